This design comes from an exercise in tuning for small area, a short achievable clock period and few clock cycles per item on the open sky130 flow, not from production work. At most, simulation tests tie the RTL to the original design; equivalence was not proved. Runs are listed by start time; runs that overlapped did not see each other's results, and the first one shown may already differ from the original design. The series may have gaps, and a smaller design here may also do less where the tests do not look. No functional check of the RTL was part of runs 2 to 4, 7 and 11.

==> flow/design.v <==
module mdle_fadd (
    input  wire [31:0] a,
    input  wire [31:0] b,
    output reg  [31:0] y
);
    wire a_nan = (a[30:23] == 8'hFF) && (a[22:0] != 0);
    wire b_nan = (b[30:23] == 8'hFF) && (b[22:0] != 0);
    wire a_inf = (a[30:23] == 8'hFF) && (a[22:0] == 0);
    wire b_inf = (b[30:23] == 8'hFF) && (b[22:0] == 0);
    wire        swap = b[30:0] > a[30:0];
    wire [31:0] p = swap ? b : a;
    wire [31:0] q = swap ? a : b;
    wire [9:0]  ep = (p[30:23] == 0) ? 10'd1 : {2'b00, p[30:23]};
    wire [9:0]  eq = (q[30:23] == 0) ? 10'd1 : {2'b00, q[30:23]};
    wire [23:0] mp = {p[30:23] != 0, p[22:0]};
    wire [23:0] mq = {q[30:23] != 0, q[22:0]};
    wire [9:0]  d  = ep - eq;
    reg [27:0] xp, xq, s;
    reg [55:0] al;
    reg [9:0]  e, lz, sh;
    reg [32:0] r;
    reg        rnd;
    integer    i;
    always @* begin
        xp = {1'b0, mp, 3'b000};
        al = {1'b0, mq, 3'b000, 28'd0} >> ((d > 10'd28) ? 10'd28 : d);
        xq = {al[55:29], al[28] | (al[27:0] != 0)};
        s  = (p[31] == q[31]) ? xp + xq : xp - xq;
        e  = ep;
        if (s[27]) begin
            s = {1'b0, s[27:2], s[1] | s[0]};
            e = e + 10'd1;
        end else begin
            lz = 10'd27;
            for (i = 0; i <= 26; i = i + 1)
                if (s[i]) lz = 10'd26 - i;
            sh = (lz < e - 10'd1) ? lz : e - 10'd1;
            s  = s << sh;
            e  = e - sh;
        end
        rnd = s[2] & (s[1] | s[0] | s[3]);
        r   = {e - 10'd1, 23'd0} + {9'd0, s[26:3]} + {32'd0, rnd};
        if (a_nan || b_nan || (a_inf && b_inf && (a[31] != b[31])))
            y = 32'h7FC00000;
        else if (a_inf)
            y = a;
        else if (b_inf)
            y = b;
        else if (s == 0)
            y = {a[31] & b[31], 31'd0};
        else if (r[32:23] >= 10'd255)
            y = {p[31], 8'hFF, 23'd0};
        else
            y = {p[31], r[30:0]};
    end
endmodule
module mdle_fmul (
    input  wire [31:0] a,
    input  wire [31:0] b,
    output reg  [31:0] y
);
    wire sgn   = a[31] ^ b[31];
    wire a_nan = (a[30:23] == 8'hFF) && (a[22:0] != 0);
    wire b_nan = (b[30:23] == 8'hFF) && (b[22:0] != 0);
    wire a_inf = (a[30:23] == 8'hFF) && (a[22:0] == 0);
    wire b_inf = (b[30:23] == 8'hFF) && (b[22:0] == 0);
    wire a_zero = (a[30:0] == 0);
    wire b_zero = (b[30:0] == 0);
    wire [11:0] ea = (a[30:23] == 0) ? 12'd1 : {4'd0, a[30:23]};
    wire [11:0] eb = (b[30:23] == 0) ? 12'd1 : {4'd0, b[30:23]};
    wire [23:0] ma = {a[30:23] != 0, a[22:0]};
    wire [23:0] mb = {b[30:23] != 0, b[22:0]};
    wire [47:0] prod = ma * mb;
    reg [47:0] pn;
    reg [95:0] al;
    reg [11:0] e, lz, rs;
    reg [23:0] m;
    reg        g, st, rnd;
    reg [34:0] r;
    integer    i;
    always @* begin
        lz = 12'd0;
        for (i = 0; i <= 47; i = i + 1)
            if (prod[i]) lz = 12'd47 - i;
        pn = prod << lz;
        e  = ea + eb - 12'd126 - lz;
        if (e[11] || e == 0) begin
            rs = 12'd1 - e;
            if (rs > 12'd48) rs = 12'd48;
            al = {pn, 48'd0} >> rs;
            e  = 12'd1;
        end else begin
            al = {pn, 48'd0};
        end
        m   = al[95:72];
        g   = al[71];
        st  = al[70:0] != 0;
        rnd = g & (st | m[0]);
        r   = {e - 12'd1, 23'd0} + {11'd0, m} + {34'd0, rnd};
        if (a_nan || b_nan || (a_inf && b_zero) || (b_inf && a_zero))
            y = 32'h7FC00000;
        else if (a_inf || b_inf)
            y = {sgn, 8'hFF, 23'd0};
        else if (a_zero || b_zero)
            y = {sgn, 31'd0};
        else if (r[34:23] >= 12'd255)
            y = {sgn, 8'hFF, 23'd0};
        else
            y = {sgn, r[30:0]};
    end
endmodule
module mdle_tick (
    input  wire        clk,
    input  wire        rst,
    input  wire        in_valid,
    output wire        in_ready,
    input  wire [31:0] in_x,
    input  wire [31:0] in_a,
    input  wire [31:0] in_b,
    input  wire [31:0] in_f,
    input  wire [31:0] in_feedback,
    input  wire [31:0] in_mix,
    output reg         out_valid,
    input  wire        out_ready,
    output reg  [31:0] out_y,
    output reg  [31:0] out_v
);
    localparam [31:0] ONE = 32'h3F800000;
    wire [31:0] ba, fba, w;
    mdle_fadd u_sub_ba  (.a(in_b), .b({~in_a[31], in_a[30:0]}), .y(ba));
    mdle_fmul u_mul_fba (.a(in_f), .b(ba), .y(fba));
    mdle_fadd u_add_w   (.a(in_a), .b(fba), .y(w));
    wire [31:0] fbw, v;
    mdle_fmul u_mul_fbw (.a(in_feedback), .b(w), .y(fbw));
    mdle_fadd u_add_v   (.a(in_x), .b(fbw), .y(v));
    wire [31:0] g, yd, yw, ymix;
    mdle_fadd u_sub_g   (.a(ONE), .b({~in_mix[31], in_mix[30:0]}), .y(g));
    mdle_fmul u_mul_yd  (.a(g), .b(in_x), .y(yd));
    mdle_fmul u_mul_yw  (.a(in_mix), .b(w), .y(yw));
    mdle_fadd u_add_y   (.a(yd), .b(yw), .y(ymix));
    wire        bypass = (in_mix[30:0] == 31'd0);
    wire [31:0] y      = bypass ? in_x : ymix;
    assign in_ready = !out_valid || out_ready;
    always @(posedge clk) begin
        if (rst) begin
            out_valid <= 1'b0;
        end else if (in_ready) begin
            out_valid <= in_valid;
        end
    end
    always @(posedge clk) begin
        if (in_valid && in_ready) begin
            out_y <= y;
            out_v <= v;
        end
    end
endmodule
==> flow/run.sh <==
#!/bin/bash
# synth_recipe.tcl (not shown) runs the flow's synth.tcl, then flattens the netlist and writes it again
# the make line also repeats each setting of config.mk as NAME=value (left out here)
make -C /OpenROAD-flow-scripts/flow DESIGN_CONFIG=/design/flow/config.mk WORK_HOME=/design/flow/orfs CLKGATE_MAP_FILE= SYNTH_SCRIPT=/design/flow/synth_recipe.tcl finish
==> flow/config.mk <==
export PLATFORM = sky130hd
export DESIGN_NAME = mdle_tick
export DESIGN_NICKNAME = mdle_tick
export VERILOG_FILES = /design/flow/design.v
export SDC_FILE = /design/flow/constraint.sdc
export NUM_CORES = 8
export LEC_CHECK = 0
export CAP_MARGIN = 20
export CORE_MARGIN = 2
export CORE_UTILIZATION = 40
export SLEW_MARGIN = 20
==> flow/constraint.sdc <==
create_clock -name core_clock -period 110.0 [get_ports {clk}]
set_input_delay 22.0000 -clock core_clock [delete_from_list [all_inputs] [get_ports {clk}]]
set_output_delay 22.0000 -clock core_clock [all_outputs]
set_load 0.01 [all_outputs]
==> results of run 1 <==
final cells by class:
cell class	count	share of cell area
diodes	15	0.000199
clock buffers	9	0.00119
clock inverters	7	0.000662
inverters	2098	0.0417
multi-input cells	19600	0.827
flip-flops and latches	65	0.0103
well taps	5640	0.0373
repair buffers	1878	0.0818
cell usage in the layout, fill, tap and decap left out, types with 156 or more instances in the layout:
cell type and instances:
a21oi_1 1225, nor3_1 655, clkdlybuf4s50_1 248, o211ai_1 296, nand2b_1 183, o21ai_1 187
and2_1 373, a31oi_1 221, mux2i_1 469, nand4_1 246, xnor2_1 476, nand3_1 629
o21ai_0 901, buf_4 1531, and3_1 253, ha_1 1242, nand2_1 3602, o21bai_1 225
a21o_1 265, a22oi_1 156, nor2_1 1883, fa_1 1967, o22ai_1 165, xor2_1 235
a211oi_1 266, inv_1 2054, nor4_1 216
kinds of logic after synthesis:
kind of cell,share of synthesized area
xor gates and xnor gates,0.0388
other,0.0000222
adders and majority gates,0.326
DFF,0.0115
and+or+nand+nor,0.245
buffers and inverters,0.0857
AOI/OAI and AO/OA,0.247
muxes,0.0461
path summary, 6_finish.rpt:
path                          start                endpoint  slack [ns]  cells past startpoint
min          out_valid$_SDFFE_PP0N_  out_valid$_SDFFE_PP0N_        0.54                      2
max                        in_b[10]      out_y[3]$_DFFE_PP_        3.52                    437
min reg2reg  out_valid$_SDFFE_PP0N_  out_valid$_SDFFE_PP0N_        0.54                      2
max reg2reg  out_valid$_SDFFE_PP0N_     out_y[18]$_DFFE_PP_      108.00                      3
worst max-delay path, delay by kind of cell:
kind                       cells  cell delay [ns]
buffers and inverters         57             8.31
muxes                          6             1.72
xor gates and xnor gates       8             1.42
and+or+nand+nor              158            24.27
adders and majority gates     42            14.73
AOI/OAI and AO/OA            166            33.84
synth_stat cells, types with 246 or more instances:
cell | instances | area, sq um
nand3_1 | 641 | 3210
a211oi_1 | 288 | 2160
fa_1 | 1971 | 39500
clkbuf_1 | 998 | 3750
nand4_1 | 246 | 1540
and2_1 | 400 | 2500
nand2_1 | 3636 | 13600
a21o_1 | 267 | 2000
and3_1 | 259 | 1620
inv_1 | 2058 | 7720
nor2_1 | 1960 | 7360
o211ai_1 | 296 | 2220
mux2i_1 | 486 | 4860
nor3_1 | 697 | 3490
a21oi_1 | 1322 | 6620
xnor2_1 | 498 | 4360
ha_1 | 1252 | 15700
o21ai_0 | 954 | 4770
metrics by stage:
step	hold slack [ns]	cell area, sq um	worst slack [ns]
after floorplan	0.593	169000	0.139
after global placement	0.521	184000	-2.14
after detailed placement	0.536	184000	-2.56
after CTS	0.550	185000	0.0142
after global routing	0.574	189000	-0.668
final	0.541	189000	3.52
registers in the layout, indices dropped and copies added, names as in the netlist:
signal	cells
out_y	32
out_v	32
out_valid	1
repair_timing:
item / 4_1_cts / 5_1_grt
gates cloned: 2 / 12
setup buffers: 13 / 158
hold buffers: 0 / 0
endpoints found under the setup margin: 59 / 64
pin swaps: 5 / 191
endpoints found under the hold margin: 0 / 0
resized for setup: 60 / 666
per-layer routing:
layer | vias to the layer above | global-route usage | share of wire
li1 | 82900 | - | -
met1 | 92800 | 0.528 | 0.43
met2 | 10400 | 0.566 | 0.42
met3 | 1783 | 0.0637 | 0.094
met4 | 12 | 0.156 | 0.052
met5 | - | 0 | 0.000096
==> results.yml, run 1 <==
worst_setup_path:
  end_kind: "flip-flop"
  crit_type: "in2reg"
  startpoint_type: "input pin"
  cpMostUsedCell: "nor2_1"
  cpMaxStageDelayCell: "o41ai_1"
  critPathRequiredTime_ns: 110.19
  crit_fanout: 25
  arrival_ns: 106.68
  slowest_delay_ns: 0.89
synthesis:
  yosysSeqAreaShare: 0.0115
  avgSynthCellArea_sq_um: 7.27
  ys_async_sr_fraction: 0
  synth_top_flop_cell: "edfxtp_1"
  ys_warn_count: 3
  ys_seq_elements: 65
  synth_enable_flop_cells: 64
  synthesis.instances: 23300
  syn_area_sq_um: 169000
  synth.distinct_cells: 165
timing:
  hold_viol: 0
  worst_pin_slew_ns: 1.31
  fin_skew_ns: 0.0182
  finalCritPeriodShare: 0.968
  slew_viol_final: 0
  tns_ns: 0
  min_period_ns: 106.48
  fmax_ghz: 0.00939
  finalSetupViolCount: 0
  slew_headroom: 0.120
route:
  route.detailed.drc: 0
  routed_wirelength_um: 834000
  wl_per_cell_um: 28.4
  route.vias.total: 188000
  avgViaCountPerCell: 6.40
  drt_iter0_drc: 22100
  antenna_left: 0
  dr.pass1.iters: 9
clock_tree:
  cts_max_level: 3
  cts.clk_slew.worst_paths_ns: 0.08
  cts_tree: "built"
  insertion_delay_ns: 0.40
  cts.path.max_buffers: 2
  cts_root_buffer: "clkbuf_16"
  cts_inserted_buffers: 9
  cts_sinks: 65
min_path:
  hold_class: "reg2reg"
cells_and_area:
  final_util: 0.449
  final_layout_size_suffix_gt1_frac: 0.120
  final-seq-area_sq_um: 1940
  n_fill_cell: 43800
  final_nets: 27100
  layout-area-overhead-vs-synth_pct: 11.8
  multi_input_area_sq_um: 156000
  instances_no_fill: 29400
die:
  fp-row-count: 238
  pin_count: 262
  core_area_sq_um: 420000
  die_h_um: 654
  die_w_um: 654
  initial_utilization: 0.402
  die_area_sq_um: 428000
place:
  gp_congestion: 1.05
  port_buffers: 261
  placed_cells: 29100
  hpwlAfterDp_um: 673000
job:
  drv_cap: 0
global_route:
  grt_remaining_overflow: 0
  antenna_found_initial: 35
  grt_pass1_vias: 181000
  grt_pass1_wl_um: 1230000
  grt_usage: 0.376
  grt_max_degree: 73
run_status:
  status: "finished clean"
Testbench counts, summed over its fixed seeds: cycles 16,008, items 16,000.
Power of run 1 is left out: the tool's default activity adds up to more than one toggle a clock period on the data nets, which glitch-free logic cannot reach.
## Run 2: large edit since run 1, in outline
flow/design.v: 157 -> 2151 lines; modules unchanged: 0
  mdle_fadd: edited, 56 -> 53 lines
  mdle_fmuln: new, 40 lines
  mdle_fnorm: new, 21 lines
  mdle_omix: new, 34 lines
  mdle_mul24: new, 1916 lines, shown in part
  mdle_tick: edited, 46 -> 87 lines
  removed: mdle_fmul
==> module mdle_fadd as of run 2 <==
module mdle_fadd (
    input  wire [31:0] a,
    input  wire [31:0] b,
    output wire [31:0] y
);
    wire a_ff = (a[30:23] == 8'hFF), b_ff = (b[30:23] == 8'hFF);
    wire a_fz = (a[22:0] == 0),      b_fz = (b[22:0] == 0);
    wire a_inf = a_ff & a_fz, b_inf = b_ff & b_fz;
    wire nan = (a_ff & ~a_fz) | (b_ff & ~b_fz) | (a_inf & b_inf & (a[31] ^ b[31]));
    wire az = (a[30:23] == 0), bz = (b[30:23] == 0);
    wire [7:0] ea = {a[30:24], a[23] | az};
    wire [7:0] eb = {b[30:24], b[23] | bz};
    wire [8:0] dab = {1'b0, ea} - {1'b0, eb};
    wire [8:0] dba = {1'b0, eb} - {1'b0, ea};
    wire        swap = b[30:0] > a[30:0];
    wire        ps = swap ? b[31] : a[31];
    wire        sub = a[31] ^ b[31];
    wire [7:0]  ep = swap ? eb : ea;
    wire [23:0] mp = swap ? {~bz, b[22:0]} : {~az, a[22:0]};
    wire [23:0] mq = swap ? {~az, a[22:0]} : {~bz, b[22:0]};
    wire [7:0]  d  = swap ? dba[7:0] : dab[7:0];
    wire [4:0]  ds = (d[7:5] != 0) ? 5'd31 : d[4:0];
    reg  [26:0] xq;
    always @* begin
        xq = {mq, 3'b000};
        if (ds[0]) xq = {1'b0,  xq[26:1]}  | {26'd0, xq[0]};
        if (ds[1]) xq = {2'b0,  xq[26:2]}  | {26'd0, |xq[1:0]};
        if (ds[2]) xq = {4'b0,  xq[26:4]}  | {26'd0, |xq[3:0]};
        if (ds[3]) xq = {8'b0,  xq[26:8]}  | {26'd0, |xq[7:0]};
        if (ds[4]) xq = {16'b0, xq[26:16]} | {26'd0, |xq[15:0]};
    end
    wire [27:0] s = {1'b0, mp, 3'b000} + ({1'b0, xq} ^ {28{sub}}) + {27'd0, sub};
    wire [27:0] mark = (ep > 8'd27) ? 28'd0 : (28'h8000000 >> ep);
    wire [27:0] sm = s | mark;
    reg  [4:0]  sh;
    integer     i;
    always @* begin
        sh = 5'd0;
        for (i = 0; i <= 27; i = i + 1)
            if (sm[i]) sh = 5'd27 - i;
    end
    wire [27:0] t  = s << sh;
    wire [7:0]  eb1 = ep - {3'd0, sh};       
    wire [23:0] m   = t[27:4];
    wire        rnd = t[3] & ((|t[2:0]) | t[4]);
    wire [24:0] mr  = {1'b0, m} + {24'd0, rnd};
    wire [8:0]  fe  = {1'b0, eb1} + {7'd0, mr[24:23]};
    wire        zero = (s == 0);
    wire        inf  = a_inf | b_inf | (fe >= 9'd255);
    assign y[31]    = ~nan & (zero ? (a[31] & b[31]) : ps);
    assign y[30:23] = (nan | inf) ? 8'hFF : zero ? 8'h00 : fe[7:0];
    assign y[22:0]  = nan ? 23'h400000 : (inf | zero) ? 23'd0 : mr[22:0];
endmodule
==> module mdle_fmuln as of run 2 <==
module mdle_fmuln (
    input  wire        sa,
    input  wire [9:0]  ea,      
    input  wire [23:0] ma,
    input  wire        az,
    input  wire [31:0] b,
    output wire [31:0] y
);
    wire b_ff  = (b[30:23] == 8'hFF);
    wire b_fz  = (b[22:0] == 0);
    wire be0   = (b[30:23] == 0);
    wire bz    = be0 & b_fz;
    wire nan   = b_ff & (~b_fz | az);
    wire sgn   = sa ^ b[31];
    wire [47:0] prod;
    mdle_mul24 u_mul (.a(ma), .b({~be0, b[22:0]}), .p(prod));
    wire [9:0]  e1 = ea + {2'b00, b[30:24], b[23] | be0} - 10'd127;
    wire [9:0]  k  = 10'd1 - e1;                   
    wire        sub = ~k[9] & (k != 0);            
    wire [4:0]  ks = !sub ? {4'd0, prod[47]} : (k[9:5] != 0) ? 5'd31 : k[4:0];
    wire [8:0]  eb1 = sub ? 9'd0 : (e1[8:0] - 9'd1 + {8'd0, prod[47]});
    reg  [26:0] w;
    always @* begin
        w = {prod[47:22], |prod[21:0]};
        if (ks[0]) w = {1'b0,  w[26:1]}  | {26'd0, w[0]};
        if (ks[1]) w = {2'b0,  w[26:2]}  | {26'd0, |w[1:0]};
        if (ks[2]) w = {4'b0,  w[26:4]}  | {26'd0, |w[3:0]};
        if (ks[3]) w = {8'b0,  w[26:8]}  | {26'd0, |w[7:0]};
        if (ks[4]) w = {16'b0, w[26:16]} | {26'd0, |w[15:0]};
    end
    wire [23:0] m   = w[25:2];
    wire        rnd = w[1] & (w[0] | m[0]);
    wire [24:0] mr  = {1'b0, m} + {24'd0, rnd};
    wire [9:0]  fe  = {1'b0, eb1} + {8'd0, mr[24:23]};
    wire        zero = az | bz;
    wire        inf  = (b_ff & ~nan) | (~zero & (fe >= 10'd255));
    assign y[31]    = ~nan & sgn;
    assign y[30:23] = (nan | inf) ? 8'hFF : zero ? 8'h00 : fe[7:0];
    assign y[22:0]  = nan ? 23'h400000 : (inf | zero) ? 23'd0 : mr[22:0];
endmodule
==> module mdle_fnorm as of run 2 <==
module mdle_fnorm (
    input  wire [31:0] v,
    output wire        s,
    output wire [9:0]  e,
    output wire [23:0] m,
    output wire        z
);
    wire        v0 = (v[30:23] == 0);
    wire [23:0] mv = {~v0, v[22:0]};
    reg  [4:0]  lz;
    integer     i;
    always @* begin
        lz = 5'd0;
        for (i = 0; i <= 23; i = i + 1)
            if (mv[i]) lz = 5'd23 - i;
    end
    assign s = v[31];
    assign m = mv << lz;
    assign e = {2'b00, v[30:24], v[23] | v0} - {5'd0, lz};
    assign z = (v[30:0] == 0);
endmodule
==> module mdle_omix as of run 2 <==
module mdle_omix (
    input  wire [31:0] mix,
    output wire [9:0]  e,
    output wire [23:0] m,
    output wire        z
);
    wire [7:0]  em = mix[30:23];
    wire        m0 = (em == 0);
    wire [23:0] mm = {~m0, mix[22:0]};
    wire [7:0]  rs = 8'd126 - {em[7:1], em[0] | m0};    
    wire [4:0]  rk = (rs[7:5] != 0 || em == 8'd127) ? 5'd31 : rs[4:0];
    reg  [25:0] u;
    reg  [24:0] xi, gi;
    reg  [4:0]  lz;
    integer     i;
    always @* begin
        u = {mm, 2'b00};
        if (rk[0]) u = {1'b0,  u[25:1]}  | {25'd0, u[0]};
        if (rk[1]) u = {2'b0,  u[25:2]}  | {25'd0, |u[1:0]};
        if (rk[2]) u = {4'b0,  u[25:4]}  | {25'd0, |u[3:0]};
        if (rk[3]) u = {8'b0,  u[25:8]}  | {25'd0, |u[7:0]};
        if (rk[4]) u = {16'b0, u[25:16]} | {25'd0, |u[15:0]};
        xi = {1'b0, u[25:2]} + {24'd0, u[1] & (u[0] | u[2])};
        if (em == 8'd127) xi = 25'h1000000;
        gi = 25'h1000000 - xi;                
        lz = 5'd0;
        for (i = 0; i <= 23; i = i + 1)
            if (gi[i]) lz = 5'd24 - i;
    end
    wire [24:0] gn = gi << lz;
    assign m = gn[24:1];
    assign e = 10'd127 - {5'd0, lz};
    assign z = (gi == 0);
endmodule
==> module mdle_mul24 as of run 2, first 62 of 1916 lines <==
module mdle_mul24 (
    input  wire [23:0] a,
    input  wire [23:0] b,
    output wire [47:0] p
);
    wire pp1 = a[0] & b[0];
    wire pp2 = a[1] & b[0];
    wire pp3 = a[2] & b[0];
    wire pp4 = a[3] & b[0];
    wire pp5 = a[4] & b[0];
    wire pp6 = a[5] & b[0];
    wire pp7 = a[6] & b[0];
    wire pp8 = a[7] & b[0];
    wire pp9 = a[8] & b[0];
    wire pp10 = a[9] & b[0];
    wire pp11 = a[10] & b[0];
    wire pp12 = a[11] & b[0];
    wire pp13 = a[12] & b[0];
    wire pp14 = a[13] & b[0];
    wire pp15 = a[14] & b[0];
    wire pp16 = a[15] & b[0];
    wire pp17 = a[16] & b[0];
    wire pp18 = a[17] & b[0];
    wire pp19 = a[18] & b[0];
    wire pp20 = a[19] & b[0];
    wire pp21 = a[20] & b[0];
    wire pp22 = a[21] & b[0];
    wire pp23 = a[22] & b[0];
    wire pp24 = a[23] & b[0];
    wire pp25 = a[0] & b[1];
    wire pp26 = a[1] & b[1];
    wire pp27 = a[2] & b[1];
    wire pp28 = a[3] & b[1];
    wire pp29 = a[4] & b[1];
    wire pp30 = a[5] & b[1];
    wire pp31 = a[6] & b[1];
    wire pp32 = a[7] & b[1];
    wire pp33 = a[8] & b[1];
    wire pp34 = a[9] & b[1];
    wire pp35 = a[10] & b[1];
    wire pp36 = a[11] & b[1];
    wire pp37 = a[12] & b[1];
    wire pp38 = a[13] & b[1];
    wire pp39 = a[14] & b[1];
    wire pp40 = a[15] & b[1];
    wire pp41 = a[16] & b[1];
    wire pp42 = a[17] & b[1];
    wire pp43 = a[18] & b[1];
    wire pp44 = a[19] & b[1];
    wire pp45 = a[20] & b[1];
    wire pp46 = a[21] & b[1];
    wire pp47 = a[22] & b[1];
    wire pp48 = a[23] & b[1];
    wire pp49 = a[0] & b[2];
    wire pp50 = a[1] & b[2];
    wire pp51 = a[2] & b[2];
    wire pp52 = a[3] & b[2];
    wire pp53 = a[4] & b[2];
    wire pp54 = a[5] & b[2];
    wire pp55 = a[6] & b[2];
    wire pp56 = a[7] & b[2];
    wire pp57 = a[8] & b[2];
==> module mdle_tick as of run 2 <==
module mdle_tick (
    input  wire        clk,
    input  wire        rst,
    input  wire        in_valid,
    output wire        in_ready,
    input  wire [31:0] in_x,
    input  wire [31:0] in_a,
    input  wire [31:0] in_b,
    input  wire [31:0] in_f,
    input  wire [31:0] in_feedback,
    input  wire [31:0] in_mix,
    output wire        out_valid,
    input  wire        out_ready,
    output reg  [31:0] out_y,
    output reg  [31:0] out_v
);
    reg  [1:0] cnt;                  
    reg        vl0, vl1, vl2;        
    wire       adv = ~cnt[1];
    assign in_ready  = adv;
    assign out_valid = (cnt != 2'd0);
    reg [31:0] x0, a0, b0, f0, fb0, mx0;
    always @(posedge clk)
        if (adv) begin
            x0 <= in_x; a0 <= in_a; b0 <= in_b;
            f0 <= in_f; fb0 <= in_feedback; mx0 <= in_mix;
        end
    wire [31:0] d1, t1;
    wire        fs, fz;
    wire [9:0]  fe;
    wire [23:0] fm;
    mdle_fadd  u_sub_ba  (.a(b0), .b({~a0[31], a0[30:0]}), .y(d1));
    mdle_fnorm u_nrm_f   (.v(f0), .s(fs), .e(fe), .m(fm), .z(fz));
    mdle_fmuln u_mul_fba (.sa(fs), .ea(fe), .ma(fm), .az(fz), .b(d1), .y(t1));
    reg [31:0] t_1, a_1, x_1, fb_1, mx_1;
    always @(posedge clk)
        if (adv) begin
            t_1 <= t1; a_1 <= a0; x_1 <= x0; fb_1 <= fb0; mx_1 <= mx0;
        end
    wire [31:0] w2, fbw2, yw2, yd2;
    wire        bs, bz, ms, mz, gz;
    wire [9:0]  be, me, ge;
    wire [23:0] bm, mm, gm;
    mdle_fadd  u_add_w   (.a(a_1), .b(t_1), .y(w2));
    mdle_fnorm u_nrm_fb  (.v(fb_1), .s(bs), .e(be), .m(bm), .z(bz));
    mdle_fnorm u_nrm_mix (.v(mx_1), .s(ms), .e(me), .m(mm), .z(mz));
    mdle_omix  u_sub_g   (.mix(mx_1), .e(ge), .m(gm), .z(gz));
    mdle_fmuln u_mul_fbw (.sa(bs), .ea(be), .ma(bm), .az(bz), .b(w2), .y(fbw2));
    mdle_fmuln u_mul_yw  (.sa(ms), .ea(me), .ma(mm), .az(mz), .b(w2), .y(yw2));
    mdle_fmuln u_mul_yd  (.sa(1'b0), .ea(ge), .ma(gm), .az(gz), .b(x_1), .y(yd2));
    reg [31:0] fbw_2, yw_2, yd_2, x_2;
    reg        byp_2;
    always @(posedge clk)
        if (adv) begin
            fbw_2 <= fbw2; yw_2 <= yw2; yd_2 <= yd2; x_2 <= x_1;
            byp_2 <= (mx_1[30:0] == 31'd0);
        end
    wire [31:0] v3, ym3;
    mdle_fadd  u_add_v   (.a(x_2), .b(fbw_2), .y(v3));
    mdle_fadd  u_add_y   (.a(yd_2), .b(yw_2), .y(ym3));
    wire [31:0] y3 = byp_2 ? x_2 : ym3;
    reg [31:0] y_b, v_b;             
    wire       take = out_valid & out_ready;
    always @(posedge clk) begin
        if (rst) begin
            vl0 <= 1'b0; vl1 <= 1'b0; vl2 <= 1'b0;
            cnt <= 2'd0;
        end else begin
            if (adv) begin
                vl0 <= in_valid; vl1 <= vl0; vl2 <= vl1;
            end
            cnt <= cnt + {1'b0, adv & vl2} - {1'b0, take};
        end
    end
    always @(posedge clk) begin
        if (adv) begin
            y_b <= y3; v_b <= v3;
        end
        if (cnt[1]) begin
            if (out_ready) begin
                out_y <= y_b; out_v <= v_b;
            end
        end else if (!cnt[0] || out_ready) begin
            out_y <= y3; out_v <= v3;
        end
    end
endmodule
--- a/flow/config.mk
+++ b/flow/config.mk
@@ -6,6 +6,7 @@
 export NUM_CORES = 8
 export LEC_CHECK = 0
+export ABC_AREA = 1
 export CAP_MARGIN = 20
 export CORE_MARGIN = 2
-export CORE_UTILIZATION = 40
+export CORE_UTILIZATION = 60
 export SLEW_MARGIN = 20
==> results.yml, run 2 <==
route:
  route.detailed.drc: 0
  route.vias.total: 132000
  routed_wirelength_um: 479000
  drt_iter0_drc: 13000
  avgViaCountPerCell: 5.84
  dr.pass1.iters: 9
  wl_per_cell_um: 21.2
  antenna_left: 0
cells_and_area:
  design_area_sq_um: 148000
  layout_common_cells: "4984 x nand2_1, 3399 x inv_1, 2051 x fa_1, 1969 x nor2_1, 1322 x nand3_1"
  layout-area-overhead-vs-synth_pct: 5.28
  final_nets: 22300
  final_layout_size_suffix_gt1_frac: 0.0449
  final_common_cell: "nand2_1"
clock_tree:
  cts_inserted_buffers: 75
  cts_tree: "built"
  cts_sinks: 614
  cts.clk_slew.worst_paths_ns: 0.06
  insertion_delay_ns: 0.77
  post-cts-setup-buffers: 0
  cts_root_buffer: "clkbuf_16"
  cts.path.max_buffers: 3
  cts_max_level: 3
  ctsHoldBuffers: 0
  cts.repair.resized: 0
place:
  gp_congestion: 1.00
  port_buffers: 261
  pre_cts_slack_ns: 78.75
  hpwlAfterDp_um: 372000
  dpl_cell_area_sq_um: 146000
timing:
  worst_slack_ns: 78.29
  fin_skew_ns: 0.0762
  slew_viol_final: 0
  finalCritPeriodShare: 0.288
  worst_pin_slew_ns: 1.19
  rsz0062_at_grt: "false"
  tns_ns: 0
  finalSetupViolCount: 0
  slew_headroom: 0.203
  hold_viol: 0
  fmax_ghz: 0.0315
  min_period_ns: 31.71
die:
  die_area_sq_um: 239000
  core_area_sq_um: 233000
  initial_utilization: 0.604
  die_h_um: 489
  pin_count: 262
  die_w_um: 489
  fp-row-count: 177
synthesis:
  avgSynthCellArea_sq_um: 7.18
  yosys.area.top_type: "fa_1"
  synth.distinct_cells: 95
  synth_enable_flop_cells: 609
  ys_warn_count: 5
  ys_seq_elements: 614
  ys_async_sr_fraction: 0
  synth.most_common_cell: "nand2_1"
  synth_top_flop_cell: "edfxtp_1"
  synth_top_area_share: 0.291
  yosysSeqAreaShare: 0.130
  yosys-top-cells-count: "4986 x nand2_1, 3399 x inv_1, 2051 x fa_1"
  syn_area_sq_um: 141000
  ys_top_cells_by_area: "fa_1 29%, nand2_1 13%, edfxtp_1 13%"
  synthesis.instances: 19600
min_path:
  worstHoldPathCells: 0
  hold_class: "reg2reg"
  hold_end: "mx_1[19]$_DFFE_PN_"
  hold_start: "mx0[19]$_DFFE_PN_"
global_route:
  grt_remaining_overflow: 0
  grt_pass1_vias: 131000
  grt_usage: 0.403
  grt_max_degree: 143
  grt_pass1_wl_um: 743000
  antenna_found_initial: 26
worst_setup_path:
  cpMostUsedCell: "nand2_1"
  r2r.worst_path.cells: 153
  startpoint_type: "flip-flop"
  arrival_ns: 32.23
  end_kind: "flip-flop"
  crit_start: "a0[24]$_DFFE_PN_"
  cpMaxStageDelayCell: "nor2_1"
  critPathRequiredTime_ns: 110.52
  slowest_delay_ns: 0.69
  r2r_slack_ns: 78.29
  crit_type: "reg2reg"
  r2r-start: "a0[24]$_DFFE_PN_"
  r2r_end: "t_1[19]$_SDFFCE_PP0N_"
  crit_fanout: 31
run_status:
  status: "finished clean"
job:
  drv_cap: 0
==> run 2: changes by cell type in the layout (fill, tap and decap cells not counted), sizes merged, moves of 586 or more <==
cell / before / now
a21oi: 1332 / 578
buf: 1611 / 248
ha: 1252 / 666
inv: 2083 / 3497
nand2: 3642 / 5073
nand3: 648 / 1381
==> run 2: area by class of cell <==
class / count / area, sq um
well taps: 3132 / 3920
flip-flops and latches: 614 / 18400
fillers: 21600 / 84800
multi-input cells: 14700 / 106000
repair buffers: 509 / 4490
inverters: 3537 / 13300
clock inverters: 51 / 703
diodes: 17 / 42.5
clock buffers: 85 / 1910
==> run 2: logic make-up (layout without fill, tap and decap cells) <==
kind of cell | Yosys count | count (layout) | synth area share
AO/OA/AOI/OAI | 2157 | 2157 | 0.0847
XOR/XNOR | 483 | 483 | 0.0305
adder cells (fa/ha/maj) | 2717 | 2717 | 0.350
buffers and inverters | 4336 | 4182 | 0.121
flip-flops | 614 | 614 | 0.130
multiplexers | 26 | 26 | 0.00185
other | 1 | 18 | 0.0000266
AND/OR/NAND/NOR | 9299 | 9299 | 0.281
==> run 2: worst max-delay path by stage <==
stage                                   end  slack (ns)  cells after the start
finish                t_1[19]$_SDFFCE_PP0N_       78.29                    153
global route          t_1[11]$_SDFFCE_PP0N_       75.30                    168
CTS                   t_1[19]$_SDFFCE_PP0N_       78.64                    157
detailed placement    t_1[19]$_SDFFCE_PP0N_       78.75                    157
global placement    fbw_2[17]$_SDFFCE_PP0N_       79.18                    147
floorplan                          in_ready       72.51                      3
==> run 2: worst max-delay path: cells and delay by family, from the launching register on <==
| family | cells | cell delay, ns |
|---|---|---|
| AOI/OAI and AO/OA | 31 | 7.29 |
| xor gates and xnor gates | 3 | 0.84 |
| adders and majority gates | 16 | 5.90 |
| buffers and inverters | 24 | 3.69 |
| DFF | 1 | 0.51 |
| and+or+nand+nor | 79 | 13.18 |
==> run 2: per-layer routing <==
metal / global-route usage / vias up / share of wire
met4: 0.212 / 14 / 0.065
met5: 0.000408 / - / 0.00030
met3: 0.0986 / 1807 / 0.11
met2: 0.633 / 7214 / 0.44
li1: - / 60800 / -
met1: 0.515 / 62400 / 0.38
==> run 2: through the flow <==
stage,hold slack (ns),instances,utilization
finish,0.372,22600,0.636
global route,0.395,22600,0.636
CTS,0.376,22600,0.636
detailed placement,0.405,22500,0.625
global placement,0.400,22500,0.625
floorplan,0.400,19600,-
Power of run 2 is left out for the same reason.
==> run 3, diff against run 2 <==
--- a/flow/design.v
+++ b/flow/design.v
@@ -113,21 +113,21 @@
     assign z = (v[30:0] == 0);
 endmodule
-module mdle_omix (
+module mdle_mixg (
     input  wire [31:0] mix,
-    output wire [9:0]  e,
-    output wire [23:0] m,
-    output wire        z
+    output wire [9:0]  me,
+    output wire [23:0] mm,
+    output wire        mz,
+    output wire [9:0]  ge,
+    output wire [23:0] gm,
+    output wire        gz
 );
     wire [7:0]  em = mix[30:23];
     wire        m0 = (em == 0);
-    wire [23:0] mm = {~m0, mix[22:0]};
-    wire [7:0]  rs = 8'd126 - {em[7:1], em[0] | m0};    
-    wire [4:0]  rk = (rs[7:5] != 0 || em == 8'd127) ? 5'd31 : rs[4:0];
+    wire [23:0] mv = {~m0, mix[22:0]};
+    wire [7:0]  rs = 8'd126 - {em[7:1], em[0] | m0};
+    wire [4:0]  rk = (rs[7:5] != 0) ? 5'd31 : rs[4:0];
     reg  [25:0] u;
-    reg  [24:0] xi, gi;
-    reg  [4:0]  lz;
-    integer     i;
     always @* begin
-        u = {mm, 2'b00};
+        u = {mv, 2'b00};
         if (rk[0]) u = {1'b0,  u[25:1]}  | {25'd0, u[0]};
         if (rk[1]) u = {2'b0,  u[25:2]}  | {25'd0, |u[1:0]};
@@ -135,15 +135,23 @@
         if (rk[3]) u = {8'b0,  u[25:8]}  | {25'd0, |u[7:0]};
         if (rk[4]) u = {16'b0, u[25:16]} | {25'd0, |u[15:0]};
-        xi = {1'b0, u[25:2]} + {24'd0, u[1] & (u[0] | u[2])};
-        if (em == 8'd127) xi = 25'h1000000;
-        gi = 25'h1000000 - xi;                
+    end
+    wire [23:0] xi = u[25:2] + {23'd0, u[1] & (u[0] | u[2])};    
+    wire [24:0] gi = 25'h1000000 - {1'b0, xi};                  
+    wire        one = (em == 8'd127);                           
+    wire [23:0] nin = m0 ? mv : gi[23:0];
+    reg  [4:0]  lz;
+    integer     i;
+    always @* begin
         lz = 5'd0;
         for (i = 0; i <= 23; i = i + 1)
-            if (gi[i]) lz = 5'd24 - i;
+            if (nin[i]) lz = 5'd23 - i;
     end
-    wire [24:0] gn = gi << lz;
-    assign m = gn[24:1];
-    assign e = 10'd127 - {5'd0, lz};
-    assign z = (gi == 0);
+    wire [23:0] nn = nin << lz;
+    assign mm = m0 ? nn : mv;
+    assign me = m0 ? (10'd1 - {5'd0, lz}) : {2'b00, em};
+    assign mz = m0 & (mix[22:0] == 0);
+    assign gm = gi[24] ? 24'h800000 : nn;
+    assign ge = gi[24] ? 10'd127 : (10'd126 - {5'd0, lz});
+    assign gz = one;
 endmodule
 module mdle_mul24 (
@@ -2108,6 +2116,6 @@
     mdle_fadd  u_add_w   (.a(a_1), .b(t_1), .y(w2));
     mdle_fnorm u_nrm_fb  (.v(fb_1), .s(bs), .e(be), .m(bm), .z(bz));
-    mdle_fnorm u_nrm_mix (.v(mx_1), .s(ms), .e(me), .m(mm), .z(mz));
-    mdle_omix  u_sub_g   (.mix(mx_1), .e(ge), .m(gm), .z(gz));
+    mdle_mixg  u_mix_g   (.mix(mx_1), .me(me), .mm(mm), .mz(mz), .ge(ge), .gm(gm), .gz(gz));
+    assign ms = mx_1[31];
     mdle_fmuln u_mul_fbw (.sa(bs), .ea(be), .ma(bm), .az(bz), .b(w2), .y(fbw2));
     mdle_fmuln u_mul_yw  (.sa(ms), .ea(me), .ma(mm), .az(mz), .b(w2), .y(yw2));
--- a/flow/config.mk
+++ b/flow/config.mk
@@ -7,6 +7,6 @@
 export LEC_CHECK = 0
 export ABC_AREA = 1
-export CAP_MARGIN = 20
+export CAP_MARGIN = 50
 export CORE_MARGIN = 2
 export CORE_UTILIZATION = 60
-export SLEW_MARGIN = 20
+export SLEW_MARGIN = 70
==> results.yml, run 3 <==
clock_tree:
  cts.repair.resized: 0
  ctsHoldBuffers: 0
  cts_inserted_buffers: 76
  cts_sinks: 614
  post-cts-setup-buffers: 0
  cts.clk_slew.worst_paths_ns: 0.07
  cts_max_level: 3
  insertion_delay_ns: 0.77
  cts_tree: "built"
  cts.path.max_buffers: 3
  cts_root_buffer: "clkbuf_16"
cells_and_area:
  final_layout_size_suffix_gt1_frac: 0.0631
  final_nets: 22300
  instances_no_fill: 22400
  design_area_sq_um: 150000
  layout-area-overhead-vs-synth_pct: 7.29
  n_fill_cell: 21100
  final_common_cell: "nand2_1"
  layout_common_cells: "5013 x nand2_1, 3293 x inv_1, 2057 x nor2_1, 2050 x fa_1, 1268 x nand3_1"
  final_util: 0.649
synthesis:
  synth_top_area_share: 0.294
  ys_top_cells_by_area: "fa_1 29%, nand2_1 14%, edfxtp_1 13%"
  yosys.area.top_type: "fa_1"
  ys_seq_elements: 614
  yosysSeqAreaShare: 0.132
  ys_warn_count: 5
  synthesis.instances: 19500
  avgSynthCellArea_sq_um: 7.15
  yosys-top-cells-count: "5045 x nand2_1, 3394 x inv_1, 2080 x nor2_1"
  syn_area_sq_um: 139000
  synth_top_flop_cell: "edfxtp_1"
  ys_async_sr_fraction: 0
  synth.distinct_cells: 93
  synth_enable_flop_cells: 609
  synth.most_common_cell: "nand2_1"
place:
  gp_congestion: 1.05
  port_buffers: 261
  hpwlAfterDp_um: 379000
  placed_cells: 22300
  dpl_cell_area_sq_um: 146000
global_route:
  grt_pass1_wl_um: 744000
  grt_max_degree: 92
  grt_usage: 0.408
  grt_remaining_overflow: 0
  antenna_found_initial: 17
  grt_pass1_vias: 129000
route:
  routed_wirelength_um: 483000
  route.vias.total: 132000
  route.detailed.drc: 0
  avgViaCountPerCell: 5.89
  wl_per_cell_um: 21.5
  dr.pass1.iters: 7
  drt_iter0_drc: 14800
  antenna_left: 0
die:
  initial_utilization: 0.605
  pin_count: 262
  die_area_sq_um: 236000
  core_area_sq_um: 231000
  die_h_um: 486
  fp-row-count: 176
  die_w_um: 486
min_path:
  hold_class: "reg2reg"
worst_setup_path:
  critPathRequiredTime_ns: 110.45
  end_kind: "flip-flop"
  slowest_delay_ns: 0.55
  crit_type: "reg2reg"
  startpoint_type: "flip-flop"
  cpMaxStageDelayCell: "fa_1"
  cpMostUsedCell: "nand2_1"
  arrival_ns: 29.26
  crit_fanout: 37
job:
  drv_cap: 0
timing:
  worst_pin_slew_ns: 0.510
  hold_viol: 0
  tns_ns: 0
  finalCritPeriodShare: 0.262
  fin_skew_ns: 0.0811
  finalSetupViolCount: 0
  slew_headroom: 0.658
  slew_viol_final: 0
  fmax_ghz: 0.0347
  min_period_ns: 28.81
  rsz0062_at_grt: "false"
run_status:
  status: "finished clean"
==> run 3: final cells by class <==
class / count / area (sq um) / share of cell area
Tap cell: 3026 / 3790 / 0.0253
Clock inverter: 57 / 707 / 0.00473
Sequential cell: 614 / 18400 / 0.123
Antenna cell: 7 / 17.5 / 0.000117
Timing Repair Buffer: 567 / 5360 / 0.0359
Clock buffer: 81 / 1920 / 0.0128
Inverter: 3540 / 13400 / 0.0898
Multi-Input combinational cell: 14600 / 106000 / 0.708
==> run 3: cell families after synthesis <==
| family | count (synthesis) | synth area share |
|---|---|---|
| flip-flops | 614 | 0.132 |
| other | 2 | 0.0000539 |
| XOR/XNOR | 474 | 0.0304 |
| AO/OA/AOI/OAI | 2034 | 0.0808 |
| multiplexers | 16 | 0.00116 |
| buffers and inverters | 4320 | 0.121 |
| AND/OR/NAND/NOR | 9312 | 0.281 |
| adder cells (fa/ha/maj) | 2713 | 0.354 |
==> run 3: per-layer routing <==
metal  part of all wire  global-route usage
met1               0.39               0.542
met2               0.43               0.621
met3               0.12               0.106
met4              0.060               0.194
met5            0.00040             0.00388
==> run 3: path summary, 6_finish.rpt <==
kind              slack (ns)                    end        startpoint  depth (start not counted)
setup reg to reg       81.19  t_1[22]$_SDFFCE_PP1N_  b0[28]$_DFFE_PN_                        149
setup / recovery       81.19  t_1[22]$_SDFFCE_PP1N_  b0[28]$_DFFE_PN_                        149
hold / removal          0.41      x_1[25]$_DFFE_PN_  x0[25]$_DFFE_PN_                          0
hold reg to reg         0.41      x_1[25]$_DFFE_PN_  x0[25]$_DFFE_PN_                          0
==> run 3: stage by stage <==
step	hold WS, ns	setup slack [ns]
floorplan	0.400	72.50
global placement	0.401	79.59
detailed placement	0.405	81.31
CTS	0.410	81.18
global route	0.412	78.04
finish	0.406	81.19
==> run 3: critical path: cells and delay by family (launching register included) <==
| kind | cells | cell delay, ns |
|---|---|---|
| flops | 1 | 0.43 |
| compound gates | 29 | 5.31 |
| buf+inv | 24 | 3.54 |
| simple gates | 76 | 12.01 |
| fa+ha+maj | 17 | 6.61 |
| xor+xnor | 3 | 0.50 |
Power of run 3 is left out for the same reason.
==> run 4, diff against run 3 <==
--- a/flow/design.v
+++ b/flow/design.v
@@ -52,5 +52,5 @@
     assign y[22:0]  = nan ? 23'h400000 : (inf | zero) ? 23'd0 : mr[22:0];
 endmodule
-module mdle_fmuln (
+module mdle_fmul_p (
     input  wire        sa,
     input  wire [9:0]  ea,      
@@ -58,22 +58,39 @@
     input  wire        az,
     input  wire [31:0] b,
-    output wire [31:0] y
+    output wire [26:0] pw,      
+    output wire [9:0]  pe,      
+    output wire        ps,      
+    output wire        pnan,
+    output wire        pinf,    
+    output wire        pzero    
 );
     wire b_ff  = (b[30:23] == 8'hFF);
     wire b_fz  = (b[22:0] == 0);
     wire be0   = (b[30:23] == 0);
-    wire bz    = be0 & b_fz;
-    wire nan   = b_ff & (~b_fz | az);
-    wire sgn   = sa ^ b[31];
     wire [47:0] prod;
     mdle_mul24 u_mul (.a(ma), .b({~be0, b[22:0]}), .p(prod));
-    wire [9:0]  e1 = ea + {2'b00, b[30:24], b[23] | be0} - 10'd127;
-    wire [9:0]  k  = 10'd1 - e1;                   
+    assign pw    = {prod[47:22], |prod[21:0]};
+    assign pe    = ea + {2'b00, b[30:24], b[23] | be0} - 10'd127;
+    assign ps    = sa ^ b[31];
+    assign pnan  = b_ff & (~b_fz | az);
+    assign pinf  = b_ff & b_fz & ~az;
+    assign pzero = az | (be0 & b_fz);
+endmodule
+module mdle_fmul_r (
+    input  wire [26:0] pw,
+    input  wire [9:0]  pe,
+    input  wire        ps,
+    input  wire        pnan,
+    input  wire        pinf,
+    input  wire        pzero,
+    output wire [31:0] y
+);
+    wire [9:0]  k   = 10'd1 - pe;                  
     wire        sub = ~k[9] & (k != 0);            
-    wire [4:0]  ks = !sub ? {4'd0, prod[47]} : (k[9:5] != 0) ? 5'd31 : k[4:0];
-    wire [8:0]  eb1 = sub ? 9'd0 : (e1[8:0] - 9'd1 + {8'd0, prod[47]});
+    wire [4:0]  ks  = !sub ? {4'd0, pw[26]} : (k[9:5] != 0) ? 5'd31 : k[4:0];
+    wire [8:0]  eb1 = sub ? 9'd0 : (pe[8:0] - 9'd1 + {8'd0, pw[26]});
     reg  [26:0] w;
     always @* begin
-        w = {prod[47:22], |prod[21:0]};
+        w = pw;
         if (ks[0]) w = {1'b0,  w[26:1]}  | {26'd0, w[0]};
         if (ks[1]) w = {2'b0,  w[26:2]}  | {26'd0, |w[1:0]};
@@ -86,9 +103,23 @@
     wire [24:0] mr  = {1'b0, m} + {24'd0, rnd};
     wire [9:0]  fe  = {1'b0, eb1} + {8'd0, mr[24:23]};
-    wire        zero = az | bz;
-    wire        inf  = (b_ff & ~nan) | (~zero & (fe >= 10'd255));
-    assign y[31]    = ~nan & sgn;
-    assign y[30:23] = (nan | inf) ? 8'hFF : zero ? 8'h00 : fe[7:0];
-    assign y[22:0]  = nan ? 23'h400000 : (inf | zero) ? 23'd0 : mr[22:0];
+    wire        inf = pinf | (~pzero & ~pnan & (fe >= 10'd255));
+    assign y[31]    = ~pnan & ps;
+    assign y[30:23] = (pnan | inf) ? 8'hFF : pzero ? 8'h00 : fe[7:0];
+    assign y[22:0]  = pnan ? 23'h400000 : (inf | pzero) ? 23'd0 : mr[22:0];
+endmodule
+module mdle_fmuln (
+    input  wire        sa,
+    input  wire [9:0]  ea,
+    input  wire [23:0] ma,
+    input  wire        az,
+    input  wire [31:0] b,
+    output wire [31:0] y
+);
+    wire [26:0] pw;
+    wire [9:0]  pe;
+    wire        ps, pnan, pinf, pzero;
+    mdle_fmul_p u_p (.sa(sa), .ea(ea), .ma(ma), .az(az), .b(b),
+                     .pw(pw), .pe(pe), .ps(ps), .pnan(pnan), .pinf(pinf), .pzero(pzero));
+    mdle_fmul_r u_r (.pw(pw), .pe(pe), .ps(ps), .pnan(pnan), .pinf(pinf), .pzero(pzero), .y(y));
 endmodule
 module mdle_fnorm (
@@ -2088,8 +2119,10 @@
 );
     reg  [1:0] cnt;                  
-    reg        vl0, vl1, vl2;        
-    wire       adv = ~cnt[1];
-    assign in_ready  = adv;
-    assign out_valid = (cnt != 2'd0);
+    reg        rdy;                  
+    reg        ovl;                  
+    reg  [3:0] vl;                   
+    wire       adv = ~cnt[1];        
+    assign in_ready  = rdy;
+    assign out_valid = ovl;
     reg [31:0] x0, a0, b0, f0, fb0, mx0;
     always @(posedge clk)
@@ -2098,54 +2131,83 @@
             f0 <= in_f; fb0 <= in_feedback; mx0 <= in_mix;
         end
-    wire [31:0] d1, t1;
+    wire [31:0] d1;
     wire        fs, fz;
     wire [9:0]  fe;
     wire [23:0] fm;
-    mdle_fadd  u_sub_ba  (.a(b0), .b({~a0[31], a0[30:0]}), .y(d1));
-    mdle_fnorm u_nrm_f   (.v(f0), .s(fs), .e(fe), .m(fm), .z(fz));
-    mdle_fmuln u_mul_fba (.sa(fs), .ea(fe), .ma(fm), .az(fz), .b(d1), .y(t1));
-    reg [31:0] t_1, a_1, x_1, fb_1, mx_1;
+    wire [26:0] tw1;
+    wire [9:0]  te1;
+    wire        ts1, tnan1, tinf1, tz1;
+    mdle_fadd   u_sub_ba  (.a(b0), .b({~a0[31], a0[30:0]}), .y(d1));
+    mdle_fnorm  u_nrm_f   (.v(f0), .s(fs), .e(fe), .m(fm), .z(fz));
+    mdle_fmul_p u_mul_fba (.sa(fs), .ea(fe), .ma(fm), .az(fz), .b(d1),
+                           .pw(tw1), .pe(te1), .ps(ts1), .pnan(tnan1), .pinf(tinf1), .pzero(tz1));
+    reg [26:0] tw_1;
+    reg [9:0]  te_1;
+    reg        ts_1, tnan_1, tinf_1, tz_1;
+    reg [31:0] a_1, x_1, fb_1, mx_1;
     always @(posedge clk)
         if (adv) begin
-            t_1 <= t1; a_1 <= a0; x_1 <= x0; fb_1 <= fb0; mx_1 <= mx0;
+            tw_1 <= tw1; te_1 <= te1; ts_1 <= ts1; tnan_1 <= tnan1; tinf_1 <= tinf1; tz_1 <= tz1;
+            a_1 <= a0; x_1 <= x0; fb_1 <= fb0; mx_1 <= mx0;
         end
-    wire [31:0] w2, fbw2, yw2, yd2;
-    wire        bs, bz, ms, mz, gz;
-    wire [9:0]  be, me, ge;
-    wire [23:0] bm, mm, gm;
-    mdle_fadd  u_add_w   (.a(a_1), .b(t_1), .y(w2));
-    mdle_fnorm u_nrm_fb  (.v(fb_1), .s(bs), .e(be), .m(bm), .z(bz));
-    mdle_mixg  u_mix_g   (.mix(mx_1), .me(me), .mm(mm), .mz(mz), .ge(ge), .gm(gm), .gz(gz));
-    assign ms = mx_1[31];
-    mdle_fmuln u_mul_fbw (.sa(bs), .ea(be), .ma(bm), .az(bz), .b(w2), .y(fbw2));
-    mdle_fmuln u_mul_yw  (.sa(ms), .ea(me), .ma(mm), .az(mz), .b(w2), .y(yw2));
-    mdle_fmuln u_mul_yd  (.sa(1'b0), .ea(ge), .ma(gm), .az(gz), .b(x_1), .y(yd2));
-    reg [31:0] fbw_2, yw_2, yd_2, x_2;
-    reg        byp_2;
+    wire [31:0] t2, w2;
+    mdle_fmul_r u_rnd_fba (.pw(tw_1), .pe(te_1), .ps(ts_1), .pnan(tnan_1), .pinf(tinf_1), .pzero(tz_1), .y(t2));
+    mdle_fadd   u_add_w   (.a(a_1), .b(t2), .y(w2));
+    wire [9:0]  me2, ge2;
+    wire [23:0] mm2, gm2;
+    wire        mz2, gz2;
+    mdle_mixg   u_mix_g   (.mix(mx_1), .me(me2), .mm(mm2), .mz(mz2), .ge(ge2), .gm(gm2), .gz(gz2));
+    wire        bs2, bz2;
+    wire [9:0]  be2;
+    wire [23:0] bm2;
+    mdle_fnorm  u_nrm_fb  (.v(fb_1), .s(bs2), .e(be2), .m(bm2), .z(bz2));
+    reg [31:0] w_3, x_3;
+    reg [9:0]  be_3, me_3, ge_3;
+    reg [23:0] bm_3;
+    reg        bs_3, bz_3;
+    reg [23:0] mm_3, gm_3;
+    reg        ms_3, mz_3, gz_3, byp_3;
     always @(posedge clk)
         if (adv) begin
-            fbw_2 <= fbw2; yw_2 <= yw2; yd_2 <= yd2; x_2 <= x_1;
-            byp_2 <= (mx_1[30:0] == 31'd0);
+            w_3 <= w2; x_3 <= x_1;
+            bs_3 <= bs2; be_3 <= be2; bm_3 <= bm2; bz_3 <= bz2;
+            ms_3 <= mx_1[31]; me_3 <= me2; mm_3 <= mm2; mz_3 <= mz2;
+            ge_3 <= ge2; gm_3 <= gm2; gz_3 <= gz2;
+            byp_3 <= (mx_1[30:0] == 31'd0);
         end
-    wire [31:0] v3, ym3;
-    mdle_fadd  u_add_v   (.a(x_2), .b(fbw_2), .y(v3));
-    mdle_fadd  u_add_y   (.a(yd_2), .b(yw_2), .y(ym3));
-    wire [31:0] y3 = byp_2 ? x_2 : ym3;
-    reg [31:0] y_b, v_b;             
-    wire       take = out_valid & out_ready;
+    wire [31:0] fbw4, yw4, yd4;
+    mdle_fmuln u_mul_fbw (.sa(bs_3), .ea(be_3), .ma(bm_3), .az(bz_3), .b(w_3), .y(fbw4));
+    mdle_fmuln u_mul_yw  (.sa(ms_3), .ea(me_3), .ma(mm_3), .az(mz_3), .b(w_3), .y(yw4));
+    mdle_fmuln u_mul_yd  (.sa(1'b0), .ea(ge_3), .ma(gm_3), .az(gz_3), .b(x_3), .y(yd4));
+    reg [31:0] fbw_4, yw_4, yd_4, x_4;
+    reg        byp_4;
+    always @(posedge clk)
+        if (adv) begin
+            fbw_4 <= fbw4; yw_4 <= yw4; yd_4 <= yd4; x_4 <= x_3;
+            byp_4 <= byp_3;
+        end
+    wire [31:0] v5, ym5;
+    mdle_fadd  u_add_v   (.a(x_4), .b(fbw_4), .y(v5));
+    mdle_fadd  u_add_y   (.a(yd_4), .b(yw_4), .y(ym5));
+    wire [31:0] y5 = byp_4 ? x_4 : ym5;
+    reg  [31:0] y_b, v_b;            
+    wire        take = ovl & out_ready;
+    wire        put  = adv & vl[3];
+    wire [1:0]  cnt_n = cnt + {1'b0, put} - {1'b0, take};
     always @(posedge clk) begin
         if (rst) begin
-            vl0 <= 1'b0; vl1 <= 1'b0; vl2 <= 1'b0;
-            cnt <= 2'd0;
+            vl <= 4'd0;
+            cnt <= 2'd0; rdy <= 1'b1; ovl <= 1'b0;
         end else begin
-            if (adv) begin
-                vl0 <= in_valid; vl1 <= vl0; vl2 <= vl1;
-            end
-            cnt <= cnt + {1'b0, adv & vl2} - {1'b0, take};
+            if (adv)
+                vl <= {vl[2:0], in_valid};
+            cnt    <= cnt_n;
+            rdy    <= ~cnt_n[1];
+            ovl    <= (cnt_n != 2'd0);
         end
     end
     always @(posedge clk) begin
         if (adv) begin
-            y_b <= y3; v_b <= v3;
+            y_b <= y5; v_b <= v5;
         end
         if (cnt[1]) begin
@@ -2154,5 +2216,5 @@
             end
         end else if (!cnt[0] || out_ready) begin
-            out_y <= y3; out_v <= v3;
+            out_y <= y5; out_v <= v5;
         end
     end
--- a/flow/config.mk
+++ b/flow/config.mk
@@ -7,6 +7,6 @@
 export LEC_CHECK = 0
 export ABC_AREA = 1
-export CAP_MARGIN = 50
+export CAP_MARGIN = 60
 export CORE_MARGIN = 2
 export CORE_UTILIZATION = 60
-export SLEW_MARGIN = 70
+export SLEW_MARGIN = 85
==> results.yml, run 4 <==
run_status:
  status: "finished clean"
timing:
  finalSetupViolCount: 0
  slew_viol_final: 0
  hold_viol: 0
  fin_skew_ns: 0.0614
  tns_ns: 0
  finalCritPeriodShare: 0.415
  fmax_ghz: 0.0219
  rsz0062_at_grt: "false"
  min_period_ns: 45.70
synthesis:
  muxShareOfSynthArea: 0.00214
  synth_compound_area_frac: 0.0816
  synth.most_common_cell: "nand2_1"
  synth_top_flop_cell: "edfxtp_1"
  avgSynthCellArea_sq_um: 7.27
  yosys.area.top_type: "fa_1"
  ys_warn_count: 5
  synth_enable_flop_cells: 784
  synth_fa_ha_area_frac: 0.341
  synth.distinct_cells: 85
  synth_top_area_share: 0.283
  ys_seq_elements: 792
  ys_async_sr_fraction: 0
  yosysSeqAreaShare: 0.164
  synth_comb_area_leader: "adder cells"
  yosys-top-cells-count: "5739 x nand2_1, 3698 x inv_1, 2050 x fa_1"
  synthesis.instances: 19900
  syn_area_sq_um: 145000
  ys_top_cells_by_area: "fa_1 28%, edfxtp_1 16%, nand2_1 15%"
  synth_xor_area_frac: 0.0260
  yosys.area_share.simple: 0.264
global_route:
  grt_max_degree: 37
  grt_pass1_wl_um: 806000
  grt_pass1_vias: 144000
  antenna_found_initial: 12
  grt_usage: 0.424
  grt_remaining_overflow: 0
worst_setup_path:
  slowest_delay_ns: 0.57
  end_kind: "flip-flop"
  cpMaxStageDelayCell: "clkdlybuf4s50_1"
  path_buf_inv: 88
  critPathRequiredTime_ns: 110.50
  cpMostUsedCell: "clkdlybuf4s50_1"
  crit_family: "buffers and inverters"
  crit_fanout: 27
  startpoint_type: "flip-flop"
  arrival_ns: 46.20
  crit_type: "reg2reg"
die:
  pin_count: 262
  die_area_sq_um: 245000
  initial_utilization: 0.602
  die_h_um: 495
  fp-row-count: 180
  core_area_sq_um: 240000
  die_w_um: 495
place:
  hpwlAfterDp_um: 421000
  port_buffers: 261
  gp_congestion: 1.02
cells_and_area:
  final-seq-area_sq_um: 23700
  final_nets: 24100
  n_fill_cell: 16700
  layout_common_cells: "5407 x nand2_1, 3526 x inv_1, 2010 x fa_1, 1210 x nand3_1, 999 x nor2_1"
  final_common_cell: "nand2_1"
  multi_input_area_sq_um: 122000
  final_layout_size_suffix_gt1_frac: 0.204
  layout-area-overhead-vs-synth_pct: 30.1
clock_tree:
  cts_tree: "built"
  cts.path.max_buffers: 3
  cts.clk_slew.worst_paths_ns: 0.07
  cts_root_buffer: "clkbuf_16"
  post-cts-setup-buffers: 0
  cts_sinks: 792
  ctsHoldBuffers: 0
  cts.repair.resized: 0
  cts_inserted_buffers: 92
  cts_max_level: 3
  insertion_delay_ns: 0.80
min_path:
  hold_class: "reg2reg"
route:
  routed_wirelength_um: 540000
  antenna_left: 0
  route.vias.total: 146000
  dr.pass1.iters: 9
  wl_per_cell_um: 22.0
  route.detailed.drc: 0
  drt_iter0_drc: 16000
  avgViaCountPerCell: 5.95
job:
  drv_cap: 0
==> run 4: cell types whose count changed after synthesis, moves of 43 or more <==
cell      previous run  this run
clkbuf_1           481       614
nor2_1            2080      1334
edfxtp_1           609       784
nand2_1           5045      5739
a31oi_1            108        65
o21ai_0           1012      1140
inv_1             3394      3698
==> run 4: through the flow <==
stage | cell area [sq um] | util | hold slack, ns | setup WS, ns | std cells
finish | 188000 | 0.784 | 0.409 | 64.30 | 24500
global route | 188000 | 0.784 | 0.410 | 63.00 | 24500
CTS | 182000 | 0.756 | 0.390 | 84.55 | 24200
detailed placement | 179000 | 0.744 | 0.405 | 84.67 | 24000
global placement | 150000 | 0.625 | 0.400 | 86.34 | 22800
floorplan | 145000 | - | 0.400 | 85.93 | 19900
==> run 4: cell families after synthesis <==
| kind of cell | after synthesis |
|---|---|
| simple gates | 9166 |
| buf+inv | 4628 |
| fa+ha+maj | 2713 |
| compound gates | 2150 |
| flops | 792 |
| xor+xnor | 428 |
| mux | 31 |
| other cells | 1 |
==> run 4: worst register-to-register path: cells and delay by family (launching register included) <==
kind,cells,cell delay (ns)
adder cells (fa/ha/maj),9,3.45
AO/OA/AOI/OAI,25,3.41
buffers and inverters,88,33.80
flip-flops,1,0.42
XOR/XNOR,2,0.29
AND/OR/NAND/NOR,34,4.05
==> run 4: final cells by class <==
cell class | count | share of cell area
antenna | 15 | 0.000199
clock buffer | 104 | 0.0126
clock inverter | 69 | 0.00369
inverter | 3794 | 0.0793
multi-input combinational | 14500 | 0.648
sequential | 792 | 0.126
tap | 3185 | 0.0212
timing repair buffer | 2051 | 0.109
==> run 4: path summary, 6_finish.rpt <==
path                            cells past startpoint  slack (ns)                  to               from
worst max-delay path                              158       64.30   tw_1[0]$_DFFE_PN_    b0[7]$_DFFE_PN_
worst min-delay path                                0        0.41  fb_1[30]$_DFFE_PN_  fb0[30]$_DFFE_PN_
worst max register to register                    158       64.30   tw_1[0]$_DFFE_PN_    b0[7]$_DFFE_PN_
worst min register to register                      0        0.41  fb_1[30]$_DFFE_PN_  fb0[30]$_DFFE_PN_
==> run 4: metal layers <==
layer / track usage / share of wire / up-vias
met3: 0.0965 / 0.11 / 2722
li1: - / - / 64600
met5: 0 / 0.0010 / -
met4: 0.276 / 0.084 / 12
met2: 0.680 / 0.46 / 8809
met1: 0.516 / 0.35 / 69700
Power of run 4 is left out for the same reason.
==> run 5: too many edits to list; what changed since run 4 <==
flow/design.v: 2221 -> 1649 lines; modules unchanged: 4
  mdle_fmul_p: edited, 25 -> 29 lines
  mdle_fmuln: edited, 15 -> 18 lines
  mdle_mul24: edited, 1916 -> 1159 lines, shown in part
  mdle_x3: new, 173 lines
  mdle_tick: edited, 118 -> 123 lines
==> module mdle_fmul_p as of run 5 <==
module mdle_fmul_p #(
    parameter SW = 0            
) (
    input  wire        sa,
    input  wire [9:0]  ea,      
    input  wire [23:0] ma,
    input  wire        az,
    input  wire [31:0] b,
    input  wire [25:0] m3,      
    output wire [26:0] pw,      
    output wire [9:0]  pe,      
    output wire        ps,      
    output wire        pnan,
    output wire        pinf,    
    output wire        pzero    
);
    wire b_ff  = (b[30:23] == 8'hFF);
    wire b_fz  = (b[22:0] == 0);
    wire be0   = (b[30:23] == 0);
    wire [23:0] mb = {~be0, b[22:0]};
    wire [47:0] prod;
    mdle_mul24 u_mul (.a(SW ? mb : ma), .a3(m3), .b(SW ? ma : mb), .p(prod));
    assign pw    = {prod[47:22], |prod[21:0]};
    assign pe    = ea + {2'b00, b[30:24], b[23] | be0} - 10'd127;
    assign ps    = sa ^ b[31];
    assign pnan  = b_ff & (~b_fz | az);
    assign pinf  = b_ff & b_fz & ~az;
    assign pzero = az | (be0 & b_fz);
endmodule
==> module mdle_fmuln as of run 5 <==
module mdle_fmuln #(
    parameter SW = 0
) (
    input  wire        sa,
    input  wire [9:0]  ea,
    input  wire [23:0] ma,
    input  wire        az,
    input  wire [31:0] b,
    input  wire [25:0] m3,
    output wire [31:0] y
);
    wire [26:0] pw;
    wire [9:0]  pe;
    wire        ps, pnan, pinf, pzero;
    mdle_fmul_p #(.SW(SW)) u_p (.sa(sa), .ea(ea), .ma(ma), .az(az), .b(b), .m3(m3),
                     .pw(pw), .pe(pe), .ps(ps), .pnan(pnan), .pinf(pinf), .pzero(pzero));
    mdle_fmul_r u_r (.pw(pw), .pe(pe), .ps(ps), .pnan(pnan), .pinf(pinf), .pzero(pzero), .y(y));
endmodule
==> module mdle_mul24 as of run 5, first 33 of 1159 lines <==
module mdle_mul24 (
    input  wire [23:0] a,
    input  wire [25:0] a3,      
    input  wire [23:0] b,
    output wire [47:0] p
);
    wire [25:0] a1 = {2'b00, a};
    wire [25:0] a2 = {1'b0, a, 1'b0};
    wire s1_0 = b[0] & ~b[1];
    wire s2_0 = ~b[0] & b[1];
    wire s3_0 = b[0] & b[1];
    wire pp1 = (s1_0 & a1[0]) | (s2_0 & a2[0]) | (s3_0 & a3[0]);
    wire pp2 = (s1_0 & a1[1]) | (s2_0 & a2[1]) | (s3_0 & a3[1]);
    wire pp3 = (s1_0 & a1[2]) | (s2_0 & a2[2]) | (s3_0 & a3[2]);
    wire pp4 = (s1_0 & a1[3]) | (s2_0 & a2[3]) | (s3_0 & a3[3]);
    wire pp5 = (s1_0 & a1[4]) | (s2_0 & a2[4]) | (s3_0 & a3[4]);
    wire pp6 = (s1_0 & a1[5]) | (s2_0 & a2[5]) | (s3_0 & a3[5]);
    wire pp7 = (s1_0 & a1[6]) | (s2_0 & a2[6]) | (s3_0 & a3[6]);
    wire pp8 = (s1_0 & a1[7]) | (s2_0 & a2[7]) | (s3_0 & a3[7]);
    wire pp9 = (s1_0 & a1[8]) | (s2_0 & a2[8]) | (s3_0 & a3[8]);
    wire pp10 = (s1_0 & a1[9]) | (s2_0 & a2[9]) | (s3_0 & a3[9]);
    wire pp11 = (s1_0 & a1[10]) | (s2_0 & a2[10]) | (s3_0 & a3[10]);
    wire pp12 = (s1_0 & a1[11]) | (s2_0 & a2[11]) | (s3_0 & a3[11]);
    wire pp13 = (s1_0 & a1[12]) | (s2_0 & a2[12]) | (s3_0 & a3[12]);
    wire pp14 = (s1_0 & a1[13]) | (s2_0 & a2[13]) | (s3_0 & a3[13]);
    wire pp15 = (s1_0 & a1[14]) | (s2_0 & a2[14]) | (s3_0 & a3[14]);
    wire pp16 = (s1_0 & a1[15]) | (s2_0 & a2[15]) | (s3_0 & a3[15]);
    wire pp17 = (s1_0 & a1[16]) | (s2_0 & a2[16]) | (s3_0 & a3[16]);
    wire pp18 = (s1_0 & a1[17]) | (s2_0 & a2[17]) | (s3_0 & a3[17]);
    wire pp19 = (s1_0 & a1[18]) | (s2_0 & a2[18]) | (s3_0 & a3[18]);
    wire pp20 = (s1_0 & a1[19]) | (s2_0 & a2[19]) | (s3_0 & a3[19]);
    wire pp21 = (s1_0 & a1[20]) | (s2_0 & a2[20]) | (s3_0 & a3[20]);
    wire pp22 = (s1_0 & a1[21]) | (s2_0 & a2[21]) | (s3_0 & a3[21]);
==> module mdle_x3 as of run 5 <==
module mdle_x3 (
    input  wire [23:0] a,
    output wire [25:0] y
);
    wire [25:0] a1 = {2'b00, a};
    wire [25:0] a2 = {1'b0, a, 1'b0};
    wire x_g0 = a1[0] & a2[0];
    wire x_p0 = a1[0] ^ a2[0];
    wire x_g1 = a1[1] & a2[1];
    wire x_p1 = a1[1] ^ a2[1];
    wire x_g2 = a1[2] & a2[2];
    wire x_p2 = a1[2] ^ a2[2];
    wire x_g3 = a1[3] & a2[3];
    wire x_p3 = a1[3] ^ a2[3];
    wire x_g4 = a1[4] & a2[4];
    wire x_p4 = a1[4] ^ a2[4];
    wire x_g5 = a1[5] & a2[5];
    wire x_p5 = a1[5] ^ a2[5];
    wire x_g6 = a1[6] & a2[6];
    wire x_p6 = a1[6] ^ a2[6];
    wire x_g7 = a1[7] & a2[7];
    wire x_p7 = a1[7] ^ a2[7];
    wire x_g8 = a1[8] & a2[8];
    wire x_p8 = a1[8] ^ a2[8];
    wire x_g9 = a1[9] & a2[9];
    wire x_p9 = a1[9] ^ a2[9];
    wire x_g10 = a1[10] & a2[10];
    wire x_p10 = a1[10] ^ a2[10];
    wire x_g11 = a1[11] & a2[11];
    wire x_p11 = a1[11] ^ a2[11];
    wire x_g12 = a1[12] & a2[12];
    wire x_p12 = a1[12] ^ a2[12];
    wire x_g13 = a1[13] & a2[13];
    wire x_p13 = a1[13] ^ a2[13];
    wire x_g14 = a1[14] & a2[14];
    wire x_p14 = a1[14] ^ a2[14];
    wire x_g15 = a1[15] & a2[15];
    wire x_p15 = a1[15] ^ a2[15];
    wire x_g16 = a1[16] & a2[16];
    wire x_p16 = a1[16] ^ a2[16];
    wire x_g17 = a1[17] & a2[17];
    wire x_p17 = a1[17] ^ a2[17];
    wire x_g18 = a1[18] & a2[18];
    wire x_p18 = a1[18] ^ a2[18];
    wire x_g19 = a1[19] & a2[19];
    wire x_p19 = a1[19] ^ a2[19];
    wire x_g20 = a1[20] & a2[20];
    wire x_p20 = a1[20] ^ a2[20];
    wire x_g21 = a1[21] & a2[21];
    wire x_p21 = a1[21] ^ a2[21];
    wire x_g22 = a1[22] & a2[22];
    wire x_p22 = a1[22] ^ a2[22];
    wire x_g23 = a1[23] & a2[23];
    wire x_p23 = a1[23] ^ a2[23];
    wire x_g24 = a1[24] & a2[24];
    wire x_p24 = a1[24] ^ a2[24];
    wire x_g25 = a1[25] & a2[25];
    wire x_p25 = a1[25] ^ a2[25];
    wire x_G1 = x_g1 | (x_p1 & x_g0);
    wire x_P1 = x_p1 & x_p0;
    wire x_G2 = x_g3 | (x_p3 & x_g2);
    wire x_P2 = x_p3 & x_p2;
    wire x_G3 = x_g5 | (x_p5 & x_g4);
    wire x_P3 = x_p5 & x_p4;
    wire x_G4 = x_g7 | (x_p7 & x_g6);
    wire x_P4 = x_p7 & x_p6;
    wire x_G5 = x_g9 | (x_p9 & x_g8);
    wire x_P5 = x_p9 & x_p8;
    wire x_G6 = x_g11 | (x_p11 & x_g10);
    wire x_P6 = x_p11 & x_p10;
    wire x_G7 = x_g13 | (x_p13 & x_g12);
    wire x_P7 = x_p13 & x_p12;
    wire x_G8 = x_g15 | (x_p15 & x_g14);
    wire x_P8 = x_p15 & x_p14;
    wire x_G9 = x_g17 | (x_p17 & x_g16);
    wire x_P9 = x_p17 & x_p16;
    wire x_G10 = x_g19 | (x_p19 & x_g18);
    wire x_P10 = x_p19 & x_p18;
    wire x_G11 = x_g21 | (x_p21 & x_g20);
    wire x_P11 = x_p21 & x_p20;
    wire x_G12 = x_g23 | (x_p23 & x_g22);
    wire x_P12 = x_p23 & x_p22;
    wire x_G13 = x_g25 | (x_p25 & x_g24);
    wire x_P13 = x_p25 & x_p24;
    wire x_G14 = x_G2 | (x_P2 & x_G1);
    wire x_P14 = x_P2 & x_P1;
    wire x_G15 = x_G4 | (x_P4 & x_G3);
    wire x_P15 = x_P4 & x_P3;
    wire x_G16 = x_G6 | (x_P6 & x_G5);
    wire x_P16 = x_P6 & x_P5;
    wire x_G17 = x_G8 | (x_P8 & x_G7);
    wire x_P17 = x_P8 & x_P7;
    wire x_G18 = x_G10 | (x_P10 & x_G9);
    wire x_P18 = x_P10 & x_P9;
    wire x_G19 = x_G12 | (x_P12 & x_G11);
    wire x_P19 = x_P12 & x_P11;
    wire x_G20 = x_G15 | (x_P15 & x_G14);
    wire x_P20 = x_P15 & x_P14;
    wire x_G21 = x_G17 | (x_P17 & x_G16);
    wire x_P21 = x_P17 & x_P16;
    wire x_G22 = x_G19 | (x_P19 & x_G18);
    wire x_P22 = x_P19 & x_P18;
    wire x_G23 = x_G21 | (x_P21 & x_G20);
    wire x_P23 = x_P21 & x_P20;
    wire x_G24 = x_G22 | (x_P22 & x_G23);
    wire x_P24 = x_P22 & x_P23;
    wire x_G25 = x_G16 | (x_P16 & x_G20);
    wire x_P25 = x_P16 & x_P20;
    wire x_G26 = x_G18 | (x_P18 & x_G23);
    wire x_P26 = x_P18 & x_P23;
    wire x_G27 = x_G3 | (x_P3 & x_G14);
    wire x_P27 = x_P3 & x_P14;
    wire x_G28 = x_G5 | (x_P5 & x_G20);
    wire x_P28 = x_P5 & x_P20;
    wire x_G29 = x_G7 | (x_P7 & x_G25);
    wire x_P29 = x_P7 & x_P25;
    wire x_G30 = x_G9 | (x_P9 & x_G23);
    wire x_P30 = x_P9 & x_P23;
    wire x_G31 = x_G11 | (x_P11 & x_G26);
    wire x_P31 = x_P11 & x_P26;
    wire x_G32 = x_G13 | (x_P13 & x_G24);
    wire x_P32 = x_P13 & x_P24;
    wire x_G33 = x_g2 | (x_p2 & x_G1);
    wire x_P33 = x_p2 & x_P1;
    wire x_G34 = x_g4 | (x_p4 & x_G14);
    wire x_P34 = x_p4 & x_P14;
    wire x_G35 = x_g6 | (x_p6 & x_G27);
    wire x_P35 = x_p6 & x_P27;
    wire x_G36 = x_g8 | (x_p8 & x_G20);
    wire x_P36 = x_p8 & x_P20;
    wire x_G37 = x_g10 | (x_p10 & x_G28);
    wire x_P37 = x_p10 & x_P28;
    wire x_G38 = x_g12 | (x_p12 & x_G25);
    wire x_P38 = x_p12 & x_P25;
    wire x_G39 = x_g14 | (x_p14 & x_G29);
    wire x_P39 = x_p14 & x_P29;
    wire x_G40 = x_g16 | (x_p16 & x_G23);
    wire x_P40 = x_p16 & x_P23;
    wire x_G41 = x_g18 | (x_p18 & x_G30);
    wire x_P41 = x_p18 & x_P30;
    wire x_G42 = x_g20 | (x_p20 & x_G26);
    wire x_P42 = x_p20 & x_P26;
    wire x_G43 = x_g22 | (x_p22 & x_G31);
    wire x_P43 = x_p22 & x_P31;
    wire x_G44 = x_g24 | (x_p24 & x_G24);
    wire x_P44 = x_p24 & x_P24;
    assign y[0] = x_p0 ^ 1'b0;
    assign y[1] = x_p1 ^ x_g0;
    assign y[2] = x_p2 ^ x_G1;
    assign y[3] = x_p3 ^ x_G33;
    assign y[4] = x_p4 ^ x_G14;
    assign y[5] = x_p5 ^ x_G34;
    assign y[6] = x_p6 ^ x_G27;
    assign y[7] = x_p7 ^ x_G35;
    assign y[8] = x_p8 ^ x_G20;
    assign y[9] = x_p9 ^ x_G36;
    assign y[10] = x_p10 ^ x_G28;
    assign y[11] = x_p11 ^ x_G37;
    assign y[12] = x_p12 ^ x_G25;
    assign y[13] = x_p13 ^ x_G38;
    assign y[14] = x_p14 ^ x_G29;
    assign y[15] = x_p15 ^ x_G39;
    assign y[16] = x_p16 ^ x_G23;
    assign y[17] = x_p17 ^ x_G40;
    assign y[18] = x_p18 ^ x_G30;
    assign y[19] = x_p19 ^ x_G41;
    assign y[20] = x_p20 ^ x_G26;
    assign y[21] = x_p21 ^ x_G42;
    assign y[22] = x_p22 ^ x_G31;
    assign y[23] = x_p23 ^ x_G43;
    assign y[24] = x_p24 ^ x_G24;
    assign y[25] = x_p25 ^ x_G44;
endmodule
==> module mdle_tick, changes in run 5 <==
@@ -37,5 +37,7 @@
     mdle_fadd   u_sub_ba  (.a(b0), .b({~a0[31], a0[30:0]}), .y(d1));
     mdle_fnorm  u_nrm_f   (.v(f0), .s(fs), .e(fe), .m(fm), .z(fz));
-    mdle_fmul_p u_mul_fba (.sa(fs), .ea(fe), .ma(fm), .az(fz), .b(d1),
+    wire [25:0] f3;
+    mdle_x3     u_x3_f    (.a(fm), .y(f3));
+    mdle_fmul_p u_mul_fba (.sa(fs), .ea(fe), .ma(fm), .az(fz), .b(d1), .m3(f3),
                            .pw(tw1), .pe(te1), .ps(ts1), .pnan(tnan1), .pinf(tinf1), .pzero(tz1));
     reg [26:0] tw_1;
@@ -74,7 +76,10 @@
         end
     wire [31:0] fbw4, yw4, yd4;
-    mdle_fmuln u_mul_fbw (.sa(bs_3), .ea(be_3), .ma(bm_3), .az(bz_3), .b(w_3), .y(fbw4));
-    mdle_fmuln u_mul_yw  (.sa(ms_3), .ea(me_3), .ma(mm_3), .az(mz_3), .b(w_3), .y(yw4));
-    mdle_fmuln u_mul_yd  (.sa(1'b0), .ea(ge_3), .ma(gm_3), .az(gz_3), .b(x_3), .y(yd4));
+    wire [25:0] w3x, g3x;
+    mdle_x3    u_x3_w    (.a({w_3[30:23] != 8'd0, w_3[22:0]}), .y(w3x));
+    mdle_x3    u_x3_g    (.a(gm_3), .y(g3x));
+    mdle_fmuln #(.SW(1)) u_mul_fbw (.sa(bs_3), .ea(be_3), .ma(bm_3), .az(bz_3), .b(w_3), .m3(w3x), .y(fbw4));
+    mdle_fmuln #(.SW(1)) u_mul_yw  (.sa(ms_3), .ea(me_3), .ma(mm_3), .az(mz_3), .b(w_3), .m3(w3x), .y(yw4));
+    mdle_fmuln u_mul_yd  (.sa(1'b0), .ea(ge_3), .ma(gm_3), .az(gz_3), .b(x_3), .m3(g3x), .y(yd4));
     reg [31:0] fbw_4, yw_4, yd_4, x_4;
     reg        byp_4;
--- a/flow/config.mk
+++ b/flow/config.mk
@@ -7,6 +7,6 @@
 export LEC_CHECK = 0
 export ABC_AREA = 1
-export CAP_MARGIN = 60
+export CAP_MARGIN = 50
 export CORE_MARGIN = 2
 export CORE_UTILIZATION = 60
-export SLEW_MARGIN = 85
+export SLEW_MARGIN = 70
==> results.yml, run 5 <==
die:
  die_area_sq_um: 217000
  die_w_um: 466
  initial_utilization: 0.603
  core_area_sq_um: 212000
  die_h_um: 466
  pin_count: 262
  fp-row-count: 169
clock_tree:
  insertion_delay_ns: 0.80
  post-cts-setup-buffers: 0
  cts_sinks: 792
  cts_tree: "built"
  cts_inserted_buffers: 90
  cts.clk_slew.worst_paths_ns: 0.06
  cts_root_buffer: "clkbuf_16"
  cts.path.max_buffers: 3
  cts_max_level: 3
  ctsHoldBuffers: 0
  cts.repair.resized: 0
synthesis:
  synth_fa_ha_area_frac: 0.232
  ys_warn_count: 5
  ys_top_cells_by_area: "edfxtp_1 18%, fa_1 16%, nand2_1 13%"
  ys_async_sr_fraction: 0
  synth_enable_flop_cells: 784
  synth_xor_area_frac: 0.0327
  synth.most_common_cell: "nand2_1"
  synth_comb_area_leader: "simple AND/OR/NAND/NOR gates"
  synthesis.instances: 18100
  synth_top_flop_cell: "edfxtp_1"
  ys_seq_elements: 792
  syn_area_sq_um: 128000
  avgSynthCellArea_sq_um: 7.06
  synth_top_area_share: 0.184
  yosys.area_share.simple: 0.266
  yosysSeqAreaShare: 0.185
  muxShareOfSynthArea: 0.00258
  synth_compound_area_frac: 0.179
  synth.distinct_cells: 92
  yosys.area.top_type: "edfxtp_1"
  yosys-top-cells-count: "4472 x nand2_1, 2257 x inv_1, 1315 x nand3_1"
route:
  antenna_left: 0
  wl_per_cell_um: 23.4
  route.detailed.drc: 0
  routed_wirelength_um: 488000
  route.vias.total: 134000
  avgViaCountPerCell: 6.45
  dr.pass1.iters: 31
  drt_iter0_drc: 18800
place:
  gp_congestion: 1.08
  hpwlAfterDp_um: 367000
  port_buffers: 261
min_path:
  hold_start: "fb0[24]$_DFFE_PN_"
  hold_end: "fb_1[24]$_DFFE_PN_"
  hold_class: "reg2reg"
  worstHoldPathCells: 0
worst_setup_path:
  path_buf_inv: 1
  crit_family: "buffers and inverters"
  cpMaxStageDelayCell: "clkdlybuf4s50_1"
  startpoint_type: "flip-flop"
  arrival_ns: 1.67
  r2r-start: "a0[26]$_DFFE_PN_"
  r2r_end: "tw_1[26]$_DFFE_PN_"
  end_kind: "output port"
  crit_fanout: 1
  slowest_delay_ns: 0.57
  critPathRequiredTime_ns: 88.00
  r2r.worst_path.cells: 110
  crit_type: "reg2out"
  cp_cell_sequence: "clkdlybuf4s50_1"
  r2r_slack_ns: 88.27
timing:
  slew_viol_final: 0
  tns_ns: 0
  hold_viol: 0
  finalSetupViolCount: 0
  worst_pin_slew_ns: 0.505
  fin_skew_ns: 0.0593
  min_period_ns: 23.67
  fmax_ghz: 0.0422
  finalCritPeriodShare: 0.215
  slew_headroom: 0.661
  rsz0062_at_grt: "false"
job:
  drv_cap: 0
cells_and_area:
  final_common_cell: "nand2_1"
  n_fill_cell: 19300
  layout-area-overhead-vs-synth_pct: 8.51
  final-seq-area_sq_um: 23700
  layout_common_cells: "4425 x nand2_1, 2147 x inv_1, 1313 x nand3_1, 1244 x nor2_1, 1016 x fa_1"
  final_layout_size_suffix_gt1_frac: 0.0744
  multi_input_area_sq_um: 93400
  final_nets: 19800
run_status:
  status: "finished clean"
global_route:
  grt_max_degree: 113
  grt_usage: 0.438
  grt_pass1_wl_um: 739000
  grt_pass1_vias: 128000
  grt_remaining_overflow: 0
  antenna_found_initial: 16
## run 5: cell types whose count changed after synthesis, sizes merged, moves of 67 or more
cell	change
a21oi	+382
clkbuf	+100
fa	-1023
ha	+67
inv	-1425
nand2	-1270
o221ai	+675
o22ai	+379
## run 5: kinds of logic after synthesis
logic type               count (synthesis)
AND/OR/NAND/NOR                       7981
AO/OA/AOI/OAI                         3697
flip-flops                             792
other                                    1
adder cells (fa/ha/maj)               1757
XOR/XNOR                               472
multiplexers                            33
buffers and inverters                 3383
## run 5: layout make-up
cell class | instances | share of cell area
antenna | 7 | 0.000126
clock buffer | 100 | 0.0165
clock inverter | 59 | 0.00442
sequential | 792 | 0.171
multi-input combinational | 13900 | 0.673
tap | 2821 | 0.0254
timing repair buffer | 660 | 0.0436
inverter | 2409 | 0.0662
## run 5: how the worst max path moves through the flow
stage | startpoint | to | slack [ns] | cells past startpoint
final | out_v[1]$_DFFE_PP_ | out_v[1] | 86.33 | 1
after CTS | out_v[1]$_DFFE_PP_ | out_v[1] | 86.27 | 1
after floorplan | out_ready | out_v[0]$_DFFE_PP_ | 85.93 | 1
after global routing | out_v[13]$_DFFE_PP_ | out_v[13] | 86.28 | 1
after detailed placement | out_ready | rdy$_SDFF_PP1_ | 86.37 | 9
after global placement | out_ready | out_y[22]$_DFFE_PP_ | 86.32 | 3
## run 5: metal layers
metal | up-vias | part of all wire | GRT usage
li1 | 60800 | - | -
met1 | 61400 | 0.35 | 0.511
met2 | 8988 | 0.44 | 0.688
met3 | 2916 | 0.12 | 0.133
met4 | 18 | 0.091 | 0.306
met5 | - | 0.00084 | 0.00966
## run 5: metrics by stage
step / area, sq um / util / hold slack (ns) / setup slack [ns] / cells
after global placement: 132000 / 0.625 / 0.401 / 86.32 / 20500
final: 139000 / 0.655 / 0.389 / 86.33 / 20800
after CTS: 138000 / 0.651 / 0.411 / 86.27 / 20800
after floorplan: 128000 / - / 0.400 / 85.93 / 18100
after detailed placement: 135000 / 0.637 / 0.405 / 86.37 / 20600
after global routing: 139000 / 0.655 / 0.418 / 86.28 / 20800
Testbench counts for the RTL of run 5, summed over its fixed seeds: cycles 16,040, items 16,000.
Power of run 5 is left out for the same reason.
==> run 6, diff against run 5 <==
--- a/flow/config.mk
+++ b/flow/config.mk
@@ -7,6 +7,6 @@
 export LEC_CHECK = 0
 export ABC_AREA = 1
-export CAP_MARGIN = 50
+export CAP_MARGIN = 20
 export CORE_MARGIN = 2
 export CORE_UTILIZATION = 60
-export SLEW_MARGIN = 70
+export SLEW_MARGIN = 20
==> results.yml, run 6 <==
worst_setup_path:
  startpoint_type: "flip-flop"
  path_buf_inv: 1
  critPathRequiredTime_ns: 88.00
  slowest_delay_ns: 0.54
  crit_family: "buffers and inverters"
  cp_cell_sequence: "clkdlybuf4s50_1"
  end_kind: "output port"
  arrival_ns: 1.66
  crit_fanout: 1
  crit_type: "reg2out"
  cpMaxStageDelayCell: "clkdlybuf4s50_1"
die:
  core_area_sq_um: 212000
  die_w_um: 466
  initial_utilization: 0.603
  die_h_um: 466
  fp-row-count: 169
  die_area_sq_um: 217000
  pin_count: 262
global_route:
  grt_pass1_vias: 127000
  grt_usage: 0.437
  grt_pass1_wl_um: 738000
  antenna_found_initial: 13
  grt_remaining_overflow: 0
  grt_max_degree: 166
place:
  placed_cells: 20500
  gp_congestion: 1.08
  port_buffers: 261
  hpwlAfterDp_um: 362000
timing:
  holdWs_ns: 0.401
  slew_viol_final: 0
  hold_viol: 0
  finalCritPeriodShare: 0.215
  finalSetupViolCount: 0
  fin_skew_ns: 0.0518
  fmax_ghz: 0.0423
  tns_ns: 0
  min_period_ns: 23.66
  rsz0062_at_grt: "false"
  worst_pin_slew_ns: 1.26
  slew_headroom: 0.151
synthesis:
  ys_top_cells_by_area: "edfxtp_1 18%, fa_1 16%, nand2_1 13%"
  ys_warn_count: 5
  yosys.area.top_type: "edfxtp_1"
  synth.most_common_cell: "nand2_1"
  yosys-top-cells-count: "4472 x nand2_1, 2257 x inv_1, 1315 x nand3_1"
  syn_area_sq_um: 128000
  synthesis.instances: 18100
  avgSynthCellArea_sq_um: 7.06
  synth.distinct_cells: 92
  synth_top_area_share: 0.184
  yosysSeqAreaShare: 0.185
  synth_top_flop_cell: "edfxtp_1"
  ys_seq_elements: 792
  ys_async_sr_fraction: 0
  synth_enable_flop_cells: 784
clock_tree:
  cts_inserted_buffers: 92
  cts_sinks: 792
  cts.path.max_buffers: 3
  insertion_delay_ns: 0.81
  cts_root_buffer: "clkbuf_16"
  cts.clk_slew.worst_paths_ns: 0.06
  post-cts-setup-buffers: 0
  ctsHoldBuffers: 0
  cts_tree: "built"
  cts.repair.resized: 0
  cts_max_level: 3
route:
  drt_iter0_drc: 19500
  wl_met2_um: 214000
  route.vias.total: 134000
  routed_wirelength_um: 487000
  wl_per_cell_um: 23.5
  met3WireLength_um: 59300
  avgViaCountPerCell: 6.45
  route.detailed.drc: 0
  antenna_left: 0
  dr.pass1.iters: 31
  wl_met1_um: 170000
  top_layer: "met5"
cells_and_area:
  final-seq-area_sq_um: 23700
  layout_common_cells: "4467 x nand2_1, 2255 x inv_1, 1315 x nand3_1, 1278 x nor2_1, 1109 x o21ai_0"
  layout-area-overhead-vs-synth_pct: 6.01
  final_nets: 19700
  final_common_cell: "nand2_1"
  instances_no_fill: 20700
  final_layout_size_suffix_gt1_frac: 0.0457
  multi_input_area_sq_um: 91300
  n_fill_cell: 19600
job:
  drv_cap: 0
min_path:
  hold_class: "reg2reg"
run_status:
  status: "finished clean"
==> run 6: final cells by class <==
cell class,count,share of cell area
inverters,2409,0.0667
clock buffers,109,0.0178
clock inverters,64,0.00529
multi-input cells,13900,0.673
repair buffers,558,0.0360
diodes,12,0.000221
flip-flops and latches,792,0.175
well taps,2821,0.0260
==> run 6: worst paths after layout <==
| kind | from | endpoint | slack [ns] | depth (start not counted) |
|---|---|---|---|---|
| worst max-delay path | out_v[0]$_DFFE_PP_ | out_v[0] | 86.34 | 1 |
| worst min register to register | fb0[24]$_DFFE_PN_ | fb_1[24]$_DFFE_PN_ | 0.40 | 0 |
| worst min-delay path | fb0[24]$_DFFE_PN_ | fb_1[24]$_DFFE_PN_ | 0.40 | 0 |
| worst max register to register | a0[27]$_DFFE_PN_ | tw_1[26]$_DFFE_PN_ | 87.10 | 110 |
==> run 6: logic make-up after synthesis <==
group                    count (synthesis)  share of synthesized area
buffers and inverters                 3383                      0.102
other                                    1                  0.0000293
flip-flops                             792                      0.185
XOR/XNOR                               472                     0.0327
adder cells (fa/ha/maj)               1757                      0.232
multiplexers                            33                    0.00258
AND/OR/NAND/NOR                       7981                      0.266
AO/OA/AOI/OAI                         3697                      0.179
==> run 6: per-stage QoR <==
step,utilization,setup slack (ns),cell area [sq um]
after CTS,0.639,86.29,136000
after global placement,0.625,86.32,132000
after detailed placement,0.625,86.30,132000
final,0.640,86.34,136000
after floorplan,-,85.93,128000
after global routing,0.639,84.94,136000
==> run 6: metal layers <==
| layer | vias to the layer above | global-route usage |
|---|---|---|
| li1 | 60600 | - |
| met1 | 61000 | 0.509 |
| met2 | 9054 | 0.687 |
| met3 | 2870 | 0.138 |
| met4 | 16 | 0.301 |
| met5 | - | 0.0105 |
Power of run 6 is left out for the same reason.
==> run 7, diff against run 6 <==
--- a/flow/design.v
+++ b/flow/design.v
@@ -52,4 +52,66 @@
     assign y[22:0]  = nan ? 23'h400000 : (inf | zero) ? 23'd0 : mr[22:0];
 endmodule
+module mdle_fadd_u (
+    input  wire [31:0] a,
+    input  wire [31:0] b,
+    output wire        ys,
+    output wire [8:0]  ye,      
+    output wire [23:0] ym,
+    output wire        yr,
+    output wire        ynan,
+    output wire        yinf,    
+    output wire        yzero
+);
+    wire a_ff = (a[30:23] == 8'hFF), b_ff = (b[30:23] == 8'hFF);
+    wire a_fz = (a[22:0] == 0),      b_fz = (b[22:0] == 0);
+    wire a_inf = a_ff & a_fz, b_inf = b_ff & b_fz;
+    wire nan = (a_ff & ~a_fz) | (b_ff & ~b_fz) | (a_inf & b_inf & (a[31] ^ b[31]));
+    wire az = (a[30:23] == 0), bz = (b[30:23] == 0);
+    wire [7:0] ea = {a[30:24], a[23] | az};
+    wire [7:0] eb = {b[30:24], b[23] | bz};
+    wire [8:0] dab = {1'b0, ea} - {1'b0, eb};
+    wire [8:0] dba = {1'b0, eb} - {1'b0, ea};
+    wire        swap = b[30:0] > a[30:0];
+    wire        ps = swap ? b[31] : a[31];
+    wire        sub = a[31] ^ b[31];
+    wire [7:0]  ep = swap ? eb : ea;
+    wire [23:0] mp = swap ? {~bz, b[22:0]} : {~az, a[22:0]};
+    wire [23:0] mq = swap ? {~az, a[22:0]} : {~bz, b[22:0]};
+    wire [7:0]  d  = swap ? dba[7:0] : dab[7:0];
+    wire [4:0]  ds = (d[7:5] != 0) ? 5'd31 : d[4:0];
+    reg  [26:0] xq;
+    always @* begin
+        xq = {mq, 3'b000};
+        if (ds[0]) xq = {1'b0,  xq[26:1]}  | {26'd0, xq[0]};
+        if (ds[1]) xq = {2'b0,  xq[26:2]}  | {26'd0, |xq[1:0]};
+        if (ds[2]) xq = {4'b0,  xq[26:4]}  | {26'd0, |xq[3:0]};
+        if (ds[3]) xq = {8'b0,  xq[26:8]}  | {26'd0, |xq[7:0]};
+        if (ds[4]) xq = {16'b0, xq[26:16]} | {26'd0, |xq[15:0]};
+    end
+    wire [27:0] s = {1'b0, mp, 3'b000} + ({1'b0, xq} ^ {28{sub}}) + {27'd0, sub};
+    wire [27:0] mark = (ep > 8'd27) ? 28'd0 : (28'h8000000 >> ep);
+    wire [27:0] sm = s | mark;
+    reg  [4:0]  sh;
+    integer     i;
+    always @* begin
+        sh = 5'd0;
+        for (i = 0; i <= 27; i = i + 1)
+            if (sm[i]) sh = 5'd27 - i;
+    end
+    wire [27:0] t  = s << sh;
+    wire [7:0]  eb1 = ep - {3'd0, sh};       
+    wire [23:0] m   = t[27:4];
+    wire        rnd = t[3] & ((|t[2:0]) | t[4]);
+    wire        zero = (s == 0);
+    wire [8:0]  fe0 = {1'b0, eb1} + {8'd0, m[23]};
+    wire        ovf = (fe0 >= 9'd255) | ((fe0 == 9'd254) & (&m) & rnd);
+    assign ys    = ~nan & (zero ? (a[31] & b[31]) : ps);
+    assign ye    = {1'b0, eb1} + 9'd1;
+    assign ym    = m;
+    assign yr    = rnd;
+    assign ynan  = nan;
+    assign yinf  = a_inf | b_inf | ovf;
+    assign yzero = zero;
+endmodule
 module mdle_fmul_p #(
     parameter SW = 0            
@@ -81,4 +143,33 @@
     assign pzero = az | (be0 & b_fz);
 endmodule
+module mdle_fmul_pu (
+    input  wire        sa,
+    input  wire [9:0]  ea,
+    input  wire [23:0] ma,
+    input  wire        az,
+    input  wire [25:0] m3,      
+    input  wire        sb,
+    input  wire [8:0]  eb,
+    input  wire [23:0] mb,
+    input  wire        rb,
+    input  wire        bnan,
+    input  wire        binf,
+    input  wire        bzero,
+    output wire [26:0] pw,
+    output wire [9:0]  pe,
+    output wire        ps,
+    output wire        pnan,
+    output wire        pinf,
+    output wire        pzero
+);
+    wire [47:0] prod;
+    mdle_mul24c u_mul (.a(ma), .a3(m3), .b(mb), .c(rb), .p(prod));
+    assign pw    = {prod[47:22], |prod[21:0]};
+    assign pe    = ea + {1'b0, eb} - 10'd127;
+    assign ps    = sa ^ sb;
+    assign pnan  = bnan | (binf & az);
+    assign pinf  = binf & ~az & ~bnan;
+    assign pzero = az | bzero;
+endmodule
 module mdle_fmul_r (
     input  wire [26:0] pw,
@@ -1525,4 +1616,1236 @@
     assign y[25] = x_p25 ^ x_G44;
 endmodule
+module mdle_mul24c (
+    input  wire [23:0] a,
+    input  wire [25:0] a3,      
+    input  wire [23:0] b,
+    input  wire        c,       
+    output wire [47:0] p
+);
+    wire [25:0] a1 = {2'b00, a};
+    wire [25:0] a2 = {1'b0, a, 1'b0};
+    wire pp1 = c & a[0];
+    wire pp2 = c & a[1];
+    wire pp3 = c & a[2];
+    wire pp4 = c & a[3];
+    wire pp5 = c & a[4];
+    wire pp6 = c & a[5];
+    wire pp7 = c & a[6];
+    wire pp8 = c & a[7];
+    wire pp9 = c & a[8];
+    wire pp10 = c & a[9];
+    wire pp11 = c & a[10];
+    wire pp12 = c & a[11];
+    wire pp13 = c & a[12];
+    wire pp14 = c & a[13];
+    wire pp15 = c & a[14];
+    wire pp16 = c & a[15];
+    wire pp17 = c & a[16];
+    wire pp18 = c & a[17];
+    wire pp19 = c & a[18];
+    wire pp20 = c & a[19];
+    wire pp21 = c & a[20];
+    wire pp22 = c & a[21];
+    wire pp23 = c & a[22];
+    wire pp24 = c & a[23];
+    wire s1_0 = b[0] & ~b[1];
+    wire s2_0 = ~b[0] & b[1];
+    wire s3_0 = b[0] & b[1];
+    wire pp25 = (s1_0 & a1[0]) | (s2_0 & a2[0]) | (s3_0 & a3[0]);
+    wire pp26 = (s1_0 & a1[1]) | (s2_0 & a2[1]) | (s3_0 & a3[1]);
+    wire pp27 = (s1_0 & a1[2]) | (s2_0 & a2[2]) | (s3_0 & a3[2]);
+    wire pp28 = (s1_0 & a1[3]) | (s2_0 & a2[3]) | (s3_0 & a3[3]);
+    wire pp29 = (s1_0 & a1[4]) | (s2_0 & a2[4]) | (s3_0 & a3[4]);
+    wire pp30 = (s1_0 & a1[5]) | (s2_0 & a2[5]) | (s3_0 & a3[5]);
+    wire pp31 = (s1_0 & a1[6]) | (s2_0 & a2[6]) | (s3_0 & a3[6]);
+    wire pp32 = (s1_0 & a1[7]) | (s2_0 & a2[7]) | (s3_0 & a3[7]);
+    wire pp33 = (s1_0 & a1[8]) | (s2_0 & a2[8]) | (s3_0 & a3[8]);
+    wire pp34 = (s1_0 & a1[9]) | (s2_0 & a2[9]) | (s3_0 & a3[9]);
+    wire pp35 = (s1_0 & a1[10]) | (s2_0 & a2[10]) | (s3_0 & a3[10]);
+    wire pp36 = (s1_0 & a1[11]) | (s2_0 & a2[11]) | (s3_0 & a3[11]);
+    wire pp37 = (s1_0 & a1[12]) | (s2_0 & a2[12]) | (s3_0 & a3[12]);
+    wire pp38 = (s1_0 & a1[13]) | (s2_0 & a2[13]) | (s3_0 & a3[13]);
+    wire pp39 = (s1_0 & a1[14]) | (s2_0 & a2[14]) | (s3_0 & a3[14]);
+    wire pp40 = (s1_0 & a1[15]) | (s2_0 & a2[15]) | (s3_0 & a3[15]);
+    wire pp41 = (s1_0 & a1[16]) | (s2_0 & a2[16]) | (s3_0 & a3[16]);
+    wire pp42 = (s1_0 & a1[17]) | (s2_0 & a2[17]) | (s3_0 & a3[17]);
+    wire pp43 = (s1_0 & a1[18]) | (s2_0 & a2[18]) | (s3_0 & a3[18]);
+    wire pp44 = (s1_0 & a1[19]) | (s2_0 & a2[19]) | (s3_0 & a3[19]);
+    wire pp45 = (s1_0 & a1[20]) | (s2_0 & a2[20]) | (s3_0 & a3[20]);
+    wire pp46 = (s1_0 & a1[21]) | (s2_0 & a2[21]) | (s3_0 & a3[21]);
+    wire pp47 = (s1_0 & a1[22]) | (s2_0 & a2[22]) | (s3_0 & a3[22]);
+    wire pp48 = (s1_0 & a1[23]) | (s2_0 & a2[23]) | (s3_0 & a3[23]);
+    wire pp49 = (s1_0 & a1[24]) | (s2_0 & a2[24]) | (s3_0 & a3[24]);
+    wire pp50 = (s1_0 & a1[25]) | (s2_0 & a2[25]) | (s3_0 & a3[25]);
+    wire s1_1 = b[2] & ~b[3];
+    wire s2_1 = ~b[2] & b[3];
+    wire s3_1 = b[2] & b[3];
+    wire pp51 = (s1_1 & a1[0]) | (s2_1 & a2[0]) | (s3_1 & a3[0]);
+    wire pp52 = (s1_1 & a1[1]) | (s2_1 & a2[1]) | (s3_1 & a3[1]);
+    wire pp53 = (s1_1 & a1[2]) | (s2_1 & a2[2]) | (s3_1 & a3[2]);
+    wire pp54 = (s1_1 & a1[3]) | (s2_1 & a2[3]) | (s3_1 & a3[3]);
+    wire pp55 = (s1_1 & a1[4]) | (s2_1 & a2[4]) | (s3_1 & a3[4]);
+    wire pp56 = (s1_1 & a1[5]) | (s2_1 & a2[5]) | (s3_1 & a3[5]);
+    wire pp57 = (s1_1 & a1[6]) | (s2_1 & a2[6]) | (s3_1 & a3[6]);
+    wire pp58 = (s1_1 & a1[7]) | (s2_1 & a2[7]) | (s3_1 & a3[7]);
+    wire pp59 = (s1_1 & a1[8]) | (s2_1 & a2[8]) | (s3_1 & a3[8]);
+    wire pp60 = (s1_1 & a1[9]) | (s2_1 & a2[9]) | (s3_1 & a3[9]);
+    wire pp61 = (s1_1 & a1[10]) | (s2_1 & a2[10]) | (s3_1 & a3[10]);
+    wire pp62 = (s1_1 & a1[11]) | (s2_1 & a2[11]) | (s3_1 & a3[11]);
+    wire pp63 = (s1_1 & a1[12]) | (s2_1 & a2[12]) | (s3_1 & a3[12]);
+    wire pp64 = (s1_1 & a1[13]) | (s2_1 & a2[13]) | (s3_1 & a3[13]);
+    wire pp65 = (s1_1 & a1[14]) | (s2_1 & a2[14]) | (s3_1 & a3[14]);
+    wire pp66 = (s1_1 & a1[15]) | (s2_1 & a2[15]) | (s3_1 & a3[15]);
+    wire pp67 = (s1_1 & a1[16]) | (s2_1 & a2[16]) | (s3_1 & a3[16]);
+    wire pp68 = (s1_1 & a1[17]) | (s2_1 & a2[17]) | (s3_1 & a3[17]);
+    wire pp69 = (s1_1 & a1[18]) | (s2_1 & a2[18]) | (s3_1 & a3[18]);
+    wire pp70 = (s1_1 & a1[19]) | (s2_1 & a2[19]) | (s3_1 & a3[19]);
+    wire pp71 = (s1_1 & a1[20]) | (s2_1 & a2[20]) | (s3_1 & a3[20]);
+    wire pp72 = (s1_1 & a1[21]) | (s2_1 & a2[21]) | (s3_1 & a3[21]);
+    wire pp73 = (s1_1 & a1[22]) | (s2_1 & a2[22]) | (s3_1 & a3[22]);
+    wire pp74 = (s1_1 & a1[23]) | (s2_1 & a2[23]) | (s3_1 & a3[23]);
+    wire pp75 = (s1_1 & a1[24]) | (s2_1 & a2[24]) | (s3_1 & a3[24]);
+    wire pp76 = (s1_1 & a1[25]) | (s2_1 & a2[25]) | (s3_1 & a3[25]);
+    wire s1_2 = b[4] & ~b[5];
+    wire s2_2 = ~b[4] & b[5];
+    wire s3_2 = b[4] & b[5];
+    wire pp77 = (s1_2 & a1[0]) | (s2_2 & a2[0]) | (s3_2 & a3[0]);
+    wire pp78 = (s1_2 & a1[1]) | (s2_2 & a2[1]) | (s3_2 & a3[1]);
+    wire pp79 = (s1_2 & a1[2]) | (s2_2 & a2[2]) | (s3_2 & a3[2]);
+    wire pp80 = (s1_2 & a1[3]) | (s2_2 & a2[3]) | (s3_2 & a3[3]);
+    wire pp81 = (s1_2 & a1[4]) | (s2_2 & a2[4]) | (s3_2 & a3[4]);
+    wire pp82 = (s1_2 & a1[5]) | (s2_2 & a2[5]) | (s3_2 & a3[5]);
+    wire pp83 = (s1_2 & a1[6]) | (s2_2 & a2[6]) | (s3_2 & a3[6]);
+    wire pp84 = (s1_2 & a1[7]) | (s2_2 & a2[7]) | (s3_2 & a3[7]);
+    wire pp85 = (s1_2 & a1[8]) | (s2_2 & a2[8]) | (s3_2 & a3[8]);
+    wire pp86 = (s1_2 & a1[9]) | (s2_2 & a2[9]) | (s3_2 & a3[9]);
+    wire pp87 = (s1_2 & a1[10]) | (s2_2 & a2[10]) | (s3_2 & a3[10]);
+    wire pp88 = (s1_2 & a1[11]) | (s2_2 & a2[11]) | (s3_2 & a3[11]);
+    wire pp89 = (s1_2 & a1[12]) | (s2_2 & a2[12]) | (s3_2 & a3[12]);
+    wire pp90 = (s1_2 & a1[13]) | (s2_2 & a2[13]) | (s3_2 & a3[13]);
+    wire pp91 = (s1_2 & a1[14]) | (s2_2 & a2[14]) | (s3_2 & a3[14]);
+    wire pp92 = (s1_2 & a1[15]) | (s2_2 & a2[15]) | (s3_2 & a3[15]);
+    wire pp93 = (s1_2 & a1[16]) | (s2_2 & a2[16]) | (s3_2 & a3[16]);
+    wire pp94 = (s1_2 & a1[17]) | (s2_2 & a2[17]) | (s3_2 & a3[17]);
+    wire pp95 = (s1_2 & a1[18]) | (s2_2 & a2[18]) | (s3_2 & a3[18]);
+    wire pp96 = (s1_2 & a1[19]) | (s2_2 & a2[19]) | (s3_2 & a3[19]);
+    wire pp97 = (s1_2 & a1[20]) | (s2_2 & a2[20]) | (s3_2 & a3[20]);
+    wire pp98 = (s1_2 & a1[21]) | (s2_2 & a2[21]) | (s3_2 & a3[21]);
+    wire pp99 = (s1_2 & a1[22]) | (s2_2 & a2[22]) | (s3_2 & a3[22]);
+    wire pp100 = (s1_2 & a1[23]) | (s2_2 & a2[23]) | (s3_2 & a3[23]);
+    wire pp101 = (s1_2 & a1[24]) | (s2_2 & a2[24]) | (s3_2 & a3[24]);
+    wire pp102 = (s1_2 & a1[25]) | (s2_2 & a2[25]) | (s3_2 & a3[25]);
+    wire s1_3 = b[6] & ~b[7];
+    wire s2_3 = ~b[6] & b[7];
+    wire s3_3 = b[6] & b[7];
+    wire pp103 = (s1_3 & a1[0]) | (s2_3 & a2[0]) | (s3_3 & a3[0]);
+    wire pp104 = (s1_3 & a1[1]) | (s2_3 & a2[1]) | (s3_3 & a3[1]);
+    wire pp105 = (s1_3 & a1[2]) | (s2_3 & a2[2]) | (s3_3 & a3[2]);
+    wire pp106 = (s1_3 & a1[3]) | (s2_3 & a2[3]) | (s3_3 & a3[3]);
+    wire pp107 = (s1_3 & a1[4]) | (s2_3 & a2[4]) | (s3_3 & a3[4]);
+    wire pp108 = (s1_3 & a1[5]) | (s2_3 & a2[5]) | (s3_3 & a3[5]);
+    wire pp109 = (s1_3 & a1[6]) | (s2_3 & a2[6]) | (s3_3 & a3[6]);
+    wire pp110 = (s1_3 & a1[7]) | (s2_3 & a2[7]) | (s3_3 & a3[7]);
+    wire pp111 = (s1_3 & a1[8]) | (s2_3 & a2[8]) | (s3_3 & a3[8]);
+    wire pp112 = (s1_3 & a1[9]) | (s2_3 & a2[9]) | (s3_3 & a3[9]);
+    wire pp113 = (s1_3 & a1[10]) | (s2_3 & a2[10]) | (s3_3 & a3[10]);
+    wire pp114 = (s1_3 & a1[11]) | (s2_3 & a2[11]) | (s3_3 & a3[11]);
+    wire pp115 = (s1_3 & a1[12]) | (s2_3 & a2[12]) | (s3_3 & a3[12]);
+    wire pp116 = (s1_3 & a1[13]) | (s2_3 & a2[13]) | (s3_3 & a3[13]);
+    wire pp117 = (s1_3 & a1[14]) | (s2_3 & a2[14]) | (s3_3 & a3[14]);
+    wire pp118 = (s1_3 & a1[15]) | (s2_3 & a2[15]) | (s3_3 & a3[15]);
+    wire pp119 = (s1_3 & a1[16]) | (s2_3 & a2[16]) | (s3_3 & a3[16]);
+    wire pp120 = (s1_3 & a1[17]) | (s2_3 & a2[17]) | (s3_3 & a3[17]);
+    wire pp121 = (s1_3 & a1[18]) | (s2_3 & a2[18]) | (s3_3 & a3[18]);
+    wire pp122 = (s1_3 & a1[19]) | (s2_3 & a2[19]) | (s3_3 & a3[19]);
+    wire pp123 = (s1_3 & a1[20]) | (s2_3 & a2[20]) | (s3_3 & a3[20]);
+    wire pp124 = (s1_3 & a1[21]) | (s2_3 & a2[21]) | (s3_3 & a3[21]);
+    wire pp125 = (s1_3 & a1[22]) | (s2_3 & a2[22]) | (s3_3 & a3[22]);
+    wire pp126 = (s1_3 & a1[23]) | (s2_3 & a2[23]) | (s3_3 & a3[23]);
+    wire pp127 = (s1_3 & a1[24]) | (s2_3 & a2[24]) | (s3_3 & a3[24]);
+    wire pp128 = (s1_3 & a1[25]) | (s2_3 & a2[25]) | (s3_3 & a3[25]);
+    wire s1_4 = b[8] & ~b[9];
+    wire s2_4 = ~b[8] & b[9];
+    wire s3_4 = b[8] & b[9];
+    wire pp129 = (s1_4 & a1[0]) | (s2_4 & a2[0]) | (s3_4 & a3[0]);
+    wire pp130 = (s1_4 & a1[1]) | (s2_4 & a2[1]) | (s3_4 & a3[1]);
+    wire pp131 = (s1_4 & a1[2]) | (s2_4 & a2[2]) | (s3_4 & a3[2]);
+    wire pp132 = (s1_4 & a1[3]) | (s2_4 & a2[3]) | (s3_4 & a3[3]);
+    wire pp133 = (s1_4 & a1[4]) | (s2_4 & a2[4]) | (s3_4 & a3[4]);
+    wire pp134 = (s1_4 & a1[5]) | (s2_4 & a2[5]) | (s3_4 & a3[5]);
+    wire pp135 = (s1_4 & a1[6]) | (s2_4 & a2[6]) | (s3_4 & a3[6]);
+    wire pp136 = (s1_4 & a1[7]) | (s2_4 & a2[7]) | (s3_4 & a3[7]);
+    wire pp137 = (s1_4 & a1[8]) | (s2_4 & a2[8]) | (s3_4 & a3[8]);
+    wire pp138 = (s1_4 & a1[9]) | (s2_4 & a2[9]) | (s3_4 & a3[9]);
+    wire pp139 = (s1_4 & a1[10]) | (s2_4 & a2[10]) | (s3_4 & a3[10]);
+    wire pp140 = (s1_4 & a1[11]) | (s2_4 & a2[11]) | (s3_4 & a3[11]);
+    wire pp141 = (s1_4 & a1[12]) | (s2_4 & a2[12]) | (s3_4 & a3[12]);
+    wire pp142 = (s1_4 & a1[13]) | (s2_4 & a2[13]) | (s3_4 & a3[13]);
+    wire pp143 = (s1_4 & a1[14]) | (s2_4 & a2[14]) | (s3_4 & a3[14]);
+    wire pp144 = (s1_4 & a1[15]) | (s2_4 & a2[15]) | (s3_4 & a3[15]);
+    wire pp145 = (s1_4 & a1[16]) | (s2_4 & a2[16]) | (s3_4 & a3[16]);
+    wire pp146 = (s1_4 & a1[17]) | (s2_4 & a2[17]) | (s3_4 & a3[17]);
+    wire pp147 = (s1_4 & a1[18]) | (s2_4 & a2[18]) | (s3_4 & a3[18]);
+    wire pp148 = (s1_4 & a1[19]) | (s2_4 & a2[19]) | (s3_4 & a3[19]);
+    wire pp149 = (s1_4 & a1[20]) | (s2_4 & a2[20]) | (s3_4 & a3[20]);
+    wire pp150 = (s1_4 & a1[21]) | (s2_4 & a2[21]) | (s3_4 & a3[21]);
+    wire pp151 = (s1_4 & a1[22]) | (s2_4 & a2[22]) | (s3_4 & a3[22]);
+    wire pp152 = (s1_4 & a1[23]) | (s2_4 & a2[23]) | (s3_4 & a3[23]);
+    wire pp153 = (s1_4 & a1[24]) | (s2_4 & a2[24]) | (s3_4 & a3[24]);
+    wire pp154 = (s1_4 & a1[25]) | (s2_4 & a2[25]) | (s3_4 & a3[25]);
+    wire s1_5 = b[10] & ~b[11];
+    wire s2_5 = ~b[10] & b[11];
+    wire s3_5 = b[10] & b[11];
+    wire pp155 = (s1_5 & a1[0]) | (s2_5 & a2[0]) | (s3_5 & a3[0]);
+    wire pp156 = (s1_5 & a1[1]) | (s2_5 & a2[1]) | (s3_5 & a3[1]);
+    wire pp157 = (s1_5 & a1[2]) | (s2_5 & a2[2]) | (s3_5 & a3[2]);
+    wire pp158 = (s1_5 & a1[3]) | (s2_5 & a2[3]) | (s3_5 & a3[3]);
+    wire pp159 = (s1_5 & a1[4]) | (s2_5 & a2[4]) | (s3_5 & a3[4]);
+    wire pp160 = (s1_5 & a1[5]) | (s2_5 & a2[5]) | (s3_5 & a3[5]);
+    wire pp161 = (s1_5 & a1[6]) | (s2_5 & a2[6]) | (s3_5 & a3[6]);
+    wire pp162 = (s1_5 & a1[7]) | (s2_5 & a2[7]) | (s3_5 & a3[7]);
+    wire pp163 = (s1_5 & a1[8]) | (s2_5 & a2[8]) | (s3_5 & a3[8]);
+    wire pp164 = (s1_5 & a1[9]) | (s2_5 & a2[9]) | (s3_5 & a3[9]);
+    wire pp165 = (s1_5 & a1[10]) | (s2_5 & a2[10]) | (s3_5 & a3[10]);
+    wire pp166 = (s1_5 & a1[11]) | (s2_5 & a2[11]) | (s3_5 & a3[11]);
+    wire pp167 = (s1_5 & a1[12]) | (s2_5 & a2[12]) | (s3_5 & a3[12]);
+    wire pp168 = (s1_5 & a1[13]) | (s2_5 & a2[13]) | (s3_5 & a3[13]);
+    wire pp169 = (s1_5 & a1[14]) | (s2_5 & a2[14]) | (s3_5 & a3[14]);
+    wire pp170 = (s1_5 & a1[15]) | (s2_5 & a2[15]) | (s3_5 & a3[15]);
+    wire pp171 = (s1_5 & a1[16]) | (s2_5 & a2[16]) | (s3_5 & a3[16]);
+    wire pp172 = (s1_5 & a1[17]) | (s2_5 & a2[17]) | (s3_5 & a3[17]);
+    wire pp173 = (s1_5 & a1[18]) | (s2_5 & a2[18]) | (s3_5 & a3[18]);
+    wire pp174 = (s1_5 & a1[19]) | (s2_5 & a2[19]) | (s3_5 & a3[19]);
+    wire pp175 = (s1_5 & a1[20]) | (s2_5 & a2[20]) | (s3_5 & a3[20]);
+    wire pp176 = (s1_5 & a1[21]) | (s2_5 & a2[21]) | (s3_5 & a3[21]);
+    wire pp177 = (s1_5 & a1[22]) | (s2_5 & a2[22]) | (s3_5 & a3[22]);
+    wire pp178 = (s1_5 & a1[23]) | (s2_5 & a2[23]) | (s3_5 & a3[23]);
+    wire pp179 = (s1_5 & a1[24]) | (s2_5 & a2[24]) | (s3_5 & a3[24]);
+    wire pp180 = (s1_5 & a1[25]) | (s2_5 & a2[25]) | (s3_5 & a3[25]);
+    wire s1_6 = b[12] & ~b[13];
+    wire s2_6 = ~b[12] & b[13];
+    wire s3_6 = b[12] & b[13];
+    wire pp181 = (s1_6 & a1[0]) | (s2_6 & a2[0]) | (s3_6 & a3[0]);
+    wire pp182 = (s1_6 & a1[1]) | (s2_6 & a2[1]) | (s3_6 & a3[1]);
+    wire pp183 = (s1_6 & a1[2]) | (s2_6 & a2[2]) | (s3_6 & a3[2]);
+    wire pp184 = (s1_6 & a1[3]) | (s2_6 & a2[3]) | (s3_6 & a3[3]);
+    wire pp185 = (s1_6 & a1[4]) | (s2_6 & a2[4]) | (s3_6 & a3[4]);
+    wire pp186 = (s1_6 & a1[5]) | (s2_6 & a2[5]) | (s3_6 & a3[5]);
+    wire pp187 = (s1_6 & a1[6]) | (s2_6 & a2[6]) | (s3_6 & a3[6]);
+    wire pp188 = (s1_6 & a1[7]) | (s2_6 & a2[7]) | (s3_6 & a3[7]);
+    wire pp189 = (s1_6 & a1[8]) | (s2_6 & a2[8]) | (s3_6 & a3[8]);
+    wire pp190 = (s1_6 & a1[9]) | (s2_6 & a2[9]) | (s3_6 & a3[9]);
+    wire pp191 = (s1_6 & a1[10]) | (s2_6 & a2[10]) | (s3_6 & a3[10]);
+    wire pp192 = (s1_6 & a1[11]) | (s2_6 & a2[11]) | (s3_6 & a3[11]);
+    wire pp193 = (s1_6 & a1[12]) | (s2_6 & a2[12]) | (s3_6 & a3[12]);
+    wire pp194 = (s1_6 & a1[13]) | (s2_6 & a2[13]) | (s3_6 & a3[13]);
+    wire pp195 = (s1_6 & a1[14]) | (s2_6 & a2[14]) | (s3_6 & a3[14]);
+    wire pp196 = (s1_6 & a1[15]) | (s2_6 & a2[15]) | (s3_6 & a3[15]);
+    wire pp197 = (s1_6 & a1[16]) | (s2_6 & a2[16]) | (s3_6 & a3[16]);
+    wire pp198 = (s1_6 & a1[17]) | (s2_6 & a2[17]) | (s3_6 & a3[17]);
+    wire pp199 = (s1_6 & a1[18]) | (s2_6 & a2[18]) | (s3_6 & a3[18]);
+    wire pp200 = (s1_6 & a1[19]) | (s2_6 & a2[19]) | (s3_6 & a3[19]);
+    wire pp201 = (s1_6 & a1[20]) | (s2_6 & a2[20]) | (s3_6 & a3[20]);
+    wire pp202 = (s1_6 & a1[21]) | (s2_6 & a2[21]) | (s3_6 & a3[21]);
+    wire pp203 = (s1_6 & a1[22]) | (s2_6 & a2[22]) | (s3_6 & a3[22]);
+    wire pp204 = (s1_6 & a1[23]) | (s2_6 & a2[23]) | (s3_6 & a3[23]);
+    wire pp205 = (s1_6 & a1[24]) | (s2_6 & a2[24]) | (s3_6 & a3[24]);
+    wire pp206 = (s1_6 & a1[25]) | (s2_6 & a2[25]) | (s3_6 & a3[25]);
+    wire s1_7 = b[14] & ~b[15];
+    wire s2_7 = ~b[14] & b[15];
+    wire s3_7 = b[14] & b[15];
+    wire pp207 = (s1_7 & a1[0]) | (s2_7 & a2[0]) | (s3_7 & a3[0]);
+    wire pp208 = (s1_7 & a1[1]) | (s2_7 & a2[1]) | (s3_7 & a3[1]);
+    wire pp209 = (s1_7 & a1[2]) | (s2_7 & a2[2]) | (s3_7 & a3[2]);
+    wire pp210 = (s1_7 & a1[3]) | (s2_7 & a2[3]) | (s3_7 & a3[3]);
+    wire pp211 = (s1_7 & a1[4]) | (s2_7 & a2[4]) | (s3_7 & a3[4]);
+    wire pp212 = (s1_7 & a1[5]) | (s2_7 & a2[5]) | (s3_7 & a3[5]);
+    wire pp213 = (s1_7 & a1[6]) | (s2_7 & a2[6]) | (s3_7 & a3[6]);
+    wire pp214 = (s1_7 & a1[7]) | (s2_7 & a2[7]) | (s3_7 & a3[7]);
+    wire pp215 = (s1_7 & a1[8]) | (s2_7 & a2[8]) | (s3_7 & a3[8]);
+    wire pp216 = (s1_7 & a1[9]) | (s2_7 & a2[9]) | (s3_7 & a3[9]);
+    wire pp217 = (s1_7 & a1[10]) | (s2_7 & a2[10]) | (s3_7 & a3[10]);
+    wire pp218 = (s1_7 & a1[11]) | (s2_7 & a2[11]) | (s3_7 & a3[11]);
+    wire pp219 = (s1_7 & a1[12]) | (s2_7 & a2[12]) | (s3_7 & a3[12]);
+    wire pp220 = (s1_7 & a1[13]) | (s2_7 & a2[13]) | (s3_7 & a3[13]);
+    wire pp221 = (s1_7 & a1[14]) | (s2_7 & a2[14]) | (s3_7 & a3[14]);
+    wire pp222 = (s1_7 & a1[15]) | (s2_7 & a2[15]) | (s3_7 & a3[15]);
+    wire pp223 = (s1_7 & a1[16]) | (s2_7 & a2[16]) | (s3_7 & a3[16]);
+    wire pp224 = (s1_7 & a1[17]) | (s2_7 & a2[17]) | (s3_7 & a3[17]);
+    wire pp225 = (s1_7 & a1[18]) | (s2_7 & a2[18]) | (s3_7 & a3[18]);
+    wire pp226 = (s1_7 & a1[19]) | (s2_7 & a2[19]) | (s3_7 & a3[19]);
+    wire pp227 = (s1_7 & a1[20]) | (s2_7 & a2[20]) | (s3_7 & a3[20]);
+    wire pp228 = (s1_7 & a1[21]) | (s2_7 & a2[21]) | (s3_7 & a3[21]);
+    wire pp229 = (s1_7 & a1[22]) | (s2_7 & a2[22]) | (s3_7 & a3[22]);
+    wire pp230 = (s1_7 & a1[23]) | (s2_7 & a2[23]) | (s3_7 & a3[23]);
+    wire pp231 = (s1_7 & a1[24]) | (s2_7 & a2[24]) | (s3_7 & a3[24]);
+    wire pp232 = (s1_7 & a1[25]) | (s2_7 & a2[25]) | (s3_7 & a3[25]);
+    wire s1_8 = b[16] & ~b[17];
+    wire s2_8 = ~b[16] & b[17];
+    wire s3_8 = b[16] & b[17];
+    wire pp233 = (s1_8 & a1[0]) | (s2_8 & a2[0]) | (s3_8 & a3[0]);
+    wire pp234 = (s1_8 & a1[1]) | (s2_8 & a2[1]) | (s3_8 & a3[1]);
+    wire pp235 = (s1_8 & a1[2]) | (s2_8 & a2[2]) | (s3_8 & a3[2]);
+    wire pp236 = (s1_8 & a1[3]) | (s2_8 & a2[3]) | (s3_8 & a3[3]);
+    wire pp237 = (s1_8 & a1[4]) | (s2_8 & a2[4]) | (s3_8 & a3[4]);
+    wire pp238 = (s1_8 & a1[5]) | (s2_8 & a2[5]) | (s3_8 & a3[5]);
+    wire pp239 = (s1_8 & a1[6]) | (s2_8 & a2[6]) | (s3_8 & a3[6]);
+    wire pp240 = (s1_8 & a1[7]) | (s2_8 & a2[7]) | (s3_8 & a3[7]);
+    wire pp241 = (s1_8 & a1[8]) | (s2_8 & a2[8]) | (s3_8 & a3[8]);
+    wire pp242 = (s1_8 & a1[9]) | (s2_8 & a2[9]) | (s3_8 & a3[9]);
+    wire pp243 = (s1_8 & a1[10]) | (s2_8 & a2[10]) | (s3_8 & a3[10]);
+    wire pp244 = (s1_8 & a1[11]) | (s2_8 & a2[11]) | (s3_8 & a3[11]);
+    wire pp245 = (s1_8 & a1[12]) | (s2_8 & a2[12]) | (s3_8 & a3[12]);
+    wire pp246 = (s1_8 & a1[13]) | (s2_8 & a2[13]) | (s3_8 & a3[13]);
+    wire pp247 = (s1_8 & a1[14]) | (s2_8 & a2[14]) | (s3_8 & a3[14]);
+    wire pp248 = (s1_8 & a1[15]) | (s2_8 & a2[15]) | (s3_8 & a3[15]);
+    wire pp249 = (s1_8 & a1[16]) | (s2_8 & a2[16]) | (s3_8 & a3[16]);
+    wire pp250 = (s1_8 & a1[17]) | (s2_8 & a2[17]) | (s3_8 & a3[17]);
+    wire pp251 = (s1_8 & a1[18]) | (s2_8 & a2[18]) | (s3_8 & a3[18]);
+    wire pp252 = (s1_8 & a1[19]) | (s2_8 & a2[19]) | (s3_8 & a3[19]);
+    wire pp253 = (s1_8 & a1[20]) | (s2_8 & a2[20]) | (s3_8 & a3[20]);
+    wire pp254 = (s1_8 & a1[21]) | (s2_8 & a2[21]) | (s3_8 & a3[21]);
+    wire pp255 = (s1_8 & a1[22]) | (s2_8 & a2[22]) | (s3_8 & a3[22]);
+    wire pp256 = (s1_8 & a1[23]) | (s2_8 & a2[23]) | (s3_8 & a3[23]);
+    wire pp257 = (s1_8 & a1[24]) | (s2_8 & a2[24]) | (s3_8 & a3[24]);
+    wire pp258 = (s1_8 & a1[25]) | (s2_8 & a2[25]) | (s3_8 & a3[25]);
+    wire s1_9 = b[18] & ~b[19];
+    wire s2_9 = ~b[18] & b[19];
+    wire s3_9 = b[18] & b[19];
+    wire pp259 = (s1_9 & a1[0]) | (s2_9 & a2[0]) | (s3_9 & a3[0]);
+    wire pp260 = (s1_9 & a1[1]) | (s2_9 & a2[1]) | (s3_9 & a3[1]);
+    wire pp261 = (s1_9 & a1[2]) | (s2_9 & a2[2]) | (s3_9 & a3[2]);
+    wire pp262 = (s1_9 & a1[3]) | (s2_9 & a2[3]) | (s3_9 & a3[3]);
+    wire pp263 = (s1_9 & a1[4]) | (s2_9 & a2[4]) | (s3_9 & a3[4]);
+    wire pp264 = (s1_9 & a1[5]) | (s2_9 & a2[5]) | (s3_9 & a3[5]);
+    wire pp265 = (s1_9 & a1[6]) | (s2_9 & a2[6]) | (s3_9 & a3[6]);
+    wire pp266 = (s1_9 & a1[7]) | (s2_9 & a2[7]) | (s3_9 & a3[7]);
+    wire pp267 = (s1_9 & a1[8]) | (s2_9 & a2[8]) | (s3_9 & a3[8]);
+    wire pp268 = (s1_9 & a1[9]) | (s2_9 & a2[9]) | (s3_9 & a3[9]);
+    wire pp269 = (s1_9 & a1[10]) | (s2_9 & a2[10]) | (s3_9 & a3[10]);
+    wire pp270 = (s1_9 & a1[11]) | (s2_9 & a2[11]) | (s3_9 & a3[11]);
+    wire pp271 = (s1_9 & a1[12]) | (s2_9 & a2[12]) | (s3_9 & a3[12]);
+    wire pp272 = (s1_9 & a1[13]) | (s2_9 & a2[13]) | (s3_9 & a3[13]);
+    wire pp273 = (s1_9 & a1[14]) | (s2_9 & a2[14]) | (s3_9 & a3[14]);
+    wire pp274 = (s1_9 & a1[15]) | (s2_9 & a2[15]) | (s3_9 & a3[15]);
+    wire pp275 = (s1_9 & a1[16]) | (s2_9 & a2[16]) | (s3_9 & a3[16]);
+    wire pp276 = (s1_9 & a1[17]) | (s2_9 & a2[17]) | (s3_9 & a3[17]);
+    wire pp277 = (s1_9 & a1[18]) | (s2_9 & a2[18]) | (s3_9 & a3[18]);
+    wire pp278 = (s1_9 & a1[19]) | (s2_9 & a2[19]) | (s3_9 & a3[19]);
+    wire pp279 = (s1_9 & a1[20]) | (s2_9 & a2[20]) | (s3_9 & a3[20]);
+    wire pp280 = (s1_9 & a1[21]) | (s2_9 & a2[21]) | (s3_9 & a3[21]);
+    wire pp281 = (s1_9 & a1[22]) | (s2_9 & a2[22]) | (s3_9 & a3[22]);
+    wire pp282 = (s1_9 & a1[23]) | (s2_9 & a2[23]) | (s3_9 & a3[23]);
+    wire pp283 = (s1_9 & a1[24]) | (s2_9 & a2[24]) | (s3_9 & a3[24]);
+    wire pp284 = (s1_9 & a1[25]) | (s2_9 & a2[25]) | (s3_9 & a3[25]);
+    wire s1_10 = b[20] & ~b[21];
+    wire s2_10 = ~b[20] & b[21];
+    wire s3_10 = b[20] & b[21];
+    wire pp285 = (s1_10 & a1[0]) | (s2_10 & a2[0]) | (s3_10 & a3[0]);
+    wire pp286 = (s1_10 & a1[1]) | (s2_10 & a2[1]) | (s3_10 & a3[1]);
+    wire pp287 = (s1_10 & a1[2]) | (s2_10 & a2[2]) | (s3_10 & a3[2]);
+    wire pp288 = (s1_10 & a1[3]) | (s2_10 & a2[3]) | (s3_10 & a3[3]);
+    wire pp289 = (s1_10 & a1[4]) | (s2_10 & a2[4]) | (s3_10 & a3[4]);
+    wire pp290 = (s1_10 & a1[5]) | (s2_10 & a2[5]) | (s3_10 & a3[5]);
+    wire pp291 = (s1_10 & a1[6]) | (s2_10 & a2[6]) | (s3_10 & a3[6]);
+    wire pp292 = (s1_10 & a1[7]) | (s2_10 & a2[7]) | (s3_10 & a3[7]);
+    wire pp293 = (s1_10 & a1[8]) | (s2_10 & a2[8]) | (s3_10 & a3[8]);
+    wire pp294 = (s1_10 & a1[9]) | (s2_10 & a2[9]) | (s3_10 & a3[9]);
+    wire pp295 = (s1_10 & a1[10]) | (s2_10 & a2[10]) | (s3_10 & a3[10]);
+    wire pp296 = (s1_10 & a1[11]) | (s2_10 & a2[11]) | (s3_10 & a3[11]);
+    wire pp297 = (s1_10 & a1[12]) | (s2_10 & a2[12]) | (s3_10 & a3[12]);
+    wire pp298 = (s1_10 & a1[13]) | (s2_10 & a2[13]) | (s3_10 & a3[13]);
+    wire pp299 = (s1_10 & a1[14]) | (s2_10 & a2[14]) | (s3_10 & a3[14]);
+    wire pp300 = (s1_10 & a1[15]) | (s2_10 & a2[15]) | (s3_10 & a3[15]);
+    wire pp301 = (s1_10 & a1[16]) | (s2_10 & a2[16]) | (s3_10 & a3[16]);
+    wire pp302 = (s1_10 & a1[17]) | (s2_10 & a2[17]) | (s3_10 & a3[17]);
+    wire pp303 = (s1_10 & a1[18]) | (s2_10 & a2[18]) | (s3_10 & a3[18]);
+    wire pp304 = (s1_10 & a1[19]) | (s2_10 & a2[19]) | (s3_10 & a3[19]);
+    wire pp305 = (s1_10 & a1[20]) | (s2_10 & a2[20]) | (s3_10 & a3[20]);
+    wire pp306 = (s1_10 & a1[21]) | (s2_10 & a2[21]) | (s3_10 & a3[21]);
+    wire pp307 = (s1_10 & a1[22]) | (s2_10 & a2[22]) | (s3_10 & a3[22]);
+    wire pp308 = (s1_10 & a1[23]) | (s2_10 & a2[23]) | (s3_10 & a3[23]);
+    wire pp309 = (s1_10 & a1[24]) | (s2_10 & a2[24]) | (s3_10 & a3[24]);
+    wire pp310 = (s1_10 & a1[25]) | (s2_10 & a2[25]) | (s3_10 & a3[25]);
+    wire s1_11 = b[22] & ~b[23];
+    wire s2_11 = ~b[22] & b[23];
+    wire s3_11 = b[22] & b[23];
+    wire pp311 = (s1_11 & a1[0]) | (s2_11 & a2[0]) | (s3_11 & a3[0]);
+    wire pp312 = (s1_11 & a1[1]) | (s2_11 & a2[1]) | (s3_11 & a3[1]);
+    wire pp313 = (s1_11 & a1[2]) | (s2_11 & a2[2]) | (s3_11 & a3[2]);
+    wire pp314 = (s1_11 & a1[3]) | (s2_11 & a2[3]) | (s3_11 & a3[3]);
+    wire pp315 = (s1_11 & a1[4]) | (s2_11 & a2[4]) | (s3_11 & a3[4]);
+    wire pp316 = (s1_11 & a1[5]) | (s2_11 & a2[5]) | (s3_11 & a3[5]);
+    wire pp317 = (s1_11 & a1[6]) | (s2_11 & a2[6]) | (s3_11 & a3[6]);
+    wire pp318 = (s1_11 & a1[7]) | (s2_11 & a2[7]) | (s3_11 & a3[7]);
+    wire pp319 = (s1_11 & a1[8]) | (s2_11 & a2[8]) | (s3_11 & a3[8]);
+    wire pp320 = (s1_11 & a1[9]) | (s2_11 & a2[9]) | (s3_11 & a3[9]);
+    wire pp321 = (s1_11 & a1[10]) | (s2_11 & a2[10]) | (s3_11 & a3[10]);
+    wire pp322 = (s1_11 & a1[11]) | (s2_11 & a2[11]) | (s3_11 & a3[11]);
+    wire pp323 = (s1_11 & a1[12]) | (s2_11 & a2[12]) | (s3_11 & a3[12]);
+    wire pp324 = (s1_11 & a1[13]) | (s2_11 & a2[13]) | (s3_11 & a3[13]);
+    wire pp325 = (s1_11 & a1[14]) | (s2_11 & a2[14]) | (s3_11 & a3[14]);
+    wire pp326 = (s1_11 & a1[15]) | (s2_11 & a2[15]) | (s3_11 & a3[15]);
+    wire pp327 = (s1_11 & a1[16]) | (s2_11 & a2[16]) | (s3_11 & a3[16]);
+    wire pp328 = (s1_11 & a1[17]) | (s2_11 & a2[17]) | (s3_11 & a3[17]);
+    wire pp329 = (s1_11 & a1[18]) | (s2_11 & a2[18]) | (s3_11 & a3[18]);
+    wire pp330 = (s1_11 & a1[19]) | (s2_11 & a2[19]) | (s3_11 & a3[19]);
+    wire pp331 = (s1_11 & a1[20]) | (s2_11 & a2[20]) | (s3_11 & a3[20]);
+    wire pp332 = (s1_11 & a1[21]) | (s2_11 & a2[21]) | (s3_11 & a3[21]);
+    wire pp333 = (s1_11 & a1[22]) | (s2_11 & a2[22]) | (s3_11 & a3[22]);
+    wire pp334 = (s1_11 & a1[23]) | (s2_11 & a2[23]) | (s3_11 & a3[23]);
+    wire pp335 = (s1_11 & a1[24]) | (s2_11 & a2[24]) | (s3_11 & a3[24]);
+    wire pp336 = (s1_11 & a1[25]) | (s2_11 & a2[25]) | (s3_11 & a3[25]);
+    wire s337 = pp17 ^ pp41;
+    wire c338 = pp17 & pp41;
+    wire s339 = pp18 ^ pp42 ^ pp66;
+    wire c340 = (pp18 & pp42) | (pp66 & (pp18 ^ pp42));
+    wire s341 = pp19 ^ pp43 ^ pp67;
+    wire c342 = (pp19 & pp43) | (pp67 & (pp19 ^ pp43));
+    wire s343 = pp91 ^ pp115;
+    wire c344 = pp91 & pp115;
+    wire s345 = pp20 ^ pp44 ^ pp68;
+    wire c346 = (pp20 & pp44) | (pp68 & (pp20 ^ pp44));
+    wire s347 = pp92 ^ pp116 ^ pp140;
+    wire c348 = (pp92 & pp116) | (pp140 & (pp92 ^ pp116));
+    wire s349 = pp21 ^ pp45 ^ pp69;
+    wire c350 = (pp21 & pp45) | (pp69 & (pp21 ^ pp45));
+    wire s351 = pp93 ^ pp117 ^ pp141;
+    wire c352 = (pp93 & pp117) | (pp141 & (pp93 ^ pp117));
+    wire s353 = pp165 ^ pp189;
+    wire c354 = pp165 & pp189;
+    wire s355 = pp22 ^ pp46 ^ pp70;
+    wire c356 = (pp22 & pp46) | (pp70 & (pp22 ^ pp46));
+    wire s357 = pp94 ^ pp118 ^ pp142;
+    wire c358 = (pp94 & pp118) | (pp142 & (pp94 ^ pp118));
+    wire s359 = pp166 ^ pp190 ^ pp214;
+    wire c360 = (pp166 & pp190) | (pp214 & (pp166 ^ pp190));
+    wire s361 = pp23 ^ pp47 ^ pp71;
+    wire c362 = (pp23 & pp47) | (pp71 & (pp23 ^ pp47));
+    wire s363 = pp95 ^ pp119 ^ pp143;
+    wire c364 = (pp95 & pp119) | (pp143 & (pp95 ^ pp119));
+    wire s365 = pp167 ^ pp191 ^ pp215;
+    wire c366 = (pp167 & pp191) | (pp215 & (pp167 ^ pp191));
+    wire s367 = pp239 ^ pp263;
+    wire c368 = pp239 & pp263;
+    wire s369 = pp24 ^ pp48 ^ pp72;
+    wire c370 = (pp24 & pp48) | (pp72 & (pp24 ^ pp48));
+    wire s371 = pp96 ^ pp120 ^ pp144;
+    wire c372 = (pp96 & pp120) | (pp144 & (pp96 ^ pp120));
+    wire s373 = pp168 ^ pp192 ^ pp216;
+    wire c374 = (pp168 & pp192) | (pp216 & (pp168 ^ pp192));
+    wire s375 = pp240 ^ pp264 ^ pp288;
+    wire c376 = (pp240 & pp264) | (pp288 & (pp240 ^ pp264));
+    wire s377 = pp49 ^ pp73 ^ pp97;
+    wire c378 = (pp49 & pp73) | (pp97 & (pp49 ^ pp73));
+    wire s379 = pp121 ^ pp145 ^ pp169;
+    wire c380 = (pp121 & pp145) | (pp169 & (pp121 ^ pp145));
+    wire s381 = pp193 ^ pp217 ^ pp241;
+    wire c382 = (pp193 & pp217) | (pp241 & (pp193 ^ pp217));
+    wire s383 = pp265 ^ pp289;
+    wire c384 = pp265 & pp289;
+    wire s385 = pp50 ^ pp74 ^ pp98;
+    wire c386 = (pp50 & pp74) | (pp98 & (pp50 ^ pp74));
+    wire s387 = pp122 ^ pp146 ^ pp170;
+    wire c388 = (pp122 & pp146) | (pp170 & (pp122 ^ pp146));
+    wire s389 = pp194 ^ pp218 ^ pp242;
+    wire c390 = (pp194 & pp218) | (pp242 & (pp194 ^ pp218));
+    wire s391 = pp266 ^ pp290;
+    wire c392 = pp266 & pp290;
+    wire s393 = pp75 ^ pp99 ^ pp123;
+    wire c394 = (pp75 & pp99) | (pp123 & (pp75 ^ pp99));
+    wire s395 = pp147 ^ pp171 ^ pp195;
+    wire c396 = (pp147 & pp171) | (pp195 & (pp147 ^ pp171));
+    wire s397 = pp219 ^ pp243 ^ pp267;
+    wire c398 = (pp219 & pp243) | (pp267 & (pp219 ^ pp243));
+    wire s399 = pp76 ^ pp100 ^ pp124;
+    wire c400 = (pp76 & pp100) | (pp124 & (pp76 ^ pp100));
+    wire s401 = pp148 ^ pp172 ^ pp196;
+    wire c402 = (pp148 & pp172) | (pp196 & (pp148 ^ pp172));
+    wire s403 = pp220 ^ pp244;
+    wire c404 = pp220 & pp244;
+    wire s405 = pp101 ^ pp125 ^ pp149;
+    wire c406 = (pp101 & pp125) | (pp149 & (pp101 ^ pp125));
+    wire s407 = pp173 ^ pp197 ^ pp221;
+    wire c408 = (pp173 & pp197) | (pp221 & (pp173 ^ pp197));
+    wire s409 = pp102 ^ pp126 ^ pp150;
+    wire c410 = (pp102 & pp126) | (pp150 & (pp102 ^ pp126));
+    wire s411 = pp174 ^ pp198;
+    wire c412 = pp174 & pp198;
+    wire s413 = pp127 ^ pp151 ^ pp175;
+    wire c414 = (pp127 & pp151) | (pp175 & (pp127 ^ pp151));
+    wire s415 = pp128 ^ pp152;
+    wire c416 = pp128 & pp152;
+    wire s417 = pp11 ^ pp35;
+    wire c418 = pp11 & pp35;
+    wire s419 = pp12 ^ pp36 ^ pp60;
+    wire c420 = (pp12 & pp36) | (pp60 & (pp12 ^ pp36));
+    wire s421 = pp13 ^ pp37 ^ pp61;
+    wire c422 = (pp13 & pp37) | (pp61 & (pp13 ^ pp37));
+    wire s423 = pp85 ^ pp109;
+    wire c424 = pp85 & pp109;
+    wire s425 = pp14 ^ pp38 ^ pp62;
+    wire c426 = (pp14 & pp38) | (pp62 & (pp14 ^ pp38));
+    wire s427 = pp86 ^ pp110 ^ pp134;
+    wire c428 = (pp86 & pp110) | (pp134 & (pp86 ^ pp110));
+    wire s429 = pp15 ^ pp39 ^ pp63;
+    wire c430 = (pp15 & pp39) | (pp63 & (pp15 ^ pp39));
+    wire s431 = pp87 ^ pp111 ^ pp135;
+    wire c432 = (pp87 & pp111) | (pp135 & (pp87 ^ pp111));
+    wire s433 = pp159 ^ pp183;
+    wire c434 = pp159 & pp183;
+    wire s435 = pp16 ^ pp40 ^ pp64;
+    wire c436 = (pp16 & pp40) | (pp64 & (pp16 ^ pp40));
+    wire s437 = pp88 ^ pp112 ^ pp136;
+    wire c438 = (pp88 & pp112) | (pp136 & (pp88 ^ pp112));
+    wire s439 = pp160 ^ pp184 ^ pp208;
+    wire c440 = (pp160 & pp184) | (pp208 & (pp160 ^ pp184));
+    wire s441 = s337 ^ pp65 ^ pp89;
+    wire c442 = (s337 & pp65) | (pp89 & (s337 ^ pp65));
+    wire s443 = pp113 ^ pp137 ^ pp161;
+    wire c444 = (pp113 & pp137) | (pp161 & (pp113 ^ pp137));
+    wire s445 = pp185 ^ pp209 ^ pp233;
+    wire c446 = (pp185 & pp209) | (pp233 & (pp185 ^ pp209));
+    wire s447 = s339 ^ pp90 ^ pp114;
+    wire c448 = (s339 & pp90) | (pp114 & (s339 ^ pp90));
+    wire s449 = pp138 ^ pp162 ^ pp186;
+    wire c450 = (pp138 & pp162) | (pp186 & (pp138 ^ pp162));
+    wire s451 = pp210 ^ pp234 ^ c338;
+    wire c452 = (pp210 & pp234) | (c338 & (pp210 ^ pp234));
+    wire s453 = s341 ^ s343 ^ pp139;
+    wire c454 = (s341 & s343) | (pp139 & (s341 ^ s343));
+    wire s455 = pp163 ^ pp187 ^ pp211;
+    wire c456 = (pp163 & pp187) | (pp211 & (pp163 ^ pp187));
+    wire s457 = pp235 ^ pp259 ^ c340;
+    wire c458 = (pp235 & pp259) | (c340 & (pp235 ^ pp259));
+    wire s459 = s345 ^ s347 ^ pp164;
+    wire c460 = (s345 & s347) | (pp164 & (s345 ^ s347));
+    wire s461 = pp188 ^ pp212 ^ pp236;
+    wire c462 = (pp188 & pp212) | (pp236 & (pp188 ^ pp212));
+    wire s463 = pp260 ^ c342 ^ c344;
+    wire c464 = (pp260 & c342) | (c344 & (pp260 ^ c342));
+    wire s465 = s349 ^ s351 ^ s353;
+    wire c466 = (s349 & s351) | (s353 & (s349 ^ s351));
+    wire s467 = pp213 ^ pp237 ^ pp261;
+    wire c468 = (pp213 & pp237) | (pp261 & (pp213 ^ pp237));
+    wire s469 = pp285 ^ c346 ^ c348;
+    wire c470 = (pp285 & c346) | (c348 & (pp285 ^ c346));
+    wire s471 = s355 ^ s357 ^ s359;
+    wire c472 = (s355 & s357) | (s359 & (s355 ^ s357));
+    wire s473 = pp238 ^ pp262 ^ pp286;
+    wire c474 = (pp238 & pp262) | (pp286 & (pp238 ^ pp262));
+    wire s475 = c350 ^ c352 ^ c354;
+    wire c476 = (c350 & c352) | (c354 & (c350 ^ c352));
+    wire s477 = s361 ^ s363 ^ s365;
+    wire c478 = (s361 & s363) | (s365 & (s361 ^ s363));
+    wire s479 = s367 ^ pp287 ^ pp311;
+    wire c480 = (s367 & pp287) | (pp311 & (s367 ^ pp287));
+    wire s481 = c356 ^ c358 ^ c360;
+    wire c482 = (c356 & c358) | (c360 & (c356 ^ c358));
+    wire s483 = s369 ^ s371 ^ s373;
+    wire c484 = (s369 & s371) | (s373 & (s369 ^ s371));
+    wire s485 = s375 ^ pp312 ^ c362;
+    wire c486 = (s375 & pp312) | (c362 & (s375 ^ pp312));
+    wire s487 = c364 ^ c366 ^ c368;
+    wire c488 = (c364 & c366) | (c368 & (c364 ^ c366));
+    wire s489 = s377 ^ s379 ^ s381;
+    wire c490 = (s377 & s379) | (s381 & (s377 ^ s379));
+    wire s491 = s383 ^ pp313 ^ c370;
+    wire c492 = (s383 & pp313) | (c370 & (s383 ^ pp313));
+    wire s493 = c372 ^ c374 ^ c376;
+    wire c494 = (c372 & c374) | (c376 & (c372 ^ c374));
+    wire s495 = s385 ^ s387 ^ s389;
+    wire c496 = (s385 & s387) | (s389 & (s385 ^ s387));
+    wire s497 = s391 ^ pp314 ^ c378;
+    wire c498 = (s391 & pp314) | (c378 & (s391 ^ pp314));
+    wire s499 = c380 ^ c382 ^ c384;
+    wire c500 = (c380 & c382) | (c384 & (c380 ^ c382));
+    wire s501 = s393 ^ s395 ^ s397;
+    wire c502 = (s393 & s395) | (s397 & (s393 ^ s395));
+    wire s503 = pp291 ^ pp315 ^ c386;
+    wire c504 = (pp291 & pp315) | (c386 & (pp291 ^ pp315));
+    wire s505 = c388 ^ c390 ^ c392;
+    wire c506 = (c388 & c390) | (c392 & (c388 ^ c390));
+    wire s507 = s399 ^ s401 ^ s403;
+    wire c508 = (s399 & s401) | (s403 & (s399 ^ s401));
+    wire s509 = pp268 ^ pp292 ^ pp316;
+    wire c510 = (pp268 & pp292) | (pp316 & (pp268 ^ pp292));
+    wire s511 = c394 ^ c396 ^ c398;
+    wire c512 = (c394 & c396) | (c398 & (c394 ^ c396));
+    wire s513 = s405 ^ s407 ^ pp245;
+    wire c514 = (s405 & s407) | (pp245 & (s405 ^ s407));
+    wire s515 = pp269 ^ pp293 ^ pp317;
+    wire c516 = (pp269 & pp293) | (pp317 & (pp269 ^ pp293));
+    wire s517 = c400 ^ c402 ^ c404;
+    wire c518 = (c400 & c402) | (c404 & (c400 ^ c402));
+    wire s519 = s409 ^ s411 ^ pp222;
+    wire c520 = (s409 & s411) | (pp222 & (s409 ^ s411));
+    wire s521 = pp246 ^ pp270 ^ pp294;
+    wire c522 = (pp246 & pp270) | (pp294 & (pp246 ^ pp270));
+    wire s523 = pp318 ^ c406 ^ c408;
+    wire c524 = (pp318 & c406) | (c408 & (pp318 ^ c406));
+    wire s525 = s413 ^ pp199 ^ pp223;
+    wire c526 = (s413 & pp199) | (pp223 & (s413 ^ pp199));
+    wire s527 = pp247 ^ pp271 ^ pp295;
+    wire c528 = (pp247 & pp271) | (pp295 & (pp247 ^ pp271));
+    wire s529 = pp319 ^ c410 ^ c412;
+    wire c530 = (pp319 & c410) | (c412 & (pp319 ^ c410));
+    wire s531 = s415 ^ pp176 ^ pp200;
+    wire c532 = (s415 & pp176) | (pp200 & (s415 ^ pp176));
+    wire s533 = pp224 ^ pp248 ^ pp272;
+    wire c534 = (pp224 & pp248) | (pp272 & (pp224 ^ pp248));
+    wire s535 = pp296 ^ pp320 ^ c414;
+    wire c536 = (pp296 & pp320) | (c414 & (pp296 ^ pp320));
+    wire s537 = pp153 ^ pp177 ^ pp201;
+    wire c538 = (pp153 & pp177) | (pp201 & (pp153 ^ pp177));
+    wire s539 = pp225 ^ pp249 ^ pp273;
+    wire c540 = (pp225 & pp249) | (pp273 & (pp225 ^ pp249));
+    wire s541 = pp297 ^ pp321 ^ c416;
+    wire c542 = (pp297 & pp321) | (c416 & (pp297 ^ pp321));
+    wire s543 = pp154 ^ pp178 ^ pp202;
+    wire c544 = (pp154 & pp178) | (pp202 & (pp154 ^ pp178));
+    wire s545 = pp226 ^ pp250 ^ pp274;
+    wire c546 = (pp226 & pp250) | (pp274 & (pp226 ^ pp250));
+    wire s547 = pp298 ^ pp322;
+    wire c548 = pp298 & pp322;
+    wire s549 = pp179 ^ pp203 ^ pp227;
+    wire c550 = (pp179 & pp203) | (pp227 & (pp179 ^ pp203));
+    wire s551 = pp251 ^ pp275 ^ pp299;
+    wire c552 = (pp251 & pp275) | (pp299 & (pp251 ^ pp275));
+    wire s553 = pp180 ^ pp204 ^ pp228;
+    wire c554 = (pp180 & pp204) | (pp228 & (pp180 ^ pp204));
+    wire s555 = pp252 ^ pp276;
+    wire c556 = pp252 & pp276;
+    wire s557 = pp205 ^ pp229 ^ pp253;
+    wire c558 = (pp205 & pp229) | (pp253 & (pp205 ^ pp229));
+    wire s559 = pp206 ^ pp230;
+    wire c560 = pp206 & pp230;
+    wire s561 = pp7 ^ pp31;
+    wire c562 = pp7 & pp31;
+    wire s563 = pp8 ^ pp32 ^ pp56;
+    wire c564 = (pp8 & pp32) | (pp56 & (pp8 ^ pp32));
+    wire s565 = pp9 ^ pp33 ^ pp57;
+    wire c566 = (pp9 & pp33) | (pp57 & (pp9 ^ pp33));
+    wire s567 = pp81 ^ pp105;
+    wire c568 = pp81 & pp105;
+    wire s569 = pp10 ^ pp34 ^ pp58;
+    wire c570 = (pp10 & pp34) | (pp58 & (pp10 ^ pp34));
+    wire s571 = pp82 ^ pp106 ^ pp130;
+    wire c572 = (pp82 & pp106) | (pp130 & (pp82 ^ pp106));
+    wire s573 = s417 ^ pp59 ^ pp83;
+    wire c574 = (s417 & pp59) | (pp83 & (s417 ^ pp59));
+    wire s575 = pp107 ^ pp131 ^ pp155;
+    wire c576 = (pp107 & pp131) | (pp155 & (pp107 ^ pp131));
+    wire s577 = s419 ^ pp84 ^ pp108;
+    wire c578 = (s419 & pp84) | (pp108 & (s419 ^ pp84));
+    wire s579 = pp132 ^ pp156 ^ c418;
+    wire c580 = (pp132 & pp156) | (c418 & (pp132 ^ pp156));
+    wire s581 = s421 ^ s423 ^ pp133;
+    wire c582 = (s421 & s423) | (pp133 & (s421 ^ s423));
+    wire s583 = pp157 ^ pp181 ^ c420;
+    wire c584 = (pp157 & pp181) | (c420 & (pp157 ^ pp181));
+    wire s585 = s425 ^ s427 ^ pp158;
+    wire c586 = (s425 & s427) | (pp158 & (s425 ^ s427));
+    wire s587 = pp182 ^ c422 ^ c424;
+    wire c588 = (pp182 & c422) | (c424 & (pp182 ^ c422));
+    wire s589 = s429 ^ s431 ^ s433;
+    wire c590 = (s429 & s431) | (s433 & (s429 ^ s431));
+    wire s591 = pp207 ^ c426 ^ c428;
+    wire c592 = (pp207 & c426) | (c428 & (pp207 ^ c426));
+    wire s593 = s435 ^ s437 ^ s439;
+    wire c594 = (s435 & s437) | (s439 & (s435 ^ s437));
+    wire s595 = c430 ^ c432 ^ c434;
+    wire c596 = (c430 & c432) | (c434 & (c430 ^ c432));
+    wire s597 = s441 ^ s443 ^ s445;
+    wire c598 = (s441 & s443) | (s445 & (s441 ^ s443));
+    wire s599 = c436 ^ c438 ^ c440;
+    wire c600 = (c436 & c438) | (c440 & (c436 ^ c438));
+    wire s601 = s447 ^ s449 ^ s451;
+    wire c602 = (s447 & s449) | (s451 & (s447 ^ s449));
+    wire s603 = c442 ^ c444 ^ c446;
+    wire c604 = (c442 & c444) | (c446 & (c442 ^ c444));
+    wire s605 = s453 ^ s455 ^ s457;
+    wire c606 = (s453 & s455) | (s457 & (s453 ^ s455));
+    wire s607 = c448 ^ c450 ^ c452;
+    wire c608 = (c448 & c450) | (c452 & (c448 ^ c450));
+    wire s609 = s459 ^ s461 ^ s463;
+    wire c610 = (s459 & s461) | (s463 & (s459 ^ s461));
+    wire s611 = c454 ^ c456 ^ c458;
+    wire c612 = (c454 & c456) | (c458 & (c454 ^ c456));
+    wire s613 = s465 ^ s467 ^ s469;
+    wire c614 = (s465 & s467) | (s469 & (s465 ^ s467));
+    wire s615 = c460 ^ c462 ^ c464;
+    wire c616 = (c460 & c462) | (c464 & (c460 ^ c462));
+    wire s617 = s471 ^ s473 ^ s475;
+    wire c618 = (s471 & s473) | (s475 & (s471 ^ s473));
+    wire s619 = c466 ^ c468 ^ c470;
+    wire c620 = (c466 & c468) | (c470 & (c466 ^ c468));
+    wire s621 = s477 ^ s479 ^ s481;
+    wire c622 = (s477 & s479) | (s481 & (s477 ^ s479));
+    wire s623 = c472 ^ c474 ^ c476;
+    wire c624 = (c472 & c474) | (c476 & (c472 ^ c474));
+    wire s625 = s483 ^ s485 ^ s487;
+    wire c626 = (s483 & s485) | (s487 & (s483 ^ s485));
+    wire s627 = c478 ^ c480 ^ c482;
+    wire c628 = (c478 & c480) | (c482 & (c478 ^ c480));
+    wire s629 = s489 ^ s491 ^ s493;
+    wire c630 = (s489 & s491) | (s493 & (s489 ^ s491));
+    wire s631 = c484 ^ c486 ^ c488;
+    wire c632 = (c484 & c486) | (c488 & (c484 ^ c486));
+    wire s633 = s495 ^ s497 ^ s499;
+    wire c634 = (s495 & s497) | (s499 & (s495 ^ s497));
+    wire s635 = c490 ^ c492 ^ c494;
+    wire c636 = (c490 & c492) | (c494 & (c490 ^ c492));
+    wire s637 = s501 ^ s503 ^ s505;
+    wire c638 = (s501 & s503) | (s505 & (s501 ^ s503));
+    wire s639 = c496 ^ c498 ^ c500;
+    wire c640 = (c496 & c498) | (c500 & (c496 ^ c498));
+    wire s641 = s507 ^ s509 ^ s511;
+    wire c642 = (s507 & s509) | (s511 & (s507 ^ s509));
+    wire s643 = c502 ^ c504 ^ c506;
+    wire c644 = (c502 & c504) | (c506 & (c502 ^ c504));
+    wire s645 = s513 ^ s515 ^ s517;
+    wire c646 = (s513 & s515) | (s517 & (s513 ^ s515));
+    wire s647 = c508 ^ c510 ^ c512;
+    wire c648 = (c508 & c510) | (c512 & (c508 ^ c510));
+    wire s649 = s519 ^ s521 ^ s523;
+    wire c650 = (s519 & s521) | (s523 & (s519 ^ s521));
+    wire s651 = c514 ^ c516 ^ c518;
+    wire c652 = (c514 & c516) | (c518 & (c514 ^ c516));
+    wire s653 = s525 ^ s527 ^ s529;
+    wire c654 = (s525 & s527) | (s529 & (s525 ^ s527));
+    wire s655 = c520 ^ c522 ^ c524;
+    wire c656 = (c520 & c522) | (c524 & (c520 ^ c522));
+    wire s657 = s531 ^ s533 ^ s535;
+    wire c658 = (s531 & s533) | (s535 & (s531 ^ s533));
+    wire s659 = c526 ^ c528 ^ c530;
+    wire c660 = (c526 & c528) | (c530 & (c526 ^ c528));
+    wire s661 = s537 ^ s539 ^ s541;
+    wire c662 = (s537 & s539) | (s541 & (s537 ^ s539));
+    wire s663 = c532 ^ c534 ^ c536;
+    wire c664 = (c532 & c534) | (c536 & (c532 ^ c534));
+    wire s665 = s543 ^ s545 ^ s547;
+    wire c666 = (s543 & s545) | (s547 & (s543 ^ s545));
+    wire s667 = c538 ^ c540 ^ c542;
+    wire c668 = (c538 & c540) | (c542 & (c538 ^ c540));
+    wire s669 = s549 ^ s551 ^ pp323;
+    wire c670 = (s549 & s551) | (pp323 & (s549 ^ s551));
+    wire s671 = c544 ^ c546 ^ c548;
+    wire c672 = (c544 & c546) | (c548 & (c544 ^ c546));
+    wire s673 = s553 ^ s555 ^ pp300;
+    wire c674 = (s553 & s555) | (pp300 & (s553 ^ s555));
+    wire s675 = pp324 ^ c550 ^ c552;
+    wire c676 = (pp324 & c550) | (c552 & (pp324 ^ c550));
+    wire s677 = s557 ^ pp277 ^ pp301;
+    wire c678 = (s557 & pp277) | (pp301 & (s557 ^ pp277));
+    wire s679 = pp325 ^ c554 ^ c556;
+    wire c680 = (pp325 & c554) | (c556 & (pp325 ^ c554));
+    wire s681 = s559 ^ pp254 ^ pp278;
+    wire c682 = (s559 & pp254) | (pp278 & (s559 ^ pp254));
+    wire s683 = pp302 ^ pp326 ^ c558;
+    wire c684 = (pp302 & pp326) | (c558 & (pp302 ^ pp326));
+    wire s685 = pp231 ^ pp255 ^ pp279;
+    wire c686 = (pp231 & pp255) | (pp279 & (pp231 ^ pp255));
+    wire s687 = pp303 ^ pp327 ^ c560;
+    wire c688 = (pp303 & pp327) | (c560 & (pp303 ^ pp327));
+    wire s689 = pp232 ^ pp256 ^ pp280;
+    wire c690 = (pp232 & pp256) | (pp280 & (pp232 ^ pp256));
+    wire s691 = pp304 ^ pp328;
+    wire c692 = pp304 & pp328;
+    wire s693 = pp257 ^ pp281 ^ pp305;
+    wire c694 = (pp257 & pp281) | (pp305 & (pp257 ^ pp281));
+    wire s695 = pp258 ^ pp282;
+    wire c696 = pp258 & pp282;
+    wire s697 = pp5 ^ pp29;
+    wire c698 = pp5 & pp29;
+    wire s699 = pp6 ^ pp30 ^ pp54;
+    wire c700 = (pp6 & pp30) | (pp54 & (pp6 ^ pp30));
+    wire s701 = s561 ^ pp55 ^ pp79;
+    wire c702 = (s561 & pp55) | (pp79 & (s561 ^ pp55));
+    wire s703 = s563 ^ pp80 ^ pp104;
+    wire c704 = (s563 & pp80) | (pp104 & (s563 ^ pp80));
+    wire s705 = s565 ^ s567 ^ pp129;
+    wire c706 = (s565 & s567) | (pp129 & (s565 ^ s567));
+    wire s707 = s569 ^ s571 ^ c566;
+    wire c708 = (s569 & s571) | (c566 & (s569 ^ s571));
+    wire s709 = s573 ^ s575 ^ c570;
+    wire c710 = (s573 & s575) | (c570 & (s573 ^ s575));
+    wire s711 = s577 ^ s579 ^ c574;
+    wire c712 = (s577 & s579) | (c574 & (s577 ^ s579));
+    wire s713 = s581 ^ s583 ^ c578;
+    wire c714 = (s581 & s583) | (c578 & (s581 ^ s583));
+    wire s715 = s585 ^ s587 ^ c582;
+    wire c716 = (s585 & s587) | (c582 & (s585 ^ s587));
+    wire s717 = s589 ^ s591 ^ c586;
+    wire c718 = (s589 & s591) | (c586 & (s589 ^ s591));
+    wire s719 = s593 ^ s595 ^ c590;
+    wire c720 = (s593 & s595) | (c590 & (s593 ^ s595));
+    wire s721 = s597 ^ s599 ^ c594;
+    wire c722 = (s597 & s599) | (c594 & (s597 ^ s599));
+    wire s723 = s601 ^ s603 ^ c598;
+    wire c724 = (s601 & s603) | (c598 & (s601 ^ s603));
+    wire s725 = s605 ^ s607 ^ c602;
+    wire c726 = (s605 & s607) | (c602 & (s605 ^ s607));
+    wire s727 = s609 ^ s611 ^ c606;
+    wire c728 = (s609 & s611) | (c606 & (s609 ^ s611));
+    wire s729 = s613 ^ s615 ^ c610;
+    wire c730 = (s613 & s615) | (c610 & (s613 ^ s615));
+    wire s731 = s617 ^ s619 ^ c614;
+    wire c732 = (s617 & s619) | (c614 & (s617 ^ s619));
+    wire s733 = s621 ^ s623 ^ c618;
+    wire c734 = (s621 & s623) | (c618 & (s621 ^ s623));
+    wire s735 = s625 ^ s627 ^ c622;
+    wire c736 = (s625 & s627) | (c622 & (s625 ^ s627));
+    wire s737 = s629 ^ s631 ^ c626;
+    wire c738 = (s629 & s631) | (c626 & (s629 ^ s631));
+    wire s739 = s633 ^ s635 ^ c630;
+    wire c740 = (s633 & s635) | (c630 & (s633 ^ s635));
+    wire s741 = s637 ^ s639 ^ c634;
+    wire c742 = (s637 & s639) | (c634 & (s637 ^ s639));
+    wire s743 = s641 ^ s643 ^ c638;
+    wire c744 = (s641 & s643) | (c638 & (s641 ^ s643));
+    wire s745 = s645 ^ s647 ^ c642;
+    wire c746 = (s645 & s647) | (c642 & (s645 ^ s647));
+    wire s747 = s649 ^ s651 ^ c646;
+    wire c748 = (s649 & s651) | (c646 & (s649 ^ s651));
+    wire s749 = s653 ^ s655 ^ c650;
+    wire c750 = (s653 & s655) | (c650 & (s653 ^ s655));
+    wire s751 = s657 ^ s659 ^ c654;
+    wire c752 = (s657 & s659) | (c654 & (s657 ^ s659));
+    wire s753 = s661 ^ s663 ^ c658;
+    wire c754 = (s661 & s663) | (c658 & (s661 ^ s663));
+    wire s755 = s665 ^ s667 ^ c662;
+    wire c756 = (s665 & s667) | (c662 & (s665 ^ s667));
+    wire s757 = s669 ^ s671 ^ c666;
+    wire c758 = (s669 & s671) | (c666 & (s669 ^ s671));
+    wire s759 = s673 ^ s675 ^ c670;
+    wire c760 = (s673 & s675) | (c670 & (s673 ^ s675));
+    wire s761 = s677 ^ s679 ^ c674;
+    wire c762 = (s677 & s679) | (c674 & (s677 ^ s679));
+    wire s763 = s681 ^ s683 ^ c678;
+    wire c764 = (s681 & s683) | (c678 & (s681 ^ s683));
+    wire s765 = s685 ^ s687 ^ c682;
+    wire c766 = (s685 & s687) | (c682 & (s685 ^ s687));
+    wire s767 = s689 ^ s691 ^ c686;
+    wire c768 = (s689 & s691) | (c686 & (s689 ^ s691));
+    wire s769 = s693 ^ pp329 ^ c690;
+    wire c770 = (s693 & pp329) | (c690 & (s693 ^ pp329));
+    wire s771 = s695 ^ pp306 ^ pp330;
+    wire c772 = (s695 & pp306) | (pp330 & (s695 ^ pp306));
+    wire s773 = pp283 ^ pp307 ^ pp331;
+    wire c774 = (pp283 & pp307) | (pp331 & (pp283 ^ pp307));
+    wire s775 = pp284 ^ pp308;
+    wire c776 = pp284 & pp308;
+    wire s777 = pp3 ^ pp27;
+    wire c778 = pp3 & pp27;
+    wire s779 = pp4 ^ pp28 ^ pp52;
+    wire c780 = (pp4 & pp28) | (pp52 & (pp4 ^ pp28));
+    wire s781 = s697 ^ pp53 ^ pp77;
+    wire c782 = (s697 & pp53) | (pp77 & (s697 ^ pp53));
+    wire s783 = s699 ^ pp78 ^ c698;
+    wire c784 = (s699 & pp78) | (c698 & (s699 ^ pp78));
+    wire s785 = s701 ^ pp103 ^ c700;
+    wire c786 = (s701 & pp103) | (c700 & (s701 ^ pp103));
+    wire s787 = s703 ^ c562 ^ c702;
+    wire c788 = (s703 & c562) | (c702 & (s703 ^ c562));
+    wire s789 = s705 ^ c564 ^ c704;
+    wire c790 = (s705 & c564) | (c704 & (s705 ^ c564));
+    wire s791 = s707 ^ c568 ^ c706;
+    wire c792 = (s707 & c568) | (c706 & (s707 ^ c568));
+    wire s793 = s709 ^ c572 ^ c708;
+    wire c794 = (s709 & c572) | (c708 & (s709 ^ c572));
+    wire s795 = s711 ^ c576 ^ c710;
+    wire c796 = (s711 & c576) | (c710 & (s711 ^ c576));
+    wire s797 = s713 ^ c580 ^ c712;
+    wire c798 = (s713 & c580) | (c712 & (s713 ^ c580));
+    wire s799 = s715 ^ c584 ^ c714;
+    wire c800 = (s715 & c584) | (c714 & (s715 ^ c584));
+    wire s801 = s717 ^ c588 ^ c716;
+    wire c802 = (s717 & c588) | (c716 & (s717 ^ c588));
+    wire s803 = s719 ^ c592 ^ c718;
+    wire c804 = (s719 & c592) | (c718 & (s719 ^ c592));
+    wire s805 = s721 ^ c596 ^ c720;
+    wire c806 = (s721 & c596) | (c720 & (s721 ^ c596));
+    wire s807 = s723 ^ c600 ^ c722;
+    wire c808 = (s723 & c600) | (c722 & (s723 ^ c600));
+    wire s809 = s725 ^ c604 ^ c724;
+    wire c810 = (s725 & c604) | (c724 & (s725 ^ c604));
+    wire s811 = s727 ^ c608 ^ c726;
+    wire c812 = (s727 & c608) | (c726 & (s727 ^ c608));
+    wire s813 = s729 ^ c612 ^ c728;
+    wire c814 = (s729 & c612) | (c728 & (s729 ^ c612));
+    wire s815 = s731 ^ c616 ^ c730;
+    wire c816 = (s731 & c616) | (c730 & (s731 ^ c616));
+    wire s817 = s733 ^ c620 ^ c732;
+    wire c818 = (s733 & c620) | (c732 & (s733 ^ c620));
+    wire s819 = s735 ^ c624 ^ c734;
+    wire c820 = (s735 & c624) | (c734 & (s735 ^ c624));
+    wire s821 = s737 ^ c628 ^ c736;
+    wire c822 = (s737 & c628) | (c736 & (s737 ^ c628));
+    wire s823 = s739 ^ c632 ^ c738;
+    wire c824 = (s739 & c632) | (c738 & (s739 ^ c632));
+    wire s825 = s741 ^ c636 ^ c740;
+    wire c826 = (s741 & c636) | (c740 & (s741 ^ c636));
+    wire s827 = s743 ^ c640 ^ c742;
+    wire c828 = (s743 & c640) | (c742 & (s743 ^ c640));
+    wire s829 = s745 ^ c644 ^ c744;
+    wire c830 = (s745 & c644) | (c744 & (s745 ^ c644));
+    wire s831 = s747 ^ c648 ^ c746;
+    wire c832 = (s747 & c648) | (c746 & (s747 ^ c648));
+    wire s833 = s749 ^ c652 ^ c748;
+    wire c834 = (s749 & c652) | (c748 & (s749 ^ c652));
+    wire s835 = s751 ^ c656 ^ c750;
+    wire c836 = (s751 & c656) | (c750 & (s751 ^ c656));
+    wire s837 = s753 ^ c660 ^ c752;
+    wire c838 = (s753 & c660) | (c752 & (s753 ^ c660));
+    wire s839 = s755 ^ c664 ^ c754;
+    wire c840 = (s755 & c664) | (c754 & (s755 ^ c664));
+    wire s841 = s757 ^ c668 ^ c756;
+    wire c842 = (s757 & c668) | (c756 & (s757 ^ c668));
+    wire s843 = s759 ^ c672 ^ c758;
+    wire c844 = (s759 & c672) | (c758 & (s759 ^ c672));
+    wire s845 = s761 ^ c676 ^ c760;
+    wire c846 = (s761 & c676) | (c760 & (s761 ^ c676));
+    wire s847 = s763 ^ c680 ^ c762;
+    wire c848 = (s763 & c680) | (c762 & (s763 ^ c680));
+    wire s849 = s765 ^ c684 ^ c764;
+    wire c850 = (s765 & c684) | (c764 & (s765 ^ c684));
+    wire s851 = s767 ^ c688 ^ c766;
+    wire c852 = (s767 & c688) | (c766 & (s767 ^ c688));
+    wire s853 = s769 ^ c692 ^ c768;
+    wire c854 = (s769 & c692) | (c768 & (s769 ^ c692));
+    wire s855 = s771 ^ c694 ^ c770;
+    wire c856 = (s771 & c694) | (c770 & (s771 ^ c694));
+    wire s857 = s773 ^ c696 ^ c772;
+    wire c858 = (s773 & c696) | (c772 & (s773 ^ c696));
+    wire s859 = s775 ^ pp332 ^ c774;
+    wire c860 = (s775 & pp332) | (c774 & (s775 ^ pp332));
+    wire s861 = pp309 ^ pp333 ^ c776;
+    wire c862 = (pp309 & pp333) | (c776 & (pp309 ^ pp333));
+    wire s863 = pp310 ^ pp334;
+    wire c864 = pp310 & pp334;
+    wire [47:0] r0 = {pp336, pp335, s863, s861, s859, s857, s855, s853, s851, s849, s847, s845, s843, s841, s839, s837, s835, s833, s831, s829, s827, s825, s823, s821, s819, s817, s815, s813, s811, s809, s807, s805, s803, s801, s799, s797, s795, s793, s791, s789, s787, s785, s783, s781, s779, s777, pp2, pp1};
+    wire [47:0] r1 = {1'b0, c864, c862, c860, c858, c856, c854, c852, c850, c848, c846, c844, c842, c840, c838, c836, c834, c832, c830, c828, c826, c824, c822, c820, c818, c816, c814, c812, c810, c808, c806, c804, c802, c800, c798, c796, c794, c792, c790, c788, c786, c784, c782, c780, c778, pp51, pp26, pp25};
+    wire f_g0 = r0[0] & r1[0];
+    wire f_p0 = r0[0] ^ r1[0];
+    wire f_g1 = r0[1] & r1[1];
+    wire f_p1 = r0[1] ^ r1[1];
+    wire f_g2 = r0[2] & r1[2];
+    wire f_p2 = r0[2] ^ r1[2];
+    wire f_g3 = r0[3] & r1[3];
+    wire f_p3 = r0[3] ^ r1[3];
+    wire f_g4 = r0[4] & r1[4];
+    wire f_p4 = r0[4] ^ r1[4];
+    wire f_g5 = r0[5] & r1[5];
+    wire f_p5 = r0[5] ^ r1[5];
+    wire f_g6 = r0[6] & r1[6];
+    wire f_p6 = r0[6] ^ r1[6];
+    wire f_g7 = r0[7] & r1[7];
+    wire f_p7 = r0[7] ^ r1[7];
+    wire f_g8 = r0[8] & r1[8];
+    wire f_p8 = r0[8] ^ r1[8];
+    wire f_g9 = r0[9] & r1[9];
+    wire f_p9 = r0[9] ^ r1[9];
+    wire f_g10 = r0[10] & r1[10];
+    wire f_p10 = r0[10] ^ r1[10];
+    wire f_g11 = r0[11] & r1[11];
+    wire f_p11 = r0[11] ^ r1[11];
+    wire f_g12 = r0[12] & r1[12];
+    wire f_p12 = r0[12] ^ r1[12];
+    wire f_g13 = r0[13] & r1[13];
+    wire f_p13 = r0[13] ^ r1[13];
+    wire f_g14 = r0[14] & r1[14];
+    wire f_p14 = r0[14] ^ r1[14];
+    wire f_g15 = r0[15] & r1[15];
+    wire f_p15 = r0[15] ^ r1[15];
+    wire f_g16 = r0[16] & r1[16];
+    wire f_p16 = r0[16] ^ r1[16];
+    wire f_g17 = r0[17] & r1[17];
+    wire f_p17 = r0[17] ^ r1[17];
+    wire f_g18 = r0[18] & r1[18];
+    wire f_p18 = r0[18] ^ r1[18];
+    wire f_g19 = r0[19] & r1[19];
+    wire f_p19 = r0[19] ^ r1[19];
+    wire f_g20 = r0[20] & r1[20];
+    wire f_p20 = r0[20] ^ r1[20];
+    wire f_g21 = r0[21] & r1[21];
+    wire f_p21 = r0[21] ^ r1[21];
+    wire f_g22 = r0[22] & r1[22];
+    wire f_p22 = r0[22] ^ r1[22];
+    wire f_g23 = r0[23] & r1[23];
+    wire f_p23 = r0[23] ^ r1[23];
+    wire f_g24 = r0[24] & r1[24];
+    wire f_p24 = r0[24] ^ r1[24];
+    wire f_g25 = r0[25] & r1[25];
+    wire f_p25 = r0[25] ^ r1[25];
+    wire f_g26 = r0[26] & r1[26];
+    wire f_p26 = r0[26] ^ r1[26];
+    wire f_g27 = r0[27] & r1[27];
+    wire f_p27 = r0[27] ^ r1[27];
+    wire f_g28 = r0[28] & r1[28];
+    wire f_p28 = r0[28] ^ r1[28];
+    wire f_g29 = r0[29] & r1[29];
+    wire f_p29 = r0[29] ^ r1[29];
+    wire f_g30 = r0[30] & r1[30];
+    wire f_p30 = r0[30] ^ r1[30];
+    wire f_g31 = r0[31] & r1[31];
+    wire f_p31 = r0[31] ^ r1[31];
+    wire f_g32 = r0[32] & r1[32];
+    wire f_p32 = r0[32] ^ r1[32];
+    wire f_g33 = r0[33] & r1[33];
+    wire f_p33 = r0[33] ^ r1[33];
+    wire f_g34 = r0[34] & r1[34];
+    wire f_p34 = r0[34] ^ r1[34];
+    wire f_g35 = r0[35] & r1[35];
+    wire f_p35 = r0[35] ^ r1[35];
+    wire f_g36 = r0[36] & r1[36];
+    wire f_p36 = r0[36] ^ r1[36];
+    wire f_g37 = r0[37] & r1[37];
+    wire f_p37 = r0[37] ^ r1[37];
+    wire f_g38 = r0[38] & r1[38];
+    wire f_p38 = r0[38] ^ r1[38];
+    wire f_g39 = r0[39] & r1[39];
+    wire f_p39 = r0[39] ^ r1[39];
+    wire f_g40 = r0[40] & r1[40];
+    wire f_p40 = r0[40] ^ r1[40];
+    wire f_g41 = r0[41] & r1[41];
+    wire f_p41 = r0[41] ^ r1[41];
+    wire f_g42 = r0[42] & r1[42];
+    wire f_p42 = r0[42] ^ r1[42];
+    wire f_g43 = r0[43] & r1[43];
+    wire f_p43 = r0[43] ^ r1[43];
+    wire f_g44 = r0[44] & r1[44];
+    wire f_p44 = r0[44] ^ r1[44];
+    wire f_g45 = r0[45] & r1[45];
+    wire f_p45 = r0[45] ^ r1[45];
+    wire f_g46 = r0[46] & r1[46];
+    wire f_p46 = r0[46] ^ r1[46];
+    wire f_g47 = r0[47] & r1[47];
+    wire f_p47 = r0[47] ^ r1[47];
+    wire f_G1 = f_g1 | (f_p1 & f_g0);
+    wire f_P1 = f_p1 & f_p0;
+    wire f_G2 = f_g3 | (f_p3 & f_g2);
+    wire f_P2 = f_p3 & f_p2;
+    wire f_G3 = f_g5 | (f_p5 & f_g4);
+    wire f_P3 = f_p5 & f_p4;
+    wire f_G4 = f_g7 | (f_p7 & f_g6);
+    wire f_P4 = f_p7 & f_p6;
+    wire f_G5 = f_g9 | (f_p9 & f_g8);
+    wire f_P5 = f_p9 & f_p8;
+    wire f_G6 = f_g11 | (f_p11 & f_g10);
+    wire f_P6 = f_p11 & f_p10;
+    wire f_G7 = f_g13 | (f_p13 & f_g12);
+    wire f_P7 = f_p13 & f_p12;
+    wire f_G8 = f_g15 | (f_p15 & f_g14);
+    wire f_P8 = f_p15 & f_p14;
+    wire f_G9 = f_g17 | (f_p17 & f_g16);
+    wire f_P9 = f_p17 & f_p16;
+    wire f_G10 = f_g19 | (f_p19 & f_g18);
+    wire f_P10 = f_p19 & f_p18;
+    wire f_G11 = f_g21 | (f_p21 & f_g20);
+    wire f_P11 = f_p21 & f_p20;
+    wire f_G12 = f_g23 | (f_p23 & f_g22);
+    wire f_P12 = f_p23 & f_p22;
+    wire f_G13 = f_g25 | (f_p25 & f_g24);
+    wire f_P13 = f_p25 & f_p24;
+    wire f_G14 = f_g27 | (f_p27 & f_g26);
+    wire f_P14 = f_p27 & f_p26;
+    wire f_G15 = f_g29 | (f_p29 & f_g28);
+    wire f_P15 = f_p29 & f_p28;
+    wire f_G16 = f_g31 | (f_p31 & f_g30);
+    wire f_P16 = f_p31 & f_p30;
+    wire f_G17 = f_g33 | (f_p33 & f_g32);
+    wire f_P17 = f_p33 & f_p32;
+    wire f_G18 = f_g35 | (f_p35 & f_g34);
+    wire f_P18 = f_p35 & f_p34;
+    wire f_G19 = f_g37 | (f_p37 & f_g36);
+    wire f_P19 = f_p37 & f_p36;
+    wire f_G20 = f_g39 | (f_p39 & f_g38);
+    wire f_P20 = f_p39 & f_p38;
+    wire f_G21 = f_g41 | (f_p41 & f_g40);
+    wire f_P21 = f_p41 & f_p40;
+    wire f_G22 = f_g43 | (f_p43 & f_g42);
+    wire f_P22 = f_p43 & f_p42;
+    wire f_G23 = f_g45 | (f_p45 & f_g44);
+    wire f_P23 = f_p45 & f_p44;
+    wire f_G24 = f_g47 | (f_p47 & f_g46);
+    wire f_P24 = f_p47 & f_p46;
+    wire f_G25 = f_G2 | (f_P2 & f_G1);
+    wire f_P25 = f_P2 & f_P1;
+    wire f_G26 = f_G4 | (f_P4 & f_G3);
+    wire f_P26 = f_P4 & f_P3;
+    wire f_G27 = f_G6 | (f_P6 & f_G5);
+    wire f_P27 = f_P6 & f_P5;
+    wire f_G28 = f_G8 | (f_P8 & f_G7);
+    wire f_P28 = f_P8 & f_P7;
+    wire f_G29 = f_G10 | (f_P10 & f_G9);
+    wire f_P29 = f_P10 & f_P9;
+    wire f_G30 = f_G12 | (f_P12 & f_G11);
+    wire f_P30 = f_P12 & f_P11;
+    wire f_G31 = f_G14 | (f_P14 & f_G13);
+    wire f_P31 = f_P14 & f_P13;
+    wire f_G32 = f_G16 | (f_P16 & f_G15);
+    wire f_P32 = f_P16 & f_P15;
+    wire f_G33 = f_G18 | (f_P18 & f_G17);
+    wire f_P33 = f_P18 & f_P17;
+    wire f_G34 = f_G20 | (f_P20 & f_G19);
+    wire f_P34 = f_P20 & f_P19;
+    wire f_G35 = f_G22 | (f_P22 & f_G21);
+    wire f_P35 = f_P22 & f_P21;
+    wire f_G36 = f_G24 | (f_P24 & f_G23);
+    wire f_P36 = f_P24 & f_P23;
+    wire f_G37 = f_G26 | (f_P26 & f_G25);
+    wire f_P37 = f_P26 & f_P25;
+    wire f_G38 = f_G28 | (f_P28 & f_G27);
+    wire f_P38 = f_P28 & f_P27;
+    wire f_G39 = f_G30 | (f_P30 & f_G29);
+    wire f_P39 = f_P30 & f_P29;
+    wire f_G40 = f_G32 | (f_P32 & f_G31);
+    wire f_P40 = f_P32 & f_P31;
+    wire f_G41 = f_G34 | (f_P34 & f_G33);
+    wire f_P41 = f_P34 & f_P33;
+    wire f_G42 = f_G36 | (f_P36 & f_G35);
+    wire f_P42 = f_P36 & f_P35;
+    wire f_G43 = f_G38 | (f_P38 & f_G37);
+    wire f_P43 = f_P38 & f_P37;
+    wire f_G44 = f_G40 | (f_P40 & f_G39);
+    wire f_P44 = f_P40 & f_P39;
+    wire f_G45 = f_G42 | (f_P42 & f_G41);
+    wire f_P45 = f_P42 & f_P41;
+    wire f_G46 = f_G44 | (f_P44 & f_G43);
+    wire f_P46 = f_P44 & f_P43;
+    wire f_G47 = f_G45 | (f_P45 & f_G46);
+    wire f_P47 = f_P45 & f_P46;
+    wire f_G48 = f_G39 | (f_P39 & f_G43);
+    wire f_P48 = f_P39 & f_P43;
+    wire f_G49 = f_G41 | (f_P41 & f_G46);
+    wire f_P49 = f_P41 & f_P46;
+    wire f_G50 = f_G27 | (f_P27 & f_G37);
+    wire f_P50 = f_P27 & f_P37;
+    wire f_G51 = f_G29 | (f_P29 & f_G43);
+    wire f_P51 = f_P29 & f_P43;
+    wire f_G52 = f_G31 | (f_P31 & f_G48);
+    wire f_P52 = f_P31 & f_P48;
+    wire f_G53 = f_G33 | (f_P33 & f_G46);
+    wire f_P53 = f_P33 & f_P46;
+    wire f_G54 = f_G35 | (f_P35 & f_G49);
+    wire f_P54 = f_P35 & f_P49;
+    wire f_G55 = f_G3 | (f_P3 & f_G25);
+    wire f_P55 = f_P3 & f_P25;
+    wire f_G56 = f_G5 | (f_P5 & f_G37);
+    wire f_P56 = f_P5 & f_P37;
+    wire f_G57 = f_G7 | (f_P7 & f_G50);
+    wire f_P57 = f_P7 & f_P50;
+    wire f_G58 = f_G9 | (f_P9 & f_G43);
+    wire f_P58 = f_P9 & f_P43;
+    wire f_G59 = f_G11 | (f_P11 & f_G51);
+    wire f_P59 = f_P11 & f_P51;
+    wire f_G60 = f_G13 | (f_P13 & f_G48);
+    wire f_P60 = f_P13 & f_P48;
+    wire f_G61 = f_G15 | (f_P15 & f_G52);
+    wire f_P61 = f_P15 & f_P52;
+    wire f_G62 = f_G17 | (f_P17 & f_G46);
+    wire f_P62 = f_P17 & f_P46;
+    wire f_G63 = f_G19 | (f_P19 & f_G53);
+    wire f_P63 = f_P19 & f_P53;
+    wire f_G64 = f_G21 | (f_P21 & f_G49);
+    wire f_P64 = f_P21 & f_P49;
+    wire f_G65 = f_G23 | (f_P23 & f_G54);
+    wire f_P65 = f_P23 & f_P54;
+    wire f_G66 = f_g2 | (f_p2 & f_G1);
+    wire f_P66 = f_p2 & f_P1;
+    wire f_G67 = f_g4 | (f_p4 & f_G25);
+    wire f_P67 = f_p4 & f_P25;
+    wire f_G68 = f_g6 | (f_p6 & f_G55);
+    wire f_P68 = f_p6 & f_P55;
+    wire f_G69 = f_g8 | (f_p8 & f_G37);
+    wire f_P69 = f_p8 & f_P37;
+    wire f_G70 = f_g10 | (f_p10 & f_G56);
+    wire f_P70 = f_p10 & f_P56;
+    wire f_G71 = f_g12 | (f_p12 & f_G50);
+    wire f_P71 = f_p12 & f_P50;
+    wire f_G72 = f_g14 | (f_p14 & f_G57);
+    wire f_P72 = f_p14 & f_P57;
+    wire f_G73 = f_g16 | (f_p16 & f_G43);
+    wire f_P73 = f_p16 & f_P43;
+    wire f_G74 = f_g18 | (f_p18 & f_G58);
+    wire f_P74 = f_p18 & f_P58;
+    wire f_G75 = f_g20 | (f_p20 & f_G51);
+    wire f_P75 = f_p20 & f_P51;
+    wire f_G76 = f_g22 | (f_p22 & f_G59);
+    wire f_P76 = f_p22 & f_P59;
+    wire f_G77 = f_g24 | (f_p24 & f_G48);
+    wire f_P77 = f_p24 & f_P48;
+    wire f_G78 = f_g26 | (f_p26 & f_G60);
+    wire f_P78 = f_p26 & f_P60;
+    wire f_G79 = f_g28 | (f_p28 & f_G52);
+    wire f_P79 = f_p28 & f_P52;
+    wire f_G80 = f_g30 | (f_p30 & f_G61);
+    wire f_P80 = f_p30 & f_P61;
+    wire f_G81 = f_g32 | (f_p32 & f_G46);
+    wire f_P81 = f_p32 & f_P46;
+    wire f_G82 = f_g34 | (f_p34 & f_G62);
+    wire f_P82 = f_p34 & f_P62;
+    wire f_G83 = f_g36 | (f_p36 & f_G53);
+    wire f_P83 = f_p36 & f_P53;
+    wire f_G84 = f_g38 | (f_p38 & f_G63);
+    wire f_P84 = f_p38 & f_P63;
+    wire f_G85 = f_g40 | (f_p40 & f_G49);
+    wire f_P85 = f_p40 & f_P49;
+    wire f_G86 = f_g42 | (f_p42 & f_G64);
+    wire f_P86 = f_p42 & f_P64;
+    wire f_G87 = f_g44 | (f_p44 & f_G54);
+    wire f_P87 = f_p44 & f_P54;
+    wire f_G88 = f_g46 | (f_p46 & f_G65);
+    wire f_P88 = f_p46 & f_P65;
+    assign p[0] = f_p0 ^ 1'b0;
+    assign p[1] = f_p1 ^ f_g0;
+    assign p[2] = f_p2 ^ f_G1;
+    assign p[3] = f_p3 ^ f_G66;
+    assign p[4] = f_p4 ^ f_G25;
+    assign p[5] = f_p5 ^ f_G67;
+    assign p[6] = f_p6 ^ f_G55;
+    assign p[7] = f_p7 ^ f_G68;
+    assign p[8] = f_p8 ^ f_G37;
+    assign p[9] = f_p9 ^ f_G69;
+    assign p[10] = f_p10 ^ f_G56;
+    assign p[11] = f_p11 ^ f_G70;
+    assign p[12] = f_p12 ^ f_G50;
+    assign p[13] = f_p13 ^ f_G71;
+    assign p[14] = f_p14 ^ f_G57;
+    assign p[15] = f_p15 ^ f_G72;
+    assign p[16] = f_p16 ^ f_G43;
+    assign p[17] = f_p17 ^ f_G73;
+    assign p[18] = f_p18 ^ f_G58;
+    assign p[19] = f_p19 ^ f_G74;
+    assign p[20] = f_p20 ^ f_G51;
+    assign p[21] = f_p21 ^ f_G75;
+    assign p[22] = f_p22 ^ f_G59;
+    assign p[23] = f_p23 ^ f_G76;
+    assign p[24] = f_p24 ^ f_G48;
+    assign p[25] = f_p25 ^ f_G77;
+    assign p[26] = f_p26 ^ f_G60;
+    assign p[27] = f_p27 ^ f_G78;
+    assign p[28] = f_p28 ^ f_G52;
+    assign p[29] = f_p29 ^ f_G79;
+    assign p[30] = f_p30 ^ f_G61;
+    assign p[31] = f_p31 ^ f_G80;
+    assign p[32] = f_p32 ^ f_G46;
+    assign p[33] = f_p33 ^ f_G81;
+    assign p[34] = f_p34 ^ f_G62;
+    assign p[35] = f_p35 ^ f_G82;
+    assign p[36] = f_p36 ^ f_G53;
+    assign p[37] = f_p37 ^ f_G83;
+    assign p[38] = f_p38 ^ f_G63;
+    assign p[39] = f_p39 ^ f_G84;
+    assign p[40] = f_p40 ^ f_G49;
+    assign p[41] = f_p41 ^ f_G85;
+    assign p[42] = f_p42 ^ f_G64;
+    assign p[43] = f_p43 ^ f_G86;
+    assign p[44] = f_p44 ^ f_G54;
+    assign p[45] = f_p45 ^ f_G87;
+    assign p[46] = f_p46 ^ f_G65;
+    assign p[47] = f_p47 ^ f_G88;
+endmodule
 module mdle_tick (
     input  wire        clk,
@@ -1554,5 +2877,7 @@
             f0 <= in_f; fb0 <= in_feedback; mx0 <= in_mix;
         end
-    wire [31:0] d1;
+    wire        ds1, dr1, dnan1, dinf1, dz1;
+    wire [8:0]  de1;
+    wire [23:0] dm1;
     wire        fs, fz;
     wire [9:0]  fe;
@@ -1561,10 +2886,12 @@
     wire [9:0]  te1;
     wire        ts1, tnan1, tinf1, tz1;
-    mdle_fadd   u_sub_ba  (.a(b0), .b({~a0[31], a0[30:0]}), .y(d1));
-    mdle_fnorm  u_nrm_f   (.v(f0), .s(fs), .e(fe), .m(fm), .z(fz));
+    mdle_fadd_u  u_sub_ba  (.a(b0), .b({~a0[31], a0[30:0]}), .ys(ds1), .ye(de1), .ym(dm1), .yr(dr1),
+                            .ynan(dnan1), .yinf(dinf1), .yzero(dz1));
+    mdle_fnorm   u_nrm_f   (.v(f0), .s(fs), .e(fe), .m(fm), .z(fz));
     wire [25:0] f3;
-    mdle_x3     u_x3_f    (.a(fm), .y(f3));
-    mdle_fmul_p u_mul_fba (.sa(fs), .ea(fe), .ma(fm), .az(fz), .b(d1), .m3(f3),
-                           .pw(tw1), .pe(te1), .ps(ts1), .pnan(tnan1), .pinf(tinf1), .pzero(tz1));
+    mdle_x3      u_x3_f    (.a(fm), .y(f3));
+    mdle_fmul_pu u_mul_fba (.sa(fs), .ea(fe), .ma(fm), .az(fz), .m3(f3),
+                            .sb(ds1), .eb(de1), .mb(dm1), .rb(dr1), .bnan(dnan1), .binf(dinf1), .bzero(dz1),
+                            .pw(tw1), .pe(te1), .ps(ts1), .pnan(tnan1), .pinf(tinf1), .pzero(tz1));
     reg [26:0] tw_1;
     reg [9:0]  te_1;
==> flow/flow/run.sh (new file) <==
#!/bin/bash
# Layout flow: the standard flow (standard.sh, all steps unchanged),
# except that the input and output ports are buffered with buf_2 cells
# instead of the delay buffer the port buffering picks by default.
set -e
cp standard.sh standard_sh_copy.txt
export BUFFER_PORTS_ARGS="-buffer_cell sky130_fd_sc_hd__buf_2"
bash standard.sh > standard.log 2>&1
==> flow/standard.sh (new file) <==
#!/bin/bash
# synth_recipe.tcl (not shown) runs the flow's synth.tcl, then flattens the netlist and writes it again
# the make line also repeats each setting of config.mk as NAME=value (left out here)
make -C /OpenROAD-flow-scripts/flow DESIGN_CONFIG=/design/flow/config.mk WORK_HOME=/design/flow/orfs CLKGATE_MAP_FILE= SYNTH_SCRIPT=/design/flow/synth_recipe.tcl "${@:-finish}"
removed: flow/run.sh
==> results.yml, run 7 <==
run_status:
  status: "finished clean"
die:
  die_w_um: 465
  pin_count: 262
  initial_utilization: 0.602
  core_area_sq_um: 211000
  die_area_sq_um: 216000
  die_h_um: 465
  fp-row-count: 169
place:
  hpwlAfterDp_um: 362000
  gp_congestion: 1.06
  port_buffers: 261
route:
  avgViaCountPerCell: 6.44
  routed_wirelength_um: 483000
  dr.pass1.iters: 12
  antenna_left: 0
  drt_iter0_drc: 19300
  route.vias.total: 131000
  wl_per_cell_um: 23.6
  route.detailed.drc: 0
global_route:
  grt_usage: 0.433
  grt_pass1_wl_um: 729000
  grt_pass1_vias: 123000
  grt_remaining_overflow: 0
  antenna_found_initial: 14
  grt_max_degree: 173
worst_setup_path:
  end_kind: "output port"
  critPathRequiredTime_ns: 88.00
  crit_fanout: 1
  cp_cell_sequence: "buf_2"
  cpMaxStageDelayCell: "edfxtp_1"
  slowest_delay_ns: 0.38
  startpoint_type: "flip-flop"
  path_buf_inv: 1
  arrival_ns: 1.31
  crit_type: "reg2out"
  crit_family: "flip-flops"
clock_tree:
  cts.clk_slew.worst_paths_ns: 0.07
  post-cts-setup-buffers: 0
  ctsHoldBuffers: 0
  cts_sinks: 792
  cts.repair.resized: 0
  cts_inserted_buffers: 92
  cts_root_buffer: "clkbuf_16"
  cts_tree: "built"
  insertion_delay_ns: 0.79
  cts_max_level: 3
  cts.path.max_buffers: 3
job:
  drv_cap: 0
synthesis:
  ys_async_sr_fraction: 0
  avgSynthCellArea_sq_um: 7.15
  syn_area_sq_um: 127000
  yosys.area.top_type: "edfxtp_1"
  synth.distinct_cells: 97
  yosys-top-cells-count: "4496 x nand2_1, 2206 x inv_1, 1219 x nor2_1"
  yosysSeqAreaShare: 0.186
  synth_top_flop_cell: "edfxtp_1"
  synth.most_common_cell: "nand2_1"
  ys_warn_count: 6
  synthesis.instances: 17800
  ys_seq_elements: 792
  synth_enable_flop_cells: 784
  ys_top_cells_by_area: "edfxtp_1 18%, fa_1 17%, nand2_1 13%"
  synth_top_area_share: 0.185
cells_and_area:
  final_nets: 19500
  layout-area-overhead-vs-synth_pct: 5.06
  layout_common_cells: "4494 x nand2_1, 2205 x inv_1, 1213 x nor2_1, 1174 x nand3_1, 1168 x o21ai_0"
  final_common_cell: "nand2_1"
  final_layout_size_suffix_gt1_frac: 0.0603
min_path:
  hold_class: "reg2reg"
timing:
  holdWs_ns: 0.415
  slew_viol_final: 0
  finalSetupViolCount: 0
  fmax_ghz: 0.0429
  min_period_ns: 23.31
  finalCritPeriodShare: 0.212
  hold_viol: 0
  worst_pin_slew_ns: 1.32
  rsz0062_at_grt: "false"
  slew_headroom: 0.118
  fin_skew_ns: 0.0528
  tns_ns: 0
[run 7: cell type report]
class | instances | area, sq um
fillers | 19600 | 77700
diodes | 8 | 20.0
clock inverters | 59 | 773
flip-flops and latches | 792 | 23700
well taps | 2821 | 3530
inverters | 2341 | 8820
multi-input cells | 13700 | 90600
clock buffers | 110 | 2400
repair buffers | 600 | 3870
[run 7: cell families (layout without fill, tap and decap cells)]
family | after synthesis | in the layout | synth area share
adders and majority gates | 1783 | 1783 | 0.237
xor gates and xnor gates | 465 | 465 | 0.0324
buffers and inverters | 3307 | 3110 | 0.103
and+or+nand+nor | 7709 | 7709 | 0.257
muxes | 44 | 44 | 0.00346
DFF | 792 | 792 | 0.186
AOI/OAI and AO/OA | 3696 | 3696 | 0.180
other | 1 | 10 | 0.0000295
[run 7: path summary, 6_finish.rpt]
kind                                      startpoint  depth (start not counted)                      end  slack [ns]
worst min-delay path               x_1[21]$_DFFE_PN_                          0        x_3[21]$_DFFE_PN_        0.41
worst min register to register     x_1[21]$_DFFE_PN_                          0        x_3[21]$_DFFE_PN_        0.41
worst max register to register  w_3[5]$_SDFFCE_PP0N_                         93  fbw_4[13]$_SDFFCE_PP0N_       86.84
worst max-delay path             out_y[27]$_DFFE_PP_                          1                out_y[27]       86.69
[run 7: routing by layer]
layer | vias up | GRT usage | wire, um
li1 | 59600 | - | -
met4 | 24 | 0.223 | 32800
met1 | 60300 | 0.560 | 183000
met3 | 2407 | 0.156 | 67000
met2 | 9139 | 0.633 | 199000
met5 | - | 0.0192 | 605
[run 7: per-stage QoR]
stage / setup WS (ns) / cells / area, sq um / utilization
2_1_floorplan: 85.93 / 17800 / 127000 / -
3_3_place_gp: 86.78 / 20300 / 130000 / 0.617
3_5_place_dp: 86.75 / 20300 / 130000 / 0.617
4_1_cts: 86.66 / 20400 / 134000 / 0.632
5_1_grt: 85.21 / 20400 / 134000 / 0.632
6_report: 86.69 / 20400 / 134000 / 0.632
[run 7: worst reg2reg max path: cells and delay by family (launching register included)]
kind	cells	cell delay, ns
simple gates	35	5.05
compound gates	33	8.05
xor+xnor	2	0.91
flops	1	0.32
fa+ha+maj	11	4.89
buf+inv	12	3.77
Power of run 7 is left out for the same reason.
==> run 8, diff against run 7 <==
--- a/flow/design.v
+++ b/flow/design.v
@@ -172,4 +172,56 @@
     assign pzero = az | bzero;
 endmodule
+module mdle_fmul_pw (
+    input  wire        sa,
+    input  wire [9:0]  ea,
+    input  wire [23:0] ma,
+    input  wire        az,
+    input  wire        sb,
+    input  wire [8:0]  eb,
+    input  wire [23:0] mb,
+    input  wire [25:0] mb3,     
+    input  wire        rb,
+    input  wire        bnan,
+    input  wire        binf,
+    input  wire        bzero,
+    output wire [26:0] pw,
+    output wire [9:0]  pe,
+    output wire        ps,
+    output wire        pnan,
+    output wire        pinf,
+    output wire        pzero
+);
+    wire [47:0] prod;
+    mdle_mul24d u_mul (.a(mb), .a3(mb3), .b(ma), .c(rb), .p(prod));
+    assign pw    = {prod[47:22], |prod[21:0]};
+    assign pe    = ea + {1'b0, eb} - 10'd127;
+    assign ps    = sa ^ sb;
+    assign pnan  = bnan | (binf & az);
+    assign pinf  = binf & ~az & ~bnan;
+    assign pzero = az | bzero;
+endmodule
+module mdle_fmulw (
+    input  wire        sa,
+    input  wire [9:0]  ea,
+    input  wire [23:0] ma,
+    input  wire        az,
+    input  wire        sb,
+    input  wire [8:0]  eb,
+    input  wire [23:0] mb,
+    input  wire [25:0] mb3,
+    input  wire        rb,
+    input  wire        bnan,
+    input  wire        binf,
+    input  wire        bzero,
+    output wire [31:0] y
+);
+    wire [26:0] pw;
+    wire [9:0]  pe;
+    wire        ps, pnan, pinf, pzero;
+    mdle_fmul_pw u_p (.sa(sa), .ea(ea), .ma(ma), .az(az), .sb(sb), .eb(eb), .mb(mb), .mb3(mb3), .rb(rb),
+                      .bnan(bnan), .binf(binf), .bzero(bzero),
+                      .pw(pw), .pe(pe), .ps(ps), .pnan(pnan), .pinf(pinf), .pzero(pzero));
+    mdle_fmul_r u_r (.pw(pw), .pe(pe), .ps(ps), .pnan(pnan), .pinf(pinf), .pzero(pzero), .y(y));
+endmodule
 module mdle_fmul_r (
     input  wire [26:0] pw,
@@ -2848,4 +2900,1236 @@
     assign p[47] = f_p47 ^ f_G88;
 endmodule
+module mdle_mul24d (
+    input  wire [23:0] a,
+    input  wire [25:0] a3,      
+    input  wire [23:0] b,
+    input  wire        c,       
+    output wire [47:0] p
+);
+    wire [25:0] a1 = {2'b00, a};
+    wire [25:0] a2 = {1'b0, a, 1'b0};
+    wire pp1 = c & b[0];
+    wire pp2 = c & b[1];
+    wire pp3 = c & b[2];
+    wire pp4 = c & b[3];
+    wire pp5 = c & b[4];
+    wire pp6 = c & b[5];
+    wire pp7 = c & b[6];
+    wire pp8 = c & b[7];
+    wire pp9 = c & b[8];
+    wire pp10 = c & b[9];
+    wire pp11 = c & b[10];
+    wire pp12 = c & b[11];
+    wire pp13 = c & b[12];
+    wire pp14 = c & b[13];
+    wire pp15 = c & b[14];
+    wire pp16 = c & b[15];
+    wire pp17 = c & b[16];
+    wire pp18 = c & b[17];
+    wire pp19 = c & b[18];
+    wire pp20 = c & b[19];
+    wire pp21 = c & b[20];
+    wire pp22 = c & b[21];
+    wire pp23 = c & b[22];
+    wire pp24 = c & b[23];
+    wire s1_0 = b[0] & ~b[1];
+    wire s2_0 = ~b[0] & b[1];
+    wire s3_0 = b[0] & b[1];
+    wire pp25 = (s1_0 & a1[0]) | (s2_0 & a2[0]) | (s3_0 & a3[0]);
+    wire pp26 = (s1_0 & a1[1]) | (s2_0 & a2[1]) | (s3_0 & a3[1]);
+    wire pp27 = (s1_0 & a1[2]) | (s2_0 & a2[2]) | (s3_0 & a3[2]);
+    wire pp28 = (s1_0 & a1[3]) | (s2_0 & a2[3]) | (s3_0 & a3[3]);
+    wire pp29 = (s1_0 & a1[4]) | (s2_0 & a2[4]) | (s3_0 & a3[4]);
+    wire pp30 = (s1_0 & a1[5]) | (s2_0 & a2[5]) | (s3_0 & a3[5]);
+    wire pp31 = (s1_0 & a1[6]) | (s2_0 & a2[6]) | (s3_0 & a3[6]);
+    wire pp32 = (s1_0 & a1[7]) | (s2_0 & a2[7]) | (s3_0 & a3[7]);
+    wire pp33 = (s1_0 & a1[8]) | (s2_0 & a2[8]) | (s3_0 & a3[8]);
+    wire pp34 = (s1_0 & a1[9]) | (s2_0 & a2[9]) | (s3_0 & a3[9]);
+    wire pp35 = (s1_0 & a1[10]) | (s2_0 & a2[10]) | (s3_0 & a3[10]);
+    wire pp36 = (s1_0 & a1[11]) | (s2_0 & a2[11]) | (s3_0 & a3[11]);
+    wire pp37 = (s1_0 & a1[12]) | (s2_0 & a2[12]) | (s3_0 & a3[12]);
+    wire pp38 = (s1_0 & a1[13]) | (s2_0 & a2[13]) | (s3_0 & a3[13]);
+    wire pp39 = (s1_0 & a1[14]) | (s2_0 & a2[14]) | (s3_0 & a3[14]);
+    wire pp40 = (s1_0 & a1[15]) | (s2_0 & a2[15]) | (s3_0 & a3[15]);
+    wire pp41 = (s1_0 & a1[16]) | (s2_0 & a2[16]) | (s3_0 & a3[16]);
+    wire pp42 = (s1_0 & a1[17]) | (s2_0 & a2[17]) | (s3_0 & a3[17]);
+    wire pp43 = (s1_0 & a1[18]) | (s2_0 & a2[18]) | (s3_0 & a3[18]);
+    wire pp44 = (s1_0 & a1[19]) | (s2_0 & a2[19]) | (s3_0 & a3[19]);
+    wire pp45 = (s1_0 & a1[20]) | (s2_0 & a2[20]) | (s3_0 & a3[20]);
+    wire pp46 = (s1_0 & a1[21]) | (s2_0 & a2[21]) | (s3_0 & a3[21]);
+    wire pp47 = (s1_0 & a1[22]) | (s2_0 & a2[22]) | (s3_0 & a3[22]);
+    wire pp48 = (s1_0 & a1[23]) | (s2_0 & a2[23]) | (s3_0 & a3[23]);
+    wire pp49 = (s1_0 & a1[24]) | (s2_0 & a2[24]) | (s3_0 & a3[24]);
+    wire pp50 = (s1_0 & a1[25]) | (s2_0 & a2[25]) | (s3_0 & a3[25]);
+    wire s1_1 = b[2] & ~b[3];
+    wire s2_1 = ~b[2] & b[3];
+    wire s3_1 = b[2] & b[3];
+    wire pp51 = (s1_1 & a1[0]) | (s2_1 & a2[0]) | (s3_1 & a3[0]);
+    wire pp52 = (s1_1 & a1[1]) | (s2_1 & a2[1]) | (s3_1 & a3[1]);
+    wire pp53 = (s1_1 & a1[2]) | (s2_1 & a2[2]) | (s3_1 & a3[2]);
+    wire pp54 = (s1_1 & a1[3]) | (s2_1 & a2[3]) | (s3_1 & a3[3]);
+    wire pp55 = (s1_1 & a1[4]) | (s2_1 & a2[4]) | (s3_1 & a3[4]);
+    wire pp56 = (s1_1 & a1[5]) | (s2_1 & a2[5]) | (s3_1 & a3[5]);
+    wire pp57 = (s1_1 & a1[6]) | (s2_1 & a2[6]) | (s3_1 & a3[6]);
+    wire pp58 = (s1_1 & a1[7]) | (s2_1 & a2[7]) | (s3_1 & a3[7]);
+    wire pp59 = (s1_1 & a1[8]) | (s2_1 & a2[8]) | (s3_1 & a3[8]);
+    wire pp60 = (s1_1 & a1[9]) | (s2_1 & a2[9]) | (s3_1 & a3[9]);
+    wire pp61 = (s1_1 & a1[10]) | (s2_1 & a2[10]) | (s3_1 & a3[10]);
+    wire pp62 = (s1_1 & a1[11]) | (s2_1 & a2[11]) | (s3_1 & a3[11]);
+    wire pp63 = (s1_1 & a1[12]) | (s2_1 & a2[12]) | (s3_1 & a3[12]);
+    wire pp64 = (s1_1 & a1[13]) | (s2_1 & a2[13]) | (s3_1 & a3[13]);
+    wire pp65 = (s1_1 & a1[14]) | (s2_1 & a2[14]) | (s3_1 & a3[14]);
+    wire pp66 = (s1_1 & a1[15]) | (s2_1 & a2[15]) | (s3_1 & a3[15]);
+    wire pp67 = (s1_1 & a1[16]) | (s2_1 & a2[16]) | (s3_1 & a3[16]);
+    wire pp68 = (s1_1 & a1[17]) | (s2_1 & a2[17]) | (s3_1 & a3[17]);
+    wire pp69 = (s1_1 & a1[18]) | (s2_1 & a2[18]) | (s3_1 & a3[18]);
+    wire pp70 = (s1_1 & a1[19]) | (s2_1 & a2[19]) | (s3_1 & a3[19]);
+    wire pp71 = (s1_1 & a1[20]) | (s2_1 & a2[20]) | (s3_1 & a3[20]);
+    wire pp72 = (s1_1 & a1[21]) | (s2_1 & a2[21]) | (s3_1 & a3[21]);
+    wire pp73 = (s1_1 & a1[22]) | (s2_1 & a2[22]) | (s3_1 & a3[22]);
+    wire pp74 = (s1_1 & a1[23]) | (s2_1 & a2[23]) | (s3_1 & a3[23]);
+    wire pp75 = (s1_1 & a1[24]) | (s2_1 & a2[24]) | (s3_1 & a3[24]);
+    wire pp76 = (s1_1 & a1[25]) | (s2_1 & a2[25]) | (s3_1 & a3[25]);
+    wire s1_2 = b[4] & ~b[5];
+    wire s2_2 = ~b[4] & b[5];
+    wire s3_2 = b[4] & b[5];
+    wire pp77 = (s1_2 & a1[0]) | (s2_2 & a2[0]) | (s3_2 & a3[0]);
+    wire pp78 = (s1_2 & a1[1]) | (s2_2 & a2[1]) | (s3_2 & a3[1]);
+    wire pp79 = (s1_2 & a1[2]) | (s2_2 & a2[2]) | (s3_2 & a3[2]);
+    wire pp80 = (s1_2 & a1[3]) | (s2_2 & a2[3]) | (s3_2 & a3[3]);
+    wire pp81 = (s1_2 & a1[4]) | (s2_2 & a2[4]) | (s3_2 & a3[4]);
+    wire pp82 = (s1_2 & a1[5]) | (s2_2 & a2[5]) | (s3_2 & a3[5]);
+    wire pp83 = (s1_2 & a1[6]) | (s2_2 & a2[6]) | (s3_2 & a3[6]);
+    wire pp84 = (s1_2 & a1[7]) | (s2_2 & a2[7]) | (s3_2 & a3[7]);
+    wire pp85 = (s1_2 & a1[8]) | (s2_2 & a2[8]) | (s3_2 & a3[8]);
+    wire pp86 = (s1_2 & a1[9]) | (s2_2 & a2[9]) | (s3_2 & a3[9]);
+    wire pp87 = (s1_2 & a1[10]) | (s2_2 & a2[10]) | (s3_2 & a3[10]);
+    wire pp88 = (s1_2 & a1[11]) | (s2_2 & a2[11]) | (s3_2 & a3[11]);
+    wire pp89 = (s1_2 & a1[12]) | (s2_2 & a2[12]) | (s3_2 & a3[12]);
+    wire pp90 = (s1_2 & a1[13]) | (s2_2 & a2[13]) | (s3_2 & a3[13]);
+    wire pp91 = (s1_2 & a1[14]) | (s2_2 & a2[14]) | (s3_2 & a3[14]);
+    wire pp92 = (s1_2 & a1[15]) | (s2_2 & a2[15]) | (s3_2 & a3[15]);
+    wire pp93 = (s1_2 & a1[16]) | (s2_2 & a2[16]) | (s3_2 & a3[16]);
+    wire pp94 = (s1_2 & a1[17]) | (s2_2 & a2[17]) | (s3_2 & a3[17]);
+    wire pp95 = (s1_2 & a1[18]) | (s2_2 & a2[18]) | (s3_2 & a3[18]);
+    wire pp96 = (s1_2 & a1[19]) | (s2_2 & a2[19]) | (s3_2 & a3[19]);
+    wire pp97 = (s1_2 & a1[20]) | (s2_2 & a2[20]) | (s3_2 & a3[20]);
+    wire pp98 = (s1_2 & a1[21]) | (s2_2 & a2[21]) | (s3_2 & a3[21]);
+    wire pp99 = (s1_2 & a1[22]) | (s2_2 & a2[22]) | (s3_2 & a3[22]);
+    wire pp100 = (s1_2 & a1[23]) | (s2_2 & a2[23]) | (s3_2 & a3[23]);
+    wire pp101 = (s1_2 & a1[24]) | (s2_2 & a2[24]) | (s3_2 & a3[24]);
+    wire pp102 = (s1_2 & a1[25]) | (s2_2 & a2[25]) | (s3_2 & a3[25]);
+    wire s1_3 = b[6] & ~b[7];
+    wire s2_3 = ~b[6] & b[7];
+    wire s3_3 = b[6] & b[7];
+    wire pp103 = (s1_3 & a1[0]) | (s2_3 & a2[0]) | (s3_3 & a3[0]);
+    wire pp104 = (s1_3 & a1[1]) | (s2_3 & a2[1]) | (s3_3 & a3[1]);
+    wire pp105 = (s1_3 & a1[2]) | (s2_3 & a2[2]) | (s3_3 & a3[2]);
+    wire pp106 = (s1_3 & a1[3]) | (s2_3 & a2[3]) | (s3_3 & a3[3]);
+    wire pp107 = (s1_3 & a1[4]) | (s2_3 & a2[4]) | (s3_3 & a3[4]);
+    wire pp108 = (s1_3 & a1[5]) | (s2_3 & a2[5]) | (s3_3 & a3[5]);
+    wire pp109 = (s1_3 & a1[6]) | (s2_3 & a2[6]) | (s3_3 & a3[6]);
+    wire pp110 = (s1_3 & a1[7]) | (s2_3 & a2[7]) | (s3_3 & a3[7]);
+    wire pp111 = (s1_3 & a1[8]) | (s2_3 & a2[8]) | (s3_3 & a3[8]);
+    wire pp112 = (s1_3 & a1[9]) | (s2_3 & a2[9]) | (s3_3 & a3[9]);
+    wire pp113 = (s1_3 & a1[10]) | (s2_3 & a2[10]) | (s3_3 & a3[10]);
+    wire pp114 = (s1_3 & a1[11]) | (s2_3 & a2[11]) | (s3_3 & a3[11]);
+    wire pp115 = (s1_3 & a1[12]) | (s2_3 & a2[12]) | (s3_3 & a3[12]);
+    wire pp116 = (s1_3 & a1[13]) | (s2_3 & a2[13]) | (s3_3 & a3[13]);
+    wire pp117 = (s1_3 & a1[14]) | (s2_3 & a2[14]) | (s3_3 & a3[14]);
+    wire pp118 = (s1_3 & a1[15]) | (s2_3 & a2[15]) | (s3_3 & a3[15]);
+    wire pp119 = (s1_3 & a1[16]) | (s2_3 & a2[16]) | (s3_3 & a3[16]);
+    wire pp120 = (s1_3 & a1[17]) | (s2_3 & a2[17]) | (s3_3 & a3[17]);
+    wire pp121 = (s1_3 & a1[18]) | (s2_3 & a2[18]) | (s3_3 & a3[18]);
+    wire pp122 = (s1_3 & a1[19]) | (s2_3 & a2[19]) | (s3_3 & a3[19]);
+    wire pp123 = (s1_3 & a1[20]) | (s2_3 & a2[20]) | (s3_3 & a3[20]);
+    wire pp124 = (s1_3 & a1[21]) | (s2_3 & a2[21]) | (s3_3 & a3[21]);
+    wire pp125 = (s1_3 & a1[22]) | (s2_3 & a2[22]) | (s3_3 & a3[22]);
+    wire pp126 = (s1_3 & a1[23]) | (s2_3 & a2[23]) | (s3_3 & a3[23]);
+    wire pp127 = (s1_3 & a1[24]) | (s2_3 & a2[24]) | (s3_3 & a3[24]);
+    wire pp128 = (s1_3 & a1[25]) | (s2_3 & a2[25]) | (s3_3 & a3[25]);
+    wire s1_4 = b[8] & ~b[9];
+    wire s2_4 = ~b[8] & b[9];
+    wire s3_4 = b[8] & b[9];
+    wire pp129 = (s1_4 & a1[0]) | (s2_4 & a2[0]) | (s3_4 & a3[0]);
+    wire pp130 = (s1_4 & a1[1]) | (s2_4 & a2[1]) | (s3_4 & a3[1]);
+    wire pp131 = (s1_4 & a1[2]) | (s2_4 & a2[2]) | (s3_4 & a3[2]);
+    wire pp132 = (s1_4 & a1[3]) | (s2_4 & a2[3]) | (s3_4 & a3[3]);
+    wire pp133 = (s1_4 & a1[4]) | (s2_4 & a2[4]) | (s3_4 & a3[4]);
+    wire pp134 = (s1_4 & a1[5]) | (s2_4 & a2[5]) | (s3_4 & a3[5]);
+    wire pp135 = (s1_4 & a1[6]) | (s2_4 & a2[6]) | (s3_4 & a3[6]);
+    wire pp136 = (s1_4 & a1[7]) | (s2_4 & a2[7]) | (s3_4 & a3[7]);
+    wire pp137 = (s1_4 & a1[8]) | (s2_4 & a2[8]) | (s3_4 & a3[8]);
+    wire pp138 = (s1_4 & a1[9]) | (s2_4 & a2[9]) | (s3_4 & a3[9]);
+    wire pp139 = (s1_4 & a1[10]) | (s2_4 & a2[10]) | (s3_4 & a3[10]);
+    wire pp140 = (s1_4 & a1[11]) | (s2_4 & a2[11]) | (s3_4 & a3[11]);
+    wire pp141 = (s1_4 & a1[12]) | (s2_4 & a2[12]) | (s3_4 & a3[12]);
+    wire pp142 = (s1_4 & a1[13]) | (s2_4 & a2[13]) | (s3_4 & a3[13]);
+    wire pp143 = (s1_4 & a1[14]) | (s2_4 & a2[14]) | (s3_4 & a3[14]);
+    wire pp144 = (s1_4 & a1[15]) | (s2_4 & a2[15]) | (s3_4 & a3[15]);
+    wire pp145 = (s1_4 & a1[16]) | (s2_4 & a2[16]) | (s3_4 & a3[16]);
+    wire pp146 = (s1_4 & a1[17]) | (s2_4 & a2[17]) | (s3_4 & a3[17]);
+    wire pp147 = (s1_4 & a1[18]) | (s2_4 & a2[18]) | (s3_4 & a3[18]);
+    wire pp148 = (s1_4 & a1[19]) | (s2_4 & a2[19]) | (s3_4 & a3[19]);
+    wire pp149 = (s1_4 & a1[20]) | (s2_4 & a2[20]) | (s3_4 & a3[20]);
+    wire pp150 = (s1_4 & a1[21]) | (s2_4 & a2[21]) | (s3_4 & a3[21]);
+    wire pp151 = (s1_4 & a1[22]) | (s2_4 & a2[22]) | (s3_4 & a3[22]);
+    wire pp152 = (s1_4 & a1[23]) | (s2_4 & a2[23]) | (s3_4 & a3[23]);
+    wire pp153 = (s1_4 & a1[24]) | (s2_4 & a2[24]) | (s3_4 & a3[24]);
+    wire pp154 = (s1_4 & a1[25]) | (s2_4 & a2[25]) | (s3_4 & a3[25]);
+    wire s1_5 = b[10] & ~b[11];
+    wire s2_5 = ~b[10] & b[11];
+    wire s3_5 = b[10] & b[11];
+    wire pp155 = (s1_5 & a1[0]) | (s2_5 & a2[0]) | (s3_5 & a3[0]);
+    wire pp156 = (s1_5 & a1[1]) | (s2_5 & a2[1]) | (s3_5 & a3[1]);
+    wire pp157 = (s1_5 & a1[2]) | (s2_5 & a2[2]) | (s3_5 & a3[2]);
+    wire pp158 = (s1_5 & a1[3]) | (s2_5 & a2[3]) | (s3_5 & a3[3]);
+    wire pp159 = (s1_5 & a1[4]) | (s2_5 & a2[4]) | (s3_5 & a3[4]);
+    wire pp160 = (s1_5 & a1[5]) | (s2_5 & a2[5]) | (s3_5 & a3[5]);
+    wire pp161 = (s1_5 & a1[6]) | (s2_5 & a2[6]) | (s3_5 & a3[6]);
+    wire pp162 = (s1_5 & a1[7]) | (s2_5 & a2[7]) | (s3_5 & a3[7]);
+    wire pp163 = (s1_5 & a1[8]) | (s2_5 & a2[8]) | (s3_5 & a3[8]);
+    wire pp164 = (s1_5 & a1[9]) | (s2_5 & a2[9]) | (s3_5 & a3[9]);
+    wire pp165 = (s1_5 & a1[10]) | (s2_5 & a2[10]) | (s3_5 & a3[10]);
+    wire pp166 = (s1_5 & a1[11]) | (s2_5 & a2[11]) | (s3_5 & a3[11]);
+    wire pp167 = (s1_5 & a1[12]) | (s2_5 & a2[12]) | (s3_5 & a3[12]);
+    wire pp168 = (s1_5 & a1[13]) | (s2_5 & a2[13]) | (s3_5 & a3[13]);
+    wire pp169 = (s1_5 & a1[14]) | (s2_5 & a2[14]) | (s3_5 & a3[14]);
+    wire pp170 = (s1_5 & a1[15]) | (s2_5 & a2[15]) | (s3_5 & a3[15]);
+    wire pp171 = (s1_5 & a1[16]) | (s2_5 & a2[16]) | (s3_5 & a3[16]);
+    wire pp172 = (s1_5 & a1[17]) | (s2_5 & a2[17]) | (s3_5 & a3[17]);
+    wire pp173 = (s1_5 & a1[18]) | (s2_5 & a2[18]) | (s3_5 & a3[18]);
+    wire pp174 = (s1_5 & a1[19]) | (s2_5 & a2[19]) | (s3_5 & a3[19]);
+    wire pp175 = (s1_5 & a1[20]) | (s2_5 & a2[20]) | (s3_5 & a3[20]);
+    wire pp176 = (s1_5 & a1[21]) | (s2_5 & a2[21]) | (s3_5 & a3[21]);
+    wire pp177 = (s1_5 & a1[22]) | (s2_5 & a2[22]) | (s3_5 & a3[22]);
+    wire pp178 = (s1_5 & a1[23]) | (s2_5 & a2[23]) | (s3_5 & a3[23]);
+    wire pp179 = (s1_5 & a1[24]) | (s2_5 & a2[24]) | (s3_5 & a3[24]);
+    wire pp180 = (s1_5 & a1[25]) | (s2_5 & a2[25]) | (s3_5 & a3[25]);
+    wire s1_6 = b[12] & ~b[13];
+    wire s2_6 = ~b[12] & b[13];
+    wire s3_6 = b[12] & b[13];
+    wire pp181 = (s1_6 & a1[0]) | (s2_6 & a2[0]) | (s3_6 & a3[0]);
+    wire pp182 = (s1_6 & a1[1]) | (s2_6 & a2[1]) | (s3_6 & a3[1]);
+    wire pp183 = (s1_6 & a1[2]) | (s2_6 & a2[2]) | (s3_6 & a3[2]);
+    wire pp184 = (s1_6 & a1[3]) | (s2_6 & a2[3]) | (s3_6 & a3[3]);
+    wire pp185 = (s1_6 & a1[4]) | (s2_6 & a2[4]) | (s3_6 & a3[4]);
+    wire pp186 = (s1_6 & a1[5]) | (s2_6 & a2[5]) | (s3_6 & a3[5]);
+    wire pp187 = (s1_6 & a1[6]) | (s2_6 & a2[6]) | (s3_6 & a3[6]);
+    wire pp188 = (s1_6 & a1[7]) | (s2_6 & a2[7]) | (s3_6 & a3[7]);
+    wire pp189 = (s1_6 & a1[8]) | (s2_6 & a2[8]) | (s3_6 & a3[8]);
+    wire pp190 = (s1_6 & a1[9]) | (s2_6 & a2[9]) | (s3_6 & a3[9]);
+    wire pp191 = (s1_6 & a1[10]) | (s2_6 & a2[10]) | (s3_6 & a3[10]);
+    wire pp192 = (s1_6 & a1[11]) | (s2_6 & a2[11]) | (s3_6 & a3[11]);
+    wire pp193 = (s1_6 & a1[12]) | (s2_6 & a2[12]) | (s3_6 & a3[12]);
+    wire pp194 = (s1_6 & a1[13]) | (s2_6 & a2[13]) | (s3_6 & a3[13]);
+    wire pp195 = (s1_6 & a1[14]) | (s2_6 & a2[14]) | (s3_6 & a3[14]);
+    wire pp196 = (s1_6 & a1[15]) | (s2_6 & a2[15]) | (s3_6 & a3[15]);
+    wire pp197 = (s1_6 & a1[16]) | (s2_6 & a2[16]) | (s3_6 & a3[16]);
+    wire pp198 = (s1_6 & a1[17]) | (s2_6 & a2[17]) | (s3_6 & a3[17]);
+    wire pp199 = (s1_6 & a1[18]) | (s2_6 & a2[18]) | (s3_6 & a3[18]);
+    wire pp200 = (s1_6 & a1[19]) | (s2_6 & a2[19]) | (s3_6 & a3[19]);
+    wire pp201 = (s1_6 & a1[20]) | (s2_6 & a2[20]) | (s3_6 & a3[20]);
+    wire pp202 = (s1_6 & a1[21]) | (s2_6 & a2[21]) | (s3_6 & a3[21]);
+    wire pp203 = (s1_6 & a1[22]) | (s2_6 & a2[22]) | (s3_6 & a3[22]);
+    wire pp204 = (s1_6 & a1[23]) | (s2_6 & a2[23]) | (s3_6 & a3[23]);
+    wire pp205 = (s1_6 & a1[24]) | (s2_6 & a2[24]) | (s3_6 & a3[24]);
+    wire pp206 = (s1_6 & a1[25]) | (s2_6 & a2[25]) | (s3_6 & a3[25]);
+    wire s1_7 = b[14] & ~b[15];
+    wire s2_7 = ~b[14] & b[15];
+    wire s3_7 = b[14] & b[15];
+    wire pp207 = (s1_7 & a1[0]) | (s2_7 & a2[0]) | (s3_7 & a3[0]);
+    wire pp208 = (s1_7 & a1[1]) | (s2_7 & a2[1]) | (s3_7 & a3[1]);
+    wire pp209 = (s1_7 & a1[2]) | (s2_7 & a2[2]) | (s3_7 & a3[2]);
+    wire pp210 = (s1_7 & a1[3]) | (s2_7 & a2[3]) | (s3_7 & a3[3]);
+    wire pp211 = (s1_7 & a1[4]) | (s2_7 & a2[4]) | (s3_7 & a3[4]);
+    wire pp212 = (s1_7 & a1[5]) | (s2_7 & a2[5]) | (s3_7 & a3[5]);
+    wire pp213 = (s1_7 & a1[6]) | (s2_7 & a2[6]) | (s3_7 & a3[6]);
+    wire pp214 = (s1_7 & a1[7]) | (s2_7 & a2[7]) | (s3_7 & a3[7]);
+    wire pp215 = (s1_7 & a1[8]) | (s2_7 & a2[8]) | (s3_7 & a3[8]);
+    wire pp216 = (s1_7 & a1[9]) | (s2_7 & a2[9]) | (s3_7 & a3[9]);
+    wire pp217 = (s1_7 & a1[10]) | (s2_7 & a2[10]) | (s3_7 & a3[10]);
+    wire pp218 = (s1_7 & a1[11]) | (s2_7 & a2[11]) | (s3_7 & a3[11]);
+    wire pp219 = (s1_7 & a1[12]) | (s2_7 & a2[12]) | (s3_7 & a3[12]);
+    wire pp220 = (s1_7 & a1[13]) | (s2_7 & a2[13]) | (s3_7 & a3[13]);
+    wire pp221 = (s1_7 & a1[14]) | (s2_7 & a2[14]) | (s3_7 & a3[14]);
+    wire pp222 = (s1_7 & a1[15]) | (s2_7 & a2[15]) | (s3_7 & a3[15]);
+    wire pp223 = (s1_7 & a1[16]) | (s2_7 & a2[16]) | (s3_7 & a3[16]);
+    wire pp224 = (s1_7 & a1[17]) | (s2_7 & a2[17]) | (s3_7 & a3[17]);
+    wire pp225 = (s1_7 & a1[18]) | (s2_7 & a2[18]) | (s3_7 & a3[18]);
+    wire pp226 = (s1_7 & a1[19]) | (s2_7 & a2[19]) | (s3_7 & a3[19]);
+    wire pp227 = (s1_7 & a1[20]) | (s2_7 & a2[20]) | (s3_7 & a3[20]);
+    wire pp228 = (s1_7 & a1[21]) | (s2_7 & a2[21]) | (s3_7 & a3[21]);
+    wire pp229 = (s1_7 & a1[22]) | (s2_7 & a2[22]) | (s3_7 & a3[22]);
+    wire pp230 = (s1_7 & a1[23]) | (s2_7 & a2[23]) | (s3_7 & a3[23]);
+    wire pp231 = (s1_7 & a1[24]) | (s2_7 & a2[24]) | (s3_7 & a3[24]);
+    wire pp232 = (s1_7 & a1[25]) | (s2_7 & a2[25]) | (s3_7 & a3[25]);
+    wire s1_8 = b[16] & ~b[17];
+    wire s2_8 = ~b[16] & b[17];
+    wire s3_8 = b[16] & b[17];
+    wire pp233 = (s1_8 & a1[0]) | (s2_8 & a2[0]) | (s3_8 & a3[0]);
+    wire pp234 = (s1_8 & a1[1]) | (s2_8 & a2[1]) | (s3_8 & a3[1]);
+    wire pp235 = (s1_8 & a1[2]) | (s2_8 & a2[2]) | (s3_8 & a3[2]);
+    wire pp236 = (s1_8 & a1[3]) | (s2_8 & a2[3]) | (s3_8 & a3[3]);
+    wire pp237 = (s1_8 & a1[4]) | (s2_8 & a2[4]) | (s3_8 & a3[4]);
+    wire pp238 = (s1_8 & a1[5]) | (s2_8 & a2[5]) | (s3_8 & a3[5]);
+    wire pp239 = (s1_8 & a1[6]) | (s2_8 & a2[6]) | (s3_8 & a3[6]);
+    wire pp240 = (s1_8 & a1[7]) | (s2_8 & a2[7]) | (s3_8 & a3[7]);
+    wire pp241 = (s1_8 & a1[8]) | (s2_8 & a2[8]) | (s3_8 & a3[8]);
+    wire pp242 = (s1_8 & a1[9]) | (s2_8 & a2[9]) | (s3_8 & a3[9]);
+    wire pp243 = (s1_8 & a1[10]) | (s2_8 & a2[10]) | (s3_8 & a3[10]);
+    wire pp244 = (s1_8 & a1[11]) | (s2_8 & a2[11]) | (s3_8 & a3[11]);
+    wire pp245 = (s1_8 & a1[12]) | (s2_8 & a2[12]) | (s3_8 & a3[12]);
+    wire pp246 = (s1_8 & a1[13]) | (s2_8 & a2[13]) | (s3_8 & a3[13]);
+    wire pp247 = (s1_8 & a1[14]) | (s2_8 & a2[14]) | (s3_8 & a3[14]);
+    wire pp248 = (s1_8 & a1[15]) | (s2_8 & a2[15]) | (s3_8 & a3[15]);
+    wire pp249 = (s1_8 & a1[16]) | (s2_8 & a2[16]) | (s3_8 & a3[16]);
+    wire pp250 = (s1_8 & a1[17]) | (s2_8 & a2[17]) | (s3_8 & a3[17]);
+    wire pp251 = (s1_8 & a1[18]) | (s2_8 & a2[18]) | (s3_8 & a3[18]);
+    wire pp252 = (s1_8 & a1[19]) | (s2_8 & a2[19]) | (s3_8 & a3[19]);
+    wire pp253 = (s1_8 & a1[20]) | (s2_8 & a2[20]) | (s3_8 & a3[20]);
+    wire pp254 = (s1_8 & a1[21]) | (s2_8 & a2[21]) | (s3_8 & a3[21]);
+    wire pp255 = (s1_8 & a1[22]) | (s2_8 & a2[22]) | (s3_8 & a3[22]);
+    wire pp256 = (s1_8 & a1[23]) | (s2_8 & a2[23]) | (s3_8 & a3[23]);
+    wire pp257 = (s1_8 & a1[24]) | (s2_8 & a2[24]) | (s3_8 & a3[24]);
+    wire pp258 = (s1_8 & a1[25]) | (s2_8 & a2[25]) | (s3_8 & a3[25]);
+    wire s1_9 = b[18] & ~b[19];
+    wire s2_9 = ~b[18] & b[19];
+    wire s3_9 = b[18] & b[19];
+    wire pp259 = (s1_9 & a1[0]) | (s2_9 & a2[0]) | (s3_9 & a3[0]);
+    wire pp260 = (s1_9 & a1[1]) | (s2_9 & a2[1]) | (s3_9 & a3[1]);
+    wire pp261 = (s1_9 & a1[2]) | (s2_9 & a2[2]) | (s3_9 & a3[2]);
+    wire pp262 = (s1_9 & a1[3]) | (s2_9 & a2[3]) | (s3_9 & a3[3]);
+    wire pp263 = (s1_9 & a1[4]) | (s2_9 & a2[4]) | (s3_9 & a3[4]);
+    wire pp264 = (s1_9 & a1[5]) | (s2_9 & a2[5]) | (s3_9 & a3[5]);
+    wire pp265 = (s1_9 & a1[6]) | (s2_9 & a2[6]) | (s3_9 & a3[6]);
+    wire pp266 = (s1_9 & a1[7]) | (s2_9 & a2[7]) | (s3_9 & a3[7]);
+    wire pp267 = (s1_9 & a1[8]) | (s2_9 & a2[8]) | (s3_9 & a3[8]);
+    wire pp268 = (s1_9 & a1[9]) | (s2_9 & a2[9]) | (s3_9 & a3[9]);
+    wire pp269 = (s1_9 & a1[10]) | (s2_9 & a2[10]) | (s3_9 & a3[10]);
+    wire pp270 = (s1_9 & a1[11]) | (s2_9 & a2[11]) | (s3_9 & a3[11]);
+    wire pp271 = (s1_9 & a1[12]) | (s2_9 & a2[12]) | (s3_9 & a3[12]);
+    wire pp272 = (s1_9 & a1[13]) | (s2_9 & a2[13]) | (s3_9 & a3[13]);
+    wire pp273 = (s1_9 & a1[14]) | (s2_9 & a2[14]) | (s3_9 & a3[14]);
+    wire pp274 = (s1_9 & a1[15]) | (s2_9 & a2[15]) | (s3_9 & a3[15]);
+    wire pp275 = (s1_9 & a1[16]) | (s2_9 & a2[16]) | (s3_9 & a3[16]);
+    wire pp276 = (s1_9 & a1[17]) | (s2_9 & a2[17]) | (s3_9 & a3[17]);
+    wire pp277 = (s1_9 & a1[18]) | (s2_9 & a2[18]) | (s3_9 & a3[18]);
+    wire pp278 = (s1_9 & a1[19]) | (s2_9 & a2[19]) | (s3_9 & a3[19]);
+    wire pp279 = (s1_9 & a1[20]) | (s2_9 & a2[20]) | (s3_9 & a3[20]);
+    wire pp280 = (s1_9 & a1[21]) | (s2_9 & a2[21]) | (s3_9 & a3[21]);
+    wire pp281 = (s1_9 & a1[22]) | (s2_9 & a2[22]) | (s3_9 & a3[22]);
+    wire pp282 = (s1_9 & a1[23]) | (s2_9 & a2[23]) | (s3_9 & a3[23]);
+    wire pp283 = (s1_9 & a1[24]) | (s2_9 & a2[24]) | (s3_9 & a3[24]);
+    wire pp284 = (s1_9 & a1[25]) | (s2_9 & a2[25]) | (s3_9 & a3[25]);
+    wire s1_10 = b[20] & ~b[21];
+    wire s2_10 = ~b[20] & b[21];
+    wire s3_10 = b[20] & b[21];
+    wire pp285 = (s1_10 & a1[0]) | (s2_10 & a2[0]) | (s3_10 & a3[0]);
+    wire pp286 = (s1_10 & a1[1]) | (s2_10 & a2[1]) | (s3_10 & a3[1]);
+    wire pp287 = (s1_10 & a1[2]) | (s2_10 & a2[2]) | (s3_10 & a3[2]);
+    wire pp288 = (s1_10 & a1[3]) | (s2_10 & a2[3]) | (s3_10 & a3[3]);
+    wire pp289 = (s1_10 & a1[4]) | (s2_10 & a2[4]) | (s3_10 & a3[4]);
+    wire pp290 = (s1_10 & a1[5]) | (s2_10 & a2[5]) | (s3_10 & a3[5]);
+    wire pp291 = (s1_10 & a1[6]) | (s2_10 & a2[6]) | (s3_10 & a3[6]);
+    wire pp292 = (s1_10 & a1[7]) | (s2_10 & a2[7]) | (s3_10 & a3[7]);
+    wire pp293 = (s1_10 & a1[8]) | (s2_10 & a2[8]) | (s3_10 & a3[8]);
+    wire pp294 = (s1_10 & a1[9]) | (s2_10 & a2[9]) | (s3_10 & a3[9]);
+    wire pp295 = (s1_10 & a1[10]) | (s2_10 & a2[10]) | (s3_10 & a3[10]);
+    wire pp296 = (s1_10 & a1[11]) | (s2_10 & a2[11]) | (s3_10 & a3[11]);
+    wire pp297 = (s1_10 & a1[12]) | (s2_10 & a2[12]) | (s3_10 & a3[12]);
+    wire pp298 = (s1_10 & a1[13]) | (s2_10 & a2[13]) | (s3_10 & a3[13]);
+    wire pp299 = (s1_10 & a1[14]) | (s2_10 & a2[14]) | (s3_10 & a3[14]);
+    wire pp300 = (s1_10 & a1[15]) | (s2_10 & a2[15]) | (s3_10 & a3[15]);
+    wire pp301 = (s1_10 & a1[16]) | (s2_10 & a2[16]) | (s3_10 & a3[16]);
+    wire pp302 = (s1_10 & a1[17]) | (s2_10 & a2[17]) | (s3_10 & a3[17]);
+    wire pp303 = (s1_10 & a1[18]) | (s2_10 & a2[18]) | (s3_10 & a3[18]);
+    wire pp304 = (s1_10 & a1[19]) | (s2_10 & a2[19]) | (s3_10 & a3[19]);
+    wire pp305 = (s1_10 & a1[20]) | (s2_10 & a2[20]) | (s3_10 & a3[20]);
+    wire pp306 = (s1_10 & a1[21]) | (s2_10 & a2[21]) | (s3_10 & a3[21]);
+    wire pp307 = (s1_10 & a1[22]) | (s2_10 & a2[22]) | (s3_10 & a3[22]);
+    wire pp308 = (s1_10 & a1[23]) | (s2_10 & a2[23]) | (s3_10 & a3[23]);
+    wire pp309 = (s1_10 & a1[24]) | (s2_10 & a2[24]) | (s3_10 & a3[24]);
+    wire pp310 = (s1_10 & a1[25]) | (s2_10 & a2[25]) | (s3_10 & a3[25]);
+    wire s1_11 = b[22] & ~b[23];
+    wire s2_11 = ~b[22] & b[23];
+    wire s3_11 = b[22] & b[23];
+    wire pp311 = (s1_11 & a1[0]) | (s2_11 & a2[0]) | (s3_11 & a3[0]);
+    wire pp312 = (s1_11 & a1[1]) | (s2_11 & a2[1]) | (s3_11 & a3[1]);
+    wire pp313 = (s1_11 & a1[2]) | (s2_11 & a2[2]) | (s3_11 & a3[2]);
+    wire pp314 = (s1_11 & a1[3]) | (s2_11 & a2[3]) | (s3_11 & a3[3]);
+    wire pp315 = (s1_11 & a1[4]) | (s2_11 & a2[4]) | (s3_11 & a3[4]);
+    wire pp316 = (s1_11 & a1[5]) | (s2_11 & a2[5]) | (s3_11 & a3[5]);
+    wire pp317 = (s1_11 & a1[6]) | (s2_11 & a2[6]) | (s3_11 & a3[6]);
+    wire pp318 = (s1_11 & a1[7]) | (s2_11 & a2[7]) | (s3_11 & a3[7]);
+    wire pp319 = (s1_11 & a1[8]) | (s2_11 & a2[8]) | (s3_11 & a3[8]);
+    wire pp320 = (s1_11 & a1[9]) | (s2_11 & a2[9]) | (s3_11 & a3[9]);
+    wire pp321 = (s1_11 & a1[10]) | (s2_11 & a2[10]) | (s3_11 & a3[10]);
+    wire pp322 = (s1_11 & a1[11]) | (s2_11 & a2[11]) | (s3_11 & a3[11]);
+    wire pp323 = (s1_11 & a1[12]) | (s2_11 & a2[12]) | (s3_11 & a3[12]);
+    wire pp324 = (s1_11 & a1[13]) | (s2_11 & a2[13]) | (s3_11 & a3[13]);
+    wire pp325 = (s1_11 & a1[14]) | (s2_11 & a2[14]) | (s3_11 & a3[14]);
+    wire pp326 = (s1_11 & a1[15]) | (s2_11 & a2[15]) | (s3_11 & a3[15]);
+    wire pp327 = (s1_11 & a1[16]) | (s2_11 & a2[16]) | (s3_11 & a3[16]);
+    wire pp328 = (s1_11 & a1[17]) | (s2_11 & a2[17]) | (s3_11 & a3[17]);
+    wire pp329 = (s1_11 & a1[18]) | (s2_11 & a2[18]) | (s3_11 & a3[18]);
+    wire pp330 = (s1_11 & a1[19]) | (s2_11 & a2[19]) | (s3_11 & a3[19]);
+    wire pp331 = (s1_11 & a1[20]) | (s2_11 & a2[20]) | (s3_11 & a3[20]);
+    wire pp332 = (s1_11 & a1[21]) | (s2_11 & a2[21]) | (s3_11 & a3[21]);
+    wire pp333 = (s1_11 & a1[22]) | (s2_11 & a2[22]) | (s3_11 & a3[22]);
+    wire pp334 = (s1_11 & a1[23]) | (s2_11 & a2[23]) | (s3_11 & a3[23]);
+    wire pp335 = (s1_11 & a1[24]) | (s2_11 & a2[24]) | (s3_11 & a3[24]);
+    wire pp336 = (s1_11 & a1[25]) | (s2_11 & a2[25]) | (s3_11 & a3[25]);
+    wire s337 = pp17 ^ pp41;
+    wire c338 = pp17 & pp41;
+    wire s339 = pp18 ^ pp42 ^ pp66;
+    wire c340 = (pp18 & pp42) | (pp66 & (pp18 ^ pp42));
+    wire s341 = pp19 ^ pp43 ^ pp67;
+    wire c342 = (pp19 & pp43) | (pp67 & (pp19 ^ pp43));
+    wire s343 = pp91 ^ pp115;
+    wire c344 = pp91 & pp115;
+    wire s345 = pp20 ^ pp44 ^ pp68;
+    wire c346 = (pp20 & pp44) | (pp68 & (pp20 ^ pp44));
+    wire s347 = pp92 ^ pp116 ^ pp140;
+    wire c348 = (pp92 & pp116) | (pp140 & (pp92 ^ pp116));
+    wire s349 = pp21 ^ pp45 ^ pp69;
+    wire c350 = (pp21 & pp45) | (pp69 & (pp21 ^ pp45));
+    wire s351 = pp93 ^ pp117 ^ pp141;
+    wire c352 = (pp93 & pp117) | (pp141 & (pp93 ^ pp117));
+    wire s353 = pp165 ^ pp189;
+    wire c354 = pp165 & pp189;
+    wire s355 = pp22 ^ pp46 ^ pp70;
+    wire c356 = (pp22 & pp46) | (pp70 & (pp22 ^ pp46));
+    wire s357 = pp94 ^ pp118 ^ pp142;
+    wire c358 = (pp94 & pp118) | (pp142 & (pp94 ^ pp118));
+    wire s359 = pp166 ^ pp190 ^ pp214;
+    wire c360 = (pp166 & pp190) | (pp214 & (pp166 ^ pp190));
+    wire s361 = pp23 ^ pp47 ^ pp71;
+    wire c362 = (pp23 & pp47) | (pp71 & (pp23 ^ pp47));
+    wire s363 = pp95 ^ pp119 ^ pp143;
+    wire c364 = (pp95 & pp119) | (pp143 & (pp95 ^ pp119));
+    wire s365 = pp167 ^ pp191 ^ pp215;
+    wire c366 = (pp167 & pp191) | (pp215 & (pp167 ^ pp191));
+    wire s367 = pp239 ^ pp263;
+    wire c368 = pp239 & pp263;
+    wire s369 = pp24 ^ pp48 ^ pp72;
+    wire c370 = (pp24 & pp48) | (pp72 & (pp24 ^ pp48));
+    wire s371 = pp96 ^ pp120 ^ pp144;
+    wire c372 = (pp96 & pp120) | (pp144 & (pp96 ^ pp120));
+    wire s373 = pp168 ^ pp192 ^ pp216;
+    wire c374 = (pp168 & pp192) | (pp216 & (pp168 ^ pp192));
+    wire s375 = pp240 ^ pp264 ^ pp288;
+    wire c376 = (pp240 & pp264) | (pp288 & (pp240 ^ pp264));
+    wire s377 = pp49 ^ pp73 ^ pp97;
+    wire c378 = (pp49 & pp73) | (pp97 & (pp49 ^ pp73));
+    wire s379 = pp121 ^ pp145 ^ pp169;
+    wire c380 = (pp121 & pp145) | (pp169 & (pp121 ^ pp145));
+    wire s381 = pp193 ^ pp217 ^ pp241;
+    wire c382 = (pp193 & pp217) | (pp241 & (pp193 ^ pp217));
+    wire s383 = pp265 ^ pp289;
+    wire c384 = pp265 & pp289;
+    wire s385 = pp50 ^ pp74 ^ pp98;
+    wire c386 = (pp50 & pp74) | (pp98 & (pp50 ^ pp74));
+    wire s387 = pp122 ^ pp146 ^ pp170;
+    wire c388 = (pp122 & pp146) | (pp170 & (pp122 ^ pp146));
+    wire s389 = pp194 ^ pp218 ^ pp242;
+    wire c390 = (pp194 & pp218) | (pp242 & (pp194 ^ pp218));
+    wire s391 = pp266 ^ pp290;
+    wire c392 = pp266 & pp290;
+    wire s393 = pp75 ^ pp99 ^ pp123;
+    wire c394 = (pp75 & pp99) | (pp123 & (pp75 ^ pp99));
+    wire s395 = pp147 ^ pp171 ^ pp195;
+    wire c396 = (pp147 & pp171) | (pp195 & (pp147 ^ pp171));
+    wire s397 = pp219 ^ pp243 ^ pp267;
+    wire c398 = (pp219 & pp243) | (pp267 & (pp219 ^ pp243));
+    wire s399 = pp76 ^ pp100 ^ pp124;
+    wire c400 = (pp76 & pp100) | (pp124 & (pp76 ^ pp100));
+    wire s401 = pp148 ^ pp172 ^ pp196;
+    wire c402 = (pp148 & pp172) | (pp196 & (pp148 ^ pp172));
+    wire s403 = pp220 ^ pp244;
+    wire c404 = pp220 & pp244;
+    wire s405 = pp101 ^ pp125 ^ pp149;
+    wire c406 = (pp101 & pp125) | (pp149 & (pp101 ^ pp125));
+    wire s407 = pp173 ^ pp197 ^ pp221;
+    wire c408 = (pp173 & pp197) | (pp221 & (pp173 ^ pp197));
+    wire s409 = pp102 ^ pp126 ^ pp150;
+    wire c410 = (pp102 & pp126) | (pp150 & (pp102 ^ pp126));
+    wire s411 = pp174 ^ pp198;
+    wire c412 = pp174 & pp198;
+    wire s413 = pp127 ^ pp151 ^ pp175;
+    wire c414 = (pp127 & pp151) | (pp175 & (pp127 ^ pp151));
+    wire s415 = pp128 ^ pp152;
+    wire c416 = pp128 & pp152;
+    wire s417 = pp11 ^ pp35;
+    wire c418 = pp11 & pp35;
+    wire s419 = pp12 ^ pp36 ^ pp60;
+    wire c420 = (pp12 & pp36) | (pp60 & (pp12 ^ pp36));
+    wire s421 = pp13 ^ pp37 ^ pp61;
+    wire c422 = (pp13 & pp37) | (pp61 & (pp13 ^ pp37));
+    wire s423 = pp85 ^ pp109;
+    wire c424 = pp85 & pp109;
+    wire s425 = pp14 ^ pp38 ^ pp62;
+    wire c426 = (pp14 & pp38) | (pp62 & (pp14 ^ pp38));
+    wire s427 = pp86 ^ pp110 ^ pp134;
+    wire c428 = (pp86 & pp110) | (pp134 & (pp86 ^ pp110));
+    wire s429 = pp15 ^ pp39 ^ pp63;
+    wire c430 = (pp15 & pp39) | (pp63 & (pp15 ^ pp39));
+    wire s431 = pp87 ^ pp111 ^ pp135;
+    wire c432 = (pp87 & pp111) | (pp135 & (pp87 ^ pp111));
+    wire s433 = pp159 ^ pp183;
+    wire c434 = pp159 & pp183;
+    wire s435 = pp16 ^ pp40 ^ pp64;
+    wire c436 = (pp16 & pp40) | (pp64 & (pp16 ^ pp40));
+    wire s437 = pp88 ^ pp112 ^ pp136;
+    wire c438 = (pp88 & pp112) | (pp136 & (pp88 ^ pp112));
+    wire s439 = pp160 ^ pp184 ^ pp208;
+    wire c440 = (pp160 & pp184) | (pp208 & (pp160 ^ pp184));
+    wire s441 = s337 ^ pp65 ^ pp89;
+    wire c442 = (s337 & pp65) | (pp89 & (s337 ^ pp65));
+    wire s443 = pp113 ^ pp137 ^ pp161;
+    wire c444 = (pp113 & pp137) | (pp161 & (pp113 ^ pp137));
+    wire s445 = pp185 ^ pp209 ^ pp233;
+    wire c446 = (pp185 & pp209) | (pp233 & (pp185 ^ pp209));
+    wire s447 = s339 ^ pp90 ^ pp114;
+    wire c448 = (s339 & pp90) | (pp114 & (s339 ^ pp90));
+    wire s449 = pp138 ^ pp162 ^ pp186;
+    wire c450 = (pp138 & pp162) | (pp186 & (pp138 ^ pp162));
+    wire s451 = pp210 ^ pp234 ^ c338;
+    wire c452 = (pp210 & pp234) | (c338 & (pp210 ^ pp234));
+    wire s453 = s341 ^ s343 ^ pp139;
+    wire c454 = (s341 & s343) | (pp139 & (s341 ^ s343));
+    wire s455 = pp163 ^ pp187 ^ pp211;
+    wire c456 = (pp163 & pp187) | (pp211 & (pp163 ^ pp187));
+    wire s457 = pp235 ^ pp259 ^ c340;
+    wire c458 = (pp235 & pp259) | (c340 & (pp235 ^ pp259));
+    wire s459 = s345 ^ s347 ^ pp164;
+    wire c460 = (s345 & s347) | (pp164 & (s345 ^ s347));
+    wire s461 = pp188 ^ pp212 ^ pp236;
+    wire c462 = (pp188 & pp212) | (pp236 & (pp188 ^ pp212));
+    wire s463 = pp260 ^ c342 ^ c344;
+    wire c464 = (pp260 & c342) | (c344 & (pp260 ^ c342));
+    wire s465 = s349 ^ s351 ^ s353;
+    wire c466 = (s349 & s351) | (s353 & (s349 ^ s351));
+    wire s467 = pp213 ^ pp237 ^ pp261;
+    wire c468 = (pp213 & pp237) | (pp261 & (pp213 ^ pp237));
+    wire s469 = pp285 ^ c346 ^ c348;
+    wire c470 = (pp285 & c346) | (c348 & (pp285 ^ c346));
+    wire s471 = s355 ^ s357 ^ s359;
+    wire c472 = (s355 & s357) | (s359 & (s355 ^ s357));
+    wire s473 = pp238 ^ pp262 ^ pp286;
+    wire c474 = (pp238 & pp262) | (pp286 & (pp238 ^ pp262));
+    wire s475 = c350 ^ c352 ^ c354;
+    wire c476 = (c350 & c352) | (c354 & (c350 ^ c352));
+    wire s477 = s361 ^ s363 ^ s365;
+    wire c478 = (s361 & s363) | (s365 & (s361 ^ s363));
+    wire s479 = s367 ^ pp287 ^ pp311;
+    wire c480 = (s367 & pp287) | (pp311 & (s367 ^ pp287));
+    wire s481 = c356 ^ c358 ^ c360;
+    wire c482 = (c356 & c358) | (c360 & (c356 ^ c358));
+    wire s483 = s369 ^ s371 ^ s373;
+    wire c484 = (s369 & s371) | (s373 & (s369 ^ s371));
+    wire s485 = s375 ^ pp312 ^ c362;
+    wire c486 = (s375 & pp312) | (c362 & (s375 ^ pp312));
+    wire s487 = c364 ^ c366 ^ c368;
+    wire c488 = (c364 & c366) | (c368 & (c364 ^ c366));
+    wire s489 = s377 ^ s379 ^ s381;
+    wire c490 = (s377 & s379) | (s381 & (s377 ^ s379));
+    wire s491 = s383 ^ pp313 ^ c370;
+    wire c492 = (s383 & pp313) | (c370 & (s383 ^ pp313));
+    wire s493 = c372 ^ c374 ^ c376;
+    wire c494 = (c372 & c374) | (c376 & (c372 ^ c374));
+    wire s495 = s385 ^ s387 ^ s389;
+    wire c496 = (s385 & s387) | (s389 & (s385 ^ s387));
+    wire s497 = s391 ^ pp314 ^ c378;
+    wire c498 = (s391 & pp314) | (c378 & (s391 ^ pp314));
+    wire s499 = c380 ^ c382 ^ c384;
+    wire c500 = (c380 & c382) | (c384 & (c380 ^ c382));
+    wire s501 = s393 ^ s395 ^ s397;
+    wire c502 = (s393 & s395) | (s397 & (s393 ^ s395));
+    wire s503 = pp291 ^ pp315 ^ c386;
+    wire c504 = (pp291 & pp315) | (c386 & (pp291 ^ pp315));
+    wire s505 = c388 ^ c390 ^ c392;
+    wire c506 = (c388 & c390) | (c392 & (c388 ^ c390));
+    wire s507 = s399 ^ s401 ^ s403;
+    wire c508 = (s399 & s401) | (s403 & (s399 ^ s401));
+    wire s509 = pp268 ^ pp292 ^ pp316;
+    wire c510 = (pp268 & pp292) | (pp316 & (pp268 ^ pp292));
+    wire s511 = c394 ^ c396 ^ c398;
+    wire c512 = (c394 & c396) | (c398 & (c394 ^ c396));
+    wire s513 = s405 ^ s407 ^ pp245;
+    wire c514 = (s405 & s407) | (pp245 & (s405 ^ s407));
+    wire s515 = pp269 ^ pp293 ^ pp317;
+    wire c516 = (pp269 & pp293) | (pp317 & (pp269 ^ pp293));
+    wire s517 = c400 ^ c402 ^ c404;
+    wire c518 = (c400 & c402) | (c404 & (c400 ^ c402));
+    wire s519 = s409 ^ s411 ^ pp222;
+    wire c520 = (s409 & s411) | (pp222 & (s409 ^ s411));
+    wire s521 = pp246 ^ pp270 ^ pp294;
+    wire c522 = (pp246 & pp270) | (pp294 & (pp246 ^ pp270));
+    wire s523 = pp318 ^ c406 ^ c408;
+    wire c524 = (pp318 & c406) | (c408 & (pp318 ^ c406));
+    wire s525 = s413 ^ pp199 ^ pp223;
+    wire c526 = (s413 & pp199) | (pp223 & (s413 ^ pp199));
+    wire s527 = pp247 ^ pp271 ^ pp295;
+    wire c528 = (pp247 & pp271) | (pp295 & (pp247 ^ pp271));
+    wire s529 = pp319 ^ c410 ^ c412;
+    wire c530 = (pp319 & c410) | (c412 & (pp319 ^ c410));
+    wire s531 = s415 ^ pp176 ^ pp200;
+    wire c532 = (s415 & pp176) | (pp200 & (s415 ^ pp176));
+    wire s533 = pp224 ^ pp248 ^ pp272;
+    wire c534 = (pp224 & pp248) | (pp272 & (pp224 ^ pp248));
+    wire s535 = pp296 ^ pp320 ^ c414;
+    wire c536 = (pp296 & pp320) | (c414 & (pp296 ^ pp320));
+    wire s537 = pp153 ^ pp177 ^ pp201;
+    wire c538 = (pp153 & pp177) | (pp201 & (pp153 ^ pp177));
+    wire s539 = pp225 ^ pp249 ^ pp273;
+    wire c540 = (pp225 & pp249) | (pp273 & (pp225 ^ pp249));
+    wire s541 = pp297 ^ pp321 ^ c416;
+    wire c542 = (pp297 & pp321) | (c416 & (pp297 ^ pp321));
+    wire s543 = pp154 ^ pp178 ^ pp202;
+    wire c544 = (pp154 & pp178) | (pp202 & (pp154 ^ pp178));
+    wire s545 = pp226 ^ pp250 ^ pp274;
+    wire c546 = (pp226 & pp250) | (pp274 & (pp226 ^ pp250));
+    wire s547 = pp298 ^ pp322;
+    wire c548 = pp298 & pp322;
+    wire s549 = pp179 ^ pp203 ^ pp227;
+    wire c550 = (pp179 & pp203) | (pp227 & (pp179 ^ pp203));
+    wire s551 = pp251 ^ pp275 ^ pp299;
+    wire c552 = (pp251 & pp275) | (pp299 & (pp251 ^ pp275));
+    wire s553 = pp180 ^ pp204 ^ pp228;
+    wire c554 = (pp180 & pp204) | (pp228 & (pp180 ^ pp204));
+    wire s555 = pp252 ^ pp276;
+    wire c556 = pp252 & pp276;
+    wire s557 = pp205 ^ pp229 ^ pp253;
+    wire c558 = (pp205 & pp229) | (pp253 & (pp205 ^ pp229));
+    wire s559 = pp206 ^ pp230;
+    wire c560 = pp206 & pp230;
+    wire s561 = pp7 ^ pp31;
+    wire c562 = pp7 & pp31;
+    wire s563 = pp8 ^ pp32 ^ pp56;
+    wire c564 = (pp8 & pp32) | (pp56 & (pp8 ^ pp32));
+    wire s565 = pp9 ^ pp33 ^ pp57;
+    wire c566 = (pp9 & pp33) | (pp57 & (pp9 ^ pp33));
+    wire s567 = pp81 ^ pp105;
+    wire c568 = pp81 & pp105;
+    wire s569 = pp10 ^ pp34 ^ pp58;
+    wire c570 = (pp10 & pp34) | (pp58 & (pp10 ^ pp34));
+    wire s571 = pp82 ^ pp106 ^ pp130;
+    wire c572 = (pp82 & pp106) | (pp130 & (pp82 ^ pp106));
+    wire s573 = s417 ^ pp59 ^ pp83;
+    wire c574 = (s417 & pp59) | (pp83 & (s417 ^ pp59));
+    wire s575 = pp107 ^ pp131 ^ pp155;
+    wire c576 = (pp107 & pp131) | (pp155 & (pp107 ^ pp131));
+    wire s577 = s419 ^ pp84 ^ pp108;
+    wire c578 = (s419 & pp84) | (pp108 & (s419 ^ pp84));
+    wire s579 = pp132 ^ pp156 ^ c418;
+    wire c580 = (pp132 & pp156) | (c418 & (pp132 ^ pp156));
+    wire s581 = s421 ^ s423 ^ pp133;
+    wire c582 = (s421 & s423) | (pp133 & (s421 ^ s423));
+    wire s583 = pp157 ^ pp181 ^ c420;
+    wire c584 = (pp157 & pp181) | (c420 & (pp157 ^ pp181));
+    wire s585 = s425 ^ s427 ^ pp158;
+    wire c586 = (s425 & s427) | (pp158 & (s425 ^ s427));
+    wire s587 = pp182 ^ c422 ^ c424;
+    wire c588 = (pp182 & c422) | (c424 & (pp182 ^ c422));
+    wire s589 = s429 ^ s431 ^ s433;
+    wire c590 = (s429 & s431) | (s433 & (s429 ^ s431));
+    wire s591 = pp207 ^ c426 ^ c428;
+    wire c592 = (pp207 & c426) | (c428 & (pp207 ^ c426));
+    wire s593 = s435 ^ s437 ^ s439;
+    wire c594 = (s435 & s437) | (s439 & (s435 ^ s437));
+    wire s595 = c430 ^ c432 ^ c434;
+    wire c596 = (c430 & c432) | (c434 & (c430 ^ c432));
+    wire s597 = s441 ^ s443 ^ s445;
+    wire c598 = (s441 & s443) | (s445 & (s441 ^ s443));
+    wire s599 = c436 ^ c438 ^ c440;
+    wire c600 = (c436 & c438) | (c440 & (c436 ^ c438));
+    wire s601 = s447 ^ s449 ^ s451;
+    wire c602 = (s447 & s449) | (s451 & (s447 ^ s449));
+    wire s603 = c442 ^ c444 ^ c446;
+    wire c604 = (c442 & c444) | (c446 & (c442 ^ c444));
+    wire s605 = s453 ^ s455 ^ s457;
+    wire c606 = (s453 & s455) | (s457 & (s453 ^ s455));
+    wire s607 = c448 ^ c450 ^ c452;
+    wire c608 = (c448 & c450) | (c452 & (c448 ^ c450));
+    wire s609 = s459 ^ s461 ^ s463;
+    wire c610 = (s459 & s461) | (s463 & (s459 ^ s461));
+    wire s611 = c454 ^ c456 ^ c458;
+    wire c612 = (c454 & c456) | (c458 & (c454 ^ c456));
+    wire s613 = s465 ^ s467 ^ s469;
+    wire c614 = (s465 & s467) | (s469 & (s465 ^ s467));
+    wire s615 = c460 ^ c462 ^ c464;
+    wire c616 = (c460 & c462) | (c464 & (c460 ^ c462));
+    wire s617 = s471 ^ s473 ^ s475;
+    wire c618 = (s471 & s473) | (s475 & (s471 ^ s473));
+    wire s619 = c466 ^ c468 ^ c470;
+    wire c620 = (c466 & c468) | (c470 & (c466 ^ c468));
+    wire s621 = s477 ^ s479 ^ s481;
+    wire c622 = (s477 & s479) | (s481 & (s477 ^ s479));
+    wire s623 = c472 ^ c474 ^ c476;
+    wire c624 = (c472 & c474) | (c476 & (c472 ^ c474));
+    wire s625 = s483 ^ s485 ^ s487;
+    wire c626 = (s483 & s485) | (s487 & (s483 ^ s485));
+    wire s627 = c478 ^ c480 ^ c482;
+    wire c628 = (c478 & c480) | (c482 & (c478 ^ c480));
+    wire s629 = s489 ^ s491 ^ s493;
+    wire c630 = (s489 & s491) | (s493 & (s489 ^ s491));
+    wire s631 = c484 ^ c486 ^ c488;
+    wire c632 = (c484 & c486) | (c488 & (c484 ^ c486));
+    wire s633 = s495 ^ s497 ^ s499;
+    wire c634 = (s495 & s497) | (s499 & (s495 ^ s497));
+    wire s635 = c490 ^ c492 ^ c494;
+    wire c636 = (c490 & c492) | (c494 & (c490 ^ c492));
+    wire s637 = s501 ^ s503 ^ s505;
+    wire c638 = (s501 & s503) | (s505 & (s501 ^ s503));
+    wire s639 = c496 ^ c498 ^ c500;
+    wire c640 = (c496 & c498) | (c500 & (c496 ^ c498));
+    wire s641 = s507 ^ s509 ^ s511;
+    wire c642 = (s507 & s509) | (s511 & (s507 ^ s509));
+    wire s643 = c502 ^ c504 ^ c506;
+    wire c644 = (c502 & c504) | (c506 & (c502 ^ c504));
+    wire s645 = s513 ^ s515 ^ s517;
+    wire c646 = (s513 & s515) | (s517 & (s513 ^ s515));
+    wire s647 = c508 ^ c510 ^ c512;
+    wire c648 = (c508 & c510) | (c512 & (c508 ^ c510));
+    wire s649 = s519 ^ s521 ^ s523;
+    wire c650 = (s519 & s521) | (s523 & (s519 ^ s521));
+    wire s651 = c514 ^ c516 ^ c518;
+    wire c652 = (c514 & c516) | (c518 & (c514 ^ c516));
+    wire s653 = s525 ^ s527 ^ s529;
+    wire c654 = (s525 & s527) | (s529 & (s525 ^ s527));
+    wire s655 = c520 ^ c522 ^ c524;
+    wire c656 = (c520 & c522) | (c524 & (c520 ^ c522));
+    wire s657 = s531 ^ s533 ^ s535;
+    wire c658 = (s531 & s533) | (s535 & (s531 ^ s533));
+    wire s659 = c526 ^ c528 ^ c530;
+    wire c660 = (c526 & c528) | (c530 & (c526 ^ c528));
+    wire s661 = s537 ^ s539 ^ s541;
+    wire c662 = (s537 & s539) | (s541 & (s537 ^ s539));
+    wire s663 = c532 ^ c534 ^ c536;
+    wire c664 = (c532 & c534) | (c536 & (c532 ^ c534));
+    wire s665 = s543 ^ s545 ^ s547;
+    wire c666 = (s543 & s545) | (s547 & (s543 ^ s545));
+    wire s667 = c538 ^ c540 ^ c542;
+    wire c668 = (c538 & c540) | (c542 & (c538 ^ c540));
+    wire s669 = s549 ^ s551 ^ pp323;
+    wire c670 = (s549 & s551) | (pp323 & (s549 ^ s551));
+    wire s671 = c544 ^ c546 ^ c548;
+    wire c672 = (c544 & c546) | (c548 & (c544 ^ c546));
+    wire s673 = s553 ^ s555 ^ pp300;
+    wire c674 = (s553 & s555) | (pp300 & (s553 ^ s555));
+    wire s675 = pp324 ^ c550 ^ c552;
+    wire c676 = (pp324 & c550) | (c552 & (pp324 ^ c550));
+    wire s677 = s557 ^ pp277 ^ pp301;
+    wire c678 = (s557 & pp277) | (pp301 & (s557 ^ pp277));
+    wire s679 = pp325 ^ c554 ^ c556;
+    wire c680 = (pp325 & c554) | (c556 & (pp325 ^ c554));
+    wire s681 = s559 ^ pp254 ^ pp278;
+    wire c682 = (s559 & pp254) | (pp278 & (s559 ^ pp254));
+    wire s683 = pp302 ^ pp326 ^ c558;
+    wire c684 = (pp302 & pp326) | (c558 & (pp302 ^ pp326));
+    wire s685 = pp231 ^ pp255 ^ pp279;
+    wire c686 = (pp231 & pp255) | (pp279 & (pp231 ^ pp255));
+    wire s687 = pp303 ^ pp327 ^ c560;
+    wire c688 = (pp303 & pp327) | (c560 & (pp303 ^ pp327));
+    wire s689 = pp232 ^ pp256 ^ pp280;
+    wire c690 = (pp232 & pp256) | (pp280 & (pp232 ^ pp256));
+    wire s691 = pp304 ^ pp328;
+    wire c692 = pp304 & pp328;
+    wire s693 = pp257 ^ pp281 ^ pp305;
+    wire c694 = (pp257 & pp281) | (pp305 & (pp257 ^ pp281));
+    wire s695 = pp258 ^ pp282;
+    wire c696 = pp258 & pp282;
+    wire s697 = pp5 ^ pp29;
+    wire c698 = pp5 & pp29;
+    wire s699 = pp6 ^ pp30 ^ pp54;
+    wire c700 = (pp6 & pp30) | (pp54 & (pp6 ^ pp30));
+    wire s701 = s561 ^ pp55 ^ pp79;
+    wire c702 = (s561 & pp55) | (pp79 & (s561 ^ pp55));
+    wire s703 = s563 ^ pp80 ^ pp104;
+    wire c704 = (s563 & pp80) | (pp104 & (s563 ^ pp80));
+    wire s705 = s565 ^ s567 ^ pp129;
+    wire c706 = (s565 & s567) | (pp129 & (s565 ^ s567));
+    wire s707 = s569 ^ s571 ^ c566;
+    wire c708 = (s569 & s571) | (c566 & (s569 ^ s571));
+    wire s709 = s573 ^ s575 ^ c570;
+    wire c710 = (s573 & s575) | (c570 & (s573 ^ s575));
+    wire s711 = s577 ^ s579 ^ c574;
+    wire c712 = (s577 & s579) | (c574 & (s577 ^ s579));
+    wire s713 = s581 ^ s583 ^ c578;
+    wire c714 = (s581 & s583) | (c578 & (s581 ^ s583));
+    wire s715 = s585 ^ s587 ^ c582;
+    wire c716 = (s585 & s587) | (c582 & (s585 ^ s587));
+    wire s717 = s589 ^ s591 ^ c586;
+    wire c718 = (s589 & s591) | (c586 & (s589 ^ s591));
+    wire s719 = s593 ^ s595 ^ c590;
+    wire c720 = (s593 & s595) | (c590 & (s593 ^ s595));
+    wire s721 = s597 ^ s599 ^ c594;
+    wire c722 = (s597 & s599) | (c594 & (s597 ^ s599));
+    wire s723 = s601 ^ s603 ^ c598;
+    wire c724 = (s601 & s603) | (c598 & (s601 ^ s603));
+    wire s725 = s605 ^ s607 ^ c602;
+    wire c726 = (s605 & s607) | (c602 & (s605 ^ s607));
+    wire s727 = s609 ^ s611 ^ c606;
+    wire c728 = (s609 & s611) | (c606 & (s609 ^ s611));
+    wire s729 = s613 ^ s615 ^ c610;
+    wire c730 = (s613 & s615) | (c610 & (s613 ^ s615));
+    wire s731 = s617 ^ s619 ^ c614;
+    wire c732 = (s617 & s619) | (c614 & (s617 ^ s619));
+    wire s733 = s621 ^ s623 ^ c618;
+    wire c734 = (s621 & s623) | (c618 & (s621 ^ s623));
+    wire s735 = s625 ^ s627 ^ c622;
+    wire c736 = (s625 & s627) | (c622 & (s625 ^ s627));
+    wire s737 = s629 ^ s631 ^ c626;
+    wire c738 = (s629 & s631) | (c626 & (s629 ^ s631));
+    wire s739 = s633 ^ s635 ^ c630;
+    wire c740 = (s633 & s635) | (c630 & (s633 ^ s635));
+    wire s741 = s637 ^ s639 ^ c634;
+    wire c742 = (s637 & s639) | (c634 & (s637 ^ s639));
+    wire s743 = s641 ^ s643 ^ c638;
+    wire c744 = (s641 & s643) | (c638 & (s641 ^ s643));
+    wire s745 = s645 ^ s647 ^ c642;
+    wire c746 = (s645 & s647) | (c642 & (s645 ^ s647));
+    wire s747 = s649 ^ s651 ^ c646;
+    wire c748 = (s649 & s651) | (c646 & (s649 ^ s651));
+    wire s749 = s653 ^ s655 ^ c650;
+    wire c750 = (s653 & s655) | (c650 & (s653 ^ s655));
+    wire s751 = s657 ^ s659 ^ c654;
+    wire c752 = (s657 & s659) | (c654 & (s657 ^ s659));
+    wire s753 = s661 ^ s663 ^ c658;
+    wire c754 = (s661 & s663) | (c658 & (s661 ^ s663));
+    wire s755 = s665 ^ s667 ^ c662;
+    wire c756 = (s665 & s667) | (c662 & (s665 ^ s667));
+    wire s757 = s669 ^ s671 ^ c666;
+    wire c758 = (s669 & s671) | (c666 & (s669 ^ s671));
+    wire s759 = s673 ^ s675 ^ c670;
+    wire c760 = (s673 & s675) | (c670 & (s673 ^ s675));
+    wire s761 = s677 ^ s679 ^ c674;
+    wire c762 = (s677 & s679) | (c674 & (s677 ^ s679));
+    wire s763 = s681 ^ s683 ^ c678;
+    wire c764 = (s681 & s683) | (c678 & (s681 ^ s683));
+    wire s765 = s685 ^ s687 ^ c682;
+    wire c766 = (s685 & s687) | (c682 & (s685 ^ s687));
+    wire s767 = s689 ^ s691 ^ c686;
+    wire c768 = (s689 & s691) | (c686 & (s689 ^ s691));
+    wire s769 = s693 ^ pp329 ^ c690;
+    wire c770 = (s693 & pp329) | (c690 & (s693 ^ pp329));
+    wire s771 = s695 ^ pp306 ^ pp330;
+    wire c772 = (s695 & pp306) | (pp330 & (s695 ^ pp306));
+    wire s773 = pp283 ^ pp307 ^ pp331;
+    wire c774 = (pp283 & pp307) | (pp331 & (pp283 ^ pp307));
+    wire s775 = pp284 ^ pp308;
+    wire c776 = pp284 & pp308;
+    wire s777 = pp3 ^ pp27;
+    wire c778 = pp3 & pp27;
+    wire s779 = pp4 ^ pp28 ^ pp52;
+    wire c780 = (pp4 & pp28) | (pp52 & (pp4 ^ pp28));
+    wire s781 = s697 ^ pp53 ^ pp77;
+    wire c782 = (s697 & pp53) | (pp77 & (s697 ^ pp53));
+    wire s783 = s699 ^ pp78 ^ c698;
+    wire c784 = (s699 & pp78) | (c698 & (s699 ^ pp78));
+    wire s785 = s701 ^ pp103 ^ c700;
+    wire c786 = (s701 & pp103) | (c700 & (s701 ^ pp103));
+    wire s787 = s703 ^ c562 ^ c702;
+    wire c788 = (s703 & c562) | (c702 & (s703 ^ c562));
+    wire s789 = s705 ^ c564 ^ c704;
+    wire c790 = (s705 & c564) | (c704 & (s705 ^ c564));
+    wire s791 = s707 ^ c568 ^ c706;
+    wire c792 = (s707 & c568) | (c706 & (s707 ^ c568));
+    wire s793 = s709 ^ c572 ^ c708;
+    wire c794 = (s709 & c572) | (c708 & (s709 ^ c572));
+    wire s795 = s711 ^ c576 ^ c710;
+    wire c796 = (s711 & c576) | (c710 & (s711 ^ c576));
+    wire s797 = s713 ^ c580 ^ c712;
+    wire c798 = (s713 & c580) | (c712 & (s713 ^ c580));
+    wire s799 = s715 ^ c584 ^ c714;
+    wire c800 = (s715 & c584) | (c714 & (s715 ^ c584));
+    wire s801 = s717 ^ c588 ^ c716;
+    wire c802 = (s717 & c588) | (c716 & (s717 ^ c588));
+    wire s803 = s719 ^ c592 ^ c718;
+    wire c804 = (s719 & c592) | (c718 & (s719 ^ c592));
+    wire s805 = s721 ^ c596 ^ c720;
+    wire c806 = (s721 & c596) | (c720 & (s721 ^ c596));
+    wire s807 = s723 ^ c600 ^ c722;
+    wire c808 = (s723 & c600) | (c722 & (s723 ^ c600));
+    wire s809 = s725 ^ c604 ^ c724;
+    wire c810 = (s725 & c604) | (c724 & (s725 ^ c604));
+    wire s811 = s727 ^ c608 ^ c726;
+    wire c812 = (s727 & c608) | (c726 & (s727 ^ c608));
+    wire s813 = s729 ^ c612 ^ c728;
+    wire c814 = (s729 & c612) | (c728 & (s729 ^ c612));
+    wire s815 = s731 ^ c616 ^ c730;
+    wire c816 = (s731 & c616) | (c730 & (s731 ^ c616));
+    wire s817 = s733 ^ c620 ^ c732;
+    wire c818 = (s733 & c620) | (c732 & (s733 ^ c620));
+    wire s819 = s735 ^ c624 ^ c734;
+    wire c820 = (s735 & c624) | (c734 & (s735 ^ c624));
+    wire s821 = s737 ^ c628 ^ c736;
+    wire c822 = (s737 & c628) | (c736 & (s737 ^ c628));
+    wire s823 = s739 ^ c632 ^ c738;
+    wire c824 = (s739 & c632) | (c738 & (s739 ^ c632));
+    wire s825 = s741 ^ c636 ^ c740;
+    wire c826 = (s741 & c636) | (c740 & (s741 ^ c636));
+    wire s827 = s743 ^ c640 ^ c742;
+    wire c828 = (s743 & c640) | (c742 & (s743 ^ c640));
+    wire s829 = s745 ^ c644 ^ c744;
+    wire c830 = (s745 & c644) | (c744 & (s745 ^ c644));
+    wire s831 = s747 ^ c648 ^ c746;
+    wire c832 = (s747 & c648) | (c746 & (s747 ^ c648));
+    wire s833 = s749 ^ c652 ^ c748;
+    wire c834 = (s749 & c652) | (c748 & (s749 ^ c652));
+    wire s835 = s751 ^ c656 ^ c750;
+    wire c836 = (s751 & c656) | (c750 & (s751 ^ c656));
+    wire s837 = s753 ^ c660 ^ c752;
+    wire c838 = (s753 & c660) | (c752 & (s753 ^ c660));
+    wire s839 = s755 ^ c664 ^ c754;
+    wire c840 = (s755 & c664) | (c754 & (s755 ^ c664));
+    wire s841 = s757 ^ c668 ^ c756;
+    wire c842 = (s757 & c668) | (c756 & (s757 ^ c668));
+    wire s843 = s759 ^ c672 ^ c758;
+    wire c844 = (s759 & c672) | (c758 & (s759 ^ c672));
+    wire s845 = s761 ^ c676 ^ c760;
+    wire c846 = (s761 & c676) | (c760 & (s761 ^ c676));
+    wire s847 = s763 ^ c680 ^ c762;
+    wire c848 = (s763 & c680) | (c762 & (s763 ^ c680));
+    wire s849 = s765 ^ c684 ^ c764;
+    wire c850 = (s765 & c684) | (c764 & (s765 ^ c684));
+    wire s851 = s767 ^ c688 ^ c766;
+    wire c852 = (s767 & c688) | (c766 & (s767 ^ c688));
+    wire s853 = s769 ^ c692 ^ c768;
+    wire c854 = (s769 & c692) | (c768 & (s769 ^ c692));
+    wire s855 = s771 ^ c694 ^ c770;
+    wire c856 = (s771 & c694) | (c770 & (s771 ^ c694));
+    wire s857 = s773 ^ c696 ^ c772;
+    wire c858 = (s773 & c696) | (c772 & (s773 ^ c696));
+    wire s859 = s775 ^ pp332 ^ c774;
+    wire c860 = (s775 & pp332) | (c774 & (s775 ^ pp332));
+    wire s861 = pp309 ^ pp333 ^ c776;
+    wire c862 = (pp309 & pp333) | (c776 & (pp309 ^ pp333));
+    wire s863 = pp310 ^ pp334;
+    wire c864 = pp310 & pp334;
+    wire [47:0] r0 = {pp336, pp335, s863, s861, s859, s857, s855, s853, s851, s849, s847, s845, s843, s841, s839, s837, s835, s833, s831, s829, s827, s825, s823, s821, s819, s817, s815, s813, s811, s809, s807, s805, s803, s801, s799, s797, s795, s793, s791, s789, s787, s785, s783, s781, s779, s777, pp2, pp1};
+    wire [47:0] r1 = {1'b0, c864, c862, c860, c858, c856, c854, c852, c850, c848, c846, c844, c842, c840, c838, c836, c834, c832, c830, c828, c826, c824, c822, c820, c818, c816, c814, c812, c810, c808, c806, c804, c802, c800, c798, c796, c794, c792, c790, c788, c786, c784, c782, c780, c778, pp51, pp26, pp25};
+    wire f_g0 = r0[0] & r1[0];
+    wire f_p0 = r0[0] ^ r1[0];
+    wire f_g1 = r0[1] & r1[1];
+    wire f_p1 = r0[1] ^ r1[1];
+    wire f_g2 = r0[2] & r1[2];
+    wire f_p2 = r0[2] ^ r1[2];
+    wire f_g3 = r0[3] & r1[3];
+    wire f_p3 = r0[3] ^ r1[3];
+    wire f_g4 = r0[4] & r1[4];
+    wire f_p4 = r0[4] ^ r1[4];
+    wire f_g5 = r0[5] & r1[5];
+    wire f_p5 = r0[5] ^ r1[5];
+    wire f_g6 = r0[6] & r1[6];
+    wire f_p6 = r0[6] ^ r1[6];
+    wire f_g7 = r0[7] & r1[7];
+    wire f_p7 = r0[7] ^ r1[7];
+    wire f_g8 = r0[8] & r1[8];
+    wire f_p8 = r0[8] ^ r1[8];
+    wire f_g9 = r0[9] & r1[9];
+    wire f_p9 = r0[9] ^ r1[9];
+    wire f_g10 = r0[10] & r1[10];
+    wire f_p10 = r0[10] ^ r1[10];
+    wire f_g11 = r0[11] & r1[11];
+    wire f_p11 = r0[11] ^ r1[11];
+    wire f_g12 = r0[12] & r1[12];
+    wire f_p12 = r0[12] ^ r1[12];
+    wire f_g13 = r0[13] & r1[13];
+    wire f_p13 = r0[13] ^ r1[13];
+    wire f_g14 = r0[14] & r1[14];
+    wire f_p14 = r0[14] ^ r1[14];
+    wire f_g15 = r0[15] & r1[15];
+    wire f_p15 = r0[15] ^ r1[15];
+    wire f_g16 = r0[16] & r1[16];
+    wire f_p16 = r0[16] ^ r1[16];
+    wire f_g17 = r0[17] & r1[17];
+    wire f_p17 = r0[17] ^ r1[17];
+    wire f_g18 = r0[18] & r1[18];
+    wire f_p18 = r0[18] ^ r1[18];
+    wire f_g19 = r0[19] & r1[19];
+    wire f_p19 = r0[19] ^ r1[19];
+    wire f_g20 = r0[20] & r1[20];
+    wire f_p20 = r0[20] ^ r1[20];
+    wire f_g21 = r0[21] & r1[21];
+    wire f_p21 = r0[21] ^ r1[21];
+    wire f_g22 = r0[22] & r1[22];
+    wire f_p22 = r0[22] ^ r1[22];
+    wire f_g23 = r0[23] & r1[23];
+    wire f_p23 = r0[23] ^ r1[23];
+    wire f_g24 = r0[24] & r1[24];
+    wire f_p24 = r0[24] ^ r1[24];
+    wire f_g25 = r0[25] & r1[25];
+    wire f_p25 = r0[25] ^ r1[25];
+    wire f_g26 = r0[26] & r1[26];
+    wire f_p26 = r0[26] ^ r1[26];
+    wire f_g27 = r0[27] & r1[27];
+    wire f_p27 = r0[27] ^ r1[27];
+    wire f_g28 = r0[28] & r1[28];
+    wire f_p28 = r0[28] ^ r1[28];
+    wire f_g29 = r0[29] & r1[29];
+    wire f_p29 = r0[29] ^ r1[29];
+    wire f_g30 = r0[30] & r1[30];
+    wire f_p30 = r0[30] ^ r1[30];
+    wire f_g31 = r0[31] & r1[31];
+    wire f_p31 = r0[31] ^ r1[31];
+    wire f_g32 = r0[32] & r1[32];
+    wire f_p32 = r0[32] ^ r1[32];
+    wire f_g33 = r0[33] & r1[33];
+    wire f_p33 = r0[33] ^ r1[33];
+    wire f_g34 = r0[34] & r1[34];
+    wire f_p34 = r0[34] ^ r1[34];
+    wire f_g35 = r0[35] & r1[35];
+    wire f_p35 = r0[35] ^ r1[35];
+    wire f_g36 = r0[36] & r1[36];
+    wire f_p36 = r0[36] ^ r1[36];
+    wire f_g37 = r0[37] & r1[37];
+    wire f_p37 = r0[37] ^ r1[37];
+    wire f_g38 = r0[38] & r1[38];
+    wire f_p38 = r0[38] ^ r1[38];
+    wire f_g39 = r0[39] & r1[39];
+    wire f_p39 = r0[39] ^ r1[39];
+    wire f_g40 = r0[40] & r1[40];
+    wire f_p40 = r0[40] ^ r1[40];
+    wire f_g41 = r0[41] & r1[41];
+    wire f_p41 = r0[41] ^ r1[41];
+    wire f_g42 = r0[42] & r1[42];
+    wire f_p42 = r0[42] ^ r1[42];
+    wire f_g43 = r0[43] & r1[43];
+    wire f_p43 = r0[43] ^ r1[43];
+    wire f_g44 = r0[44] & r1[44];
+    wire f_p44 = r0[44] ^ r1[44];
+    wire f_g45 = r0[45] & r1[45];
+    wire f_p45 = r0[45] ^ r1[45];
+    wire f_g46 = r0[46] & r1[46];
+    wire f_p46 = r0[46] ^ r1[46];
+    wire f_g47 = r0[47] & r1[47];
+    wire f_p47 = r0[47] ^ r1[47];
+    wire f_G1 = f_g1 | (f_p1 & f_g0);
+    wire f_P1 = f_p1 & f_p0;
+    wire f_G2 = f_g3 | (f_p3 & f_g2);
+    wire f_P2 = f_p3 & f_p2;
+    wire f_G3 = f_g5 | (f_p5 & f_g4);
+    wire f_P3 = f_p5 & f_p4;
+    wire f_G4 = f_g7 | (f_p7 & f_g6);
+    wire f_P4 = f_p7 & f_p6;
+    wire f_G5 = f_g9 | (f_p9 & f_g8);
+    wire f_P5 = f_p9 & f_p8;
+    wire f_G6 = f_g11 | (f_p11 & f_g10);
+    wire f_P6 = f_p11 & f_p10;
+    wire f_G7 = f_g13 | (f_p13 & f_g12);
+    wire f_P7 = f_p13 & f_p12;
+    wire f_G8 = f_g15 | (f_p15 & f_g14);
+    wire f_P8 = f_p15 & f_p14;
+    wire f_G9 = f_g17 | (f_p17 & f_g16);
+    wire f_P9 = f_p17 & f_p16;
+    wire f_G10 = f_g19 | (f_p19 & f_g18);
+    wire f_P10 = f_p19 & f_p18;
+    wire f_G11 = f_g21 | (f_p21 & f_g20);
+    wire f_P11 = f_p21 & f_p20;
+    wire f_G12 = f_g23 | (f_p23 & f_g22);
+    wire f_P12 = f_p23 & f_p22;
+    wire f_G13 = f_g25 | (f_p25 & f_g24);
+    wire f_P13 = f_p25 & f_p24;
+    wire f_G14 = f_g27 | (f_p27 & f_g26);
+    wire f_P14 = f_p27 & f_p26;
+    wire f_G15 = f_g29 | (f_p29 & f_g28);
+    wire f_P15 = f_p29 & f_p28;
+    wire f_G16 = f_g31 | (f_p31 & f_g30);
+    wire f_P16 = f_p31 & f_p30;
+    wire f_G17 = f_g33 | (f_p33 & f_g32);
+    wire f_P17 = f_p33 & f_p32;
+    wire f_G18 = f_g35 | (f_p35 & f_g34);
+    wire f_P18 = f_p35 & f_p34;
+    wire f_G19 = f_g37 | (f_p37 & f_g36);
+    wire f_P19 = f_p37 & f_p36;
+    wire f_G20 = f_g39 | (f_p39 & f_g38);
+    wire f_P20 = f_p39 & f_p38;
+    wire f_G21 = f_g41 | (f_p41 & f_g40);
+    wire f_P21 = f_p41 & f_p40;
+    wire f_G22 = f_g43 | (f_p43 & f_g42);
+    wire f_P22 = f_p43 & f_p42;
+    wire f_G23 = f_g45 | (f_p45 & f_g44);
+    wire f_P23 = f_p45 & f_p44;
+    wire f_G24 = f_g47 | (f_p47 & f_g46);
+    wire f_P24 = f_p47 & f_p46;
+    wire f_G25 = f_G2 | (f_P2 & f_G1);
+    wire f_P25 = f_P2 & f_P1;
+    wire f_G26 = f_G4 | (f_P4 & f_G3);
+    wire f_P26 = f_P4 & f_P3;
+    wire f_G27 = f_G6 | (f_P6 & f_G5);
+    wire f_P27 = f_P6 & f_P5;
+    wire f_G28 = f_G8 | (f_P8 & f_G7);
+    wire f_P28 = f_P8 & f_P7;
+    wire f_G29 = f_G10 | (f_P10 & f_G9);
+    wire f_P29 = f_P10 & f_P9;
+    wire f_G30 = f_G12 | (f_P12 & f_G11);
+    wire f_P30 = f_P12 & f_P11;
+    wire f_G31 = f_G14 | (f_P14 & f_G13);
+    wire f_P31 = f_P14 & f_P13;
+    wire f_G32 = f_G16 | (f_P16 & f_G15);
+    wire f_P32 = f_P16 & f_P15;
+    wire f_G33 = f_G18 | (f_P18 & f_G17);
+    wire f_P33 = f_P18 & f_P17;
+    wire f_G34 = f_G20 | (f_P20 & f_G19);
+    wire f_P34 = f_P20 & f_P19;
+    wire f_G35 = f_G22 | (f_P22 & f_G21);
+    wire f_P35 = f_P22 & f_P21;
+    wire f_G36 = f_G24 | (f_P24 & f_G23);
+    wire f_P36 = f_P24 & f_P23;
+    wire f_G37 = f_G26 | (f_P26 & f_G25);
+    wire f_P37 = f_P26 & f_P25;
+    wire f_G38 = f_G28 | (f_P28 & f_G27);
+    wire f_P38 = f_P28 & f_P27;
+    wire f_G39 = f_G30 | (f_P30 & f_G29);
+    wire f_P39 = f_P30 & f_P29;
+    wire f_G40 = f_G32 | (f_P32 & f_G31);
+    wire f_P40 = f_P32 & f_P31;
+    wire f_G41 = f_G34 | (f_P34 & f_G33);
+    wire f_P41 = f_P34 & f_P33;
+    wire f_G42 = f_G36 | (f_P36 & f_G35);
+    wire f_P42 = f_P36 & f_P35;
+    wire f_G43 = f_G38 | (f_P38 & f_G37);
+    wire f_P43 = f_P38 & f_P37;
+    wire f_G44 = f_G40 | (f_P40 & f_G39);
+    wire f_P44 = f_P40 & f_P39;
+    wire f_G45 = f_G42 | (f_P42 & f_G41);
+    wire f_P45 = f_P42 & f_P41;
+    wire f_G46 = f_G44 | (f_P44 & f_G43);
+    wire f_P46 = f_P44 & f_P43;
+    wire f_G47 = f_G45 | (f_P45 & f_G46);
+    wire f_P47 = f_P45 & f_P46;
+    wire f_G48 = f_G39 | (f_P39 & f_G43);
+    wire f_P48 = f_P39 & f_P43;
+    wire f_G49 = f_G41 | (f_P41 & f_G46);
+    wire f_P49 = f_P41 & f_P46;
+    wire f_G50 = f_G27 | (f_P27 & f_G37);
+    wire f_P50 = f_P27 & f_P37;
+    wire f_G51 = f_G29 | (f_P29 & f_G43);
+    wire f_P51 = f_P29 & f_P43;
+    wire f_G52 = f_G31 | (f_P31 & f_G48);
+    wire f_P52 = f_P31 & f_P48;
+    wire f_G53 = f_G33 | (f_P33 & f_G46);
+    wire f_P53 = f_P33 & f_P46;
+    wire f_G54 = f_G35 | (f_P35 & f_G49);
+    wire f_P54 = f_P35 & f_P49;
+    wire f_G55 = f_G3 | (f_P3 & f_G25);
+    wire f_P55 = f_P3 & f_P25;
+    wire f_G56 = f_G5 | (f_P5 & f_G37);
+    wire f_P56 = f_P5 & f_P37;
+    wire f_G57 = f_G7 | (f_P7 & f_G50);
+    wire f_P57 = f_P7 & f_P50;
+    wire f_G58 = f_G9 | (f_P9 & f_G43);
+    wire f_P58 = f_P9 & f_P43;
+    wire f_G59 = f_G11 | (f_P11 & f_G51);
+    wire f_P59 = f_P11 & f_P51;
+    wire f_G60 = f_G13 | (f_P13 & f_G48);
+    wire f_P60 = f_P13 & f_P48;
+    wire f_G61 = f_G15 | (f_P15 & f_G52);
+    wire f_P61 = f_P15 & f_P52;
+    wire f_G62 = f_G17 | (f_P17 & f_G46);
+    wire f_P62 = f_P17 & f_P46;
+    wire f_G63 = f_G19 | (f_P19 & f_G53);
+    wire f_P63 = f_P19 & f_P53;
+    wire f_G64 = f_G21 | (f_P21 & f_G49);
+    wire f_P64 = f_P21 & f_P49;
+    wire f_G65 = f_G23 | (f_P23 & f_G54);
+    wire f_P65 = f_P23 & f_P54;
+    wire f_G66 = f_g2 | (f_p2 & f_G1);
+    wire f_P66 = f_p2 & f_P1;
+    wire f_G67 = f_g4 | (f_p4 & f_G25);
+    wire f_P67 = f_p4 & f_P25;
+    wire f_G68 = f_g6 | (f_p6 & f_G55);
+    wire f_P68 = f_p6 & f_P55;
+    wire f_G69 = f_g8 | (f_p8 & f_G37);
+    wire f_P69 = f_p8 & f_P37;
+    wire f_G70 = f_g10 | (f_p10 & f_G56);
+    wire f_P70 = f_p10 & f_P56;
+    wire f_G71 = f_g12 | (f_p12 & f_G50);
+    wire f_P71 = f_p12 & f_P50;
+    wire f_G72 = f_g14 | (f_p14 & f_G57);
+    wire f_P72 = f_p14 & f_P57;
+    wire f_G73 = f_g16 | (f_p16 & f_G43);
+    wire f_P73 = f_p16 & f_P43;
+    wire f_G74 = f_g18 | (f_p18 & f_G58);
+    wire f_P74 = f_p18 & f_P58;
+    wire f_G75 = f_g20 | (f_p20 & f_G51);
+    wire f_P75 = f_p20 & f_P51;
+    wire f_G76 = f_g22 | (f_p22 & f_G59);
+    wire f_P76 = f_p22 & f_P59;
+    wire f_G77 = f_g24 | (f_p24 & f_G48);
+    wire f_P77 = f_p24 & f_P48;
+    wire f_G78 = f_g26 | (f_p26 & f_G60);
+    wire f_P78 = f_p26 & f_P60;
+    wire f_G79 = f_g28 | (f_p28 & f_G52);
+    wire f_P79 = f_p28 & f_P52;
+    wire f_G80 = f_g30 | (f_p30 & f_G61);
+    wire f_P80 = f_p30 & f_P61;
+    wire f_G81 = f_g32 | (f_p32 & f_G46);
+    wire f_P81 = f_p32 & f_P46;
+    wire f_G82 = f_g34 | (f_p34 & f_G62);
+    wire f_P82 = f_p34 & f_P62;
+    wire f_G83 = f_g36 | (f_p36 & f_G53);
+    wire f_P83 = f_p36 & f_P53;
+    wire f_G84 = f_g38 | (f_p38 & f_G63);
+    wire f_P84 = f_p38 & f_P63;
+    wire f_G85 = f_g40 | (f_p40 & f_G49);
+    wire f_P85 = f_p40 & f_P49;
+    wire f_G86 = f_g42 | (f_p42 & f_G64);
+    wire f_P86 = f_p42 & f_P64;
+    wire f_G87 = f_g44 | (f_p44 & f_G54);
+    wire f_P87 = f_p44 & f_P54;
+    wire f_G88 = f_g46 | (f_p46 & f_G65);
+    wire f_P88 = f_p46 & f_P65;
+    assign p[0] = f_p0 ^ 1'b0;
+    assign p[1] = f_p1 ^ f_g0;
+    assign p[2] = f_p2 ^ f_G1;
+    assign p[3] = f_p3 ^ f_G66;
+    assign p[4] = f_p4 ^ f_G25;
+    assign p[5] = f_p5 ^ f_G67;
+    assign p[6] = f_p6 ^ f_G55;
+    assign p[7] = f_p7 ^ f_G68;
+    assign p[8] = f_p8 ^ f_G37;
+    assign p[9] = f_p9 ^ f_G69;
+    assign p[10] = f_p10 ^ f_G56;
+    assign p[11] = f_p11 ^ f_G70;
+    assign p[12] = f_p12 ^ f_G50;
+    assign p[13] = f_p13 ^ f_G71;
+    assign p[14] = f_p14 ^ f_G57;
+    assign p[15] = f_p15 ^ f_G72;
+    assign p[16] = f_p16 ^ f_G43;
+    assign p[17] = f_p17 ^ f_G73;
+    assign p[18] = f_p18 ^ f_G58;
+    assign p[19] = f_p19 ^ f_G74;
+    assign p[20] = f_p20 ^ f_G51;
+    assign p[21] = f_p21 ^ f_G75;
+    assign p[22] = f_p22 ^ f_G59;
+    assign p[23] = f_p23 ^ f_G76;
+    assign p[24] = f_p24 ^ f_G48;
+    assign p[25] = f_p25 ^ f_G77;
+    assign p[26] = f_p26 ^ f_G60;
+    assign p[27] = f_p27 ^ f_G78;
+    assign p[28] = f_p28 ^ f_G52;
+    assign p[29] = f_p29 ^ f_G79;
+    assign p[30] = f_p30 ^ f_G61;
+    assign p[31] = f_p31 ^ f_G80;
+    assign p[32] = f_p32 ^ f_G46;
+    assign p[33] = f_p33 ^ f_G81;
+    assign p[34] = f_p34 ^ f_G62;
+    assign p[35] = f_p35 ^ f_G82;
+    assign p[36] = f_p36 ^ f_G53;
+    assign p[37] = f_p37 ^ f_G83;
+    assign p[38] = f_p38 ^ f_G63;
+    assign p[39] = f_p39 ^ f_G84;
+    assign p[40] = f_p40 ^ f_G49;
+    assign p[41] = f_p41 ^ f_G85;
+    assign p[42] = f_p42 ^ f_G64;
+    assign p[43] = f_p43 ^ f_G86;
+    assign p[44] = f_p44 ^ f_G54;
+    assign p[45] = f_p45 ^ f_G87;
+    assign p[46] = f_p46 ^ f_G65;
+    assign p[47] = f_p47 ^ f_G88;
+endmodule
 module mdle_tick (
     input  wire        clk,
@@ -2903,7 +4187,11 @@
             a_1 <= a0; x_1 <= x0; fb_1 <= fb0; mx_1 <= mx0;
         end
-    wire [31:0] t2, w2;
+    wire [31:0] t2;
+    wire        ws2, wr2, wnan2, winf2, wz2;
+    wire [8:0]  we2;
+    wire [23:0] wm2;
     mdle_fmul_r u_rnd_fba (.pw(tw_1), .pe(te_1), .ps(ts_1), .pnan(tnan_1), .pinf(tinf_1), .pzero(tz_1), .y(t2));
-    mdle_fadd   u_add_w   (.a(a_1), .b(t2), .y(w2));
+    mdle_fadd_u u_add_w   (.a(a_1), .b(t2), .ys(ws2), .ye(we2), .ym(wm2), .yr(wr2),
+                           .ynan(wnan2), .yinf(winf2), .yzero(wz2));
     wire [9:0]  me2, ge2;
     wire [23:0] mm2, gm2;
@@ -2914,5 +4202,11 @@
     wire [23:0] bm2;
     mdle_fnorm  u_nrm_fb  (.v(fb_1), .s(bs2), .e(be2), .m(bm2), .z(bz2));
-    reg [31:0] w_3, x_3;
+    reg [31:0] x_3;
+    reg        ws_3, wr_3, wnan_3, winf_3, wz_3;
+    reg [8:0]  we_3;
+    reg [23:0] wm_3;
+    reg [25:0] w3x;
+    wire [25:0] w3x2;
+    mdle_x3     u_x3_w    (.a(wm2), .y(w3x2));
     reg [9:0]  be_3, me_3, ge_3;
     reg [23:0] bm_3;
@@ -2922,5 +4216,7 @@
     always @(posedge clk)
         if (adv) begin
-            w_3 <= w2; x_3 <= x_1;
+            ws_3 <= ws2; we_3 <= we2; wm_3 <= wm2; wr_3 <= wr2; w3x <= w3x2;
+            wnan_3 <= wnan2; winf_3 <= winf2; wz_3 <= wz2;
+            x_3 <= x_1;
             bs_3 <= bs2; be_3 <= be2; bm_3 <= bm2; bz_3 <= bz2;
             ms_3 <= mx_1[31]; me_3 <= me2; mm_3 <= mm2; mz_3 <= mz2;
@@ -2929,9 +4225,10 @@
         end
     wire [31:0] fbw4, yw4, yd4;
-    wire [25:0] w3x, g3x;
-    mdle_x3    u_x3_w    (.a({w_3[30:23] != 8'd0, w_3[22:0]}), .y(w3x));
+    wire [25:0] g3x;
     mdle_x3    u_x3_g    (.a(gm_3), .y(g3x));
-    mdle_fmuln #(.SW(1)) u_mul_fbw (.sa(bs_3), .ea(be_3), .ma(bm_3), .az(bz_3), .b(w_3), .m3(w3x), .y(fbw4));
-    mdle_fmuln #(.SW(1)) u_mul_yw  (.sa(ms_3), .ea(me_3), .ma(mm_3), .az(mz_3), .b(w_3), .m3(w3x), .y(yw4));
+    mdle_fmulw u_mul_fbw (.sa(bs_3), .ea(be_3), .ma(bm_3), .az(bz_3), .sb(ws_3), .eb(we_3), .mb(wm_3), .mb3(w3x),
+                          .rb(wr_3), .bnan(wnan_3), .binf(winf_3), .bzero(wz_3), .y(fbw4));
+    mdle_fmulw u_mul_yw  (.sa(ms_3), .ea(me_3), .ma(mm_3), .az(mz_3), .sb(ws_3), .eb(we_3), .mb(wm_3), .mb3(w3x),
+                          .rb(wr_3), .bnan(wnan_3), .binf(winf_3), .bzero(wz_3), .y(yw4));
     mdle_fmuln u_mul_yd  (.sa(1'b0), .ea(ge_3), .ma(gm_3), .az(gz_3), .b(x_3), .m3(g3x), .y(yd4));
     reg [31:0] fbw_4, yw_4, yd_4, x_4;
==> results.yml, run 8 <==
synthesis:
  yosys-top-cells-count: "4554 x nand2_1, 2226 x inv_1, 1220 x o21ai_0"
  ys_seq_elements: 823
  yosysSeqAreaShare: 0.192
  ys_warn_count: 6
  ys_async_sr_fraction: 0
  yosys.area.top_type: "edfxtp_1"
  synth_top_flop_cell: "edfxtp_1"
  synth_top_area_share: 0.191
  synth_enable_flop_cells: 815
  ys_top_cells_by_area: "edfxtp_1 19%, fa_1 17%, nand2_1 13%"
  synth.distinct_cells: 93
  synthesis.instances: 17800
  syn_area_sq_um: 128000
  avgSynthCellArea_sq_um: 7.21
  synth.most_common_cell: "nand2_1"
die:
  fp-row-count: 169
  die_w_um: 466
  pin_count: 262
  die_h_um: 466
  core_area_sq_um: 212000
  die_area_sq_um: 217000
  initial_utilization: 0.604
worst_setup_path:
  r2r-start: "gm_3[2]$_SDFFCE_PP0N_"
  endpoint: "out_v[5]"
  worst-path-stages: 1
  arrival_ns: 1.35
  cpMaxStageDelayCell: "edfxtp_1"
  cp_cell_sequence: "buf_2"
  r2r.worst_path.cells: 99
  r2r_end: "yd_4[8]$_SDFFCE_PP0N_"
  crit_fanout: 1
  startpoint_type: "flip-flop"
  r2r_slack_ns: 88.83
  path_buf_inv: 1
  slowest_delay_ns: 0.39
  crit_type: "reg2out"
  crit_family: "flip-flops"
  end_kind: "output port"
  critPathRequiredTime_ns: 88.00
  crit_start: "out_v[5]$_DFFE_PP_"
place:
  gp_congestion: 1.05
  port_buffers: 261
  hpwlAfterDp_um: 358000
timing:
  finalSetupViolCount: 0
  tns_ns: 0
  min_period_ns: 23.35
  hold_viol: 0
  slew_headroom: 0.209
  worst_pin_slew_ns: 1.18
  slew_viol_final: 0
  rsz0062_at_grt: "false"
  fmax_ghz: 0.0428
  finalCritPeriodShare: 0.212
  fin_skew_ns: 0.105
min_path:
  worstHoldPathCells: 0
  hold_class: "reg2reg"
route:
  drt_iter0_drc: 20500
  route.vias.total: 132000
  avgViaCountPerCell: 6.49
  dr.pass1.iters: 14
  route.detailed.drc: 0
  wl_per_cell_um: 23.9
  routed_wirelength_um: 488000
  antenna_left: 0
global_route:
  grt_pass1_vias: 124000
  grt_pass1_wl_um: 736000
  antenna_found_initial: 28
  grt_remaining_overflow: 0
  grt_usage: 0.438
  grt_max_degree: 161
clock_tree:
  cts_tree: "built"
  cts_sinks: 823
  cts_max_level: 3
  cts.clk_slew.worst_paths_ns: 0.08
  cts_inserted_buffers: 93
  post-cts-setup-buffers: 0
  cts_root_buffer: "clkbuf_16"
  cts.repair.resized: 0
  insertion_delay_ns: 0.80
  cts.path.max_buffers: 3
  ctsHoldBuffers: 0
cells_and_area:
  final_common_cell: "nand2_1"
  final_layout_size_suffix_gt1_frac: 0.0577
  final_nets: 19500
  layout-area-overhead-vs-synth_pct: 5.04
  layout_common_cells: "4551 x nand2_1, 2225 x inv_1, 1217 x o21ai_0, 1171 x nor2_1, 1093 x fa_1"
run_status:
  status: "finished clean"
job:
  drv_cap: 0
run 8: area by class of cell:
cell class	instances	area [sq um]
antenna	11	27.5
sequential	823	24600
clock buffer	104	2380
inverter	2335	8770
multi-input combinational	13600	90800
timing repair buffer	577	3700
clock inverter	68	813
fill	19600	77700
tap	2821	3530
run 8: kinds of logic (layout without fill, tap and decap cells):
family	after synthesis	in the layout	synth area share
adders and majority gates	1825	1825	0.242
muxes	46	46	0.00362
buffers and inverters	3327	3084	0.100
AOI/OAI and AO/OA	3723	3723	0.181
DFF	823	823	0.192
and+or+nand+nor	7554	7554	0.248
other	1	13	0.0000293
xor gates and xnor gates	478	478	0.0330
run 8: metrics by stage:
step	worst slack (ns)	hold slack [ns]	utilization	instance area (sq um)	std cells
after floorplan	85.93	0.400	-	128000	17800
after global placement	86.79	0.401	0.619	131000	20200
after detailed placement	86.76	0.405	0.619	131000	20200
after CTS	86.60	0.378	0.634	135000	20400
after global routing	86.61	0.387	0.634	135000	20400
final	86.65	0.382	0.634	135000	20400
run 8: routing by layer:
layer | vias to the layer above | GRT usage | wire length, um | part of all wire
li1 | 59500 | - | - | -
met1 | 60800 | 0.550 | 180000 | 0.37
met2 | 9306 | 0.654 | 204000 | 0.42
met3 | 2636 | 0.155 | 66300 | 0.14
met4 | 29 | 0.248 | 37100 | 0.076
met5 | - | 0.00395 | 227 | 0.00047
run 8: worst min path at each step:
stage,endpoint,from
finish,x_3[3]$_DFFE_PN_,x_1[3]$_DFFE_PN_
CTS,x_3[16]$_DFFE_PN_,x_1[16]$_DFFE_PN_
floorplan,bs_3$_DFFE_PN_,fb_1[31]$_DFFE_PN_
detailed placement,x_1[15]$_DFFE_PN_,x0[15]$_DFFE_PN_
global route,x_3[16]$_DFFE_PN_,x_1[16]$_DFFE_PN_
global placement,x_1[3]$_DFFE_PN_,x0[3]$_DFFE_PN_
Testbench counts for the RTL of run 8, summed over its fixed seeds: cycles 16,040, items 16,000.
Power of run 8 is left out for the same reason.
==> run 9, diff against run 8 <==
--- a/flow/config.mk
+++ b/flow/config.mk
@@ -10,3 +10,5 @@
 export CORE_MARGIN = 2
 export CORE_UTILIZATION = 60
+export CTS_CLUSTER_DIAMETER = 150
+export CTS_CLUSTER_SIZE = 22
 export SLEW_MARGIN = 20
==> results.yml, run 9 <==
synthesis:
  synth_top_area_share: 0.191
  yosys.area.top_type: "edfxtp_1"
  synth_comb_area_leader: "simple AND/OR/NAND/NOR gates"
  synth.distinct_cells: 93
  ys_seq_elements: 823
  synth_top_flop_cell: "edfxtp_1"
  ys_top_cells_by_area: "edfxtp_1 19%, fa_1 17%, nand2_1 13%"
  yosys-top-cells-count: "4554 x nand2_1, 2226 x inv_1, 1220 x o21ai_0"
  synth_fa_ha_area_frac: 0.242
  avgSynthCellArea_sq_um: 7.21
  ys_async_sr_fraction: 0
  synth.most_common_cell: "nand2_1"
  syn_area_sq_um: 128000
  synth_enable_flop_cells: 815
  yosys.area_share.simple: 0.248
  synth_compound_area_frac: 0.181
  synth_xor_area_frac: 0.0330
  synthesis.instances: 17800
  ys_warn_count: 6
  muxShareOfSynthArea: 0.00362
  yosysSeqAreaShare: 0.192
route:
  wl_per_cell_um: 23.9
  antenna_left: 0
  route.vias.total: 132000
  drt_iter0_drc: 20400
  routed_wirelength_um: 485000
  dr.pass1.iters: 13
  avgViaCountPerCell: 6.50
  route.detailed.drc: 0
timing:
  min_period_ns: 23.33
  rsz0062_at_grt: "false"
  finalCritPeriodShare: 0.212
  fmax_ghz: 0.0429
  hold_viol: 0
  fin_skew_ns: 0.0565
  finalSetupViolCount: 0
  slew_viol_final: 0
  tns_ns: 0
  worst_pin_slew_ns: 1.24
  slew_headroom: 0.174
die:
  core_area_sq_um: 212000
  die_h_um: 466
  initial_utilization: 0.604
  pin_count: 262
  fp-row-count: 169
  die_area_sq_um: 217000
  die_w_um: 466
worst_setup_path:
  r2r.worst_path.cells: 93
  startpoint_type: "flip-flop"
  crit_fanout: 1
  worst-path-stages: 1
  crit_family: "flip-flops"
  path_buf_inv: 1
  cpMaxStageDelayCell: "edfxtp_1"
  slowest_delay_ns: 0.40
  end_kind: "output port"
  cp_cell_sequence: "buf_2"
  critPathRequiredTime_ns: 88.00
  crit_type: "reg2out"
  arrival_ns: 1.33
cells_and_area:
  final_nets: 19400
  multi_input_area_sq_um: 90800
  layout-area-overhead-vs-synth_pct: 3.75
  final_layout_size_suffix_gt1_frac: 0.0534
  final_common_cell: "nand2_1"
  n_fill_cell: 19900
  layout_common_cells: "4551 x nand2_1, 2225 x inv_1, 1217 x o21ai_0, 1170 x nor2_1, 1093 x fa_1"
  final-seq-area_sq_um: 24600
  instances_no_fill: 20300
global_route:
  use_met1: 0.550
  antenna_found_initial: 27
  use_met2: 0.649
  grt.busiest_layer: "met2"
  grt_max_degree: 161
  grt_usage: 0.435
  grt_pass1_vias: 124000
  grt_remaining_overflow: 0
  grt_pass1_wl_um: 732000
  use_met3: 0.148
clock_tree:
  cts_inserted_buffers: 49
  cts.repair.resized: 0
  ctsHoldBuffers: 0
  cts_sinks: 823
  cts_max_level: 2
  insertion_delay_ns: 0.79
  post-cts-setup-buffers: 0
  cts.path.max_buffers: 3
  cts.clk_slew.worst_paths_ns: 0.10
  cts_root_buffer: "clkbuf_16"
  cts_tree: "built"
place:
  port_buffers: 261
  hpwlAfterDp_um: 358000
  gp_congestion: 1.05
  placed_cells: 20200
min_path:
  hold_class: "reg2reg"
  worstHoldPathCells: 0
run_status:
  status: "finished clean"
job:
  drv_cap: 0
## run 9: kinds of logic after synthesis
kind of cell,count (synthesis)
and+or+nand+nor,7554
buffers and inverters,3327
AOI/OAI and AO/OA,3723
adders and majority gates,1825
DFF,823
xor gates and xnor gates,478
muxes,46
other,1
## run 9: cell type report
type	instances	share of cell area
diodes	9	0.000169
clock buffers	61	0.00956
clock inverters	15	0.00210
inverters	2335	0.0660
multi-input cells	13600	0.683
flip-flops and latches	823	0.185
well taps	2821	0.0265
repair buffers	576	0.0278
## run 9: through the flow
stage	hold WS, ns	area, sq um	setup WS (ns)	util
after detailed placement	0.405	131000	86.76	0.619
after floorplan	0.400	128000	85.93	-
final	0.393	133000	86.67	0.626
after global placement	0.401	131000	86.79	0.619
after CTS	0.391	133000	86.62	0.626
after global routing	0.420	133000	86.63	0.626
## run 9: path summary, 6_finish.rpt
| check | to | slack [ns] | from |
|---|---|---|---|
| worst max register to register | tw_1[26]$_DFFE_PN_ | 88.92 | a0[25]$_DFFE_PN_ |
| worst max-delay path | out_v[8] | 86.67 | out_v[8]$_DFFE_PP_ |
| worst min register to register | x_1[25]$_DFFE_PN_ | 0.39 | x0[25]$_DFFE_PN_ |
| worst min-delay path | x_1[25]$_DFFE_PN_ | 0.39 | x0[25]$_DFFE_PN_ |
## run 9: per-layer routing
metal,vias up,routed length (um)
met2,9209,202000
met3,2670,65000
met4,38,37900
li1,59300,-
met5,-,386
met1,60500,180000
Power of run 9 is left out for the same reason.
==> run 10, diff against run 9 <==
--- a/flow/design.v
+++ b/flow/design.v
@@ -4172,5 +4172,7 @@
     mdle_fadd_u  u_sub_ba  (.a(b0), .b({~a0[31], a0[30:0]}), .ys(ds1), .ye(de1), .ym(dm1), .yr(dr1),
                             .ynan(dnan1), .yinf(dinf1), .yzero(dz1));
-    mdle_fnorm   u_nrm_f   (.v(f0), .s(fs), .e(fe), .m(fm), .z(fz));
+    wire [23:0] fn;
+    mdle_fnorm   u_nrm_f   (.v(f0), .s(fs), .e(fe), .m(fn), .z(fz));
+    assign fm = {1'b1, fn[22:0]};    
     wire [25:0] f3;
     mdle_x3      u_x3_f    (.a(fm), .y(f3));
@@ -4209,8 +4211,9 @@
     wire [25:0] w3x2;
     mdle_x3     u_x3_w    (.a(wm2), .y(w3x2));
-    reg [9:0]  be_3, me_3, ge_3;
-    reg [23:0] bm_3;
+    reg [9:0]  be_3, me_3;
+    reg [6:0]  ge_3;                 
+    reg [22:0] bm_3;
     reg        bs_3, bz_3;
-    reg [23:0] mm_3, gm_3;
+    reg [22:0] mm_3, gm_3;
     reg        ms_3, mz_3, gz_3, byp_3;
     always @(posedge clk)
@@ -4219,17 +4222,17 @@
             wnan_3 <= wnan2; winf_3 <= winf2; wz_3 <= wz2;
             x_3 <= x_1;
-            bs_3 <= bs2; be_3 <= be2; bm_3 <= bm2; bz_3 <= bz2;
-            ms_3 <= mx_1[31]; me_3 <= me2; mm_3 <= mm2; mz_3 <= mz2;
-            ge_3 <= ge2; gm_3 <= gm2; gz_3 <= gz2;
+            bs_3 <= bs2; be_3 <= be2; bm_3 <= bm2[22:0]; bz_3 <= bz2;
+            ms_3 <= mx_1[31]; me_3 <= me2; mm_3 <= mm2[22:0]; mz_3 <= mz2;
+            ge_3 <= ge2[6:0]; gm_3 <= gm2[22:0]; gz_3 <= gz2;
             byp_3 <= (mx_1[30:0] == 31'd0);
         end
     wire [31:0] fbw4, yw4, yd4;
     wire [25:0] g3x;
-    mdle_x3    u_x3_g    (.a(gm_3), .y(g3x));
-    mdle_fmulw u_mul_fbw (.sa(bs_3), .ea(be_3), .ma(bm_3), .az(bz_3), .sb(ws_3), .eb(we_3), .mb(wm_3), .mb3(w3x),
+    mdle_x3    u_x3_g    (.a({1'b1, gm_3}), .y(g3x));
+    mdle_fmulw u_mul_fbw (.sa(bs_3), .ea(be_3), .ma({1'b1, bm_3}), .az(bz_3), .sb(ws_3), .eb(we_3), .mb(wm_3), .mb3(w3x),
                           .rb(wr_3), .bnan(wnan_3), .binf(winf_3), .bzero(wz_3), .y(fbw4));
-    mdle_fmulw u_mul_yw  (.sa(ms_3), .ea(me_3), .ma(mm_3), .az(mz_3), .sb(ws_3), .eb(we_3), .mb(wm_3), .mb3(w3x),
+    mdle_fmulw u_mul_yw  (.sa(ms_3), .ea(me_3), .ma({1'b1, mm_3}), .az(mz_3), .sb(ws_3), .eb(we_3), .mb(wm_3), .mb3(w3x),
                           .rb(wr_3), .bnan(wnan_3), .binf(winf_3), .bzero(wz_3), .y(yw4));
-    mdle_fmuln u_mul_yd  (.sa(1'b0), .ea(ge_3), .ma(gm_3), .az(gz_3), .b(x_3), .m3(g3x), .y(yd4));
+    mdle_fmuln u_mul_yd  (.sa(1'b0), .ea({3'b000, ge_3}), .ma({1'b1, gm_3}), .az(gz_3), .b(x_3), .m3(g3x), .y(yd4));
     reg [31:0] fbw_4, yw_4, yd_4, x_4;
     reg        byp_4;
==> results.yml, run 10 <==
synthesis:
  syn_area_sq_um: 128000
  synth_xor_area_frac: 0.0329
  yosys.area.top_type: "edfxtp_1"
  ys_top_cells_by_area: "edfxtp_1 19%, fa_1 17%, nand2_1 13%"
  yosysSeqAreaShare: 0.192
  synth.distinct_cells: 96
  synth_compound_area_frac: 0.181
  avgSynthCellArea_sq_um: 7.22
  synthesis.instances: 17700
  synth.most_common_cell: "nand2_1"
  synth_enable_flop_cells: 812
  yosys-top-cells-count: "4417 x nand2_1, 2194 x inv_1, 1217 x o21ai_0"
  synth_top_area_share: 0.191
  synth_comb_area_leader: "simple AND/OR/NAND/NOR gates"
  synth_fa_ha_area_frac: 0.243
  synth_top_flop_cell: "edfxtp_1"
  ys_async_sr_fraction: 0
  yosys.area_share.simple: 0.248
  ys_seq_elements: 820
  muxShareOfSynthArea: 0.00308
  ys_warn_count: 6
cells_and_area:
  final_layout_size_suffix_gt1_frac: 0.0554
  instances_no_fill: 20200
  final_nets: 19400
  final_common_cell: "nand2_1"
  layout-area-overhead-vs-synth_pct: 3.71
  layout_common_cells: "4414 x nand2_1, 2193 x inv_1, 1214 x o21ai_0, 1184 x nor2_1, 1093 x fa_1"
die:
  pin_count: 262
  fp-row-count: 169
  initial_utilization: 0.603
  die_w_um: 465
  die_area_sq_um: 217000
  core_area_sq_um: 212000
  die_h_um: 465
worst_setup_path:
  cpMaxStageDelayCell: "edfxtp_1"
  crit_type: "reg2out"
  path_buf_inv: 1
  arrival_ns: 1.32
  r2r.worst_path.cells: 95
  r2r-start: "gm_3[2]$_SDFFCE_PP0N_"
  crit_start: "out_y[13]$_DFFE_PP_"
  r2r_slack_ns: 89.44
  crit_family: "flip-flops"
  cp_cell_sequence: "buf_2"
  slowest_delay_ns: 0.39
  r2r_end: "yd_4[8]$_SDFFCE_PP0N_"
  crit_fanout: 1
  startpoint_type: "flip-flop"
  end_kind: "output port"
  critPathRequiredTime_ns: 88.00
clock_tree:
  post-cts-setup-buffers: 0
  cts_tree: "built"
  cts_inserted_buffers: 46
  cts_root_buffer: "clkbuf_16"
  ctsHoldBuffers: 0
  cts_sinks: 820
  cts.clk_slew.worst_paths_ns: 0.10
  cts.repair.resized: 0
  cts.path.max_buffers: 3
  cts_max_level: 2
  insertion_delay_ns: 0.78
place:
  placed_cells: 20100
  gp_congestion: 1.07
  hpwlAfterDp_um: 361000
  port_buffers: 261
timing:
  worst_pin_slew_ns: 1.25
  rsz0062_at_grt: "false"
  tns_ns: 0
  hold_viol: 0
  fmax_ghz: 0.0429
  finalCritPeriodShare: 0.212
  finalSetupViolCount: 0
  fin_skew_ns: 0.0775
  slew_viol_final: 0
  min_period_ns: 23.32
  slew_headroom: 0.159
route:
  route.vias.total: 132000
  antenna_left: 0
  routed_wirelength_um: 487000
  route.detailed.drc: 0
  wl_per_cell_um: 24.1
  avgViaCountPerCell: 6.51
  dr.pass1.iters: 24
  drt_iter0_drc: 19700
global_route:
  use_met2: 0.665
  use_met3: 0.146
  antenna_found_initial: 9
  use_met1: 0.521
  grt_pass1_vias: 124000
  grt.busiest_layer: "met2"
  grt_pass1_wl_um: 733000
  grt_remaining_overflow: 0
  grt_max_degree: 176
  grt_usage: 0.436
job:
  drv_cap: 0
min_path:
  hold_class: "reg2reg"
  hold_start: "mx0[6]$_DFFE_PN_"
  hold_end: "mx_1[6]$_DFFE_PN_"
  worstHoldPathCells: 0
run_status:
  status: "finished clean"
-- run 10: cell types whose count changed in the layout (fill, tap and decap cells not counted), moves of 12 or more --
cell,before,now
nand2_1,4551,4414
o21ai_1,92,170
o221ai_1,783,743
inv_2,45,78
inv_1,2225,2193
nand3_1,1026,1058
nor3_1,176,153
or2_2,47,28
a221oi_1,14,32
nor2_1,1170,1184
nor4_1,132,145
nand3_2,14,26
-- run 10: cells by family after synthesis --
kind of cell    after synthesis
simple gates               7485
compound gates             3751
buf+inv                    3295
fa+ha+maj                  1823
flops                       820
xor+xnor                    474
mux                          39
other cells                   1
-- run 10: final cells by class --
type / instances / area (sq um)
inverters: 2329 / 8760
clock buffers: 59 / 1220
diodes: 4 / 10.0
clock inverters: 10 / 128
repair buffers: 578 / 3730
multi-input cells: 13600 / 90600
fillers: 19900 / 79400
flip-flops and latches: 820 / 24500
well taps: 2821 / 3530
-- run 10: worst max path at each step --
stage / end / slack, ns / cells after the start
after floorplan: out_v[0]$_DFFE_PP_ / 85.93 / 1
after global placement: out_y[23]$_DFFE_PP_ / 86.77 / 3
after detailed placement: out_y[10]$_DFFE_PP_ / 86.73 / 3
after CTS: out_y[10] / 86.63 / 1
after global routing: out_y[10] / 86.65 / 1
final: out_y[13] / 86.68 / 1
-- run 10: worst register-to-register path: cells and delay by family (launching register included) --
kind,cells,cell delay [ns]
fa+ha+maj,11,4.78
buf+inv,16,2.36
compound gates,32,7.44
xor+xnor,3,0.55
flops,1,0.75
simple gates,33,4.46
-- run 10: layer usage --
metal	part of all wire	vias up	wire, um
li1	-	59100	-
met1	0.36	60000	173000
met2	0.42	9504	207000
met3	0.13	2925	61800
met4	0.092	30	44900
met5	0.0011	-	537
-- run 10: metrics by stage --
step           hold slack (ns)  utilization  area [sq um]  setup slack (ns)
2_1_floorplan            0.400            -        128000             85.93
3_3_place_gp             0.401        0.619        131000             86.77
3_5_place_dp             0.405        0.619        131000             86.73
4_1_cts                  0.400        0.625        132000             86.63
5_1_grt                  0.408        0.625        133000             86.65
6_report                 0.394        0.625        133000             86.68
Testbench counts for the RTL of run 10, summed over its fixed seeds: cycles 16,040, items 16,000.
Power of run 10 is left out for the same reason.
==> run 11, diff against run 10 <==
--- a/flow/design.v
+++ b/flow/design.v
@@ -31,13 +31,12 @@
     end
     wire [27:0] s = {1'b0, mp, 3'b000} + ({1'b0, xq} ^ {28{sub}}) + {27'd0, sub};
-    wire [27:0] mark = (ep > 8'd27) ? 28'd0 : (28'h8000000 >> ep);
-    wire [27:0] sm = s | mark;
-    reg  [4:0]  sh;
+    reg  [4:0]  lz;
     integer     i;
     always @* begin
-        sh = 5'd0;
+        lz = 5'd28;
         for (i = 0; i <= 27; i = i + 1)
-            if (sm[i]) sh = 5'd27 - i;
+            if (s[i]) lz = 5'd27 - i;
     end
+    wire [4:0]  sh = ({3'd0, lz} < ep) ? lz : ep[4:0];
     wire [27:0] t  = s << sh;
     wire [7:0]  eb1 = ep - {3'd0, sh};       
@@ -90,13 +89,12 @@
     end
     wire [27:0] s = {1'b0, mp, 3'b000} + ({1'b0, xq} ^ {28{sub}}) + {27'd0, sub};
-    wire [27:0] mark = (ep > 8'd27) ? 28'd0 : (28'h8000000 >> ep);
-    wire [27:0] sm = s | mark;
-    reg  [4:0]  sh;
+    reg  [4:0]  lz;
     integer     i;
     always @* begin
-        sh = 5'd0;
+        lz = 5'd28;
         for (i = 0; i <= 27; i = i + 1)
-            if (sm[i]) sh = 5'd27 - i;
+            if (s[i]) lz = 5'd27 - i;
     end
+    wire [4:0]  sh = ({3'd0, lz} < ep) ? lz : ep[4:0];
     wire [27:0] t  = s << sh;
     wire [7:0]  eb1 = ep - {3'd0, sh};       
==> results.yml, run 11 <==
die:
  core_area_sq_um: 210000
  pin_count: 262
  die_h_um: 464
  die_w_um: 464
  initial_utilization: 0.605
  die_area_sq_um: 215000
  fp-row-count: 168
cells_and_area:
  design_area_sq_um: 132000
  final_common_cell: "nand2_1"
  layout_common_cells: "4473 x nand2_1, 2190 x inv_1, 1208 x o21ai_0, 1127 x nand3_1, 1093 x fa_1"
  final_nets: 19200
  instances_no_fill: 20000
  final_layout_size_suffix_gt1_frac: 0.0583
  layout-area-overhead-vs-synth_pct: 3.60
global_route:
  grt_max_degree: 169
  antenna_found_initial: 20
  grt_usage: 0.426
  grt_remaining_overflow: 0
  grt_pass1_vias: 121000
  grt_pass1_wl_um: 714000
timing:
  tns_ns: 0
  fin_skew_ns: 0.0382
  min_period_ns: 23.26
  worst_pin_slew_ns: 1.24
  finalCritPeriodShare: 0.211
  fmax_ghz: 0.0430
  finalSetupViolCount: 0
  slew_headroom: 0.167
  hold_viol: 0
  rsz0062_at_grt: "false"
  slew_viol_final: 0
worst_setup_path:
  startpoint_type: "flip-flop"
  cpMaxStageDelayCell: "edfxtp_1"
  worst-path-stages: 1
  critPathRequiredTime_ns: 88.00
  crit_fanout: 1
  crit_type: "reg2out"
  cp_cell_sequence: "buf_2"
  crit_family: "flip-flops"
  end_kind: "output port"
  slowest_delay_ns: 0.40
  arrival_ns: 1.26
  r2r.worst_path.cells: 100
  path_buf_inv: 1
synthesis:
  yosysSeqAreaShare: 0.193
  syn_area_sq_um: 127000
  synth.distinct_cells: 94
  ys_top_cells_by_area: "edfxtp_1 19%, fa_1 17%, nand2_1 13%"
  synth_enable_flop_cells: 812
  yosys-top-cells-count: "4475 x nand2_1, 2192 x inv_1, 1211 x o21ai_0"
  synth.most_common_cell: "nand2_1"
  synth_top_area_share: 0.192
  synthesis.instances: 17500
  ys_seq_elements: 820
  yosys.area.top_type: "edfxtp_1"
  synth_top_flop_cell: "edfxtp_1"
  avgSynthCellArea_sq_um: 7.28
  ys_warn_count: 6
  ys_async_sr_fraction: 0
route:
  antenna_left: 0
  route.vias.total: 128000
  routed_wirelength_um: 469000
  route.detailed.drc: 0
  avgViaCountPerCell: 6.42
  dr.pass1.iters: 14
  wl_per_cell_um: 23.5
  drt_iter0_drc: 18200
place:
  placed_cells: 19900
  gp_congestion: 1.07
  hpwlAfterDp_um: 350000
  dpl_cell_area_sq_um: 130000
  port_buffers: 261
clock_tree:
  post-cts-setup-buffers: 0
  cts_inserted_buffers: 47
  ctsHoldBuffers: 0
  cts.clk_slew.worst_paths_ns: 0.10
  cts.path.max_buffers: 3
  cts_root_buffer: "clkbuf_16"
  cts_max_level: 2
  cts_tree: "built"
  insertion_delay_ns: 0.73
  cts_sinks: 820
  cts.repair.resized: 0
min_path:
  hold_class: "reg2reg"
  worstHoldPathCells: 0
job:
  drv_cap: 0
run_status:
  status: "finished clean"
[run 11: path summary, 6_finish.rpt]
kind	start	end	slack (ns)
min	x_1[5]$_DFFE_PN_	x_3[5]$_DFFE_PN_	0.42
max reg2reg	gm_3[2]$_SDFFCE_PP0N_	yd_4[16]$_SDFFCE_PP0N_	87.18
max	out_v[11]$_DFFE_PP_	out_v[11]	86.74
min reg2reg	x_1[5]$_DFFE_PN_	x_3[5]$_DFFE_PN_	0.42
[run 11: kinds of logic after synthesis]
kind of cell               Yosys count  synth area share
and+or+nand+nor                   7353             0.244
buffers and inverters             3279             0.102
xor gates and xnor gates           481            0.0335
other                                1         0.0000295
adders and majority gates         1838             0.246
DFF                                820             0.193
AOI/OAI and AO/OA                 3642             0.178
muxes                               36           0.00285
[run 11: per-stage QoR]
step / setup WS [ns] / utilization / hold WS, ns
finish: 86.74 / 0.626 / 0.419
global route: 84.95 / 0.626 / 0.425
CTS: 86.70 / 0.626 / 0.419
detailed placement: 86.79 / 0.619 / 0.405
global placement: 86.80 / 0.619 / 0.401
floorplan: 85.93 / - / 0.400
[run 11: worst reg2reg max path: cells and delay by family, from the launching register on]
kind                       cells  cell delay, ns
DFF                            1            0.81
buffers and inverters         17            2.29
and+or+nand+nor               34            5.12
AOI/OAI and AO/OA             35            9.26
xor gates and xnor gates       3            0.54
adders and majority gates     11            4.63
[run 11: final cells by class]
type | count | area [sq um]
Sequential cell | 820 | 24500
Tap cell | 2805 | 3510
Multi-Input combinational cell | 13400 | 89600
Fill cell | 19500 | 78500
Inverter | 2304 | 8660
Antenna cell | 8 | 20.0
Clock buffer | 59 | 1240
Timing Repair Buffer | 590 | 3790
Clock inverter | 16 | 209
[run 11: layer usage]
layer  vias to the layer above  GRT usage  share of wire
li1                      58200          -              -
met1                     58800      0.535           0.37
met2                      8681      0.639           0.42
met3                      2465      0.151           0.13
met4                        32      0.232          0.075
met5                         -    0.00468         0.0011
Power of run 11 is left out for the same reason.

==> separate check: timing with driven ports <==
How much do the figures lean on ideal ports? The routed layouts below were timed once more, with nothing changed but the port constraints.
Step 1 (the two cells are an assumption about what drives the block):
set clk [get_ports {clk}]
set_driving_cell -lib_cell sky130_fd_sc_hd__clkbuf_16 $clk
set_driving_cell -lib_cell sky130_fd_sc_hd__buf_2 [delete_from_list [all_inputs] $clk]
Step 2 adds t to the input delays and takes it off the output delays; t is the mean of the earliest and latest rising clock arrival at the registers after step 1. Input paths then give back, and output paths get back, about the clock's delay inside the block.
Three values: no drivers, after step 1, after step 2; two values: the first two.
run	t (ns)	slack for setup (ns)	cell pins on the clock port's net
run 1	0.469	3.517 / 3.507 / 3.038	1
run 2	0.829	78.294 / 78.294 / 78.294	1
run 3	0.834	81.194 / 81.194 / 81.194	1
run 4	0.873	64.301 / 64.301 / 64.301	1
run 5	0.871	86.325 / 86.225 / 86.351	1
run 6	0.885	86.339 / 86.238 / 86.254	1
run 7	0.862	86.695 / 86.600 / 86.740	1
run 8	0.854	86.653 / 86.554 / 86.756	1
run 9	0.857	86.666 / 86.567 / 86.764	1
run 10	0.846	86.677 / 86.577 / 86.719	1
run 11	0.808	86.737 / 86.642 / 86.766	1
After both steps every run listed still meets setup and hold. For run 1, which loses most, drivers alone change the setup slack by -0.010 ns; drivers and shift together by -0.479 ns.
